This design comes from an exercise in tuning for small area, a short achievable clock period and few clock cycles per item on the open sky130 flow, not from production work.
Only simulation tests tie the RTL to the original design; equivalence was not proved.
Runs are listed by start time; runs that overlapped did not see each other's results, and the first one shown may already differ from the original design.
The series may have gaps, and a smaller design here may also do less where the tests do not look.

File: run.sh
#!/bin/bash
# synth_recipe.tcl (not shown) runs the flow's synth.tcl, then flattens the netlist and writes it again
# the make line also repeats each setting of config.mk as NAME=value (left out here)
make -C /OpenROAD-flow-scripts/flow DESIGN_CONFIG=/design/flow/config.mk WORK_HOME=/design/flow/orfs CLKGATE_MAP_FILE= SYNTH_SCRIPT=/design/flow/synth_recipe.tcl finish
File: config.mk
export PLATFORM = sky130hd
export DESIGN_NAME = yuv2rgb
export DESIGN_NICKNAME = yuv2rgb
export VERILOG_FILES = /design/flow/design.v
export SDC_FILE = /design/flow/constraint.sdc
export NUM_CORES = 4
export LEC_CHECK = 0
export CAP_MARGIN = 20
export CORE_MARGIN = 2
export CORE_UTILIZATION = 40
export SLEW_MARGIN = 20
File: constraint.sdc
create_clock -name core_clock -period 16.0 [get_ports {clk}]
set_input_delay 3.2000 -clock core_clock [delete_from_list [all_inputs] [get_ports {clk}]]
set_output_delay 3.2000 -clock core_clock [all_outputs]
set_load 0.01 [all_outputs]
File: design.v
module yuv2rgb (
    input  wire       clk,
    input  wire       rst,         
    input  wire       in_valid,
    output wire       in_ready,
    input  wire [7:0] in_y,
    input  wire [7:0] in_u,
    input  wire [7:0] in_v,
    output wire       out_valid,
    input  wire       out_ready,
    output wire [7:0] out_r,
    output wire [7:0] out_g,
    output wire [7:0] out_b,
    output wire [7:0] out_luma
);
    wire advance = out_ready | ~out_valid;
    assign in_ready = advance;
    reg        s1_valid;
    reg  [7:0] s1_y, s1_u, s1_v;
    always @(posedge clk) begin
        if (rst) begin
            s1_valid <= 1'b0;
        end else if (advance) begin
            s1_valid <= in_valid;
            s1_y     <= in_y;
            s1_u     <= in_u;
            s1_v     <= in_v;
        end
    end
    wire signed [9:0]  du = $signed({2'b00, s1_u}) - 10'sd128;
    wire signed [9:0]  dv = $signed({2'b00, s1_v}) - 10'sd128;
    wire signed [9:0]  yv = $signed({2'b00, s1_y});
    wire signed [31:0] num_r = 32'sd1000 * yv + 32'sd1402 * dv;
    wire signed [31:0] num_g = 32'sd1000000 * yv - 32'sd344136 * du - 32'sd714136 * dv;
    wire signed [31:0] num_b = 32'sd1000 * yv + 32'sd1772 * du;
    reg               s2_valid;
    reg signed [31:0] s2_nr, s2_ng, s2_nb;
    always @(posedge clk) begin
        if (rst) begin
            s2_valid <= 1'b0;
        end else if (advance) begin
            s2_valid <= s1_valid;
            s2_nr    <= num_r;
            s2_ng    <= num_g;
            s2_nb    <= num_b;
        end
    end
    function [7:0] round_clamp;
        input signed [31:0] n;
        input        [31:0] d;
        reg   signed [32:0] t;
        reg          [32:0] q;
        begin
            t = 2 * n + $signed({1'b0, d});
            if (t < 0) begin
                round_clamp = 8'd0;
            end else begin
                q = $unsigned(t) / (2 * d);
                round_clamp = (q > 255) ? 8'd255 : q[7:0];
            end
        end
    endfunction
    reg       s3_valid;
    reg [7:0] s3_r, s3_g, s3_b;
    always @(posedge clk) begin
        if (rst) begin
            s3_valid <= 1'b0;
        end else if (advance) begin
            s3_valid <= s2_valid;
            s3_r     <= round_clamp(s2_nr, 32'd1000);
            s3_g     <= round_clamp(s2_ng, 32'd1000000);
            s3_b     <= round_clamp(s2_nb, 32'd1000);
        end
    end
    wire [17:0] num_l = 18'd299 * s3_r + 18'd587 * s3_g + 18'd114 * s3_b;
    wire [18:0] luma  = ({num_l, 1'b0} + 19'd1000) / 19'd2000;
    reg       s4_valid;
    reg [7:0] s4_r, s4_g, s4_b, s4_l;
    always @(posedge clk) begin
        if (rst) begin
            s4_valid <= 1'b0;
        end else if (advance) begin
            s4_valid <= s3_valid;
            s4_r     <= s3_r;
            s4_g     <= s3_g;
            s4_b     <= s3_b;
            s4_l     <= luma[7:0];
        end
    end
    assign out_valid = s4_valid;
    assign out_r     = s4_r;
    assign out_g     = s4_g;
    assign out_b     = s4_b;
    assign out_luma  = s4_l;
endmodule
==> results of run 1 <==
-- path summary, 6_finish.rpt --
kind	start	to	depth (start not counted)
max	s3_b[0]$_SDFFCE_PN0P_	s4_l[0]$_DFFE_PP_	59
min	s1_valid$_SDFFE_PP0N_	s1_valid$_SDFFE_PP0N_	2
max reg2reg	s3_b[0]$_SDFFCE_PN0P_	s4_l[0]$_DFFE_PP_	59
min reg2reg	s1_valid$_SDFFE_PP0N_	s1_valid$_SDFFE_PP0N_	2
-- layout by cell type, fill, tap and decap left out, types with 26 or more instances in the layout --
cell	n
o21ai_0	165
a21oi_1	254
a31oi_1	49
nand2_1	253
nor2_1	317
nand2b_1	30
clkdlybuf4s50_1	61
xnor2_1	272
and3_1	43
edfxtp_1	148
and2_1	37
or2_2	30
nor4_1	28
xor2_1	110
fa_1	221
ha_1	491
buf_4	65
o211ai_1	34
a21o_1	40
mux2i_1	52
a211oi_1	44
nor3_1	134
o21bai_1	66
nand4_1	47
inv_1	561
o21a_1	59
o21ai_1	26
or3_1	37
nand3_1	107
-- what timing repair did --
action | in CTS | in global routing
setup buffers | 0 | 4
pin swaps | 0 | 3
endpoints found under the hold margin | 0 | 0
gates resized for setup | 1 | 43
endpoints found under the setup margin | 1 | 7
cloned | 0 | 0
-- through the flow --
step           std cells   util  setup TNS (ps)  hold slack, ps  instance area [µm²]
4_1_cts             5598  0.436               0             455                39300
2_1_floorplan       4348      -               0             426                36600
5_1_grt             5603  0.439            -154             477                39600
6_report            5603  0.439               0             455                39600
3_5_place_dp        5567  0.429           -23.0             446                38700
3_3_place_gp        5567  0.429               0             441                38700
-- sequential cells by signal, indices dropped and copies added (netlist names), 8 cells and up --
register / cells
s3_g: 8
s4_b: 8
s4_l: 8
s4_g: 8
s3_b: 8
s2_nr: 20
s4_r: 8
s2_ng: 28
s3_r: 8
s1_u: 8
s1_v: 8
s2_nb: 20
s1_y: 8
-- worst max-delay path: cells and delay by family (launching register included) --
family          cells  cell delay [ps]
buf+inv             9              970
compound gates     24             5130
simple gates        9             2360
flops               1              480
mux                 3              710
xor+xnor            2              450
fa+ha+maj          12             4670
-- final cells by class --
cell class / count / area, µm² / share of cell area
inverter: 562 / 2110 / 0.0533
multi-input combinational: 3555 / 29800 / 0.752
tap: 1176 / 1470 / 0.0371
timing repair buffer: 127 / 1120 / 0.0282
clock buffer: 17 / 425 / 0.0107
clock inverter: 14 / 168 / 0.00423
sequential: 152 / 4520 / 0.114
-- routing by layer --
layer  up-vias  wire length, µm  GRT usage
met5         -               10          0
met2       570            44200      0.341
met1     14881            45200      0.276
li1      15856                -          -
met3        85             2890     0.0180
met4         2             1260     0.0420
-- kinds of logic after synthesis --
logic type,count (synthesis)
mux,83
compound gates,1126
xor+xnor,400
fa+ha+maj,731
simple gates,1215
flops,152
buf+inv,641
==> notes.md, run 1 <==
- Outcome: timing/DRC/antenna clean
- Number of failing setup endpoints in the final timing report: 0
- Worst relative slew slack: 0.361
- Delay of the slowest critical-path stage: approximately 570 ps
- Combined area of all synthesized cells: 0.0366 mm²
- Critical path data arrival time: roughly 15000 ps
- Floorplan row count: 110
- 1st-iter DRT viols: 2117
- Number of distinct library cells after synthesis: 140
- Placed wire-length estimate after detailed placement: 77.2 mm
- Clock skew after layout: 15.6 ps
- Initial core utilization: 0.405
- Area of the core: 0.0903 mm²
- Global route total overflow: 0
- Post-synth EDFFs: 148
- CTS max path bufs: 2
- Flop-to-flop setup slack: between 900 and 1000 ps
- Crit path max-delay cell type: fa_1
- Initial antenna violation count: 1
- Critical path peak fanout: 10
- Category of the worst setup path launch point: flop
- Least-Margin Pin Slew: 951 ps
- Post-synthesis instance total: 4348
- Number of max-cap violations: 0
- Part of the Yosys area used for sequential elements: 0.124
- Area fraction in compound gates after synthesis: 0.224
- Top cell type by total area after synthesis: ha_1
- Quantity of hold-fixing buffers added after cts: 0
- Final critical delay including setup and external delays: 15060 ps
- Top cells by instance count after synthesis: inv_1 (561), ha_1 (491), nor2_1 (320)
- Share of cells above drive strength 1: 0.0716
- Root buffer cell: clkbuf_16
- Post-Syn Area per Cell: between 8 and 9 µm²
- Crit Path Class: flop to flop
- Peak Freq: approximately 66 MHz
- Overall via count from detail_route: 31394
- Number of global-route vias before repair: around 30000
- Basic-gate share of the synthesized area counting and, or, nand and nor cells: 0.169
- Adder and majority gate portion of the synthesized area: 0.294
- Final slew viol count: 0
- Parity-gate share of the synthesized area counting xor and xnor cells: 0.0974
- Number of sinks on the clock net: 152
- Leading cell type by number of instances after synthesis: inv_1
- Antenna-violating nets left: 0
- CTS tree: built
- CP Data Required Time: around 16000 ps
- DIE AREA: 0.0939 mm²
- Die Span Y: about 310 µm
- DRC violation count after routing: 0
- Main synth FF type: edfxtp_1
- Worst setup timing slack at the placement stage: -23.0 ps
- IO Port Bufs: 61
- Area share of the largest cell type after synthesis: 0.168
- Final estimated routing congestion in global placement: 0.892
- Worst Setup End Kind: flop
- Mux contribution to synthesized area: 0.0240
- Cells taking the most area after synthesis: ha_1 (17%), edfxtp_1 (12%), fa_1 (12%)
- Number of nets in the finished design: 5155
- Final worst path period share: 0.941
- Antenna diodes: 0
- Filler instances: between 8000 and 9000
- Worst-case setup margin in the final layout: 937 ps
- Area Overhead vs Synth: 8.25%
- GRT Resource Usage Total: 0.201
- Number of detailed-route iterations in the first pass: 6
- Yosys warnings: 1
- Die Width: roughly 300 µm
- Clock latency on the worst-skew pair: 500 ps
- Cts bufs inserted: 17
- CTS HTree Levels: 4
- Final hold viol count: 0
- Seq cells post-synth: 152
- Type of the worst min-delay path: flop to flop
- First-pass GRT wire length: approximately 160 mm
- RSZ-0062 raised after global routing: yes
- Overall routed net length: between 90 and 100 mm
- Share of flip-flops with an asynchronous set or reset after synthesis: 0
- Pin count of the biggest net entering global routing: a little under 70
- Largest family of logic cells by synthesized area: adder cells
- Routed len/inst: between 15 and 20 µm
- Top-level port count: 62
- Clock-pin slew of the registers on the worst-case setup and hold paths: 70 ps
- Via count normalized by instance count: 5.60
Testbench counts, summed over its fixed seeds: cycles 16,032, items 16,000.
Power of run 1 is left out: the tool's default activity adds up to more than one toggle a clock period on the data nets, which glitch-free logic cannot reach.
==> run 2: changes to the inputs <==
==> design.v (replaced) <==
module yuv2rgb (
    input  wire       clk,
    input  wire       rst,
    input  wire       in_valid,
    output wire       in_ready,
    input  wire [7:0] in_y,
    input  wire [7:0] in_u,
    input  wire [7:0] in_v,
    output wire       out_valid,
    input  wire       out_ready,
    output wire [7:0] out_r,
    output wire [7:0] out_g,
    output wire [7:0] out_b,
    output wire [7:0] out_luma
);
    wire adv = out_ready | ~out_valid;
    reg       sk_v;
    reg [7:0] sk_y, sk_u, sk_v8;
    assign in_ready = ~sk_v;
    always @(posedge clk) begin
        if (rst)
            sk_v <= 1'b0;
        else if (adv)
            sk_v <= 1'b0;
        else if (in_valid)
            sk_v <= 1'b1;
        if (!sk_v) begin
            sk_y  <= in_y;
            sk_u  <= in_u;
            sk_v8 <= in_v;
        end
    end
    reg       s1_v;
    reg [7:0] s1_y, s1_u, s1_vv;
    always @(posedge clk) begin
        if (rst)
            s1_v <= 1'b0;
        else if (adv)
            s1_v <= sk_v | in_valid;
        if (adv) begin
            s1_y  <= sk_v ? sk_y  : in_y;
            s1_u  <= sk_v ? sk_u  : in_u;
            s1_vv <= sk_v ? sk_v8 : in_v;
        end
    end
    localparam signed [31:0] CR = -733056;
    localparam signed [31:0] CG = 285126312;
    localparam signed [31:0] CB = -463478;
    wire signed [31:0] nr = $signed({11'b0, s1_y, 12'b0}) + $signed(5743 * {1'b0, s1_vv}) + CR;
    wire signed [31:0] ng = $signed({2'b0, s1_y, 21'b0}) - 721705 * $signed({1'b0, s1_u}) - 1497652 * $signed({1'b0, s1_vv}) + CG;
    wire signed [31:0] nb = $signed({12'b0, s1_y, 11'b0}) + $signed(3629 * {1'b0, s1_u}) + CB;
    function [7:0] clampq;
        input signed [31:0] q;
        begin
            clampq = (q < 0) ? 8'd0 : (q > 255) ? 8'd255 : q[7:0];
        end
    endfunction
    reg       s2_v;
    reg [7:0] s2_r, s2_g, s2_b;
    always @(posedge clk) begin
        if (rst)
            s2_v <= 1'b0;
        else if (adv)
            s2_v <= s1_v;
        if (adv) begin
            s2_r <= clampq(nr >>> 12);
            s2_g <= clampq(ng >>> 21);
            s2_b <= clampq(nb >>> 11);
        end
    end
    wire [27:0] nl = 28'd78381 * s2_r + 28'd153878 * s2_g + 28'd29884 * s2_b + 28'd131330;
    reg       s3_v;
    reg [7:0] s3_r, s3_g, s3_b, s3_l;
    always @(posedge clk) begin
        if (rst)
            s3_v <= 1'b0;
        else if (adv)
            s3_v <= s2_v;
        if (adv) begin
            s3_r <= s2_r;
            s3_g <= s2_g;
            s3_b <= s2_b;
            s3_l <= nl[25:18];
        end
    end
    assign out_valid = s3_v;
    assign out_r = s3_r;
    assign out_g = s3_g;
    assign out_b = s3_b;
    assign out_luma = s3_l;
endmodule
==> notes.md, run 2 <==
- Area share of the largest cell type after synthesis: 0.284
- Buffers inserted during post-CTS setup optimization: 0
- Bufs and invs on worst path: 4
- RSZ-0062 raised after global routing: no
- Root buffer cell: clkbuf_16
- Overall via count from detail_route: between 10000 and 15000
- CP Data Required Time: 16150 ps
- Die Width: 236 µm
- Cells taking the most area after synthesis: ha_1 (28%), fa_1 (23%), edfxtp_1 (11%)
- Number of detailed-route iterations in the first pass: 5
- Share of cells above drive strength 1: 0.0354
- Critical path data arrival time: 8540 ps
- Area Overhead vs Synth: 8.17%
- Top-level port count: 62
- Placed cells: 2961
- Cell family contributing the most delay on the critical path: adder cells
- Antenna diodes: 0
- Area of the core: 0.0528 mm²
- Floorplan row count: 84
- First-pass GRT wire length: just under 80 mm
- Share of flip-flops with an asynchronous set or reset after synthesis: 0
- Top cells by instance count after synthesis: inv_1 (590), ha_1 (487), fa_1 (245)
- Most frequent cells in the layout: inv_1 (590), ha_1 (487), fa_1 (245)
- Post-Syn Area per Cell: 9.66 µm²
- Clock latency on the worst-skew pair: 400 ps
- Routed len/inst: 15.7 µm
- Category of the worst setup path launch point: flop
- Number of max-cap violations: 0
- Part of the Yosys area used for sequential elements: 0.138
- Post-CTS resize count: 0
- 1st-iter DRT viols: 598
- GRT Resource Usage Total: 0.174
- Number of nets in the finished design: 3044
- Quantity of hold-fixing buffers added after cts: 0
- Antenna-violating nets left: 0
- Delay of the slowest critical-path stage: about 660 ps
- Final estimated routing congestion in global placement: 0.869
- Final worst path period share: 0.524
- Placed wire-length estimate after detailed placement: 40.2 mm
- Crit-path most repeated cell: fa_1
- Number of global-route vias before repair: around 16000
- Leading cell type by number of instances after synthesis: inv_1
- Number of failing setup endpoints in the final timing report: 0
- Overall routed net length: approximately 47 mm
- Seq cells post-synth: 108
- Initial core utilization: 0.407
- Global route total overflow: 0
- Combined area of all synthesized cells: 0.0215 mm²
- CTS max path bufs: 2
- Crit Path Class: flop to flop
- Worst relative slew slack: 0.397
- Initial antenna violation count: 0
- Final standard cell count with taps included and fillers excluded: approximately 3000
- Outcome: timing/DRC/antenna clean
- Number of distinct library cells after synthesis: 78
- Post-synth EDFFs: 80
- Die Span Y: ~240 µm
- Via count normalized by instance count: 5.03
- Post-synthesis instance total: approximately 2200
- DRC violation count after routing: 0
- CTS tree: built
- Crit path max-delay cell type: fa_1
- Final critical delay including setup and external delays: 8380 ps
- Clock skew after layout: 14.5 ps
- Final hold viol count: 0
- Pin count of the biggest net entering global routing: 65
- Worst Setup End Kind: flop
- Peak Freq: roughly 120 MHz
- Critical path peak fanout: 7
- Cts bufs inserted: 9
- IO Port Bufs: 61
- Least-Margin Pin Slew: approximately 900 ps
- Final slew viol count: 0
- Clock-pin slew of the registers on the worst-case setup and hold paths: 90 ps
- Top cell type by total area after synthesis: ha_1
- DIE AREA: around 0.056 mm²
- Setup TNS after final layout: 0 ps
- Most frequent standard cell in the layout excluding fill and tap cells: inv_1
- Main synth FF type: edfxtp_1
- Type of the worst min-delay path: flop to flop
- Number of sinks on the clock net: 108
- Yosys warnings: 1
- CTS HTree Levels: 3
run 2: changes by cell type after synthesis, sizes merged, moves of 75 or more:
cell / delta
nand2: -203
o21ai: -138
xor2: -75
nor2: -248
xnor2: -211
a21oi: -157
nand3: -82
nor3: -118
run 2: cells by family (layout without fill, tap and decap cells):
family | after synthesis | count (layout) | share of synthesized area
AO/OA/AOI/OAI | 371 | 371 | 0.120
XOR/XNOR | 114 | 114 | 0.0465
adder cells (fa/ha/maj) | 738 | 738 | 0.515
buffers and inverters | 601 | 669 | 0.105
flip-flops | 108 | 108 | 0.138
multiplexers | 27 | 27 | 0.0140
AND/OR/NAND/NOR | 262 | 262 | 0.0613
run 2: layer usage:
metal	share of wire	routed length, µm	global-route usage
met5	0	0	0
met2	0.50	23200	0.312
met1	0.45	20900	0.216
met3	0.024	1130	0.0246
met4	0.030	1380	0.0560
run 2: area by class of cell:
class                           count  area (µm²)
Clock buffer                        9         225
Sequential cell                   108        2960
Clock inverter                      7        73.8
Multi-Input combinational cell   1512       16300
Fill cell                        5084       29500
Tap cell                          688         861
Timing Repair Buffer               63         626
Inverter                          590        2210
run 2: metrics by stage:
step           cell area, µm²  hold slack (ps)  setup slack, ps   util
6_report                23200              454             7620  0.440
5_1_grt                 23200              481             7030  0.440
4_1_cts                 23200              459             7550  0.440
3_5_place_dp            22900              447             7550  0.434
3_3_place_gp            22900              443             7670  0.434
2_1_floorplan           21500              426             8120      -
run 2: path summary, 6_finish.rpt:
path	start	to	slack, ps	depth (start not counted)
worst min-delay path	s2_v$_SDFFE_PP0P_	s3_v$_SDFFE_PP0P_	450	2
worst max register to register	s2_b[5]$_SDFFCE_PN0P_	s3_l[7]$_DFFE_PP_	7620	29
worst max-delay path	s2_b[5]$_SDFFCE_PN0P_	s3_l[7]$_DFFE_PP_	7620	29
worst min register to register	s2_v$_SDFFE_PP0P_	s3_v$_SDFFE_PP0P_	450	2
run 2: worst reg2reg max path, delay by kind of cell, from the launching register on:
| kind | cells | cell delay, ps |
|---|---|---|
| compound gates | 9 | 1990 |
| xor+xnor | 3 | 410 |
| fa+ha+maj | 11 | 4860 |
| buf+inv | 4 | 190 |
| flops | 1 | 540 |
| simple gates | 2 | 160 |
Testbench counts for the RTL of run 2, summed over its fixed seeds: cycles 16,024, items 16,000.
Power of run 2 is left out for the same reason.
==> run 3: changes to the inputs <==
==> design.v (replaced) <==
module yuv2rgb (
    input  wire       clk,
    input  wire       rst,
    input  wire       in_valid,
    output wire       in_ready,
    input  wire [7:0] in_y,
    input  wire [7:0] in_u,
    input  wire [7:0] in_v,
    output wire       out_valid,
    input  wire       out_ready,
    output wire [7:0] out_r,
    output wire [7:0] out_g,
    output wire [7:0] out_b,
    output wire [7:0] out_luma
);
    wire adv = out_ready | ~out_valid;
    reg       sk_v;
    reg [7:0] sk_y, sk_u, sk_v8;
    assign in_ready = ~sk_v;
    always @(posedge clk) begin
        if (rst) sk_v <= 1'b0;
        else if (adv) sk_v <= 1'b0;
        else if (in_valid) sk_v <= 1'b1;
        if (!sk_v) begin sk_y <= in_y; sk_u <= in_u; sk_v8 <= in_v; end
    end
    reg       s1_v;
    reg [7:0] s1_y, s1_u, s1_vv;
    always @(posedge clk) begin
        if (rst) s1_v <= 1'b0;
        else if (adv) s1_v <= sk_v | in_valid;
        if (adv) begin
            s1_y  <= sk_v ? sk_y  : in_y;
            s1_u  <= sk_v ? sk_u  : in_u;
            s1_vv <= sk_v ? sk_v8 : in_v;
        end
    end
wire qr_w1 = 1'b1 ^ ~s1_vv[7];
wire qr_w2 = 1'b1 & ~s1_vv[7];
wire qr_w3 = s1_y[0] ^ s1_vv[5];
wire qr_w4 = s1_y[0] & s1_vv[5];
wire qr_w5 = s1_y[1] ^ s1_vv[6] ^ ~s1_vv[4];
wire qr_w6 = (s1_y[1] & s1_vv[6]) | (s1_y[1] & ~s1_vv[4]) | (s1_vv[6] & ~s1_vv[4]);
wire qr_w7 = 1'b1 ^ s1_y[2] ^ s1_vv[7];
wire qr_w8 = (1'b1 & s1_y[2]) | (1'b1 & s1_vv[7]) | (s1_y[2] & s1_vv[7]);
wire qr_w9 = ~s1_vv[5] ^ ~s1_vv[3];
wire qr_w10 = ~s1_vv[5] & ~s1_vv[3];
wire qr_w11 = 1'b1 ^ s1_y[3] ^ ~s1_vv[6];
wire qr_w12 = (1'b1 & s1_y[3]) | (1'b1 & ~s1_vv[6]) | (s1_y[3] & ~s1_vv[6]);
wire qr_w13 = ~s1_vv[4] ^ s1_vv[2];
wire qr_w14 = ~s1_vv[4] & s1_vv[2];
wire qr_w15 = s1_y[4] ^ ~s1_vv[7] ^ ~s1_vv[5];
wire qr_w16 = (s1_y[4] & ~s1_vv[7]) | (s1_y[4] & ~s1_vv[5]) | (~s1_vv[7] & ~s1_vv[5]);
wire qr_w17 = 1'b1 ^ s1_y[5];
wire qr_w18 = 1'b1 & s1_y[5];
wire qr_w19 = 1'b1 ^ ~s1_vv[7];
wire qr_w20 = 1'b1 & ~s1_vv[7];
wire qr_w21 = 1'b1 ^ ~s1_vv[4];
wire qr_w22 = 1'b1 & ~s1_vv[4];
wire qr_w23 = ~s1_vv[5] ^ s1_vv[2];
wire qr_w24 = ~s1_vv[5] & s1_vv[2];
wire qr_w25 = ~s1_vv[6] ^ s1_vv[3];
wire qr_w26 = ~s1_vv[6] & s1_vv[3];
wire qr_w27 = s1_vv[4] ^ ~s1_vv[2] ^ ~s1_vv[0];
wire qr_w28 = (s1_vv[4] & ~s1_vv[2]) | (s1_vv[4] & ~s1_vv[0]) | (~s1_vv[2] & ~s1_vv[0]);
wire qr_w29 = ~s1_vv[3] ^ ~s1_vv[1] ^ qr_w3;
wire qr_w30 = (~s1_vv[3] & ~s1_vv[1]) | (~s1_vv[3] & qr_w3) | (~s1_vv[1] & qr_w3);
wire qr_w31 = ~s1_vv[2] ^ s1_vv[0] ^ qr_w5;
wire qr_w32 = (~s1_vv[2] & s1_vv[0]) | (~s1_vv[2] & qr_w5) | (s1_vv[0] & qr_w5);
wire qr_w33 = s1_vv[1] ^ qr_w7 ^ qr_w9;
wire qr_w34 = (s1_vv[1] & qr_w7) | (s1_vv[1] & qr_w9) | (qr_w7 & qr_w9);
wire qr_w35 = qr_w11 ^ qr_w13 ^ qr_w8;
wire qr_w36 = (qr_w11 & qr_w13) | (qr_w11 & qr_w8) | (qr_w13 & qr_w8);
wire qr_w37 = s1_vv[3] ^ qr_w15 ^ qr_w12;
wire qr_w38 = (s1_vv[3] & qr_w15) | (s1_vv[3] & qr_w12) | (qr_w15 & qr_w12);
wire qr_w39 = ~s1_vv[6] ^ s1_vv[4] ^ qr_w17;
wire qr_w40 = (~s1_vv[6] & s1_vv[4]) | (~s1_vv[6] & qr_w17) | (s1_vv[4] & qr_w17);
wire qr_w41 = s1_y[6] ^ ~s1_vv[7] ^ s1_vv[5];
wire qr_w42 = (s1_y[6] & ~s1_vv[7]) | (s1_y[6] & s1_vv[5]) | (~s1_vv[7] & s1_vv[5]);
wire qr_w43 = 1'b1 ^ s1_y[7];
wire qr_w44 = 1'b1 & s1_y[7];
wire qr_w45 = 1'b1 ^ ~s1_vv[5];
wire qr_w46 = 1'b1 & ~s1_vv[5];
wire qr_w47 = ~s1_vv[6] ^ ~s1_vv[2];
wire qr_w48 = ~s1_vv[6] & ~s1_vv[2];
wire qr_w49 = ~s1_vv[3] ^ s1_vv[0] ^ qr_w19;
wire qr_w50 = (~s1_vv[3] & s1_vv[0]) | (~s1_vv[3] & qr_w19) | (s1_vv[0] & qr_w19);
wire qr_w51 = s1_vv[1] ^ qr_w21 ^ qr_w20;
wire qr_w52 = (s1_vv[1] & qr_w21) | (s1_vv[1] & qr_w20) | (qr_w21 & qr_w20);
wire qr_w53 = ~s1_vv[0] ^ qr_w23 ^ qr_w22;
wire qr_w54 = (~s1_vv[0] & qr_w23) | (~s1_vv[0] & qr_w22) | (qr_w23 & qr_w22);
wire qr_w55 = ~s1_vv[1] ^ qr_w25 ^ qr_w24;
wire qr_w56 = (~s1_vv[1] & qr_w25) | (~s1_vv[1] & qr_w24) | (qr_w25 & qr_w24);
wire qr_w57 = qr_w1 ^ qr_w27 ^ qr_w26;
wire qr_w58 = (qr_w1 & qr_w27) | (qr_w1 & qr_w26) | (qr_w27 & qr_w26);
wire qr_w59 = qr_w2 ^ qr_w29 ^ qr_w28;
wire qr_w60 = (qr_w2 & qr_w29) | (qr_w2 & qr_w28) | (qr_w29 & qr_w28);
wire qr_w61 = qr_w4 ^ qr_w31 ^ qr_w30;
wire qr_w62 = (qr_w4 & qr_w31) | (qr_w4 & qr_w30) | (qr_w31 & qr_w30);
wire qr_w63 = qr_w6 ^ qr_w33 ^ qr_w32;
wire qr_w64 = (qr_w6 & qr_w33) | (qr_w6 & qr_w32) | (qr_w33 & qr_w32);
wire qr_w65 = qr_w10 ^ qr_w35 ^ qr_w34;
wire qr_w66 = (qr_w10 & qr_w35) | (qr_w10 & qr_w34) | (qr_w35 & qr_w34);
wire qr_w67 = qr_w14 ^ qr_w37 ^ qr_w36;
wire qr_w68 = (qr_w14 & qr_w37) | (qr_w14 & qr_w36) | (qr_w37 & qr_w36);
wire qr_w69 = qr_w16 ^ qr_w39 ^ qr_w38;
wire qr_w70 = (qr_w16 & qr_w39) | (qr_w16 & qr_w38) | (qr_w39 & qr_w38);
wire qr_w71 = qr_w18 ^ qr_w41 ^ qr_w40;
wire qr_w72 = (qr_w18 & qr_w41) | (qr_w18 & qr_w40) | (qr_w41 & qr_w40);
wire qr_w73 = s1_vv[6] ^ qr_w43 ^ qr_w42;
wire qr_w74 = (s1_vv[6] & qr_w43) | (s1_vv[6] & qr_w42) | (qr_w43 & qr_w42);
wire qr_w75 = s1_vv[7] ^ qr_w44;
wire qr_w76 = s1_vv[7] & qr_w44;
wire [16:0] qr_a = {1'b1, qr_w75, qr_w73, qr_w71, qr_w69, qr_w67, qr_w65, qr_w63, qr_w61, qr_w59, qr_w57, qr_w55, qr_w53, qr_w51, qr_w49, qr_w47, ~s1_vv[1]};
wire [16:0] qr_b = {qr_w76, qr_w74, qr_w72, qr_w70, qr_w68, qr_w66, qr_w64, qr_w62, qr_w60, qr_w58, qr_w56, qr_w54, qr_w52, qr_w50, qr_w48, qr_w46, qr_w45};
wire [16:0] qr_s = qr_a + qr_b;
wire [9:0] qr = qr_s[16:7];
wire qg_w1 = ~s1_u[7] ^ ~s1_u[5];
wire qg_w2 = ~s1_u[7] & ~s1_u[5];
wire qg_w3 = ~s1_u[6] ^ ~s1_u[3];
wire qg_w4 = ~s1_u[6] & ~s1_u[3];
wire qg_w5 = ~s1_u[7] ^ ~s1_u[4];
wire qg_w6 = ~s1_u[7] & ~s1_u[4];
wire qg_w7 = ~s1_u[5] ^ ~s1_u[3];
wire qg_w8 = ~s1_u[5] & ~s1_u[3];
wire qg_w9 = ~s1_u[6] ^ ~s1_u[4] ^ s1_u[1];
wire qg_w10 = (~s1_u[6] & ~s1_u[4]) | (~s1_u[6] & s1_u[1]) | (~s1_u[4] & s1_u[1]);
wire qg_w11 = ~s1_u[7] ^ ~s1_u[5] ^ s1_u[2];
wire qg_w12 = (~s1_u[7] & ~s1_u[5]) | (~s1_u[7] & s1_u[2]) | (~s1_u[5] & s1_u[2]);
wire qg_w13 = 1'b1 ^ ~s1_u[6] ^ s1_u[3];
wire qg_w14 = (1'b1 & ~s1_u[6]) | (1'b1 & s1_u[3]) | (~s1_u[6] & s1_u[3]);
wire qg_w15 = ~s1_u[1] ^ s1_vv[7];
wire qg_w16 = ~s1_u[1] & s1_vv[7];
wire qg_w17 = ~s1_u[7] ^ s1_u[4] ^ ~s1_u[2];
wire qg_w18 = (~s1_u[7] & s1_u[4]) | (~s1_u[7] & ~s1_u[2]) | (s1_u[4] & ~s1_u[2]);
wire qg_w19 = s1_u[5] ^ ~s1_u[3];
wire qg_w20 = s1_u[5] & ~s1_u[3];
wire qg_w21 = 1'b1 ^ s1_u[6];
wire qg_w22 = 1'b1 & s1_u[6];
wire qg_w23 = 1'b1 ^ s1_y[0] ^ s1_u[5];
wire qg_w24 = (1'b1 & s1_y[0]) | (1'b1 & s1_u[5]) | (s1_y[0] & s1_u[5]);
wire qg_w25 = s1_y[1] ^ s1_u[6] ^ s1_u[4];
wire qg_w26 = (s1_y[1] & s1_u[6]) | (s1_y[1] & s1_u[4]) | (s1_u[6] & s1_u[4]);
wire qg_w27 = s1_y[2] ^ s1_u[7] ^ s1_u[5];
wire qg_w28 = (s1_y[2] & s1_u[7]) | (s1_y[2] & s1_u[5]) | (s1_u[7] & s1_u[5]);
wire qg_w29 = 1'b1 ^ s1_y[3];
wire qg_w30 = 1'b1 & s1_y[3];
wire qg_w31 = ~s1_u[2] ^ ~s1_u[0] ^ s1_vv[7];
wire qg_w32 = (~s1_u[2] & ~s1_u[0]) | (~s1_u[2] & s1_vv[7]) | (~s1_u[0] & s1_vv[7]);
wire qg_w33 = ~s1_u[1] ^ ~s1_vv[4] ^ s1_vv[2];
wire qg_w34 = (~s1_u[1] & ~s1_vv[4]) | (~s1_u[1] & s1_vv[2]) | (~s1_vv[4] & s1_vv[2]);
wire qg_w35 = ~s1_vv[0] ^ qg_w3;
wire qg_w36 = ~s1_vv[0] & qg_w3;
wire qg_w37 = ~s1_u[2] ^ ~s1_vv[5] ^ s1_vv[3];
wire qg_w38 = (~s1_u[2] & ~s1_vv[5]) | (~s1_u[2] & s1_vv[3]) | (~s1_vv[5] & s1_vv[3]);
wire qg_w39 = ~s1_vv[1] ^ qg_w5 ^ qg_w4;
wire qg_w40 = (~s1_vv[1] & qg_w5) | (~s1_vv[1] & qg_w4) | (qg_w5 & qg_w4);
wire qg_w41 = s1_u[0] ^ ~s1_vv[6] ^ s1_vv[4];
wire qg_w42 = (s1_u[0] & ~s1_vv[6]) | (s1_u[0] & s1_vv[4]) | (~s1_vv[6] & s1_vv[4]);
wire qg_w43 = ~s1_vv[2] ^ qg_w7 ^ qg_w6;
wire qg_w44 = (~s1_vv[2] & qg_w7) | (~s1_vv[2] & qg_w6) | (qg_w7 & qg_w6);
wire qg_w45 = ~s1_vv[7] ^ s1_vv[5] ^ ~s1_vv[3];
wire qg_w46 = (~s1_vv[7] & s1_vv[5]) | (~s1_vv[7] & ~s1_vv[3]) | (s1_vv[5] & ~s1_vv[3]);
wire qg_w47 = ~s1_vv[0] ^ qg_w9 ^ qg_w8;
wire qg_w48 = (~s1_vv[0] & qg_w9) | (~s1_vv[0] & qg_w8) | (qg_w9 & qg_w8);
wire qg_w49 = ~s1_u[0] ^ s1_vv[6] ^ ~s1_vv[4];
wire qg_w50 = (~s1_u[0] & s1_vv[6]) | (~s1_u[0] & ~s1_vv[4]) | (s1_vv[6] & ~s1_vv[4]);
wire qg_w51 = ~s1_vv[1] ^ qg_w11 ^ qg_w10;
wire qg_w52 = (~s1_vv[1] & qg_w11) | (~s1_vv[1] & qg_w10) | (qg_w11 & qg_w10);
wire qg_w53 = ~s1_vv[5] ^ ~s1_vv[2] ^ s1_vv[0];
wire qg_w54 = (~s1_vv[5] & ~s1_vv[2]) | (~s1_vv[5] & s1_vv[0]) | (~s1_vv[2] & s1_vv[0]);
wire qg_w55 = qg_w13 ^ qg_w15 ^ qg_w12;
wire qg_w56 = (qg_w13 & qg_w15) | (qg_w13 & qg_w12) | (qg_w15 & qg_w12);
wire qg_w57 = ~s1_vv[6] ^ ~s1_vv[3] ^ s1_vv[1];
wire qg_w58 = (~s1_vv[6] & ~s1_vv[3]) | (~s1_vv[6] & s1_vv[1]) | (~s1_vv[3] & s1_vv[1]);
wire qg_w59 = qg_w17 ^ qg_w14 ^ qg_w16;
wire qg_w60 = (qg_w17 & qg_w14) | (qg_w17 & qg_w16) | (qg_w14 & qg_w16);
wire qg_w61 = ~s1_vv[7] ^ ~s1_vv[4] ^ s1_vv[2];
wire qg_w62 = (~s1_vv[7] & ~s1_vv[4]) | (~s1_vv[7] & s1_vv[2]) | (~s1_vv[4] & s1_vv[2]);
wire qg_w63 = s1_vv[0] ^ qg_w19 ^ qg_w18;
wire qg_w64 = (s1_vv[0] & qg_w19) | (s1_vv[0] & qg_w18) | (qg_w19 & qg_w18);
wire qg_w65 = ~s1_u[4] ^ ~s1_vv[5] ^ s1_vv[3];
wire qg_w66 = (~s1_u[4] & ~s1_vv[5]) | (~s1_u[4] & s1_vv[3]) | (~s1_vv[5] & s1_vv[3]);
wire qg_w67 = s1_vv[1] ^ qg_w21 ^ qg_w20;
wire qg_w68 = (s1_vv[1] & qg_w21) | (s1_vv[1] & qg_w20) | (qg_w21 & qg_w20);
wire qg_w69 = s1_u[7] ^ ~s1_u[5] ^ ~s1_vv[6];
wire qg_w70 = (s1_u[7] & ~s1_u[5]) | (s1_u[7] & ~s1_vv[6]) | (~s1_u[5] & ~s1_vv[6]);
wire qg_w71 = s1_vv[4] ^ s1_vv[2] ^ qg_w22;
wire qg_w72 = (s1_vv[4] & s1_vv[2]) | (s1_vv[4] & qg_w22) | (s1_vv[2] & qg_w22);
wire qg_w73 = ~s1_u[6] ^ s1_u[0] ^ ~s1_vv[7];
wire qg_w74 = (~s1_u[6] & s1_u[0]) | (~s1_u[6] & ~s1_vv[7]) | (s1_u[0] & ~s1_vv[7]);
wire qg_w75 = s1_vv[5] ^ s1_vv[3] ^ s1_vv[0];
wire qg_w76 = (s1_vv[5] & s1_vv[3]) | (s1_vv[5] & s1_vv[0]) | (s1_vv[3] & s1_vv[0]);
wire qg_w77 = ~s1_u[7] ^ s1_u[1] ^ s1_vv[6];
wire qg_w78 = (~s1_u[7] & s1_u[1]) | (~s1_u[7] & s1_vv[6]) | (s1_u[1] & s1_vv[6]);
wire qg_w79 = s1_vv[4] ^ s1_vv[1];
wire qg_w80 = s1_vv[4] & s1_vv[1];
wire qg_w81 = s1_u[2] ^ s1_u[0] ^ s1_vv[7];
wire qg_w82 = (s1_u[2] & s1_u[0]) | (s1_u[2] & s1_vv[7]) | (s1_u[0] & s1_vv[7]);
wire qg_w83 = s1_vv[5] ^ s1_vv[2];
wire qg_w84 = s1_vv[5] & s1_vv[2];
wire qg_w85 = 1'b1 ^ s1_u[3] ^ s1_u[1];
wire qg_w86 = (1'b1 & s1_u[3]) | (1'b1 & s1_u[1]) | (s1_u[3] & s1_u[1]);
wire qg_w87 = s1_vv[6] ^ s1_vv[3] ^ s1_vv[0];
wire qg_w88 = (s1_vv[6] & s1_vv[3]) | (s1_vv[6] & s1_vv[0]) | (s1_vv[3] & s1_vv[0]);
wire qg_w89 = s1_u[4] ^ s1_u[2] ^ ~s1_u[0];
wire qg_w90 = (s1_u[4] & s1_u[2]) | (s1_u[4] & ~s1_u[0]) | (s1_u[2] & ~s1_u[0]);
wire qg_w91 = s1_vv[7] ^ s1_vv[4] ^ s1_vv[1];
wire qg_w92 = (s1_vv[7] & s1_vv[4]) | (s1_vv[7] & s1_vv[1]) | (s1_vv[4] & s1_vv[1]);
wire qg_w93 = s1_u[3] ^ ~s1_u[1] ^ s1_vv[5];
wire qg_w94 = (s1_u[3] & ~s1_u[1]) | (s1_u[3] & s1_vv[5]) | (~s1_u[1] & s1_vv[5]);
wire qg_w95 = s1_vv[2] ^ ~s1_vv[0] ^ qg_w23;
wire qg_w96 = (s1_vv[2] & ~s1_vv[0]) | (s1_vv[2] & qg_w23) | (~s1_vv[0] & qg_w23);
wire qg_w97 = ~s1_u[2] ^ s1_vv[6] ^ s1_vv[3];
wire qg_w98 = (~s1_u[2] & s1_vv[6]) | (~s1_u[2] & s1_vv[3]) | (s1_vv[6] & s1_vv[3]);
wire qg_w99 = ~s1_vv[1] ^ qg_w25 ^ qg_w24;
wire qg_w100 = (~s1_vv[1] & qg_w25) | (~s1_vv[1] & qg_w24) | (qg_w25 & qg_w24);
wire qg_w101 = ~s1_u[3] ^ s1_vv[7] ^ s1_vv[4];
wire qg_w102 = (~s1_u[3] & s1_vv[7]) | (~s1_u[3] & s1_vv[4]) | (s1_vv[7] & s1_vv[4]);
wire qg_w103 = ~s1_vv[2] ^ qg_w27 ^ qg_w26;
wire qg_w104 = (~s1_vv[2] & qg_w27) | (~s1_vv[2] & qg_w26) | (qg_w27 & qg_w26);
wire qg_w105 = s1_u[6] ^ ~s1_u[4] ^ s1_vv[5];
wire qg_w106 = (s1_u[6] & ~s1_u[4]) | (s1_u[6] & s1_vv[5]) | (~s1_u[4] & s1_vv[5]);
wire qg_w107 = ~s1_vv[3] ^ qg_w29 ^ qg_w28;
wire qg_w108 = (~s1_vv[3] & qg_w29) | (~s1_vv[3] & qg_w28) | (qg_w29 & qg_w28);
wire qg_w109 = s1_y[4] ^ s1_u[7] ^ ~s1_u[5];
wire qg_w110 = (s1_y[4] & s1_u[7]) | (s1_y[4] & ~s1_u[5]) | (s1_u[7] & ~s1_u[5]);
wire qg_w111 = s1_vv[6] ^ ~s1_vv[4] ^ qg_w30;
wire qg_w112 = (s1_vv[6] & ~s1_vv[4]) | (s1_vv[6] & qg_w30) | (~s1_vv[4] & qg_w30);
wire qg_w113 = s1_y[5] ^ ~s1_u[6] ^ s1_vv[7];
wire qg_w114 = (s1_y[5] & ~s1_u[6]) | (s1_y[5] & s1_vv[7]) | (~s1_u[6] & s1_vv[7]);
wire qg_w115 = ~s1_vv[3] ^ s1_vv[1];
wire qg_w116 = ~s1_vv[3] & s1_vv[1];
wire qg_w117 = qg_w2 ^ qg_w33 ^ qg_w35;
wire qg_w118 = (qg_w2 & qg_w33) | (qg_w2 & qg_w35) | (qg_w33 & qg_w35);
wire qg_w119 = qg_w37 ^ qg_w39 ^ qg_w34;
wire qg_w120 = (qg_w37 & qg_w39) | (qg_w37 & qg_w34) | (qg_w39 & qg_w34);
wire qg_w121 = qg_w41 ^ qg_w43 ^ qg_w38;
wire qg_w122 = (qg_w41 & qg_w43) | (qg_w41 & qg_w38) | (qg_w43 & qg_w38);
wire qg_w123 = qg_w45 ^ qg_w47 ^ qg_w42;
wire qg_w124 = (qg_w45 & qg_w47) | (qg_w45 & qg_w42) | (qg_w47 & qg_w42);
wire qg_w125 = qg_w49 ^ qg_w51 ^ qg_w46;
wire qg_w126 = (qg_w49 & qg_w51) | (qg_w49 & qg_w46) | (qg_w51 & qg_w46);
wire qg_w127 = qg_w53 ^ qg_w55 ^ qg_w50;
wire qg_w128 = (qg_w53 & qg_w55) | (qg_w53 & qg_w50) | (qg_w55 & qg_w50);
wire qg_w129 = qg_w57 ^ qg_w59 ^ qg_w54;
wire qg_w130 = (qg_w57 & qg_w59) | (qg_w57 & qg_w54) | (qg_w59 & qg_w54);
wire qg_w131 = qg_w61 ^ qg_w63 ^ qg_w58;
wire qg_w132 = (qg_w61 & qg_w63) | (qg_w61 & qg_w58) | (qg_w63 & qg_w58);
wire qg_w133 = qg_w65 ^ qg_w67 ^ qg_w62;
wire qg_w134 = (qg_w65 & qg_w67) | (qg_w65 & qg_w62) | (qg_w67 & qg_w62);
wire qg_w135 = qg_w69 ^ qg_w71 ^ qg_w66;
wire qg_w136 = (qg_w69 & qg_w71) | (qg_w69 & qg_w66) | (qg_w71 & qg_w66);
wire qg_w137 = qg_w73 ^ qg_w75 ^ qg_w70;
wire qg_w138 = (qg_w73 & qg_w75) | (qg_w73 & qg_w70) | (qg_w75 & qg_w70);
wire qg_w139 = qg_w77 ^ qg_w79 ^ qg_w74;
wire qg_w140 = (qg_w77 & qg_w79) | (qg_w77 & qg_w74) | (qg_w79 & qg_w74);
wire qg_w141 = qg_w81 ^ qg_w83 ^ qg_w78;
wire qg_w142 = (qg_w81 & qg_w83) | (qg_w81 & qg_w78) | (qg_w83 & qg_w78);
wire qg_w143 = qg_w85 ^ qg_w87 ^ qg_w82;
wire qg_w144 = (qg_w85 & qg_w87) | (qg_w85 & qg_w82) | (qg_w87 & qg_w82);
wire qg_w145 = qg_w89 ^ qg_w91 ^ qg_w86;
wire qg_w146 = (qg_w89 & qg_w91) | (qg_w89 & qg_w86) | (qg_w91 & qg_w86);
wire qg_w147 = qg_w93 ^ qg_w95 ^ qg_w90;
wire qg_w148 = (qg_w93 & qg_w95) | (qg_w93 & qg_w90) | (qg_w95 & qg_w90);
wire qg_w149 = qg_w97 ^ qg_w99 ^ qg_w94;
wire qg_w150 = (qg_w97 & qg_w99) | (qg_w97 & qg_w94) | (qg_w99 & qg_w94);
wire qg_w151 = qg_w101 ^ qg_w103 ^ qg_w98;
wire qg_w152 = (qg_w101 & qg_w103) | (qg_w101 & qg_w98) | (qg_w103 & qg_w98);
wire qg_w153 = qg_w105 ^ qg_w107 ^ qg_w102;
wire qg_w154 = (qg_w105 & qg_w107) | (qg_w105 & qg_w102) | (qg_w107 & qg_w102);
wire qg_w155 = qg_w109 ^ qg_w111 ^ qg_w106;
wire qg_w156 = (qg_w109 & qg_w111) | (qg_w109 & qg_w106) | (qg_w111 & qg_w106);
wire qg_w157 = ~s1_vv[5] ^ qg_w113 ^ qg_w110;
wire qg_w158 = (~s1_vv[5] & qg_w113) | (~s1_vv[5] & qg_w110) | (qg_w113 & qg_w110);
wire qg_w159 = s1_y[6] ^ ~s1_u[7] ^ ~s1_vv[6];
wire qg_w160 = (s1_y[6] & ~s1_u[7]) | (s1_y[6] & ~s1_vv[6]) | (~s1_u[7] & ~s1_vv[6]);
wire qg_w161 = qg_w1 ^ qg_w31;
wire qg_w162 = qg_w1 & qg_w31;
wire qg_w163 = qg_w32 ^ qg_w117 ^ qg_w116;
wire qg_w164 = (qg_w32 & qg_w117) | (qg_w32 & qg_w116) | (qg_w117 & qg_w116);
wire qg_w165 = qg_w36 ^ qg_w119 ^ qg_w118;
wire qg_w166 = (qg_w36 & qg_w119) | (qg_w36 & qg_w118) | (qg_w119 & qg_w118);
wire qg_w167 = qg_w40 ^ qg_w121 ^ qg_w120;
wire qg_w168 = (qg_w40 & qg_w121) | (qg_w40 & qg_w120) | (qg_w121 & qg_w120);
wire qg_w169 = qg_w44 ^ qg_w123 ^ qg_w122;
wire qg_w170 = (qg_w44 & qg_w123) | (qg_w44 & qg_w122) | (qg_w123 & qg_w122);
wire qg_w171 = qg_w48 ^ qg_w125 ^ qg_w124;
wire qg_w172 = (qg_w48 & qg_w125) | (qg_w48 & qg_w124) | (qg_w125 & qg_w124);
wire qg_w173 = qg_w52 ^ qg_w127 ^ qg_w126;
wire qg_w174 = (qg_w52 & qg_w127) | (qg_w52 & qg_w126) | (qg_w127 & qg_w126);
wire qg_w175 = qg_w56 ^ qg_w129 ^ qg_w128;
wire qg_w176 = (qg_w56 & qg_w129) | (qg_w56 & qg_w128) | (qg_w129 & qg_w128);
wire qg_w177 = qg_w60 ^ qg_w131 ^ qg_w130;
wire qg_w178 = (qg_w60 & qg_w131) | (qg_w60 & qg_w130) | (qg_w131 & qg_w130);
wire qg_w179 = qg_w64 ^ qg_w133 ^ qg_w132;
wire qg_w180 = (qg_w64 & qg_w133) | (qg_w64 & qg_w132) | (qg_w133 & qg_w132);
wire qg_w181 = qg_w68 ^ qg_w135 ^ qg_w134;
wire qg_w182 = (qg_w68 & qg_w135) | (qg_w68 & qg_w134) | (qg_w135 & qg_w134);
wire qg_w183 = qg_w72 ^ qg_w137 ^ qg_w136;
wire qg_w184 = (qg_w72 & qg_w137) | (qg_w72 & qg_w136) | (qg_w137 & qg_w136);
wire qg_w185 = qg_w76 ^ qg_w139 ^ qg_w138;
wire qg_w186 = (qg_w76 & qg_w139) | (qg_w76 & qg_w138) | (qg_w139 & qg_w138);
wire qg_w187 = qg_w80 ^ qg_w141 ^ qg_w140;
wire qg_w188 = (qg_w80 & qg_w141) | (qg_w80 & qg_w140) | (qg_w141 & qg_w140);
wire qg_w189 = qg_w84 ^ qg_w143 ^ qg_w142;
wire qg_w190 = (qg_w84 & qg_w143) | (qg_w84 & qg_w142) | (qg_w143 & qg_w142);
wire qg_w191 = qg_w88 ^ qg_w145 ^ qg_w144;
wire qg_w192 = (qg_w88 & qg_w145) | (qg_w88 & qg_w144) | (qg_w145 & qg_w144);
wire qg_w193 = qg_w92 ^ qg_w147 ^ qg_w146;
wire qg_w194 = (qg_w92 & qg_w147) | (qg_w92 & qg_w146) | (qg_w147 & qg_w146);
wire qg_w195 = qg_w96 ^ qg_w149 ^ qg_w148;
wire qg_w196 = (qg_w96 & qg_w149) | (qg_w96 & qg_w148) | (qg_w149 & qg_w148);
wire qg_w197 = qg_w100 ^ qg_w151 ^ qg_w150;
wire qg_w198 = (qg_w100 & qg_w151) | (qg_w100 & qg_w150) | (qg_w151 & qg_w150);
wire qg_w199 = qg_w104 ^ qg_w153 ^ qg_w152;
wire qg_w200 = (qg_w104 & qg_w153) | (qg_w104 & qg_w152) | (qg_w153 & qg_w152);
wire qg_w201 = qg_w108 ^ qg_w155 ^ qg_w154;
wire qg_w202 = (qg_w108 & qg_w155) | (qg_w108 & qg_w154) | (qg_w155 & qg_w154);
wire qg_w203 = qg_w112 ^ qg_w157 ^ qg_w156;
wire qg_w204 = (qg_w112 & qg_w157) | (qg_w112 & qg_w156) | (qg_w157 & qg_w156);
wire qg_w205 = qg_w114 ^ qg_w159 ^ qg_w158;
wire qg_w206 = (qg_w114 & qg_w159) | (qg_w114 & qg_w158) | (qg_w159 & qg_w158);
wire qg_w207 = s1_y[7] ^ ~s1_vv[7] ^ qg_w160;
wire qg_w208 = (s1_y[7] & ~s1_vv[7]) | (s1_y[7] & qg_w160) | (~s1_vv[7] & qg_w160);
wire [25:0] qg_a = {1'b1, 1'b1, qg_w207, qg_w205, qg_w203, qg_w201, qg_w199, qg_w197, qg_w195, qg_w193, qg_w191, qg_w189, qg_w187, qg_w185, qg_w183, qg_w181, qg_w179, qg_w177, qg_w175, qg_w173, qg_w171, qg_w169, qg_w167, qg_w165, qg_w163, qg_w115};
wire [25:0] qg_b = {1'b0, qg_w208, qg_w206, qg_w204, qg_w202, qg_w200, qg_w198, qg_w196, qg_w194, qg_w192, qg_w190, qg_w188, qg_w186, qg_w184, qg_w182, qg_w180, qg_w178, qg_w176, qg_w174, qg_w172, qg_w170, qg_w168, qg_w166, qg_w164, qg_w162, qg_w161};
wire [25:0] qg_s = qg_a + qg_b;
wire [9:0] qg = qg_s[25:16];
wire qb_w1 = 1'b1 ^ s1_u[7];
wire qb_w2 = 1'b1 & s1_u[7];
wire qb_w3 = 1'b1 ^ ~s1_u[6];
wire qb_w4 = 1'b1 & ~s1_u[6];
wire qb_w5 = 1'b1 ^ ~s1_u[7] ^ ~s1_u[5];
wire qb_w6 = (1'b1 & ~s1_u[7]) | (1'b1 & ~s1_u[5]) | (~s1_u[7] & ~s1_u[5]);
wire qb_w7 = 1'b1 ^ s1_y[0];
wire qb_w8 = 1'b1 & s1_y[0];
wire qb_w9 = 1'b1 ^ s1_y[1] ^ s1_u[6];
wire qb_w10 = (1'b1 & s1_y[1]) | (1'b1 & s1_u[6]) | (s1_y[1] & s1_u[6]);
wire qb_w11 = s1_y[2] ^ s1_u[7];
wire qb_w12 = s1_y[2] & s1_u[7];
wire qb_w13 = 1'b1 ^ s1_y[3];
wire qb_w14 = 1'b1 & s1_y[3];
wire qb_w15 = 1'b1 ^ s1_y[4];
wire qb_w16 = 1'b1 & s1_y[4];
wire qb_w17 = 1'b1 ^ s1_u[5];
wire qb_w18 = 1'b1 & s1_u[5];
wire qb_w19 = s1_u[6] ^ ~s1_u[4] ^ ~s1_u[2];
wire qb_w20 = (s1_u[6] & ~s1_u[4]) | (s1_u[6] & ~s1_u[2]) | (~s1_u[4] & ~s1_u[2]);
wire qb_w21 = ~s1_u[5] ^ ~s1_u[3] ^ s1_u[1];
wire qb_w22 = (~s1_u[5] & ~s1_u[3]) | (~s1_u[5] & s1_u[1]) | (~s1_u[3] & s1_u[1]);
wire qb_w23 = ~s1_u[4] ^ s1_u[2] ^ qb_w3;
wire qb_w24 = (~s1_u[4] & s1_u[2]) | (~s1_u[4] & qb_w3) | (s1_u[2] & qb_w3);
wire qb_w25 = s1_u[3] ^ ~s1_u[0] ^ qb_w5;
wire qb_w26 = (s1_u[3] & ~s1_u[0]) | (s1_u[3] & qb_w5) | (~s1_u[0] & qb_w5);
wire qb_w27 = ~s1_u[6] ^ s1_u[4] ^ ~s1_u[1];
wire qb_w28 = (~s1_u[6] & s1_u[4]) | (~s1_u[6] & ~s1_u[1]) | (s1_u[4] & ~s1_u[1]);
wire qb_w29 = ~s1_u[7] ^ s1_u[5] ^ ~s1_u[2];
wire qb_w30 = (~s1_u[7] & s1_u[5]) | (~s1_u[7] & ~s1_u[2]) | (s1_u[5] & ~s1_u[2]);
wire qb_w31 = ~s1_u[3] ^ s1_u[0] ^ qb_w9;
wire qb_w32 = (~s1_u[3] & s1_u[0]) | (~s1_u[3] & qb_w9) | (s1_u[0] & qb_w9);
wire qb_w33 = ~s1_u[4] ^ s1_u[1] ^ qb_w11;
wire qb_w34 = (~s1_u[4] & s1_u[1]) | (~s1_u[4] & qb_w11) | (s1_u[1] & qb_w11);
wire qb_w35 = ~s1_u[5] ^ s1_u[2] ^ qb_w13;
wire qb_w36 = (~s1_u[5] & s1_u[2]) | (~s1_u[5] & qb_w13) | (s1_u[2] & qb_w13);
wire qb_w37 = ~s1_u[6] ^ s1_u[3] ^ qb_w15;
wire qb_w38 = (~s1_u[6] & s1_u[3]) | (~s1_u[6] & qb_w15) | (s1_u[3] & qb_w15);
wire qb_w39 = s1_y[5] ^ ~s1_u[7] ^ s1_u[4];
wire qb_w40 = (s1_y[5] & ~s1_u[7]) | (s1_y[5] & s1_u[4]) | (~s1_u[7] & s1_u[4]);
wire qb_w41 = 1'b1 ^ s1_y[6];
wire qb_w42 = 1'b1 & s1_y[6];
wire qb_w43 = 1'b1 ^ s1_y[7];
wire qb_w44 = 1'b1 & s1_y[7];
wire qb_w45 = s1_u[4] ^ ~s1_u[2];
wire qb_w46 = s1_u[4] & ~s1_u[2];
wire qb_w47 = ~s1_u[3] ^ ~s1_u[1] ^ qb_w17;
wire qb_w48 = (~s1_u[3] & ~s1_u[1]) | (~s1_u[3] & qb_w17) | (~s1_u[1] & qb_w17);
wire qb_w49 = s1_u[0] ^ qb_w19 ^ qb_w18;
wire qb_w50 = (s1_u[0] & qb_w19) | (s1_u[0] & qb_w18) | (qb_w19 & qb_w18);
wire qb_w51 = qb_w1 ^ qb_w21 ^ qb_w20;
wire qb_w52 = (qb_w1 & qb_w21) | (qb_w1 & qb_w20) | (qb_w21 & qb_w20);
wire qb_w53 = qb_w2 ^ qb_w23 ^ qb_w22;
wire qb_w54 = (qb_w2 & qb_w23) | (qb_w2 & qb_w22) | (qb_w23 & qb_w22);
wire qb_w55 = qb_w4 ^ qb_w25 ^ qb_w24;
wire qb_w56 = (qb_w4 & qb_w25) | (qb_w4 & qb_w24) | (qb_w25 & qb_w24);
wire qb_w57 = qb_w6 ^ qb_w27 ^ qb_w26;
wire qb_w58 = (qb_w6 & qb_w27) | (qb_w6 & qb_w26) | (qb_w27 & qb_w26);
wire qb_w59 = qb_w7 ^ qb_w29 ^ qb_w28;
wire qb_w60 = (qb_w7 & qb_w29) | (qb_w7 & qb_w28) | (qb_w29 & qb_w28);
wire qb_w61 = qb_w8 ^ qb_w31 ^ qb_w30;
wire qb_w62 = (qb_w8 & qb_w31) | (qb_w8 & qb_w30) | (qb_w31 & qb_w30);
wire qb_w63 = qb_w10 ^ qb_w33 ^ qb_w32;
wire qb_w64 = (qb_w10 & qb_w33) | (qb_w10 & qb_w32) | (qb_w33 & qb_w32);
wire qb_w65 = qb_w12 ^ qb_w35 ^ qb_w34;
wire qb_w66 = (qb_w12 & qb_w35) | (qb_w12 & qb_w34) | (qb_w35 & qb_w34);
wire qb_w67 = qb_w14 ^ qb_w37 ^ qb_w36;
wire qb_w68 = (qb_w14 & qb_w37) | (qb_w14 & qb_w36) | (qb_w37 & qb_w36);
wire qb_w69 = qb_w16 ^ qb_w39 ^ qb_w38;
wire qb_w70 = (qb_w16 & qb_w39) | (qb_w16 & qb_w38) | (qb_w39 & qb_w38);
wire qb_w71 = s1_u[5] ^ qb_w41 ^ qb_w40;
wire qb_w72 = (s1_u[5] & qb_w41) | (s1_u[5] & qb_w40) | (qb_w41 & qb_w40);
wire qb_w73 = s1_u[6] ^ qb_w43 ^ qb_w42;
wire qb_w74 = (s1_u[6] & qb_w43) | (s1_u[6] & qb_w42) | (qb_w43 & qb_w42);
wire qb_w75 = s1_u[7] ^ qb_w44;
wire qb_w76 = s1_u[7] & qb_w44;
wire [17:0] qb_a = {1'b1, qb_w75, qb_w73, qb_w71, qb_w69, qb_w67, qb_w65, qb_w63, qb_w61, qb_w59, qb_w57, qb_w55, qb_w53, qb_w51, qb_w49, qb_w47, ~s1_u[0], s1_u[3]};
wire [17:0] qb_b = {qb_w76, qb_w74, qb_w72, qb_w70, qb_w68, qb_w66, qb_w64, qb_w62, qb_w60, qb_w58, qb_w56, qb_w54, qb_w52, qb_w50, qb_w48, qb_w46, qb_w45, ~s1_u[1]};
wire [17:0] qb_s = qb_a + qb_b;
wire [9:0] qb = qb_s[17:8];
    reg       s2_v;
    reg [7:0] s2_r, s2_g, s2_b;
    always @(posedge clk) begin
        if (rst) s2_v <= 1'b0;
        else if (adv) s2_v <= s1_v;
        if (adv) begin
            s2_r <= qr[9] ? 8'd0 : qr[8] ? 8'd255 : qr[7:0];
            s2_g <= qg[9] ? 8'd0 : qg[8] ? 8'd255 : qg[7:0];
            s2_b <= qb[9] ? 8'd0 : qb[8] ? 8'd255 : qb[7:0];
        end
    end
wire [8:0] lp1 = {1'b0,s2_r} + {1'b0,~s2_g};
wire [8:0] lp2 = {1'b0,s2_b} + {1'b0,~s2_g};
wire ql_w1 = lp1[6] ^ ~lp1[4];
wire ql_w2 = lp1[6] & ~lp1[4];
wire ql_w3 = lp1[7] ^ ~lp1[5];
wire ql_w4 = lp1[7] & ~lp1[5];
wire ql_w5 = 1'b1 ^ lp1[8] ^ ~lp1[6];
wire ql_w6 = (1'b1 & lp1[8]) | (1'b1 & ~lp1[6]) | (lp1[8] & ~lp1[6]);
wire ql_w7 = ~lp1[4] ^ lp1[2];
wire ql_w8 = ~lp1[4] & lp1[2];
wire ql_w9 = 1'b1 ^ ~lp1[7] ^ ~lp1[5];
wire ql_w10 = (1'b1 & ~lp1[7]) | (1'b1 & ~lp1[5]) | (~lp1[7] & ~lp1[5]);
wire ql_w11 = lp1[3] ^ lp1[0] ^ ~lp2[7];
wire ql_w12 = (lp1[3] & lp1[0]) | (lp1[3] & ~lp2[7]) | (lp1[0] & ~lp2[7]);
wire ql_w13 = 1'b1 ^ ~lp1[8] ^ ~lp1[6];
wire ql_w14 = (1'b1 & ~lp1[8]) | (1'b1 & ~lp1[6]) | (~lp1[8] & ~lp1[6]);
wire ql_w15 = lp1[4] ^ lp1[1] ^ ~lp2[8];
wire ql_w16 = (lp1[4] & lp1[1]) | (lp1[4] & ~lp2[8]) | (lp1[1] & ~lp2[8]);
wire ql_w17 = ~lp2[4] ^ lp2[2];
wire ql_w18 = ~lp2[4] & lp2[2];
wire ql_w19 = 1'b1 ^ ~lp1[7] ^ lp1[5];
wire ql_w20 = (1'b1 & ~lp1[7]) | (1'b1 & lp1[5]) | (~lp1[7] & lp1[5]);
wire ql_w21 = lp1[2] ^ ~lp2[5] ^ lp2[3];
wire ql_w22 = (lp1[2] & ~lp2[5]) | (lp1[2] & lp2[3]) | (~lp2[5] & lp2[3]);
wire ql_w23 = ~lp1[8] ^ lp1[6] ^ lp1[3];
wire ql_w24 = (~lp1[8] & lp1[6]) | (~lp1[8] & lp1[3]) | (lp1[6] & lp1[3]);
wire ql_w25 = ~lp1[0] ^ ~lp2[6] ^ lp2[4];
wire ql_w26 = (~lp1[0] & ~lp2[6]) | (~lp1[0] & lp2[4]) | (~lp2[6] & lp2[4]);
wire ql_w27 = 1'b1 ^ lp1[7] ^ lp1[4];
wire ql_w28 = (1'b1 & lp1[7]) | (1'b1 & lp1[4]) | (lp1[7] & lp1[4]);
wire ql_w29 = ~lp1[1] ^ ~lp2[7] ^ lp2[5];
wire ql_w30 = (~lp1[1] & ~lp2[7]) | (~lp1[1] & lp2[5]) | (~lp2[7] & lp2[5]);
wire ql_w31 = lp1[8] ^ lp1[5] ^ ~lp1[2];
wire ql_w32 = (lp1[8] & lp1[5]) | (lp1[8] & ~lp1[2]) | (lp1[5] & ~lp1[2]);
wire ql_w33 = lp1[0] ^ ~lp2[8] ^ lp2[6];
wire ql_w34 = (lp1[0] & ~lp2[8]) | (lp1[0] & lp2[6]) | (~lp2[8] & lp2[6]);
wire ql_w35 = lp1[6] ^ ~lp1[3] ^ lp1[1];
wire ql_w36 = (lp1[6] & ~lp1[3]) | (lp1[6] & lp1[1]) | (~lp1[3] & lp1[1]);
wire ql_w37 = lp2[7] ^ lp2[5];
wire ql_w38 = lp2[7] & lp2[5];
wire ql_w39 = lp1[7] ^ ~lp1[4] ^ lp1[2];
wire ql_w40 = (lp1[7] & ~lp1[4]) | (lp1[7] & lp1[2]) | (~lp1[4] & lp1[2]);
wire ql_w41 = lp1[0] ^ lp2[8] ^ lp2[6];
wire ql_w42 = (lp1[0] & lp2[8]) | (lp1[0] & lp2[6]) | (lp2[8] & lp2[6]);
wire ql_w43 = lp1[8] ^ ~lp1[5] ^ lp1[3];
wire ql_w44 = (lp1[8] & ~lp1[5]) | (lp1[8] & lp1[3]) | (~lp1[5] & lp1[3]);
wire ql_w45 = lp1[1] ^ lp2[7];
wire ql_w46 = lp1[1] & lp2[7];
wire ql_w47 = 1'b1 ^ s2_g[0] ^ ~lp1[6];
wire ql_w48 = (1'b1 & s2_g[0]) | (1'b1 & ~lp1[6]) | (s2_g[0] & ~lp1[6]);
wire ql_w49 = lp1[4] ^ lp1[2] ^ lp2[8];
wire ql_w50 = (lp1[4] & lp1[2]) | (lp1[4] & lp2[8]) | (lp1[2] & lp2[8]);
wire ql_w51 = 1'b1 ^ s2_g[1] ^ ~lp1[7];
wire ql_w52 = (1'b1 & s2_g[1]) | (1'b1 & ~lp1[7]) | (s2_g[1] & ~lp1[7]);
wire ql_w53 = lp1[5] ^ lp1[3];
wire ql_w54 = lp1[5] & lp1[3];
wire ql_w55 = 1'b1 ^ s2_g[2] ^ ~lp1[8];
wire ql_w56 = (1'b1 & s2_g[2]) | (1'b1 & ~lp1[8]) | (s2_g[2] & ~lp1[8]);
wire ql_w57 = lp1[6] ^ lp1[4];
wire ql_w58 = lp1[6] & lp1[4];
wire ql_w59 = ~lp1[2] ^ lp1[0] ^ lp2[8];
wire ql_w60 = (~lp1[2] & lp1[0]) | (~lp1[2] & lp2[8]) | (lp1[0] & lp2[8]);
wire ql_w61 = ~lp1[3] ^ lp1[1] ^ ~lp2[5];
wire ql_w62 = (~lp1[3] & lp1[1]) | (~lp1[3] & ~lp2[5]) | (lp1[1] & ~lp2[5]);
wire ql_w63 = ~lp2[1] ^ ql_w3;
wire ql_w64 = ~lp2[1] & ql_w3;
wire ql_w65 = ~lp2[6] ^ ~lp2[2] ^ lp2[0];
wire ql_w66 = (~lp2[6] & ~lp2[2]) | (~lp2[6] & lp2[0]) | (~lp2[2] & lp2[0]);
wire ql_w67 = ql_w5 ^ ql_w7 ^ ql_w4;
wire ql_w68 = (ql_w5 & ql_w7) | (ql_w5 & ql_w4) | (ql_w7 & ql_w4);
wire ql_w69 = ~lp2[3] ^ lp2[1] ^ ql_w9;
wire ql_w70 = (~lp2[3] & lp2[1]) | (~lp2[3] & ql_w9) | (lp2[1] & ql_w9);
wire ql_w71 = ql_w11 ^ ql_w6 ^ ql_w8;
wire ql_w72 = (ql_w11 & ql_w6) | (ql_w11 & ql_w8) | (ql_w6 & ql_w8);
wire ql_w73 = lp2[0] ^ ql_w13 ^ ql_w15;
wire ql_w74 = (lp2[0] & ql_w13) | (lp2[0] & ql_w15) | (ql_w13 & ql_w15);
wire ql_w75 = ql_w17 ^ ql_w10 ^ ql_w12;
wire ql_w76 = (ql_w17 & ql_w10) | (ql_w17 & ql_w12) | (ql_w10 & ql_w12);
wire ql_w77 = lp2[1] ^ ql_w19 ^ ql_w21;
wire ql_w78 = (lp2[1] & ql_w19) | (lp2[1] & ql_w21) | (ql_w19 & ql_w21);
wire ql_w79 = ql_w14 ^ ql_w16 ^ ql_w18;
wire ql_w80 = (ql_w14 & ql_w16) | (ql_w14 & ql_w18) | (ql_w16 & ql_w18);
wire ql_w81 = lp2[2] ^ ~lp2[0] ^ ql_w23;
wire ql_w82 = (lp2[2] & ~lp2[0]) | (lp2[2] & ql_w23) | (~lp2[0] & ql_w23);
wire ql_w83 = ql_w25 ^ ql_w20 ^ ql_w22;
wire ql_w84 = (ql_w25 & ql_w20) | (ql_w25 & ql_w22) | (ql_w20 & ql_w22);
wire ql_w85 = lp2[3] ^ ~lp2[1] ^ ql_w27;
wire ql_w86 = (lp2[3] & ~lp2[1]) | (lp2[3] & ql_w27) | (~lp2[1] & ql_w27);
wire ql_w87 = ql_w29 ^ ql_w24 ^ ql_w26;
wire ql_w88 = (ql_w29 & ql_w24) | (ql_w29 & ql_w26) | (ql_w24 & ql_w26);
wire ql_w89 = lp2[4] ^ ~lp2[2] ^ ql_w31;
wire ql_w90 = (lp2[4] & ~lp2[2]) | (lp2[4] & ql_w31) | (~lp2[2] & ql_w31);
wire ql_w91 = ql_w33 ^ ql_w28 ^ ql_w30;
wire ql_w92 = (ql_w33 & ql_w28) | (ql_w33 & ql_w30) | (ql_w28 & ql_w30);
wire ql_w93 = ~lp2[3] ^ lp2[0] ^ ql_w35;
wire ql_w94 = (~lp2[3] & lp2[0]) | (~lp2[3] & ql_w35) | (lp2[0] & ql_w35);
wire ql_w95 = ql_w37 ^ ql_w32 ^ ql_w34;
wire ql_w96 = (ql_w37 & ql_w32) | (ql_w37 & ql_w34) | (ql_w32 & ql_w34);
wire ql_w97 = ~lp2[4] ^ lp2[1] ^ ql_w39;
wire ql_w98 = (~lp2[4] & lp2[1]) | (~lp2[4] & ql_w39) | (lp2[1] & ql_w39);
wire ql_w99 = ql_w41 ^ ql_w36 ^ ql_w38;
wire ql_w100 = (ql_w41 & ql_w36) | (ql_w41 & ql_w38) | (ql_w36 & ql_w38);
wire ql_w101 = ~lp2[5] ^ lp2[2] ^ ql_w43;
wire ql_w102 = (~lp2[5] & lp2[2]) | (~lp2[5] & ql_w43) | (lp2[2] & ql_w43);
wire ql_w103 = ql_w45 ^ ql_w40 ^ ql_w42;
wire ql_w104 = (ql_w45 & ql_w40) | (ql_w45 & ql_w42) | (ql_w40 & ql_w42);
wire ql_w105 = ~lp2[6] ^ lp2[3] ^ ql_w47;
wire ql_w106 = (~lp2[6] & lp2[3]) | (~lp2[6] & ql_w47) | (lp2[3] & ql_w47);
wire ql_w107 = ql_w49 ^ ql_w44 ^ ql_w46;
wire ql_w108 = (ql_w49 & ql_w44) | (ql_w49 & ql_w46) | (ql_w44 & ql_w46);
wire ql_w109 = ~lp2[7] ^ lp2[4] ^ ql_w51;
wire ql_w110 = (~lp2[7] & lp2[4]) | (~lp2[7] & ql_w51) | (lp2[4] & ql_w51);
wire ql_w111 = ql_w53 ^ ql_w48 ^ ql_w50;
wire ql_w112 = (ql_w53 & ql_w48) | (ql_w53 & ql_w50) | (ql_w48 & ql_w50);
wire ql_w113 = ~lp2[8] ^ lp2[5] ^ ql_w55;
wire ql_w114 = (~lp2[8] & lp2[5]) | (~lp2[8] & ql_w55) | (lp2[5] & ql_w55);
wire ql_w115 = ql_w57 ^ ql_w52 ^ ql_w54;
wire ql_w116 = (ql_w57 & ql_w52) | (ql_w57 & ql_w54) | (ql_w52 & ql_w54);
wire ql_w117 = s2_g[3] ^ lp1[7] ^ lp1[5];
wire ql_w118 = (s2_g[3] & lp1[7]) | (s2_g[3] & lp1[5]) | (lp1[7] & lp1[5]);
wire ql_w119 = lp2[6] ^ ql_w56 ^ ql_w58;
wire ql_w120 = (lp2[6] & ql_w56) | (lp2[6] & ql_w58) | (ql_w56 & ql_w58);
wire ql_w121 = s2_g[4] ^ lp1[8] ^ lp1[6];
wire ql_w122 = (s2_g[4] & lp1[8]) | (s2_g[4] & lp1[6]) | (lp1[8] & lp1[6]);
wire ql_w123 = ~lp2[4] ^ ~lp2[0];
wire ql_w124 = ~lp2[4] & ~lp2[0];
wire ql_w125 = ql_w2 ^ ql_w61 ^ ql_w63;
wire ql_w126 = (ql_w2 & ql_w61) | (ql_w2 & ql_w63) | (ql_w61 & ql_w63);
wire ql_w127 = ql_w65 ^ ql_w67 ^ ql_w62;
wire ql_w128 = (ql_w65 & ql_w67) | (ql_w65 & ql_w62) | (ql_w67 & ql_w62);
wire ql_w129 = ql_w69 ^ ql_w71 ^ ql_w66;
wire ql_w130 = (ql_w69 & ql_w71) | (ql_w69 & ql_w66) | (ql_w71 & ql_w66);
wire ql_w131 = ql_w73 ^ ql_w75 ^ ql_w70;
wire ql_w132 = (ql_w73 & ql_w75) | (ql_w73 & ql_w70) | (ql_w75 & ql_w70);
wire ql_w133 = ql_w77 ^ ql_w79 ^ ql_w74;
wire ql_w134 = (ql_w77 & ql_w79) | (ql_w77 & ql_w74) | (ql_w79 & ql_w74);
wire ql_w135 = ql_w81 ^ ql_w83 ^ ql_w78;
wire ql_w136 = (ql_w81 & ql_w83) | (ql_w81 & ql_w78) | (ql_w83 & ql_w78);
wire ql_w137 = ql_w85 ^ ql_w87 ^ ql_w82;
wire ql_w138 = (ql_w85 & ql_w87) | (ql_w85 & ql_w82) | (ql_w87 & ql_w82);
wire ql_w139 = ql_w89 ^ ql_w91 ^ ql_w86;
wire ql_w140 = (ql_w89 & ql_w91) | (ql_w89 & ql_w86) | (ql_w91 & ql_w86);
wire ql_w141 = ql_w93 ^ ql_w95 ^ ql_w90;
wire ql_w142 = (ql_w93 & ql_w95) | (ql_w93 & ql_w90) | (ql_w95 & ql_w90);
wire ql_w143 = ql_w97 ^ ql_w99 ^ ql_w94;
wire ql_w144 = (ql_w97 & ql_w99) | (ql_w97 & ql_w94) | (ql_w99 & ql_w94);
wire ql_w145 = ql_w101 ^ ql_w103 ^ ql_w98;
wire ql_w146 = (ql_w101 & ql_w103) | (ql_w101 & ql_w98) | (ql_w103 & ql_w98);
wire ql_w147 = ql_w105 ^ ql_w107 ^ ql_w102;
wire ql_w148 = (ql_w105 & ql_w107) | (ql_w105 & ql_w102) | (ql_w107 & ql_w102);
wire ql_w149 = ql_w109 ^ ql_w111 ^ ql_w106;
wire ql_w150 = (ql_w109 & ql_w111) | (ql_w109 & ql_w106) | (ql_w111 & ql_w106);
wire ql_w151 = ql_w113 ^ ql_w115 ^ ql_w110;
wire ql_w152 = (ql_w113 & ql_w115) | (ql_w113 & ql_w110) | (ql_w115 & ql_w110);
wire ql_w153 = ql_w117 ^ ql_w119 ^ ql_w114;
wire ql_w154 = (ql_w117 & ql_w119) | (ql_w117 & ql_w114) | (ql_w119 & ql_w114);
wire ql_w155 = lp2[7] ^ ql_w121 ^ ql_w118;
wire ql_w156 = (lp2[7] & ql_w121) | (lp2[7] & ql_w118) | (ql_w121 & ql_w118);
wire ql_w157 = s2_g[5] ^ lp1[7] ^ lp2[8];
wire ql_w158 = (s2_g[5] & lp1[7]) | (s2_g[5] & lp2[8]) | (lp1[7] & lp2[8]);
wire ql_w159 = ql_w1 ^ ql_w59;
wire ql_w160 = ql_w1 & ql_w59;
wire ql_w161 = ql_w60 ^ ql_w125 ^ ql_w124;
wire ql_w162 = (ql_w60 & ql_w125) | (ql_w60 & ql_w124) | (ql_w125 & ql_w124);
wire ql_w163 = ql_w64 ^ ql_w127 ^ ql_w126;
wire ql_w164 = (ql_w64 & ql_w127) | (ql_w64 & ql_w126) | (ql_w127 & ql_w126);
wire ql_w165 = ql_w68 ^ ql_w129 ^ ql_w128;
wire ql_w166 = (ql_w68 & ql_w129) | (ql_w68 & ql_w128) | (ql_w129 & ql_w128);
wire ql_w167 = ql_w72 ^ ql_w131 ^ ql_w130;
wire ql_w168 = (ql_w72 & ql_w131) | (ql_w72 & ql_w130) | (ql_w131 & ql_w130);
wire ql_w169 = ql_w76 ^ ql_w133 ^ ql_w132;
wire ql_w170 = (ql_w76 & ql_w133) | (ql_w76 & ql_w132) | (ql_w133 & ql_w132);
wire ql_w171 = ql_w80 ^ ql_w135 ^ ql_w134;
wire ql_w172 = (ql_w80 & ql_w135) | (ql_w80 & ql_w134) | (ql_w135 & ql_w134);
wire ql_w173 = ql_w84 ^ ql_w137 ^ ql_w136;
wire ql_w174 = (ql_w84 & ql_w137) | (ql_w84 & ql_w136) | (ql_w137 & ql_w136);
wire ql_w175 = ql_w88 ^ ql_w139 ^ ql_w138;
wire ql_w176 = (ql_w88 & ql_w139) | (ql_w88 & ql_w138) | (ql_w139 & ql_w138);
wire ql_w177 = ql_w92 ^ ql_w141 ^ ql_w140;
wire ql_w178 = (ql_w92 & ql_w141) | (ql_w92 & ql_w140) | (ql_w141 & ql_w140);
wire ql_w179 = ql_w96 ^ ql_w143 ^ ql_w142;
wire ql_w180 = (ql_w96 & ql_w143) | (ql_w96 & ql_w142) | (ql_w143 & ql_w142);
wire ql_w181 = ql_w100 ^ ql_w145 ^ ql_w144;
wire ql_w182 = (ql_w100 & ql_w145) | (ql_w100 & ql_w144) | (ql_w145 & ql_w144);
wire ql_w183 = ql_w104 ^ ql_w147 ^ ql_w146;
wire ql_w184 = (ql_w104 & ql_w147) | (ql_w104 & ql_w146) | (ql_w147 & ql_w146);
wire ql_w185 = ql_w108 ^ ql_w149 ^ ql_w148;
wire ql_w186 = (ql_w108 & ql_w149) | (ql_w108 & ql_w148) | (ql_w149 & ql_w148);
wire ql_w187 = ql_w112 ^ ql_w151 ^ ql_w150;
wire ql_w188 = (ql_w112 & ql_w151) | (ql_w112 & ql_w150) | (ql_w151 & ql_w150);
wire ql_w189 = ql_w116 ^ ql_w153 ^ ql_w152;
wire ql_w190 = (ql_w116 & ql_w153) | (ql_w116 & ql_w152) | (ql_w153 & ql_w152);
wire ql_w191 = ql_w120 ^ ql_w155 ^ ql_w154;
wire ql_w192 = (ql_w120 & ql_w155) | (ql_w120 & ql_w154) | (ql_w155 & ql_w154);
wire ql_w193 = ql_w122 ^ ql_w157 ^ ql_w156;
wire ql_w194 = (ql_w122 & ql_w157) | (ql_w122 & ql_w156) | (ql_w157 & ql_w156);
wire ql_w195 = s2_g[6] ^ lp1[8] ^ ql_w158;
wire ql_w196 = (s2_g[6] & lp1[8]) | (s2_g[6] & ql_w158) | (lp1[8] & ql_w158);
wire ql_w197 = 1'b1 ^ s2_g[7];
wire ql_w198 = 1'b1 & s2_g[7];
wire [19:0] ql_a = {ql_w197, ql_w195, ql_w193, ql_w191, ql_w189, ql_w187, ql_w185, ql_w183, ql_w181, ql_w179, ql_w177, ql_w175, ql_w173, ql_w171, ql_w169, ql_w167, ql_w165, ql_w163, ql_w161, ql_w123};
wire [19:0] ql_b = {ql_w196, ql_w194, ql_w192, ql_w190, ql_w188, ql_w186, ql_w184, ql_w182, ql_w180, ql_w178, ql_w176, ql_w174, ql_w172, ql_w170, ql_w168, ql_w166, ql_w164, ql_w162, ql_w160, ql_w159};
wire [19:0] ql_s = ql_a + ql_b;
wire [7:0] ql = ql_s[19:12];
    reg       s3_v;
    reg [7:0] s3_r, s3_g, s3_b, s3_l;
    always @(posedge clk) begin
        if (rst) s3_v <= 1'b0;
        else if (adv) s3_v <= s2_v;
        if (adv) begin
            s3_r <= s2_r; s3_g <= s2_g; s3_b <= s2_b; s3_l <= ql;
        end
    end
    assign out_valid = s3_v;
    assign out_r = s3_r;
    assign out_g = s3_g;
    assign out_b = s3_b;
    assign out_luma = s3_l;
endmodule
==> notes.md, run 3 <==
- Outcome: timing/DRC/antenna clean
- Peak Freq: 148 MHz
- Part of the Yosys area used for sequential elements: 0.235
- GRT Resource Usage Total: 0.176
- Largest family of logic cells by synthesized area: adder cells
- Routed len/inst: 17.0 µm
- RSZ-0062 raised after global routing: no
- Post-synth EDFFs: 80
- Pin count of the biggest net entering global routing: 58
- Overall routed net length: 27.3 mm
- Critical path data arrival time: 6870 ps
- Post-synthesis instance total: 1134
- Crit Path Class: flop to flop
- Top cell type by total area after synthesis: fa_1
- Final slew viol count: 0
- Adder and majority gate portion of the synthesized area: 0.473
- Area of the core: between 0.03 and 0.04 mm²
- Bufs and invs on worst path: 5
- Buffers inserted during post-CTS setup optimization: 0
- Top-level port count: 62
- Leading cell type by number of instances after synthesis: inv_1
- Yosys warnings: 1
- Global route total overflow: 0
- Floorplan row count: 65
- Placed wire-length estimate after detailed placement: roughly 23 mm
- Combined area of all synthesized cells: 0.0126 mm²
- CTS HTree Levels: 3
- Number of max-cap violations: 0
- Worst Reg2Reg Path Length in Cells: 26
- Post-Syn Area per Cell: 11.1 µm²
- Quantity of hold-fixing buffers added after cts: 0
- Antenna diodes: 0
- Cells taking the most area after synthesis: fa_1 (32%), edfxtp_1 (19%), ha_1 (14%)
- DRC violation count after routing: 0
- Cell family contributing the most delay on the critical path: adder cells
- Number of distinct library cells after synthesis: 72
- Area share of the largest cell type after synthesis: 0.320
- First-pass GRT wire length: 45.1 mm
- Least-Margin Pin Slew: 927 ps
- Type of the worst min-delay path: flop to flop
- Reg2reg start: s2_g[0]$_SDFFCE_PN0P_
- Root buffer cell: clkbuf_16
- IO Port Bufs: 61
- Die Span Y: 182 µm
- Number of failing setup endpoints in the final timing report: 0
- DIE AREA: 0.0330 mm²
- Delay of the slowest critical-path stage: 560 ps
- Hold Crit Start: s2_g[2]$_SDFFCE_PN0P_
- Die Width: ~180 µm
- Worst-case setup margin in the final layout: between 9000 and 10000 ps
- CTS tree: built
- Worst relative slew slack: 0.377
- Initial antenna violation count: 1
- Area fraction in compound gates after synthesis: 0.0892
- Mux contribution to synthesized area: 0.0238
- Worst hold endpoint: s3_g[2]$_DFFE_PP_
- Overall via count from detail_route: around 8000
- Main synth FF type: edfxtp_1
- Basic-gate share of the synthesized area counting and, or, nand and nor cells: 0.0490
- Number of detailed-route iterations in the first pass: 5
- Critical path peak fanout: 6
- Final critical delay including setup and external delays: 6760 ps
- CTS max path bufs: 2
- Number of global-route vias before repair: 8680
- Top cells by instance count after synthesis: inv_1 (281), fa_1 (202), ha_1 (146)
- Number of sinks on the clock net: 108
- 1st-iter DRT viols: roughly 300
- Crit path max-delay cell type: fa_1
- Initial core utilization: 0.403
- Final worst path period share: 0.423
- Post-CTS resize count: 0
- Most frequent standard cell in the layout excluding fill and tap cells: inv_1
- Share of cells above drive strength 1: 0.0588
- Share of flip-flops with an asynchronous set or reset after synthesis: 0
- Clock latency on the worst-skew pair: 360 ps
- Most frequent cells in the layout: inv_1 (281), fa_1 (202), ha_1 (146)
- Worst setup timing slack at the placement stage: 9260 ps
- Antenna-violating nets left: 0
- Final estimated routing congestion in global placement: 0.869
- Parity-gate share of the synthesized area counting xor and xnor cells: 0.0441
- Final hold viol count: 0
- Number of nets in the finished design: 1578
- Category of the worst setup path launch point: flop
- Cell count of the worst hold path: 0
- Clock-pin slew of the registers on the worst-case setup and hold paths: 90 ps
- CP Data Required Time: 16110 ps
- Endpoint of the most critical register-to-register path: s3_l[7]$_DFFE_PP_
- Seq cells post-synth: 108
- Worst Setup End Kind: flop
- Flop-to-flop setup slack: ~9200 ps
- Via count normalized by instance count: approximately 5
- Area Overhead vs Synth: 11.2%
- Setup TNS after final layout: 0 ps
- Clock skew after layout: 14.4 ps
- Cts bufs inserted: 9
run 3: final cells by class:
cell class,instances,area [µm²]
Clock buffer,9,225
Clock inverter,7,68.8
Fill cell,2903,17300
Inverter,283,1060
Multi-Input combinational cell,734,8580
Sequential cell,108,2960
Tap cell,402,503
Timing Repair Buffer,66,648
run 3: logic make-up after synthesis:
kind of cell / count (synthesis)
mux: 27
fa+ha+maj: 357
xor+xnor: 61
buf+inv: 292
flops: 108
simple gates: 127
compound gates: 162
run 3: how the worst max path moves through the flow:
stage	startpoint	end	slack [ps]	cells after the start
3_5_place_dp	s2_g[0]$_SDFFCE_PN0P_	s3_l[7]$_DFFE_PP_	9260	26
4_1_cts	s2_g[0]$_SDFFCE_PN0P_	s3_l[7]$_DFFE_PP_	9220	26
6_report	s2_g[0]$_SDFFCE_PN0P_	s3_l[7]$_DFFE_PP_	9240	26
2_1_floorplan	out_ready	s1_u[0]$_DFFE_PP_	9920	2
3_3_place_gp	s2_g[0]$_SDFFCE_PN0P_	s3_l[7]$_DFFE_PP_	9310	26
5_1_grt	s2_g[0]$_SDFFCE_PN0P_	s3_l[7]$_DFFE_PP_	8600	26
run 3: layer usage:
metal | vias to the layer above | global-route usage | routed length, µm | part of all wire
li1 | 3777 | - | - | -
met1 | 3914 | 0.236 | 12700 | 0.46
met2 | 147 | 0.304 | 13200 | 0.48
met3 | 43 | 0.0213 | 864 | 0.032
met4 | 2 | 0.0459 | 524 | 0.019
met5 | - | 0 | 8 | 0.00029
run 3: metrics by stage:
step	area [µm²]	cells	hold slack [ps]	util
2_1_floorplan	12600	1134	426	-
3_3_place_gp	13800	1593	429	0.439
3_5_place_dp	13800	1593	440	0.439
4_1_cts	14000	1609	458	0.449
5_1_grt	14000	1609	462	0.449
6_report	14000	1609	455	0.449
Testbench counts for the RTL of run 3, summed over its fixed seeds: cycles 16,024, items 16,000.
Power of run 3 is left out for the same reason.
## Run 4: large edit since run 3, in outline
design.v: 638 -> 1171 lines; modules unchanged: 0
  yuv2rgb: edited, 638 -> 1156 lines, shown in part
  fa: new, 4 lines
  ha: new, 4 lines
  ao: new, 3 lines
  aoa: new, 4 lines
==> module yuv2rgb, changes in run 4, first 39 of 1603 lines <==
@@ -37,18 +37,18 @@
 wire qr_w1 = 1'b1 ^ ~s1_vv[7];
 wire qr_w2 = 1'b1 & ~s1_vv[7];
-wire qr_w3 = s1_y[0] ^ s1_vv[5];
-wire qr_w4 = s1_y[0] & s1_vv[5];
-wire qr_w5 = s1_y[1] ^ s1_vv[6] ^ ~s1_vv[4];
-wire qr_w6 = (s1_y[1] & s1_vv[6]) | (s1_y[1] & ~s1_vv[4]) | (s1_vv[6] & ~s1_vv[4]);
+wire qr_w3, qr_w4;
+ha qr_w3_ha (.a(s1_y[0]), .b(s1_vv[5]), .s(qr_w3), .co(qr_w4));
+wire qr_w5, qr_w6;
+fa qr_w5_fa (.a(s1_y[1]), .b(s1_vv[6]), .c(~s1_vv[4]), .s(qr_w5), .co(qr_w6));
 wire qr_w7 = 1'b1 ^ s1_y[2] ^ s1_vv[7];
 wire qr_w8 = (1'b1 & s1_y[2]) | (1'b1 & s1_vv[7]) | (s1_y[2] & s1_vv[7]);
-wire qr_w9 = ~s1_vv[5] ^ ~s1_vv[3];
-wire qr_w10 = ~s1_vv[5] & ~s1_vv[3];
+wire qr_w9, qr_w10;
+ha qr_w9_ha (.a(~s1_vv[5]), .b(~s1_vv[3]), .s(qr_w9), .co(qr_w10));
 wire qr_w11 = 1'b1 ^ s1_y[3] ^ ~s1_vv[6];
 wire qr_w12 = (1'b1 & s1_y[3]) | (1'b1 & ~s1_vv[6]) | (s1_y[3] & ~s1_vv[6]);
-wire qr_w13 = ~s1_vv[4] ^ s1_vv[2];
-wire qr_w14 = ~s1_vv[4] & s1_vv[2];
-wire qr_w15 = s1_y[4] ^ ~s1_vv[7] ^ ~s1_vv[5];
-wire qr_w16 = (s1_y[4] & ~s1_vv[7]) | (s1_y[4] & ~s1_vv[5]) | (~s1_vv[7] & ~s1_vv[5]);
+wire qr_w13, qr_w14;
+ha qr_w13_ha (.a(~s1_vv[4]), .b(s1_vv[2]), .s(qr_w13), .co(qr_w14));
+wire qr_w15, qr_w16;
+fa qr_w15_fa (.a(s1_y[4]), .b(~s1_vv[7]), .c(~s1_vv[5]), .s(qr_w15), .co(qr_w16));
 wire qr_w17 = 1'b1 ^ s1_y[5];
 wire qr_w18 = 1'b1 & s1_y[5];
@@ -57,274 +57,552 @@
 wire qr_w21 = 1'b1 ^ ~s1_vv[4];
 wire qr_w22 = 1'b1 & ~s1_vv[4];
-wire qr_w23 = ~s1_vv[5] ^ s1_vv[2];
-wire qr_w24 = ~s1_vv[5] & s1_vv[2];
-wire qr_w25 = ~s1_vv[6] ^ s1_vv[3];
-wire qr_w26 = ~s1_vv[6] & s1_vv[3];
-wire qr_w27 = s1_vv[4] ^ ~s1_vv[2] ^ ~s1_vv[0];
-wire qr_w28 = (s1_vv[4] & ~s1_vv[2]) | (s1_vv[4] & ~s1_vv[0]) | (~s1_vv[2] & ~s1_vv[0]);
-wire qr_w29 = ~s1_vv[3] ^ ~s1_vv[1] ^ qr_w3;
==> module fa as of run 4 <==
module fa (input wire a, input wire b, input wire c, output wire s, output wire co);
    assign s  = a ^ b ^ c;
    assign co = (a & b) | (a & c) | (b & c);
endmodule
==> module ha as of run 4 <==
module ha (input wire a, input wire b, output wire s, output wire co);
    assign s  = a ^ b;
    assign co = a & b;
endmodule
==> module ao as of run 4 <==
module ao (input wire g1, input wire p1, input wire g0, output wire g);
    assign g = g1 | (p1 & g0);
endmodule
==> module aoa as of run 4 <==
module aoa (input wire g1, input wire p1, input wire g0, input wire p0, output wire g, output wire p);
    assign g = g1 | (p1 & g0);
    assign p = p1 & p0;
endmodule
--- a/config.mk
+++ b/config.mk
@@ -10,2 +10,4 @@
 export CORE_UTILIZATION = 40
 export SLEW_MARGIN = 20
+export SYNTH_HIERARCHICAL = 1
+export SYNTH_MINIMUM_KEEP_SIZE = 0
==> notes.md, run 4 <==
- CTS tree: built
- Overall via count from detail_route: ~7500
- Area of the core: 0.0305 mm²
- Critical path data arrival time: 6300 ps
- Die Width: 180 µm
- Floorplan row count: between 60 and 70
- Yosys warnings: 7
- Crit-path most repeated cell: fa_1
- Most frequent standard cell in the layout excluding fill and tap cells: fa_1
- Routed len/inst: 18.5 µm
- Post-CTS resize count: 0
- DRC violation count after routing: 0
- Area Overhead vs Synth: 11.3%
- Delay of the slowest critical-path stage: 580 ps
- Outcome: timing/DRC/antenna clean
- Post-synthesis instance total: 995
- Setup TNS after final layout: 0 ps
- Final standard cell count with taps included and fillers excluded: 1465
- Initial core utilization: 0.406
- Crit path max-delay cell type: fa_1
- Antenna diodes: 0
- Clock skew after layout: 15.1 ps
- Die Span Y: roughly 180 µm
- Global route total overflow: 0
- Top cell type by total area after synthesis: fa_1
- Placed cells: 1449
- GRT Resource Usage Total: 0.179
- Worst relative slew slack: 0.348
- Clock-pin slew of the registers on the worst-case setup and hold paths: approximately 90 ps
- Pin count of the biggest net entering global routing: 63
- Category of the worst setup path launch point: flop
- Buffers inserted during post-CTS setup optimization: 0
- Final estimated routing congestion in global placement: between 0.9 and 1
- Number of failing setup endpoints in the final timing report: 0
- Leading cell type by number of instances after synthesis: fa_1
- Combined area of all synthesized cells: 0.0124 mm²
- Worst Setup End Kind: flop
- Clock latency on the worst-skew pair: between 300 and 400 ps
- Share of cells above drive strength 1: 0.0861
- Share of flip-flops with an asynchronous set or reset after synthesis: 0
- Filler instances: about 2800
- Worst hold slack: 456 ps
- Overall routed net length: 27.1 mm
- DIE AREA: about 0.032 mm²
- Root buffer cell: clkbuf_16
- Least-Margin Pin Slew: 968 ps
- Main synth FF type: edfxtp_1
- RSZ-0062 raised after global routing: no
- Number of sinks on the clock net: between 100 and 150
- Top cells by instance count after synthesis: fa_1 (217), a21o_1 (152), and2_1 (141)
- Post-synth EDFFs: 80
- Number of global-route vias before repair: 8292
- Quantity of hold-fixing buffers added after cts: 0
- Cts bufs inserted: 9
- Initial antenna violation count: 0
- Cell Chain, Critical Path: inv_1 -> ha_1 -> inv_1 -> fa_1 -> nand2b_1 -> a21oi_2 -> a211oi_4 -> o21ai_2 -> inv_1 -> fa_1 -> fa_1 -> fa_1 -> fa_1 -> or2_2 -> and2_1 -> and2_1 -> a21o_1 -> a21o_1 -> a21o_1 -> xnor2_1 -> xnor2_1
- First-pass GRT wire length: between 40 and 50 mm
- Number of nets in the finished design: 1403
- Final slew viol count: 0
- Peak Freq: 162 MHz
- IO Port Bufs: 61
- Final worst path period share: 0.387
- Critical path peak fanout: 8
- Final hold viol count: 0
- CTS max path bufs: 2
- 1st-iter DRT viols: 441
- Cells taking the most area after synthesis: fa_1 (35%), edfxtp_1 (19%), ha_1 (9.5%)
- Crit Path Class: flop to flop
- Number of distinct library cells after synthesis: 37
- Top-level port count: 62
- Via count normalized by instance count: 5.13
- Combined area of the multi-input logic cells: between 0.009 and 0.01 mm²
- Number of max-cap violations: 0
- Number of detailed-route iterations in the first pass: 5
- Antenna-violating nets left: 0
- CTS HTree Levels: 3
- Post-Syn Area per Cell: 12.4 µm²
- Type of the worst min-delay path: flop to flop
- Sequential Area: 0.00296 mm²
- CP Data Required Time: 16120 ps
- Placed wire-length estimate after detailed placement: 22.4 mm
- Area share of the largest cell type after synthesis: 0.351
- Most frequent cells in the layout: fa_1 (217), a21o_1 (152), and2_1 (141)
- Final critical delay including setup and external delays: 6180 ps
- Seq cells post-synth: 108
- Part of the Yosys area used for sequential elements: 0.239
-- run 4: cell types whose count changed after synthesis, sizes merged, moves of 10 or more --
cell / change
or2: +36
nor2: -33
a21oi: -25
a21o: +135
nand2: -19
and2: +139
o21ai: -17
fa: +15
o21a: -13
ha: -52
nand3: -10
inv: -210
-- run 4: area by class of cell --
type	instances	share of cell area
clock buffer	9	0.0163
tap	396	0.0360
sequential	108	0.215
timing repair buffer	64	0.0460
clock inverter	7	0.00581
inverter	73	0.0199
multi-input combinational	808	0.661
-- run 4: final timing paths --
path | start | endpoint | slack [ps] | depth (start not counted)
worst max-delay path | s2_g[0]$_SDFFCE_PN0P_ | s3_l[7]$_DFFE_PP_ | 9820 | 21
worst min-delay path | s2_g[7]$_SDFFCE_PN0P_ | s3_g[7]$_DFFE_PP_ | 460 | 0
worst max register to register | s2_g[0]$_SDFFCE_PN0P_ | s3_l[7]$_DFFE_PP_ | 9820 | 21
worst min register to register | s2_g[7]$_SDFFCE_PN0P_ | s3_g[7]$_DFFE_PP_ | 460 | 0
-- run 4: cell families (layout without fill, tap and decap cells) --
group	Yosys count	count (layout)	share of synthesized area
multiplexers	25	25	0.0226
buffers and inverters	79	153	0.0254
adder cells (fa/ha/maj)	311	311	0.446
AO/OA/AOI/OAI	206	206	0.122
flip-flops	108	108	0.239
XOR/XNOR	58	58	0.0423
AND/OR/NAND/NOR	208	208	0.102
-- run 4: per-stage QoR --
stage	setup slack (ps)	utilization	instance area, µm²
finish	9820	0.452	13800
global route	9440	0.452	13800
CTS	9770	0.452	13800
detailed placement	9780	0.442	13500
global placement	9910	0.442	13500
floorplan	9920	-	12400
-- run 4: metal layers --
metal  vias to the layer above  track usage  wire length [µm]
li1                       3491            -                 -
met3                        19       0.0280              1130
met1                      3833        0.253             12700
met2                       168        0.296             13000
met4                         0       0.0319               303
met5                         -            0                 0
-- run 4: modules after synthesis, one instance, submodules excluded --
module	area, µm²	times used
fa	20.0	215
aoa	13.8	102
ao	7.51	48
yuv2rgb	5910	1
ha	12.5	32
-- run 4: critical path, delay by kind of cell, from the launching register on --
family | cells | cell delay [ps]
AOI/OAI and AO/OA | 6 | 1480
xor gates and xnor gates | 2 | 260
adders and majority gates | 6 | 2640
buffers and inverters | 3 | 410
DFF | 1 | 390
and+or+nand+nor | 4 | 750
Testbench counts for the RTL of run 4, summed over its fixed seeds: cycles 16,024, items 16,000.
Power of run 4 is left out for the same reason.
==> run 5: changes to the inputs <==
==> flow/run.sh (new file) <==
#!/bin/bash
# Standard ORFS layout (standard.sh), with timing repair asked to leave
# 11 ns of setup slack at the design's 16 ns clock, so that the resizer works
# on the critical paths. Clock period, I/O constraints and all other steps are
# the standard ones.
set -euo pipefail
bash standard.sh SETUP_SLACK_MARGIN=11 finish > standard_flow.log 2>&1
==> standard.sh (new file) <==
#!/bin/bash
# synth_recipe.tcl (not shown) runs the flow's synth.tcl, then flattens the netlist and writes it again
# the make line also repeats each setting of config.mk as NAME=value (left out here)
make -C /OpenROAD-flow-scripts/flow DESIGN_CONFIG=/design/flow/config.mk WORK_HOME=/design/flow/orfs CLKGATE_MAP_FILE= SYNTH_SCRIPT=/design/flow/synth_recipe.tcl "${@:-finish}"
removed: run.sh
==> notes.md, run 5 <==
- Outcome: timing/DRC/antenna clean
- CTS HTree Levels: 3
- Least-Margin Pin Slew: about 830 ps
- Area of the core: 0.0305 mm²
- Final critical delay including setup and external delays: roughly 5500 ps
- Quantity of hold-fixing buffers added after cts: 0
- Metal1 wirelength: 13.3 mm
- Setup TNS after final layout: 0 ps
- Post-synth EDFFs: 80
- Antenna-violating nets left: 0
- Initial core utilization: 0.406
- Most frequent standard cell in the layout excluding fill and tap cells: fa_1
- Top-level port count: 62
- Die Span Y: about 180 µm
- Number of distinct library cells after synthesis: 37
- Delay of the slowest critical-path stage: about 580 ps
- Area Overhead vs Synth: 18.0%
- Global route total overflow: 0
- Number of global-route vias before repair: 8565
- Number of sinks on the clock net: 108
- Part of the Yosys area used for sequential elements: 0.239
- Clock skew after layout: between 10 and 15 ps
- CTS max path bufs: 2
- Final hold viol count: 0
- Detail Route met3 WL: 1.48 mm
- Top cell type by total area after synthesis: fa_1
- Clock-pin slew of the registers on the worst-case setup and hold paths: 80 ps
- Final worst path period share: 0.346
- GRT Resource Usage Total: 0.187
- Crit-path most repeated cell: fa_1
- Pin count of the biggest net entering global routing: 58
- Area share of the largest cell type after synthesis: 0.351
- CTS tree: built
- Worst hold slack: between 400 and 500 ps
- Worst relative slew slack: 0.440
- Number of max-cap violations: 0
- Seq cells post-synth: 108
- Cells taking the most area after synthesis: fa_1 (35%), edfxtp_1 (19%), ha_1 (9.5%)
- Final estimated routing congestion in global placement: around 0.85
- DRC violation count after routing: 0
- Floorplan row count: 64
- Yosys warnings: 7
- Critical path data arrival time: 5660 ps
- Cell Chain, Critical Path: inv_4 -> ha_4 -> inv_1 -> fa_2 -> nor2b_1 -> o21ai_1 -> nand2b_1 -> a31oi_4 -> xor2_4 -> fa_1 -> fa_1 -> fa_1 -> fa_1 -> or2_2 -> and2_4 -> and2_1 -> a21o_1 -> a21o_4 -> a21o_1 -> xnor2_1 -> xnor2_1
- DIE AREA: roughly 0.032 mm²
- Share of flip-flops with an asynchronous set or reset after synthesis: 0
- Leading cell type by number of instances after synthesis: fa_1
- Category of the worst setup path launch point: flop
- Flop-to-flop setup slack: 10460 ps
- Routed len/inst: 18.6 µm
- Root buffer cell: clkbuf_16
- Top sig layer: met4
- Bufs and invs on worst path: 2
- Number of failing setup endpoints in the final timing report: 0
- Crit Path Class: flop to flop
- Overall routed net length: 28.4 mm
- Post-synthesis instance total: just under 1000
- Sequential Area: 0.00296 mm²
- Filler instances: between 2000 and 3000
- Post-Syn Area per Cell: 12.4 µm²
- Placed wire-length estimate after detailed placement: 22.7 mm
- Final slew viol count: 0
- Number of nets in the finished design: between 1000 and 1500
- First-pass GRT wire length: 47.0 mm
- Worst setup timing slack at the placement stage: 9990 ps
- Cell family contributing the most delay on the critical path: adder cells
- Antenna diodes: 0
- Cts bufs inserted: 9
- Die Width: 180 µm
- Met2 WL: 13.2 mm
- Worst-case setup margin in the final layout: about 10000 ps
- Crit path max-delay cell type: fa_1
- IO Port Bufs: 61
- Worst Setup End Kind: flop
- 1st-iter DRT viols: 462
- Most frequent cells in the layout: fa_1 (213), a21o_1 (151), and2_1 (139)
- Clock latency on the worst-skew pair: 360 ps
- Critical path peak fanout: 8
- Combined area of the multi-input logic cells: 0.00944 mm²
- Type of the worst min-delay path: flop to flop
- Peak Freq: ~180 MHz
- RSZ-0062 raised after global routing: yes
- Initial antenna violation count: 0
- Number of detailed-route iterations in the first pass: 5
- Combined area of all synthesized cells: roughly 0.012 mm²
- Overall via count from detail_route: 7751
- Top cells by instance count after synthesis: fa_1 (217), a21o_1 (152), and2_1 (141)
- Via count normalized by instance count: 5.07
- Share of cells above drive strength 1: 0.176
- Main synth FF type: edfxtp_1
- CP Data Required Time: between 15000 and 20000 ps
-- run 5: cell families after synthesis --
kind of cell / after synthesis / share of synthesized area
compound gates: 206 / 0.122
buf+inv: 79 / 0.0254
simple gates: 208 / 0.102
mux: 25 / 0.0226
xor+xnor: 58 / 0.0423
fa+ha+maj: 311 / 0.446
flops: 108 / 0.239
-- run 5: per-layer routing --
metal | vias up | track usage
met1 | 3919 | 0.266
met3 | 29 | 0.0357
met4 | 0 | 0.0413
li1 | 3623 | -
met2 | 180 | 0.297
met5 | - | 0
-- run 5: through the flow --
step | instances | cell area [µm²] | util
3_3_place_gp | 1453 | 13600 | 0.446
6_report | 1528 | 14600 | 0.478
5_1_grt | 1528 | 14600 | 0.478
2_1_floorplan | 995 | 12500 | -
3_5_place_dp | 1453 | 13600 | 0.446
4_1_cts | 1507 | 14300 | 0.469
-- run 5: per-module statistics from Yosys, one instance, submodules excluded --
| module | flops+latches | area, µm² |
|---|---|---|
| fa | 0 | 20.0 |
| ha | 0 | 12.5 |
| yuv2rgb | 108 | 5910 |
| ao | 0 | 7.51 |
| aoa | 0 | 13.8 |
-- run 5: final cells by class --
cell class	count	area share
multi-input combinational	808	0.647
sequential	108	0.203
timing repair buffer	127	0.0769
tap	396	0.0339
inverter	73	0.0211
clock buffer	13	0.0165
clock inverter	3	0.00171
-- run 5: what timing repair did --
action | in CTS | in global routing
setup buffers | 38 | 21
pin swaps | 23 | 25
gates resized for setup | 29 | 21
endpoints found under the setup margin | 16 | 19
-- run 5: final timing paths --
path,from,endpoint,depth (start not counted)
worst max register to register,s2_g[0]$_SDFFCE_PN0P_,s3_l[7]$_DFFE_PP_,21
worst min-delay path,s2_g[7]$_SDFFCE_PN0P_,s3_g[7]$_DFFE_PP_,0
worst max-delay path,s2_g[0]$_SDFFCE_PN0P_,s3_l[7]$_DFFE_PP_,21
worst min register to register,s2_g[7]$_SDFFCE_PN0P_,s3_g[7]$_DFFE_PP_,0
-- run 5: worst reg2reg max path, cell delays in order, from the launching register on --
cell and delay (ps):
edfxtp_1 440, inv_4 130, ha_4 140, inv_1 50, fa_2 340, nor2b_1 120, o21ai_1 70, nand2b_1 160
a31oi_4 210, xor2_4 220, fa_1 580, fa_1 450, fa_1 430, fa_1 470, or2_2 290, and2_4 160
and2_1 150, a21o_1 190, a21o_4 260, a21o_1 200, xnor2_1 130, xnor2_1 120
Power of run 5 is left out for the same reason.
--- run 6: outline of the changes from run 5 ---
design.v: 1171 -> 1261 lines; modules unchanged: 4
  yuv2rgb: edited, 1156 -> 1246 lines, shown in part
==> module yuv2rgb, changes in run 6, first 35 of 498 lines <==
@@ -821,228 +821,318 @@
         end
     end
-wire [8:0] lp1 = {1'b0,s2_r} + {1'b0,~s2_g};
-wire [8:0] lp2 = {1'b0,s2_b} + {1'b0,~s2_g};
-wire ql_w1, ql_w2;
-ha ql_w1_ha (.a(lp1[6]), .b(~lp1[4]), .s(ql_w1), .co(ql_w2));
+wire ql_w1 = 1'b1 ^ s2_r[6] ^ ~s2_r[4];
+wire ql_w2 = (1'b1 & s2_r[6]) | (1'b1 & ~s2_r[4]) | (s2_r[6] & ~s2_r[4]);
 wire ql_w3, ql_w4;
-ha ql_w3_ha (.a(lp1[7]), .b(~lp1[5]), .s(ql_w3), .co(ql_w4));
-wire ql_w5 = 1'b1 ^ lp1[8] ^ ~lp1[6];
-wire ql_w6 = (1'b1 & lp1[8]) | (1'b1 & ~lp1[6]) | (lp1[8] & ~lp1[6]);
+ha ql_w3_ha (.a(~s2_r[2]), .b(s2_r[0]), .s(ql_w3), .co(ql_w4));
+wire ql_w5 = 1'b1 ^ s2_r[7] ^ ~s2_r[5];
+wire ql_w6 = (1'b1 & s2_r[7]) | (1'b1 & ~s2_r[5]) | (s2_r[7] & ~s2_r[5]);
 wire ql_w7, ql_w8;
-ha ql_w7_ha (.a(~lp1[4]), .b(lp1[2]), .s(ql_w7), .co(ql_w8));
-wire ql_w9 = 1'b1 ^ ~lp1[7] ^ ~lp1[5];
-wire ql_w10 = (1'b1 & ~lp1[7]) | (1'b1 & ~lp1[5]) | (~lp1[7] & ~lp1[5]);
+ha ql_w7_ha (.a(~s2_r[3]), .b(s2_r[1]), .s(ql_w7), .co(ql_w8));
+wire ql_w9 = 1'b1 ^ ~s2_r[6] ^ ~s2_r[4];
+wire ql_w10 = (1'b1 & ~s2_r[6]) | (1'b1 & ~s2_r[4]) | (~s2_r[6] & ~s2_r[4]);
 wire ql_w11, ql_w12;
-fa ql_w11_fa (.a(lp1[3]), .b(lp1[0]), .c(~lp2[7]), .s(ql_w11), .co(ql_w12));
-wire ql_w13 = 1'b1 ^ ~lp1[8] ^ ~lp1[6];
-wire ql_w14 = (1'b1 & ~lp1[8]) | (1'b1 & ~lp1[6]) | (~lp1[8] & ~lp1[6]);
+fa ql_w11_fa (.a(s2_r[2]), .b(~s2_g[7]), .c(~s2_g[5]), .s(ql_w11), .co(ql_w12));
+wire ql_w13 = 1'b1 ^ ~s2_r[7] ^ ~s2_r[5];
+wire ql_w14 = (1'b1 & ~s2_r[7]) | (1'b1 & ~s2_r[5]) | (~s2_r[7] & ~s2_r[5]);
 wire ql_w15, ql_w16;
-fa ql_w15_fa (.a(lp1[4]), .b(lp1[1]), .c(~lp2[8]), .s(ql_w15), .co(ql_w16));
-wire ql_w17, ql_w18;
-ha ql_w17_ha (.a(~lp2[4]), .b(lp2[2]), .s(ql_w17), .co(ql_w18));
-wire ql_w19 = 1'b1 ^ ~lp1[7] ^ lp1[5];
removed: flow/run.sh
removed: standard.sh
==> run.sh (new file) <==
#!/bin/bash
# synth_recipe.tcl (not shown) runs the flow's synth.tcl, then flattens the netlist and writes it again
# the make line also repeats each setting of config.mk as NAME=value (left out here)
make -C /OpenROAD-flow-scripts/flow DESIGN_CONFIG=/design/flow/config.mk WORK_HOME=/design/flow/orfs CLKGATE_MAP_FILE= SYNTH_SCRIPT=/design/flow/synth_recipe.tcl finish
==> notes.md, run 6 <==
- Outcome: timing/DRC/antenna clean
- Die Span Y: 181 µm
- First-pass GRT wire length: 46.1 mm
- Leading cell type by number of instances after synthesis: fa_1
- Combined area of all synthesized cells: 0.0126 mm²
- Placed wire-length estimate after detailed placement: about 23 mm
- Number of global-route vias before repair: approximately 8300
- RSZ-0062 raised after global routing: no
- Number of nets in the finished design: 1400
- Final worst path period share: 0.333
- Critical path peak fanout: 10
- Pin count of the biggest net entering global routing: 86
- Final std cell area, no fill: 0.0140 mm²
- 1st-iter DRT viols: 353
- Final hold viol count: 0
- Clock skew after layout: approximately 14 ps
- Filler instances: 2756
- Number of failing setup endpoints in the final timing report: 0
- Type of the worst min-delay path: flop to flop
- Initial core utilization: 0.408
- DIE AREA: roughly 0.033 mm²
- Post-CTS resize count: 0
- DRC violation count after routing: 0
- CTS tree: built
- Root buffer cell: clkbuf_16
- Routed len/inst: a little under 20 µm
- Post-Syn Area per Cell: 13.1 µm²
- CP Data Required Time: 16080 ps
- Critical path data arrival time: 5410 ps
- Least-Margin Pin Slew: approximately 800 ps
- Peak Freq: 188 MHz
- CTS HTree Levels: 3
- Setup TNS after final layout: 0 ps
- Global route total overflow: 0
- Via count normalized by instance count: 5.06
- Cells taking the most area after synthesis: fa_1 (40%), edfxtp_1 (19%), a21o_1 (8.9%)
- Share of flip-flops with an asynchronous set or reset after synthesis: 0
- Quantity of hold-fixing buffers added after cts: 0
- Seq cells post-synth: around 110
- Main synth FF type: edfxtp_1
- Area Overhead vs Synth: 10.9%
- Overall routed net length: ~28 mm
- Overall via count from detail_route: 7263
- Post-DP Area: 0.0137 mm²
- Part of the Yosys area used for sequential elements: 0.235
- Area of the core: roughly 0.031 mm²
- Number of distinct library cells after synthesis: 24
- Crit Path Class: flop to flop
- Final estimated routing congestion in global placement: around 0.9
- Number of max-cap violations: 0
- Worst relative slew slack: 0.471
- Clock-pin slew of the registers on the worst-case setup and hold paths: 70 ps
- Most frequent standard cell in the layout excluding fill and tap cells: fa_1
- GRT Resource Usage Total: 0.184
- Area share of the largest cell type after synthesis: 0.401
- Antenna diodes: 0
- Post-synthesis instance total: between 900 and 1000
- Final slew viol count: 0
- Antenna-violating nets left: 0
- Top cell type by total area after synthesis: fa_1
- Most frequent cells in the layout: fa_1 (252), a21o_1 (150), and2_1 (141)
- Floorplan row count: 64
- Cts bufs inserted: 9
- Worst-case setup margin in the final layout: 10670 ps
- Number of detailed-route iterations in the first pass: 6
- Category of the worst setup path launch point: flop
- Top-level port count: 62
- CTS max path bufs: 2
- Clock latency on the worst-skew pair: 360 ps
- Number of sinks on the clock net: 108
- Top cells by instance count after synthesis: fa_1 (252), a21o_1 (150), and2_1 (141)
- Post-synth EDFFs: 80
- Initial antenna violation count: 0
- Yosys warnings: 7
- Worst Setup End Kind: flop
- Final critical delay including setup and external delays: around 5300 ps
- Die Width: 181 µm
- Worst setup timing slack at the placement stage: between 10000 and 15000 ps
- Buffers inserted during post-CTS setup optimization: 0
- IO Port Bufs: 61
- Share of cells above drive strength 1: 0.0809
run 6: kinds of logic (layout without fill, tap and decap cells):
family,after synthesis,after routing,share of synthesized area
flip-flops,108,108,0.235
buffers and inverters,85,164,0.0286
AO/OA/AOI/OAI,176,176,0.102
multiplexers,25,25,0.0276
AND/OR/NAND/NOR,188,188,0.0931
XOR/XNOR,38,38,0.0264
adder cells (fa/ha/maj),339,339,0.487
run 6: through the flow:
step / cells / utilization / hold slack, ps
6_report: 1434 / 0.453 / 456
3_5_place_dp: 1418 / 0.444 / 451
4_1_cts: 1434 / 0.453 / 464
3_3_place_gp: 1418 / 0.444 / 444
5_1_grt: 1434 / 0.453 / 485
2_1_floorplan: 959 / - / 419
run 6: final timing paths:
| kind | from | slack [ps] | endpoint | depth (start not counted) |
|---|---|---|---|---|
| hold reg to reg | s2_v$_SDFFE_PP0P_ | 460 | s3_v$_SDFFE_PP0P_ | 2 |
| setup reg to reg | s1_u[7]$_DFFE_PP_ | 10670 | s2_g[4]$_SDFFCE_PN0P_ | 13 |
| hold / removal | s2_v$_SDFFE_PP0P_ | 460 | s3_v$_SDFFE_PP0P_ | 2 |
| setup / recovery | s1_u[7]$_DFFE_PP_ | 10670 | s2_g[4]$_SDFFCE_PN0P_ | 13 |
run 6: layout make-up:
class / instances / area [µm²] / share of cell area
Clock buffer: 10 / 229 / 0.0164
Sequential cell: 108 / 2960 / 0.212
Clock inverter: 6 / 38.8 / 0.00278
Inverter: 81 / 304 / 0.0218
Timing Repair Buffer: 67 / 659 / 0.0472
Tap cell: 396 / 495 / 0.0355
Multi-Input combinational cell: 766 / 9280 / 0.664
run 6: worst max-delay path, cell delays in order, from the launching register on:
cell and delay (ps):
edfxtp_1 620, inv_1 380, fa_1 610, fa_1 580, fa_1 440, fa_1 470, or2_2 300, and2_1 170
and2_1 150, a21o_1 190, a21o_1 320, a21o_1 230, xor2_1 400, a21boi_0 170
run 6: modules after synthesis, one instance, submodules excluded:
module / copies in the design / flops+latches / area, µm²
ao: 48 / 0 / 7.51
aoa: 102 / 0 / 13.8
fa: 252 / 0 / 20.0
ha: 35 / 0 / 12.5
yuv2rgb: 1 / 108 / 5350
run 6: metal layers:
| layer | up-vias | share of wire | wire length (µm) | GRT usage |
|---|---|---|---|---|
| li1 | 3333 | - | - | - |
| met1 | 3767 | 0.47 | 12900 | 0.261 |
| met2 | 145 | 0.48 | 13300 | 0.303 |
| met3 | 18 | 0.044 | 1220 | 0.0303 |
| met4 | 0 | 0.0090 | 248 | 0.0354 |
| met5 | - | 0 | 0 | 0 |
Testbench counts for the RTL of run 6, summed over its fixed seeds: cycles 16,024, items 16,000.
Power of run 6 is left out for the same reason.
==> run 7: changes to the inputs <==
==> flow/run.sh (new file) <==
#!/bin/bash
# Standard ORFS layout (standard.sh), with timing repair asked to leave
# 11 ns of setup slack at the design's 16 ns clock, so that the resizer works
# on the critical paths. Clock period, I/O constraints and all other steps are
# the standard ones.
set -euo pipefail
bash standard.sh SETUP_SLACK_MARGIN=11 finish > standard_flow.log 2>&1
==> standard.sh (new file) <==
#!/bin/bash
# synth_recipe.tcl (not shown) runs the flow's synth.tcl, then flattens the netlist and writes it again
# the make line also repeats each setting of config.mk as NAME=value (left out here)
make -C /OpenROAD-flow-scripts/flow DESIGN_CONFIG=/design/flow/config.mk WORK_HOME=/design/flow/orfs CLKGATE_MAP_FILE= SYNTH_SCRIPT=/design/flow/synth_recipe.tcl "${@:-finish}"
removed: run.sh
==> notes.md, run 7 <==
- Seq cells post-synth: 108
- Share of cells above drive strength 1: 0.149
- Clock latency on the worst-skew pair: between 300 and 400 ps
- Overall routed net length: 29.1 mm
- Placed wire-length estimate after detailed placement: 22.8 mm
- Number of failing setup endpoints in the final timing report: 0
- Filler instances: between 2000 and 3000
- Number of detailed-route iterations in the first pass: 4
- Crit Path Class: flop to flop
- Area share of the largest cell type after synthesis: 0.401
- Part of the Yosys area used for sequential elements: 0.235
- Category of the worst setup path launch point: flop
- Area Overhead vs Synth: 15.1%
- 1st-iter DRT viols: 419
- Via count normalized by instance count: roughly 5
- DRC violation count after routing: 0
- DIE AREA: approximately 0.033 mm²
- Area of the core: 0.0308 mm²
- Outcome: timing/DRC/antenna clean
- Worst Setup End Kind: flop
- Share of flip-flops with an asynchronous set or reset after synthesis: 0
- Number of max-cap violations: 0
- Number of sinks on the clock net: 108
- Overall via count from detail_route: 7532
- Setup TNS after final layout: 0 ps
- Initial antenna violation count: 0
- Die Width: ~180 µm
- Pin count of the biggest net entering global routing: 86
- RSZ-0062 raised after global routing: no
- Top cell type by total area after synthesis: fa_1
- Post-synth EDFFs: 80
- Worst Reg2Reg Path Length in Cells: 14
- Type of the worst min-delay path: flop to flop
- Hold Crit Start: s2_v$_SDFFE_PP0P_
- CP Data Required Time: 16120 ps
- Endpoint of the most critical register-to-register path: s3_l[7]$_DFFE_PP_
- Least-Margin Pin Slew: 796 ps
- Number of distinct library cells after synthesis: 24
- First-pass GRT wire length: 47.3 mm
- Global route total overflow: 0
- Worst hold endpoint: s3_v$_SDFFE_PP0P_
- Most frequent cells in the layout: fa_1 (251), a21o_1 (149), and2_1 (141)
- Routed len/inst: 19.4 µm
- Final critical delay including setup and external delays: ~5000 ps
- Cts bufs inserted: 9
- Root buffer cell: clkbuf_16
- Clock-pin slew of the registers on the worst-case setup and hold paths: 80 ps
- Cells taking the most area after synthesis: fa_1 (40%), edfxtp_1 (19%), a21o_1 (8.9%)
- Peak Freq: 205 MHz
- Leading cell type by number of instances after synthesis: fa_1
- CTS max path bufs: 2
- Final worst path period share: 0.304
- Number of nets in the finished design: 1462
- Floorplan row count: 64
- CTS HTree Levels: 3
- Top cells by instance count after synthesis: fa_1 (252), a21o_1 (150), and2_1 (141)
- Main synth FF type: edfxtp_1
- Top-level port count: 62
- Worst relative slew slack: 0.469
- GRT Resource Usage Total: 0.190
- Reg2reg start: s2_r[6]$_SDFFCE_PP0P_
- Clock skew after layout: roughly 12 ps
- Post-Syn Area per Cell: 13.1 µm²
- Antenna diodes: 0
- Post-synthesis instance total: 959
- CTS tree: built
- Yosys warnings: 7
- Combined area of all synthesized cells: 0.0126 mm²
- Initial core utilization: 0.408
- Antenna-violating nets left: 0
- Final hold viol count: 0
- IO Port Bufs: between 60 and 70
- Final estimated routing congestion in global placement: 0.896
- Critical path peak fanout: 8
- Critical path data arrival time: 4990 ps
- Flop-to-flop setup slack: roughly 11000 ps
- Die Span Y: 181 µm
- Number of global-route vias before repair: between 8000 and 9000
- Most frequent standard cell in the layout excluding fill and tap cells: fa_1
- Final slew viol count: 0
- Cell count of the worst hold path: 2
-- run 7: critical path, stage by stage (launching register included) --
cell and delay (ps):
edfxtp_1 440, buf_4 180, fa_1 510, fa_1 550, fa_1 440, fa_1 560
fa_2 450, or2_2 270, and2_1 150, and2_1 150, a21o_1 210, a21o_4 270
a21o_1 190, xnor2_2 130, xnor2_1 120
-- run 7: final cells by class --
cell class,count,area (µm²),share of cell area
Multi-Input combinational cell,766,9300,0.642
Sequential cell,108,2960,0.204
Timing Repair Buffer,129,1120,0.0776
Clock inverter,6,38.8,0.00268
Tap cell,396,495,0.0342
Inverter,81,344,0.0237
Clock buffer,10,229,0.0158
-- run 7: per-module statistics from Yosys, one instance, submodules excluded --
module | flops+latches | cells inside
aoa | 0 | 2
yuv2rgb | 108 | 420
ha | 0 | 1
fa | 0 | 1
ao | 0 | 1
-- run 7: repair_timing --
| action | in CTS | in global routing |
|---|---|---|
| hold buffers | 0 | 0 |
| setup buffers | 36 | 26 |
| pin swaps | 0 | 9 |
| setup endpoints to repair | 16 | 23 |
| gates resized for setup | 8 | 12 |
-- run 7: per-layer routing --
metal / GRT usage / part of all wire / up-vias / wire length, µm
met5: 0 / 0 / - / 0
met3: 0.0417 / 0.061 / 20 / 1770
met2: 0.309 / 0.48 / 201 / 14000
li1: - / - / 3464 / -
met4: 0.0377 / 0.010 / 0 / 293
met1: 0.265 / 0.45 / 3847 / 13100
-- run 7: cells by family after synthesis --
group / share of synthesized area
multiplexers: 0.0276
AND/OR/NAND/NOR: 0.0931
adder cells (fa/ha/maj): 0.487
XOR/XNOR: 0.0264
buffers and inverters: 0.0286
flip-flops: 0.235
AO/OA/AOI/OAI: 0.102
-- run 7: how the worst max path moves through the flow --
stage,startpoint,endpoint,cells after the start
2_1_floorplan,s2_g[7]$_SDFFCE_PN0P_,s3_l[7]$_DFFE_PP_,14
3_3_place_gp,s1_u[7]$_DFFE_PP_,s2_g[0]$_SDFFCE_PN0P_,13
3_5_place_dp,s1_u[7]$_DFFE_PP_,s2_g[0]$_SDFFCE_PN0P_,13
4_1_cts,s2_r[4]$_SDFFCE_PP0P_,s3_l[7]$_DFFE_PP_,15
5_1_grt,s2_r[6]$_SDFFCE_PP0P_,s3_l[7]$_DFFE_PP_,14
6_report,s2_r[6]$_SDFFCE_PP0P_,s3_l[7]$_DFFE_PP_,14
-- run 7: metrics by stage --
step                       util  cell area, µm²  setup WS, ps  instances  hold WS [ps]
final                     0.470           14500         11130       1496           455
after global routing      0.470           14500         11020       1496           485
after CTS                 0.463           14300         11010       1470           464
after detailed placement  0.444           13700         10590       1418           451
after global placement    0.444           13700         10680       1418           444
after floorplan               -           12600         11150        959           419
Power of run 7 is left out for the same reason.
==> run 8: changes to the inputs <==
==> flow/run.sh (replaced) <==
#!/bin/bash
# Standard ORFS layout (standard.sh) with two changes in how it is made:
#  - the port buffers buffer_ports inserts are sky130_fd_sc_hd__buf_1 cells
#    (every input and output port still gets its own buffer);
#  - timing repair is asked to leave 11 ns of setup slack at the design's
#    16 ns clock, so the resizer works on the critical paths.
# Clock period, I/O constraints and all other steps are the standard ones.
set -euo pipefail
export BUFFER_PORTS_ARGS="-buffer_cell sky130_fd_sc_hd__buf_1"
bash standard.sh SETUP_SLACK_MARGIN=11 finish > standard_flow.log 2>&1
--- a/config.mk
+++ b/config.mk
@@ -9,4 +9,5 @@
 export CORE_MARGIN = 2
 export CORE_UTILIZATION = 40
+export CTS_BUF_LIST = sky130_fd_sc_hd__clkbuf_8
 export SLEW_MARGIN = 20
 export SYNTH_HIERARCHICAL = 1
==> notes.md, run 8 <==
- CP Data Required Time: roughly 16000 ps
- Post-synth EDFFs: 80
- Clock skew after layout: 24.9 ps
- Worst Reg2Reg Path Length in Cells: 13
- Outcome: timing/DRC/antenna clean
- Clock latency on the worst-skew pair: 400 ps
- Basic-gate share of the synthesized area counting and, or, nand and nor cells: 0.0931
- Area fraction in compound gates after synthesis: 0.102
- Combined area of all synthesized cells: 0.0126 mm²
- Parity-gate share of the synthesized area counting xor and xnor cells: 0.0264
- Via count normalized by instance count: approximately 5.1
- Number of distinct library cells after synthesis: 24
- Worst Setup End Kind: flop
- Crit Path Class: flop to flop
- Post-DP Area: 0.0133 mm²
- Worst hold endpoint: s3_v$_SDFFE_PP0P_
- Top cell type by total area after synthesis: fa_1
- Antenna-violating nets left: 0
- Cell Chain, Critical Path: fa_1 -> fa_1 -> fa_1 -> fa_1 -> fa_1 -> or2_2 -> and2_1 -> a21o_1 -> a21o_1 -> a21o_4 -> a21o_1 -> xnor2_2 -> xnor2_1
- Seq cells post-synth: 108
- Peak Freq: ~210 MHz
- Hold Crit Start: s2_v$_SDFFE_PP0P_
- Routed len/inst: around 19 µm
- Die Width: 181 µm
- Area of the core: approximately 0.031 mm²
- First-pass GRT wire length: 46.8 mm
- Mux contribution to synthesized area: 0.0276
- Final slew viol count: 0
- IO Port Bufs: 61
- Type of the worst min-delay path: flop to flop
- Die Span Y: 181 µm
- Final hold viol count: 0
- Share of flip-flops with an asynchronous set or reset after synthesis: 0
- Root buffer cell: clkbuf_8
- Floorplan row count: 64
- GRT Resource Usage Total: 0.188
- 1st-iter DRT viols: 450
- Bufs and invs on worst path: 0
- Critical path peak fanout: 8
- Adder and majority gate portion of the synthesized area: 0.487
- Number of failing setup endpoints in the final timing report: 0
- Initial antenna violation count: 0
- Critical path data arrival time: 5040 ps
- CTS HTree Levels: 3
- Largest family of logic cells by synthesized area: adder cells
- Global route total overflow: 0
- Reg2reg start: s2_r[0]$_SDFFCE_PP0P_
- Final std cell area, no fill: 0.0140 mm²
- Clock-pin slew of the registers on the worst-case setup and hold paths: 120 ps
- Post-Syn Area per Cell: between 10 and 15 µm²
- Yosys warnings: 7
- Cts bufs inserted: 9
- DIE AREA: 0.0329 mm²
- Cell count of the worst hold path: 2
- Main synth FF type: edfxtp_1
- Antenna diodes: 0
- Final worst path period share: 0.304
- Least-Margin Pin Slew: 794 ps
- Setup TNS after final layout: 0 ps
- Number of global-route vias before repair: around 8400
- CTS max path bufs: 2
- Placed wire-length estimate after detailed placement: 22.7 mm
- CTS tree: built
- Most frequent cells in the layout: fa_1 (252), a21o_1 (149), and2_1 (141)
- Overall routed net length: 28.9 mm
- DRC violation count after routing: 0
- Quantity of hold-fixing buffers added after cts: 0
- Final critical delay including setup and external delays: 4870 ps
- Cells taking the most area after synthesis: fa_1 (40%), edfxtp_1 (19%), a21o_1 (8.9%)
- Final estimated routing congestion in global placement: 0.880
- Number of detailed-route iterations in the first pass: 4
- Cell family contributing the most delay on the critical path: adder cells
- Area Overhead vs Synth: 11.2%
- Pin count of the biggest net entering global routing: 86
- Category of the worst setup path launch point: flop
- Number of nets in the finished design: roughly 1500
- Part of the Yosys area used for sequential elements: 0.235
- Flop-to-flop setup slack: 11130 ps
- Number of max-cap violations: 0
- Delay of the slowest critical-path stage: 580 ps
- Number of sinks on the clock net: 108
- Initial core utilization: 0.408
- RSZ-0062 raised after global routing: no
- Share of cells above drive strength 1: 0.139
- Most frequent standard cell in the layout excluding fill and tap cells: fa_1
- Top cells by instance count after synthesis: fa_1 (252), a21o_1 (150), and2_1 (141)
- Top-level port count: slightly above 60
- Post-synthesis instance total: about 960
- Endpoint of the most critical register-to-register path: s3_l[7]$_DFFE_PP_
- Leading cell type by number of instances after synthesis: fa_1
- Area share of the largest cell type after synthesis: 0.401
- Filler instances: roughly 2800
- Crit-path most repeated cell: fa_1
- Overall via count from detail_route: 7625
- Crit path max-delay cell type: fa_1
- Worst relative slew slack: 0.471
-- run 8: final cells by class --
class / count / area (µm²) / share of cell area
clock buffers: 9 / 124 / 0.00885
inverters: 81 / 335 / 0.0240
flip-flops and latches: 108 / 2960 / 0.212
repair buffers: 118 / 673 / 0.0481
well taps: 396 / 495 / 0.0354
multi-input cells: 766 / 9310 / 0.665
clock inverters: 7 / 97.6 / 0.00697
-- run 8: logic make-up after synthesis --
| group | count (synthesis) |
|---|---|
| flip-flops | 108 |
| adder cells (fa/ha/maj) | 339 |
| AO/OA/AOI/OAI | 176 |
| multiplexers | 25 |
| XOR/XNOR | 38 |
| buffers and inverters | 85 |
| AND/OR/NAND/NOR | 188 |
-- run 8: worst min-delay path, delay by kind of cell, from the launching register on --
family                 cells  cell delay (ps)
AO/OA/AOI/OAI              1               50
flip-flops                 1              330
buffers and inverters      1               50
-- run 8: what timing repair did --
action / in CTS / in global routing
pin swaps: 0 / 1
resized for setup: 11 / 7
setup endpoints to repair: 24 / 9
hold endpoints to repair: 0 / 0
setup buffers: 31 / 20
-- run 8: routing by layer --
layer  vias to the layer above  global-route usage  routed length [µm]
met5                         -                   0                   0
met4                         0              0.0413                 408
met3                        26              0.0387                1700
met2                       206               0.308               13800
met1                      3968               0.258               13000
li1                       3425                   -                   -
-- run 8: worst max-delay path by stage --
stage | depth (start not counted) | end | start | slack, ps
5_1_grt | 15 | s3_l[7]$_DFFE_PP_ | s2_r[7]$_SDFFCE_PP0P_ | 11000
2_1_floorplan | 14 | s3_l[7]$_DFFE_PP_ | s2_g[7]$_SDFFCE_PN0P_ | 11150
6_report | 13 | s3_l[7]$_DFFE_PP_ | s2_r[0]$_SDFFCE_PP0P_ | 11130
3_5_place_dp | 13 | s2_g[5]$_SDFFCE_PN0P_ | s1_u[7]$_DFFE_PP_ | 10540
4_1_cts | 13 | s3_l[7]$_DFFE_PP_ | s2_r[0]$_SDFFCE_PP0P_ | 11010
3_3_place_gp | 13 | s2_g[7]$_SDFFCE_PN0P_ | s1_u[7]$_DFFE_PP_ | 10670
-- run 8: per-stage QoR --
| stage | setup slack, ps | instances | utilization | hold WS (ps) |
|---|---|---|---|---|
| after floorplan | 11150 | 959 | - | 419 |
| after global placement | 10670 | 1418 | 0.432 | 442 |
| after detailed placement | 10540 | 1418 | 0.432 | 445 |
| after CTS | 11010 | 1465 | 0.448 | 465 |
| after global routing | 11000 | 1485 | 0.454 | 494 |
| final | 11130 | 1485 | 0.454 | 466 |
-- run 8: modules after synthesis (local to each module, per instance) --
module / copies in the design / area [µm²] / flops+latches / cells inside
yuv2rgb: 1 / 5350 / 108 / 420
fa: 252 / 20.0 / 0 / 1
aoa: 102 / 13.8 / 0 / 2
ha: 35 / 12.5 / 0 / 1
ao: 48 / 7.51 / 0 / 1
Power of run 8 is left out for the same reason.
==> run 9: changes to the inputs <==
==> flow/run.sh (replaced) <==
#!/bin/bash
# Standard ORFS layout (standard.sh) with two changes in how it is made:
#  - the port buffers buffer_ports inserts are sky130_fd_sc_hd__buf_1 cells
#    (every input and output port still gets its own buffer);
#  - timing repair is asked to leave 12 ns of setup slack at the design's
#    16 ns clock, so the resizer works on the critical paths.
# Clock period, I/O constraints and all other steps are the standard ones.
set -euo pipefail
export BUFFER_PORTS_ARGS="-buffer_cell sky130_fd_sc_hd__buf_1"
bash standard.sh SETUP_SLACK_MARGIN=12 finish > standard_flow.log 2>&1
==> notes.md, run 9 <==
- IO Port Bufs: 61
- Share of flip-flops with an asynchronous set or reset after synthesis: 0
- Area of the core: 0.0308 mm²
- Cells taking the most area after synthesis: fa_1 (40%), edfxtp_1 (19%), a21o_1 (8.9%)
- Post-Syn Area per Cell: 13.1 µm²
- Placed wire-length estimate after detailed placement: 22.5 mm
- Top cells by instance count after synthesis: fa_1 (252), a21o_1 (150), and2_1 (141)
- Global routing usage on met1: 0.273
- Top-level port count: 62
- Initial core utilization: 0.408
- Pin count of the biggest net entering global routing: 86
- Setup TNS after final layout: 0 ps
- Share of cells above drive strength 1: 0.260
- Number of sinks on the clock net: between 100 and 150
- Outcome: timing/DRC/antenna clean
- Quantity of hold-fixing buffers added after cts: 0
- Crit Path Class: flop to flop
- Clock latency on the worst-skew pair: 400 ps
- Top cell type by total area after synthesis: fa_1
- Leading cell type by number of instances after synthesis: fa_1
- Overall routed net length: ~30 mm
- Critical path peak fanout: 7
- RSZ-0062 raised after global routing: yes
- Number of max-cap violations: 0
- CTS max path bufs: 2
- Seq cells post-synth: 108
- Number of global-route vias before repair: roughly 8700
- CTS HTree Levels: 3
- Most frequent cells in the layout: fa_1 (238), a21o_1 (148), and2_1 (137)
- Die Span Y: 181 µm
- Worst Setup End Kind: flop
- Antenna diodes: 0
- Cts bufs inserted: 9
- CTS tree: built
- Via count normalized by instance count: 5.05
- Floorplan row count: 64
- Die Width: 181 µm
- Met3 GRT Util: 0.0457
- Peak Freq: 212 MHz
- Yosys warnings: 7
- Clock skew after layout: 24.0 ps
- DRC violation count after routing: 0
- Clock-pin slew of the registers on the worst-case setup and hold paths: 100 ps
- Final estimated routing congestion in global placement: between 0.8 and 0.9
- CP Data Required Time: between 15000 and 20000 ps
- Final worst path period share: 0.294
- Area share of the largest cell type after synthesis: 0.401
- 1st-iter DRT viols: about 470
- Worst relative slew slack: 0.677
- Post-synthesis instance total: 959
- Number of distinct library cells after synthesis: 24
- Overall via count from detail_route: approximately 7800
- Met2 track demand over resource in global routing: 0.314
- Main synth FF type: edfxtp_1
- Antenna-violating nets left: 0
- Initial antenna violation count: 0
- Category of the worst setup path launch point: flop
- Least-Margin Pin Slew: 484 ps
- Gr busiest metal: met2
- Final hold viol count: 0
- Number of detailed-route iterations in the first pass: 5
- Post-synth EDFFs: 80
- Flop-to-flop setup slack: 11290 ps
- Combined area of all synthesized cells: between 0.01 and 0.015 mm²
- Final slew viol count: 0
- Number of failing setup endpoints in the final timing report: 0
- Final critical delay including setup and external delays: 4710 ps
- First-pass GRT wire length: 49.0 mm
- GRT Resource Usage Total: 0.196
- DIE AREA: 0.0329 mm²
- Area Overhead vs Synth: 18.5%
- Type of the worst min-delay path: flop to flop
- Number of nets in the finished design: roughly 1500
- Routed len/inst: 19.8 µm
- Global route total overflow: 0
- Part of the Yosys area used for sequential elements: 0.235
- Critical path data arrival time: 4860 ps
- Root buffer cell: clkbuf_8
- Most frequent standard cell in the layout excluding fill and tap cells: fa_1
## run 9: repair_timing
item,CTS,global route
resized for setup,71,60
cloned,1,0
setup endpoints to repair,150,67
setup buffers,97,6
pin swaps,34,28
## run 9: worst paths after layout
check,end,from,cells after the start
max,s3_l[7]$_DFFE_PP_,s2_g[5]$_SDFFCE_PN0P_,14
min,s3_v$_SDFFE_PP0P_,s2_v$_SDFFE_PP0P_,2
max reg2reg,s3_l[7]$_DFFE_PP_,s2_g[5]$_SDFFCE_PN0P_,14
min reg2reg,s3_v$_SDFFE_PP0P_,s2_v$_SDFFE_PP0P_,2
## run 9: stage by stage
stage / instances / cell area [µm²] / utilization / hold WS [ps] / worst slack (ps)
2_1_floorplan: 959 / 12700 / - / 419 / 11350
3_3_place_gp: 1416 / 13400 / 0.434 / 444 / 10770
3_5_place_dp: 1416 / 13400 / 0.434 / 443 / 10750
4_1_cts: 1530 / 14700 / 0.475 / 452 / 11290
5_1_grt: 1536 / 14900 / 0.484 / 479 / 11180
6_report: 1536 / 14900 / 0.484 / 446 / 11290
## run 9: cell type report
type                       count  area [µm²]
sequential                   108        2970
clock buffer                   9         124
tap                          396         495
multi-input combinational    766        9680
clock inverter                 7        43.8
timing repair buffer         169        1250
fill                        2697       15900
inverter                      81         357
## run 9: metal layers
layer | up-vias | part of all wire | wire length, µm
met5 | - | 0 | 0
met3 | 40 | 0.063 | 1910
li1 | 3532 | - | -
met2 | 231 | 0.46 | 14000
met1 | 3955 | 0.45 | 13800
met4 | 0 | 0.021 | 626
## run 9: critical path, cell delays in order (launching register included)
cell	delay, ps
edfxtp_1	460
inv_2	100
fa_1	520
fa_2	570
fa_2	450
fa_1	510
fa_2	440
or2_4	230
and2_4	130
a21o_1	180
a21o_1	200
a21o_4	250
a21o_1	180
xnor2_1	130
xnor2_1	130
## run 9: per-module statistics from Yosys (local to each module, per instance)
module   flops+latches  copies in the design  cells  area [µm²]
ao                   0                    48      1        7.51
ha                   0                    35      1        12.5
aoa                  0                   102      2        13.8
fa                   0                   252      1        20.0
yuv2rgb            108                     1    420        5350
## run 9: kinds of logic after synthesis
kind of cell    share of synthesized area
compound gates                      0.102
xor+xnor                           0.0264
fa+ha+maj                           0.487
buf+inv                            0.0286
flops                               0.235
mux                                0.0276
simple gates                       0.0931
Power of run 9 is left out for the same reason.
## Run 10: large edit since run 9, in outline
design.v: 1261 -> 1183 lines; modules unchanged: 4
  yuv2rgb: edited, 1246 -> 1168 lines, shown in part
==> module yuv2rgb, changes in run 10, first 27 of 460 lines <==
@@ -160,80 +160,58 @@
 aoa qr_f44_m (.g1(qr_f26), .p1(qr_f27), .g0(qr_f24), .p0(qr_f25), .g(qr_f44), .p(qr_f45));
 wire qr_f46, qr_f47;
-aoa qr_f46_m (.g1(qr_f28), .p1(qr_f29), .g0(qr_f26), .p0(qr_f27), .g(qr_f46), .p(qr_f47));
+aoa qr_f46_m (.g1(qr_f30), .p1(qr_f31), .g0(qr_f28), .p0(qr_f29), .g(qr_f46), .p(qr_f47));
 wire qr_f48, qr_f49;
-aoa qr_f48_m (.g1(qr_f30), .p1(qr_f31), .g0(qr_f28), .p0(qr_f29), .g(qr_f48), .p(qr_f49));
+aoa qr_f48_m (.g1(qr_f34), .p1(qr_f35), .g0(qr_f32), .p0(qr_f33), .g(qr_f48), .p(qr_f49));
 wire qr_f50, qr_f51;
-aoa qr_f50_m (.g1(qr_f32), .p1(qr_f33), .g0(qr_f30), .p0(qr_f31), .g(qr_f50), .p(qr_f51));
+aoa qr_f50_m (.g1(qr_f38), .p1(qr_f39), .g0(qr_f36), .p0(qr_f37), .g(qr_f50), .p(qr_f51));
 wire qr_f52, qr_f53;
-aoa qr_f52_m (.g1(qr_f34), .p1(qr_f35), .g0(qr_f32), .p0(qr_f33), .g(qr_f52), .p(qr_f53));
+aoa qr_f52_m (.g1(qr_f42), .p1(qr_f43), .g0(qr_f40), .p0(qr_f41), .g(qr_f52), .p(qr_f53));
 wire qr_f54, qr_f55;
-aoa qr_f54_m (.g1(qr_f36), .p1(qr_f37), .g0(qr_f34), .p0(qr_f35), .g(qr_f54), .p(qr_f55));
+aoa qr_f54_m (.g1(qr_f46), .p1(qr_f47), .g0(qr_f44), .p0(qr_f45), .g(qr_f54), .p(qr_f55));
 wire qr_f56, qr_f57;
-aoa qr_f56_m (.g1(qr_f38), .p1(qr_f39), .g0(qr_f36), .p0(qr_f37), .g(qr_f56), .p(qr_f57));
+aoa qr_f56_m (.g1(qr_f50), .p1(qr_f51), .g0(qr_f48), .p0(qr_f49), .g(qr_f56), .p(qr_f57));
 wire qr_f58, qr_f59;
-aoa qr_f58_m (.g1(qr_f40), .p1(qr_f41), .g0(qr_f38), .p0(qr_f39), .g(qr_f58), .p(qr_f59));
+aoa qr_f58_m (.g1(qr_f56), .p1(qr_f57), .g0(qr_f54), .p0(qr_f55), .g(qr_f58), .p(qr_f59));
 wire qr_f60, qr_f61;
-aoa qr_f60_m (.g1(qr_f42), .p1(qr_f43), .g0(qr_f40), .p0(qr_f41), .g(qr_f60), .p(qr_f61));
+aoa qr_f60_m (.g1(qr_f48), .p1(qr_f49), .g0(qr_f54), .p0(qr_f55), .g(qr_f60), .p(qr_f61));
 wire qr_f62, qr_f63;
==> flow/run.sh (replaced) <==
#!/bin/bash
# Standard ORFS layout (standard.sh) with two changes in how it is made:
#  - the port buffers buffer_ports inserts are sky130_fd_sc_hd__buf_1 cells
#    (every input and output port still gets its own buffer);
#  - timing repair is asked to leave 11.0 ns of setup slack at the design's
#    16 ns clock, so the resizer works on the critical paths.
# Clock period, I/O constraints and all other steps are the standard ones.
set -euo pipefail
export BUFFER_PORTS_ARGS="-buffer_cell sky130_fd_sc_hd__buf_1"
bash standard.sh SETUP_SLACK_MARGIN=11.0 finish > standard_flow.log 2>&1
--- a/config.mk
+++ b/config.mk
@@ -9,5 +9,4 @@
 export CORE_MARGIN = 2
 export CORE_UTILIZATION = 40
-export CTS_BUF_LIST = sky130_fd_sc_hd__clkbuf_8
 export SLEW_MARGIN = 20
 export SYNTH_HIERARCHICAL = 1
==> notes.md, run 10 <==
- Area share of the largest cell type after synthesis: 0.416
- Quantity of hold-fixing buffers added after cts: 0
- Cell count of the worst hold path: 2
- Delay of the slowest critical-path stage: 640 ps
- Number of sinks on the clock net: 108
- Share of cells above drive strength 1: 0.158
- Overall routed net length: 27.7 mm
- Filler instances: 2718
- Clock latency on the worst-skew pair: roughly 370 ps
- Least-Margin Pin Slew: 1010 ps
- IO Port Bufs: 61
- Global route total overflow: 0
- Leading cell type by number of instances after synthesis: fa_1
- Combined area of the multi-input logic cells: 0.00888 mm²
- Crit Path Class: flop to flop
- Initial antenna violation count: 0
- GRT Resource Usage Total: 0.190
- Area of the core: 0.0298 mm²
- Die Width: 178 µm
- Number of nets in the finished design: 1392
- Die Span Y: 178 µm
- Area Overhead vs Synth: 13.0%
- Main synth FF type: edfxtp_1
- Final estimated routing congestion in global placement: 0.864
- Post-synth EDFFs: 80
- Peak Freq: 203 MHz
- Crit-path most repeated cell: a21o_1
- Cell Chain, Critical Path: clkinvlp_4 -> fa_2 -> fa_1 -> fa_2 -> fa_1 -> fa_2 -> or2_4 -> a21o_1 -> a21o_1 -> a21o_1 -> a21o_4 -> a21o_1 -> xnor2_1 -> xnor2_1
- Setup TNS after final layout: 0 ps
- Worst relative slew slack: 0.325
- Number of detailed-route iterations in the first pass: 5
- Yosys warnings: 7
- Top-level port count: 62
- First-pass GRT wire length: 44.5 mm
- CTS HTree Levels: 3
- Top cells by instance count after synthesis: fa_1 (252), a21o_1 (117), and2_1 (108)
- Antenna diodes: 0
- Clock skew after layout: 16.2 ps
- Post-Syn Area per Cell: 13.6 µm²
- Worst-case setup margin in the final layout: 11070 ps
- CTS tree: built
- Final hold viol count: 0
- Critical path data arrival time: 5060 ps
- Worst Reg2Reg Path Length in Cells: 14
- Clock-pin slew of the registers on the worst-case setup and hold paths: 90 ps
- Type of the worst min-delay path: flop to flop
- Final design utilization: 0.460
- Most frequent standard cell in the layout excluding fill and tap cells: fa_1
- Combined area of all synthesized cells: about 0.012 mm²
- Placed wire-length estimate after detailed placement: between 20 and 25 mm
- Overall via count from detail_route: 7141
- Top cell type by total area after synthesis: fa_1
- Category of the worst setup path launch point: flop
- Number of global-route vias before repair: 8038
- Via count normalized by instance count: 5.03
- Worst Setup End Kind: flop
- 1st-iter DRT viols: 372
- Sequential Area: approximately 0.003 mm²
- Part of the Yosys area used for sequential elements: 0.244
- Pin count of the biggest net entering global routing: 81
- Number of distinct library cells after synthesis: 24
- Crit path max-delay cell type: fa_2
- RSZ-0062 raised after global routing: yes
- Initial core utilization: 0.407
- Routed len/inst: 19.5 µm
- Antenna-violating nets left: 0
- Final worst path period share: 0.308
- Seq cells post-synth: 108
- DRC violation count after routing: 0
- Post-synthesis instance total: 893
- DIE AREA: 0.0318 mm²
- Final critical delay including setup and external delays: 4930 ps
- Worst hold slack: 460 ps
- Critical path peak fanout: 8
- Share of flip-flops with an asynchronous set or reset after synthesis: 0
- Floorplan row count: 63
- Outcome: timing/DRC/antenna clean
- Worst setup timing slack at the placement stage: 10550 ps
- Root buffer cell: clkbuf_16
- Cells taking the most area after synthesis: fa_1 (42%), edfxtp_1 (20%), ha_1 (9.0%)
- Number of failing setup endpoints in the final timing report: 0
- Cts bufs inserted: 9
- Number of max-cap violations: 0
- Final slew viol count: 0
- CP Data Required Time: 16130 ps
- CTS max path bufs: 2
- Most frequent cells in the layout: fa_1 (249), a21o_1 (116), and2_1 (108)
==> run 10: cell types whose count changed after synthesis <==
cell    delta
and2_1    -33
a21o_1    -33
==> run 10: worst paths after layout <==
check / start / to / slack, ps
worst max-delay path: s2_r[7]$_SDFFCE_PP0P_ / s3_l[7]$_DFFE_PP_ / 11070
worst min register to register: s2_v$_SDFFE_PP0P_ / s3_v$_SDFFE_PP0P_ / 460
worst min-delay path: s2_v$_SDFFE_PP0P_ / s3_v$_SDFFE_PP0P_ / 460
worst max register to register: s2_r[7]$_SDFFCE_PP0P_ / s3_l[7]$_DFFE_PP_ / 11070
==> run 10: metrics by stage <==
stage,cell area [µm²],cells
6_report,13700,1420
5_1_grt,13700,1420
4_1_cts,13500,1394
3_5_place_dp,12800,1345
3_3_place_gp,12800,1345
2_1_floorplan,12100,893
==> run 10: critical path, delay by kind of cell, from the launching register on <==
| kind | cells | cell delay, ps |
|---|---|---|
| simple gates | 1 | 240 |
| flops | 1 | 470 |
| compound gates | 5 | 920 |
| fa+ha+maj | 5 | 2510 |
| buf+inv | 1 | 290 |
| xor+xnor | 2 | 250 |
==> run 10: kinds of logic (layout without fill, tap and decap cells) <==
family,count (synthesis),count (layout),synth area share
adder cells (fa/ha/maj),339,339,0.505
AND/OR/NAND/NOR,155,155,0.0796
flip-flops,108,108,0.244
multiplexers,25,25,0.0287
AO/OA/AOI/OAI,143,143,0.0853
buffers and inverters,85,222,0.0297
XOR/XNOR,38,38,0.0274
==> run 10: layer usage <==
layer / vias up / part of all wire / wire, µm / track usage
met2: 218 / 0.48 / 13300 / 0.306
li1: 3219 / - / - / -
met1: 3681 / 0.44 / 12300 / 0.265
met5: - / 0 / 0 / 0
met4: 0 / 0.011 / 310 / 0.0407
met3: 23 / 0.066 / 1820 / 0.0418
==> run 10: Yosys stat by module (local to each module, per instance) <==
module	cell area, µm²	copies in the design	cells
fa	20.0	252	1
yuv2rgb	5350	1	420
ha	12.5	35	1
aoa	13.8	69	2
ao	7.51	48	1
==> run 10: area by class of cell <==
type	instances	area share
clock buffers	9	0.0164
clock inverters	7	0.00648
multi-input cells	700	0.648
repair buffers	125	0.0526
well taps	390	0.0356
inverters	81	0.0249
flip-flops and latches	108	0.216
==> run 10: repair_timing <==
item	CTS	global route
endpoints found under the hold margin	0	0
resized for setup	11	11
endpoints found under the setup margin	16	15
pin swaps	1	9
setup buffers	33	26
Testbench counts for the RTL of run 10, summed over its fixed seeds: cycles 16,024, items 16,000.
Power of run 10 is left out for the same reason.
==> run 11: changes to the inputs <==
==> flow/run.sh (replaced) <==
#!/bin/bash
# Standard ORFS layout (standard.sh) with two changes in how it is made:
#  - the port buffers buffer_ports inserts are sky130_fd_sc_hd__buf_1 cells
#    (every input and output port still gets its own buffer);
#  - timing repair is asked to leave 10.5 ns of setup slack at the design's
#    16 ns clock, so the resizer works on the critical paths.
# Clock period, I/O constraints and all other steps are the standard ones.
set -euo pipefail
export BUFFER_PORTS_ARGS="-buffer_cell sky130_fd_sc_hd__buf_1"
bash standard.sh SETUP_SLACK_MARGIN=10.5 finish > standard_flow.log 2>&1
==> notes.md, run 11 <==
- Quantity of hold-fixing buffers added after cts: 0
- Top-level port count: 62
- Initial core utilization: 0.407
- RSZ-0062 raised after global routing: no
- Cts bufs inserted: 9
- Die Width: 178 µm
- Post-synthesis instance total: between 800 and 900
- Outcome: timing/DRC/antenna clean
- Share of flip-flops with an asynchronous set or reset after synthesis: 0
- Leading cell type by number of instances after synthesis: fa_1
- Basic-gate share of the synthesized area counting and, or, nand and nor cells: 0.0796
- Setup TNS after final layout: 0 ps
- Final estimated routing congestion in global placement: roughly 0.86
- Number of distinct library cells after synthesis: 24
- CTS max path bufs: 2
- Routed len/inst: 19.0 µm
- Area share of the largest cell type after synthesis: 0.416
- Final hold viol count: 0
- Worst Setup End Kind: flop
- Number of global-route vias before repair: approximately 7900
- DIE AREA: around 0.032 mm²
- Die Span Y: 178 µm
- Number of sinks on the clock net: 108
- Area fraction in compound gates after synthesis: 0.0853
- Number of failing setup endpoints in the final timing report: 0
- Most frequent cells in the layout: fa_1 (252), a21o_1 (117), and2_1 (108)
- Combined area of all synthesized cells: 0.0121 mm²
- Cells taking the most area after synthesis: fa_1 (42%), edfxtp_1 (20%), ha_1 (9.0%)
- Share of cells above drive strength 1: 0.116
- Part of the Yosys area used for sequential elements: 0.244
- Pin count of the biggest net entering global routing: 81
- IO Port Bufs: 61
- Least-Margin Pin Slew: 1020 ps
- CP Data Required Time: 16120 ps
- Final slew viol count: 0
- Area Overhead vs Synth: 10.2%
- CTS tree: built
- Adder and majority gate portion of the synthesized area: 0.505
- Category of the worst setup path launch point: flop
- DRC violation count after routing: 0
- Root buffer cell: clkbuf_16
- Yosys warnings: 7
- Filler instances: 2751
- Critical path data arrival time: 5400 ps
- Final critical delay including setup and external delays: 5280 ps
- Mux contribution to synthesized area: 0.0287
- Clock skew after layout: 16.1 ps
- Number of nets in the finished design: 1359
- 1st-iter DRT viols: 381
- Post-synth EDFFs: 80
- Crit Path Class: flop to flop
- Largest family of logic cells by synthesized area: adder cells
- Most frequent standard cell in the layout excluding fill and tap cells: fa_1
- Seq cells post-synth: 108
- Initial antenna violation count: 0
- CTS HTree Levels: 3
- Global route total overflow: 0
- Type of the worst min-delay path: flop to flop
- Antenna-violating nets left: 0
- Floorplan row count: 63
- Clock latency on the worst-skew pair: 370 ps
- First-pass GRT wire length: 43.0 mm
- Top cell type by total area after synthesis: fa_1
- Number of detailed-route iterations in the first pass: 4
- Number of max-cap violations: 0
- Overall via count from detail_route: about 6900
- Critical path peak fanout: 8
- Via count normalized by instance count: approximately 5
- Main synth FF type: edfxtp_1
- Post-Syn Area per Cell: about 14 µm²
- Area of the core: 0.0298 mm²
- Placed wire-length estimate after detailed placement: about 21 mm
- GRT Resource Usage Total: 0.182
- Top cells by instance count after synthesis: fa_1 (252), a21o_1 (117), and2_1 (108)
- Worst relative slew slack: 0.318
- Parity-gate share of the synthesized area counting xor and xnor cells: 0.0274
- Overall routed net length: 26.3 mm
- Antenna diodes: 0
- Peak Freq: 189 MHz
- Final worst path period share: 0.330
- Clock-pin slew of the registers on the worst-case setup and hold paths: 90 ps
run 11: worst max-delay path, cell delays in order, from the launching register on:
cell	delay (ps)
edfxtp_1	540
inv_1	360
ha_1	360
inv_1	200
fa_1	490
fa_1	520
fa_1	580
fa_1	430
or2_2	300
and2_1	160
a21o_1	170
a21o_1	170
a21o_1	280
a21o_1	220
xnor2_1	130
xnor2_1	120
run 11: cell families (layout without fill, tap and decap cells):
kind of cell	count (synthesis)	in the layout
adder cells (fa/ha/maj)	339	339
AND/OR/NAND/NOR	155	155
AO/OA/AOI/OAI	143	143
flip-flops	108	108
buffers and inverters	85	189
XOR/XNOR	38	38
multiplexers	25	25
run 11: per-layer routing:
layer | wire (µm) | up-vias | GRT usage
li1 | - | 3148 | -
met1 | 11600 | 3526 | 0.256
met2 | 12800 | 173 | 0.295
met3 | 1560 | 28 | 0.0328
met4 | 352 | 0 | 0.0393
met5 | 0 | - | 0
run 11: per-module statistics from Yosys (local to each module, per instance):
| module | times used | cell area (µm²) |
|---|---|---|
| yuv2rgb | 1 | 5350 |
| fa | 252 | 20.0 |
| aoa | 69 | 13.8 |
| ha | 35 | 12.5 |
| ao | 48 | 7.51 |
run 11: layout make-up:
class                           instances  area (µm²)  area share
Multi-Input combinational cell        700        8820       0.660
Sequential cell                       108        2960       0.222
Tap cell                              390         488      0.0365
Timing Repair Buffer                   92         462      0.0345
Inverter                               81         323      0.0241
Clock buffer                            9         225      0.0168
Clock inverter                          7        88.8     0.00664
run 11: timing repair:
| item | in CTS | in global routing |
|---|---|---|
| gates resized for setup | 0 | 5 |
| setup endpoints to repair | 0 | 9 |
| setup buffers | 0 | 26 |
run 11: per-stage QoR:
step | util | cells | hold slack [ps] | cell area (µm²) | setup slack [ps]
floorplan | - | 893 | 419 | 12100 | 11150
finish | 0.449 | 1387 | 461 | 13400 | 10720
global placement | 0.431 | 1345 | 444 | 12800 | 10690
CTS | 0.442 | 1361 | 459 | 13200 | 10530
global route | 0.449 | 1387 | 495 | 13400 | 10500
detailed placement | 0.431 | 1345 | 440 | 12800 | 10550
run 11: worst paths after layout:
check	start	endpoint	slack (ps)	cells past startpoint
min reg2reg	s2_v$_SDFFE_PP0P_	s3_v$_SDFFE_PP0P_	460	2
max	s2_r[7]$_SDFFCE_PP0P_	s3_l[7]$_DFFE_PP_	10720	15
min	s2_v$_SDFFE_PP0P_	s3_v$_SDFFE_PP0P_	460	2
max reg2reg	s2_r[7]$_SDFFCE_PP0P_	s3_l[7]$_DFFE_PP_	10720	15
Power of run 11 is left out for the same reason.
==> run 12: changes to the inputs <==
--- a/design.v
+++ b/design.v
@@ -532,33 +532,28 @@
 wire qg_f105, qg_f106;
 aoa qg_f105_m (.g1(qg_f75), .p1(qg_f76), .g0(qg_f93), .p0(qg_f94), .g(qg_f105), .p(qg_f106));
-wire qg_f107 = qg_f60 ^ qg_f58;
-wire qg_f108;
-ao qg_f108_m (.g1(qg_f59), .p1(qg_f60), .g0(qg_f58), .g(qg_f108));
-wire qg_f109 = qg_f62 ^ qg_f108;
-wire qg_f110;
-ao qg_f110_m (.g1(qg_f79), .p1(qg_f80), .g0(qg_f58), .g(qg_f110));
-wire qg_f111 = qg_f64 ^ qg_f110;
-wire qg_f112;
-ao qg_f112_m (.g1(qg_f99), .p1(qg_f100), .g0(qg_f58), .g(qg_f112));
-wire qg_f113 = qg_f66 ^ qg_f112;
-wire qg_f114;
-ao qg_f114_m (.g1(qg_f89), .p1(qg_f90), .g0(qg_f58), .g(qg_f114));
-wire qg_f115 = qg_f68 ^ qg_f114;
-wire qg_f116;
-ao qg_f116_m (.g1(qg_f101), .p1(qg_f102), .g0(qg_f58), .g(qg_f116));
-wire qg_f117 = qg_f70 ^ qg_f116;
-wire qg_f118;
-ao qg_f118_m (.g1(qg_f95), .p1(qg_f96), .g0(qg_f58), .g(qg_f118));
-wire qg_f119 = qg_f72 ^ qg_f118;
-wire qg_f120;
-ao qg_f120_m (.g1(qg_f103), .p1(qg_f104), .g0(qg_f58), .g(qg_f120));
-wire qg_f121 = qg_f74 ^ qg_f120;
-wire qg_f122;
-ao qg_f122_m (.g1(qg_f93), .p1(qg_f94), .g0(qg_f58), .g(qg_f122));
-wire qg_f123 = qg_f76 ^ qg_f122;
-wire qg_f124;
-ao qg_f124_m (.g1(qg_f105), .p1(qg_f106), .g0(qg_f58), .g(qg_f124));
-wire qg_f125 = qg_f78 ^ qg_f124;
-wire [9:0] qg = {qg_f125, qg_f123, qg_f121, qg_f119, qg_f117, qg_f115, qg_f113, qg_f111, qg_f109, qg_f107};
+wire qg_f107 = ~qg_f60;
+wire qg_f108 = qg_f62 ^ qg_f59;
+wire qg_f109 = qg_f62 ^ (qg_f59 | qg_f60);
+wire qg_f110 = qg_f64 ^ qg_f79;
+wire qg_f111 = qg_f64 ^ (qg_f79 | qg_f80);
+wire qg_f112 = qg_f66 ^ qg_f99;
+wire qg_f113 = qg_f66 ^ (qg_f99 | qg_f100);
+wire qg_f114 = qg_f68 ^ qg_f89;
+wire qg_f115 = qg_f68 ^ (qg_f89 | qg_f90);
+wire qg_f116 = qg_f70 ^ qg_f101;
+wire qg_f117 = qg_f70 ^ (qg_f101 | qg_f102);
+wire qg_f118 = qg_f72 ^ qg_f95;
+wire qg_f119 = qg_f72 ^ (qg_f95 | qg_f96);
+wire qg_f120 = qg_f74 ^ qg_f103;
+wire qg_f121 = qg_f74 ^ (qg_f103 | qg_f104);
+wire qg_f122 = qg_f76 ^ qg_f93;
+wire qg_f123 = qg_f76 ^ (qg_f93 | qg_f94);
+wire qg_f124 = qg_f78 ^ qg_f105;
+wire qg_f125 = qg_f78 ^ (qg_f105 | qg_f106);
+wire [9:0] qg_s0 = {qg_f124, qg_f122, qg_f120, qg_f118, qg_f116, qg_f114, qg_f112, qg_f110, qg_f108, qg_f60};
+wire [9:0] qg_s1 = {qg_f125, qg_f123, qg_f121, qg_f119, qg_f117, qg_f115, qg_f113, qg_f111, qg_f109, qg_f107};
+wire [7:0] qg_c0 = qg_s0[9] ? 8'd0 : qg_s0[8] ? 8'd255 : qg_s0[7:0];
+wire [7:0] qg_c1 = qg_s1[9] ? 8'd0 : qg_s1[8] ? 8'd255 : qg_s1[7:0];
+wire [7:0] qg_c = qg_f58 ? qg_c1 : qg_c0;
 wire qb_w1 = 1'b1 ^ s1_u[7];
 wire qb_w2 = 1'b1 & s1_u[7];
@@ -751,5 +746,5 @@
         if (adv) begin
             s2_r <= qr[9] ? 8'd0 : qr[8] ? 8'd255 : qr[7:0];
-            s2_g <= qg[9] ? 8'd0 : qg[8] ? 8'd255 : qg[7:0];
+            s2_g <= qg_c;
             s2_b <= qb[9] ? 8'd0 : qb[8] ? 8'd255 : qb[7:0];
         end
@@ -1129,27 +1124,24 @@
 wire ql_f79, ql_f80;
 aoa ql_f79_m (.g1(ql_f55), .p1(ql_f56), .g0(ql_f73), .p0(ql_f74), .g(ql_f79), .p(ql_f80));
-wire ql_f81 = ql_f44 ^ ql_f42;
-wire ql_f82;
-ao ql_f82_m (.g1(ql_f43), .p1(ql_f44), .g0(ql_f42), .g(ql_f82));
-wire ql_f83 = ql_f46 ^ ql_f82;
-wire ql_f84;
-ao ql_f84_m (.g1(ql_f59), .p1(ql_f60), .g0(ql_f42), .g(ql_f84));
-wire ql_f85 = ql_f48 ^ ql_f84;
-wire ql_f86;
-ao ql_f86_m (.g1(ql_f75), .p1(ql_f76), .g0(ql_f42), .g(ql_f86));
-wire ql_f87 = ql_f50 ^ ql_f86;
-wire ql_f88;
-ao ql_f88_m (.g1(ql_f67), .p1(ql_f68), .g0(ql_f42), .g(ql_f88));
-wire ql_f89 = ql_f52 ^ ql_f88;
-wire ql_f90;
-ao ql_f90_m (.g1(ql_f77), .p1(ql_f78), .g0(ql_f42), .g(ql_f90));
-wire ql_f91 = ql_f54 ^ ql_f90;
-wire ql_f92;
-ao ql_f92_m (.g1(ql_f73), .p1(ql_f74), .g0(ql_f42), .g(ql_f92));
-wire ql_f93 = ql_f56 ^ ql_f92;
-wire ql_f94;
-ao ql_f94_m (.g1(ql_f79), .p1(ql_f80), .g0(ql_f42), .g(ql_f94));
-wire ql_f95 = ql_f58 ^ ql_f94;
-wire [7:0] ql = {ql_f95, ql_f93, ql_f91, ql_f89, ql_f87, ql_f85, ql_f83, ql_f81};
+wire ql_f81 = ~ql_f44;
+wire ql_f82 = ql_f46 ^ ql_f43;
+wire ql_f83 = ql_f46 ^ (ql_f43 | ql_f44);
+wire ql_f84 = ql_f48 ^ ql_f59;
+wire ql_f85 = ql_f48 ^ (ql_f59 | ql_f60);
+wire ql_f86 = ql_f50 ^ ql_f75;
+wire ql_f87 = ql_f50 ^ (ql_f75 | ql_f76);
+wire ql_f88 = ql_f52 ^ ql_f67;
+wire ql_f89 = ql_f52 ^ (ql_f67 | ql_f68);
+wire ql_f90 = ql_f54 ^ ql_f77;
+wire ql_f91 = ql_f54 ^ (ql_f77 | ql_f78);
+wire ql_f92 = ql_f56 ^ ql_f73;
+wire ql_f93 = ql_f56 ^ (ql_f73 | ql_f74);
+wire ql_f94 = ql_f58 ^ ql_f79;
+wire ql_f95 = ql_f58 ^ (ql_f79 | ql_f80);
+wire [7:0] ql_s0 = {ql_f94, ql_f92, ql_f90, ql_f88, ql_f86, ql_f84, ql_f82, ql_f44};
+wire [7:0] ql_s1 = {ql_f95, ql_f93, ql_f91, ql_f89, ql_f87, ql_f85, ql_f83, ql_f81};
+wire [7:0] ql_c0 = ql_s0[7:0];
+wire [7:0] ql_c1 = ql_s1[7:0];
+wire [7:0] ql_c = ql_f42 ? ql_c1 : ql_c0;
     reg       s3_v;
     reg [7:0] s3_r, s3_g, s3_b, s3_l;
@@ -1158,5 +1150,5 @@
         else if (adv) s3_v <= s2_v;
         if (adv) begin
-            s3_r <= s2_r; s3_g <= s2_g; s3_b <= s2_b; s3_l <= ql;
+            s3_r <= s2_r; s3_g <= s2_g; s3_b <= s2_b; s3_l <= ql_c;
         end
     end
==> flow/run.sh (replaced) <==
#!/bin/bash
# Standard ORFS layout (standard.sh) with two changes in how it is made:
#  - the port buffers buffer_ports inserts are sky130_fd_sc_hd__buf_1 cells
#    (every input and output port still gets its own buffer);
#  - timing repair is asked to leave 11.0 ns of setup slack at the design's
#    16 ns clock, so the resizer works on the critical paths.
# Clock period, I/O constraints and all other steps are the standard ones.
set -euo pipefail
export BUFFER_PORTS_ARGS="-buffer_cell sky130_fd_sc_hd__buf_1"
bash standard.sh SETUP_SLACK_MARGIN=11.0 finish > standard_flow.log 2>&1
==> notes.md, run 12 <==
- Setup TNS after final layout: 0 ps
- Bufs and invs on worst path: 2
- Met2 track demand over resource in global routing: 0.295
- Leading cell type by number of instances after synthesis: fa_1
- Delay of the slowest critical-path stage: 570 ps
- Final worst path period share: 0.300
- Cell count of the worst hold path: 2
- Global route total overflow: 0
- Via count normalized by instance count: roughly 5
- Worst-case setup margin in the final layout: between 10000 and 15000 ps
- 1st-iter DRT viols: 350
- Initial antenna violation count: 0
- Overall via count from detail_route: between 7000 and 8000
- Depth of the critical timing path with buffers and inverters included: 14
- Area share of the largest cell type after synthesis: 0.413
- Worst setup timing slack at the placement stage: ~11000 ps
- DIE AREA: 0.0319 mm²
- Combined area of all synthesized cells: 0.0122 mm²
- RSZ-0062 raised after global routing: no
- Root buffer cell: clkbuf_16
- Antenna diodes: 0
- DRC violation count after routing: 0
- Die Span Y: around 180 µm
- Pin count of the biggest net entering global routing: 87
- Initial core utilization: 0.409
- Clock latency on the worst-skew pair: between 300 and 400 ps
- Worst Setup End Kind: flop
- Top-level port count: 62
- CTS max path bufs: 2
- Clock skew after layout: 22.0 ps
- Worst relative slew slack: 0.479
- Crit path max-delay cell type: fa_1
- Floorplan row count: 63
- Post-Syn Area per Cell: 13.1 µm²
- Met3 GRT Util: 0.0428
- Main synth FF type: edfxtp_1
- Type of the worst min-delay path: flop to flop
- Peak Freq: approximately 210 MHz
- Most frequent cells in the layout: fa_1 (252), and2_1 (108), a21o_1 (100)
- Die Width: 179 µm
- Number of max-cap violations: 0
- Number of detailed-route iterations in the first pass: 7
- Antenna-violating nets left: 0
- Yosys warnings: 7
- Category of the worst setup path launch point: flop
- Seq cells post-synth: between 100 and 150
- Cts bufs inserted: 9
- Post-synth EDFFs: 80
- Placed wire-length estimate after detailed placement: 21.2 mm
- Worst Reg2Reg Path Length in Cells: 14
- Overall routed net length: 27.0 mm
- Number of global-route vias before repair: 8173
- Cells taking the most area after synthesis: fa_1 (41%), edfxtp_1 (20%), ha_1 (9.1%)
- Quantity of hold-fixing buffers added after cts: 0
- Routed len/inst: 18.2 µm
- Share of flip-flops with an asynchronous set or reset after synthesis: 0
- Crit Path Class: flop to flop
- Final estimated routing congestion in global placement: slightly below 0.9
- Most frequent standard cell in the layout excluding fill and tap cells: fa_1
- Part of the Yosys area used for sequential elements: 0.243
- Top cells by instance count after synthesis: fa_1 (252), and2_1 (108), a21o_1 (101)
- Critical path data arrival time: 4910 ps
- First-pass GRT wire length: 43.6 mm
- Critical path peak fanout: 7
- Least-Margin Pin Slew: a little under 800 ps
- Gr busiest metal: met2
- Final critical delay including setup and external delays: 4810 ps
- GRT Resource Usage Total: 0.182
- Post-synthesis instance total: 931
- Area of the core: 0.0299 mm²
- Cell Chain, Critical Path: buf_12 -> fa_1 -> fa_1 -> fa_1 -> fa_1 -> ha_1 -> a21o_1 -> a21o_1 -> a21o_1 -> a21o_1 -> o21ai_2 -> inv_2 -> o22ai_1 -> a221oi_1
- Filler instances: 2732
- Cell family contributing the most delay on the critical path: adder cells
- Sequential Area: 0.00296 mm²
- Number of sinks on the clock net: 108
- Share of cells above drive strength 1: 0.168
- Number of failing setup endpoints in the final timing report: 0
- Area Overhead vs Synth: 14.1%
- CP Data Required Time: 16100 ps
- Final slew viol count: 0
- Outcome: timing/DRC/antenna clean
- Combined area of the multi-input logic cells: just under 0.009 mm²
- Number of distinct library cells after synthesis: 32
- Top cell type by total area after synthesis: fa_1
- IO Port Bufs: 61
- Clock-pin slew of the registers on the worst-case setup and hold paths: 80 ps
- Number of nets in the finished design: around 1500
- CTS tree: built
- Final hold viol count: 0
- CTS HTree Levels: 3
- Global routing usage on met1: 0.252
## run 12: cell types whose count changed after synthesis, moves of 2 or more
cell,before,now
inv_2,0,2
inv_1,81,85
a21o_1,117,101
ha_1,87,89
nand2_1,0,7
xnor2_1,30,36
a21oi_1,17,25
mux2_2,6,24
nor2_1,3,13
mux2_4,18,0
o21ai_0,0,13
buf_12,2,0
a21boi_0,8,0
## run 12: final cells by class
class,instances,area share
sequential,108,0.213
tap,390,0.0350
timing repair buffer,149,0.0659
clock inverter,7,0.00673
multi-input combinational,731,0.638
inverter,87,0.0256
clock buffer,9,0.0162
## run 12: cells by family after synthesis
family,Yosys count,share of synthesized area
DFF,108,0.243
xor gates and xnor gates,45,0.0329
AOI/OAI and AO/OA,145,0.0813
muxes,25,0.0230
adders and majority gates,341,0.505
and+or+nand+nor,175,0.0856
buffers and inverters,92,0.0300
## run 12: metrics by stage
stage,util,hold slack [ps],area [µm²],cells
detailed placement,0.433,458,12900,1381
global route,0.466,495,13900,1481
CTS,0.449,472,13400,1417
global placement,0.433,453,12900,1381
floorplan,-,426,12200,931
finish,0.466,465,13900,1481
## run 12: per-module statistics from Yosys, one instance, submodules excluded
module / cells / flip-flops and latches / cell area, µm²
fa: 1 / 0 / 20.0
aoa: 2 / 0 / 13.8
ha: 1 / 0 / 12.5
yuv2rgb: 474 / 108 / 5530
ao: 1 / 0 / 7.51
## run 12: per-layer routing
layer | routed length, µm | vias up
met5 | 0 | -
met4 | 402 | 0
met3 | 1690 | 33
met2 | 12900 | 215
met1 | 12000 | 3862
li1 | - | 3375
## run 12: worst min-delay path, cell delays in order (launching register included)
cell     delay (ps)
dfxtp_1         300
inv_1            60
a21oi_1          60
## run 12: what timing repair did
action / CTS / global route
setup endpoints to repair: 16 / 24
setup buffers: 20 / 64
gates resized for setup: 4 / 8
## run 12: final timing paths
check	startpoint	slack (ps)	endpoint
max	s1_u[4]$_DFFE_PP_	11190	s2_g[0]$_DFFE_PP_
min reg2reg	s2_v$_SDFFE_PP0P_	470	s3_v$_SDFFE_PP0P_
max reg2reg	s1_u[4]$_DFFE_PP_	11190	s2_g[0]$_DFFE_PP_
min	s2_v$_SDFFE_PP0P_	470	s3_v$_SDFFE_PP0P_
Testbench counts for the RTL of run 12, summed over its fixed seeds: cycles 16,024, items 16,000.
Power of run 12 is left out for the same reason.
==> run 13: changes to the inputs <==
--- a/flow/run.sh
+++ b/flow/run.sh
@@ -8,3 +8,3 @@
 set -euo pipefail
 export BUFFER_PORTS_ARGS="-buffer_cell sky130_fd_sc_hd__buf_1"
-bash standard.sh SETUP_SLACK_MARGIN=11.0 finish > standard_flow.log 2>&1
+bash standard.sh SETUP_SLACK_MARGIN=11.4 finish > standard_flow.log 2>&1
==> notes.md, run 13 <==
- Number of global-route vias before repair: approximately 8300
- Cts bufs inserted: 9
- GRT Resource Usage Total: 0.192
- Type of the worst min-delay path: flop to flop
- Critical path peak fanout: 8
- Seq cells post-synth: 108
- Part of the Yosys area used for sequential elements: 0.243
- Worst Setup End Kind: flop
- IO Port Bufs: 61
- Most frequent cells in the layout: fa_1 (241), and2_1 (105), a21o_1 (96)
- RSZ-0062 raised after global routing: yes
- Final critical delay including setup and external delays: 4670 ps
- Post-synthesis instance total: 931
- Quantity of hold-fixing buffers added after cts: 0
- Overall via count from detail_route: 7415
- CTS tree: built
- Number of max-cap violations: 0
- Peak Freq: around 210 MHz
- Area Overhead vs Synth: 16.2%
- Combined area of all synthesized cells: 0.0122 mm²
- Antenna-violating nets left: 0
- CP Data Required Time: 16120 ps
- Antenna diodes: 0
- Crit Path Class: flop to flop
- Final slew viol count: 0
- Reg2reg start: s2_r[7]$_SDFFCE_PP0P_
- Number of failing setup endpoints in the final timing report: 0
- Number of nets in the finished design: between 1000 and 1500
- Floorplan row count: 63
- Top-level port count: 62
- Cell count of the worst hold path: 2
- Area of the core: 0.0299 mm²
- Worst relative slew slack: 0.494
- Main synth FF type: edfxtp_1
- Root buffer cell: clkbuf_16
- Final std cell area, no fill: 0.0142 mm²
- Pin count of the biggest net entering global routing: slightly below 60
- Filler instances: 2699
- Most frequent standard cell in the layout excluding fill and tap cells: fa_1
- Post-Syn Area per Cell: roughly 13 µm²
- Flop-to-flop setup slack: 11330 ps
- Final standard cell count with taps included and fillers excluded: 1482
- Die Width: 179 µm
- Number of detailed-route iterations in the first pass: 5
- Clock latency on the worst-skew pair: between 300 and 400 ps
- Cells taking the most area after synthesis: fa_1 (41%), edfxtp_1 (20%), ha_1 (9.1%)
- Category of the worst setup path launch point: flop
- Post-synth EDFFs: 80
- Worst hold endpoint: s3_v$_SDFFE_PP0P_
- First-pass GRT wire length: 45.3 mm
- Clock skew after layout: 16.9 ps
- Number of distinct library cells after synthesis: 32
- Leading cell type by number of instances after synthesis: fa_1
- Yosys warnings: 7
- Critical path data arrival time: 4780 ps
- Share of flip-flops with an asynchronous set or reset after synthesis: 0
- Hold Crit Start: s2_v$_SDFFE_PP0P_
- Outcome: timing/DRC/antenna clean
- Initial antenna violation count: 0
- Routed len/inst: between 15 and 20 µm
- CTS max path bufs: 2
- Setup TNS after final layout: 0 ps
- Final design utilization: 0.475
- Placed cells: 1379
- Initial core utilization: 0.409
- Worst Reg2Reg Path Length in Cells: 13
- DIE AREA: 0.0319 mm²
- Final estimated routing congestion in global placement: 0.867
- Placed wire-length estimate after detailed placement: ~22 mm
- Via count normalized by instance count: 5.00
- Die Span Y: 179 µm
- CTS HTree Levels: 3
- Final hold viol count: 0
- Clock-pin slew of the registers on the worst-case setup and hold paths: 80 ps
- Overall routed net length: 28.1 mm
- Global route total overflow: 0
- Number of sinks on the clock net: 108
- Least-Margin Pin Slew: 760 ps
- Final worst path period share: 0.292
- Endpoint of the most critical register-to-register path: s3_l[1]$_DFFE_PP_
- Area share of the largest cell type after synthesis: 0.413
- 1st-iter DRT viols: 440
- DRC violation count after routing: 0
- Top cell type by total area after synthesis: fa_1
- Post-DP Area: 0.0129 mm²
- Share of cells above drive strength 1: 0.214
- Top cells by instance count after synthesis: fa_1 (252), and2_1 (108), a21o_1 (101)
==> run 13: layout make-up <==
| class | count | area (µm²) | share of cell area |
|---|---|---|---|
| clock buffers | 9 | 225 | 0.0159 |
| inverters | 87 | 375 | 0.0265 |
| flip-flops and latches | 108 | 2970 | 0.209 |
| multi-input cells | 731 | 9130 | 0.644 |
| well taps | 390 | 488 | 0.0344 |
| clock inverters | 7 | 86.3 | 0.00609 |
| repair buffers | 150 | 912 | 0.0643 |
==> run 13: logic make-up after synthesis <==
group / synth area share
xor+xnor: 0.0329
buf+inv: 0.0300
simple gates: 0.0856
mux: 0.0230
fa+ha+maj: 0.505
flops: 0.243
compound gates: 0.0813
==> run 13: worst max-delay path, stage by stage (launching register included) <==
cell and delay, ps:
edfxtp_1 490, inv_4 110, fa_1 530, fa_1 570, fa_2 450, fa_2 540, fa_2 430, or2_4 240
a21o_1 150, a21o_1 170, a21o_1 180, a21o_4 270, mux2i_1 190, xnor2_1 90
==> run 13: how the worst max path moves through the flow <==
stage / start / to / slack, ps / cells past startpoint
floorplan: s2_g[7]$_DFFE_PP_ / s3_l[1]$_DFFE_PP_ / 11370 / 14
global placement: s1_u[7]$_DFFE_PP_ / s2_g[0]$_DFFE_PP_ / 10830 / 14
detailed placement: s1_u[7]$_DFFE_PP_ / s2_g[0]$_DFFE_PP_ / 10830 / 14
CTS: s2_r[5]$_SDFFCE_PP0P_ / s3_l[1]$_DFFE_PP_ / 11270 / 13
global route: s2_r[7]$_SDFFCE_PP0P_ / s3_l[1]$_DFFE_PP_ / 11170 / 13
finish: s2_r[7]$_SDFFCE_PP0P_ / s3_l[1]$_DFFE_PP_ / 11330 / 13
==> run 13: per-layer routing <==
layer  part of all wire  GRT usage  vias up
met1               0.45      0.264     3815
met5                  0          0        -
li1                   -          -     3380
met2               0.48      0.316      188
met3              0.055     0.0369       32
met4              0.017     0.0440        0
==> run 13: per-module statistics from Yosys (local to each module, per instance) <==
module,area (µm²),times used
ao,7.51,32
aoa,13.8,69
fa,20.0,252
ha,12.5,35
yuv2rgb,5530,1
==> run 13: timing repair <==
| action | in CTS | in global routing |
|---|---|---|
| setup buffers | 60 | 27 |
| resized for setup | 38 | 36 |
| endpoints found under the setup margin | 33 | 33 |
| pin swaps | 17 | 30 |
==> run 13: stage by stage <==
step	worst slack (ps)	hold WS (ps)
2_1_floorplan	11370	426
3_3_place_gp	10830	454
3_5_place_dp	10830	458
4_1_cts	11270	481
5_1_grt	11170	493
6_report	11330	476
Power of run 13 is left out for the same reason.
==> run 14: changes to the inputs <==
--- a/config.mk
+++ b/config.mk
@@ -9,4 +9,5 @@
 export CORE_MARGIN = 2
 export CORE_UTILIZATION = 40
+export GPL_TIMING_DRIVEN = 1
 export SLEW_MARGIN = 20
 export SYNTH_HIERARCHICAL = 1
==> notes.md, run 14 <==
- Final worst path period share: 0.292
- Clock-pin slew of the registers on the worst-case setup and hold paths: 80 ps
- Hold Crit Start: s2_v$_SDFFE_PP0P_
- Most frequent standard cell in the layout excluding fill and tap cells: fa_1
- Routed len/inst: about 19 µm
- Critical path peak fanout: 8
- Global route total overflow: 0
- Main synth FF type: edfxtp_1
- Antenna-violating nets left: 0
- Setup crit start: s2_r[7]$_SDFFCE_PP0P_
- Die Span Y: 179 µm
- Top cell type by total area after synthesis: fa_1
- Final hold viol count: 0
- CTS tree: built
- Setup TNS after final layout: 0 ps
- Top-level port count: 62
- Type of the worst min-delay path: flop to flop
- Pin count of the biggest net entering global routing: between 50 and 60
- Yosys warnings: 7
- Number of sinks on the clock net: ~110
- Critical path data arrival time: ~4800 ps
- Share of cells above drive strength 1: 0.214
- Worst setup timing slack at the placement stage: roughly 11000 ps
- Area share of the largest cell type after synthesis: 0.413
- Combined area of all synthesized cells: 0.0122 mm²
- Category of the worst setup path launch point: flop
- Area of the core: 0.0299 mm²
- Post-Syn Area per Cell: 13.1 µm²
- Number of failing setup endpoints in the final timing report: 0
- Part of the Yosys area used for sequential elements: 0.243
- Initial antenna violation count: 0
- Area fraction in compound gates after synthesis: 0.0813
- Number of max-cap violations: 0
- First-pass GRT wire length: 45.3 mm
- Clock latency on the worst-skew pair: 370 ps
- Number of detailed-route iterations in the first pass: 5
- Basic-gate share of the synthesized area counting and, or, nand and nor cells: 0.0856
- Mux contribution to synthesized area: 0.0230
- Adder and majority gate portion of the synthesized area: 0.505
- DRC violation count after routing: 0
- Post-synth EDFFs: 80
- IO Port Bufs: 61
- Seq cells post-synth: 108
- Largest family of logic cells by synthesized area: adder cells
- Crit Path Class: flop to flop
- Placed wire-length estimate after detailed placement: 21.6 mm
- Number of global-route vias before repair: 8321
- Final estimated routing congestion in global placement: 0.867
- CTS max path bufs: 2
- Initial core utilization: 0.409
- Most frequent cells in the layout: fa_1 (241), and2_1 (105), a21o_1 (96)
- Parity-gate share of the synthesized area counting xor and xnor cells: 0.0329
- Area Overhead vs Synth: 16.2%
- Worst relative slew slack: 0.494
- Worst-case setup margin in the final layout: 11330 ps
- Overall routed net length: 28.1 mm
- DIE AREA: ~0.032 mm²
- RSZ-0062 raised after global routing: yes
- CP Data Required Time: 16120 ps
- GRT Resource Usage Total: 0.192
- Post-synthesis instance total: 931
- Number of nets in the finished design: 1456
- Floorplan row count: 63
- Least-Margin Pin Slew: 760 ps
- Die Width: between 150 and 200 µm
- Root buffer cell: clkbuf_16
- Cts bufs inserted: 9
- Antenna diodes: 0
- Final critical delay including setup and external delays: 4670 ps
- Top cells by instance count after synthesis: fa_1 (252), and2_1 (108), a21o_1 (101)
- 1st-iter DRT viols: 440
- Number of distinct library cells after synthesis: 32
- Outcome: timing/DRC/antenna clean
- Final slew viol count: 0
- Reg2reg start: s2_r[7]$_SDFFCE_PP0P_
- Leading cell type by number of instances after synthesis: fa_1
- CTS HTree Levels: 3
- Share of flip-flops with an asynchronous set or reset after synthesis: 0
- Cells taking the most area after synthesis: fa_1 (41%), edfxtp_1 (20%), ha_1 (9.1%)
- Peak Freq: approximately 210 MHz
- Worst Setup End Kind: flop
- Worst hold slack: roughly 480 ps
- Overall via count from detail_route: 7415
- Clock skew after layout: 16.9 ps
- Via count normalized by instance count: around 5
-- run 14: layout make-up --
| cell class | count | area (µm²) |
|---|---|---|
| clock inverter | 7 | 86.3 |
| clock buffer | 9 | 225 |
| timing repair buffer | 150 | 912 |
| fill | 2699 | 15700 |
| multi-input combinational | 731 | 9130 |
| sequential | 108 | 2970 |
| inverter | 87 | 375 |
| tap | 390 | 488 |
-- run 14: cells by family after synthesis --
kind of cell    count (synthesis)
fa+ha+maj                     341
simple gates                  175
compound gates                145
flops                         108
buf+inv                        92
xor+xnor                       45
mux                            25
-- run 14: repair_timing --
item                       CTS  global route
pin swaps                   17            30
setup buffers               60            27
hold buffers                 0             0
gates resized for setup     38            36
setup endpoints to repair   33            33
-- run 14: path summary, 6_finish.rpt --
check / end / depth (start not counted) / slack (ps)
setup / recovery: s3_l[1]$_DFFE_PP_ / 13 / 11330
setup reg to reg: s3_l[1]$_DFFE_PP_ / 13 / 11330
hold / removal: s3_v$_SDFFE_PP0P_ / 2 / 480
hold reg to reg: s3_v$_SDFFE_PP0P_ / 2 / 480
-- run 14: critical path: stages (launching register included) --
cell      delay (ps)
edfxtp_1         490
inv_4            110
fa_1             530
fa_1             570
fa_2             450
fa_2             540
fa_2             430
or2_4            240
a21o_1           150
a21o_1           170
a21o_1           180
a21o_4           270
mux2i_1          190
xnor2_1           90
-- run 14: per-stage QoR --
step / util / instances / cell area [µm²]
after floorplan: - / 931 / 12200
after global placement: 0.432 / 1379 / 12900
after detailed placement: 0.432 / 1379 / 12900
after CTS: 0.462 / 1455 / 13800
after global routing: 0.475 / 1482 / 14200
final: 0.475 / 1482 / 14200
-- run 14: per-layer routing --
metal	global-route usage	vias to the layer above	routed length [µm]
met3	0.0369	32	1550
li1	-	3380	-
met5	0	-	0
met1	0.264	3815	12500
met2	0.316	188	13500
met4	0.0440	0	483
-- run 14: modules after synthesis, one instance, submodules excluded --
module	times used	cells
yuv2rgb	1	474
ha	35	1
aoa	69	2
ao	32	1
fa	252	1
Power of run 14 is left out for the same reason.
==> run 15: changes to the inputs <==
==> flow/run.sh (replaced) <==
#!/bin/bash
# Standard ORFS layout (standard.sh) with these changes in how it is made:
#  - the port buffers buffer_ports inserts are sky130_fd_sc_hd__buf_1 cells
#    (every input and output port still gets its own buffer);
#  - clock tree synthesis runs with its standard options but without dummy loads;
#  - timing repair is asked to leave 11.4 ns of setup slack at the design's
#    16 ns clock, so the resizer works on the critical paths.
# Clock period, I/O constraints and all other steps are the standard ones.
set -euo pipefail
export BUFFER_PORTS_ARGS="-buffer_cell sky130_fd_sc_hd__buf_1"
export CTS_ARGS="-sink_clustering_enable -repair_clock_nets -dont_use_dummy_load"
bash standard.sh SETUP_SLACK_MARGIN=11.4 finish > standard_flow.log 2>&1
--- a/config.mk
+++ b/config.mk
@@ -8,6 +8,5 @@
 export CAP_MARGIN = 20
 export CORE_MARGIN = 2
-export CORE_UTILIZATION = 40
-export GPL_TIMING_DRIVEN = 1
+export CORE_UTILIZATION = 55
 export SLEW_MARGIN = 20
 export SYNTH_HIERARCHICAL = 1
==> notes.md, run 15 <==
- DRC violation count after routing: 0
- First-pass GRT wire length: 49.2 mm
- Peak Freq: 214 MHz
- Post-synth EDFFs: 80
- Antenna-violating nets left: 0
- Area Overhead vs Synth: 15.9%
- IO Port Bufs: between 60 and 70
- Clock skew after layout: around 36 ps
- Antenna diodes: 0
- Setup TNS after final layout: 0 ps
- Placed wire-length estimate after detailed placement: 23.8 mm
- Parity-gate share of the synthesized area counting xor and xnor cells: 0.0329
- Area of the core: 0.0218 mm²
- Final estimated routing congestion in global placement: 0.954
- Most frequent standard cell in the layout excluding fill and tap cells: fa_1
- Crit Path Class: flop to flop
- Die Span Y: 153 µm
- Number of max-cap violations: 0
- Outcome: timing/DRC/antenna clean
- Via count normalized by instance count: 5.67
- Top-level port count: between 60 and 70
- Initial core utilization: 0.559
- Final slew viol count: 0
- Routed len/inst: 22.4 µm
- CTS max path bufs: 2
- Leading cell type by number of instances after synthesis: fa_1
- Part of the Yosys area used for sequential elements: 0.243
- Final hold viol count: 0
- Initial antenna violation count: 1
- RSZ-0062 raised after global routing: yes
- Post-Syn Area per Cell: 13.1 µm²
- Final worst path period share: 0.292
- DIE AREA: 0.0234 mm²
- Most frequent cells in the layout: fa_1 (234), and2_1 (101), buf_4 (99)
- Mux contribution to synthesized area: 0.0230
- Number of nets in the finished design: approximately 1500
- Number of detailed-route iterations in the first pass: 5
- Global route total overflow: 0
- Root buffer cell: clkbuf_16
- GRT Resource Usage Total: 0.280
- Least-Margin Pin Slew: 607 ps
- Type of the worst min-delay path: flop to flop
- Critical path peak fanout: 7
- Worst relative slew slack: 0.592
- Final critical delay including setup and external delays: 4670 ps
- CTS tree: built
- Basic-gate share of the synthesized area counting and, or, nand and nor cells: 0.0856
- Main synth FF type: edfxtp_1
- 1st-iter DRT viols: around 500
- Critical path data arrival time: 4760 ps
- Yosys warnings: 7
- Number of global-route vias before repair: 8636
- Crit-path most repeated cell: fa_1
- Number of sinks on the clock net: 108
- Top cells by instance count after synthesis: fa_1 (252), and2_1 (108), a21o_1 (101)
- Share of flip-flops with an asynchronous set or reset after synthesis: 0
- Cts bufs inserted: 9
- Cells taking the most area after synthesis: fa_1 (41%), edfxtp_1 (20%), ha_1 (9.1%)
- Die Width: 153 µm
- Number of distinct library cells after synthesis: 32
- Worst Setup End Kind: flop
- Top cell type by total area after synthesis: fa_1
- Area fraction in compound gates after synthesis: 0.0813
- Delay of the slowest critical-path stage: a little over 600 ps
- Flop-to-flop setup slack: 11330 ps
- Adder and majority gate portion of the synthesized area: 0.505
- Combined area of all synthesized cells: 0.0122 mm²
- Area share of the largest cell type after synthesis: 0.413
- Clock-pin slew of the registers on the worst-case setup and hold paths: 100 ps
- Overall via count from detail_route: 7829
- Pin count of the biggest net entering global routing: between 40 and 50
- Floorplan row count: 54
- Share of cells above drive strength 1: 0.233
- Seq cells post-synth: 108
- Overall routed net length: 31.0 mm
- Post-synthesis instance total: slightly above 900
- CTS HTree Levels: 3
- Largest family of logic cells by synthesized area: adder cells
- Category of the worst setup path launch point: flop
- Crit path max-delay cell type: fa_1
- CP Data Required Time: 16090 ps
- Number of failing setup endpoints in the final timing report: 0
- Clock latency on the worst-skew pair: between 300 and 400 ps
- Cell Chain, Critical Path: fa_1 -> fa_1 -> fa_1 -> fa_1 -> ha_4 -> a21o_1 -> a21o_1 -> a21o_4 -> a21o_4 -> o21ai_4 -> inv_4 -> o22ai_1 -> a221oi_2
-- run 15: cell counts after synthesis --
No cell type changed its count.
-- run 15: per-module statistics from Yosys (local to each module, per instance) --
module | copies in the design | flip-flops and latches | cells | cell area, µm²
yuv2rgb | 1 | 108 | 474 | 5530
aoa | 69 | 0 | 2 | 13.8
ha | 35 | 0 | 1 | 12.5
fa | 252 | 0 | 1 | 20.0
ao | 32 | 0 | 1 | 7.51
-- run 15: final timing paths --
path / startpoint / cells after the start / to
worst max-delay path: s1_u[4]$_DFFE_PP_ / 13 / s2_g[0]$_DFFE_PP_
worst min register to register: s2_v$_SDFFE_PP0P_ / 2 / s3_v$_SDFFE_PP0P_
worst max register to register: s1_u[4]$_DFFE_PP_ / 13 / s2_g[0]$_DFFE_PP_
worst min-delay path: s2_v$_SDFFE_PP0P_ / 2 / s3_v$_SDFFE_PP0P_
-- run 15: kinds of logic (layout without fill, tap and decap cells) --
kind of cell	after synthesis	in the layout
XOR/XNOR	45	45
AO/OA/AOI/OAI	145	145
adder cells (fa/ha/maj)	341	341
buffers and inverters	92	262
multiplexers	25	25
AND/OR/NAND/NOR	175	175
flip-flops	108	108
-- run 15: final cells by class --
class	count	area (µm²)
inverters	87	379
multi-input cells	731	9190
well taps	280	350
flip-flops and latches	108	2960
repair buffers	166	1040
fillers	1691	7670
clock buffers	9	225
-- run 15: timing repair --
item,in CTS,in global routing
pin swaps,23,51
hold buffers,0,0
resized for setup,36,64
setup endpoints to repair,33,32
gates cloned,0,0
setup buffers,53,48
-- run 15: layer usage --
layer  GRT usage  wire (µm)  up-vias
met2       0.417      13800      307
met1       0.408      13900     4100
li1            -          -     3397
met3      0.0990       2880       25
met4      0.0481        384        0
met5           0          0        -
-- run 15: critical path: cells and delay by family (launching register included) --
family	cells	cell delay (ps)
adder cells (fa/ha/maj)	5	2320
flip-flops	1	510
buffers and inverters	1	80
AO/OA/AOI/OAI	7	1470
-- run 15: stage by stage --
step	instances	utilization	cell area, µm²	hold WS [ps]	setup slack [ps]
after detailed placement	1271	0.586	12800	458	10760
after CTS	1333	0.620	13500	469	11170
after global placement	1271	0.586	12800	446	10800
after floorplan	931	-	12200	426	11370
final	1381	0.648	14100	465	11330
after global routing	1381	0.648	14100	490	11210
Power of run 15 is left out for the same reason.
==> run 16: changes to the inputs <==
==> flow/run.sh (replaced) <==
#!/bin/bash
# Standard ORFS layout (standard.sh) with two changes in how it is made:
#  - the port buffers buffer_ports inserts are sky130_fd_sc_hd__buf_1 cells
#    (every input and output port still gets its own buffer);
#  - timing repair is asked to leave 11.0 ns of setup slack at the design's
#    16 ns clock, so the resizer works on the critical paths.
# Clock period, I/O constraints and all other steps are the standard ones.
set -euo pipefail
export BUFFER_PORTS_ARGS="-buffer_cell sky130_fd_sc_hd__buf_1"
bash standard.sh SETUP_SLACK_MARGIN=11.6 finish > standard_flow.log 2>&1
--- a/config.mk
+++ b/config.mk
@@ -8,5 +8,5 @@
 export CAP_MARGIN = 20
 export CORE_MARGIN = 2
-export CORE_UTILIZATION = 55
+export CORE_UTILIZATION = 40
 export SLEW_MARGIN = 20
 export SYNTH_HIERARCHICAL = 1
==> notes.md, run 16 <==
- Outcome: timing/DRC/antenna clean
- Final std cell area, no fill: 0.0144 mm²
- Cell count of the worst hold path: 2
- Cts bufs inserted: 9
- Combined area of all synthesized cells: 0.0122 mm²
- Yosys warnings: 7
- Cell Chain, Critical Path: inv_2 -> fa_2 -> fa_1 -> fa_2 -> fa_1 -> fa_2 -> or2_4 -> and2_4 -> and2_1 -> a21o_1 -> a21o_4 -> mux2i_2 -> xnor2_1
- Crit-path most repeated cell: fa_2
- Delay of the slowest critical-path stage: 570 ps
- Gr busiest metal: met2
- Initial core utilization: 0.409
- Clock-pin slew of the registers on the worst-case setup and hold paths: 90 ps
- Share of cells above drive strength 1: 0.236
- Number of distinct library cells after synthesis: 32
- DRC violation count after routing: 0
- Placed cells: 1381
- Met2 track demand over resource in global routing: 0.323
- Post-Syn Area per Cell: approximately 13 µm²
- CTS tree: built
- GRT Resource Usage Total: 0.193
- Top cells by instance count after synthesis: fa_1 (252), and2_1 (108), a21o_1 (101)
- Category of the worst setup path launch point: flop
- Placed wire-length estimate after detailed placement: 21.5 mm
- CTS HTree Levels: 3
- First-pass GRT wire length: 45.9 mm
- Overall routed net length: 28.6 mm
- Setup TNS after final layout: 0 ps
- Pin count of the biggest net entering global routing: 58
- Area Overhead vs Synth: 18.0%
- 1st-iter DRT viols: between 400 and 500
- Antenna-violating nets left: 0
- Final worst path period share: 0.287
- Main synth FF type: edfxtp_1
- Final estimated routing congestion in global placement: 0.881
- Top-level port count: 62
- Initial antenna violation count: 0
- Final hold viol count: 0
- Worst relative slew slack: 0.639
- Root buffer cell: clkbuf_16
- Area share of the largest cell type after synthesis: 0.413
- Number of detailed-route iterations in the first pass: 5
- Top cell type by total area after synthesis: fa_1
- Number of sinks on the clock net: between 100 and 150
- Type of the worst min-delay path: flop to flop
- Filler instances: 2635
- Post-synth EDFFs: 80
- Most frequent cells in the layout: fa_1 (238), and2_1 (101), a21o_1 (99)
- Die Width: roughly 180 µm
- Worst Reg2Reg Path Length in Cells: 13
- CP Data Required Time: 16120 ps
- Bufs and invs on worst path: 1
- Global routing usage on met1: 0.256
- IO Port Bufs: 61
- Antenna diodes: 0
- Global route total overflow: 0
- Leading cell type by number of instances after synthesis: fa_1
- Final standard cell count with taps included and fillers excluded: 1500
- Worst hold slack: 467 ps
- RSZ-0062 raised after global routing: yes
- Part of the Yosys area used for sequential elements: 0.243
- Critical path peak fanout: 8
- Routed len/inst: 19.0 µm
- Floorplan row count: between 60 and 70
- Post-synthesis instance total: ~930
- Number of global-route vias before repair: around 8500
- Number of nets in the finished design: between 1000 and 1500
- Most frequent standard cell in the layout excluding fill and tap cells: fa_1
- Post-DP Area: ~0.013 mm²
- Crit path max-delay cell type: edfxtp_1
- CTS max path bufs: 2
- Clock skew after layout: 16.1 ps
- Seq cells post-synth: between 100 and 150
- Worst Setup End Kind: flop
- Final slew viol count: 0
- Final critical delay including setup and external delays: 4590 ps
- Quantity of hold-fixing buffers added after cts: 0
- Share of flip-flops with an asynchronous set or reset after synthesis: 0
- Least-Margin Pin Slew: 541 ps
- Number of failing setup endpoints in the final timing report: 0
- Peak Freq: 218 MHz
- DIE AREA: 0.0319 mm²
- Number of max-cap violations: 0
- Cells taking the most area after synthesis: fa_1 (41%), edfxtp_1 (20%), ha_1 (9.1%)
- Depth of the critical timing path with buffers and inverters included: 13
- Critical path data arrival time: 4720 ps
- Met3 GRT Util: 0.0454
- Overall via count from detail_route: 7637
- Area of the core: 0.0299 mm²
- Cell family contributing the most delay on the critical path: adder cells
- Die Span Y: 179 µm
- Clock latency on the worst-skew pair: 360 ps
- Crit Path Class: flop to flop
- Via count normalized by instance count: slightly above 5
run 16: logic make-up after synthesis:
kind of cell,synth area share
fa+ha+maj,0.505
buf+inv,0.0300
xor+xnor,0.0329
flops,0.243
mux,0.0230
simple gates,0.0856
compound gates,0.0813
run 16: per-module statistics from Yosys (local to each module, per instance):
module	flops+latches	cells inside
ha	0	1
fa	0	1
yuv2rgb	108	474
ao	0	1
aoa	0	2
run 16: timing repair:
| item | 4_1_cts | 5_1_grt |
|---|---|---|
| gates resized for setup | 57 | 40 |
| endpoints found under the setup margin | 33 | 89 |
| pin swaps | 47 | 43 |
| setup buffers | 86 | 17 |
| hold endpoints to repair | 0 | 0 |
run 16: metal layers:
layer  part of all wire  up-vias
met5                  0        -
met3              0.062       42
met2               0.49      214
li1                   -     3420
met4              0.018        0
met1               0.43     3961
run 16: layout make-up:
type                            instances  area, µm²  share of cell area
Sequential cell                       108       2970               0.206
Timing Repair Buffer                  168       1080              0.0751
Clock inverter                          7       86.3             0.00599
Multi-Input combinational cell        731       9180               0.637
Tap cell                              390        488              0.0339
Inverter                               87        378              0.0262
Clock buffer                            9        225              0.0156
run 16: metrics by stage:
stage / worst slack, ps / util
global placement: 10760 / 0.434
CTS: 11380 / 0.473
detailed placement: 10770 / 0.434
floorplan: 11500 / -
global route: 11270 / 0.482
finish: 11410 / 0.482
run 16: path summary, 6_finish.rpt:
| path | start | end | slack (ps) |
|---|---|---|---|
| worst min-delay path | s2_v$_SDFFE_PP0P_ | s3_v$_SDFFE_PP0P_ | 470 |
| worst max-delay path | s2_r[0]$_SDFFCE_PP0P_ | s3_l[1]$_DFFE_PP_ | 11410 |
| worst min register to register | s2_v$_SDFFE_PP0P_ | s3_v$_SDFFE_PP0P_ | 470 |
| worst max register to register | s2_r[0]$_SDFFCE_PP0P_ | s3_l[1]$_DFFE_PP_ | 11410 |
run 16: worst reg2reg max path: cells and delay by family, from the launching register on:
family                   cells  cell delay, ps
AO/OA/AOI/OAI                2             460
XOR/XNOR                     1             130
adder cells (fa/ha/maj)      5            2410
buffers and inverters        1              80
flip-flops                   1             570
multiplexers                 1             180
AND/OR/NAND/NOR              3             520
Power of run 16 is left out for the same reason.
==> run 17: changes to the inputs <==
--- a/flow/run.sh
+++ b/flow/run.sh
@@ -8,3 +8,3 @@
 set -euo pipefail
 export BUFFER_PORTS_ARGS="-buffer_cell sky130_fd_sc_hd__buf_1"
-bash standard.sh SETUP_SLACK_MARGIN=11.6 finish > standard_flow.log 2>&1
+bash standard.sh SETUP_SLACK_MARGIN=11.4 finish > standard_flow.log 2>&1
--- a/config.mk
+++ b/config.mk
@@ -9,4 +9,6 @@
 export CORE_MARGIN = 2
 export CORE_UTILIZATION = 40
+export CTS_CLUSTER_DIAMETER = 120
+export CTS_CLUSTER_SIZE = 40
 export SLEW_MARGIN = 20
 export SYNTH_HIERARCHICAL = 1
==> notes.md, run 17 <==
- First-pass GRT wire length: around 45 mm
- Area fraction in compound gates after synthesis: 0.0813
- Share of flip-flops with an asynchronous set or reset after synthesis: 0
- Least-Margin Pin Slew: 760 ps
- Number of max-cap violations: 0
- Reg2reg start: s2_r[7]$_SDFFCE_PP0P_
- Antenna diodes: 0
- Initial antenna violation count: 0
- Final hold viol count: 0
- Worst Setup End Kind: flop
- Category of the worst setup path launch point: flop
- Number of failing setup endpoints in the final timing report: 0
- RSZ-0062 raised after global routing: yes
- Parity-gate share of the synthesized area counting xor and xnor cells: 0.0329
- Number of distinct library cells after synthesis: 32
- Pin count of the biggest net entering global routing: 59
- Via count normalized by instance count: 5.00
- Flop-to-flop setup slack: 11330 ps
- CP Data Required Time: 16120 ps
- Largest family of logic cells by synthesized area: adder cells
- Setup crit start: s2_r[7]$_SDFFCE_PP0P_
- Area Overhead vs Synth: 16.2%
- Worst setup path endpoint: s3_l[1]$_DFFE_PP_
- Leading cell type by number of instances after synthesis: fa_1
- Die Span Y: 179 µm
- Combined area of all synthesized cells: 0.0122 mm²
- Initial core utilization: 0.409
- Root buffer cell: clkbuf_16
- DIE AREA: 0.0319 mm²
- Endpoint of the most critical register-to-register path: s3_l[1]$_DFFE_PP_
- Die Width: 179 µm
- Critical path data arrival time: 4780 ps
- Seq cells post-synth: 108
- Cts bufs inserted: 9
- Final estimated routing congestion in global placement: slightly below 0.9
- Clock-pin slew of the registers on the worst-case setup and hold paths: ~80 ps
- Number of global-route vias before repair: 8321
- GRT Resource Usage Total: 0.192
- Antenna-violating nets left: 0
- Area share of the largest cell type after synthesis: 0.413
- Overall routed net length: 28.1 mm
- Final critical delay including setup and external delays: 4670 ps
- Final slew viol count: 0
- Post-synthesis instance total: 931
- Crit Path Class: flop to flop
- Number of nets in the finished design: 1456
- Routed len/inst: ~19 µm
- Top cell type by total area after synthesis: fa_1
- Worst relative slew slack: 0.494
- Top cells by instance count after synthesis: fa_1 (252), and2_1 (108), a21o_1 (101)
- Number of sinks on the clock net: 108
- Basic-gate share of the synthesized area counting and, or, nand and nor cells: 0.0856
- Setup TNS after final layout: 0 ps
- Worst Reg2Reg Path Length in Cells: 13
- Peak Freq: 214 MHz
- Type of the worst min-delay path: flop to flop
- CTS max path bufs: 2
- Most frequent standard cell in the layout excluding fill and tap cells: fa_1
- Clock skew after layout: 16.9 ps
- Mux contribution to synthesized area: 0.0230
- Part of the Yosys area used for sequential elements: 0.243
- IO Port Bufs: 61
- Critical path peak fanout: 8
- Yosys warnings: 7
- Cells taking the most area after synthesis: fa_1 (41%), edfxtp_1 (20%), ha_1 (9.1%)
- Share of cells above drive strength 1: 0.214
- Number of detailed-route iterations in the first pass: 5
- DRC violation count after routing: 0
- Overall via count from detail_route: 7415
- Cell count of the worst hold path: 2
- Adder and majority gate portion of the synthesized area: 0.505
- Floorplan row count: 63
- Post-Syn Area per Cell: 13.1 µm²
- Main synth FF type: edfxtp_1
- Post-synth EDFFs: 80
- Clock latency on the worst-skew pair: around 370 ps
- CTS HTree Levels: 3
- Most frequent cells in the layout: fa_1 (241), and2_1 (105), a21o_1 (96)
- CTS tree: built
- Outcome: timing/DRC/antenna clean
- Global route total overflow: 0
- Final worst path period share: 0.292
- Placed wire-length estimate after detailed placement: 21.6 mm
- Top-level port count: 62
- Area of the core: 0.0299 mm²
- 1st-iter DRT viols: 440
[run 17: cell counts after synthesis]
Identical to the previous run, type by type.
[run 17: cell type report]
type / instances / area [µm²]
clock buffer: 9 / 225
clock inverter: 7 / 86.3
fill: 2699 / 15700
inverter: 87 / 375
multi-input combinational: 731 / 9130
sequential: 108 / 2970
tap: 390 / 488
timing repair buffer: 150 / 912
[run 17: critical path: stages (launching register included)]
cell and delay (ps):
edfxtp_1 490, inv_4 110, fa_1 530, fa_1 570, fa_2 450, fa_2 540, fa_2 430, or2_4 240
a21o_1 150, a21o_1 170, a21o_1 180, a21o_4 270, mux2i_1 190, xnor2_1 90
[run 17: logic make-up (layout without fill, tap and decap cells)]
group,count (synthesis),after routing
adder cells (fa/ha/maj),341,341
AND/OR/NAND/NOR,175,175
AO/OA/AOI/OAI,145,145
flip-flops,108,108
buffers and inverters,92,253
XOR/XNOR,45,45
multiplexers,25,25
[run 17: stage by stage]
step / utilization / hold WS [ps] / cells / setup slack [ps] / cell area (µm²)
after floorplan: - / 426 / 931 / 11370 / 12200
after global placement: 0.432 / 454 / 1379 / 10830 / 12900
after detailed placement: 0.432 / 458 / 1379 / 10830 / 12900
after CTS: 0.462 / 481 / 1455 / 11270 / 13800
after global routing: 0.475 / 493 / 1482 / 11170 / 14200
final: 0.475 / 476 / 1482 / 11330 / 14200
[run 17: per-module statistics from Yosys (local to each module, per instance)]
module   area [µm²]  copies in the design  flip-flops and latches
yuv2rgb        5530                     1                     108
ao             7.51                    32                       0
aoa            13.8                    69                       0
ha             12.5                    35                       0
fa             20.0                   252                       0
[run 17: routing by layer]
layer,vias up,GRT usage,part of all wire
met5,-,0,0
met4,0,0.0440,0.017
met3,32,0.0369,0.055
met2,188,0.316,0.48
met1,3815,0.264,0.45
li1,3380,-,-
[run 17: what timing repair did]
item,4_1_cts,5_1_grt
pin swaps,17,30
setup buffers,60,27
endpoints found under the setup margin,33,33
hold buffers,0,0
resized for setup,38,36
[run 17: worst min path at each step]
| stage | from | to |
|---|---|---|
| finish | s2_v$_SDFFE_PP0P_ | s3_v$_SDFFE_PP0P_ |
| global route | sk_y[2]$_DFF_P_ | sk_y[2]$_DFF_P_ |
| CTS | sk_u[4]$_DFF_P_ | sk_u[4]$_DFF_P_ |
| detailed placement | sk_v8[2]$_DFF_P_ | sk_v8[2]$_DFF_P_ |
| global placement | sk_u[4]$_DFF_P_ | sk_u[4]$_DFF_P_ |
| floorplan | s2_v$_SDFFE_PP0P_ | s3_v$_SDFFE_PP0P_ |
Power of run 17 is left out for the same reason.
==> run 18: changes to the inputs <==
--- a/design.v
+++ b/design.v
@@ -1040,108 +1040,110 @@
 wire ql_w289 = 1'b1 ^ ql_w250;
 wire ql_w290 = 1'b1 & ql_w250;
-wire ql_f1 = ql_w213 & ql_w251;
-wire ql_f2 = ql_w213 | ql_w251;
-wire ql_f3 = ql_w253 & ql_w252;
-wire ql_f4 = ql_w253 | ql_w252;
-wire ql_f5 = ql_w255 & ql_w254;
-wire ql_f6 = ql_w255 | ql_w254;
-wire ql_f7 = ql_w257 & ql_w256;
-wire ql_f8 = ql_w257 | ql_w256;
-wire ql_f9 = ql_w259 & ql_w258;
-wire ql_f10 = ql_w259 | ql_w258;
-wire ql_f11 = ql_w261 & ql_w260;
-wire ql_f12 = ql_w261 | ql_w260;
-wire ql_f13 = ql_w263 & ql_w262;
-wire ql_f14 = ql_w263 | ql_w262;
-wire ql_f15 = ql_w265 & ql_w264;
-wire ql_f16 = ql_w265 | ql_w264;
-wire ql_f17 = ql_w267 & ql_w266;
-wire ql_f18 = ql_w267 | ql_w266;
-wire ql_f19 = ql_w269 & ql_w268;
-wire ql_f20 = ql_w269 | ql_w268;
-wire ql_f21 = ql_w271 & ql_w270;
-wire ql_f22 = ql_w271 | ql_w270;
-wire ql_f23 = ql_w273 & ql_w272;
-wire ql_f24 = ql_w273 | ql_w272;
+wire ql_f1 = ~(ql_w213 & ql_w251);
+wire ql_f2 = ~(ql_w213 | ql_w251);
+wire ql_f3 = ~(ql_w253 & ql_w252);
+wire ql_f4 = ~(ql_w253 | ql_w252);
+wire ql_f5 = ~(ql_w255 & ql_w254);
+wire ql_f6 = ~(ql_w255 | ql_w254);
+wire ql_f7 = ~(ql_w257 & ql_w256);
+wire ql_f8 = ~(ql_w257 | ql_w256);
+wire ql_f9 = ~(ql_w259 & ql_w258);
+wire ql_f10 = ~(ql_w259 | ql_w258);
+wire ql_f11 = ~(ql_w261 & ql_w260);
+wire ql_f12 = ~(ql_w261 | ql_w260);
+wire ql_f13 = ~(ql_w263 & ql_w262);
+wire ql_f14 = ~(ql_w263 | ql_w262);
+wire ql_f15 = ~(ql_w265 & ql_w264);
+wire ql_f16 = ~(ql_w265 | ql_w264);
+wire ql_f17 = ~(ql_w267 & ql_w266);
+wire ql_f18 = ~(ql_w267 | ql_w266);
+wire ql_f19 = ~(ql_w269 & ql_w268);
+wire ql_f20 = ~(ql_w269 | ql_w268);
+wire ql_f21 = ~(ql_w271 & ql_w270);
+wire ql_f22 = ~(ql_w271 | ql_w270);
+wire ql_f23 = ~(ql_w273 & ql_w272);
+wire ql_f24 = ~(ql_w273 | ql_w272);
 wire ql_f25;
-ao ql_f25_m (.g1(ql_f3), .p1(ql_f4), .g0(ql_f1), .g(ql_f25));
+oaig ql_f25_m (.gn1(ql_f3), .pn1(ql_f4), .gn0(ql_f1), .g(ql_f25));
 wire ql_f26, ql_f27;
-aoa ql_f26_m (.g1(ql_f7), .p1(ql_f8), .g0(ql_f5), .p0(ql_f6), .g(ql_f26), .p(ql_f27));
+oai ql_f26_m (.gn1(ql_f7), .pn1(ql_f8), .gn0(ql_f5), .pn0(ql_f6), .g(ql_f26), .p(ql_f27));
 wire ql_f28, ql_f29;
-aoa ql_f28_m (.g1(ql_f11), .p1(ql_f12), .g0(ql_f9), .p0(ql_f10), .g(ql_f28), .p(ql_f29));
+oai ql_f28_m (.gn1(ql_f11), .pn1(ql_f12), .gn0(ql_f9), .pn0(ql_f10), .g(ql_f28), .p(ql_f29));
 wire ql_f30, ql_f31;
-aoa ql_f30_m (.g1(ql_f15), .p1(ql_f16), .g0(ql_f13), .p0(ql_f14), .g(ql_f30), .p(ql_f31));
+oai ql_f30_m (.gn1(ql_f15), .pn1(ql_f16), .gn0(ql_f13), .pn0(ql_f14), .g(ql_f30), .p(ql_f31));
 wire ql_f32, ql_f33;
-aoa ql_f32_m (.g1(ql_f19), .p1(ql_f20), .g0(ql_f17), .p0(ql_f18), .g(ql_f32), .p(ql_f33));
+oai ql_f32_m (.gn1(ql_f19), .pn1(ql_f20), .gn0(ql_f17), .pn0(ql_f18), .g(ql_f32), .p(ql_f33));
 wire ql_f34, ql_f35;
-aoa ql_f34_m (.g1(ql_f23), .p1(ql_f24), .g0(ql_f21), .p0(ql_f22), .g(ql_f34), .p(ql_f35));
+oai ql_f34_m (.gn1(ql_f23), .pn1(ql_f24), .gn0(ql_f21), .pn0(ql_f22), .g(ql_f34), .p(ql_f35));
 wire ql_f36;
-ao ql_f36_m (.g1(ql_f26), .p1(ql_f27), .g0(ql_f25), .g(ql_f36));
+aoig ql_f36_m (.g1(ql_f26), .p1(ql_f27), .g0(ql_f25), .gn(ql_f36));
 wire ql_f37, ql_f38;
-aoa ql_f37_m (.g1(ql_f30), .p1(ql_f31), .g0(ql_f28), .p0(ql_f29), .g(ql_f37), .p(ql_f38));
+aoi ql_f37_m (.g1(ql_f30), .p1(ql_f31), .g0(ql_f28), .p0(ql_f29), .gn(ql_f37), .pn(ql_f38));
 wire ql_f39, ql_f40;
-aoa ql_f39_m (.g1(ql_f34), .p1(ql_f35), .g0(ql_f32), .p0(ql_f33), .g(ql_f39), .p(ql_f40));
+aoi ql_f39_m (.g1(ql_f34), .p1(ql_f35), .g0(ql_f32), .p0(ql_f33), .gn(ql_f39), .pn(ql_f40));
 wire ql_f41;
-ao ql_f41_m (.g1(ql_f37), .p1(ql_f38), .g0(ql_f36), .g(ql_f41));
-wire ql_f42;
-ao ql_f42_m (.g1(ql_f39), .p1(ql_f40), .g0(ql_f41), .g(ql_f42));
-wire ql_f43 = ql_w275 & ql_w274;
-wire ql_f44 = ql_w275 ^ ql_w274;
-wire ql_f45 = ql_w277 & ql_w276;
-wire ql_f46 = ql_w277 ^ ql_w276;
-wire ql_f47 = ql_w279 & ql_w278;
-wire ql_f48 = ql_w279 ^ ql_w278;
-wire ql_f49 = ql_w281 & ql_w280;
-wire ql_f50 = ql_w281 ^ ql_w280;
-wire ql_f51 = ql_w283 & ql_w282;
-wire ql_f52 = ql_w283 ^ ql_w282;
-wire ql_f53 = ql_w285 & ql_w284;
-wire ql_f54 = ql_w285 ^ ql_w284;
-wire ql_f55 = ql_w287 & ql_w286;
-wire ql_f56 = ql_w287 ^ ql_w286;
-wire ql_f57 = ql_w289 & ql_w288;
-wire ql_f58 = ql_w289 ^ ql_w288;
-wire ql_f59, ql_f60;
-aoa ql_f59_m (.g1(ql_f45), .p1(ql_f46), .g0(ql_f43), .p0(ql_f44), .g(ql_f59), .p(ql_f60));
-wire ql_f61, ql_f62;
-aoa ql_f61_m (.g1(ql_f49), .p1(ql_f50), .g0(ql_f47), .p0(ql_f48), .g(ql_f61), .p(ql_f62));
-wire ql_f63, ql_f64;
-aoa ql_f63_m (.g1(ql_f53), .p1(ql_f54), .g0(ql_f51), .p0(ql_f52), .g(ql_f63), .p(ql_f64));
-wire ql_f65, ql_f66;
-aoa ql_f65_m (.g1(ql_f57), .p1(ql_f58), .g0(ql_f55), .p0(ql_f56), .g(ql_f65), .p(ql_f66));
-wire ql_f67, ql_f68;
-aoa ql_f67_m (.g1(ql_f61), .p1(ql_f62), .g0(ql_f59), .p0(ql_f60), .g(ql_f67), .p(ql_f68));
-wire ql_f69, ql_f70;
-aoa ql_f69_m (.g1(ql_f65), .p1(ql_f66), .g0(ql_f63), .p0(ql_f64), .g(ql_f69), .p(ql_f70));
-wire ql_f71, ql_f72;
-aoa ql_f71_m (.g1(ql_f69), .p1(ql_f70), .g0(ql_f67), .p0(ql_f68), .g(ql_f71), .p(ql_f72));
-wire ql_f73, ql_f74;
-aoa ql_f73_m (.g1(ql_f63), .p1(ql_f64), .g0(ql_f67), .p0(ql_f68), .g(ql_f73), .p(ql_f74));
-wire ql_f75, ql_f76;
-aoa ql_f75_m (.g1(ql_f47), .p1(ql_f48), .g0(ql_f59), .p0(ql_f60), .g(ql_f75), .p(ql_f76));
-wire ql_f77, ql_f78;
-aoa ql_f77_m (.g1(ql_f51), .p1(ql_f52), .g0(ql_f67), .p0(ql_f68), .g(ql_f77), .p(ql_f78));
-wire ql_f79, ql_f80;
-aoa ql_f79_m (.g1(ql_f55), .p1(ql_f56), .g0(ql_f73), .p0(ql_f74), .g(ql_f79), .p(ql_f80));
-wire ql_f81 = ~ql_f44;
-wire ql_f82 = ql_f46 ^ ql_f43;
-wire ql_f83 = ql_f46 ^ (ql_f43 | ql_f44);
-wire ql_f84 = ql_f48 ^ ql_f59;
-wire ql_f85 = ql_f48 ^ (ql_f59 | ql_f60);
-wire ql_f86 = ql_f50 ^ ql_f75;
-wire ql_f87 = ql_f50 ^ (ql_f75 | ql_f76);
-wire ql_f88 = ql_f52 ^ ql_f67;
-wire ql_f89 = ql_f52 ^ (ql_f67 | ql_f68);
-wire ql_f90 = ql_f54 ^ ql_f77;
-wire ql_f91 = ql_f54 ^ (ql_f77 | ql_f78);
-wire ql_f92 = ql_f56 ^ ql_f73;
-wire ql_f93 = ql_f56 ^ (ql_f73 | ql_f74);
-wire ql_f94 = ql_f58 ^ ql_f79;
-wire ql_f95 = ql_f58 ^ (ql_f79 | ql_f80);
-wire [7:0] ql_s0 = {ql_f94, ql_f92, ql_f90, ql_f88, ql_f86, ql_f84, ql_f82, ql_f44};
-wire [7:0] ql_s1 = {ql_f95, ql_f93, ql_f91, ql_f89, ql_f87, ql_f85, ql_f83, ql_f81};
+oaig ql_f41_m (.gn1(ql_f37), .pn1(ql_f38), .gn0(ql_f36), .g(ql_f41));
+wire ql_f42 = ~ql_f41;
+wire ql_f43;
+oaig ql_f43_m (.gn1(ql_f39), .pn1(ql_f40), .gn0(ql_f42), .g(ql_f43));
+wire ql_f44 = ~(ql_w275 & ql_w274);
+wire ql_f45 = ~(ql_w275 ^ ql_w274);
+wire ql_f46 = ~(ql_w277 & ql_w276);
+wire ql_f47 = ~(ql_w277 ^ ql_w276);
+wire ql_f48 = ~(ql_w279 & ql_w278);
+wire ql_f49 = ~(ql_w279 ^ ql_w278);
+wire ql_f50 = ~(ql_w281 & ql_w280);
+wire ql_f51 = ~(ql_w281 ^ ql_w280);
+wire ql_f52 = ~(ql_w283 & ql_w282);
+wire ql_f53 = ~(ql_w283 ^ ql_w282);
+wire ql_f54 = ~(ql_w285 & ql_w284);
+wire ql_f55 = ~(ql_w285 ^ ql_w284);
+wire ql_f56 = ~(ql_w287 & ql_w286);
+wire ql_f57 = ~(ql_w287 ^ ql_w286);
+wire ql_f58 = ~(ql_w289 & ql_w288);
+wire ql_f59 = ~(ql_w289 ^ ql_w288);
+wire ql_f60, ql_f61;
+oai ql_f60_m (.gn1(ql_f46), .pn1(ql_f47), .gn0(ql_f44), .pn0(ql_f45), .g(ql_f60), .p(ql_f61));
+wire ql_f62, ql_f63;
+oai ql_f62_m (.gn1(ql_f48), .pn1(ql_f49), .gn0(ql_f46), .pn0(ql_f47), .g(ql_f62), .p(ql_f63));
+wire ql_f64, ql_f65;
+oai ql_f64_m (.gn1(ql_f50), .pn1(ql_f51), .gn0(ql_f48), .pn0(ql_f49), .g(ql_f64), .p(ql_f65));
+wire ql_f66, ql_f67;
+oai ql_f66_m (.gn1(ql_f52), .pn1(ql_f53), .gn0(ql_f50), .pn0(ql_f51), .g(ql_f66), .p(ql_f67));
+wire ql_f68, ql_f69;
+oai ql_f68_m (.gn1(ql_f54), .pn1(ql_f55), .gn0(ql_f52), .pn0(ql_f53), .g(ql_f68), .p(ql_f69));
+wire ql_f70, ql_f71;
+oai ql_f70_m (.gn1(ql_f56), .pn1(ql_f57), .gn0(ql_f54), .pn0(ql_f55), .g(ql_f70), .p(ql_f71));
+wire ql_f72, ql_f73;
+oai ql_f72_m (.gn1(ql_f58), .pn1(ql_f59), .gn0(ql_f56), .pn0(ql_f57), .g(ql_f72), .p(ql_f73));
+wire ql_f74 = ~ql_f44;
+wire ql_f75 = ~ql_f45;
+wire ql_f76, ql_f77;
+aoi ql_f76_m (.g1(ql_f62), .p1(ql_f63), .g0(ql_f74), .p0(ql_f75), .gn(ql_f76), .pn(ql_f77));
+wire ql_f78, ql_f79;
+aoi ql_f78_m (.g1(ql_f64), .p1(ql_f65), .g0(ql_f60), .p0(ql_f61), .gn(ql_f78), .pn(ql_f79));
+wire ql_f80, ql_f81;
+aoi ql_f80_m (.g1(ql_f66), .p1(ql_f67), .g0(ql_f62), .p0(ql_f63), .gn(ql_f80), .pn(ql_f81));
+wire ql_f82, ql_f83;
+aoi ql_f82_m (.g1(ql_f68), .p1(ql_f69), .g0(ql_f64), .p0(ql_f65), .gn(ql_f82), .pn(ql_f83));
+wire ql_f84, ql_f85;
+aoi ql_f84_m (.g1(ql_f70), .p1(ql_f71), .g0(ql_f66), .p0(ql_f67), .gn(ql_f84), .pn(ql_f85));
+wire ql_f86, ql_f87;
+aoi ql_f86_m (.g1(ql_f72), .p1(ql_f73), .g0(ql_f68), .p0(ql_f69), .gn(ql_f86), .pn(ql_f87));
+wire ql_f88, ql_f89;
+oai ql_f88_m (.gn1(ql_f80), .pn1(ql_f81), .gn0(ql_f44), .pn0(ql_f45), .g(ql_f88), .p(ql_f89));
+wire ql_f90 = ~ql_f82;
+wire ql_f91 = ~ql_f83;
+wire ql_f92, ql_f93;
+aoi ql_f92_m (.g1(ql_f90), .p1(ql_f91), .g0(ql_f60), .p0(ql_f61), .gn(ql_f92), .pn(ql_f93));
+wire ql_f94, ql_f95;
+oai ql_f94_m (.gn1(ql_f84), .pn1(ql_f85), .gn0(ql_f76), .pn0(ql_f77), .g(ql_f94), .p(ql_f95));
+wire ql_f96, ql_f97;
+oai ql_f96_m (.gn1(ql_f86), .pn1(ql_f87), .gn0(ql_f78), .pn0(ql_f79), .g(ql_f96), .p(ql_f97));
+wire [7:0] ql_s0 = {(~ql_f59 ^ ql_f94), (~ql_f57 ^ (~ql_f92)), (~ql_f55 ^ ql_f88), (~ql_f53 ^ (~ql_f78)), (~ql_f51 ^ (~ql_f76)), (~ql_f49 ^ ql_f60), (~ql_f47 ^ (~ql_f44)), (~ql_f45)};
+wire [7:0] ql_s1 = {(~ql_f59 ^ (ql_f94 | ql_f95)), (~ql_f57 ^ ((~ql_f92) | (~ql_f93))), (~ql_f55 ^ (ql_f88 | ql_f89)), (~ql_f53 ^ ((~ql_f78) | (~ql_f79))), (~ql_f51 ^ ((~ql_f76) | (~ql_f77))), (~ql_f49 ^ (ql_f60 | ql_f61)), (~ql_f47 ^ ((~ql_f44) | (~ql_f45))), ql_f45};
 wire [7:0] ql_c0 = ql_s0[7:0];
 wire [7:0] ql_c1 = ql_s1[7:0];
-wire [7:0] ql_c = ql_f42 ? ql_c1 : ql_c0;
+wire [7:0] ql_c = ql_f43 ? ql_c1 : ql_c0;
     reg       s3_v;
     reg [7:0] s3_r, s3_g, s3_b, s3_l;
@@ -1174,2 +1176,16 @@
     assign p = p1 & p0;
 endmodule
+module aoi (input wire g1, input wire p1, input wire g0, input wire p0, output wire gn, output wire pn);
+    assign gn = ~(g1 | (p1 & g0));
+    assign pn = ~(p1 & p0);
+endmodule
+module aoig (input wire g1, input wire p1, input wire g0, output wire gn);
+    assign gn = ~(g1 | (p1 & g0));
+endmodule
+module oai (input wire gn1, input wire pn1, input wire gn0, input wire pn0, output wire g, output wire p);
+    assign g = ~(gn1 & (pn1 | gn0));
+    assign p = ~(pn1 | pn0);
+endmodule
+module oaig (input wire gn1, input wire pn1, input wire gn0, output wire g);
+    assign g = ~(gn1 & (pn1 | gn0));
+endmodule
--- a/flow/run.sh
+++ b/flow/run.sh
@@ -8,3 +8,3 @@
 set -euo pipefail
 export BUFFER_PORTS_ARGS="-buffer_cell sky130_fd_sc_hd__buf_1"
-bash standard.sh SETUP_SLACK_MARGIN=11.4 finish > standard_flow.log 2>&1
+bash standard.sh SETUP_SLACK_MARGIN=11.6 finish > standard_flow.log 2>&1
--- a/config.mk
+++ b/config.mk
@@ -9,6 +9,4 @@
 export CORE_MARGIN = 2
 export CORE_UTILIZATION = 40
-export CTS_CLUSTER_DIAMETER = 120
-export CTS_CLUSTER_SIZE = 40
 export SLEW_MARGIN = 20
 export SYNTH_HIERARCHICAL = 1
==> notes.md, run 18 <==
- Post-synth EDFFs: 80
- Final estimated routing congestion in global placement: ~0.9
- Area share of the largest cell type after synthesis: 0.412
- Crit Path Class: flop to flop
- Quantity of hold-fixing buffers added after cts: 0
- Overall routed net length: 28.8 mm
- Worst relative slew slack: 0.571
- Leading cell type by number of instances after synthesis: fa_1
- Type of the worst min-delay path: flop to flop
- Final critical delay including setup and external delays: 4550 ps
- Area of the core: roughly 0.03 mm²
- Share of flip-flops with an asynchronous set or reset after synthesis: 0
- Worst setup timing slack at the placement stage: 10890 ps
- Number of detailed-route iterations in the first pass: 4
- Final design utilization: 0.474
- 1st-iter DRT viols: 352
- Most frequent cells in the layout: fa_1 (248), ha_1 (85), buf_4 (85)
- Worst-case setup margin in the final layout: 11450 ps
- Cells taking the most area after synthesis: fa_1 (41%), edfxtp_1 (20%), ha_1 (9.1%)
- Floorplan row count: 64
- Peak Freq: 220 MHz
- Critical path data arrival time: between 4000 and 5000 ps
- Routed len/inst: 18.9 µm
- Final standard cell count with taps included and fillers excluded: 1528
- RSZ-0062 raised after global routing: yes
- Filler instances: 2745
- CTS HTree Levels: 3
- Category of the worst setup path launch point: flop
- CTS tree: built
- Setup TNS after final layout: 0 ps
- Final slew viol count: 0
- Top cells by instance count after synthesis: fa_1 (252), inv_1 (102), ha_1 (89)
- Main synth FF type: edfxtp_1
- CP Data Required Time: 16110 ps
- IO Port Bufs: 61
- Least-Margin Pin Slew: 638 ps
- Outcome: timing/DRC/antenna clean
- Combined area of the multi-input logic cells: roughly 0.0091 mm²
- Critical path peak fanout: 7
- Via count normalized by instance count: 5.04
- Number of nets in the finished design: 1496
- DIE AREA: around 0.032 mm²
- Combined area of all synthesized cells: 0.0123 mm²
- Final hold viol count: 0
- Top cell type by total area after synthesis: fa_1
- Overall via count from detail_route: 7708
- Root buffer cell: clkbuf_16
- Post-synthesis instance total: 959
- Global route total overflow: 0
- Placed cells: about 1400
- Top-level port count: between 60 and 70
- GRT Resource Usage Total: 0.193
- Clock latency on the worst-skew pair: 370 ps
- Sequential Area: 0.00296 mm²
- First-pass GRT wire length: 46.1 mm
- Clock skew after layout: 14.4 ps
- Yosys warnings: 7
- Placed wire-length estimate after detailed placement: between 20 and 25 mm
- Initial antenna violation count: 0
- Post-Syn Area per Cell: roughly 13 µm²
- CTS max path bufs: 2
- Worst Setup End Kind: flop
- Number of failing setup endpoints in the final timing report: 0
- Seq cells post-synth: 108
- Number of sinks on the clock net: 108
- Antenna diodes: 0
- Initial core utilization: 0.404
- DRC violation count after routing: 0
- Final worst path period share: 0.284
- Die Width: 179 µm
- Antenna-violating nets left: 0
- Number of distinct library cells after synthesis: 33
- Most frequent standard cell in the layout excluding fill and tap cells: fa_1
- Share of cells above drive strength 1: 0.222
- Number of max-cap violations: 0
- Area Overhead vs Synth: 17.4%
- Number of global-route vias before repair: 8461
- Pin count of the biggest net entering global routing: 87
- Clock-pin slew of the registers on the worst-case setup and hold paths: 80 ps
- Cts bufs inserted: 9
- Part of the Yosys area used for sequential elements: 0.242
- Die Span Y: approximately 180 µm
## run 18: what timing repair did
item	in CTS	in global routing
endpoints found under the hold margin	0	0
setup buffers	76	20
gates resized for setup	42	37
pin swaps	29	24
endpoints found under the setup margin	33	32
## run 18: Yosys stat by module (local to each module, per instance)
module   cell area [µm²]  flip-flops and latches  copies in the design
aoa                 13.8                       0                    54
aoig                8.76                       0                     1
fa                  20.0                       0                   252
oai                 12.5                       0                    13
oaig                5.00                       0                     3
ao                  7.51                       0                    28
yuv2rgb             5540                     108                     1
aoi                 12.5                       0                     8
ha                  12.5                       0                    35
## run 18: layout make-up
type                    instances  share of cell area
clock buffers                   9              0.0156
inverters                     104              0.0301
flip-flops and latches        108               0.206
well taps                     396              0.0344
multi-input cells             743               0.633
clock inverters                 7             0.00565
repair buffers                161              0.0749
## run 18: kinds of logic (layout without fill, tap and decap cells)
| logic type | Yosys count | after routing | share of synthesized area |
|---|---|---|---|
| adders and majority gates | 341 | 341 | 0.502 |
| and+or+nand+nor | 181 | 181 | 0.0793 |
| AOI/OAI and AO/OA | 151 | 151 | 0.0863 |
| DFF | 108 | 108 | 0.242 |
| buffers and inverters | 108 | 281 | 0.0347 |
| xor gates and xnor gates | 45 | 45 | 0.0328 |
| muxes | 25 | 25 | 0.0229 |
## run 18: worst paths after layout
check	cells after the start	startpoint	slack (ps)	endpoint
worst min-delay path	2	s2_v$_SDFFE_PP0P_	460	s3_v$_SDFFE_PP0P_
worst min register to register	2	s2_v$_SDFFE_PP0P_	460	s3_v$_SDFFE_PP0P_
worst max-delay path	17	s1_u[5]$_DFFE_PP_	11450	s2_g[0]$_DFFE_PP_
worst max register to register	17	s1_u[5]$_DFFE_PP_	11450	s2_g[0]$_DFFE_PP_
## run 18: layer usage
metal	part of all wire	global-route usage	wire (µm)
met5	0	0	0
met2	0.49	0.317	14000
met3	0.051	0.0382	1470
met1	0.44	0.262	12700
met4	0.024	0.0549	689
## run 18: worst max-delay path, cell delays in order (launching register included)
cell      delay, ps
edfxtp_1        440
buf_4           180
inv_4            80
ha_1            220
inv_1            90
fa_1            470
fa_1            500
fa_1            610
inv_1            80
ha_1            350
and2_1          190
and2_1          170
and2_4          170
and2_1          160
o21ai_4         210
inv_2           100
o22ai_2         170
a221oi_2         80
## run 18: stage by stage
step / hold slack [ps] / cell area [µm²]
6_report: 460 / 14400
4_1_cts: 465 / 14100
5_1_grt: 490 / 14400
3_3_place_gp: 455 / 13000
3_5_place_dp: 453 / 13000
2_1_floorplan: 426 / 12300
Testbench counts for the RTL of run 18, summed over its fixed seeds: cycles 16,024, items 16,000.
Power of run 18 is left out for the same reason.
==> run 19: changes to the inputs <==
--- a/flow/run.sh
+++ b/flow/run.sh
@@ -8,3 +8,3 @@
 set -euo pipefail
 export BUFFER_PORTS_ARGS="-buffer_cell sky130_fd_sc_hd__buf_1"
-bash standard.sh SETUP_SLACK_MARGIN=11.6 finish > standard_flow.log 2>&1
+bash standard.sh SETUP_SLACK_MARGIN=11.8 finish > standard_flow.log 2>&1
==> notes.md, run 19 <==
- Post-Syn Area per Cell: 12.8 µm²
- 1st-iter DRT viols: 511
- Final standard cell count with taps included and fillers excluded: 1535
- CP Data Required Time: 16120 ps
- Die Width: between 150 and 200 µm
- Combined area of all synthesized cells: between 0.01 and 0.015 mm²
- Quantity of hold-fixing buffers added after cts: 0
- Setup TNS after final layout: 0 ps
- Initial antenna violation count: 1
- Number of max-cap violations: 0
- Part of the Yosys area used for sequential elements: 0.242
- Category of the worst setup path launch point: flop
- Number of detailed-route iterations in the first pass: 5
- Bufs and invs on worst path: 3
- RSZ-0062 raised after global routing: yes
- Share of cells above drive strength 1: 0.239
- Overall routed net length: 29.8 mm
- Top-level port count: 62
- First-pass GRT wire length: 47.8 mm
- Antenna diodes: 0
- Cts bufs inserted: 9
- Clock-pin slew of the registers on the worst-case setup and hold paths: 80 ps
- Worst relative slew slack: 0.569
- Die Span Y: between 150 and 200 µm
- Crit-path most repeated cell: fa_1
- Final estimated routing congestion in global placement: 0.936
- Number of nets in the finished design: ~1500
- CTS HTree Levels: 3
- Root buffer cell: clkbuf_16
- Critical path peak fanout: 5
- Number of sinks on the clock net: approximately 110
- Most frequent cells in the layout: fa_1 (247), buf_4 (94), inv_1 (84)
- Outcome: timing/DRC/antenna clean
- Global route total overflow: 0
- Clock latency on the worst-skew pair: 370 ps
- Top cells by instance count after synthesis: fa_1 (252), inv_1 (102), ha_1 (89)
- Antenna-violating nets left: 0
- Peak Freq: 223 MHz
- Placed cells: 1416
- Critical path data arrival time: 4600 ps
- Leading cell type by number of instances after synthesis: fa_1
- Cell Chain, Critical Path: buf_6 -> fa_1 -> fa_1 -> fa_2 -> fa_1 -> fa_1 -> nor2_1 -> nor2_1 -> a21oi_2 -> o21ai_1 -> inv_1 -> o21ai_4 -> buf_4 -> a21oi_1 -> xnor2_1
- Post-synthesis instance total: ~960
- Via count normalized by instance count: 5.09
- Share of flip-flops with an asynchronous set or reset after synthesis: 0
- Seq cells post-synth: 108
- Most frequent standard cell in the layout excluding fill and tap cells: fa_1
- Overall via count from detail_route: 7817
- Routed len/inst: 19.4 µm
- Cell family contributing the most delay on the critical path: adder cells
- Flop-to-flop setup slack: 11510 ps
- IO Port Bufs: 61
- Floorplan row count: 64
- GRT Resource Usage Total: 0.201
- Top cell type by total area after synthesis: fa_1
- Area Overhead vs Synth: 18.9%
- Area of the core: a little over 0.03 mm²
- Pin count of the biggest net entering global routing: 44
- Post-synth EDFFs: 80
- DIE AREA: 0.0321 mm²
- Area share of the largest cell type after synthesis: 0.412
- Main synth FF type: edfxtp_1
- Crit Path Class: flop to flop
- DRC violation count after routing: 0
- Cells taking the most area after synthesis: fa_1 (41%), edfxtp_1 (20%), ha_1 (9.1%)
- Clock skew after layout: 13.6 ps
- Final worst path period share: 0.280
- CTS max path bufs: 2
- Number of global-route vias before repair: 8551
- Number of failing setup endpoints in the final timing report: 0
- Worst Setup End Kind: flop
- Delay of the slowest critical-path stage: around 560 ps
- Type of the worst min-delay path: flop to flop
- CTS tree: built
- Crit path max-delay cell type: fa_2
- Final hold viol count: 0
- Yosys warnings: 7
- Least-Margin Pin Slew: 646 ps
- Number of distinct library cells after synthesis: 33
- Final slew viol count: 0
- Placed wire-length estimate after detailed placement: 22.3 mm
- Final critical delay including setup and external delays: 4490 ps
- Initial core utilization: 0.404
-- run 19: cell counts after synthesis --
No cell type changed its count.
-- run 19: layout make-up --
| class | count | area, µm² |
|---|---|---|
| Tap cell | 396 | 495 |
| Clock buffer | 9 | 225 |
| Clock inverter | 7 | 83.8 |
| Inverter | 104 | 429 |
| Timing Repair Buffer | 167 | 1140 |
| Fill cell | 2679 | 15800 |
| Multi-Input combinational cell | 744 | 9230 |
| Sequential cell | 108 | 2970 |
-- run 19: kinds of logic after synthesis --
| family | share of synthesized area |
|---|---|
| compound gates | 0.0863 |
| xor+xnor | 0.0328 |
| fa+ha+maj | 0.502 |
| buf+inv | 0.0347 |
| flops | 0.242 |
| mux | 0.0229 |
| simple gates | 0.0793 |
-- run 19: worst min-delay path: cells and delay by family (launching register included) --
family	cells	cell delay (ps)
flip-flops	1	300
buffers and inverters	1	70
AO/OA/AOI/OAI	1	60
-- run 19: worst paths after layout --
check / start / endpoint / cells past startpoint
max reg2reg: s2_r[2]$_SDFFCE_PP0P_ / s3_l[2]$_DFFE_PP_ / 15
min reg2reg: s2_v$_SDFFE_PP0P_ / s3_v$_SDFFE_PP0P_ / 2
min: s2_v$_SDFFE_PP0P_ / s3_v$_SDFFE_PP0P_ / 2
max: s2_r[2]$_SDFFCE_PP0P_ / s3_l[2]$_DFFE_PP_ / 15
-- run 19: through the flow --
stage / worst slack (ps) / hold slack [ps] / cell area (µm²) / utilization
after floorplan: 11580 / 426 / 12300 / -
after global placement: 10850 / 452 / 13100 / 0.430
after detailed placement: 10840 / 458 / 13100 / 0.430
after CTS: 11500 / 469 / 14200 / 0.468
after global routing: 11310 / 478 / 14600 / 0.480
final: 11510 / 466 / 14600 / 0.480
-- run 19: metal layers --
layer / vias up / share of wire / global-route usage
met4: 0 / 0.020 / 0.0501
li1: 3501 / - / -
met3: 42 / 0.060 / 0.0483
met1: 4045 / 0.44 / 0.274
met5: - / 0 / 0
met2: 229 / 0.48 / 0.325
-- run 19: Yosys stat by module (local to each module, per instance) --
module   cells  times used  flops+latches
aoi          2           8              0
ha           1          35              0
oai          2          13              0
aoig         1           1              0
ao           1          28              0
yuv2rgb    490           1            108
aoa          2          54              0
fa           1         252              0
oaig         1           3              0
-- run 19: repair_timing --
action / in CTS / in global routing
setup endpoints to repair: 78 / 34
setup buffers: 83 / 18
gates cloned: 2 / 0
gates resized for setup: 41 / 55
pin swaps: 22 / 28
Power of run 19 is left out for the same reason.
==> run 20: changes to the inputs <==
--- a/config.mk
+++ b/config.mk
@@ -12,2 +12,3 @@
 export SYNTH_HIERARCHICAL = 1
 export SYNTH_MINIMUM_KEEP_SIZE = 0
+export TNS_END_PERCENT = 10
==> notes.md, run 20 <==
- Outcome: timing/DRC/antenna clean
- Critical path data arrival time: 4620 ps
- Routed len/inst: 18.9 µm
- Clock skew after layout: 18.4 ps
- Final hold viol count: 0
- Cell count of the worst hold path: 2
- Top-level port count: 62
- DIE AREA: around 0.032 mm²
- Initial antenna violation count: 0
- Post-Syn Area per Cell: 12.8 µm²
- Clock-pin slew of the registers on the worst-case setup and hold paths: around 80 ps
- RSZ-0062 raised after global routing: yes
- CTS HTree Levels: 3
- Die Width: 179 µm
- Setup TNS after final layout: 0 ps
- Part of the Yosys area used for sequential elements: 0.242
- Area Overhead vs Synth: 16.1%
- Share of flip-flops with an asynchronous set or reset after synthesis: 0
- Number of failing setup endpoints in the final timing report: 0
- Worst Setup End Kind: flop
- Number of distinct library cells after synthesis: 33
- GRT Resource Usage Total: 0.196
- Number of sinks on the clock net: 108
- Reg2reg start: s1_u[7]$_DFFE_PP_
- CP Data Required Time: 16110 ps
- Cell Chain, Critical Path: buf_6 -> fa_1 -> fa_1 -> fa_1 -> fa_2 -> ha_4 -> and2_1 -> a21o_1 -> a21o_1 -> a21o_1 -> buf_6 -> nand2b_4 -> o211ai_1 -> a21oi_1 -> a221oi_2
- Antenna-violating nets left: 0
- Cells taking the most area after synthesis: fa_1 (41%), edfxtp_1 (20%), ha_1 (9.1%)
- Number of nets in the finished design: 1485
- Global route total overflow: 0
- Number of max-cap violations: 0
- Via count normalized by instance count: 4.99
- Crit Path Class: flop to flop
- Number of detailed-route iterations in the first pass: 5
- Top cells by instance count after synthesis: fa_1 (252), inv_1 (102), ha_1 (89)
- Hold Crit Start: s2_v$_SDFFE_PP0P_
- Pin count of the biggest net entering global routing: a little under 90
- Floorplan row count: 64
- Main synth FF type: edfxtp_1
- Endpoint of the most critical register-to-register path: s2_g[0]$_DFFE_PP_
- Worst hold endpoint: s3_v$_SDFFE_PP0P_
- Number of global-route vias before repair: 8433
- Final slew viol count: 0
- Worst relative slew slack: 0.542
- Clock latency on the worst-skew pair: approximately 370 ps
- Share of cells above drive strength 1: 0.211
- Least-Margin Pin Slew: just under 700 ps
- Crit path max-delay cell type: fa_2
- Type of the worst min-delay path: flop to flop
- Post-synth EDFFs: 80
- Area share of the largest cell type after synthesis: 0.412
- Yosys warnings: 7
- Critical path peak fanout: 5
- Delay of the slowest critical-path stage: 600 ps
- Top cell type by total area after synthesis: fa_1
- DRC violation count after routing: 0
- Overall routed net length: 28.7 mm
- Antenna diodes: 0
- Cts bufs inserted: 9
- Seq cells post-synth: between 100 and 150
- Placed wire-length estimate after detailed placement: between 20 and 25 mm
- Most frequent standard cell in the layout excluding fill and tap cells: fa_1
- Initial core utilization: 0.404
- Final critical delay including setup and external delays: about 4500 ps
- Quantity of hold-fixing buffers added after cts: 0
- 1st-iter DRT viols: 294
- Category of the worst setup path launch point: flop
- Final worst path period share: 0.282
- Worst Reg2Reg Path Length in Cells: 15
- CTS max path bufs: 2
- First-pass GRT wire length: 46.6 mm
- Post-synthesis instance total: about 960
- Root buffer cell: clkbuf_16
- Combined area of all synthesized cells: 0.0123 mm²
- Flop-to-flop setup slack: 11490 ps
- Area of the core: 0.0303 mm²
- CTS tree: built
- Most frequent cells in the layout: fa_1 (246), ha_1 (85), inv_1 (82)
- Overall via count from detail_route: 7575
- IO Port Bufs: between 60 and 70
- Die Span Y: approximately 180 µm
- Leading cell type by number of instances after synthesis: fa_1
- Final estimated routing congestion in global placement: 0.915
- Peak Freq: around 220 MHz
## run 20: critical path, delay by kind of cell, from the launching register on
family                     cells  cell delay, ps
adders and majority gates      5            2320
AOI/OAI and AO/OA              6             970
DFF                            1             450
buffers and inverters          2             290
and+or+nand+nor                2             220
## run 20: modules after synthesis, one instance, submodules excluded
module	cells	times used	flops+latches
ao	1	28	0
aoa	2	54	0
aoi	2	8	0
aoig	1	1	0
fa	1	252	0
ha	1	35	0
oai	2	13	0
oaig	1	3	0
yuv2rgb	490	1	108
## run 20: worst max-delay path by stage
stage,depth (start not counted),start,to
after floorplan,14,s1_u[6]$_DFFE_PP_,s2_g[0]$_DFFE_PP_
after CTS,15,s2_r[2]$_SDFFCE_PP0P_,s3_l[1]$_DFFE_PP_
after global routing,14,s1_u[7]$_DFFE_PP_,s2_g[0]$_DFFE_PP_
final,15,s1_u[7]$_DFFE_PP_,s2_g[0]$_DFFE_PP_
after global placement,13,s1_u[7]$_DFFE_PP_,s2_g[5]$_DFFE_PP_
after detailed placement,13,s1_u[7]$_DFFE_PP_,s2_g[5]$_DFFE_PP_
## run 20: final cells by class
type                            count  area [µm²]
Clock buffer                        9         225
Clock inverter                      7        83.8
Fill cell                        2692       16100
Inverter                          104         429
Multi-Input combinational cell    743        9070
Sequential cell                   108        2970
Tap cell                          396         495
Timing Repair Buffer              150         960
## run 20: cells by family after synthesis
group           count (synthesis)  synth area share
fa+ha+maj                     341             0.502
compound gates                151            0.0863
mux                            25            0.0229
simple gates                  181            0.0793
buf+inv                       108            0.0347
xor+xnor                       45            0.0328
flops                         108             0.242
## run 20: stage by stage
stage | setup slack (ps) | hold WS, ps | std cells | utilization | area [µm²]
after floorplan | 11580 | 426 | 959 | - | 12300
after global placement | 10860 | 448 | 1415 | 0.429 | 13000
after detailed placement | 10890 | 456 | 1415 | 0.429 | 13000
after CTS | 11510 | 467 | 1507 | 0.463 | 14100
after global routing | 11310 | 475 | 1517 | 0.469 | 14200
final | 11490 | 463 | 1517 | 0.469 | 14200
## run 20: repair_timing
| item | 4_1_cts | 5_1_grt |
|---|---|---|
| gates cloned | 0 | 0 |
| resized for setup | 42 | 24 |
| endpoints found under the setup margin | 34 | 33 |
| pin swaps | 40 | 19 |
| setup buffers | 76 | 9 |
| endpoints found under the hold margin | 0 | 0 |
## run 20: routing by layer
metal,up-vias,part of all wire,global-route usage
met4,0,0.015,0.0379
met1,3880,0.45,0.268
met3,34,0.058,0.0447
met5,-,0,0
met2,203,0.48,0.320
li1,3458,-,-
Power of run 20 is left out for the same reason.
==> run 21: changes to the inputs <==
--- a/config.mk
+++ b/config.mk
@@ -8,7 +8,6 @@
 export CAP_MARGIN = 20
 export CORE_MARGIN = 2
-export CORE_UTILIZATION = 40
+export CORE_UTILIZATION = 50
 export SLEW_MARGIN = 20
 export SYNTH_HIERARCHICAL = 1
 export SYNTH_MINIMUM_KEEP_SIZE = 0
-export TNS_END_PERCENT = 10
==> notes.md, run 21 <==
- DRC violation count after routing: 0
- Initial antenna violation count: 0
- Number of global-route vias before repair: 8539
- Most frequent cells in the layout: fa_1 (246), buf_4 (89), a21o_1 (80), edfxtp_1 (80)
- Cell Chain, Critical Path: fa_1 -> fa_1 -> fa_1 -> fa_1 -> fa_1 -> nor2_1 -> nor2_1 -> a21oi_2 -> o21ai_2 -> inv_2 -> o21ai_4 -> inv_4 -> mux2i_1 -> xnor2_1
- Least-Margin Pin Slew: 790 ps
- Share of flip-flops with an asynchronous set or reset after synthesis: 0
- Final std cell area, no fill: roughly 0.015 mm²
- Overall routed net length: 29.6 mm
- Top cells by instance count after synthesis: fa_1 (252), inv_1 (102), ha_1 (89)
- Post-Syn Area per Cell: 12.8 µm²
- Delay of the slowest critical-path stage: 570 ps
- Cell family contributing the most delay on the critical path: adder cells
- Combined area of all synthesized cells: 0.0123 mm²
- Routed len/inst: between 20 and 25 µm
- Post-synth EDFFs: 80
- Most frequent standard cell in the layout excluding fill and tap cells: fa_1
- DIE AREA: around 0.026 mm²
- Final worst path period share: 0.280
- Number of nets in the finished design: 1503
- CTS max path bufs: 2
- Final estimated routing congestion in global placement: 0.933
- Part of the Yosys area used for sequential elements: 0.242
- Final slew viol count: 0
- Area share of the largest cell type after synthesis: 0.412
- CP Data Required Time: 16130 ps
- Number of detailed-route iterations in the first pass: 5
- Crit Path Class: flop to flop
- Die Span Y: 161 µm
- Area Overhead vs Synth: 18.6%
- Root buffer cell: clkbuf_16
- Antenna diodes: 0
- Worst relative slew slack: 0.473
- Category of the worst setup path launch point: flop
- Final hold viol count: 0
- Type of the worst min-delay path: flop to flop
- Placed wire-length estimate after detailed placement: 22.1 mm
- Via count normalized by instance count: 5.29
- GRT Resource Usage Total: 0.250
- IO Port Bufs: 61
- Critical path data arrival time: about 4600 ps
- Number of sinks on the clock net: 108
- RSZ-0062 raised after global routing: yes
- Seq cells post-synth: 108
- Top cell type by total area after synthesis: fa_1
- Area of the core: around 0.024 mm²
- Top-level port count: 62
- Clock latency on the worst-skew pair: 370 ps
- Global route total overflow: 0
- Floorplan row count: 57
- Clock skew after layout: 16.2 ps
- Clock-pin slew of the registers on the worst-case setup and hold paths: ~90 ps
- Outcome: timing/DRC/antenna clean
- Worst Setup End Kind: flop
- Die Width: 161 µm
- Share of cells above drive strength 1: 0.245
- Initial core utilization: 0.507
- Setup TNS after final layout: 0 ps
- 1st-iter DRT viols: ~480
- Post-DP Area: 0.0130 mm²
- Overall via count from detail_route: slightly below 8000
- Cells taking the most area after synthesis: fa_1 (41%), edfxtp_1 (20%), ha_1 (9.1%)
- Number of max-cap violations: 0
- Crit path max-delay cell type: fa_1
- Crit-path most repeated cell: fa_1
- Leading cell type by number of instances after synthesis: fa_1
- Filler instances: ~2000
- Pin count of the biggest net entering global routing: 87
- CTS tree: built
- CTS HTree Levels: 3
- Bufs and invs on worst path: 2
- Yosys warnings: 7
- Number of failing setup endpoints in the final timing report: 0
- Final critical delay including setup and external delays: 4480 ps
- Critical path peak fanout: 5
- First-pass GRT wire length: around 48 mm
- Number of distinct library cells after synthesis: 33
- Antenna-violating nets left: 0
- Cts bufs inserted: 9
- Peak Freq: 223 MHz
- Main synth FF type: edfxtp_1
- Post-synthesis instance total: around 960
## run 21: cell counts after synthesis
No cell type changed its count.
## run 21: routing by layer
metal / part of all wire / global-route usage / up-vias
met4: 0.017 / 0.0545 / 0
met3: 0.077 / 0.0697 / 33
met5: 0 / 0 / -
met2: 0.46 / 0.385 / 262
li1: - / - / 3499
met1: 0.45 / 0.359 / 3941
## run 21: tightest hold or removal path: stages, from the launching register on
cell and delay (ps):
dfxtp_1 310, inv_1 60, a21oi_1 60
## run 21: modules after synthesis, one instance, submodules excluded
module   flip-flops and latches  cells inside
aoa                           0             2
aoig                          0             1
oai                           0             2
ao                            0             1
oaig                          0             1
fa                            0             1
ha                            0             1
aoi                           0             2
yuv2rgb                     108           490
## run 21: kinds of logic (layout without fill, tap and decap cells)
group | count (synthesis) | in the layout | synth area share
fa+ha+maj | 341 | 341 | 0.502
simple gates | 181 | 181 | 0.0793
compound gates | 151 | 151 | 0.0863
flops | 108 | 108 | 0.242
buf+inv | 108 | 288 | 0.0347
xor+xnor | 45 | 45 | 0.0328
mux | 25 | 25 | 0.0229
## run 21: cell type report
class,count,area [µm²],area share
clock buffers,9,225,0.0155
inverters,104,454,0.0312
well taps,324,405,0.0279
flip-flops and latches,108,2970,0.204
clock inverters,7,83.8,0.00577
multi-input cells,743,9220,0.635
repair buffers,168,1180,0.0810
## run 21: what timing repair did
| item | 4_1_cts | 5_1_grt |
|---|---|---|
| resized for setup | 70 | 44 |
| endpoints found under the hold margin | 0 | 0 |
| endpoints found under the setup margin | 115 | 34 |
| pin swaps | 37 | 41 |
| cloned | 1 | 0 |
| hold buffers | 0 | 0 |
| setup buffers | 80 | 17 |
## run 21: worst paths after layout
check                              from                end  slack [ps]  depth (start not counted)
setup / recovery  s2_r[0]$_SDFFCE_PP0P_  s3_l[1]$_DFFE_PP_       11520                         14
hold / removal        s2_v$_SDFFE_PP0P_  s3_v$_SDFFE_PP0P_         470                          2
setup reg to reg  s2_r[0]$_SDFFCE_PP0P_  s3_l[1]$_DFFE_PP_       11520                         14
hold reg to reg       s2_v$_SDFFE_PP0P_  s3_v$_SDFFE_PP0P_         470                          2
## run 21: stage by stage
step	worst slack [ps]	hold slack, ps	util	instances
finish	11520	465	0.601	1463
global route	11390	492	0.601	1463
CTS	11520	471	0.588	1446
detailed placement	10940	451	0.538	1349
global placement	10940	454	0.538	1349
floorplan	11580	426	-	959
Power of run 21 is left out for the same reason.
==> run 22: changes to the inputs <==
--- a/config.mk
+++ b/config.mk
@@ -8,6 +8,7 @@
 export CAP_MARGIN = 20
 export CORE_MARGIN = 2
-export CORE_UTILIZATION = 50
+export CORE_UTILIZATION = 40
 export SLEW_MARGIN = 20
 export SYNTH_HIERARCHICAL = 1
 export SYNTH_MINIMUM_KEEP_SIZE = 0
+export TNS_END_PERCENT = 0
==> notes.md, run 22 <==
- Outcome: timing/DRC/antenna clean
- Routed len/inst: roughly 19 µm
- Number of detailed-route iterations in the first pass: 5
- Top cell type by total area after synthesis: fa_1
- Type of the worst min-delay path: flop to flop
- Overall via count from detail_route: 7613
- Share of flip-flops with an asynchronous set or reset after synthesis: 0
- DIE AREA: 0.0321 mm²
- Root buffer cell: clkbuf_16
- Final critical delay including setup and external delays: 4510 ps
- Part of the Yosys area used for sequential elements: 0.242
- Flop-to-flop setup slack: 11490 ps
- Worst hold endpoint: s3_v$_SDFFE_PP0P_
- Area of the core: 0.0303 mm²
- Via count normalized by instance count: 5.01
- Top cells by instance count after synthesis: fa_1 (252), inv_1 (102), ha_1 (89)
- Most frequent cells in the layout: fa_1 (246), ha_1 (85), inv_1 (84)
- Number of max-cap violations: 0
- Number of distinct library cells after synthesis: 33
- Leading cell type by number of instances after synthesis: fa_1
- Clock-pin slew of the registers on the worst-case setup and hold paths: 90 ps
- Overall routed net length: 29.1 mm
- Cts bufs inserted: 9
- Hold Crit Start: s2_v$_SDFFE_PP0P_
- CTS HTree Levels: 3
- Yosys warnings: 7
- Critical path data arrival time: 4600 ps
- Final std cell area, no fill: approximately 0.014 mm²
- Combined area of the multi-input logic cells: a little over 0.009 mm²
- DRC violation count after routing: 0
- Number of sinks on the clock net: 108
- Final slew viol count: 0
- Initial antenna violation count: 0
- Final design utilization: 0.470
- Top-level port count: between 60 and 70
- Number of nets in the finished design: 1488
- Crit Path Class: flop to flop
- CTS tree: built
- Pin count of the biggest net entering global routing: 87
- Number of failing setup endpoints in the final timing report: 0
- Area Overhead vs Synth: 16.3%
- Combined area of all synthesized cells: 0.0123 mm²
- Placed wire-length estimate after detailed placement: 22.2 mm
- Post-synthesis instance total: between 900 and 1000
- Peak Freq: 222 MHz
- Worst Setup End Kind: flop
- First-pass GRT wire length: roughly 47 mm
- Worst hold slack: 463 ps
- Seq cells post-synth: 108
- Sequential Area: ~0.0030 mm²
- Final worst path period share: 0.282
- Floorplan row count: 64
- Die Span Y: 179 µm
- Antenna-violating nets left: 0
- Quantity of hold-fixing buffers added after cts: 0
- Setup TNS after final layout: 0 ps
- Post-DP Area: 0.0130 mm²
- Clock skew after layout: 16.7 ps
- Area share of the largest cell type after synthesis: 0.412
- Clock latency on the worst-skew pair: 370 ps
- Final hold viol count: 0
- Cells taking the most area after synthesis: fa_1 (41%), edfxtp_1 (20%), ha_1 (9.1%)
- 1st-iter DRT viols: 472
- CTS max path bufs: 2
- Worst relative slew slack: 0.532
- Die Width: 179 µm
- Most frequent standard cell in the layout excluding fill and tap cells: fa_1
- Worst Reg2Reg Path Length in Cells: 14
- Initial core utilization: 0.404
- Antenna diodes: 0
- Post-Syn Area per Cell: 12.8 µm²
- Cell count of the worst hold path: 2
- Endpoint of the most critical register-to-register path: s2_g[5]$_DFFE_PP_
- Main synth FF type: edfxtp_1
- Global route total overflow: 0
- GRT Resource Usage Total: 0.197
- Share of cells above drive strength 1: 0.214
- Final estimated routing congestion in global placement: between 0.8 and 0.9
- CP Data Required Time: 16090 ps
- Reg2reg start: s1_u[4]$_DFFE_PP_
- Critical path peak fanout: 7
- IO Port Bufs: 61
- RSZ-0062 raised after global routing: yes
- Post-synth EDFFs: 80
- Category of the worst setup path launch point: flop
- Least-Margin Pin Slew: 696 ps
- Number of global-route vias before repair: 8520
- Filler instances: around 2700
-- run 22: cell counts after synthesis --
No cell type changed its count.
-- run 22: how the worst max path moves through the flow --
stage                     startpoint           endpoint  slack, ps  cells past startpoint
2_1_floorplan      s1_u[6]$_DFFE_PP_  s2_g[0]$_DFFE_PP_      11580                     14
3_3_place_gp       s1_u[7]$_DFFE_PP_  s2_g[5]$_DFFE_PP_      10850                     13
3_5_place_dp       s1_u[7]$_DFFE_PP_  s2_g[5]$_DFFE_PP_      10850                     13
4_1_cts            s1_u[4]$_DFFE_PP_  s2_g[0]$_DFFE_PP_      11520                     14
5_1_grt        s2_r[2]$_SDFFCE_PP0P_  s3_l[1]$_DFFE_PP_      11380                     13
6_report           s1_u[4]$_DFFE_PP_  s2_g[5]$_DFFE_PP_      11490                     14
-- run 22: modules after synthesis, one instance, submodules excluded --
module,cells,times used,flops+latches
ha,1,35,0
aoi,2,8,0
oai,2,13,0
ao,1,28,0
yuv2rgb,490,1,108
fa,1,252,0
oaig,1,3,0
aoig,1,1,0
aoa,2,54,0
-- run 22: area by class of cell --
class / instances / share of cell area
repair buffers: 153 / 0.0692
clock buffers: 9 / 0.0158
well taps: 396 / 0.0348
flip-flops and latches: 108 / 0.208
inverters: 104 / 0.0300
clock inverters: 7 / 0.00588
multi-input cells: 743 / 0.636
-- run 22: cell families after synthesis --
group                      share of synthesized area
adders and majority gates                      0.502
AOI/OAI and AO/OA                             0.0863
buffers and inverters                         0.0347
xor gates and xnor gates                      0.0328
muxes                                         0.0229
and+or+nand+nor                               0.0793
DFF                                            0.242
-- run 22: per-layer routing --
layer,share of wire,up-vias,global-route usage
li1,-,3462,-
met1,0.43,3901,0.265
met2,0.49,215,0.329
met3,0.061,35,0.0428
met4,0.018,0,0.0427
met5,0,-,0
-- run 22: metrics by stage --
step | setup slack, ps | cells
after floorplan | 11580 | 959
after global placement | 10850 | 1415
after detailed placement | 10850 | 1415
after CTS | 11520 | 1508
after global routing | 11380 | 1520
final | 11490 | 1520
-- run 22: repair_timing --
| action | in CTS | in global routing |
|---|---|---|
| pin swaps | 28 | 39 |
| gates resized for setup | 36 | 31 |
| setup buffers | 77 | 11 |
| hold endpoints to repair | 0 | 0 |
| gates cloned | 0 | 0 |
| setup endpoints to repair | 115 | 33 |
-- run 22: worst max-delay path, stage by stage, from the launching register on --
cell and delay, ps:
edfxtp_1 470, buf_6 150, fa_1 460, fa_1 550, fa_1 460, fa_2 580, ha_4 220, a21o_1 190
a21o_1 210, a21o_1 180, a21o_1 200, buf_4 150, nor2b_2 180, o21ai_0 80, nand2_1 130
Power of run 22 is left out for the same reason.
==> run 23: changes to the inputs <==
--- a/flow/run.sh
+++ b/flow/run.sh
@@ -8,3 +8,3 @@
 set -euo pipefail
 export BUFFER_PORTS_ARGS="-buffer_cell sky130_fd_sc_hd__buf_1"
-bash standard.sh SETUP_SLACK_MARGIN=11.8 finish > standard_flow.log 2>&1
+bash standard.sh SETUP_SLACK_MARGIN=12.0 finish > standard_flow.log 2>&1
--- a/config.mk
+++ b/config.mk
@@ -12,3 +12,3 @@
 export SYNTH_HIERARCHICAL = 1
 export SYNTH_MINIMUM_KEEP_SIZE = 0
-export TNS_END_PERCENT = 0
+export TNS_END_PERCENT = 5
==> notes.md, run 23 <==
- Outcome: timing/DRC/antenna clean
- Top-level port count: 62
- Floorplan row count: 64
- Peak Freq: 220 MHz
- Number of global-route vias before repair: approximately 8600
- Most frequent standard cell in the layout excluding fill and tap cells: fa_1
- Worst Setup End Kind: flop
- Pin count of the biggest net entering global routing: 87
- Delay of the slowest critical-path stage: 590 ps
- Final critical delay including setup and external delays: 4540 ps
- Antenna-violating nets left: 0
- CTS HTree Levels: 3
- Number of nets in the finished design: 1497
- Crit path max-delay cell type: fa_2
- RSZ-0062 raised after global routing: yes
- Least-Margin Pin Slew: roughly 1100 ps
- Top cell type by total area after synthesis: fa_1
- First-pass GRT wire length: 47.2 mm
- Area of the core: a little over 0.03 mm²
- Number of max-cap violations: 0
- Type of the worst min-delay path: flop to flop
- Cells taking the most area after synthesis: fa_1 (41%), edfxtp_1 (20%), ha_1 (9.1%)
- Critical path data arrival time: roughly 4700 ps
- Top cells by instance count after synthesis: fa_1 (252), inv_1 (102), ha_1 (89)
- Final worst path period share: 0.284
- Via count normalized by instance count: 5.03
- Combined area of all synthesized cells: 0.0123 mm²
- Antenna diodes: 0
- Final slew viol count: 0
- Number of detailed-route iterations in the first pass: 5
- Most frequent cells in the layout: fa_1 (247), buf_4 (86), inv_1 (81), a21o_1 (81)
- Root buffer cell: clkbuf_16
- Routed len/inst: 19.4 µm
- Clock skew after layout: 11.1 ps
- Number of distinct library cells after synthesis: 33
- Post-Syn Area per Cell: roughly 13 µm²
- Share of flip-flops with an asynchronous set or reset after synthesis: 0
- Overall routed net length: 29.6 mm
- Worst relative slew slack: 0.288
- Share of cells above drive strength 1: 0.225
- CTS max path bufs: 2
- Cts bufs inserted: 9
- Seq cells post-synth: about 110
- CTS tree: built
- Clock-pin slew of the registers on the worst-case setup and hold paths: 80 ps
- Clock latency on the worst-skew pair: 360 ps
- CP Data Required Time: 16110 ps
- Category of the worst setup path launch point: flop
- Crit-path most repeated cell: a21o_1
- Part of the Yosys area used for sequential elements: 0.242
- Critical path peak fanout: 4
- Number of failing setup endpoints in the final timing report: 0
- Area share of the largest cell type after synthesis: 0.412
- Initial core utilization: 0.404
- Crit Path Class: flop to flop
- Cell Chain, Critical Path: buf_6 -> fa_1 -> fa_1 -> fa_1 -> fa_2 -> ha_4 -> a21o_1 -> a21o_1 -> a21o_1 -> a21o_1 -> buf_4 -> nand2b_4 -> o211ai_1 -> a21oi_2 -> a221oi_2
- Post-synthesis instance total: 959
- DRC violation count after routing: 0
- Initial antenna violation count: 0
- Final estimated routing congestion in global placement: 0.899
- Main synth FF type: edfxtp_1
- DIE AREA: 0.0321 mm²
- Post-synth EDFFs: 80
- Die Width: 179 µm
- IO Port Bufs: 61
- Global route total overflow: 0
- 1st-iter DRT viols: around 350
- Number of sinks on the clock net: 108
- Area Overhead vs Synth: 17.5%
- Die Span Y: 179 µm
- Leading cell type by number of instances after synthesis: fa_1
- Placed wire-length estimate after detailed placement: 22.7 mm
- GRT Resource Usage Total: 0.198
- Final hold viol count: 0
- Overall via count from detail_route: ~7700
- Setup TNS after final layout: 0 ps
- Yosys warnings: 7
- Quantity of hold-fixing buffers added after cts: 0
run 23: path summary, 6_finish.rpt:
| check | slack (ps) | cells past startpoint | end | start |
|---|---|---|---|---|
| worst max-delay path | 11460 | 15 | s2_g[0]$_DFFE_PP_ | s1_u[4]$_DFFE_PP_ |
| worst min-delay path | 470 | 2 | s3_v$_SDFFE_PP0P_ | s2_v$_SDFFE_PP0P_ |
| worst min register to register | 470 | 2 | s3_v$_SDFFE_PP0P_ | s2_v$_SDFFE_PP0P_ |
| worst max register to register | 11460 | 15 | s2_g[0]$_DFFE_PP_ | s1_u[4]$_DFFE_PP_ |
run 23: stage by stage:
stage	instances	utilization	hold WS (ps)	worst slack [ps]	instance area [µm²]
after floorplan	959	-	426	11580	12300
after global placement	1417	0.429	454	10850	13000
after detailed placement	1417	0.429	464	10740	13000
after CTS	1512	0.463	473	11500	14000
after global routing	1529	0.475	491	11360	14400
final	1529	0.475	473	11460	14400
run 23: Yosys stat by module (local to each module, per instance):
module   flip-flops and latches  times used  cells
ao                            0          28      1
aoa                           0          54      2
aoi                           0           8      2
aoig                          0           1      1
fa                            0         252      1
ha                            0          35      1
oai                           0          13      2
oaig                          0           3      1
yuv2rgb                     108           1    490
run 23: layer usage:
| layer | wire, µm | GRT usage |
|---|---|---|
| met3 | 1950 | 0.0543 |
| met1 | 12600 | 0.261 |
| met5 | 0 | 0 |
| met4 | 524 | 0.0467 |
| met2 | 14500 | 0.327 |
run 23: worst max-delay path, delay by kind of cell, from the launching register on:
kind / cells / cell delay, ps
buffers and inverters: 2 / 320
flip-flops: 1 / 490
adder cells (fa/ha/maj): 5 / 2220
AND/OR/NAND/NOR: 1 / 70
AO/OA/AOI/OAI: 7 / 1190
run 23: timing repair:
action                                 4_1_cts  5_1_grt
gates cloned                                 0        0
pin swaps                                   23       33
endpoints found under the hold margin        0        0
setup buffers                               79       17
setup endpoints to repair                  150      150
gates resized for setup                     33       53
run 23: final cells by class:
type / count / area, µm²
Clock buffer: 9 / 225
Clock inverter: 7 / 86.3
Fill cell: 2704 / 15900
Inverter: 104 / 433
Multi-Input combinational cell: 743 / 9140
Sequential cell: 108 / 2960
Tap cell: 396 / 495
Timing Repair Buffer: 162 / 1060
run 23: cells by family (layout without fill, tap and decap cells):
group,Yosys count,count (layout),share of synthesized area
flip-flops,108,108,0.242
buffers and inverters,108,282,0.0347
adder cells (fa/ha/maj),341,341,0.502
XOR/XNOR,45,45,0.0328
AO/OA/AOI/OAI,151,151,0.0863
AND/OR/NAND/NOR,181,181,0.0793
multiplexers,25,25,0.0229
Power of run 23 is left out for the same reason.
==> run 24: too many edits to list; what changed since run 23 <==
design.v: 1191 -> 1167 lines; modules unchanged: 8
  yuv2rgb: edited, 1162 -> 1138 lines, shown in part
==> module yuv2rgb, changes in run 24, first 38 of 1649 lines <==
@@ -35,8 +35,8 @@
         end
     end
-wire qr_w1 = 1'b1 ^ ~s1_vv[7];
-wire qr_w2 = 1'b1 & ~s1_vv[7];
+wire qr_w1 = 1'b1 ^ ~s1_vv[7] ^ s1_vv[4];
+wire qr_w2 = (1'b1 & ~s1_vv[7]) | (1'b1 & s1_vv[4]) | (~s1_vv[7] & s1_vv[4]);
 wire qr_w3, qr_w4;
-ha qr_w3_ha (.a(s1_y[0]), .b(s1_vv[5]), .s(qr_w3), .co(qr_w4));
+fa qr_w3_fa (.a(s1_y[0]), .b(s1_vv[5]), .c(~s1_vv[3]), .s(qr_w3), .co(qr_w4));
 wire qr_w5, qr_w6;
 fa qr_w5_fa (.a(s1_y[1]), .b(s1_vv[6]), .c(~s1_vv[4]), .s(qr_w5), .co(qr_w6));
@@ -44,5 +44,5 @@
 wire qr_w8 = (1'b1 & s1_y[2]) | (1'b1 & s1_vv[7]) | (s1_y[2] & s1_vv[7]);
 wire qr_w9, qr_w10;
-ha qr_w9_ha (.a(~s1_vv[5]), .b(~s1_vv[3]), .s(qr_w9), .co(qr_w10));
+fa qr_w9_fa (.a(~s1_vv[5]), .b(~s1_vv[3]), .c(s1_vv[1]), .s(qr_w9), .co(qr_w10));
 wire qr_w11 = 1'b1 ^ s1_y[3] ^ ~s1_vv[6];
 wire qr_w12 = (1'b1 & s1_y[3]) | (1'b1 & ~s1_vv[6]) | (s1_y[3] & ~s1_vv[6]);
@@ -51,22 +51,22 @@
 wire qr_w15, qr_w16;
 fa qr_w15_fa (.a(s1_y[4]), .b(~s1_vv[7]), .c(~s1_vv[5]), .s(qr_w15), .co(qr_w16));
-wire qr_w17 = 1'b1 ^ s1_y[5];
-wire qr_w18 = 1'b1 & s1_y[5];
-wire qr_w19 = 1'b1 ^ ~s1_vv[7];
-wire qr_w20 = 1'b1 & ~s1_vv[7];
-wire qr_w21 = 1'b1 ^ ~s1_vv[4];
-wire qr_w22 = 1'b1 & ~s1_vv[4];
+wire qr_w17 = 1'b1 ^ s1_y[5] ^ ~s1_vv[6];
+wire qr_w18 = (1'b1 & s1_y[5]) | (1'b1 & ~s1_vv[6]) | (s1_y[5] & ~s1_vv[6]);
+wire qr_w19 = 1'b1 ^ ~s1_vv[7] ^ ~s1_vv[3];
+wire qr_w20 = (1'b1 & ~s1_vv[7]) | (1'b1 & ~s1_vv[3]) | (~s1_vv[7] & ~s1_vv[3]);
+wire qr_w21 = 1'b1 ^ ~s1_vv[4] ^ s1_vv[1];
+wire qr_w22 = (1'b1 & ~s1_vv[4]) | (1'b1 & s1_vv[1]) | (~s1_vv[4] & s1_vv[1]);
 wire qr_w23, qr_w24;
-ha qr_w23_ha (.a(~s1_vv[5]), .b(s1_vv[2]), .s(qr_w23), .co(qr_w24));
+fa qr_w23_fa (.a(~s1_vv[5]), .b(s1_vv[2]), .c(~s1_vv[0]), .s(qr_w23), .co(qr_w24));
 wire qr_w25, qr_w26;
--- a/flow/run.sh
+++ b/flow/run.sh
@@ -8,3 +8,3 @@
 set -euo pipefail
 export BUFFER_PORTS_ARGS="-buffer_cell sky130_fd_sc_hd__buf_1"
-bash standard.sh SETUP_SLACK_MARGIN=12.0 finish > standard_flow.log 2>&1
+bash standard.sh SETUP_SLACK_MARGIN=11.8 finish > standard_flow.log 2>&1
--- a/config.mk
+++ b/config.mk
@@ -12,3 +12,3 @@
 export SYNTH_HIERARCHICAL = 1
 export SYNTH_MINIMUM_KEEP_SIZE = 0
-export TNS_END_PERCENT = 5
+export TNS_END_PERCENT = 10
==> notes.md, run 24 <==
- Outcome: timing/DRC/antenna clean
- Final critical delay including setup and external delays: 4490 ps
- Number of max-cap violations: 0
- Global route total overflow: 0
- Number of global-route vias before repair: approximately 8600
- Cts bufs inserted: 9
- Bufs and invs on worst path: 1
- Antenna-violating nets left: 0
- Pin count of the biggest net entering global routing: 87
- Yosys warnings: 7
- Initial core utilization: 0.405
- Category of the worst setup path launch point: flop
- Floorplan row count: 64
- Filler instances: about 2700
- Critical path data arrival time: 4600 ps
- Area of the core: 0.0305 mm²
- Worst Setup End Kind: flop
- Die Width: 180 µm
- Share of flip-flops with an asynchronous set or reset after synthesis: 0
- Setup TNS after final layout: 0 ps
- Clock latency on the worst-skew pair: 390 ps
- Part of the Yosys area used for sequential elements: 0.240
- DRC violation count after routing: 0
- Final worst path period share: 0.281
- Via count normalized by instance count: 4.98
- Number of detailed-route iterations in the first pass: 5
- Number of nets in the finished design: roughly 1500
- Setup crit start: s1_u[6]$_DFFE_PP_
- Routed len/inst: roughly 19 µm
- CTS tree: built
- Leading cell type by number of instances after synthesis: fa_1
- Root buffer cell: clkbuf_16
- Most frequent cells in the layout: fa_1 (230), inv_1 (117), ha_1 (103)
- Peak Freq: 223 MHz
- Reg2reg start: s1_u[6]$_DFFE_PP_
- Post-synth EDFFs: 80
- Area Overhead vs Synth: 16.8%
- 1st-iter DRT viols: 623
- Clock-pin slew of the registers on the worst-case setup and hold paths: 110 ps
- Overall routed net length: 29.6 mm
- Final hold viol count: 0
- Overall via count from detail_route: between 7000 and 8000
- Most frequent standard cell in the layout excluding fill and tap cells: fa_1
- GRT Resource Usage Total: 0.195
- Worst relative slew slack: 0.477
- Share of cells above drive strength 1: 0.210
- Post-Syn Area per Cell: 12.4 µm²
- CP Data Required Time: 16110 ps
- Crit path max-delay cell type: edfxtp_1
- Critical path peak fanout: 7
- Combined area of all synthesized cells: 0.0124 mm²
- Crit Path Class: flop to flop
- Post-synthesis instance total: 995
- Antenna diodes: 0
- Number of distinct library cells after synthesis: 36
- IO Port Bufs: 61
- Final slew viol count: 0
- Number of sinks on the clock net: 108
- Initial antenna violation count: 0
- Hold Crit Start: s2_v$_SDFFE_PP0P_
- Area share of the largest cell type after synthesis: 0.384
- Placed wire-length estimate after detailed placement: 22.2 mm
- CTS max path bufs: 2
- Final estimated routing congestion in global placement: 0.908
- Delay of the slowest critical-path stage: 560 ps
- Number of failing setup endpoints in the final timing report: 0
- CTS HTree Levels: 3
- Least-Margin Pin Slew: slightly below 800 ps
- Type of the worst min-delay path: flop to flop
- Die Span Y: 180 µm
- DIE AREA: about 0.032 mm²
- Clock skew after layout: 34.2 ps
- Top cell type by total area after synthesis: fa_1
- Cell family contributing the most delay on the critical path: adder cells
- Seq cells post-synth: 108
- Top cells by instance count after synthesis: fa_1 (237), inv_1 (134), ha_1 (113)
- Top-level port count: 62
- RSZ-0062 raised after global routing: yes
- Cell Chain, Critical Path: fa_1 -> fa_1 -> fa_1 -> fa_1 -> ha_4 -> a21o_1 -> a21o_1 -> a21o_1 -> a21o_1 -> o21ai_4 -> inv_2 -> o22ai_1 -> a221oi_1
- First-pass GRT wire length: approximately 48 mm
- Quantity of hold-fixing buffers added after cts: 0
- Main synth FF type: edfxtp_1
- Cells taking the most area after synthesis: fa_1 (38%), edfxtp_1 (19%), ha_1 (11%)
==> run 24: changes by cell type after synthesis, moves of 2 or more <==
cell / previous run / this run
nand2_1: 27 / 25
nand2b_1: 4 / 2
ha_1: 89 / 113
inv_1: 102 / 134
nor2b_1: 3 / 1
nor2_1: 37 / 35
fa_1: 252 / 237
==> run 24: layer usage <==
layer | vias to the layer above | track usage | wire [µm]
li1 | 3573 | - | -
met1 | 3942 | 0.268 | 13400
met2 | 242 | 0.315 | 13900
met3 | 37 | 0.0417 | 1810
met4 | 0 | 0.0481 | 571
met5 | - | 0 | 0
==> run 24: final timing paths <==
kind                                          end  slack (ps)  cells after the start
worst max register to register  s2_g[0]$_DFFE_PP_       11510                     13
worst min register to register  s3_v$_SDFFE_PP0P_         460                      2
worst min-delay path            s3_v$_SDFFE_PP0P_         460                      2
worst max-delay path            s2_g[0]$_DFFE_PP_       11510                     13
==> run 24: kinds of logic (layout without fill, tap and decap cells) <==
| family | after synthesis | count (layout) | share of synthesized area |
|---|---|---|---|
| buffers and inverters | 140 | 312 | 0.0441 |
| xor gates and xnor gates | 45 | 45 | 0.0325 |
| AOI/OAI and AO/OA | 152 | 152 | 0.0865 |
| other | 1 | 4 | 0.000303 |
| adders and majority gates | 350 | 350 | 0.498 |
| and+or+nand+nor | 174 | 174 | 0.0759 |
| muxes | 25 | 25 | 0.0227 |
| DFF | 108 | 108 | 0.240 |
==> run 24: Yosys stat by module, one instance, submodules excluded <==
module	cells inside	flops+latches	cell area (µm²)	times used
yuv2rgb	535	108	5860	1
fa	1	0	20.0	237
ao	1	0	7.51	28
aoig	1	0	8.76	2
ha	1	0	12.5	41
oaig	1	0	5.00	2
aoa	2	0	13.8	54
aoi	2	0	12.5	8
oai	2	0	12.5	13
==> run 24: cell type report <==
type                    instances  area (µm²)  area share
well taps                     396         495      0.0343
repair buffers                160        1030      0.0711
flip-flops and latches        108        2960       0.205
clock buffers                  10         239      0.0166
inverters                     136         538      0.0373
clock inverters                 6        53.8     0.00373
multi-input cells             750        9120       0.632
==> run 24: stage by stage <==
step                cells  setup slack (ps)  area [µm²]  hold slack, ps  utilization
finish               1566             11510       14400             461        0.473
global route         1566             11400       14400             496        0.473
CTS                  1559             11470       14300             467        0.469
detailed placement   1453             10840       13100             454        0.431
global placement     1453             10900       13100             448        0.431
floorplan             998             11620       12400             426            -
==> run 24: timing repair <==
item                                    4_1_cts  5_1_grt
pin swaps                                    44        9
gates resized for setup                      62       15
endpoints found under the setup margin      114       32
setup buffers                                90        7
==> run 24: tightest hold or removal path, stage by stage, from the launching register on <==
cell and delay, ps:
dfxtp_1 300, inv_1 60, a21oi_1 60
Testbench counts for the RTL of run 24, summed over its fixed seeds: cycles 16,024, items 16,000.
Power of run 24 is left out for the same reason.
==> run 25: changes to the inputs <==
--- a/flow/run.sh
+++ b/flow/run.sh
@@ -8,3 +8,3 @@
 set -euo pipefail
 export BUFFER_PORTS_ARGS="-buffer_cell sky130_fd_sc_hd__buf_1"
-bash standard.sh SETUP_SLACK_MARGIN=11.8 finish > standard_flow.log 2>&1
+bash standard.sh SETUP_SLACK_MARGIN=11.95 finish > standard_flow.log 2>&1
==> notes.md, run 25 <==
- Yosys warnings: 7
- Clock latency on the worst-skew pair: 370 ps
- Final critical delay including setup and external delays: approximately 4500 ps
- Most frequent cells in the layout: fa_1 (228), inv_1 (117), ha_1 (101)
- Area of the core: 0.0305 mm²
- Main synth FF type: edfxtp_1
- Final hold viol count: 0
- Initial core utilization: 0.405
- CP Data Required Time: 16100 ps
- Most frequent standard cell in the layout excluding fill and tap cells: fa_1
- Antenna-violating nets left: 0
- Combined area of all synthesized cells: between 0.01 and 0.015 mm²
- Number of global-route vias before repair: 8459
- Top cells by instance count after synthesis: fa_1 (237), inv_1 (134), ha_1 (113)
- Share of cells above drive strength 1: 0.231
- Post-synthesis instance total: about 1000
- Number of max-cap violations: 0
- DIE AREA: 0.0323 mm²
- Overall via count from detail_route: approximately 7800
- Share of flip-flops with an asynchronous set or reset after synthesis: 0
- Cell count of the worst hold path: 2
- Area share of the largest cell type after synthesis: 0.384
- DRC violation count after routing: 0
- Worst relative slew slack: 0.500
- Worst hold endpoint: s3_v$_SDFFE_PP0P_
- Least-Margin Pin Slew: approximately 750 ps
- Overall routed net length: 28.9 mm
- Number of failing setup endpoints in the final timing report: 0
- Routed len/inst: 18.4 µm
- CTS tree: built
- First-pass GRT wire length: 46.8 mm
- Outcome: timing/DRC/antenna clean
- Seq cells post-synth: 108
- Post-synth EDFFs: 80
- Crit Path Class: flop to flop
- Filler instances: 2739
- Post-Syn Area per Cell: 12.4 µm²
- Cell Chain, Critical Path: buf_4 -> buf_6 -> fa_1 -> fa_1 -> fa_1 -> fa_2 -> ha_4 -> and2_4 -> a21o_1 -> a21o_4 -> a21o_1 -> o21ai_4 -> inv_2 -> o22ai_1 -> a221oi_1
- Worst Setup End Kind: flop
- CTS max path bufs: 2
- RSZ-0062 raised after global routing: yes
- Initial antenna violation count: 0
- Delay of the slowest critical-path stage: 620 ps
- Top cell type by total area after synthesis: fa_1
- Type of the worst min-delay path: flop to flop
- Die Width: 180 µm
- Placed wire-length estimate after detailed placement: 22.0 mm
- Number of detailed-route iterations in the first pass: 5
- Root buffer cell: clkbuf_16
- Leading cell type by number of instances after synthesis: fa_1
- Area Overhead vs Synth: 18.6%
- Critical path data arrival time: between 4000 and 5000 ps
- Worst Reg2Reg Path Length in Cells: 15
- Clock-pin slew of the registers on the worst-case setup and hold paths: 90 ps
- Cells taking the most area after synthesis: fa_1 (38%), edfxtp_1 (19%), ha_1 (11%)
- Number of sinks on the clock net: 108
- Crit-path most repeated cell: fa_1
- Via count normalized by instance count: ~5
- IO Port Bufs: 61
- Hold Crit Start: s2_v$_SDFFE_PP0P_
- CTS HTree Levels: 3
- Clock skew after layout: 21.9 ps
- Setup TNS after final layout: 0 ps
- Number of nets in the finished design: around 1600
- 1st-iter DRT viols: between 400 and 500
- Peak Freq: 220 MHz
- Top-level port count: 62
- Number of distinct library cells after synthesis: 36
- Crit path max-delay cell type: fa_2
- Reg2reg start: s1_u[5]$_DFFE_PP_
- Final worst path period share: 0.284
- GRT Resource Usage Total: 0.188
- Critical path peak fanout: 7
- Endpoint of the most critical register-to-register path: s2_g[0]$_DFFE_PP_
- Part of the Yosys area used for sequential elements: 0.240
- Final estimated routing congestion in global placement: around 0.87
- Global route total overflow: 0
- Category of the worst setup path launch point: flop
- Flop-to-flop setup slack: 11450 ps
- Final slew viol count: 0
- Die Span Y: 180 µm
- Antenna diodes: 0
- Floorplan row count: 64
- Pin count of the biggest net entering global routing: 59
- Cts bufs inserted: 9
## run 25: worst max-delay path by stage
stage	from	end	slack [ps]	depth (start not counted)
after global placement	s1_u[7]$_DFFE_PP_	s2_g[0]$_DFFE_PP_	10910	14
final	s1_u[5]$_DFFE_PP_	s2_g[0]$_DFFE_PP_	11450	15
after floorplan	s1_u[7]$_DFFE_PP_	s2_g[0]$_DFFE_PP_	11620	14
after global routing	s1_u[5]$_DFFE_PP_	s2_g[0]$_DFFE_PP_	11350	15
after CTS	s1_vv[4]$_DFFE_PP_	s2_r[0]$_SDFFCE_PP0P_	11510	12
after detailed placement	s1_u[7]$_DFFE_PP_	s2_g[0]$_DFFE_PP_	10880	14
## run 25: area by class of cell
class	instances	area, µm²	area share
clock buffers	9	225	0.0154
clock inverters	7	86.3	0.00589
inverters	136	552	0.0376
multi-input cells	750	9220	0.629
flip-flops and latches	108	2960	0.202
well taps	396	495	0.0338
repair buffers	170	1110	0.0759
## run 25: what timing repair did
item | in CTS | in global routing
setup buffers | 83 | 24
hold buffers | 0 | 0
pin swaps | 44 | 18
resized for setup | 63 | 32
endpoints found under the setup margin | 124 | 124
## run 25: cell families after synthesis
kind of cell    Yosys count  share of synthesized area
fa+ha+maj               350                      0.498
simple gates            174                     0.0759
compound gates          152                     0.0865
buf+inv                 140                     0.0441
flops                   108                      0.240
xor+xnor                 45                     0.0325
mux                      25                     0.0227
other cells               1                   0.000303
## run 25: Yosys stat by module, one instance, submodules excluded, a selection
module / copies in the design / flops+latches
yuv2rgb: 1 / 108
oaig: 2 / 0
aoig: 2 / 0
fa: 237 / 0
oai: 13 / 0
ao: 28 / 0
## run 25: critical path: cells and delay by family (launching register included)
family / cells / cell delay (ps)
buf+inv: 3 / 390
flops: 1 / 460
simple gates: 1 / 130
compound gates: 6 / 1030
fa+ha+maj: 5 / 2270
## run 25: metal layers
metal | vias up | part of all wire | track usage
li1 | 3593 | - | -
met1 | 3960 | 0.45 | 0.267
met2 | 236 | 0.48 | 0.308
met3 | 19 | 0.051 | 0.0288
met4 | 0 | 0.011 | 0.0367
met5 | - | 0 | 0
## run 25: per-stage QoR
stage	utilization	cell area, µm²	instances	setup WS [ps]	hold slack [ps]
final	0.480	14700	1576	11450	454
after global routing	0.480	14700	1576	11350	481
after CTS	0.468	14300	1552	11510	460
after detailed placement	0.431	13100	1453	10880	455
after global placement	0.431	13100	1453	10910	454
after floorplan	-	12400	998	11620	426
Power of run 25 is left out for the same reason.
==> run 26: too many edits to list; what changed since run 25 <==
design.v: 1167 -> 1189 lines; modules unchanged: 8
  yuv2rgb: edited, 1138 -> 1160 lines, shown in part
==> module yuv2rgb, changes in run 26, first 46 of 1183 lines <==
@@ -14,12 +14,20 @@
     output wire [7:0] out_luma
 );
-    wire adv = out_ready | ~out_valid;
-    reg       sk_v;
+    reg       s3_nv;
+    wire adv = out_ready | s3_nv;
+    reg       sk_v, rdy;
     reg [7:0] sk_y, sk_u, sk_v8;
-    assign in_ready = ~sk_v;
+    assign in_ready = rdy;
     always @(posedge clk) begin
-        if (rst) sk_v <= 1'b0;
-        else if (adv) sk_v <= 1'b0;
-        else if (in_valid) sk_v <= 1'b1;
+        if (rst) begin
+            sk_v <= 1'b0;
+            rdy  <= 1'b1;
+        end else if (adv) begin
+            sk_v <= 1'b0;
+            rdy  <= 1'b1;
+        end else if (in_valid) begin
+            sk_v <= 1'b1;
+            rdy  <= 1'b0;
+        end
         if (!sk_v) begin sk_y <= in_y; sk_u <= in_u; sk_v8 <= in_v; end
     end
@@ -35,46 +43,46 @@
         end
     end
-wire qr_w1 = 1'b1 ^ ~s1_vv[7] ^ s1_vv[4];
-wire qr_w2 = (1'b1 & ~s1_vv[7]) | (1'b1 & s1_vv[4]) | (~s1_vv[7] & s1_vv[4]);
+wire qr_w1 = 1'b1 ^ s1_vv[4] ^ ~s1_vv[7];
+wire qr_w2 = (1'b1 & s1_vv[4]) | (1'b1 & ~s1_vv[7]) | (s1_vv[4] & ~s1_vv[7]);
 wire qr_w3, qr_w4;
 fa qr_w3_fa (.a(s1_y[0]), .b(s1_vv[5]), .c(~s1_vv[3]), .s(qr_w3), .co(qr_w4));
 wire qr_w5, qr_w6;
-fa qr_w5_fa (.a(s1_y[1]), .b(s1_vv[6]), .c(~s1_vv[4]), .s(qr_w5), .co(qr_w6));
+fa qr_w5_fa (.a(s1_y[1]), .b(s1_vv[6]), .c(s1_vv[0]), .s(qr_w5), .co(qr_w6));
 wire qr_w7 = 1'b1 ^ s1_y[2] ^ s1_vv[7];
 wire qr_w8 = (1'b1 & s1_y[2]) | (1'b1 & s1_vv[7]) | (s1_y[2] & s1_vv[7]);
 wire qr_w9, qr_w10;
-fa qr_w9_fa (.a(~s1_vv[5]), .b(~s1_vv[3]), .c(s1_vv[1]), .s(qr_w9), .co(qr_w10));
-wire qr_w11 = 1'b1 ^ s1_y[3] ^ ~s1_vv[6];
-wire qr_w12 = (1'b1 & s1_y[3]) | (1'b1 & ~s1_vv[6]) | (s1_y[3] & ~s1_vv[6]);
+fa qr_w9_fa (.a(s1_vv[1]), .b(~s1_vv[5]), .c(~s1_vv[3]), .s(qr_w9), .co(qr_w10));
--- a/flow/run.sh
+++ b/flow/run.sh
@@ -8,3 +8,3 @@
 set -euo pipefail
 export BUFFER_PORTS_ARGS="-buffer_cell sky130_fd_sc_hd__buf_1"
-bash standard.sh SETUP_SLACK_MARGIN=11.95 finish > standard_flow.log 2>&1
+bash standard.sh SETUP_SLACK_MARGIN=11.7 finish > standard_flow.log 2>&1
==> notes.md, run 26 <==
- DRC violation count after routing: 0
- Global route total overflow: 0
- Worst Setup End Kind: flop
- Main synth FF type: edfxtp_1
- Setup TNS after final layout: 0 ps
- 1st-iter DRT viols: 386
- Cells taking the most area after synthesis: fa_1 (38%), edfxtp_1 (19%), ha_1 (11%)
- CTS tree: built
- Most frequent cells in the layout: fa_1 (236), inv_1 (139), ha_1 (111)
- Area of the core: roughly 0.031 mm²
- Number of detailed-route iterations in the first pass: 7
- Top cells by instance count after synthesis: fa_1 (237), inv_1 (160), ha_1 (112)
- CTS HTree Levels: 3
- Final estimated routing congestion in global placement: 0.885
- Overall via count from detail_route: 7854
- Overall routed net length: roughly 28 mm
- Number of nets in the finished design: roughly 1600
- Final slew viol count: 0
- Number of sinks on the clock net: 110
- Final standard cell count with taps included and fillers excluded: ~1600
- Clock-pin slew of the registers on the worst-case setup and hold paths: 80 ps
- Die Width: 181 µm
- IO Port Bufs: between 60 and 70
- Antenna-violating nets left: 0
- Final critical delay including setup and external delays: ~4200 ps
- Part of the Yosys area used for sequential elements: 0.240
- Final worst path period share: 0.265
- Routed len/inst: about 17 µm
- CP Data Required Time: 16110 ps
- Placed wire-length estimate after detailed placement: 21.8 mm
- Quantity of hold-fixing buffers added after cts: 0
- Area share of the largest cell type after synthesis: 0.379
- Root buffer cell: clkbuf_16
- First-pass GRT wire length: 45.3 mm
- Crit Path Class: flop to flop
- Peak Freq: around 240 MHz
- Clock latency on the worst-skew pair: 360 ps
- Clock skew after layout: about 14 ps
- Post-synth EDFFs: 80
- RSZ-0062 raised after global routing: yes
- Initial core utilization: 0.408
- Type of the worst min-delay path: flop to flop
- Final hold viol count: 0
- Placed cells: 1497
- Share of flip-flops with an asynchronous set or reset after synthesis: 0
- Most frequent standard cell in the layout excluding fill and tap cells: fa_1
- Floorplan row count: 64
- Initial antenna violation count: 0
- Pin count of the biggest net entering global routing: between 60 and 70
- Number of distinct library cells after synthesis: 34
- Number of global-route vias before repair: 8387
- DIE AREA: 0.0327 mm²
- Outcome: timing/DRC/antenna clean
- Share of cells above drive strength 1: 0.204
- Combined area of all synthesized cells: about 0.013 mm²
- Yosys warnings: 7
- Least-Margin Pin Slew: around 1100 ps
- Post-synthesis instance total: 1040
- Seq cells post-synth: 110
- Die Span Y: 181 µm
- Leading cell type by number of instances after synthesis: fa_1
- CTS max path bufs: 2
- Area Overhead vs Synth: 15.2%
- Antenna diodes: 0
- Critical path peak fanout: 3
- Number of max-cap violations: 0
- Category of the worst setup path launch point: flop
- Critical path data arrival time: between 4000 and 5000 ps
- Worst relative slew slack: 0.292
- Top-level port count: 62
- Post-Syn Area per Cell: 12.0 µm²
- Number of failing setup endpoints in the final timing report: 0
- Cts bufs inserted: 9
- Top cell type by total area after synthesis: fa_1
- GRT Resource Usage Total: 0.180
- Via count normalized by instance count: 4.90
-- run 26: cell types whose count changed after synthesis, sizes merged, moves of 24 or more --
cell   change
o21ai     +27
nor2      +26
inv       +24
and2      -38
a21o      -26
nand2     +24
-- run 26: path summary, 6_finish.rpt --
path                         startpoint                end  slack, ps  cells after the start
setup / recovery  s2_r[4]$_SDFFCE_PP0P_  s3_l[5]$_DFFE_PP_      11760                     13
hold / removal         rdy$_SDFFE_PP1P_   rdy$_SDFFE_PP1P_        470                      2
setup reg to reg  s2_r[4]$_SDFFCE_PP0P_  s3_l[5]$_DFFE_PP_      11760                     13
hold reg to reg        rdy$_SDFFE_PP1P_   rdy$_SDFFE_PP1P_        470                      2
-- run 26: per-module statistics from Yosys (local to each module, per instance) --
module   flip-flops and latches  area, µm²  times used  cells
fa                            0       20.0         237      1
ha                            0       12.5          41      1
oaig                          0       5.00           4      1
aoig                          0       8.76           4      1
ao                            0       7.51          24      1
aoi                           0       12.5          20      2
aoa                           0       13.8          31      2
yuv2rgb                     110       5930           1    562
oai                           0       12.5          33      2
-- run 26: metal layers --
layer / vias to the layer above / part of all wire / global-route usage
met4: 0 / 0.035 / 0.0677
met2: 214 / 0.49 / 0.302
met5: - / 0 / 0
met1: 3875 / 0.42 / 0.233
li1: 3712 / - / -
met3: 53 / 0.051 / 0.0314
-- run 26: final cells by class --
class	count	area, µm²
multi-input combinational	769	9030
sequential	110	3000
inverter	160	656
timing repair inverter	1	5.00
clock buffer	11	243
tap	396	495
clock inverter	5	66.3
fill	2845	16300
timing repair buffer	152	916
-- run 26: what timing repair did --
item | in CTS | in global routing
gates cloned | 1 | 0
setup buffers | 61 | 29
gates resized for setup | 19 | 32
pin swaps | 1 | 6
setup endpoints to repair | 92 | 61
-- run 26: cell families after synthesis --
logic type                 after synthesis  synth area share
adders and majority gates              349             0.491
AOI/OAI and AO/OA                      175             0.102
and+or+nand+nor                        178            0.0676
other                                    2          0.000600
muxes                                   25            0.0224
buffers and inverters                  163            0.0496
DFF                                    110             0.240
xor gates and xnor gates                38            0.0272
-- run 26: through the flow --
stage / util / instance area, µm² / hold slack, ps / setup WS [ps]
after floorplan: - / 12500 / 426 / 11050
after global placement: 0.432 / 13200 / 440 / 11140
after detailed placement: 0.432 / 13200 / 446 / 11070
after CTS: 0.459 / 14100 / 467 / 11630
after global routing: 0.470 / 14400 / 491 / 11610
final: 0.470 / 14400 / 467 / 11760
-- run 26: worst max-delay path: stages, from the launching register on --
cell and delay [ps]:
edfxtp_1 500, buf_4 190, fa_1 490, fa_1 420, fa_1 520, fa_1 440
fa_1 390, ha_1 340, inv_2 70, nor2_2 170, nand2_1 110, nor2_1 130
a21oi_1 100, xnor2_1 130
Testbench counts for the RTL of run 26, summed over its fixed seeds: cycles 16,024, items 16,000.
Power of run 26 is left out for the same reason.
==> run 27: changes to the inputs <==
--- a/flow/run.sh
+++ b/flow/run.sh
@@ -8,3 +8,3 @@
 set -euo pipefail
 export BUFFER_PORTS_ARGS="-buffer_cell sky130_fd_sc_hd__buf_1"
-bash standard.sh SETUP_SLACK_MARGIN=11.7 finish > standard_flow.log 2>&1
+bash standard.sh SETUP_SLACK_MARGIN=11.9 finish > standard_flow.log 2>&1
==> notes.md, run 27 <==
- Share of flip-flops with an asynchronous set or reset after synthesis: 0
- Least-Margin Pin Slew: 1060 ps
- Combined area of the multi-input logic cells: 0.00922 mm²
- Post-synth EDFFs: 80
- Crit-path most repeated cell: fa_1
- Yosys warnings: 7
- Filler instances: 2820
- CTS max path bufs: 2
- Number of max-cap violations: 0
- DRC violation count after routing: 0
- Outcome: timing/DRC/antenna clean
- CP Data Required Time: 16110 ps
- Worst Reg2Reg Path Length in Cells: 14
- Number of global-route vias before repair: ~8500
- Final worst path period share: 0.267
- Number of detailed-route iterations in the first pass: 5
- Critical path peak fanout: 4
- Clock latency on the worst-skew pair: 360 ps
- Final slew viol count: 0
- Clock skew after layout: 17.8 ps
- Top-level port count: 62
- Routed len/inst: 17.5 µm
- Final standard cell count with taps included and fillers excluded: 1617
- Depth of the critical timing path with buffers and inverters included: 14
- First-pass GRT wire length: 45.8 mm
- Cell count of the worst hold path: 2
- Top cells by instance count after synthesis: fa_1 (237), inv_1 (160), ha_1 (112)
- Post-Syn Area per Cell: 12.0 µm²
- Combined area of all synthesized cells: between 0.01 and 0.015 mm²
- Metal1 wirelength: approximately 12 mm
- Area Overhead vs Synth: 17.7%
- Cell family contributing the most delay on the critical path: adder cells
- Cells taking the most area after synthesis: fa_1 (38%), edfxtp_1 (19%), ha_1 (11%)
- Cell Chain, Critical Path: fa_1 -> fa_1 -> fa_1 -> fa_1 -> fa_1 -> nor2_2 -> nor2_2 -> nand2_1 -> o21ai_1 -> inv_1 -> o21ai_4 -> buf_4 -> a21oi_1 -> xnor2_1
- Delay of the slowest critical-path stage: ~570 ps
- Part of the Yosys area used for sequential elements: 0.240
- Antenna-violating nets left: 0
- Overall via count from detail_route: 7938
- Share of cells above drive strength 1: 0.236
- Final estimated routing congestion in global placement: 0.885
- Crit Path Class: flop to flop
- Category of the worst setup path launch point: flop
- Cts bufs inserted: 9
- Pin count of the biggest net entering global routing: 61
- Antenna diodes: 0
- Worst relative slew slack: 0.290
- Final critical delay including setup and external delays: 4270 ps
- Main synth FF type: edfxtp_1
- Top cell type by total area after synthesis: fa_1
- Crit path max-delay cell type: fa_1
- Via count normalized by instance count: a little under 5
- Type of the worst min-delay path: flop to flop
- 1st-iter DRT viols: 381
- Die Width: ~180 µm
- Setup TNS after final layout: 0 ps
- GRT Resource Usage Total: 0.182
- Placed wire-length estimate after detailed placement: 21.8 mm
- Detail Route met3 WL: 1.39 mm
- Final hold viol count: 0
- CTS HTree Levels: 3
- Met2 WL: 13.9 mm
- Most frequent standard cell in the layout excluding fill and tap cells: fa_1
- Number of sinks on the clock net: 110
- Number of nets in the finished design: 1593
- Worst-case setup margin in the final layout: between 10000 and 15000 ps
- Area of the core: 0.0307 mm²
- Initial antenna violation count: 0
- Die Span Y: 181 µm
- Clock-pin slew of the registers on the worst-case setup and hold paths: 80 ps
- Placed cells: 1497
- Overall routed net length: 28.3 mm
- Initial core utilization: 0.408
- CTS tree: built
- Critical path data arrival time: roughly 4400 ps
- IO Port Bufs: 61
- DIE AREA: 0.0327 mm²
- Worst Setup End Kind: flop
- Leading cell type by number of instances after synthesis: fa_1
- Top sig layer: met4
- Root buffer cell: clkbuf_16
- RSZ-0062 raised after global routing: yes
- Quantity of hold-fixing buffers added after cts: 0
- Peak Freq: ~230 MHz
- Bufs and invs on worst path: 2
- Floorplan row count: 64
- Global route total overflow: 0
- Worst setup timing slack at the placement stage: 11070 ps
- Seq cells post-synth: 110
- Sequential Area: 0.00300 mm²
- Most frequent cells in the layout: fa_1 (232), inv_1 (135), ha_1 (105)
- Number of failing setup endpoints in the final timing report: 0
- Post-synthesis instance total: 1040
- Final design utilization: 0.480
- Area share of the largest cell type after synthesis: 0.379
- Number of distinct library cells after synthesis: 34
## run 27: cell counts after synthesis
Identical to the previous run, type by type.
## run 27: logic make-up after synthesis
kind of cell / count (synthesis) / synth area share
flops: 110 / 0.240
mux: 25 / 0.0224
xor+xnor: 38 / 0.0272
simple gates: 178 / 0.0676
other cells: 2 / 0.000600
fa+ha+maj: 349 / 0.491
compound gates: 175 / 0.102
buf+inv: 163 / 0.0496
## run 27: path summary, 6_finish.rpt
check / end / start / slack, ps
max reg2reg: s3_l[2]$_DFFE_PP_ / s2_g[6]$_DFFE_PP_ / 11730
max: s3_l[2]$_DFFE_PP_ / s2_g[6]$_DFFE_PP_ / 11730
min: rdy$_SDFFE_PP1P_ / rdy$_SDFFE_PP1P_ / 470
min reg2reg: rdy$_SDFFE_PP1P_ / rdy$_SDFFE_PP1P_ / 470
## run 27: cell type report
| cell class | instances | share of cell area |
|---|---|---|
| tap | 396 | 0.0336 |
| timing repair buffer | 165 | 0.0701 |
| timing repair inverter | 1 | 0.000340 |
| multi-input combinational | 769 | 0.626 |
| inverter | 160 | 0.0454 |
| clock inverter | 5 | 0.00450 |
| clock buffer | 11 | 0.0165 |
| sequential | 110 | 0.204 |
## run 27: per-stage QoR
step           hold slack [ps]  cell area (µm²)
2_1_floorplan              426            12500
3_3_place_gp               440            13200
3_5_place_dp               446            13200
4_1_cts                    467            14300
5_1_grt                    491            14700
6_report                   466            14700
## run 27: routing by layer
metal,vias up,track usage
li1,3741,-
met2,206,0.305
met5,-,0
met3,60,0.0369
met1,3931,0.230
met4,0,0.0745
## run 27: repair_timing
item / 4_1_cts / 5_1_grt
hold endpoints to repair: 0 / 0
gates cloned: 1 / 0
gates resized for setup: 45 / 54
pin swaps: 8 / 17
setup buffers: 78 / 25
endpoints found under the setup margin: 101 / 125
## run 27: per-module statistics from Yosys, one instance, submodules excluded
module	area, µm²	cells inside	flops+latches
yuv2rgb	5930	562	110
fa	20.0	1	0
aoa	13.8	2	0
aoi	12.5	2	0
ha	12.5	1	0
oai	12.5	2	0
aoig	8.76	1	0
ao	7.51	1	0
oaig	5.00	1	0
## run 27: worst register-to-register path, stage by stage, from the launching register on
cell and delay [ps]:
edfxtp_1 560, fa_1 460, fa_1 420, fa_1 510, fa_1 450, fa_1 570
nor2_2 60, nor2_2 130, nand2_1 70, o21ai_1 120, inv_1 90, o21ai_4 210
buf_4 170, a21oi_1 80, xnor2_1 150
Power of run 27 is left out for the same reason.
==> run 28: changes to the inputs <==
--- a/design.v
+++ b/design.v
@@ -453,112 +453,120 @@
 oaig qg_f31_m (.gn1(qg_f1), .pn1(qg_f2), .gn0(1'b1), .g(qg_f31));
 wire qg_f32, qg_f33;
-oai qg_f32_m (.gn1(qg_f5), .pn1(qg_f6), .gn0(qg_f3), .pn0(qg_f4), .g(qg_f32), .p(qg_f33));
+oai qg_f32_m (.gn1(qg_f29), .pn1(qg_f30), .gn0(qg_f27), .pn0(qg_f28), .g(qg_f32), .p(qg_f33));
 wire qg_f34, qg_f35;
-oai qg_f34_m (.gn1(qg_f9), .pn1(qg_f10), .gn0(qg_f7), .pn0(qg_f8), .g(qg_f34), .p(qg_f35));
+oai qg_f34_m (.gn1(qg_f25), .pn1(qg_f26), .gn0(qg_f23), .pn0(qg_f24), .g(qg_f34), .p(qg_f35));
 wire qg_f36, qg_f37;
-oai qg_f36_m (.gn1(qg_f13), .pn1(qg_f14), .gn0(qg_f11), .pn0(qg_f12), .g(qg_f36), .p(qg_f37));
+oai qg_f36_m (.gn1(qg_f5), .pn1(qg_f6), .gn0(qg_f3), .pn0(qg_f4), .g(qg_f36), .p(qg_f37));
 wire qg_f38, qg_f39;
-oai qg_f38_m (.gn1(qg_f17), .pn1(qg_f18), .gn0(qg_f15), .pn0(qg_f16), .g(qg_f38), .p(qg_f39));
+oai qg_f38_m (.gn1(qg_f21), .pn1(qg_f22), .gn0(qg_f19), .pn0(qg_f20), .g(qg_f38), .p(qg_f39));
 wire qg_f40, qg_f41;
-oai qg_f40_m (.gn1(qg_f21), .pn1(qg_f22), .gn0(qg_f19), .pn0(qg_f20), .g(qg_f40), .p(qg_f41));
-wire qg_f42, qg_f43;
-oai qg_f42_m (.gn1(qg_f25), .pn1(qg_f26), .gn0(qg_f23), .pn0(qg_f24), .g(qg_f42), .p(qg_f43));
-wire qg_f44, qg_f45;
-oai qg_f44_m (.gn1(qg_f29), .pn1(qg_f30), .gn0(qg_f27), .pn0(qg_f28), .g(qg_f44), .p(qg_f45));
-wire qg_f46;
-aoig qg_f46_m (.g1(qg_f32), .p1(qg_f33), .g0(qg_f31), .gn(qg_f46));
-wire qg_f47, qg_f48;
-aoi qg_f47_m (.g1(qg_f36), .p1(qg_f37), .g0(qg_f34), .p0(qg_f35), .gn(qg_f47), .pn(qg_f48));
+aoi qg_f40_m (.g1(qg_f32), .p1(qg_f33), .g0(qg_f34), .p0(qg_f35), .gn(qg_f40), .pn(qg_f41));
+wire qg_f42;
+aoig qg_f42_m (.g1(qg_f36), .p1(qg_f37), .g0(qg_f31), .gn(qg_f42));
+wire qg_f43, qg_f44;
+oai qg_f43_m (.gn1(qg_f17), .pn1(qg_f18), .gn0(qg_f15), .pn0(qg_f16), .g(qg_f43), .p(qg_f44));
+wire qg_f45, qg_f46;
+oai qg_f45_m (.gn1(qg_f13), .pn1(qg_f14), .gn0(qg_f11), .pn0(qg_f12), .g(qg_f45), .p(qg_f46));
+wire qg_f47 = ~qg_f40;
+wire qg_f48 = ~qg_f41;
 wire qg_f49, qg_f50;
-aoi qg_f49_m (.g1(qg_f40), .p1(qg_f41), .g0(qg_f38), .p0(qg_f39), .gn(qg_f49), .pn(qg_f50));
-wire qg_f51, qg_f52;
-aoi qg_f51_m (.g1(qg_f44), .p1(qg_f45), .g0(qg_f42), .p0(qg_f43), .gn(qg_f51), .pn(qg_f52));
-wire qg_f53;
-oaig qg_f53_m (.gn1(qg_f47), .pn1(qg_f48), .gn0(qg_f46), .g(qg_f53));
+aoi qg_f49_m (.g1(qg_f47), .p1(qg_f48), .g0(qg_f38), .p0(qg_f39), .gn(qg_f49), .pn(qg_f50));
+wire qg_f51;
+oaig qg_f51_m (.gn1(qg_f7), .pn1(qg_f8), .gn0(qg_f42), .g(qg_f51));
+wire qg_f52 = ~qg_f9;
+wire qg_f53 = ~qg_f10;
 wire qg_f54, qg_f55;
-oai qg_f54_m (.gn1(qg_f51), .pn1(qg_f52), .gn0(qg_f49), .pn0(qg_f50), .g(qg_f54), .p(qg_f55));
-wire qg_f56;
-aoig qg_f56_m (.g1(qg_f54), .p1(qg_f55), .g0(qg_f53), .gn(qg_f56));
-wire qg_f57 = ~(qg_w185 & qg_w184);
-wire qg_f58 = ~(qg_w185 ^ qg_w184);
-wire qg_f59 = ~(qg_w187 & qg_w186);
-wire qg_f60 = ~(qg_w187 ^ qg_w186);
-wire qg_f61 = ~(qg_w189 & qg_w188);
-wire qg_f62 = ~(qg_w189 ^ qg_w188);
-wire qg_f63 = ~(qg_w191 & qg_w190);
-wire qg_f64 = ~(qg_w191 ^ qg_w190);
-wire qg_f65 = ~(qg_w193 & qg_w192);
-wire qg_f66 = ~(qg_w193 ^ qg_w192);
-wire qg_f67 = ~(qg_w195 & qg_w194);
-wire qg_f68 = ~(qg_w195 ^ qg_w194);
-wire qg_f69 = ~(qg_w197 & qg_w196);
-wire qg_f70 = ~(qg_w197 ^ qg_w196);
-wire qg_f71 = ~(qg_w199 & qg_w198);
-wire qg_f72 = ~(qg_w199 ^ qg_w198);
-wire qg_f73 = ~(1'b1 & qg_w200);
-wire qg_f74 = ~(1'b1 ^ qg_w200);
-wire qg_f75 = ~(1'b1 & 1'b0);
-wire qg_f76 = ~(1'b1 ^ 1'b0);
-wire qg_f77, qg_f78;
-oai qg_f77_m (.gn1(qg_f59), .pn1(qg_f60), .gn0(qg_f57), .pn0(qg_f58), .g(qg_f77), .p(qg_f78));
-wire qg_f79, qg_f80;
-oai qg_f79_m (.gn1(qg_f61), .pn1(qg_f62), .gn0(qg_f59), .pn0(qg_f60), .g(qg_f79), .p(qg_f80));
-wire qg_f81, qg_f82;
-oai qg_f81_m (.gn1(qg_f63), .pn1(qg_f64), .gn0(qg_f61), .pn0(qg_f62), .g(qg_f81), .p(qg_f82));
-wire qg_f83, qg_f84;
-oai qg_f83_m (.gn1(qg_f65), .pn1(qg_f66), .gn0(qg_f63), .pn0(qg_f64), .g(qg_f83), .p(qg_f84));
-wire qg_f85, qg_f86;
-oai qg_f85_m (.gn1(qg_f67), .pn1(qg_f68), .gn0(qg_f65), .pn0(qg_f66), .g(qg_f85), .p(qg_f86));
-wire qg_f87, qg_f88;
-oai qg_f87_m (.gn1(qg_f69), .pn1(qg_f70), .gn0(qg_f67), .pn0(qg_f68), .g(qg_f87), .p(qg_f88));
-wire qg_f89, qg_f90;
-oai qg_f89_m (.gn1(qg_f71), .pn1(qg_f72), .gn0(qg_f69), .pn0(qg_f70), .g(qg_f89), .p(qg_f90));
-wire qg_f91, qg_f92;
-oai qg_f91_m (.gn1(qg_f73), .pn1(qg_f74), .gn0(qg_f71), .pn0(qg_f72), .g(qg_f91), .p(qg_f92));
-wire qg_f93, qg_f94;
-oai qg_f93_m (.gn1(qg_f75), .pn1(qg_f76), .gn0(qg_f73), .pn0(qg_f74), .g(qg_f93), .p(qg_f94));
-wire qg_f95 = ~qg_f57;
-wire qg_f96 = ~qg_f58;
-wire qg_f97, qg_f98;
-aoi qg_f97_m (.g1(qg_f79), .p1(qg_f80), .g0(qg_f95), .p0(qg_f96), .gn(qg_f97), .pn(qg_f98));
-wire qg_f99, qg_f100;
-aoi qg_f99_m (.g1(qg_f81), .p1(qg_f82), .g0(qg_f77), .p0(qg_f78), .gn(qg_f99), .pn(qg_f100));
-wire qg_f101, qg_f102;
-aoi qg_f101_m (.g1(qg_f83), .p1(qg_f84), .g0(qg_f79), .p0(qg_f80), .gn(qg_f101), .pn(qg_f102));
-wire qg_f103, qg_f104;
-aoi qg_f103_m (.g1(qg_f85), .p1(qg_f86), .g0(qg_f81), .p0(qg_f82), .gn(qg_f103), .pn(qg_f104));
-wire qg_f105, qg_f106;
-aoi qg_f105_m (.g1(qg_f87), .p1(qg_f88), .g0(qg_f83), .p0(qg_f84), .gn(qg_f105), .pn(qg_f106));
-wire qg_f107, qg_f108;
-aoi qg_f107_m (.g1(qg_f89), .p1(qg_f90), .g0(qg_f85), .p0(qg_f86), .gn(qg_f107), .pn(qg_f108));
-wire qg_f109, qg_f110;
-aoi qg_f109_m (.g1(qg_f91), .p1(qg_f92), .g0(qg_f87), .p0(qg_f88), .gn(qg_f109), .pn(qg_f110));
-wire qg_f111, qg_f112;
-aoi qg_f111_m (.g1(qg_f93), .p1(qg_f94), .g0(qg_f89), .p0(qg_f90), .gn(qg_f111), .pn(qg_f112));
-wire qg_f113, qg_f114;
-oai qg_f113_m (.gn1(qg_f101), .pn1(qg_f102), .gn0(qg_f57), .pn0(qg_f58), .g(qg_f113), .p(qg_f114));
-wire qg_f115 = ~qg_f103;
-wire qg_f116 = ~qg_f104;
-wire qg_f117, qg_f118;
-aoi qg_f117_m (.g1(qg_f115), .p1(qg_f116), .g0(qg_f77), .p0(qg_f78), .gn(qg_f117), .pn(qg_f118));
-wire qg_f119, qg_f120;
-oai qg_f119_m (.gn1(qg_f105), .pn1(qg_f106), .gn0(qg_f97), .pn0(qg_f98), .g(qg_f119), .p(qg_f120));
-wire qg_f121, qg_f122;
-oai qg_f121_m (.gn1(qg_f107), .pn1(qg_f108), .gn0(qg_f99), .pn0(qg_f100), .g(qg_f121), .p(qg_f122));
-wire qg_f123, qg_f124;
-oai qg_f123_m (.gn1(qg_f109), .pn1(qg_f110), .gn0(qg_f101), .pn0(qg_f102), .g(qg_f123), .p(qg_f124));
-wire qg_f125, qg_f126;
-oai qg_f125_m (.gn1(qg_f111), .pn1(qg_f112), .gn0(qg_f103), .pn0(qg_f104), .g(qg_f125), .p(qg_f126));
-wire qg_f127 = ~qg_f57;
-wire qg_f128 = ~qg_f58;
-wire qg_f129, qg_f130;
-aoi qg_f129_m (.g1(qg_f123), .p1(qg_f124), .g0(qg_f127), .p0(qg_f128), .gn(qg_f129), .pn(qg_f130));
-wire qg_f131, qg_f132;
-aoi qg_f131_m (.g1(qg_f125), .p1(qg_f126), .g0(qg_f77), .p0(qg_f78), .gn(qg_f131), .pn(qg_f132));
-wire [9:0] qg_s0 = {(~qg_f76 ^ (~qg_f129)), (~qg_f74 ^ qg_f121), (~qg_f72 ^ qg_f119), (~qg_f70 ^ (~qg_f117)), (~qg_f68 ^ qg_f113), (~qg_f66 ^ (~qg_f99)), (~qg_f64 ^ (~qg_f97)), (~qg_f62 ^ qg_f77), (~qg_f60 ^ (~qg_f57)), (~qg_f58)};
-wire [9:0] qg_s1 = {(~qg_f76 ^ ((~qg_f129) | (~qg_f130))), (~qg_f74 ^ (qg_f121 | qg_f122)), (~qg_f72 ^ (qg_f119 | qg_f120)), (~qg_f70 ^ ((~qg_f117) | (~qg_f118))), (~qg_f68 ^ (qg_f113 | qg_f114)), (~qg_f66 ^ ((~qg_f99) | (~qg_f100))), (~qg_f64 ^ ((~qg_f97) | (~qg_f98))), (~qg_f62 ^ (qg_f77 | qg_f78)), (~qg_f60 ^ ((~qg_f57) | (~qg_f58))), qg_f58};
+aoi qg_f54_m (.g1(qg_f45), .p1(qg_f46), .g0(qg_f52), .p0(qg_f53), .gn(qg_f54), .pn(qg_f55));
+wire qg_f56 = ~qg_f49;
+wire qg_f57 = ~qg_f50;
+wire qg_f58, qg_f59;
+aoi qg_f58_m (.g1(qg_f56), .p1(qg_f57), .g0(qg_f43), .p0(qg_f44), .gn(qg_f58), .pn(qg_f59));
+wire qg_f60 = ~qg_f51;
+wire qg_f61;
+oaig qg_f61_m (.gn1(qg_f54), .pn1(qg_f55), .gn0(qg_f60), .g(qg_f61));
+wire qg_f62 = ~qg_f61;
+wire qg_f63;
+oaig qg_f63_m (.gn1(qg_f58), .pn1(qg_f59), .gn0(qg_f62), .g(qg_f63));
+wire qg_f64 = ~(qg_w185 & qg_w184);
+wire qg_f65 = ~(qg_w185 ^ qg_w184);
+wire qg_f66 = ~(qg_w187 & qg_w186);
+wire qg_f67 = ~(qg_w187 ^ qg_w186);
+wire qg_f68 = ~(qg_w189 & qg_w188);
+wire qg_f69 = ~(qg_w189 ^ qg_w188);
+wire qg_f70 = ~(qg_w191 & qg_w190);
+wire qg_f71 = ~(qg_w191 ^ qg_w190);
+wire qg_f72 = ~(qg_w193 & qg_w192);
+wire qg_f73 = ~(qg_w193 ^ qg_w192);
+wire qg_f74 = ~(qg_w195 & qg_w194);
+wire qg_f75 = ~(qg_w195 ^ qg_w194);
+wire qg_f76 = ~(qg_w197 & qg_w196);
+wire qg_f77 = ~(qg_w197 ^ qg_w196);
+wire qg_f78 = ~(qg_w199 & qg_w198);
+wire qg_f79 = ~(qg_w199 ^ qg_w198);
+wire qg_f80 = ~(1'b1 & qg_w200);
+wire qg_f81 = ~(1'b1 ^ qg_w200);
+wire qg_f82 = ~(1'b1 & 1'b0);
+wire qg_f83 = ~(1'b1 ^ 1'b0);
+wire qg_f84, qg_f85;
+oai qg_f84_m (.gn1(qg_f66), .pn1(qg_f67), .gn0(qg_f64), .pn0(qg_f65), .g(qg_f84), .p(qg_f85));
+wire qg_f86, qg_f87;
+oai qg_f86_m (.gn1(qg_f68), .pn1(qg_f69), .gn0(qg_f66), .pn0(qg_f67), .g(qg_f86), .p(qg_f87));
+wire qg_f88, qg_f89;
+oai qg_f88_m (.gn1(qg_f70), .pn1(qg_f71), .gn0(qg_f68), .pn0(qg_f69), .g(qg_f88), .p(qg_f89));
+wire qg_f90, qg_f91;
+oai qg_f90_m (.gn1(qg_f72), .pn1(qg_f73), .gn0(qg_f70), .pn0(qg_f71), .g(qg_f90), .p(qg_f91));
+wire qg_f92, qg_f93;
+oai qg_f92_m (.gn1(qg_f74), .pn1(qg_f75), .gn0(qg_f72), .pn0(qg_f73), .g(qg_f92), .p(qg_f93));
+wire qg_f94, qg_f95;
+oai qg_f94_m (.gn1(qg_f76), .pn1(qg_f77), .gn0(qg_f74), .pn0(qg_f75), .g(qg_f94), .p(qg_f95));
+wire qg_f96, qg_f97;
+oai qg_f96_m (.gn1(qg_f78), .pn1(qg_f79), .gn0(qg_f76), .pn0(qg_f77), .g(qg_f96), .p(qg_f97));
+wire qg_f98, qg_f99;
+oai qg_f98_m (.gn1(qg_f80), .pn1(qg_f81), .gn0(qg_f78), .pn0(qg_f79), .g(qg_f98), .p(qg_f99));
+wire qg_f100, qg_f101;
+oai qg_f100_m (.gn1(qg_f82), .pn1(qg_f83), .gn0(qg_f80), .pn0(qg_f81), .g(qg_f100), .p(qg_f101));
+wire qg_f102 = ~qg_f64;
+wire qg_f103 = ~qg_f65;
+wire qg_f104, qg_f105;
+aoi qg_f104_m (.g1(qg_f86), .p1(qg_f87), .g0(qg_f102), .p0(qg_f103), .gn(qg_f104), .pn(qg_f105));
+wire qg_f106, qg_f107;
+aoi qg_f106_m (.g1(qg_f88), .p1(qg_f89), .g0(qg_f84), .p0(qg_f85), .gn(qg_f106), .pn(qg_f107));
+wire qg_f108, qg_f109;
+aoi qg_f108_m (.g1(qg_f90), .p1(qg_f91), .g0(qg_f86), .p0(qg_f87), .gn(qg_f108), .pn(qg_f109));
+wire qg_f110, qg_f111;
+aoi qg_f110_m (.g1(qg_f92), .p1(qg_f93), .g0(qg_f88), .p0(qg_f89), .gn(qg_f110), .pn(qg_f111));
+wire qg_f112, qg_f113;
+aoi qg_f112_m (.g1(qg_f94), .p1(qg_f95), .g0(qg_f90), .p0(qg_f91), .gn(qg_f112), .pn(qg_f113));
+wire qg_f114, qg_f115;
+aoi qg_f114_m (.g1(qg_f96), .p1(qg_f97), .g0(qg_f92), .p0(qg_f93), .gn(qg_f114), .pn(qg_f115));
+wire qg_f116, qg_f117;
+aoi qg_f116_m (.g1(qg_f98), .p1(qg_f99), .g0(qg_f94), .p0(qg_f95), .gn(qg_f116), .pn(qg_f117));
+wire qg_f118, qg_f119;
+aoi qg_f118_m (.g1(qg_f100), .p1(qg_f101), .g0(qg_f96), .p0(qg_f97), .gn(qg_f118), .pn(qg_f119));
+wire qg_f120, qg_f121;
+oai qg_f120_m (.gn1(qg_f108), .pn1(qg_f109), .gn0(qg_f64), .pn0(qg_f65), .g(qg_f120), .p(qg_f121));
+wire qg_f122 = ~qg_f110;
+wire qg_f123 = ~qg_f111;
+wire qg_f124, qg_f125;
+aoi qg_f124_m (.g1(qg_f122), .p1(qg_f123), .g0(qg_f84), .p0(qg_f85), .gn(qg_f124), .pn(qg_f125));
+wire qg_f126, qg_f127;
+oai qg_f126_m (.gn1(qg_f112), .pn1(qg_f113), .gn0(qg_f104), .pn0(qg_f105), .g(qg_f126), .p(qg_f127));
+wire qg_f128, qg_f129;
+oai qg_f128_m (.gn1(qg_f114), .pn1(qg_f115), .gn0(qg_f106), .pn0(qg_f107), .g(qg_f128), .p(qg_f129));
+wire qg_f130, qg_f131;
+oai qg_f130_m (.gn1(qg_f116), .pn1(qg_f117), .gn0(qg_f108), .pn0(qg_f109), .g(qg_f130), .p(qg_f131));
+wire qg_f132, qg_f133;
+oai qg_f132_m (.gn1(qg_f118), .pn1(qg_f119), .gn0(qg_f110), .pn0(qg_f111), .g(qg_f132), .p(qg_f133));
+wire qg_f134 = ~qg_f64;
+wire qg_f135 = ~qg_f65;
+wire qg_f136, qg_f137;
+aoi qg_f136_m (.g1(qg_f130), .p1(qg_f131), .g0(qg_f134), .p0(qg_f135), .gn(qg_f136), .pn(qg_f137));
+wire qg_f138, qg_f139;
+aoi qg_f138_m (.g1(qg_f132), .p1(qg_f133), .g0(qg_f84), .p0(qg_f85), .gn(qg_f138), .pn(qg_f139));
+wire [9:0] qg_s0 = {(~qg_f83 ^ (~qg_f136)), (~qg_f81 ^ qg_f128), (~qg_f79 ^ qg_f126), (~qg_f77 ^ (~qg_f124)), (~qg_f75 ^ qg_f120), (~qg_f73 ^ (~qg_f106)), (~qg_f71 ^ (~qg_f104)), (~qg_f69 ^ qg_f84), (~qg_f67 ^ (~qg_f64)), (~qg_f65)};
+wire [9:0] qg_s1 = {(~qg_f83 ^ ((~qg_f136) | (~qg_f137))), (~qg_f81 ^ (qg_f128 | qg_f129)), (~qg_f79 ^ (qg_f126 | qg_f127)), (~qg_f77 ^ ((~qg_f124) | (~qg_f125))), (~qg_f75 ^ (qg_f120 | qg_f121)), (~qg_f73 ^ ((~qg_f106) | (~qg_f107))), (~qg_f71 ^ ((~qg_f104) | (~qg_f105))), (~qg_f69 ^ (qg_f84 | qg_f85)), (~qg_f67 ^ ((~qg_f64) | (~qg_f65))), qg_f65};
 wire [7:0] qg_c0 = qg_s0[9] ? 8'd0 : qg_s0[8] ? 8'd255 : qg_s0[7:0];
 wire [7:0] qg_c1 = qg_s1[9] ? 8'd0 : qg_s1[8] ? 8'd255 : qg_s1[7:0];
-wire [7:0] qg_c = ~qg_f56 ? qg_c1 : qg_c0;
+wire [7:0] qg_c = qg_f63 ? qg_c1 : qg_c0;
 wire qb_w1 = 1'b1 ^ s1_u[7] ^ s1_u[1];
 wire qb_w2 = (1'b1 & s1_u[7]) | (1'b1 & s1_u[1]) | (s1_u[7] & s1_u[1]);
@@ -1058,26 +1066,27 @@
 wire ql_f24;
 aoig ql_f24_m (.g1(1'b0), .p1(ql_w243), .g0(ql_f23), .gn(ql_f24));
-wire ql_f25, ql_f26;
-oai ql_f25_m (.gn1(ql_f5), .pn1(ql_f6), .gn0(ql_f3), .pn0(ql_f4), .g(ql_f25), .p(ql_f26));
-wire ql_f27, ql_f28;
-oai ql_f27_m (.gn1(ql_f9), .pn1(ql_f10), .gn0(ql_f7), .pn0(ql_f8), .g(ql_f27), .p(ql_f28));
-wire ql_f29, ql_f30;
-oai ql_f29_m (.gn1(ql_f13), .pn1(ql_f14), .gn0(ql_f11), .pn0(ql_f12), .g(ql_f29), .p(ql_f30));
-wire ql_f31, ql_f32;
-oai ql_f31_m (.gn1(ql_f17), .pn1(ql_f18), .gn0(ql_f15), .pn0(ql_f16), .g(ql_f31), .p(ql_f32));
-wire ql_f33, ql_f34;
-oai ql_f33_m (.gn1(ql_f21), .pn1(ql_f22), .gn0(ql_f19), .pn0(ql_f20), .g(ql_f33), .p(ql_f34));
-wire ql_f35 = ~ql_f24;
-wire ql_f36;
-aoig ql_f36_m (.g1(ql_f25), .p1(ql_f26), .g0(ql_f35), .gn(ql_f36));
-wire ql_f37, ql_f38;
-aoi ql_f37_m (.g1(ql_f29), .p1(ql_f30), .g0(ql_f27), .p0(ql_f28), .gn(ql_f37), .pn(ql_f38));
-wire ql_f39, ql_f40;
-aoi ql_f39_m (.g1(ql_f33), .p1(ql_f34), .g0(ql_f31), .p0(ql_f32), .gn(ql_f39), .pn(ql_f40));
-wire ql_f41;
-oaig ql_f41_m (.gn1(ql_f37), .pn1(ql_f38), .gn0(ql_f36), .g(ql_f41));
-wire ql_f42 = ~ql_f41;
+wire ql_f25;
+oaig ql_f25_m (.gn1(ql_f3), .pn1(ql_f4), .gn0(ql_f24), .g(ql_f25));
+wire ql_f26 = ~ql_f25;
+wire ql_f27;
+oaig ql_f27_m (.gn1(ql_f5), .pn1(ql_f6), .gn0(ql_f26), .g(ql_f27));
+wire ql_f28, ql_f29;
+oai ql_f28_m (.gn1(ql_f13), .pn1(ql_f14), .gn0(ql_f11), .pn0(ql_f12), .g(ql_f28), .p(ql_f29));
+wire ql_f30, ql_f31;
+oai ql_f30_m (.gn1(ql_f17), .pn1(ql_f18), .gn0(ql_f15), .pn0(ql_f16), .g(ql_f30), .p(ql_f31));
+wire ql_f32, ql_f33;
+oai ql_f32_m (.gn1(ql_f21), .pn1(ql_f22), .gn0(ql_f19), .pn0(ql_f20), .g(ql_f32), .p(ql_f33));
+wire ql_f34, ql_f35;
+oai ql_f34_m (.gn1(ql_f9), .pn1(ql_f10), .gn0(ql_f7), .pn0(ql_f8), .g(ql_f34), .p(ql_f35));
+wire ql_f36, ql_f37;
+aoi ql_f36_m (.g1(ql_f30), .p1(ql_f31), .g0(ql_f28), .p0(ql_f29), .gn(ql_f36), .pn(ql_f37));
+wire ql_f38;
+aoig ql_f38_m (.g1(ql_f34), .p1(ql_f35), .g0(ql_f27), .gn(ql_f38));
+wire ql_f39 = ~ql_f36;
+wire ql_f40 = ~ql_f37;
+wire ql_f41, ql_f42;
+aoi ql_f41_m (.g1(ql_f32), .p1(ql_f33), .g0(ql_f39), .p0(ql_f40), .gn(ql_f41), .pn(ql_f42));
 wire ql_f43;
-oaig ql_f43_m (.gn1(ql_f39), .pn1(ql_f40), .gn0(ql_f42), .g(ql_f43));
+oaig ql_f43_m (.gn1(ql_f41), .pn1(ql_f42), .gn0(ql_f38), .g(ql_f43));
 wire ql_f44 = ~(ql_w265 & ql_w264);
 wire ql_f45 = ~(ql_w265 ^ ql_w264);
--- a/flow/run.sh
+++ b/flow/run.sh
@@ -8,3 +8,3 @@
 set -euo pipefail
 export BUFFER_PORTS_ARGS="-buffer_cell sky130_fd_sc_hd__buf_1"
-bash standard.sh SETUP_SLACK_MARGIN=11.9 finish > standard_flow.log 2>&1
+bash standard.sh SETUP_SLACK_MARGIN=11.8 finish > standard_flow.log 2>&1
==> notes.md, run 28 <==
- Outcome: timing/DRC/antenna clean
- Final hold viol count: 0
- Crit Path Class: flop to flop
- Worst relative slew slack: 0.543
- Top cells by instance count after synthesis: fa_1 (237), inv_1 (167), ha_1 (112)
- IO Port Bufs: 61
- Reg2reg start: s2_r[5]$_SDFFCE_PP0P_
- Top cell type by total area after synthesis: fa_1
- Top-level port count: 62
- Combined area of all synthesized cells: 0.0125 mm²
- Main synth FF type: edfxtp_1
- Peak Freq: 234 MHz
- Critical path data arrival time: 4370 ps
- Delay of the slowest critical-path stage: 550 ps
- Least-Margin Pin Slew: a little under 700 ps
- Overall via count from detail_route: 7944
- Share of flip-flops with an asynchronous set or reset after synthesis: 0
- Cell count of the worst hold path: 2
- Cts bufs inserted: 9
- CTS max path bufs: 2
- Cell Chain, Critical Path: buf_6 -> fa_1 -> fa_1 -> fa_2 -> fa_1 -> fa_1 -> nor2_1 -> nor2_1 -> nand2_1 -> inv_2 -> nand2_2 -> o21ai_4 -> inv_2 -> buf_4 -> o21ai_2 -> xnor2_1
- Worst hold endpoint: s3_v$_SDFFE_PP0P_
- Floorplan row count: between 60 and 70
- CTS tree: built
- Antenna diodes: 0
- Via count normalized by instance count: 4.95
- Number of distinct library cells after synthesis: 35
- First-pass GRT wire length: 46.0 mm
- Critical path peak fanout: 4
- Overall routed net length: ~28 mm
- Root buffer cell: clkbuf_16
- Number of max-cap violations: 0
- Hold Crit Start: s3_v$_SDFFE_PP0P_
- 1st-iter DRT viols: 452
- DRC violation count after routing: 0
- Number of sinks on the clock net: 110
- Number of nets in the finished design: between 1500 and 2000
- Placed wire-length estimate after detailed placement: 22.0 mm
- Category of the worst setup path launch point: flop
- Initial core utilization: 0.408
- Endpoint of the most critical register-to-register path: s3_l[4]$_DFFE_PP_
- Worst Reg2Reg Path Length in Cells: 16
- Filler instances: 2843
- Area share of the largest cell type after synthesis: 0.378
- Seq cells post-synth: 110
- Initial antenna violation count: 0
- Final worst path period share: 0.267
- Final estimated routing congestion in global placement: approximately 0.89
- Yosys warnings: 7
- Crit path max-delay cell type: fa_1
- Number of global-route vias before repair: roughly 8600
- Most frequent standard cell in the layout excluding fill and tap cells: fa_1
- Number of detailed-route iterations in the first pass: 5
- Final critical delay including setup and external delays: 4270 ps
- Post-synth EDFFs: 80
- Die Span Y: 181 µm
- Clock skew after layout: 10.1 ps
- Antenna-violating nets left: 0
- Flop-to-flop setup slack: 11730 ps
- Global route total overflow: 0
- Type of the worst min-delay path: flop to flop
- Most frequent cells in the layout: fa_1 (234), inv_1 (146), ha_1 (105)
- Post-synthesis instance total: 1046
- Part of the Yosys area used for sequential elements: 0.239
- Worst Setup End Kind: flop
- Final slew viol count: 0
- Number of failing setup endpoints in the final timing report: 0
- Crit-path most repeated cell: fa_1
- Clock latency on the worst-skew pair: 360 ps
- CP Data Required Time: 16110 ps
- Share of cells above drive strength 1: 0.214
- Setup TNS after final layout: 0 ps
- Cells taking the most area after synthesis: fa_1 (38%), edfxtp_1 (19%), ha_1 (11%)
- Area of the core: between 0.03 and 0.04 mm²
- Leading cell type by number of instances after synthesis: fa_1
- Area Overhead vs Synth: 15.7%
- CTS HTree Levels: 3
- Clock-pin slew of the registers on the worst-case setup and hold paths: ~80 ps
- DIE AREA: ~0.033 mm²
- Post-Syn Area per Cell: 12.0 µm²
- Pin count of the biggest net entering global routing: 60
- Routed len/inst: 17.6 µm
- RSZ-0062 raised after global routing: yes
- GRT Resource Usage Total: 0.182
- Die Width: 181 µm
==> run 28: worst max path at each step <==
stage                     cells past startpoint           endpoint  slack [ps]                  start
after floorplan                               2  s1_u[0]$_DFFE_PP_       11050              out_ready
after global placement                        4  s3_b[1]$_DFFE_PP_       11120              out_ready
after detailed placement                      6  s1_v$_SDFFE_PP0P_       11060              out_ready
after CTS                                     3  s1_u[6]$_DFFE_PP_       11740              out_ready
after global routing                         16  s3_l[4]$_DFFE_PP_       11550  s2_r[5]$_SDFFCE_PP0P_
final                                        16  s3_l[4]$_DFFE_PP_       11730  s2_r[5]$_SDFFCE_PP0P_
==> run 28: cells by family (layout without fill, tap and decap cells) <==
kind of cell | Yosys count | count (layout) | share of synthesized area
buffers and inverters | 170 | 332 | 0.0516
adders and majority gates | 349 | 349 | 0.490
AOI/OAI and AO/OA | 172 | 172 | 0.100
DFF | 110 | 110 | 0.239
muxes | 25 | 25 | 0.0223
and+or+nand+nor | 180 | 180 | 0.0687
other | 2 | 4 | 0.000599
xor gates and xnor gates | 38 | 38 | 0.0271
==> run 28: repair_timing <==
action                     CTS  global route
setup endpoints to repair   91           105
pin swaps                    5            15
gates resized for setup     29            44
gates cloned                 1             0
hold buffers                 0             0
setup buffers               60            26
==> run 28: layout make-up <==
type                       instances  area [µm²]  share of cell area
inverter                         167         679              0.0468
clock buffer                      10         229              0.0158
clock inverter                     6        70.1             0.00483
timing repair buffer             148         910              0.0627
tap                              396         495              0.0341
sequential                       110        3000               0.207
multi-input combinational        768        9120               0.628
timing repair inverter             1        5.00            0.000345
==> run 28: modules after synthesis, one instance, submodules excluded <==
module   flops+latches  times used
aoig                 0           3
aoa                  0          31
fa                   0         237
aoi                  0          21
ao                   0          24
yuv2rgb            110           1
oaig                 0           7
oai                  0          30
ha                   0          41
==> run 28: per-layer routing <==
metal  part of all wire  GRT usage  vias up
li1                   -          -     3719
met1               0.44      0.244     4005
met2               0.49      0.304      184
met3              0.047     0.0337       36
met4              0.023     0.0517        0
met5                  0          0        -
==> run 28: through the flow <==
stage | instances | util | hold WS, ps | instance area, µm² | setup WS, ps
3_3_place_gp | 1503 | 0.432 | 434 | 13300 | 11120
2_1_floorplan | 1048 | - | 426 | 12600 | 11050
4_1_cts | 1580 | 0.460 | 474 | 14100 | 11740
6_report | 1606 | 0.472 | 471 | 14500 | 11730
3_5_place_dp | 1503 | 0.432 | 454 | 13300 | 11060
5_1_grt | 1606 | 0.472 | 487 | 14500 | 11550
==> run 28: worst max-delay path, delay by kind of cell (launching register included) <==
| family | cells | cell delay (ps) |
|---|---|---|
| adder cells (fa/ha/maj) | 5 | 2390 |
| buffers and inverters | 4 | 490 |
| flip-flops | 1 | 460 |
| XOR/XNOR | 1 | 70 |
| AND/OR/NAND/NOR | 4 | 270 |
| AO/OA/AOI/OAI | 2 | 350 |
Testbench counts for the RTL of run 28, summed over its fixed seeds: cycles 16,024, items 16,000.
Power of run 28 is left out for the same reason.
==> run 29: changes to the inputs <==
--- a/flow/run.sh
+++ b/flow/run.sh
@@ -8,3 +8,3 @@
 set -euo pipefail
 export BUFFER_PORTS_ARGS="-buffer_cell sky130_fd_sc_hd__buf_1"
-bash standard.sh SETUP_SLACK_MARGIN=11.8 finish > standard_flow.log 2>&1
+bash standard.sh SETUP_SLACK_MARGIN=11.95 finish > standard_flow.log 2>&1
==> notes.md, run 29 <==
- Outcome: timing/DRC/antenna clean
- Cell count of the worst hold path: 2
- Number of sinks on the clock net: 110
- Initial core utilization: 0.408
- Number of global-route vias before repair: approximately 8700
- Part of the Yosys area used for sequential elements: 0.239
- Final worst path period share: 0.268
- CTS max path bufs: 2
- Placed wire-length estimate after detailed placement: roughly 22 mm
- Worst Setup End Kind: flop
- Peak Freq: 233 MHz
- Final hold viol count: 0
- Post-synthesis instance total: 1046
- Area share of the largest cell type after synthesis: 0.378
- CTS tree: built
- Category of the worst setup path launch point: input port
- Root buffer cell: clkbuf_16
- Quantity of hold-fixing buffers added after cts: 0
- Area Overhead vs Synth: 16.2%
- First-pass GRT wire length: 46.6 mm
- Worst relative slew slack: 0.612
- Most frequent standard cell in the layout excluding fill and tap cells: fa_1
- Critical path peak fanout: approximately 60
- Routed len/inst: ~18 µm
- Number of max-cap violations: 0
- Number of failing setup endpoints in the final timing report: 0
- Number of nets in the finished design: 1590
- Via count normalized by instance count: 4.96
- Overall routed net length: 28.4 mm
- Seq cells post-synth: 110
- Number of distinct library cells after synthesis: 35
- DIE AREA: 0.0328 mm²
- Global route total overflow: 0
- Clock latency on the worst-skew pair: 360 ps
- Initial antenna violation count: 0
- Cells taking the most area after synthesis: fa_1 (38%), edfxtp_1 (19%), ha_1 (11%)
- Floorplan row count: between 60 and 70
- Area of the core: 0.0307 mm²
- Final estimated routing congestion in global placement: 0.895
- Setup TNS after final layout: 0 ps
- Post-Syn Area per Cell: 12.0 µm²
- Filler instances: between 2000 and 3000
- Post-synth EDFFs: 80
- Top cell type by total area after synthesis: fa_1
- Antenna diodes: 0
- Least-Margin Pin Slew: 581 ps
- Share of flip-flops with an asynchronous set or reset after synthesis: 0
- Cts bufs inserted: 9
- Top-level port count: 62
- CP Data Required Time: about 16000 ps
- Combined area of all synthesized cells: 0.0125 mm²
- Leading cell type by number of instances after synthesis: fa_1
- Clock-pin slew of the registers on the worst-case setup and hold paths: 70 ps
- IO Port Bufs: 61
- Most frequent cells in the layout: fa_1 (235), inv_1 (140), ha_1 (110)
- RSZ-0062 raised after global routing: yes
- Crit Path Class: input port to flop
- Worst Reg2Reg Path Length in Cells: 16
- Final slew viol count: 0
- Clock skew after layout: 10.1 ps
- Main synth FF type: edfxtp_1
- Die Width: 181 µm
- Overall via count from detail_route: approximately 8000
- Pin count of the biggest net entering global routing: 60
- GRT Resource Usage Total: 0.184
- Top cells by instance count after synthesis: fa_1 (237), inv_1 (167), ha_1 (112)
- CTS HTree Levels: 3
- Type of the worst min-delay path: flop to flop
- DRC violation count after routing: 0
- Die Span Y: ~180 µm
- Share of cells above drive strength 1: 0.222
- Antenna-violating nets left: 0
- Critical path data arrival time: between 4000 and 5000 ps
- Final critical delay including setup and external delays: 4290 ps
- Yosys warnings: 7
- Number of detailed-route iterations in the first pass: 5
- 1st-iter DRT viols: 474
## run 29: per-stage QoR
| step | hold slack [ps] | setup WS (ps) | std cells | area, µm² | utilization |
|---|---|---|---|---|---|
| 2_1_floorplan | 426 | 11050 | 1048 | 12600 | - |
| 3_3_place_gp | 434 | 11120 | 1503 | 13300 | 0.432 |
| 3_5_place_dp | 454 | 11060 | 1503 | 13300 | 0.432 |
| 4_1_cts | 474 | 11740 | 1599 | 14400 | 0.467 |
| 5_1_grt | 487 | 11540 | 1614 | 14600 | 0.474 |
| 6_report | 471 | 11710 | 1614 | 14600 | 0.474 |
## run 29: area by class of cell
cell class              count  area (µm²)  area share
repair inverters            1        7.51    0.000515
clock buffers              10         229      0.0157
multi-input cells         768        9120       0.626
flip-flops and latches    110        3000       0.206
inverters                 167         697      0.0478
clock inverters             6        70.1     0.00481
repair buffers            156         953      0.0654
well taps                 396         495      0.0340
## run 29: repair_timing
action,4_1_cts,5_1_grt
setup endpoints to repair,125,139
resized for setup,46,30
pin swaps,11,8
cloned,1,0
setup buffers,79,15
## run 29: worst paths after layout
kind | startpoint | endpoint | slack [ps]
worst max register to register | s2_r[5]$_SDFFCE_PP0P_ | s3_l[4]$_DFFE_PP_ | 11740
worst min register to register | s3_v$_SDFFE_PP0P_ | s3_v$_SDFFE_PP0P_ | 470
worst min-delay path | s3_v$_SDFFE_PP0P_ | s3_v$_SDFFE_PP0P_ | 470
worst max-delay path | out_ready | s3_b[1]$_DFFE_PP_ | 11710
## run 29: worst max-delay path: stages
cell	delay [ps]
buf_1	100
nor2_4	220
clkinvlp_4	370
buf_6	360
## run 29: logic make-up (layout without fill, tap and decap cells)
logic type,count (synthesis),count (layout),synth area share
adder cells (fa/ha/maj),349,349,0.490
flip-flops,110,110,0.239
XOR/XNOR,38,38,0.0271
other,2,4,0.000599
AND/OR/NAND/NOR,180,180,0.0687
AO/OA/AOI/OAI,172,172,0.100
multiplexers,25,25,0.0223
buffers and inverters,170,340,0.0516
## run 29: per-module statistics from Yosys, one instance, submodules excluded
module | flip-flops and latches | cells | area [µm²] | copies in the design
yuv2rgb | 110 | 570 | 5980 | 1
aoig | 0 | 1 | 8.76 | 3
oai | 0 | 2 | 12.5 | 30
aoa | 0 | 2 | 13.8 | 31
fa | 0 | 1 | 20.0 | 237
aoi | 0 | 2 | 12.5 | 21
ha | 0 | 1 | 12.5 | 41
ao | 0 | 1 | 7.51 | 24
oaig | 0 | 1 | 5.00 | 7
## run 29: routing by layer
layer | up-vias | track usage | part of all wire
li1 | 3737 | - | -
met1 | 4024 | 0.246 | 0.44
met2 | 204 | 0.309 | 0.49
met3 | 37 | 0.0347 | 0.051
met4 | 0 | 0.0498 | 0.023
met5 | - | 0 | 0
Power of run 29 is left out for the same reason.
==> run 30: changes to the inputs <==
==> design.v: back to that of run 26 <==
--- a/flow/run.sh
+++ b/flow/run.sh
@@ -8,3 +8,3 @@
 set -euo pipefail
 export BUFFER_PORTS_ARGS="-buffer_cell sky130_fd_sc_hd__buf_1"
-bash standard.sh SETUP_SLACK_MARGIN=11.95 finish > standard_flow.log 2>&1
+bash standard.sh SETUP_SLACK_MARGIN=11.6 finish > standard_flow.log 2>&1
==> notes.md, run 30 <==
- Main synth FF type: edfxtp_1
- Category of the worst setup path launch point: input port
- CTS HTree Levels: 3
- Cells taking the most area after synthesis: fa_1 (38%), edfxtp_1 (19%), ha_1 (11%)
- Worst Setup End Kind: flop
- Post-synthesis instance total: approximately 1000
- CTS tree: built
- Metal1 wirelength: 11.9 mm
- Clock latency on the worst-skew pair: 360 ps
- Final worst path period share: 0.272
- Most frequent cells in the layout: fa_1 (236), inv_1 (147), ha_1 (112)
- Delay of the slowest critical-path stage: roughly 470 ps
- Outcome: timing/DRC/antenna clean
- Number of failing setup endpoints in the final timing report: 0
- Number of nets in the finished design: about 1600
- DRC violation count after routing: 0
- Detail Route met3 WL: 1.30 mm
- Type of the worst min-delay path: flop to flop
- Via count normalized by instance count: 4.91
- Final slew viol count: 0
- Area Overhead vs Synth: 14.8%
- Routed len/inst: 17.2 µm
- Top-level port count: 62
- Setup TNS after final layout: 0 ps
- Post-synth EDFFs: 80
- Placed wire-length estimate after detailed placement: 21.8 mm
- Quantity of hold-fixing buffers added after cts: 0
- CTS max path bufs: 2
- DIE AREA: 0.0327 mm²
- Top cell type by total area after synthesis: fa_1
- Overall routed net length: between 20 and 30 mm
- Area share of the largest cell type after synthesis: 0.379
- Overall via count from detail_route: slightly below 8000
- Met2 WL: 13.5 mm
- Number of distinct library cells after synthesis: 34
- Critical path data arrival time: 4410 ps
- Number of max-cap violations: 0
- Number of sinks on the clock net: 110
- Most frequent standard cell in the layout excluding fill and tap cells: fa_1
- Final critical delay including setup and external delays: between 4000 and 5000 ps
- Cts bufs inserted: 9
- Seq cells post-synth: between 100 and 150
- Number of global-route vias before repair: 8320
- First-pass GRT wire length: 44.6 mm
- Root buffer cell: clkbuf_16
- Pin count of the biggest net entering global routing: 61
- Clock-pin slew of the registers on the worst-case setup and hold paths: approximately 80 ps
- GRT Resource Usage Total: 0.176
- Filler instances: 2861
- Initial antenna violation count: 0
- Initial core utilization: 0.408
- Top sig layer: met4
- Area of the core: 0.0307 mm²
- Top cells by instance count after synthesis: fa_1 (237), inv_1 (160), ha_1 (112)
- Die Width: ~180 µm
- Post-Syn Area per Cell: approximately 12 µm²
- Hold Crit Start: rdy$_SDFFE_PP1P_
- Antenna diodes: 0
- 1st-iter DRT viols: 451
- Die Span Y: between 150 and 200 µm
- IO Port Bufs: 61
- Leading cell type by number of instances after synthesis: fa_1
- Part of the Yosys area used for sequential elements: 0.240
- Final hold viol count: 0
- Final estimated routing congestion in global placement: 0.885
- Share of flip-flops with an asynchronous set or reset after synthesis: 0
- Clock skew after layout: 14.7 ps
- CP Data Required Time: 16050 ps
- Combined area of all synthesized cells: about 0.013 mm²
- Least-Margin Pin Slew: between 1000 and 1500 ps
- Peak Freq: 229 MHz
- Cell family contributing the most delay on the critical path: buffers and inverters
- Floorplan row count: 64
- Share of cells above drive strength 1: 0.194
- Worst relative slew slack: 0.300
- Yosys warnings: 7
- Reg2reg start: s1_u[4]$_DFFE_PP_
- Crit Path Class: input port to flop
- Critical path peak fanout: 60
- Global route total overflow: 0
- Crit path max-delay cell type: clkinvlp_4
- Setup crit start: out_ready
- Antenna-violating nets left: 0
- Cell Chain, Critical Path: buf_1 -> nor2_4 -> clkinvlp_4 -> buf_6
- RSZ-0062 raised after global routing: yes
- Bufs and invs on worst path: 3
- Number of detailed-route iterations in the first pass: 5
[run 30: cell families (layout without fill, tap and decap cells)]
| logic type | count (synthesis) | after routing | synth area share |
|---|---|---|---|
| buffers and inverters | 163 | 329 | 0.0496 |
| and+or+nand+nor | 178 | 178 | 0.0676 |
| muxes | 25 | 25 | 0.0224 |
| DFF | 110 | 110 | 0.240 |
| adders and majority gates | 349 | 349 | 0.491 |
| xor gates and xnor gates | 38 | 38 | 0.0272 |
| other | 2 | 4 | 0.000600 |
| AOI/OAI and AO/OA | 175 | 175 | 0.102 |
[run 30: worst reg2reg max path, cell delays in order (launching register included)]
cell and delay [ps]:
edfxtp_1 490, buf_4 200, fa_1 450, fa_1 390
fa_1 510, fa_1 420, ha_1 350, inv_1 140
nor2_1 90, a21oi_2 270, o21ai_4 130, o21a_2 290
a211oi_1 250, o21ai_1 100
[run 30: final timing paths]
| path | slack (ps) | depth (start not counted) | end |
|---|---|---|---|
| worst min-delay path | 470 | 2 | rdy$_SDFFE_PP1P_ |
| worst max register to register | 11660 | 13 | s2_g[6]$_DFFE_PP_ |
| worst min register to register | 470 | 2 | rdy$_SDFFE_PP1P_ |
| worst max-delay path | 11640 | 4 | s3_b[2]$_DFFE_PP_ |
[run 30: final cells by class]
type	instances	area [µm²]	share of cell area
Multi-Input combinational cell	769	8990	0.626
Sequential cell	110	3000	0.209
Timing Repair Buffer	153	923	0.0643
Inverter	160	642	0.0447
Tap cell	396	495	0.0345
Clock buffer	11	243	0.0169
Clock inverter	5	66.3	0.00462
[run 30: through the flow]
stage          hold slack, ps  setup WS (ps)  instance area (µm²)  utilization  instances
4_1_cts                   467          11530                13900        0.454       1558
6_report                  467          11640                14400        0.468       1604
3_5_place_dp              446          11070                13200        0.432       1497
3_3_place_gp              440          11140                13200        0.432       1497
2_1_floorplan             426          11050                12500            -       1042
5_1_grt                   491          11490                14400        0.468       1604
[run 30: layer usage]
metal / vias to the layer above / track usage
met3: 47 / 0.0316
met2: 217 / 0.294
met1: 3889 / 0.230
li1: 3719 / -
met4: 0 / 0.0661
met5: - / 0
[run 30: repair_timing]
item	in CTS	in global routing
pin swaps	0	2
gates resized for setup	10	25
endpoints found under the hold margin	0	0
setup buffers	45	46
endpoints found under the setup margin	91	91
[run 30: per-module statistics from Yosys (local to each module, per instance)]
| module | area, µm² | cells | flip-flops and latches |
|---|---|---|---|
| ao | 7.51 | 1 | 0 |
| fa | 20.0 | 1 | 0 |
| aoig | 8.76 | 1 | 0 |
| ha | 12.5 | 1 | 0 |
| aoa | 13.8 | 2 | 0 |
| aoi | 12.5 | 2 | 0 |
| oaig | 5.00 | 1 | 0 |
| oai | 12.5 | 2 | 0 |
| yuv2rgb | 5930 | 562 | 110 |
Testbench counts for the RTL of run 30, summed over its fixed seeds: cycles 16,024, items 16,000.
Power of run 30 is left out for the same reason.
==> run 31: changes to the inputs <==
==> design.v: back to that of run 28 <==
--- a/flow/run.sh
+++ b/flow/run.sh
@@ -8,3 +8,3 @@
 set -euo pipefail
 export BUFFER_PORTS_ARGS="-buffer_cell sky130_fd_sc_hd__buf_1"
-bash standard.sh SETUP_SLACK_MARGIN=11.6 finish > standard_flow.log 2>&1
+bash standard.sh SETUP_SLACK_MARGIN=11.7 finish > standard_flow.log 2>&1
==> notes.md, run 31 <==
- Outcome: timing/DRC/antenna clean
- Crit path max-delay cell type: edfxtp_1
- Worst Setup End Kind: flop
- Delay of the slowest critical-path stage: 520 ps
- Number of detailed-route iterations in the first pass: 5
- Share of cells above drive strength 1: 0.204
- Number of failing setup endpoints in the final timing report: 0
- Critical path peak fanout: 5
- Cts bufs inserted: 9
- Worst setup path endpoint: s3_l[5]$_DFFE_PP_
- Depth of the critical timing path with buffers and inverters included: 13
- Hold Crit Start: s3_v$_SDFFE_PP0P_
- Die Width: between 150 and 200 µm
- DRC violation count after routing: 0
- Worst relative slew slack: 0.598
- Leading cell type by number of instances after synthesis: fa_1
- Post-synth EDFFs: 80
- Number of max-cap violations: 0
- Filler instances: ~2800
- Area of the core: 0.0307 mm²
- Bufs and invs on worst path: 2
- CTS tree: built
- Clock skew after layout: 8.74 ps
- Crit-path most repeated cell: fa_1
- IO Port Bufs: 61
- Final estimated routing congestion in global placement: 0.895
- Worst Reg2Reg Path Length in Cells: 13
- Final standard cell count with taps included and fillers excluded: 1608
- Final worst path period share: 0.267
- Endpoint of the most critical register-to-register path: s3_l[5]$_DFFE_PP_
- Initial core utilization: 0.408
- Most frequent standard cell in the layout excluding fill and tap cells: fa_1
- Post-Syn Area per Cell: 12.0 µm²
- RSZ-0062 raised after global routing: yes
- Yosys warnings: 7
- Main synth FF type: edfxtp_1
- Clock latency on the worst-skew pair: 350 ps
- Final slew viol count: 0
- Routed len/inst: 17.4 µm
- Root buffer cell: clkbuf_16
- Number of global-route vias before repair: 8551
- Flop-to-flop setup slack: 11720 ps
- Cell Chain, Critical Path: buf_4 -> fa_1 -> fa_1 -> fa_1 -> fa_1 -> fa_1 -> ha_1 -> inv_1 -> nor2_1 -> nand2_1 -> nor2_1 -> a21oi_1 -> xnor2_1
- Top cells by instance count after synthesis: fa_1 (237), inv_1 (167), ha_1 (112)
- Cell family contributing the most delay on the critical path: adder cells
- Crit Path Class: flop to flop
- Die Span Y: around 180 µm
- CTS max path bufs: 2
- Combined area of the multi-input logic cells: 0.00905 mm²
- First-pass GRT wire length: ~45 mm
- CTS HTree Levels: 3
- Setup TNS after final layout: 0 ps
- Placed cells: 1503
- DIE AREA: 0.0328 mm²
- Number of sinks on the clock net: 110
- Peak Freq: 234 MHz
- Setup crit start: s2_g[3]$_DFFE_PP_
- Most frequent cells in the layout: fa_1 (235), inv_1 (148), ha_1 (109)
- Cells taking the most area after synthesis: fa_1 (38%), edfxtp_1 (19%), ha_1 (11%)
- Floorplan row count: 64
- Area share of the largest cell type after synthesis: 0.378
- Type of the worst min-delay path: flop to flop
- 1st-iter DRT viols: roughly 470
- Final critical delay including setup and external delays: about 4300 ps
- Category of the worst setup path launch point: flop
- Pin count of the biggest net entering global routing: 60
- Area Overhead vs Synth: 15.1%
- Combined area of all synthesized cells: 0.0125 mm²
- Final hold viol count: 0
- Global route total overflow: 0
- Top cell type by total area after synthesis: fa_1
- Reg2reg start: s2_g[3]$_DFFE_PP_
- Antenna diodes: 0
- Initial antenna violation count: 0
- Sequential Area: 0.00300 mm²
- Critical path data arrival time: 4390 ps
- Part of the Yosys area used for sequential elements: 0.239
- Overall routed net length: 28.0 mm
- Seq cells post-synth: 110
- Post-synthesis instance total: between 1000 and 1500
- CP Data Required Time: 16110 ps
- Overall via count from detail_route: between 7000 and 8000
- Antenna-violating nets left: 0
- Number of distinct library cells after synthesis: 35
- Quantity of hold-fixing buffers added after cts: 0
- Share of flip-flops with an asynchronous set or reset after synthesis: 0
- Placed wire-length estimate after detailed placement: about 22 mm
- Via count normalized by instance count: about 5.0
- Number of nets in the finished design: around 1600
- Least-Margin Pin Slew: 598 ps
- GRT Resource Usage Total: 0.180
- Top-level port count: 62
- Clock-pin slew of the registers on the worst-case setup and hold paths: 70 ps
==> run 31: changes by cell type in the layout (fill, tap and decap cells not counted), moves of 2 or more <==
cell	previous run	this run
xnor2_2	2	4
buf_4	91	88
o21ai_1	13	15
o21ai_2	33	28
ha_1	112	109
nor2_1	55	49
clkinvlp_4	12	15
nor2_2	6	8
nand2_1	49	51
xnor2_1	30	28
ha_4	0	3
o21ai_4	2	4
inv_2	2	5
==> run 31: cell type report <==
| type | instances | area share |
|---|---|---|
| Multi-Input combinational cell | 768 | 0.627 |
| Sequential cell | 110 | 0.208 |
| Timing Repair Buffer | 150 | 0.0624 |
| Inverter | 167 | 0.0470 |
| Tap cell | 396 | 0.0343 |
| Clock buffer | 10 | 0.0159 |
| Clock inverter | 6 | 0.00485 |
| Timing Repair inverter | 1 | 0.000520 |
==> run 31: how the worst min path moves through the flow <==
stage | to | slack [ps] | depth (start not counted)
6_report | s3_v$_SDFFE_PP0P_ | 470 | 2
5_1_grt | s2_v$_SDFFE_PP0P_ | 490 | 2
4_1_cts | s3_v$_SDFFE_PP0P_ | 470 | 2
3_5_place_dp | s3_r[7]$_DFFE_PP_ | 450 | 0
3_3_place_gp | s3_r[7]$_DFFE_PP_ | 430 | 0
2_1_floorplan | s3_r[7]$_DFFE_PP_ | 430 | 0
==> run 31: modules after synthesis (local to each module, per instance) <==
| module | flops+latches | cells | copies in the design |
|---|---|---|---|
| oai | 0 | 2 | 30 |
| ao | 0 | 1 | 24 |
| oaig | 0 | 1 | 7 |
| aoig | 0 | 1 | 3 |
| ha | 0 | 1 | 41 |
| fa | 0 | 1 | 237 |
| aoi | 0 | 2 | 21 |
| yuv2rgb | 110 | 570 | 1 |
| aoa | 0 | 2 | 31 |
==> run 31: routing by layer <==
layer	track usage	part of all wire	vias up
met5	0	0	-
met4	0.0543	0.027	0
met3	0.0335	0.048	40
met2	0.297	0.49	199
met1	0.242	0.44	4037
li1	-	-	3714
==> run 31: cell families (layout without fill, tap and decap cells) <==
logic type / count (synthesis) / after routing / synth area share
AOI/OAI and AO/OA: 172 / 172 / 0.100
buffers and inverters: 170 / 334 / 0.0516
xor gates and xnor gates: 38 / 38 / 0.0271
DFF: 110 / 110 / 0.239
other: 2 / 4 / 0.000599
and+or+nand+nor: 180 / 180 / 0.0687
adders and majority gates: 349 / 349 / 0.490
muxes: 25 / 25 / 0.0223
==> run 31: tightest hold or removal path, delay by kind of cell (launching register included) <==
family	cells	cell delay, ps
flops	1	320
simple gates	1	60
compound gates	1	50
==> run 31: what timing repair did <==
action	4_1_cts	5_1_grt
gates cloned	1	0
pin swaps	2	3
setup endpoints to repair	90	102
resized for setup	15	36
endpoints found under the hold margin	0	0
setup buffers	46	42
==> run 31: stage by stage <==
stage,util,setup WS [ps],hold slack (ps),instance area [µm²]
after detailed placement,0.432,11060,454,13300
after global placement,0.432,11120,434,13300
final,0.470,11720,470,14400
after global routing,0.470,11570,487,14400
after CTS,0.455,11580,474,14000
after floorplan,-,11050,426,12600
Testbench counts for the RTL of run 31, summed over its fixed seeds: cycles 16,024, items 16,000.
Power of run 31 is left out for the same reason.
==> run 32: changes to the inputs <==
==> design.v: back to that of run 26 <==
==> flow/run.sh (replaced) <==
#!/bin/bash
# Standard ORFS layout (standard.sh) with these changes in how it is made:
#  - the port buffers buffer_ports inserts are sky130_fd_sc_hd__buf_1 cells
#    (every input and output port still gets its own buffer);
#  - clock tree synthesis runs with its standard options but without dummy loads;
#  - timing repair is asked to leave 11.7 ns of setup slack at the design's
#    16 ns clock, so the resizer works on the critical paths.
# Clock period, I/O constraints and all other steps are the standard ones.
# make's output goes to standard_flow.log; each ORFS step keeps its own log
# under orfs/logs/.
set -euo pipefail
export BUFFER_PORTS_ARGS="-buffer_cell sky130_fd_sc_hd__buf_1"
export CTS_ARGS="-sink_clustering_enable -repair_clock_nets -dont_use_dummy_load"
bash standard.sh SETUP_SLACK_MARGIN=11.7 finish > standard_flow.log 2>&1
==> notes.md, run 32 <==
- Final critical delay including setup and external delays: 4250 ps
- Combined area of all synthesized cells: roughly 0.013 mm²
- Area share of the largest cell type after synthesis: 0.379
- Most frequent standard cell in the layout excluding fill and tap cells: fa_1
- Reg2reg start: s2_g[4]$_DFFE_PP_
- Category of the worst setup path launch point: flop
- Initial core utilization: 0.408
- GRT Resource Usage Total: 0.179
- Worst Setup End Kind: flop
- Cts bufs inserted: 9
- Post-synth EDFFs: 80
- Setup TNS after final layout: 0 ps
- Number of detailed-route iterations in the first pass: 5
- Bufs and invs on worst path: 2
- Least-Margin Pin Slew: 1050 ps
- Die Width: 181 µm
- Critical path peak fanout: 4
- CP Data Required Time: roughly 16000 ps
- Number of max-cap violations: 0
- Final hold viol count: 0
- First-pass GRT wire length: 45.1 mm
- CTS max path bufs: 2
- Cell family contributing the most delay on the critical path: adder cells
- Most frequent cells in the layout: fa_1 (236), inv_1 (136), ha_1 (110)
- Type of the worst min-delay path: flop to flop
- Part of the Yosys area used for sequential elements: 0.240
- Adder and majority gate portion of the synthesized area: 0.491
- Global route total overflow: 0
- Routed len/inst: 17.5 µm
- Overall via count from detail_route: 7843
- Root buffer cell: clkbuf_16
- Flop-to-flop setup slack: around 12000 ps
- Largest family of logic cells by synthesized area: adder cells
- Mux contribution to synthesized area: 0.0224
- Pin count of the biggest net entering global routing: 61
- Final estimated routing congestion in global placement: 0.885
- Post-synthesis instance total: 1040
- Antenna-violating nets left: 0
- Critical path data arrival time: ~4400 ps
- Clock-pin slew of the registers on the worst-case setup and hold paths: 70 ps
- Peak Freq: 235 MHz
- Share of cells above drive strength 1: 0.205
- Cell Chain, Critical Path: fa_1 -> fa_1 -> fa_1 -> fa_1 -> fa_1 -> nand2_1 -> o21ai_2 -> a21oi_2 -> o21ai_1 -> inv_1 -> o21ai_4 -> buf_4 -> a21oi_1 -> xnor2_1
- Area Overhead vs Synth: 14.8%
- Sequential Area: approximately 0.003 mm²
- Parity-gate share of the synthesized area counting xor and xnor cells: 0.0272
- Number of nets in the finished design: ~1600
- CTS tree: built
- CTS HTree Levels: 3
- Floorplan row count: 64
- Hold Crit Start: rdy$_SDFFE_PP1P_
- Number of global-route vias before repair: 8366
- Number of failing setup endpoints in the final timing report: 0
- Final slew viol count: 0
- Yosys warnings: 7
- 1st-iter DRT viols: 389
- Clock latency on the worst-skew pair: between 300 and 400 ps
- Initial antenna violation count: 0
- Clock skew after layout: 24.3 ps
- Cells taking the most area after synthesis: fa_1 (38%), edfxtp_1 (19%), ha_1 (11%)
- Crit-path most repeated cell: fa_1
- Final worst path period share: 0.266
- Delay of the slowest critical-path stage: 610 ps
- Crit path max-delay cell type: fa_1
- Basic-gate share of the synthesized area counting and, or, nand and nor cells: 0.0676
- Filler instances: approximately 2900
- DIE AREA: roughly 0.033 mm²
- Leading cell type by number of instances after synthesis: fa_1
- Area of the core: between 0.03 and 0.04 mm²
- Worst relative slew slack: 0.297
- Endpoint of the most critical register-to-register path: s3_l[2]$_DFFE_PP_
- IO Port Bufs: 61
- Number of distinct library cells after synthesis: 34
- Share of flip-flops with an asynchronous set or reset after synthesis: 0
- Number of sinks on the clock net: 110
- RSZ-0062 raised after global routing: yes
- Top cells by instance count after synthesis: fa_1 (237), inv_1 (160), ha_1 (112)
- Main synth FF type: edfxtp_1
- Worst hold endpoint: rdy$_SDFFE_PP1P_
- Combined area of the multi-input logic cells: between 0.009 and 0.01 mm²
- Die Span Y: 181 µm
- Post-Syn Area per Cell: 12.0 µm²
- DRC violation count after routing: 0
- Via count normalized by instance count: 4.91
- Crit Path Class: flop to flop
- Area fraction in compound gates after synthesis: 0.102
- Worst Reg2Reg Path Length in Cells: 14
- Cell count of the worst hold path: 2
- Antenna diodes: 0
- Placed wire-length estimate after detailed placement: 21.8 mm
- Outcome: timing/DRC/antenna clean
- Overall routed net length: 27.9 mm
- Seq cells post-synth: 110
- Top cell type by total area after synthesis: fa_1
- Top-level port count: just over 60
- Setup crit start: s2_g[4]$_DFFE_PP_
-- run 32: cell types whose count changed in the layout (fill, tap and decap cells not counted), moves of 3 or more --
cell	delta
inv_1	-12
o21ai_2	+3
inv_2	+3
a211oi_2	-3
-- run 32: cell type report --
cell class                 count  area share
tap                          396      0.0345
timing repair inverter         1    0.000348
inverter                     160      0.0459
clock buffer                   9      0.0157
sequential                   110       0.209
timing repair buffer         152      0.0646
multi-input combinational    769       0.630
-- run 32: how the worst max path moves through the flow --
stage,cells past startpoint,slack (ps),to
global route,14,11610,s3_l[1]$_DFFE_PP_
floorplan,2,11050,s1_u[0]$_DFFE_PP_
CTS,13,11600,s2_g[1]$_DFFE_PP_
finish,14,11750,s3_l[2]$_DFFE_PP_
detailed placement,4,11070,s3_l[0]$_DFFE_PP_
global placement,4,11140,s3_b[2]$_DFFE_PP_
-- run 32: stage by stage --
step	cell area (µm²)	hold slack, ps	utilization	cells	worst slack (ps)
2_1_floorplan	12500	426	-	1042	11050
3_3_place_gp	13200	440	0.432	1497	11140
3_5_place_dp	13200	446	0.432	1497	11070
4_1_cts	14000	465	0.456	1565	11600
5_1_grt	14400	489	0.469	1597	11610
6_report	14400	465	0.469	1597	11750
-- run 32: kinds of logic after synthesis --
logic type / after synthesis
buffers and inverters: 163
adders and majority gates: 349
DFF: 110
other: 2
AOI/OAI and AO/OA: 175
and+or+nand+nor: 178
xor gates and xnor gates: 38
muxes: 25
-- run 32: what timing repair did --
action	4_1_cts	5_1_grt
hold buffers	0	0
cloned	1	0
setup endpoints to repair	92	70
setup buffers	58	32
pin swaps	1	6
resized for setup	18	39
-- run 32: worst register-to-register path: stages (launching register included) --
cell	delay, ps
edfxtp_1	500
fa_1	610
fa_1	460
fa_1	430
fa_1	460
fa_1	530
nand2_1	70
o21ai_2	140
a21oi_2	60
o21ai_1	70
inv_1	90
o21ai_4	220
buf_4	150
a21oi_1	70
xnor2_1	150
-- run 32: routing by layer --
metal  track usage  wire (µm)  vias to the layer above
met5             0          0                        -
met2         0.302      13700                      216
li1              -          -                     3707
met3        0.0316       1360                       52
met1         0.231      12000                     3868
met4        0.0652        955                        0
-- run 32: per-module statistics from Yosys (local to each module, per instance) --
module,flops+latches,times used,area (µm²)
aoa,0,31,13.8
fa,0,237,20.0
oai,0,33,12.5
ao,0,24,7.51
aoig,0,4,8.76
yuv2rgb,110,1,5930
ha,0,41,12.5
oaig,0,4,5.00
aoi,0,20,12.5
Testbench counts for the RTL of run 32, summed over its fixed seeds: cycles 16,024, items 16,000.
Power of run 32 is left out for the same reason.
==> run 33: changes to the inputs <==
==> design.v: back to that of run 28 <==
==> flow/run.sh (replaced) <==
#!/bin/bash
# Standard ORFS layout (standard.sh) with two changes in how it is made:
#  - the port buffers buffer_ports inserts are sky130_fd_sc_hd__buf_1 cells
#    (every input and output port still gets its own buffer);
#  - timing repair is asked to leave 11.0 ns of setup slack at the design's
#    16 ns clock, so the resizer works on the critical paths.
# Clock period, I/O constraints and all other steps are the standard ones.
set -euo pipefail
export BUFFER_PORTS_ARGS="-buffer_cell sky130_fd_sc_hd__buf_1"
bash standard.sh SETUP_SLACK_MARGIN=11.75 finish > standard_flow.log 2>&1
==> notes.md, run 33 <==
- CTS tree: built
- 1st-iter DRT viols: ~460
- Hold Crit Start: s3_v$_SDFFE_PP0P_
- Root buffer cell: clkbuf_16
- Area share of the largest cell type after synthesis: 0.378
- Share of flip-flops with an asynchronous set or reset after synthesis: 0
- DIE AREA: between 0.03 and 0.04 mm²
- Area Overhead vs Synth: 15.8%
- Final estimated routing congestion in global placement: 0.895
- Combined area of the multi-input logic cells: 0.00910 mm²
- Final worst path period share: 0.267
- Leading cell type by number of instances after synthesis: fa_1
- Part of the Yosys area used for sequential elements: 0.239
- Number of global-route vias before repair: 8583
- Overall routed net length: 28.4 mm
- Cts bufs inserted: 9
- Quantity of hold-fixing buffers added after cts: 0
- Number of nets in the finished design: ~1600
- Worst relative slew slack: 0.597
- Final critical delay including setup and external delays: 4270 ps
- Final slew viol count: 0
- Sequential Area: ~0.0030 mm²
- Setup crit start: out_ready
- Most frequent standard cell in the layout excluding fill and tap cells: fa_1
- CTS max path bufs: 2
- Antenna diodes: 0
- Main synth FF type: edfxtp_1
- Seq cells post-synth: 110
- Pin count of the biggest net entering global routing: 60
- Overall via count from detail_route: 7971
- Post-synth EDFFs: 80
- Critical path peak fanout: 59
- CP Data Required Time: 16040 ps
- RSZ-0062 raised after global routing: yes
- Reg2reg start: s2_r[5]$_SDFFCE_PP0P_
- GRT Resource Usage Total: 0.182
- Critical path data arrival time: 4320 ps
- Number of failing setup endpoints in the final timing report: 0
- Least-Margin Pin Slew: 600 ps
- Number of distinct library cells after synthesis: 35
- Post-synthesis instance total: 1046
- Post-Syn Area per Cell: between 10 and 15 µm²
- Die Width: 181 µm
- Worst Setup End Kind: flop
- Yosys warnings: 7
- Outcome: timing/DRC/antenna clean
- Combined area of all synthesized cells: 0.0125 mm²
- Type of the worst min-delay path: flop to flop
- Peak Freq: 234 MHz
- Global route total overflow: 0
- Category of the worst setup path launch point: input port
- Number of detailed-route iterations in the first pass: 5
- Clock latency on the worst-skew pair: around 360 ps
- Top-level port count: just over 60
- Clock-pin slew of the registers on the worst-case setup and hold paths: about 80 ps
- Via count normalized by instance count: 4.95
- Final hold viol count: 0
- Cells taking the most area after synthesis: fa_1 (38%), edfxtp_1 (19%), ha_1 (11%)
- Setup TNS after final layout: 0 ps
- Clock skew after layout: 9.87 ps
- Die Span Y: ~180 µm
- Worst hold endpoint: s3_v$_SDFFE_PP0P_
- Top cells by instance count after synthesis: fa_1 (237), inv_1 (167), ha_1 (112)
- Crit Path Class: input port to flop
- Final design utilization: 0.472
- Filler instances: 2839
- Share of cells above drive strength 1: 0.212
- First-pass GRT wire length: 45.9 mm
- Floorplan row count: 64
- Most frequent cells in the layout: fa_1 (234), inv_1 (146), ha_1 (106)
- IO Port Bufs: 61
- Placed wire-length estimate after detailed placement: 22.0 mm
- Flop-to-flop setup slack: 11730 ps
- Initial antenna violation count: 0
- Endpoint of the most critical register-to-register path: s3_l[5]$_DFFE_PP_
- Worst Reg2Reg Path Length in Cells: 15
- Initial core utilization: 0.408
- Number of sinks on the clock net: 110
- CTS HTree Levels: 3
- DRC violation count after routing: 0
- Top cell type by total area after synthesis: fa_1
- Cell count of the worst hold path: 2
- Antenna-violating nets left: 0
- Number of max-cap violations: 0
- Routed len/inst: 17.6 µm
- Area of the core: 0.0307 mm²
==> run 33: per-module statistics from Yosys, one instance, submodules excluded <==
module | cell area, µm² | flops+latches | cells inside
ao | 7.51 | 0 | 1
aoa | 13.8 | 0 | 2
aoi | 12.5 | 0 | 2
aoig | 8.76 | 0 | 1
fa | 20.0 | 0 | 1
ha | 12.5 | 0 | 1
oai | 12.5 | 0 | 2
oaig | 5.00 | 0 | 1
yuv2rgb | 5980 | 110 | 570
==> run 33: metrics by stage <==
stage / setup WS, ps / cells / hold slack (ps) / cell area (µm²)
global route: 11570 / 1611 / 487 / 14500
floorplan: 11050 / 1048 / 426 / 12600
finish: 11730 / 1611 / 471 / 14500
detailed placement: 11060 / 1503 / 454 / 13300
CTS: 11740 / 1577 / 474 / 14100
global placement: 11120 / 1503 / 434 / 13300
==> run 33: cell type report <==
type | count | area share
Multi-Input combinational cell | 768 | 0.626
Sequential cell | 110 | 0.207
Timing Repair Buffer | 153 | 0.0644
Inverter | 167 | 0.0475
Tap cell | 396 | 0.0341
Clock buffer | 10 | 0.0158
Clock inverter | 6 | 0.00482
Timing Repair inverter | 1 | 0.000517
==> run 33: what timing repair did <==
action / 4_1_cts / 5_1_grt
resized for setup: 25 / 38
endpoints found under the setup margin: 91 / 104
setup buffers: 57 / 34
pin swaps: 2 / 15
cloned: 1 / 0
==> run 33: cell families (layout without fill, tap and decap cells) <==
family	after synthesis	count (layout)	synth area share
AOI/OAI and AO/OA	172	172	0.100
xor gates and xnor gates	38	38	0.0271
adders and majority gates	349	349	0.490
buffers and inverters	170	337	0.0516
DFF	110	110	0.239
muxes	25	25	0.0223
other	2	4	0.000599
and+or+nand+nor	180	180	0.0687
==> run 33: how the worst max path moves through the flow <==
stage | slack, ps | cells after the start | to
2_1_floorplan | 11050 | 2 | s1_u[0]$_DFFE_PP_
3_3_place_gp | 11120 | 4 | s3_b[1]$_DFFE_PP_
3_5_place_dp | 11060 | 6 | s1_v$_SDFFE_PP0P_
4_1_cts | 11740 | 14 | s3_l[1]$_DFFE_PP_
5_1_grt | 11570 | 15 | s3_l[5]$_DFFE_PP_
6_report | 11730 | 4 | s3_b[1]$_DFFE_PP_
==> run 33: worst max-delay path: stages <==
cell and delay [ps]:
buf_1 100, nor2_4 210, clkinvlp_4 370, buf_6 360
==> run 33: routing by layer <==
layer,up-vias,GRT usage,wire length (µm)
met1,4023,0.243,12400
met5,-,0,0
met3,37,0.0355,1360
met4,0,0.0504,706
met2,183,0.303,13900
li1,3728,-,-
Testbench counts for the RTL of run 33, summed over its fixed seeds: cycles 16,024, items 16,000.
Power of run 33 is left out for the same reason.
==> run 34: changes to the inputs <==
==> design.v: back to that of run 26 <==
==> flow/run.sh (replaced) <==
#!/bin/bash
# Standard ORFS layout (standard.sh) with these changes in how it is made:
#  - the port buffers buffer_ports inserts are sky130_fd_sc_hd__buf_1 cells
#    (every input and output port still gets its own buffer);
#  - clock tree synthesis runs with its standard options but without dummy loads;
#  - timing repair is asked to leave 11.8 ns of setup slack at the design's
#    16 ns clock, so the resizer works on the critical paths.
# Clock period, I/O constraints and all other steps are the standard ones.
# make's output goes to standard_flow.log; each ORFS step keeps its own log
# under orfs/logs/.
set -euo pipefail
export BUFFER_PORTS_ARGS="-buffer_cell sky130_fd_sc_hd__buf_1"
export CTS_ARGS="-sink_clustering_enable -repair_clock_nets -dont_use_dummy_load"
bash standard.sh SETUP_SLACK_MARGIN=11.8 finish > standard_flow.log 2>&1
==> notes.md, run 34 <==
- Cts bufs inserted: 9
- Initial antenna violation count: 0
- Antenna-violating nets left: 0
- CTS max path bufs: 2
- Cells taking the most area after synthesis: fa_1 (38%), edfxtp_1 (19%), ha_1 (11%)
- Number of sinks on the clock net: 110
- Post-synthesis instance total: 1040
- Crit Path Class: flop to flop
- Filler instances: between 2000 and 3000
- Final worst path period share: 0.264
- Post-synth EDFFs: 80
- CTS tree: built
- Global route total overflow: 0
- Combined area of all synthesized cells: 0.0125 mm²
- Yosys warnings: 7
- Worst relative slew slack: 0.284
- Quantity of hold-fixing buffers added after cts: 0
- First-pass GRT wire length: 45.1 mm
- Area of the core: 0.0307 mm²
- 1st-iter DRT viols: 354
- RSZ-0062 raised after global routing: yes
- Least-Margin Pin Slew: around 1100 ps
- Routed len/inst: 17.4 µm
- Initial core utilization: 0.408
- Die Span Y: 181 µm
- Leading cell type by number of instances after synthesis: fa_1
- Critical path data arrival time: approximately 4300 ps
- Placed wire-length estimate after detailed placement: between 20 and 25 mm
- Top cell type by total area after synthesis: fa_1
- Number of detailed-route iterations in the first pass: 5
- Final slew viol count: 0
- DRC violation count after routing: 0
- Floorplan row count: 64
- Share of flip-flops with an asynchronous set or reset after synthesis: 0
- Main synth FF type: edfxtp_1
- DIE AREA: 0.0327 mm²
- Die Width: 181 µm
- Worst Reg2Reg Path Length in Cells: 13
- Post-Syn Area per Cell: between 10 and 15 µm²
- Final critical delay including setup and external delays: 4220 ps
- Number of max-cap violations: 0
- Area Overhead vs Synth: 15.8%
- Overall via count from detail_route: 7881
- Critical path peak fanout: 4
- IO Port Bufs: 61
- Most frequent standard cell in the layout excluding fill and tap cells: fa_1
- Number of global-route vias before repair: 8386
- Final estimated routing congestion in global placement: 0.885
- Top cells by instance count after synthesis: fa_1 (237), inv_1 (160), ha_1 (112)
- Number of nets in the finished design: approximately 1600
- Peak Freq: 237 MHz
- Clock skew after layout: around 25 ps
- Final hold viol count: 0
- CTS HTree Levels: 3
- Pin count of the biggest net entering global routing: 61
- Root buffer cell: clkbuf_16
- CP Data Required Time: around 16000 ps
- Type of the worst min-delay path: flop to flop
- Overall routed net length: 28.0 mm
- Number of failing setup endpoints in the final timing report: 0
- Antenna diodes: 0
- Most frequent cells in the layout: fa_1 (235), inv_1 (137), ha_1 (108)
- Area share of the largest cell type after synthesis: 0.379
- Clock-pin slew of the registers on the worst-case setup and hold paths: 70 ps
- Cell count of the worst hold path: 2
- GRT Resource Usage Total: 0.180
- Part of the Yosys area used for sequential elements: 0.240
- Share of cells above drive strength 1: 0.218
- Top-level port count: between 60 and 70
- Number of distinct library cells after synthesis: 34
- Seq cells post-synth: 110
- Via count normalized by instance count: 4.91
- Worst Setup End Kind: flop
- Setup TNS after final layout: 0 ps
- Category of the worst setup path launch point: flop
- Outcome: timing/DRC/antenna clean
- Clock latency on the worst-skew pair: 360 ps
==> run 34: metrics by stage <==
step,area [µm²],instances,worst slack [ps],utilization,hold WS [ps]
floorplan,12500,1042,11050,-,426
global placement,13200,1497,11140,0.432,440
detailed placement,13200,1497,11070,0.432,446
CTS,14000,1572,11690,0.458,465
global route,14500,1606,11630,0.473,489
finish,14500,1606,11780,0.473,465
==> run 34: area by class of cell <==
type,instances,area [µm²],share of cell area
Inverter,160,666,0.0459
Timing Repair Buffer,161,987,0.0681
Sequential cell,110,3000,0.207
Multi-Input combinational cell,769,9110,0.629
Tap cell,396,495,0.0342
Timing Repair inverter,1,5.00,0.000345
Clock buffer,9,225,0.0155
==> run 34: final timing paths <==
check                        start           endpoint  slack [ps]
max          s2_r[3]$_SDFFCE_PP0P_  s3_l[5]$_DFFE_PP_       11780
min reg2reg       rdy$_SDFFE_PP1P_   rdy$_SDFFE_PP1P_         470
min               rdy$_SDFFE_PP1P_   rdy$_SDFFE_PP1P_         470
max reg2reg  s2_r[3]$_SDFFCE_PP0P_  s3_l[5]$_DFFE_PP_       11780
==> run 34: worst max-delay path, cell delays in order (launching register included) <==
cell and delay, ps:
edfxtp_1 490, buf_4 190, fa_1 440, fa_1 460
fa_1 520, fa_1 440, fa_1 390, ha_1 340
inv_2 70, nor2_2 170, nand2_1 110, nor2_1 120
a21oi_1 100, xnor2_1 130
==> run 34: logic make-up after synthesis <==
group           synth area share
simple gates              0.0676
buf+inv                   0.0496
other cells             0.000600
flops                      0.240
fa+ha+maj                  0.491
compound gates             0.102
xor+xnor                  0.0272
mux                       0.0224
==> run 34: timing repair <==
item	CTS	global route
setup buffers	65	34
gates resized for setup	25	45
cloned	1	0
pin swaps	3	13
endpoints found under the setup margin	92	91
==> run 34: modules after synthesis, one instance, submodules excluded <==
| module | flip-flops and latches | copies in the design | cell area (µm²) |
|---|---|---|---|
| fa | 0 | 237 | 20.0 |
| oaig | 0 | 4 | 5.00 |
| aoig | 0 | 4 | 8.76 |
| ao | 0 | 24 | 7.51 |
| yuv2rgb | 110 | 1 | 5930 |
| oai | 0 | 33 | 12.5 |
| aoa | 0 | 31 | 13.8 |
| ha | 0 | 41 | 12.5 |
| aoi | 0 | 20 | 12.5 |
==> run 34: per-layer routing <==
metal,GRT usage,wire length [µm],vias up
li1,-,-,3727
met4,0.0652,1060,0
met2,0.303,13700,216
met3,0.0316,1300,58
met5,0,0,-
met1,0.232,11900,3880
Testbench counts for the RTL of run 34, summed over its fixed seeds: cycles 16,024, items 16,000.
Power of run 34 is left out for the same reason.
==> run 35: changes to the inputs <==
--- a/flow/run.sh
+++ b/flow/run.sh
@@ -4,5 +4,5 @@
 #    (every input and output port still gets its own buffer);
 #  - clock tree synthesis runs with its standard options but without dummy loads;
-#  - timing repair is asked to leave 11.8 ns of setup slack at the design's
+#  - timing repair is asked to leave 11.65 ns of setup slack at the design's
 #    16 ns clock, so the resizer works on the critical paths.
 # Clock period, I/O constraints and all other steps are the standard ones.
@@ -12,3 +12,3 @@
 export BUFFER_PORTS_ARGS="-buffer_cell sky130_fd_sc_hd__buf_1"
 export CTS_ARGS="-sink_clustering_enable -repair_clock_nets -dont_use_dummy_load"
-bash standard.sh SETUP_SLACK_MARGIN=11.8 finish > standard_flow.log 2>&1
+bash standard.sh SETUP_SLACK_MARGIN=11.65 finish > standard_flow.log 2>&1
==> notes.md, run 35 <==
- Peak Freq: 235 MHz
- Pin count of the biggest net entering global routing: 61
- Final std cell area, no fill: 0.0143 mm²
- Post-synth EDFFs: 80
- Crit path max-delay cell type: fa_1
- CTS HTree Levels: 3
- Mux contribution to synthesized area: 0.0224
- Sequential Area: 0.00300 mm²
- Area of the core: between 0.03 and 0.04 mm²
- Area fraction in compound gates after synthesis: 0.102
- Worst Reg2Reg Path Length in Cells: 13
- Quantity of hold-fixing buffers added after cts: 0
- Filler instances: roughly 2900
- Number of detailed-route iterations in the first pass: 5
- Main synth FF type: edfxtp_1
- Delay of the slowest critical-path stage: 520 ps
- Antenna-violating nets left: 0
- Final slew viol count: 0
- Combined area of the multi-input logic cells: roughly 0.0090 mm²
- Adder and majority gate portion of the synthesized area: 0.491
- Overall via count from detail_route: 7810
- Number of distinct library cells after synthesis: 34
- Top cells by instance count after synthesis: fa_1 (237), inv_1 (160), ha_1 (112)
- Combined area of all synthesized cells: 0.0125 mm²
- Post-synthesis instance total: 1040
- GRT Resource Usage Total: 0.179
- Bufs and invs on worst path: 2
- Part of the Yosys area used for sequential elements: 0.240
- Crit Path Class: flop to flop
- Die Width: 181 µm
- Via count normalized by instance count: 4.89
- Initial core utilization: 0.408
- Area Overhead vs Synth: 14.4%
- Antenna diodes: 0
- CTS tree: built
- Cts bufs inserted: 9
- Placed wire-length estimate after detailed placement: 21.8 mm
- Endpoint of the most critical register-to-register path: s3_l[5]$_DFFE_PP_
- Global route total overflow: 0
- RSZ-0062 raised after global routing: yes
- Cell Chain, Critical Path: buf_4 -> fa_1 -> fa_1 -> fa_1 -> fa_1 -> fa_1 -> ha_1 -> inv_1 -> nor2_2 -> nand2_1 -> nor2_1 -> a21oi_1 -> xnor2_1
- Post-DP Area: 0.0132 mm²
- Clock skew after layout: ~25 ps
- Post-Syn Area per Cell: 12.0 µm²
- Final worst path period share: 0.265
- Overall routed net length: 27.9 mm
- Initial antenna violation count: 0
- IO Port Bufs: between 60 and 70
- Largest family of logic cells by synthesized area: adder cells
- Floorplan row count: 64
- Leading cell type by number of instances after synthesis: fa_1
- Type of the worst min-delay path: flop to flop
- First-pass GRT wire length: 45.1 mm
- Area share of the largest cell type after synthesis: 0.379
- DRC violation count after routing: 0
- Number of nets in the finished design: 1581
- Number of global-route vias before repair: 8366
- Root buffer cell: clkbuf_16
- DIE AREA: 0.0327 mm²
- Final estimated routing congestion in global placement: 0.885
- Most frequent cells in the layout: fa_1 (236), inv_1 (144), ha_1 (112)
- Routed len/inst: 17.5 µm
- Top-level port count: 62
- Worst setup path endpoint: s3_l[5]$_DFFE_PP_
- Clock latency on the worst-skew pair: 360 ps
- Cell family contributing the most delay on the critical path: adder cells
- Basic-gate share of the synthesized area counting and, or, nand and nor cells: 0.0676
- Depth of the critical timing path with buffers and inverters included: 13
- Setup crit start: s2_r[4]$_SDFFCE_PP0P_
- Parity-gate share of the synthesized area counting xor and xnor cells: 0.0272
- Final hold viol count: 0
- Outcome: timing/DRC/antenna clean
- Critical path data arrival time: around 4400 ps
- Most frequent standard cell in the layout excluding fill and tap cells: fa_1
- Worst-case setup margin in the final layout: ~12000 ps
- Cells taking the most area after synthesis: fa_1 (38%), edfxtp_1 (19%), ha_1 (11%)
- Setup TNS after final layout: 0 ps
- Share of flip-flops with an asynchronous set or reset after synthesis: 0
- Number of sinks on the clock net: 110
- 1st-iter DRT viols: 379
- Clock-pin slew of the registers on the worst-case setup and hold paths: 70 ps
- CP Data Required Time: 16110 ps
- CTS max path bufs: 2
- Crit-path most repeated cell: fa_1
- Share of cells above drive strength 1: 0.195
- Least-Margin Pin Slew: 1070 ps
- Number of max-cap violations: 0
- Seq cells post-synth: 110
- Worst setup timing slack at the placement stage: 11070 ps
- Yosys warnings: 7
- Top cell type by total area after synthesis: fa_1
- Worst relative slew slack: 0.283
- Final critical delay including setup and external delays: 4250 ps
- Category of the worst setup path launch point: flop
- Worst hold slack: 465 ps
- Worst Setup End Kind: flop
- Critical path peak fanout: 3
- Number of failing setup endpoints in the final timing report: 0
- Die Span Y: approximately 180 µm
- Reg2reg start: s2_r[4]$_SDFFCE_PP0P_
- Flop-to-flop setup slack: 11750 ps
[run 35: cell counts after synthesis]
Identical to the previous run, type by type.
[run 35: worst min-delay path by stage]
stage / startpoint / to / slack, ps / cells past startpoint
after floorplan: s2_r[7]$_SDFFCE_PP0P_ / s3_r[7]$_DFFE_PP_ / 430 / 0
after global placement: s2_r[7]$_SDFFCE_PP0P_ / s3_r[7]$_DFFE_PP_ / 440 / 0
after detailed placement: rdy$_SDFFE_PP1P_ / rdy$_SDFFE_PP1P_ / 450 / 2
after CTS: rdy$_SDFFE_PP1P_ / rdy$_SDFFE_PP1P_ / 470 / 2
after global routing: sk_u[5]$_DFF_P_ / sk_u[5]$_DFF_P_ / 490 / 1
final: rdy$_SDFFE_PP1P_ / rdy$_SDFFE_PP1P_ / 470 / 2
[run 35: through the flow]
step | util | cells
finish | 0.467 | 1598
CTS | 0.455 | 1565
global route | 0.467 | 1598
global placement | 0.432 | 1497
detailed placement | 0.432 | 1497
floorplan | - | 1042
[run 35: layer usage]
metal | GRT usage | up-vias | share of wire
li1 | - | 3710 | -
met1 | 0.231 | 3815 | 0.43
met2 | 0.302 | 233 | 0.49
met3 | 0.0316 | 52 | 0.051
met4 | 0.0652 | 0 | 0.035
met5 | 0 | - | 0
[run 35: logic make-up (layout without fill, tap and decap cells)]
logic type,Yosys count,count (layout)
AOI/OAI and AO/OA,175,175
xor gates and xnor gates,38,38
adders and majority gates,349,349
buffers and inverters,163,323
DFF,110,110
muxes,25,25
other,2,4
and+or+nand+nor,178,178
[run 35: worst register-to-register path, cell delays in order (launching register included)]
cell      delay [ps]
edfxtp_1         480
buf_4            190
fa_1             490
fa_1             410
fa_1             520
fa_1             440
fa_1             400
ha_1             330
inv_1             90
nor2_2           180
nand2_1          110
nor2_1           130
a21oi_1          100
xnor2_1          130
[run 35: layout make-up]
class                      count  area share
sequential                   110       0.210
tap                          396      0.0346
inverter                     160      0.0454
clock buffer                   9      0.0157
multi-input combinational    769       0.629
timing repair buffer         153      0.0654
timing repair inverter         1    0.000350
[run 35: repair_timing]
| item | CTS | global route |
|---|---|---|
| cloned | 1 | 0 |
| setup endpoints to repair | 92 | 31 |
| setup buffers | 58 | 33 |
| pin swaps | 0 | 3 |
| resized for setup | 16 | 25 |
[run 35: modules after synthesis (local to each module, per instance)]
module	cells inside	area, µm²	times used	flip-flops and latches
oai	2	12.5	33	0
aoig	1	8.76	4	0
ao	1	7.51	24	0
aoi	2	12.5	20	0
oaig	1	5.00	4	0
yuv2rgb	562	5930	1	110
ha	1	12.5	41	0
aoa	2	13.8	31	0
fa	1	20.0	237	0
Power of run 35 is left out for the same reason.
==> run 36: changes to the inputs <==
--- a/flow/run.sh
+++ b/flow/run.sh
@@ -4,5 +4,5 @@
 #    (every input and output port still gets its own buffer);
 #  - clock tree synthesis runs with its standard options but without dummy loads;
-#  - timing repair is asked to leave 11.65 ns of setup slack at the design's
+#  - timing repair is asked to leave 11.7 ns of setup slack at the design's
 #    16 ns clock, so the resizer works on the critical paths.
 # Clock period, I/O constraints and all other steps are the standard ones.
@@ -12,3 +12,3 @@
 export BUFFER_PORTS_ARGS="-buffer_cell sky130_fd_sc_hd__buf_1"
 export CTS_ARGS="-sink_clustering_enable -repair_clock_nets -dont_use_dummy_load"
-bash standard.sh SETUP_SLACK_MARGIN=11.65 finish > standard_flow.log 2>&1
+bash standard.sh SETUP_SLACK_MARGIN=11.7 finish > standard_flow.log 2>&1
--- a/config.mk
+++ b/config.mk
@@ -8,5 +8,5 @@
 export CAP_MARGIN = 20
 export CORE_MARGIN = 2
-export CORE_UTILIZATION = 40
+export CORE_UTILIZATION = 45
 export SLEW_MARGIN = 20
 export SYNTH_HIERARCHICAL = 1
==> notes.md, run 36 <==
- Met2 track demand over resource in global routing: 0.340
- Global route total overflow: 0
- Top-level port count: 62
- Worst-case setup margin in the final layout: approximately 12000 ps
- Most frequent standard cell in the layout excluding fill and tap cells: fa_1
- Cts bufs inserted: 9
- DRC violation count after routing: 0
- Overall via count from detail_route: 7793
- Clock-pin slew of the registers on the worst-case setup and hold paths: 90 ps
- Yosys warnings: 7
- Final std cell area, no fill: 0.0142 mm²
- Crit-path most repeated cell: fa_1
- 1st-iter DRT viols: 410
- Most frequent cells in the layout: fa_1 (235), inv_1 (141), ha_1 (110)
- Setup TNS after final layout: 0 ps
- CP Data Required Time: 16100 ps
- Area share of the largest cell type after synthesis: 0.379
- Flop-to-flop setup slack: around 12000 ps
- Post-Syn Area per Cell: 12.0 µm²
- Seq cells post-synth: 110
- Area of the core: 0.0276 mm²
- DIE AREA: approximately 0.03 mm²
- Die Width: roughly 170 µm
- Post-DP Area: 0.0132 mm²
- Area Overhead vs Synth: 13.7%
- Final hold viol count: 0
- Post-synth EDFFs: 80
- Worst hold slack: between 400 and 500 ps
- Number of failing setup endpoints in the final timing report: 0
- Number of distinct library cells after synthesis: 34
- Routed len/inst: 17.3 µm
- CTS max path bufs: 2
- Share of flip-flops with an asynchronous set or reset after synthesis: 0
- Least-Margin Pin Slew: 1030 ps
- Met3 GRT Util: 0.0335
- Cell count of the worst hold path: 2
- Placed wire-length estimate after detailed placement: around 22 mm
- Leading cell type by number of instances after synthesis: fa_1
- Top cell type by total area after synthesis: fa_1
- First-pass GRT wire length: roughly 44 mm
- Top cells by instance count after synthesis: fa_1 (237), inv_1 (160), ha_1 (112)
- Global routing usage on met1: 0.261
- Number of nets in the finished design: roughly 1600
- Initial core utilization: 0.454
- Combined area of the multi-input logic cells: 0.00902 mm²
- Sequential Area: between 0.003 and 0.004 mm²
- Worst Reg2Reg Path Length in Cells: 13
- Crit Path Class: flop to flop
- Critical path data arrival time: 4360 ps
- Filler instances: 2433
- Final estimated routing congestion in global placement: 0.900
- Part of the Yosys area used for sequential elements: 0.240
- Root buffer cell: clkbuf_16
- Critical path peak fanout: 4
- Die Span Y: 171 µm
- Number of sinks on the clock net: 110
- Main synth FF type: edfxtp_1
- Clock latency on the worst-skew pair: 370 ps
- Share of cells above drive strength 1: 0.192
- Type of the worst min-delay path: flop to flop
- CTS tree: built
- Final slew viol count: 0
- Post-synthesis instance total: 1040
- Hold Crit Start: s3_v$_SDFFE_PP0P_
- Number of detailed-route iterations in the first pass: 5
- Final critical delay including setup and external delays: approximately 4300 ps
- Worst relative slew slack: 0.314
- Combined area of all synthesized cells: 0.0125 mm²
- Final worst path period share: 0.266
- Number of max-cap violations: 0
- Antenna diodes: 0
- Pin count of the biggest net entering global routing: between 50 and 60
- Peak Freq: 235 MHz
- Initial antenna violation count: 0
- Clock skew after layout: 30.2 ps
- Delay of the slowest critical-path stage: 520 ps
- Gr busiest metal: met2
- Worst Setup End Kind: flop
- Worst setup timing slack at the placement stage: 11070 ps
- IO Port Bufs: 61
- CTS HTree Levels: 3
- Number of global-route vias before repair: approximately 8000
- Worst hold endpoint: s3_v$_SDFFE_PP0P_
- Category of the worst setup path launch point: flop
- Reg2reg start: s2_r[3]$_SDFFCE_PP0P_
- Antenna-violating nets left: 0
- Overall routed net length: 27.2 mm
- Quantity of hold-fixing buffers added after cts: 0
- Via count normalized by instance count: 4.96
- Cells taking the most area after synthesis: fa_1 (38%), edfxtp_1 (19%), ha_1 (11%)
- Floorplan row count: 61
- Outcome: timing/DRC/antenna clean
- Cell Chain, Critical Path: buf_4 -> fa_1 -> fa_1 -> fa_1 -> fa_1 -> fa_1 -> inv_1 -> ha_1 -> inv_1 -> nor2_2 -> nand2_1 -> o21ai_1 -> xnor2_1
- Crit path max-delay cell type: fa_1
- GRT Resource Usage Total: 0.201
- Endpoint of the most critical register-to-register path: s3_l[4]$_DFFE_PP_
- RSZ-0062 raised after global routing: yes
-- run 36: repair_timing --
| item | in CTS | in global routing |
|---|---|---|
| gates resized for setup | 16 | 31 |
| cloned | 1 | 0 |
| endpoints found under the setup margin | 89 | 79 |
| pin swaps | 1 | 3 |
| setup buffers | 46 | 35 |
-- run 36: metal layers --
layer	up-vias	part of all wire
li1	3693	-
met1	3830	0.42
met2	217	0.50
met3	53	0.046
met4	0	0.034
met5	-	0
-- run 36: worst max path at each step --
stage	to	slack, ps	startpoint
after floorplan	s1_u[0]$_DFFE_PP_	11050	out_ready
after global placement	s3_b[4]$_DFFE_PP_	11090	out_ready
after detailed placement	s3_l[1]$_DFFE_PP_	11070	out_ready
after CTS	s2_g[4]$_DFFE_PP_	11610	s1_u[4]$_DFFE_PP_
after global routing	s3_l[7]$_DFFE_PP_	11570	s2_r[3]$_SDFFCE_PP0P_
final	s3_l[4]$_DFFE_PP_	11740	s2_r[3]$_SDFFCE_PP0P_
-- run 36: final cells by class --
type,count,share of cell area
Tap cell,378,0.0332
Sequential cell,110,0.211
Multi-Input combinational cell,769,0.634
Inverter,160,0.0458
Clock buffer,9,0.0158
Timing Repair Buffer,143,0.0596
Timing Repair inverter,1,0.000352
-- run 36: cell families (layout without fill, tap and decap cells) --
kind of cell             Yosys count  in the layout  share of synthesized area
XOR/XNOR                          38             38                     0.0272
flip-flops                       110            110                      0.240
adder cells (fa/ha/maj)          349            349                      0.491
AO/OA/AOI/OAI                    175            175                      0.102
buffers and inverters            163            313                     0.0496
AND/OR/NAND/NOR                  178            178                     0.0676
multiplexers                      25             25                     0.0224
other                              2              4                   0.000600
-- run 36: Yosys stat by module (local to each module, per instance) --
module / flops+latches / cells inside / cell area (µm²)
aoa: 0 / 2 / 13.8
yuv2rgb: 110 / 562 / 5930
ao: 0 / 1 / 7.51
oaig: 0 / 1 / 5.00
oai: 0 / 2 / 12.5
aoig: 0 / 1 / 8.76
fa: 0 / 1 / 20.0
aoi: 0 / 2 / 12.5
ha: 0 / 1 / 12.5
-- run 36: through the flow --
stage / util / std cells
after global placement: 0.480 / 1479
after CTS: 0.503 / 1535
after detailed placement: 0.480 / 1479
after global routing: 0.516 / 1570
final: 0.516 / 1570
after floorplan: - / 1042
-- run 36: worst max-delay path, delay by kind of cell, from the launching register on --
| kind | cells | cell delay, ps |
|---|---|---|
| xor gates and xnor gates | 1 | 90 |
| AOI/OAI and AO/OA | 1 | 160 |
| DFF | 1 | 500 |
| and+or+nand+nor | 2 | 200 |
| adders and majority gates | 6 | 2730 |
| buffers and inverters | 3 | 320 |
Power of run 36 is left out for the same reason.
## Run 37: large edit since run 36, in outline
design.v: 1189 -> 1213 lines; modules unchanged: 8
  yuv2rgb: edited, 1160 -> 1184 lines, shown in part
==> module yuv2rgb, changes in run 37, first 38 of 1630 lines <==
@@ -43,8 +43,8 @@
         end
     end
-wire qr_w1 = 1'b1 ^ s1_vv[4] ^ ~s1_vv[7];
-wire qr_w2 = (1'b1 & s1_vv[4]) | (1'b1 & ~s1_vv[7]) | (s1_vv[4] & ~s1_vv[7]);
+wire qr_w1 = 1'b1 ^ s1_vv[4];
+wire qr_w2 = 1'b1 & s1_vv[4];
 wire qr_w3, qr_w4;
-fa qr_w3_fa (.a(s1_y[0]), .b(s1_vv[5]), .c(~s1_vv[3]), .s(qr_w3), .co(qr_w4));
+ha qr_w3_ha (.a(s1_y[0]), .b(s1_vv[5]), .s(qr_w3), .co(qr_w4));
 wire qr_w5, qr_w6;
 fa qr_w5_fa (.a(s1_y[1]), .b(s1_vv[6]), .c(s1_vv[0]), .s(qr_w5), .co(qr_w6));
@@ -52,5 +52,5 @@
 wire qr_w8 = (1'b1 & s1_y[2]) | (1'b1 & s1_vv[7]) | (s1_y[2] & s1_vv[7]);
 wire qr_w9, qr_w10;
-fa qr_w9_fa (.a(s1_vv[1]), .b(~s1_vv[5]), .c(~s1_vv[3]), .s(qr_w9), .co(qr_w10));
+ha qr_w9_ha (.a(s1_vv[1]), .b(~s1_vv[5]), .s(qr_w9), .co(qr_w10));
 wire qr_w11 = 1'b1 ^ s1_y[3] ^ s1_vv[2];
 wire qr_w12 = (1'b1 & s1_y[3]) | (1'b1 & s1_vv[2]) | (s1_y[3] & s1_vv[2]);
@@ -59,173 +59,175 @@
 wire qr_w15, qr_w16;
 fa qr_w15_fa (.a(s1_y[4]), .b(s1_vv[3]), .c(~s1_vv[7]), .s(qr_w15), .co(qr_w16));
-wire qr_w17 = 1'b1 ^ s1_y[5] ^ s1_vv[4];
-wire qr_w18 = (1'b1 & s1_y[5]) | (1'b1 & s1_vv[4]) | (s1_y[5] & s1_vv[4]);
-wire qr_w19 = 1'b1 ^ s1_vv[0] ^ ~s1_vv[7];
-wire qr_w20 = (1'b1 & s1_vv[0]) | (1'b1 & ~s1_vv[7]) | (s1_vv[0] & ~s1_vv[7]);
-wire qr_w21 = 1'b1 ^ s1_vv[1] ^ ~s1_vv[4];
-wire qr_w22 = (1'b1 & s1_vv[1]) | (1'b1 & ~s1_vv[4]) | (s1_vv[1] & ~s1_vv[4]);
+wire qr_w17 = 1'b1 ^ s1_y[5];
+wire qr_w18 = 1'b1 & s1_y[5];
+wire qr_w19 = 1'b1 ^ s1_vv[0];
+wire qr_w20 = 1'b1 & s1_vv[0];
+wire qr_w21 = 1'b1 ^ s1_vv[1];
+wire qr_w22 = 1'b1 & s1_vv[1];
 wire qr_w23, qr_w24;
-fa qr_w23_fa (.a(s1_vv[2]), .b(~s1_vv[5]), .c(~s1_vv[0]), .s(qr_w23), .co(qr_w24));
+ha qr_w23_ha (.a(s1_vv[2]), .b(~s1_vv[5]), .s(qr_w23), .co(qr_w24));
 wire qr_w25, qr_w26;
--- a/config.mk
+++ b/config.mk
@@ -8,5 +8,5 @@
 export CAP_MARGIN = 20
 export CORE_MARGIN = 2
-export CORE_UTILIZATION = 45
+export CORE_UTILIZATION = 40
 export SLEW_MARGIN = 20
 export SYNTH_HIERARCHICAL = 1
==> notes.md, run 37 <==
- DIE AREA: 0.0325 mm²
- Routed len/inst: 18.8 µm
- Setup crit start: s2_r[6]$_SDFFCE_PP0P_
- Post-synthesis instance total: 1007
- Part of the Yosys area used for sequential elements: 0.241
- Share of cells above drive strength 1: 0.183
- Antenna diodes: 0
- Global route total overflow: 0
- Category of the worst setup path launch point: flop
- Parity-gate share of the synthesized area counting xor and xnor cells: 0.0329
- First-pass GRT wire length: 47.7 mm
- Seq cells post-synth: 110
- Worst setup timing slack at the placement stage: 11240 ps
- Antenna-violating nets left: 0
- Yosys warnings: 7
- Crit Path Class: flop to flop
- Combined area of the multi-input logic cells: 0.00903 mm²
- 1st-iter DRT viols: 384
- Final worst path period share: 0.270
- Critical path peak fanout: 4
- GRT Resource Usage Total: 0.192
- Peak Freq: 232 MHz
- Sequential Area: 0.00300 mm²
- CTS max path bufs: 2
- Combined area of all synthesized cells: 0.0124 mm²
- Post-synth EDFFs: 80
- Cts bufs inserted: 9
- Die Width: around 180 µm
- Overall via count from detail_route: 7761
- Number of max-cap violations: 0
- IO Port Bufs: 61
- Basic-gate share of the synthesized area counting and, or, nand and nor cells: 0.0712
- Area share of the largest cell type after synthesis: 0.406
- Critical path data arrival time: 4400 ps
- Number of sinks on the clock net: 110
- Number of detailed-route iterations in the first pass: 4
- Final critical delay including setup and external delays: ~4300 ps
- Final slew viol count: 0
- Initial antenna violation count: 0
- DRC violation count after routing: 0
- Share of flip-flops with an asynchronous set or reset after synthesis: 0
- Clock-pin slew of the registers on the worst-case setup and hold paths: 70 ps
- Placed cells: between 1000 and 1500
- Quantity of hold-fixing buffers added after cts: 0
- Area of the core: 0.0306 mm²
- Placed wire-length estimate after detailed placement: 22.9 mm
- RSZ-0062 raised after global routing: yes
- Area Overhead vs Synth: 12.9%
- Final standard cell count with taps included and fillers excluded: 1540
- Largest family of logic cells by synthesized area: adder cells
- Least-Margin Pin Slew: 1070 ps
- Cell family contributing the most delay on the critical path: adder cells
- Delay of the slowest critical-path stage: approximately 580 ps
- Initial core utilization: 0.406
- Crit-path most repeated cell: fa_1
- Main synth FF type: edfxtp_1
- Leading cell type by number of instances after synthesis: fa_1
- Number of nets in the finished design: about 1500
- Top cell type by total area after synthesis: fa_1
- Cell Chain, Critical Path: buf_4 -> fa_1 -> fa_1 -> fa_2 -> fa_1 -> fa_1 -> nor2_2 -> nor2_2 -> nand2_1 -> o21ai_2 -> inv_2 -> o21ai_4 -> buf_4 -> a21oi_1 -> xnor2_1
- Number of global-route vias before repair: 8863
- Cells taking the most area after synthesis: fa_1 (41%), edfxtp_1 (19%), ha_1 (9.0%)
- Top-level port count: 62
- Adder and majority gate portion of the synthesized area: 0.495
- Outcome: timing/DRC/antenna clean
- Worst hold slack: 455 ps
- Root buffer cell: clkbuf_16
- Bufs and invs on worst path: 3
- Final hold viol count: 0
- Overall routed net length: 29.0 mm
- Top cells by instance count after synthesis: fa_1 (252), inv_1 (125), ha_1 (89)
- CP Data Required Time: between 15000 and 20000 ps
- Clock skew after layout: approximately 34 ps
- Filler instances: between 2000 and 3000
- Die Span Y: 180 µm
- Clock latency on the worst-skew pair: between 300 and 400 ps
- Final estimated routing congestion in global placement: 0.860
- Reg2reg start: s2_r[6]$_SDFFCE_PP0P_
- Pin count of the biggest net entering global routing: 87
- Number of distinct library cells after synthesis: 35
- Floorplan row count: 64
- Most frequent cells in the layout: fa_1 (251), inv_1 (109), ha_1 (87)
- CTS HTree Levels: 3
- Most frequent standard cell in the layout excluding fill and tap cells: fa_1
- Post-Syn Area per Cell: 12.3 µm²
- Worst relative slew slack: 0.285
- Via count normalized by instance count: 5.04
- Hold Crit Start: rdy$_SDFFE_PP1P_
- CTS tree: built
- Crit path max-delay cell type: fa_1
- Mux contribution to synthesized area: 0.0225
- Type of the worst min-delay path: flop to flop
- Worst-case setup margin in the final layout: 11680 ps
- Worst Setup End Kind: flop
- Number of failing setup endpoints in the final timing report: 0
- Setup TNS after final layout: 0 ps
- Area fraction in compound gates after synthesis: 0.0958
## run 37: cell count changes in the layout (fill, tap and decap cells not counted), sizes merged, moves of 4 or more
cell	delta
inv	-31
ha	-23
fa	+15
nand2	+14
buf	-12
nor2	+8
xnor2	+8
a211oi	-5
conb	-4
o21ai	-4
or3	-4
## run 37: path summary, 6_finish.rpt
kind,end,cells after the start,slack (ps)
hold reg to reg,rdy$_SDFFE_PP1P_,2,450
setup / recovery,s3_l[2]$_DFFE_PP_,15,11680
hold / removal,rdy$_SDFFE_PP1P_,2,450
setup reg to reg,s3_l[2]$_DFFE_PP_,15,11680
## run 37: timing repair
item | CTS | global route
setup buffers | 57 | 11
resized for setup | 25 | 20
pin swaps | 1 | 6
endpoints found under the setup margin | 115 | 31
## run 37: worst min-delay path, delay by kind of cell, from the launching register on
family / cells / cell delay (ps)
compound gates: 1 / 50
flops: 1 / 310
buf+inv: 1 / 40
## run 37: final cells by class
class	count	area share
multi-input cells	767	0.643
flip-flops and latches	110	0.214
repair buffers	131	0.0546
inverters	127	0.0369
well taps	396	0.0353
clock buffers	9	0.0160
## run 37: logic make-up (layout without fill, tap and decap cells)
kind of cell | count (synthesis) | in the layout
adders and majority gates | 341 | 341
AOI/OAI and AO/OA | 162 | 162
muxes | 25 | 25
and+or+nand+nor | 194 | 194
buffers and inverters | 130 | 267
xor gates and xnor gates | 45 | 45
DFF | 110 | 110
## run 37: modules after synthesis (local to each module, per instance), a selection
module   copies in the design  cells inside  cell area (µm²)  flops+latches
oaig                        5             1             5.00              0
yuv2rgb                     1           520             5630            110
ao                         24             1             7.51              0
ha                         35             1             12.5              0
aoi                        20             2             12.5              0
aoig                        3             1             8.76              0
oai                        33             2             12.5              0
aoa                        31             2             13.8              0
## run 37: metrics by stage
step / utilization / cell area (µm²)
floorplan: - / 12400
global placement: 0.430 / 13200
detailed placement: 0.430 / 13200
CTS: 0.454 / 13900
global route: 0.459 / 14000
finish: 0.459 / 14000
## run 37: routing by layer
| layer | GRT usage | share of wire | up-vias |
|---|---|---|---|
| li1 | - | - | 3549 |
| met1 | 0.255 | 0.43 | 3978 |
| met2 | 0.309 | 0.48 | 203 |
| met3 | 0.0592 | 0.074 | 31 |
| met4 | 0.0442 | 0.012 | 0 |
| met5 | 0 | 0 | - |
Testbench counts for the RTL of run 37, summed over its fixed seeds: cycles 16,024, items 16,000.
Power of run 37 is left out for the same reason.
==> run 38: changes to the inputs <==
--- a/config.mk
+++ b/config.mk
@@ -8,5 +8,5 @@
 export CAP_MARGIN = 20
 export CORE_MARGIN = 2
-export CORE_UTILIZATION = 40
+export CORE_UTILIZATION = 45
 export SLEW_MARGIN = 20
 export SYNTH_HIERARCHICAL = 1
==> notes.md, run 38 <==
- Post-Syn Area per Cell: around 12 µm²
- Worst relative slew slack: 0.321
- Post-DP Area: ~0.013 mm²
- Floorplan row count: 60
- Final hold viol count: 0
- Global route total overflow: 0
- Clock-pin slew of the registers on the worst-case setup and hold paths: 70 ps
- Bufs and invs on worst path: 3
- Flop-to-flop setup slack: 11640 ps
- Crit-path most repeated cell: fa_1
- Number of sinks on the clock net: between 100 and 150
- Top cells by instance count after synthesis: fa_1 (252), inv_1 (125), ha_1 (89)
- CTS HTree Levels: 3
- Final std cell area, no fill: 0.0141 mm²
- First-pass GRT wire length: approximately 47 mm
- Crit Path Class: flop to flop
- Cell Chain, Critical Path: buf_6 -> fa_1 -> fa_1 -> fa_1 -> fa_1 -> fa_1 -> nor2_1 -> nor2_1 -> a21oi_2 -> o21ai_2 -> inv_2 -> o21ai_4 -> inv_2 -> o21ai_0 -> xnor2_1
- Delay of the slowest critical-path stage: around 520 ps
- Leading cell type by number of instances after synthesis: fa_1
- Area share of the largest cell type after synthesis: 0.406
- Final estimated routing congestion in global placement: ~0.9
- Overall routed net length: 28.8 mm
- Final design utilization: 0.523
- Setup TNS after final layout: 0 ps
- Share of cells above drive strength 1: 0.191
- Final worst path period share: 0.273
- Crit path max-delay cell type: fa_1
- Type of the worst min-delay path: flop to flop
- Post-synth EDFFs: 80
- DRC violation count after routing: 0
- Via count normalized by instance count: 5.21
- Critical path data arrival time: 4470 ps
- Area of the core: 0.0270 mm²
- Worst Setup End Kind: flop
- Top cell type by total area after synthesis: fa_1
- Die Span Y: between 150 and 200 µm
- Antenna diodes: 0
- Clock skew after layout: 28.2 ps
- Final slew viol count: 0
- Part of the Yosys area used for sequential elements: 0.241
- Category of the worst setup path launch point: flop
- Number of distinct library cells after synthesis: 35
- Cells taking the most area after synthesis: fa_1 (41%), edfxtp_1 (19%), ha_1 (9.0%)
- Cts bufs inserted: 9
- DIE AREA: 0.0290 mm²
- Combined area of all synthesized cells: about 0.012 mm²
- Post-synthesis instance total: 1007
- Peak Freq: 229 MHz
- Initial core utilization: 0.460
- CP Data Required Time: around 16000 ps
- Least-Margin Pin Slew: 1020 ps
- Area Overhead vs Synth: 13.6%
- Number of global-route vias before repair: 8661
- GRT Resource Usage Total: 0.217
- Pin count of the biggest net entering global routing: 61
- Main synth FF type: edfxtp_1
- Most frequent cells in the layout: fa_1 (252), inv_1 (110), ha_1 (86)
- IO Port Bufs: a little over 60
- Die Width: around 170 µm
- CTS tree: built
- Overall via count from detail_route: 7826
- 1st-iter DRT viols: 370
- Top-level port count: 62
- Number of failing setup endpoints in the final timing report: 0
- Initial antenna violation count: 0
- Root buffer cell: clkbuf_16
- Number of detailed-route iterations in the first pass: 4
- Routed len/inst: 19.2 µm
- Critical path peak fanout: 4
- Yosys warnings: 7
- Final critical delay including setup and external delays: approximately 4400 ps
- Number of max-cap violations: 0
- Seq cells post-synth: 110
- Cell family contributing the most delay on the critical path: adder cells
- Antenna-violating nets left: 0
- CTS max path bufs: 2
- Number of nets in the finished design: 1531
- RSZ-0062 raised after global routing: yes
- Most frequent standard cell in the layout excluding fill and tap cells: fa_1
- Outcome: timing/DRC/antenna clean
- Placed wire-length estimate after detailed placement: between 20 and 25 mm
- Clock latency on the worst-skew pair: 360 ps
- Share of flip-flops with an asynchronous set or reset after synthesis: 0
[run 38: worst register-to-register path, cell delays in order, from the launching register on]
cell      delay [ps]
edfxtp_1         510
buf_6            190
fa_1             500
fa_1             430
fa_1             390
fa_1             460
fa_1             520
nor2_1            70
nor2_1           130
a21oi_2           80
o21ai_2          170
inv_2             70
o21ai_4          220
inv_2             90
o21ai_0          210
xnor2_1           90
[run 38: what timing repair did]
item                                    CTS  global route
pin swaps                                 3             3
setup buffers                            71            13
hold buffers                              0             0
resized for setup                        28            12
endpoints found under the setup margin   91            32
hold endpoints to repair                  0             0
gates cloned                              1             0
[run 38: Yosys stat by module (local to each module, per instance)]
module	flip-flops and latches	cell area (µm²)	times used
yuv2rgb	110	5630	1
aoi	0	12.5	20
fa	0	20.0	252
oai	0	12.5	33
ha	0	12.5	35
aoig	0	8.76	3
ao	0	7.51	24
aoa	0	13.8	31
oaig	0	5.00	5
[run 38: worst paths after layout]
kind	to	startpoint	cells after the start
min reg2reg	s2_v$_SDFFE_PP0P_	s1_v$_SDFFE_PP0P_	2
max	s3_l[3]$_DFFE_PP_	s2_g[0]$_DFFE_PP_	15
min	s2_v$_SDFFE_PP0P_	s1_v$_SDFFE_PP0P_	2
max reg2reg	s3_l[3]$_DFFE_PP_	s2_g[0]$_DFFE_PP_	15
[run 38: per-stage QoR]
stage	setup slack, ps	hold slack, ps	instances
after floorplan	11040	431	1007
after global placement	11090	443	1407
after detailed placement	11060	449	1407
after CTS	11670	458	1488
after global routing	11520	477	1501
final	11640	453	1501
[run 38: cell type report]
cell class | count | area, µm²
fillers | 2389 | 12900
multi-input cells | 767 | 9030
flip-flops and latches | 110 | 3000
repair buffers | 146 | 903
inverters | 127 | 528
well taps | 341 | 427
clock buffers | 9 | 225
repair inverters | 1 | 5.00
[run 38: logic make-up (layout without fill, tap and decap cells)]
group                    count (synthesis)  after routing  synth area share
AND/OR/NAND/NOR                        194            194            0.0712
flip-flops                             110            110             0.241
buffers and inverters                  130            283            0.0408
multiplexers                            25             25            0.0225
adder cells (fa/ha/maj)                341            341             0.495
XOR/XNOR                                45             45            0.0329
AO/OA/AOI/OAI                          162            162            0.0958
[run 38: per-layer routing]
layer	global-route usage	vias up	share of wire
li1	-	3576	-
met1	0.295	4004	0.44
met2	0.353	213	0.47
met3	0.0530	33	0.067
met4	0.0509	0	0.019
met5	0	-	0
Power of run 38 is left out for the same reason.
==> run 39: changes to the inputs <==
--- a/flow/run.sh
+++ b/flow/run.sh
@@ -4,5 +4,5 @@
 #    (every input and output port still gets its own buffer);
 #  - clock tree synthesis runs with its standard options but without dummy loads;
-#  - timing repair is asked to leave 11.7 ns of setup slack at the design's
+#  - timing repair is asked to leave 11.8 ns of setup slack at the design's
 #    16 ns clock, so the resizer works on the critical paths.
 # Clock period, I/O constraints and all other steps are the standard ones.
@@ -12,3 +12,3 @@
 export BUFFER_PORTS_ARGS="-buffer_cell sky130_fd_sc_hd__buf_1"
 export CTS_ARGS="-sink_clustering_enable -repair_clock_nets -dont_use_dummy_load"
-bash standard.sh SETUP_SLACK_MARGIN=11.7 finish > standard_flow.log 2>&1
+bash standard.sh SETUP_SLACK_MARGIN=11.8 finish > standard_flow.log 2>&1
--- a/config.mk
+++ b/config.mk
@@ -8,5 +8,5 @@
 export CAP_MARGIN = 20
 export CORE_MARGIN = 2
-export CORE_UTILIZATION = 45
+export CORE_UTILIZATION = 40
 export SLEW_MARGIN = 20
 export SYNTH_HIERARCHICAL = 1
==> notes.md, run 39 <==
- Met2 track demand over resource in global routing: 0.312
- Top-level port count: 62
- Final worst path period share: 0.267
- Most frequent cells in the layout: fa_1 (244), inv_1 (101), buf_4 (89)
- CTS HTree Levels: 3
- RSZ-0062 raised after global routing: yes
- Post-Syn Area per Cell: 12.3 µm²
- Floorplan row count: 64
- Post-synth EDFFs: 80
- Number of sinks on the clock net: 110
- Share of cells above drive strength 1: 0.231
- Top cells by instance count after synthesis: fa_1 (252), inv_1 (125), ha_1 (89)
- Number of global-route vias before repair: 8904
- Setup TNS after final layout: 0 ps
- Delay of the slowest critical-path stage: 550 ps
- Combined area of all synthesized cells: 0.0124 mm²
- Routed len/inst: 18.9 µm
- Clock skew after layout: 32.0 ps
- Area of the core: 0.0306 mm²
- Antenna-violating nets left: 0
- Worst relative slew slack: 0.292
- Number of max-cap violations: 0
- Cell count of the worst hold path: 2
- Root buffer cell: clkbuf_16
- 1st-iter DRT viols: roughly 310
- Die Span Y: around 180 µm
- Seq cells post-synth: 110
- Cells taking the most area after synthesis: fa_1 (41%), edfxtp_1 (19%), ha_1 (9.0%)
- Outcome: timing/DRC/antenna clean
- Type of the worst min-delay path: flop to flop
- Least-Margin Pin Slew: 1060 ps
- Initial antenna violation count: 0
- Via count normalized by instance count: 5.06
- Gr busiest metal: met2
- Final slew viol count: 0
- Peak Freq: 234 MHz
- Die Width: 180 µm
- Met3 GRT Util: 0.0596
- Worst Reg2Reg Path Length in Cells: 13
- IO Port Bufs: 61
- Part of the Yosys area used for sequential elements: 0.241
- Leading cell type by number of instances after synthesis: fa_1
- Global route total overflow: 0
- Overall routed net length: 29.6 mm
- Crit path max-delay cell type: fa_1
- Category of the worst setup path launch point: flop
- Worst Setup End Kind: flop
- Post-synthesis instance total: approximately 1000
- Share of flip-flops with an asynchronous set or reset after synthesis: 0
- GRT Resource Usage Total: 0.193
- Area Overhead vs Synth: 15.9%
- Quantity of hold-fixing buffers added after cts: 0
- CTS tree: built
- Cell Chain, Critical Path: buf_4 -> fa_1 -> fa_1 -> fa_1 -> fa_2 -> fa_1 -> inv_1 -> ha_4 -> inv_1 -> nor2_2 -> nand2_1 -> o21ai_1 -> xnor2_1
- Pin count of the biggest net entering global routing: 87
- Final critical delay including setup and external delays: 4280 ps
- Area share of the largest cell type after synthesis: 0.406
- Worst hold slack: 456 ps
- CP Data Required Time: 16090 ps
- Number of detailed-route iterations in the first pass: 5
- Critical path peak fanout: 3
- Yosys warnings: 7
- Crit-path most repeated cell: fa_1
- Number of failing setup endpoints in the final timing report: 0
- Cts bufs inserted: 9
- Antenna diodes: 0
- Number of nets in the finished design: 1542
- DIE AREA: 0.0325 mm²
- Global routing usage on met1: 0.256
- Critical path data arrival time: 4370 ps
- Crit Path Class: flop to flop
- Initial core utilization: 0.406
- Final hold viol count: 0
- Final estimated routing congestion in global placement: 0.860
- Clock-pin slew of the registers on the worst-case setup and hold paths: 70 ps
- Overall via count from detail_route: 7933
- Top cell type by total area after synthesis: fa_1
- First-pass GRT wire length: 48.1 mm
- Clock latency on the worst-skew pair: 360 ps
- Placed wire-length estimate after detailed placement: approximately 23 mm
- DRC violation count after routing: 0
- CTS max path bufs: 2
- Main synth FF type: edfxtp_1
- Most frequent standard cell in the layout excluding fill and tap cells: fa_1
- Number of distinct library cells after synthesis: 35
==> run 39: cell counts after synthesis <==
Identical to the previous run, type by type.
==> run 39: area by class of cell <==
cell class                 instances  area [µm²]
clock buffer                       9         225
fill                            2807       16200
inverter                         127         533
multi-input combinational        767        9170
sequential                       110        3000
tap                              396         495
timing repair buffer             158         987
==> run 39: what timing repair did <==
action                     in CTS  in global routing
gates resized for setup        39                 49
pin swaps                       5                 17
setup endpoints to repair     117                 70
setup buffers                  73                 22
==> run 39: layer usage <==
layer	part of all wire	vias to the layer above
li1	-	3601
met5	0	-
met2	0.48	209
met3	0.066	34
met4	0.020	0
met1	0.44	4089
==> run 39: logic make-up (layout without fill, tap and decap cells) <==
| kind of cell | after synthesis | in the layout | share of synthesized area |
|---|---|---|---|
| multiplexers | 25 | 25 | 0.0225 |
| flip-flops | 110 | 110 | 0.241 |
| XOR/XNOR | 45 | 45 | 0.0329 |
| AO/OA/AOI/OAI | 162 | 162 | 0.0958 |
| adder cells (fa/ha/maj) | 341 | 341 | 0.495 |
| buffers and inverters | 130 | 294 | 0.0408 |
| AND/OR/NAND/NOR | 194 | 194 | 0.0712 |
==> run 39: path summary, 6_finish.rpt <==
path	slack [ps]	from	endpoint
hold reg to reg	460	rdy$_SDFFE_PP1P_	rdy$_SDFFE_PP1P_
hold / removal	460	rdy$_SDFFE_PP1P_	rdy$_SDFFE_PP1P_
setup reg to reg	11720	s2_g[0]$_DFFE_PP_	s3_l[4]$_DFFE_PP_
setup / recovery	11720	s2_g[0]$_DFFE_PP_	s3_l[4]$_DFFE_PP_
==> run 39: stage by stage <==
step	std cells	instance area (µm²)	worst slack, ps	utilization
floorplan	1007	12400	11040	-
global placement	1463	13200	11270	0.430
detailed placement	1463	13200	11240	0.430
CTS	1545	14100	11670	0.460
global route	1567	14400	11530	0.471
finish	1567	14400	11720	0.471
==> run 39: modules after synthesis, one instance, submodules excluded <==
module | copies in the design | cell area, µm² | flops+latches | cells inside
oaig | 5 | 5.00 | 0 | 1
oai | 33 | 12.5 | 0 | 2
yuv2rgb | 1 | 5630 | 110 | 520
aoi | 20 | 12.5 | 0 | 2
fa | 252 | 20.0 | 0 | 1
aoa | 31 | 13.8 | 0 | 2
ao | 24 | 7.51 | 0 | 1
ha | 35 | 12.5 | 0 | 1
aoig | 3 | 8.76 | 0 | 1
==> run 39: critical path: cells and delay by family (launching register included) <==
kind,cells,cell delay [ps]
xor gates and xnor gates,1,90
AOI/OAI and AO/OA,1,150
buffers and inverters,3,330
DFF,1,500
adders and majority gates,6,2730
and+or+nand+nor,2,220
Power of run 39 is left out for the same reason.
==> run 40: changes to the inputs <==
--- a/flow/run.sh
+++ b/flow/run.sh
@@ -4,5 +4,5 @@
 #    (every input and output port still gets its own buffer);
 #  - clock tree synthesis runs with its standard options but without dummy loads;
-#  - timing repair is asked to leave 11.8 ns of setup slack at the design's
+#  - timing repair is asked to leave 11.6 ns of setup slack at the design's
 #    16 ns clock, so the resizer works on the critical paths.
 # Clock period, I/O constraints and all other steps are the standard ones.
@@ -12,3 +12,3 @@
 export BUFFER_PORTS_ARGS="-buffer_cell sky130_fd_sc_hd__buf_1"
 export CTS_ARGS="-sink_clustering_enable -repair_clock_nets -dont_use_dummy_load"
-bash standard.sh SETUP_SLACK_MARGIN=11.8 finish > standard_flow.log 2>&1
+bash standard.sh SETUP_SLACK_MARGIN=11.6 finish > standard_flow.log 2>&1
==> notes.md, run 40 <==
- Hold Crit Start: rdy$_SDFFE_PP1P_
- Filler instances: around 2800
- Initial core utilization: 0.406
- IO Port Bufs: 61
- Crit-path most repeated cell: fa_1
- Post-synth EDFFs: 80
- Antenna-violating nets left: 0
- Bufs and invs on worst path: 3
- Cts bufs inserted: 9
- Share of flip-flops with an asynchronous set or reset after synthesis: 0
- Quantity of hold-fixing buffers added after cts: 0
- Number of failing setup endpoints in the final timing report: 0
- Seq cells post-synth: 110
- First-pass GRT wire length: 47.5 mm
- Yosys warnings: 7
- Setup TNS after final layout: 0 ps
- Number of sinks on the clock net: 110
- Number of detailed-route iterations in the first pass: 5
- Worst relative slew slack: 0.296
- GRT Resource Usage Total: 0.191
- Global route total overflow: 0
- Die Span Y: 180 µm
- Category of the worst setup path launch point: flop
- Most frequent cells in the layout: fa_1 (250), inv_1 (106), ha_1 (86)
- Worst Reg2Reg Path Length in Cells: 13
- Combined area of all synthesized cells: 0.0124 mm²
- Type of the worst min-delay path: flop to flop
- Cell family contributing the most delay on the critical path: adder cells
- Post-synthesis instance total: just over 1000
- Post-Syn Area per Cell: approximately 12 µm²
- Least-Margin Pin Slew: 1050 ps
- Final worst path period share: 0.269
- Number of max-cap violations: 0
- Critical path data arrival time: 4400 ps
- Final critical delay including setup and external delays: 4310 ps
- Worst hold endpoint: rdy$_SDFFE_PP1P_
- DIE AREA: 0.0325 mm²
- Share of cells above drive strength 1: 0.204
- Die Width: around 180 µm
- Area Overhead vs Synth: 14.3%
- CTS HTree Levels: 3
- Final hold viol count: 0
- Clock-pin slew of the registers on the worst-case setup and hold paths: 70 ps
- Clock skew after layout: 33.2 ps
- Initial antenna violation count: 0
- CP Data Required Time: 16090 ps
- Crit Path Class: flop to flop
- Cell Chain, Critical Path: buf_4 -> fa_1 -> fa_1 -> fa_1 -> fa_1 -> fa_1 -> inv_1 -> ha_4 -> inv_1 -> nor2_2 -> nand2_1 -> o21ai_1 -> xnor2_1
- CTS tree: built
- 1st-iter DRT viols: 371
- Cells taking the most area after synthesis: fa_1 (41%), edfxtp_1 (19%), ha_1 (9.0%)
- Top cells by instance count after synthesis: fa_1 (252), inv_1 (125), ha_1 (89)
- Sequential Area: 0.00300 mm²
- Worst hold slack: 455 ps
- Number of global-route vias before repair: 8841
- Combined area of the multi-input logic cells: 0.00908 mm²
- Overall routed net length: 29.2 mm
- Placed wire-length estimate after detailed placement: roughly 23 mm
- RSZ-0062 raised after global routing: yes
- Worst Setup End Kind: flop
- Part of the Yosys area used for sequential elements: 0.241
- Critical path peak fanout: 4
- Final slew viol count: 0
- Antenna diodes: 0
- Delay of the slowest critical-path stage: 540 ps
- Peak Freq: 232 MHz
- Cell count of the worst hold path: 2
- Root buffer cell: clkbuf_16
- Area of the core: 0.0306 mm²
- Clock latency on the worst-skew pair: between 300 and 400 ps
- Via count normalized by instance count: slightly above 5
- Final estimated routing congestion in global placement: 0.860
- Pin count of the biggest net entering global routing: 87
- Routed len/inst: 18.7 µm
- CTS max path bufs: 2
- Top-level port count: 62
- Endpoint of the most critical register-to-register path: s3_l[6]$_DFFE_PP_
- Crit path max-delay cell type: fa_1
- Top cell type by total area after synthesis: fa_1
- Leading cell type by number of instances after synthesis: fa_1
- Outcome: timing/DRC/antenna clean
- Number of nets in the finished design: 1530
- Main synth FF type: edfxtp_1
- DRC violation count after routing: 0
- Reg2reg start: s2_g[3]$_DFFE_PP_
- Number of distinct library cells after synthesis: 35
- Overall via count from detail_route: 7827
- Area share of the largest cell type after synthesis: 0.406
- Flop-to-flop setup slack: around 12000 ps
- Floorplan row count: 64
- Most frequent standard cell in the layout excluding fill and tap cells: fa_1
==> run 40: cell counts after synthesis <==
Identical to the previous run, type by type.
==> run 40: worst min-delay path: stages (launching register included) <==
cell and delay [ps]:
dfxtp_1 310, inv_1 40, o21ai_0 50
==> run 40: stage by stage <==
step / cell area [µm²] / utilization / std cells / worst slack, ps
6_report: 14200 / 0.465 / 1555 / 11690
5_1_grt: 14200 / 0.465 / 1555 / 11490
4_1_cts: 13800 / 0.451 / 1522 / 11590
3_5_place_dp: 13200 / 0.430 / 1463 / 11240
3_3_place_gp: 13200 / 0.430 / 1463 / 11270
2_1_floorplan: 12400 / - / 1007 / 11040
==> run 40: cell type report <==
cell class	instances	area share
Tap cell	396	0.0349
Timing Repair Buffer	146	0.0627
Sequential cell	110	0.211
Multi-Input combinational cell	767	0.639
Inverter	127	0.0369
Clock buffer	9	0.0158
==> run 40: cells by family (layout without fill, tap and decap cells) <==
group / Yosys count / count (layout) / share of synthesized area
compound gates: 162 / 162 / 0.0958
xor+xnor: 45 / 45 / 0.0329
fa+ha+maj: 341 / 341 / 0.495
buf+inv: 130 / 282 / 0.0408
flops: 110 / 110 / 0.241
mux: 25 / 25 / 0.0225
simple gates: 194 / 194 / 0.0712
==> run 40: modules after synthesis, one instance, submodules excluded <==
module	area, µm²	flip-flops and latches	cells inside
yuv2rgb	5630	110	520
aoa	13.8	0	2
ao	7.51	0	1
fa	20.0	0	1
oaig	5.00	0	1
oai	12.5	0	2
aoig	8.76	0	1
ha	12.5	0	1
aoi	12.5	0	2
==> run 40: repair_timing <==
item                                   CTS  global route
gates resized for setup                 14            44
endpoints found under the hold margin    0             0
pin swaps                                0             6
setup endpoints to repair               31            31
setup buffers                           50            33
==> run 40: metal layers <==
layer  up-vias  part of all wire  GRT usage
met5         -                 0          0
met4         0             0.011     0.0423
met3        22             0.068     0.0629
met2       202              0.49      0.310
met1      4026              0.43      0.251
li1       3577                 -          -
==> run 40: worst max-delay path by stage <==
stage	slack, ps	from	cells after the start	endpoint
final	11690	s2_g[3]$_DFFE_PP_	13	s3_l[6]$_DFFE_PP_
after global routing	11490	s2_r[5]$_SDFFCE_PP0P_	15	s3_l[1]$_DFFE_PP_
after CTS	11590	s2_r[5]$_SDFFCE_PP0P_	14	s3_l[4]$_DFFE_PP_
after detailed placement	11240	out_ready	4	s3_r[1]$_DFFE_PP_
after global placement	11270	out_ready	4	s3_b[2]$_DFFE_PP_
after floorplan	11040	out_ready	2	s1_u[0]$_DFFE_PP_
Power of run 40 is left out for the same reason.

## port drivers added, routing unchanged
How much do the figures lean on ideal ports? The routed layouts below were timed once more, with nothing changed but the port constraints. Step 1 sets driving cells, clkbuf_16 on the clock port and buf_2 on the other inputs (assumed; they add their load-dependent delay and slew). Step 2 times the ports against the registers' clock, not the clock port: input delays grow and output delays shrink by t, the midpoint of the rising clock arrivals with the driver on. Three values: no drivers, after step 1, after step 2; two values: the first two.
run	t (ns)	setup WS [ns]	worst setup path after step 2	worst slew at a driven data input, ns
run 1	0.557	0.937 / 0.937 / 0.937	register to register	0.13
run 2	0.449	7.617 / 7.617 / 7.617	register to register	0.05
run 3	0.394	9.236 / 9.236 / 9.236	register to register	0.05
run 4	0.409	9.816 / 9.816 / 9.816	register to register	0.04
run 5	0.400	10.456 / 10.456 / 10.456	register to register	0.04
run 6	0.405	10.671 / 10.671 / 10.671	register to register	0.05
run 7	0.405	11.128 / 11.121 / 11.128	register to register	0.05
run 8	0.434	11.132 / 11.132 / 11.132	register to register	0.05
run 9	0.433	11.291 / 11.291 / 11.291	register to register	0.05
run 10	0.412	11.069 / 11.069 / 11.069	register to register	0.05
run 11	0.410	10.719 / 10.719 / 10.719	register to register	0.05
run 12	0.403	11.193 / 11.193 / 11.193	register to register	0.04
run 13	0.411	11.332 / 11.332 / 11.262	input to register	0.05
run 14	0.411	11.332 / 11.332 / 11.262	input to register	0.05
run 15	0.404	11.330 / 11.330 / 11.221	input to register	0.04
run 16	0.399	11.406 / 11.406 / 11.406	register to register	0.05
run 17	0.411	11.332 / 11.332 / 11.262	input to register	0.05
run 18	0.405	11.453 / 11.453 / 11.453	register to register	0.04
run 19	0.410	11.513 / 11.513 / 11.513	register to register	0.04
run 20	0.411	11.487 / 11.487 / 11.487	register to register	0.04
run 21	0.413	11.517 / 11.517 / 11.517	register to register	0.04
run 22	0.405	11.487 / 11.487 / 11.487	register to register	0.04
run 23	0.397	11.460 / 11.460 / 11.374	input to register	0.04
run 24	0.418	11.511 / 11.511 / 11.511	register to register	0.04
run 25	0.405	11.451 / 11.451 / 11.276	input to register	0.04
run 26	0.398	11.756 / 11.756 / 11.430	input to register	0.04
run 27	0.401	11.726 / 11.726 / 11.425	input to register	0.04
run 28	0.400	11.733 / 11.733 / 11.387	input to register	0.04
run 29	0.401	11.712 / 11.736 / 11.338	input to register	0.04
run 30	0.399	11.642 / 11.664 / 11.265	input to register	0.04
run 31	0.401	11.720 / 11.720 / 11.359	input to register	0.04
run 32	0.395	11.752 / 11.752 / 11.410	input to register	0.04
run 33	0.400	11.728 / 11.731 / 11.354	input to register	0.04
run 34	0.395	11.782 / 11.782 / 11.412	input to register	0.04
run 35	0.396	11.752 / 11.752 / 11.408	input to register	0.04
run 36	0.396	11.739 / 11.739 / 11.413	input to register	0.04
run 37	0.393	11.683 / 11.683 / 11.490	input to register	0.04
run 38	0.394	11.638 / 11.638 / 11.420	input to register	0.04
run 39	0.393	11.721 / 11.721 / 11.486	input to register	0.04
run 40	0.394	11.694 / 11.694 / 11.484	input to register	0.04
After both steps every run listed still meets setup and hold. The setup slack of run 30, which loses most, moves by +0.022 ns with the drivers and by -0.377 ns with both steps.
